This is an optimization exercise on Yosys and OpenROAD, whose aim is small area, a short achievable clock period and few clock cycles, not a production implementation. At most, simulation tests tie the RTL to the original design; equivalence was not proved. Runs are listed by start time; runs that overlapped did not see each other's results, and the first one shown may already differ from the original design. Not every run is shown, and edits may drop behaviour that the tests do not exercise. For runs 3 to 10, 13, 16, 19, 21 and 22, only the layout was checked, not whether the RTL still works.

==> flow/design.v <==
module tpx3_codec (
    input  wire        clk,
    input  wire        rst,
    input  wire        in_valid,
    output wire        in_ready,
    input  wire [7:0]  in_op,
    input  wire [47:0] in_a,
    input  wire [31:0] in_b,
    input  wire [31:0] in_c,
    input  wire [31:0] in_d,
    output wire        out_valid,
    input  wire        out_ready,
    output wire [47:0] out_res,
    output wire        out_err,
    output wire        out_amb
);
    localparam [7:0] OP_ADDR_ENC  = 8'h01;
    localparam [7:0] OP_ADDR_DEC  = 8'h02;
    localparam [7:0] OP_LFSR_STEP = 8'h08;
    localparam [7:0] OP_ENC_TOA   = 8'h10;
    localparam [7:0] OP_DEC_TOA   = 8'h11;
    localparam [7:0] OP_ENC_FTOA  = 8'h12;
    localparam [7:0] OP_DEC_FTOA  = 8'h13;
    localparam [7:0] OP_ENC_TOT   = 8'h14;
    localparam [7:0] OP_DEC_TOT   = 8'h15;
    localparam [7:0] OP_ENC_PC10  = 8'h18;
    localparam [7:0] OP_DEC_PC10  = 8'h19;
    localparam [7:0] OP_PKT_ASM   = 8'h40;
    localparam [7:0] OP_PKT_DIS   = 8'h41;
    localparam [7:0] OP_HIT_DEC   = 8'h43;
    localparam [9:0] TOT_SEED = 10'h3FF;
    localparam [9:0] TOT_OVV  = 10'h1FF;
    localparam [9:0] TOT_LAST = 10'd1022;    
    localparam [1:0] S_IDLE = 2'd0;
    localparam [1:0] S_EXEC = 2'd1;
    localparam [1:0] S_RUN  = 2'd2;
    localparam [1:0] S_DONE = 2'd3;
    reg [1:0]  state;
    reg [7:0]  op_q;
    reg [47:0] a_q;
    reg [31:0] b_q, c_q, d_q;
    reg [47:0] res_q;
    reg        err_q, amb_q;
    reg [9:0]  lfsr;
    reg [9:0]  cnt;
    reg [9:0]  target;
    reg        run_dec;      
    reg        run_hit;      
    reg        run_wdec;     
    assign in_ready  = (state == S_IDLE);
    assign out_valid = (state == S_DONE);
    assign out_res   = res_q;
    assign out_err   = err_q;
    assign out_amb   = amb_q;
    function [9:0] tot_step(input [9:0] r);
        tot_step = {r[8:0], r[6] ^ r[9]};
    endfunction
    function [13:0] gray2bin(input [13:0] g);
        integer i;
        begin
            gray2bin[13] = g[13];
            for (i = 12; i >= 0; i = i - 1)
                gray2bin[i] = gray2bin[i + 1] ^ g[i];
        end
    endfunction
    reg [47:0] c_res;
    reg        c_err;
    reg        c_run;         
    reg        c_run_dec;
    reg [9:0]  c_run_cnt;
    reg [9:0]  c_target;
    wire [7:0]  t1 = c_q[7:0];
    wire [7:0]  t2 = c_q[15:8];
    wire [7:0]  t3 = c_q[23:16];
    wire [7:0]  t4 = c_q[31:24];
    wire        four = (t3 != 8'd0) && (t4 != 8'd0);
    wire        step_width_bad = (b_q < 32'd1) || (b_q > 32'd16);
    wire [4:0]  w5 = b_q[4:0];
    wire        step_taps_bad = ({24'd0, t1} >= b_q) || ({24'd0, t2} >= b_q) ||
                                (four && (({24'd0, t3} >= b_q) || ({24'd0, t4} >= b_q)));
    wire [16:0] step_mask = (17'd1 << w5) - 17'd1;
    wire        step_reg_bad = ({31'd0, a_q[16:0]} > {15'd0, step_mask}) || (a_q[47:17] != 31'd0);
    wire [15:0] sreg = a_q[15:0];
    wire        step_fb = sreg[t1[3:0]] ^ sreg[t2[3:0]] ^
                          (four ? (sreg[t3[3:0]] ^ sreg[t4[3:0]]) : 1'b0);
    wire [16:0] step_out = ({sreg, 1'b0} & step_mask) | {16'd0, step_fb};
    wire [3:0]  p_hdr  = a_q[47:44];
    wire [15:0] p_addr = a_q[43:28];
    wire [13:0] p_toa  = a_q[27:14];
    wire [9:0]  p_sec  = a_q[13:4];
    wire [3:0]  p_ftoa = a_q[3:0];
    wire [7:0]  p_x    = {p_addr[15:9], p_addr[2]};
    wire [7:0]  p_y    = {p_addr[8:3], p_addr[1:0]};
    always @* begin
        c_res     = 48'd0;
        c_err     = 1'b0;
        c_run     = 1'b0;
        c_run_dec = 1'b0;
        c_run_cnt = 10'd0;
        c_target  = 10'd0;
        case (op_q)
            OP_ADDR_ENC: begin
                if (a_q > 48'd255 || b_q > 32'd255)
                    c_err = 1'b1;
                else
                    c_res[15:0] = {a_q[7:1], b_q[7:2], a_q[0], b_q[1:0]};
            end
            OP_ADDR_DEC: begin
                if (a_q > 48'd65535)
                    c_err = 1'b1;
                else
                    c_res[15:0] = {a_q[15:9], a_q[2], a_q[8:3], a_q[1:0]};
            end
            OP_LFSR_STEP: begin
                if (step_width_bad || step_taps_bad || step_reg_bad)
                    c_err = 1'b1;
                else
                    c_res[15:0] = step_out[15:0];
            end
            OP_ENC_TOA: begin
                if (a_q > 48'd16383)
                    c_err = 1'b1;
                else
                    c_res[13:0] = a_q[13:0] ^ {1'b0, a_q[13:1]};
            end
            OP_DEC_TOA: begin
                if (a_q > 48'd16383)
                    c_err = 1'b1;
                else
                    c_res[13:0] = gray2bin(a_q[13:0]);
            end
            OP_ENC_FTOA: begin
                c_res[3:0] = (a_q > 48'd15) ? 4'd15 : a_q[3:0];
            end
            OP_DEC_FTOA: begin
                if (a_q > 48'd15)
                    c_err = 1'b1;
                else
                    c_res[3:0] = a_q[3:0];
            end
            OP_ENC_TOT, OP_ENC_PC10: begin
                if (a_q >= {38'd0, TOT_LAST})
                    c_res[9:0] = TOT_OVV;
                else begin
                    c_run     = 1'b1;
                    c_run_cnt = a_q[9:0];
                end
            end
            OP_DEC_TOT, OP_DEC_PC10: begin
                if (a_q > 48'd1023)
                    c_err = 1'b1;
                else if (a_q[9:0] == TOT_OVV)
                    c_res[9:0] = TOT_LAST;
                else begin
                    c_run     = 1'b1;
                    c_run_dec = 1'b1;
                    c_target  = a_q[9:0];
                end
            end
            OP_PKT_ASM: begin
                if (a_q > 48'd65535 || b_q > 32'd16383 || c_q > 32'd1023 || d_q > 32'd15)
                    c_err = 1'b1;
                else
                    c_res = {4'b1010, a_q[15:0], b_q[13:0], c_q[9:0], d_q[3:0]};
            end
            OP_PKT_DIS: begin
                if (p_hdr != 4'b1010)
                    c_err = 1'b1;
                else
                    c_res = {4'd0, a_q[43:0]};
            end
            OP_HIT_DEC: begin
                if (b_q > 32'd1 || d_q[0] || p_hdr != 4'b1010)
                    c_err = 1'b1;
                else begin
                    c_res = {4'd0, p_x, p_y,
                             c_q[0] ? gray2bin(p_toa) : p_toa,
                             p_sec, p_ftoa};
                    if (b_q[0] == 1'b0) begin
                        if (p_sec == TOT_OVV) begin
                            if (c_q[0]) c_res[13:4] = TOT_LAST;
                        end else begin
                            c_run     = 1'b1;
                            c_run_dec = 1'b1;
                            c_target  = p_sec;
                        end
                    end
                end
            end
            default: c_err = 1'b1;
        endcase
    end
    always @(posedge clk) begin
        if (rst) begin
            state <= S_IDLE;
        end else begin
            case (state)
                S_IDLE: begin
                    if (in_valid) begin
                        op_q  <= in_op;
                        a_q   <= in_a;
                        b_q   <= in_b;
                        c_q   <= in_c;
                        d_q   <= in_d;
                        state <= S_EXEC;
                    end
                end
                S_EXEC: begin
                    res_q <= c_res;
                    err_q <= c_err;
                    amb_q <= 1'b0;
                    if (c_run) begin
                        lfsr     <= TOT_SEED;
                        cnt      <= c_run_dec ? 10'd0 : c_run_cnt;
                        target   <= c_target;
                        run_dec  <= c_run_dec;
                        run_hit  <= (op_q == OP_HIT_DEC);
                        run_wdec <= c_q[0];
                        state    <= S_RUN;
                    end else begin
                        state <= S_DONE;
                    end
                end
                S_RUN: begin
                    if (run_dec) begin
                        if (lfsr == target || cnt == TOT_LAST) begin
                            if (lfsr == target) begin
                                if (!run_hit)
                                    res_q[9:0] <= cnt;
                                else if (run_wdec)
                                    res_q[13:4] <= cnt;
                            end else begin
                                amb_q <= 1'b1;
                                if (!run_hit)
                                    res_q[9:0] <= 10'd0;
                                else if (run_wdec)
                                    res_q[13:4] <= 10'd0;
                            end
                            state <= S_DONE;
                        end else begin
                            lfsr <= tot_step(lfsr);
                            cnt  <= cnt + 10'd1;
                        end
                    end else begin
                        if (cnt == 10'd0) begin
                            res_q[9:0] <= lfsr;
                            state      <= S_DONE;
                        end else begin
                            lfsr <= tot_step(lfsr);
                            cnt  <= cnt - 10'd1;
                        end
                    end
                end
                S_DONE: begin
                    if (out_ready)
                        state <= S_IDLE;
                end
            endcase
        end
    end
endmodule
==> flow/run.sh <==
#!/bin/bash
# synth_recipe.tcl (not shown) runs the flow's synth.tcl, then flattens the netlist and writes it again
# the make line also repeats each setting of config.mk as NAME=value (left out here)
make -C /OpenROAD-flow-scripts/flow DESIGN_CONFIG=/design/flow/config.mk WORK_HOME=/design/flow/orfs CLKGATE_MAP_FILE= SYNTH_SCRIPT=/design/flow/synth_recipe.tcl finish
==> flow/config.mk <==
export PLATFORM = sky130hd
export DESIGN_NAME = tpx3_codec
export DESIGN_NICKNAME = tpx3_codec
export VERILOG_FILES = /design/flow/design.v
export SDC_FILE = /design/flow/constraint.sdc
export NUM_CORES = 4
export LEC_CHECK = 0
export CAP_MARGIN = 20
export CORE_MARGIN = 2
export CORE_UTILIZATION = 40
export PLACE_DENSITY = 0.6
export SLEW_MARGIN = 20
==> flow/constraint.sdc <==
create_clock -name core_clock -period 8.0 [get_ports {clk}]
set_input_delay 1.6000 -clock core_clock [delete_from_list [all_inputs] [get_ports {clk}]]
set_output_delay 1.6000 -clock core_clock [all_outputs]
set_load 0.01 [all_outputs]
==> impl_metrics.env, run 1 <==
export IMPL_run_status="timing/DRC/antenna clean"
export IMPL_place_congestion=0.920
export IMPL_via_count_of_the_first_global_routing_pass=10200
export IMPL_critical_path_buf_inv_count=0
export IMPL_max_slew_margin_pct=30.1
export IMPL_dp_slack_ps=2580
export IMPL_worstHoldStart="b_q[8]"
export IMPL_ys_seq_area_share_pct=53.5
export IMPL_crit_fanout=17
export IMPL_synthToLayoutAreaGrowth_pct=26.1
export IMPL_grt_setup_unrepaired="no"
export IMPL_hp_class="reg2reg"
export IMPL_regToRegStartpoint="b_q[2]"
export IMPL_slew_violations=0
export IMPL_final_period_utilization_pct=68.8
export IMPL_yosys_area_top_type="sky130_fd_sc_hd__edfxtp_1"
export IMPL_global_route_overflow_total=0
export IMPL_die_width_um=185
export IMPL_floorplan_initialDensity_pct=40.5
export IMPL_cts_sinks=234
export IMPL_hold_viol=0
export IMPL_critical_path_slowest_cell="sky130_fd_sc_hd__or4_1"
export IMPL_postSynthCellCount=1100
export IMPL_detailedRoute_firstIterationViolations=1182
export IMPL_holdBufCountCts=0
export IMPL_setup_worst_path_start_class="register"
export IMPL_cts_buffers_inserted=27
export IMPL_clkTransAtPathRegs_ps=60
export IMPL_route_final_wire_length_mm=42.3
export IMPL_post_cts_sizing=0
export IMPL_post_synth_top_count_cell="sky130_fd_sc_hd__edfxtp_1"
export IMPL_dpl_cell_area_mm2=0.0157
export IMPL_grt_pass1_wl_mm=62.6
export IMPL_post_place_cells=1715
export IMPL_post_synth_num_cell_types=84
export IMPL_tritoncts="built"
export IMPL_core_area_mm2=0.0324
export IMPL_worst_path_dominant_cell_family="simple AND/OR/NAND/NOR gates"
export IMPL_dp_hpwl_mm=31.4
export IMPL_route_antenna_remaining_nets=0
export IMPL_post_synth_top_area_fraction_pct=53.2
export IMPL_seqCellArea_mm2=0.00701
export IMPL_cp_arrival_ps=5880
export IMPL_clockRootBuffer="sky130_fd_sc_hd__clkbuf_16"
export IMPL_ys_warnings_count=1
export IMPL_grt_max_degree=153
export IMPL_timing_worst_setup_path_type="reg2reg"
export IMPL_grt_usage_pct=24.6
export IMPL_synth_edf_count=232
export IMPL_timing_critical_path_slowest_cell_delay_ps=680
export IMPL_routed_via_count=10300
export IMPL_synth_async_sr_flop_share_pct=0
export IMPL_ys_seq_elements=234
export IMPL_final_setup_viol_count=0
export IMPL_post_drt_wl_per_cell_um=24.0
export IMPL_grt_antenna_before_repair=0
export IMPL_achievable_freq_mhz=182
export IMPL_synth_area_mm2=0.0131
export IMPL_max_clock_path_buffers=3
export IMPL_post_drt_via_cell_ratio=5.87
export IMPL_worstPathRequired_ps=8380
export IMPL_multi_input_area_mm2=0.00568
export IMPL_final_design_area_no_fill_mm2=0.0165
export IMPL_post_route_drc_count=0
export IMPL_placementRows=66
export IMPL_cts_setup_buffers=0
export IMPL_synth_avg_cell_area_um2=11.9
export IMPL_fillers=2876
export IMPL_final_critical_path_setup_slack_ps=2500
export IMPL_io_pins=208
export IMPL_floorplan_die_area_mm2=0.0342
export IMPL_layoutNonFillerInstCount=1760
export IMPL_critPathLaunch="b_q[2]"
export IMPL_transition_at_the_pin_with_the_smallest_max_transition_slack_ps=1040
export IMPL_die_height_um=185
export IMPL_clk_latency_ps=560
export IMPL_drtPass1Iterations=9
export IMPL_setup_tns_final_ps=0
export IMPL_synth_area_leaders="sky130_fd_sc_hd__edfxtp_1 (53%), sky130_fd_sc_hd__ha_1 (7.4%), sky130_fd_sc_hd__mux4_2 (3.4%), sky130_fd_sc_hd__xnor2_1 (2.3%), sky130_fd_sc_hd__nand2_1 (1.9%)"
export IMPL_nNetsFinal=1537
export IMPL_final_skew_ps=20.2
export IMPL_drv_cap=0
export IMPL_synth_flop_cell="sky130_fd_sc_hd__edfxtp_1"
export IMPL_io_buffers=205
export IMPL_crit_path_cell_trace="or2_1 > or3_1 > ha_1 > nor3_1 > a21oi_1 > o41a_1 > ha_1 > a21o_1 > a21o_1 > a21oi_1 > o2111ai_1 > and2_1 > or4_1 > or4b_1 > o211ai_1"
export IMPL_htreeDepth=1
export IMPL_final_min_clock_period_ps=5500
export IMPL_fraction_of_final_layout_cells_sized_beyond_drive_strength_1_pct=7.59
export IMPL_synth_top_cells_by_count="sky130_fd_sc_hd__edfxtp_1 (232), sky130_fd_sc_hd__ha_1 (78), sky130_fd_sc_hd__nand2_1 (68), sky130_fd_sc_hd__inv_1 (63), sky130_fd_sc_hd__nor2_1 (61)"
export IMPL_worstSetupEndpointType="register"
layout make-up:
class	instances	share of cell area, %
multi-input combinational	746	34.4
clock inverter	8	0.477
sequential	234	42.4
antenna	1	0.0151
clock buffer	36	4.29
inverter	63	1.43
tap	442	3.35
timing repair buffer	230	13.6
registers in the layout (all words and copies together) (netlist names), 8 cells and up:
| register | flops |
|---|---|
| d_q | 32 |
| a_q | 48 |
| c_q | 32 |
| target | 10 |
| cnt | 10 |
| res_q | 45 |
| lfsr | 10 |
| op_q | 8 |
| b_q | 32 |
cell usage in the layout, fill, tap and decap left out, types with 11 or more instances in the layout:
| master | synthesis | final |
|---|---|---|
| sky130_fd_sc_hd__clkdlybuf4s50_1 | 0 | 205 |
| sky130_fd_sc_hd__inv_1 | 63 | 63 |
| sky130_fd_sc_hd__nand2_1 | 68 | 68 |
| sky130_fd_sc_hd__xnor2_1 | 34 | 34 |
| sky130_fd_sc_hd__a21o_1 | 16 | 16 |
| sky130_fd_sc_hd__nand3_1 | 34 | 34 |
| sky130_fd_sc_hd__nor3_1 | 23 | 20 |
| sky130_fd_sc_hd__a22o_1 | 19 | 19 |
| sky130_fd_sc_hd__o21ai_0 | 46 | 46 |
| sky130_fd_sc_hd__nor2_1 | 61 | 61 |
| sky130_fd_sc_hd__a31oi_1 | 12 | 12 |
| sky130_fd_sc_hd__nand4_1 | 23 | 23 |
| sky130_fd_sc_hd__o31ai_1 | 11 | 11 |
| sky130_fd_sc_hd__buf_4 | 3 | 24 |
| sky130_fd_sc_hd__xor2_1 | 14 | 14 |
| sky130_fd_sc_hd__a21oi_1 | 45 | 45 |
| sky130_fd_sc_hd__nand2b_1 | 15 | 15 |
| sky130_fd_sc_hd__a222oi_1 | 13 | 13 |
| sky130_fd_sc_hd__and3_1 | 18 | 18 |
| sky130_fd_sc_hd__ha_1 | 78 | 78 |
| sky130_fd_sc_hd__clkbuf_16 | 0 | 27 |
| sky130_fd_sc_hd__mux4_2 | 20 | 20 |
| sky130_fd_sc_hd__nor4_1 | 31 | 30 |
| sky130_fd_sc_hd__edfxtp_1 | 232 | 232 |
layer usage:
layer  share of wire, %  GRT usage (%)
met3                9.2           4.72
met1                 41           32.6
met5                  0              0
met4                2.4           6.83
met2                 47           41.1
final timing paths:
path | slack [ps] | endpoint | cells past startpoint
max | 2500 | res_q[5] | 15
min | 550 | res_q[22] | 2
max reg2reg | 2500 | res_q[5] | 15
min reg2reg | 550 | res_q[22] | 2
tightest hold or removal path, cell delays in order (launching register included):
cell                       delay, ps
sky130_fd_sc_hd__edfxtp_1        340
sky130_fd_sc_hd__nand2_1          60
sky130_fd_sc_hd__nand2_1          50
metrics by stage:
stage          hold slack, ps  util [%]
2_1_floorplan             424         -
3_3_place_gp              532      48.5
3_5_place_dp              546      48.6
4_1_cts                   559      51.0
5_1_grt                   586      51.0
6_report                  553      51.0
logic make-up (layout without fill, tap and decap cells):
kind of cell | count (synthesis) | count (layout) | share of synthesized area, %
AND/OR/NAND/NOR | 327 | 327 | 13.3
adder cells (fa/ha/maj) | 79 | 79 | 7.60
multiplexers | 30 | 30 | 4.26
buffers and inverters | 121 | 337 | 3.59
XOR/XNOR | 52 | 52 | 3.86
AO/OA/AOI/OAI | 256 | 256 | 13.9
flip-flops | 234 | 234 | 53.5
other | 1 | 3 | 0.0286
Testbench counts, summed over its fixed seeds: cycles 527,408.
Power of run 1 is not shown: the default activity estimate is doubtful for this run.
==> run 2: changes to the inputs <==
==> flow/design.v (replaced) <==
module tpx3_codec (
    input  wire        clk,
    input  wire        rst,
    input  wire        in_valid,
    output wire        in_ready,
    input  wire [7:0]  in_op,
    input  wire [47:0] in_a,
    input  wire [31:0] in_b,
    input  wire [31:0] in_c,
    input  wire [31:0] in_d,
    output wire        out_valid,
    input  wire        out_ready,
    output wire [47:0] out_res,
    output wire        out_err,
    output wire        out_amb
);
    localparam [7:0] OP_ADDR_ENC  = 8'h01;
    localparam [7:0] OP_ADDR_DEC  = 8'h02;
    localparam [7:0] OP_LFSR_STEP = 8'h08;
    localparam [7:0] OP_ENC_TOA   = 8'h10;
    localparam [7:0] OP_DEC_TOA   = 8'h11;
    localparam [7:0] OP_ENC_FTOA  = 8'h12;
    localparam [7:0] OP_DEC_FTOA  = 8'h13;
    localparam [7:0] OP_ENC_TOT   = 8'h14;
    localparam [7:0] OP_DEC_TOT   = 8'h15;
    localparam [7:0] OP_ENC_PC10  = 8'h18;
    localparam [7:0] OP_DEC_PC10  = 8'h19;
    localparam [7:0] OP_PKT_ASM   = 8'h40;
    localparam [7:0] OP_PKT_DIS   = 8'h41;
    localparam [7:0] OP_HIT_DEC   = 8'h43;
    localparam [9:0] TOT_OVV  = 10'h1FF;
    reg        s1_vld;
    reg [47:0] s1_res;       
    reg        s1_err, s1_amb;
    reg [9:0]  s1_v;         
    reg        s1_enc;       
    reg        s1_dlo;       
    reg        s1_dhi;       
    reg        s2_vld;
    reg [47:0] s2_res;
    reg        s2_err, s2_amb;
    wire adv = !s2_vld || out_ready;      
    assign in_ready  = !s1_vld || adv;
    assign out_valid = s2_vld;
    assign out_res   = s2_res;
    assign out_err   = s2_err;
    assign out_amb   = s2_amb;
    function [14:0] t1_rom(input [4:0] k);
        case (k)
            5'd1: t1_rom = 15'd16063;
            5'd2: t1_rom = 15'd14711;
            5'd3: t1_rom = 15'd3507;
            5'd4: t1_rom = 15'd22589;
            5'd5: t1_rom = 15'd14062;
            5'd6: t1_rom = 15'd19944;
            5'd7: t1_rom = 15'd2918;
            5'd8: t1_rom = 15'd12757;
            5'd9: t1_rom = 15'd7902;
            5'd10: t1_rom = 15'd21626;
            5'd11: t1_rom = 15'd5994;
            5'd12: t1_rom = 15'd29010;
            5'd13: t1_rom = 15'd1733;
            5'd14: t1_rom = 15'd11101;
            5'd15: t1_rom = 15'd19408;
            5'd16: t1_rom = 15'd12202;
            5'd17: t1_rom = 15'd29865;
            5'd18: t1_rom = 15'd6581;
            5'd19: t1_rom = 15'd8559;
            5'd20: t1_rom = 15'd24090;
            5'd21: t1_rom = 15'd20724;
            5'd22: t1_rom = 15'd17243;
            5'd23: t1_rom = 15'd4829;
            5'd24: t1_rom = 15'd387;
            5'd25: t1_rom = 15'd26242;
            5'd26: t1_rom = 15'd28324;
            5'd27: t1_rom = 15'd26945;
            5'd28: t1_rom = 15'd24845;
            5'd29: t1_rom = 15'd18345;
            5'd30: t1_rom = 15'd31312;
            5'd31: t1_rom = 15'd9907;
            default: t1_rom = 15'bxxxxxxxxxxxxxxx;
        endcase
    endfunction
    function [5:0] t2_rom(input [6:0] k);
        case (k)
            7'd1: t2_rom = 6'd0;
            7'd5: t2_rom = 6'd7;
            7'd6: t2_rom = 6'd5;
            7'd8: t2_rom = 6'd20;
            7'd14: t2_rom = 6'd13;
            7'd16: t2_rom = 6'd10;
            7'd21: t2_rom = 6'd26;
            7'd38: t2_rom = 6'd21;
            7'd39: t2_rom = 6'd1;
            7'd40: t2_rom = 6'd18;
            7'd45: t2_rom = 6'd29;
            7'd48: t2_rom = 6'd9;
            7'd49: t2_rom = 6'd2;
            7'd52: t2_rom = 6'd25;
            7'd54: t2_rom = 6'd32;
            7'd55: t2_rom = 6'd30;
            7'd56: t2_rom = 6'd31;
            7'd59: t2_rom = 6'd6;
            7'd60: t2_rom = 6'd22;
            7'd61: t2_rom = 6'd11;
            7'd63: t2_rom = 6'd24;
            7'd65: t2_rom = 6'd14;
            7'd73: t2_rom = 6'd19;
            7'd83: t2_rom = 6'd28;
            7'd91: t2_rom = 6'd23;
            7'd104: t2_rom = 6'd17;
            7'd105: t2_rom = 6'd27;
            7'd108: t2_rom = 6'd15;
            7'd111: t2_rom = 6'd16;
            7'd117: t2_rom = 6'd3;
            7'd121: t2_rom = 6'd4;
            7'd124: t2_rom = 6'd12;
            7'd126: t2_rom = 6'd8;
            default: t2_rom = 6'bxxxxxx;
        endcase
    endfunction
    function [19:0] enc_rom(input [4:0] k);
        case (k)
            5'd0: enc_rom = 20'd2047;
            5'd1: enc_rom = 20'd318455;
            5'd2: enc_rom = 20'd882663;
            5'd3: enc_rom = 20'd628679;
            5'd4: enc_rom = 20'd565127;
            5'd5: enc_rom = 20'd328455;
            5'd6: enc_rom = 20'd309767;
            5'd7: enc_rom = 20'd453639;
            5'd8: enc_rom = 20'd276494;
            5'd9: enc_rom = 20'd845852;
            5'd10: enc_rom = 20'd626744;
            5'd11: enc_rom = 20'd803952;
            5'd12: enc_rom = 20'd554208;
            5'd13: enc_rom = 20'd863680;
            5'd14: enc_rom = 20'd947072;
            5'd15: enc_rom = 20'd80649;
            5'd16: enc_rom = 20'd545307;
            5'd17: enc_rom = 20'd1014847;
            5'd18: enc_rom = 20'd556158;
            5'd19: enc_rom = 20'd302332;
            5'd20: enc_rom = 20'd310776;
            5'd21: enc_rom = 20'd145392;
            5'd22: enc_rom = 20'd610281;
            5'd23: enc_rom = 20'd360411;
            5'd24: enc_rom = 20'd69567;
            5'd25: enc_rom = 20'd608119;
            5'd26: enc_rom = 20'd839399;
            5'd27: enc_rom = 20'd770503;
            5'd28: enc_rom = 20'd674702;
            5'd29: enc_rom = 20'd906005;
            5'd30: enc_rom = 20'd115235;
            5'd31: enc_rom = 20'd211023;
            default: enc_rom = 20'b00000000000000000000;
        endcase
    endfunction
    function [13:0] gray2bin(input [13:0] g);
        integer i;
        begin
            gray2bin[13] = g[13];
            for (i = 12; i >= 0; i = i - 1)
                gray2bin[i] = gray2bin[i + 1] ^ g[i];
        end
    endfunction
    wire [7:0]  op = in_op;
    wire [47:0] a  = in_a;
    wire [31:0] b  = in_b;
    wire [31:0] c  = in_c;
    wire [31:0] d  = in_d;
    wire a_hi4  = |a[47:4];
    wire a_hi8  = |a[47:8];
    wire a_hi10 = |a[47:10];
    wire a_hi14 = |a[47:14];
    wire a_hi16 = |a[47:16];
    wire hdr_ok = (a[47:44] == 4'b1010);
    wire [7:0]  t1 = c[7:0];
    wire [7:0]  t2 = c[15:8];
    wire [7:0]  t3 = c[23:16];
    wire [7:0]  t4 = c[31:24];
    wire        four = (t3 != 8'd0) && (t4 != 8'd0);
    wire        step_width_bad = (b < 32'd1) || (b > 32'd16);
    wire [4:0]  w5 = b[4:0];
    wire        step_taps_bad = ({24'd0, t1} >= b) || ({24'd0, t2} >= b) ||
                                (four && (({24'd0, t3} >= b) || ({24'd0, t4} >= b)));
    wire [16:0] step_mask = (17'd1 << w5) - 17'd1;
    wire        step_reg_bad = ({31'd0, a[16:0]} > {15'd0, step_mask}) || (a[47:17] != 31'd0);
    wire [15:0] sreg = a[15:0];
    wire        step_fb = sreg[t1[3:0]] ^ sreg[t2[3:0]] ^
                          (four ? (sreg[t3[3:0]] ^ sreg[t4[3:0]]) : 1'b0);
    wire [16:0] step_out = ({sreg, 1'b0} & step_mask) | {16'd0, step_fb};
    wire        is_hit  = (op == OP_HIT_DEC);
    wire [13:0] g2b_out = gray2bin(is_hit ? a[27:14] : a[13:0]);
    reg [47:0] c_res;
    reg        c_err, c_amb;
    reg [9:0]  c_v;
    reg        c_enc, c_dlo, c_dhi;
    always @* begin
        c_res = 48'd0;
        c_err = 1'b0;
        c_amb = 1'b0;
        c_v   = a[9:0];
        c_enc = 1'b0;
        c_dlo = 1'b0;
        c_dhi = 1'b0;
        case (op)
            OP_ADDR_ENC: begin
                if (a_hi8 || (|b[31:8])) c_err = 1'b1;
                else c_res[15:0] = {a[7:1], b[7:2], a[0], b[1:0]};
            end
            OP_ADDR_DEC: begin
                if (a_hi16) c_err = 1'b1;
                else c_res[15:0] = {a[15:9], a[2], a[8:3], a[1:0]};
            end
            OP_LFSR_STEP: begin
                if (step_width_bad || step_taps_bad || step_reg_bad) c_err = 1'b1;
                else c_res[15:0] = step_out[15:0];
            end
            OP_ENC_TOA: begin
                if (a_hi14) c_err = 1'b1;
                else c_res[13:0] = a[13:0] ^ {1'b0, a[13:1]};
            end
            OP_DEC_TOA: begin
                if (a_hi14) c_err = 1'b1;
                else c_res[13:0] = g2b_out;
            end
            OP_ENC_FTOA: begin
                c_res[3:0] = a_hi4 ? 4'd15 : a[3:0];
            end
            OP_DEC_FTOA: begin
                if (a_hi4) c_err = 1'b1;
                else c_res[3:0] = a[3:0];
            end
            OP_ENC_TOT, OP_ENC_PC10: begin
                if (a_hi10 || a[9:1] == 9'h1FF) c_res[9:0] = TOT_OVV;
                else c_enc = 1'b1;
            end
            OP_DEC_TOT, OP_DEC_PC10: begin
                if (a_hi10) c_err = 1'b1;
                else if (a[9:0] == 10'd0) c_amb = 1'b1;
                else c_dlo = 1'b1;
            end
            OP_PKT_ASM: begin
                if (a_hi16 || (|b[31:14]) || (|c[31:10]) || (|d[31:4])) c_err = 1'b1;
                else c_res = {4'b1010, a[15:0], b[13:0], c[9:0], d[3:0]};
            end
            OP_PKT_DIS: begin
                if (!hdr_ok) c_err = 1'b1;
                else c_res = {4'd0, a[43:0]};
            end
            OP_HIT_DEC: begin
                c_v = a[13:4];
                if ((|b[31:1]) || d[0] || !hdr_ok) c_err = 1'b1;
                else begin
                    c_res = {4'd0, a[43:37], a[30], a[36:31], a[29:28],
                             c[0] ? g2b_out : a[27:14], 10'd0, a[3:0]};
                    if (b[0] || !c[0]) c_res[13:4] = a[13:4];
                    else c_dhi = (a[13:4] != 10'd0);
                    c_amb = !b[0] && (a[13:4] == 10'd0);
                end
            end
            default: c_err = 1'b1;
        endcase
    end
    always @(posedge clk) begin
        if (rst) begin
            s1_vld <= 1'b0;
        end else if (in_ready) begin
            s1_vld <= in_valid;
        end
        if (in_ready && in_valid) begin
            s1_res <= c_res;
            s1_err <= c_err;
            s1_amb <= c_amb;
            s1_v   <= c_v;
            s1_enc <= c_enc;
            s1_dlo <= c_dlo;
            s1_dhi <= c_dhi;
        end
    end
    wire [9:0]  fa = {s1_v[6:0], s1_v[9:7]};    
    wire [4:0]  pk;
    assign pk[0] = (fa[0] & (fa[1] ^ fa[3] ^ fa[7] ^ fa[9])) ^ (fa[1] & (1'b1 ^ fa[2] ^ fa[4])) ^ (fa[2] & (fa[4] ^ fa[5] ^ fa[6])) ^ (fa[3] & (1'b1 ^ fa[4] ^ fa[6] ^ fa[8])) ^ (fa[4] & (fa[5] ^ fa[7] ^ fa[8] ^ fa[9])) ^ (fa[5] & (1'b1 ^ fa[6] ^ fa[7])) ^ (fa[6] & (1'b1 ^ fa[8] ^ fa[9])) ^ (fa[7] & (fa[9])) ^ fa[8];
    assign pk[1] = (fa[0] & (fa[1] ^ fa[2] ^ fa[6] ^ fa[8])) ^ (fa[1] & (fa[2] ^ fa[4] ^ fa[8])) ^ (fa[2] & (1'b1 ^ fa[3] ^ fa[5])) ^ (fa[3] & (fa[5] ^ fa[6] ^ fa[7])) ^ (fa[4] & (1'b1 ^ fa[5] ^ fa[7] ^ fa[9])) ^ (fa[5] & (fa[6] ^ fa[8] ^ fa[9])) ^ (fa[6] & (1'b1 ^ fa[7] ^ fa[8])) ^ (fa[7] & (1'b1 ^ fa[9])) ^ fa[9];
    assign pk[2] = (fa[0] & (fa[1] ^ fa[3] ^ fa[5] ^ fa[8])) ^ (fa[1] & (1'b1 ^ fa[3] ^ fa[4] ^ fa[6] ^ fa[7] ^ fa[8])) ^ (fa[2] & (fa[6] ^ fa[7] ^ fa[8])) ^ (fa[3] & (fa[5] ^ fa[6] ^ fa[9])) ^ fa[4] ^ (fa[5] & (1'b1 ^ fa[6] ^ fa[7] ^ fa[9])) ^ (fa[6] & (1'b1 ^ fa[7] ^ fa[8])) ^ fa[7] ^ fa[8];
    assign pk[3] = (fa[0] & (1'b1 ^ fa[2] ^ fa[3] ^ fa[6] ^ fa[8] ^ fa[9])) ^ (fa[1] & (fa[2] ^ fa[3] ^ fa[5] ^ fa[8])) ^ (fa[2] & (fa[7] ^ fa[9])) ^ (fa[3] & (fa[4] ^ fa[5] ^ fa[8] ^ fa[9])) ^ (fa[4] & (fa[6] ^ fa[7] ^ fa[9])) ^ (fa[5] & (1'b1 ^ fa[6] ^ fa[7])) ^ (fa[6] & (1'b1 ^ fa[7] ^ fa[9])) ^ (fa[8] & (fa[9])) ^ fa[9];
    assign pk[4] = (fa[0] & (fa[1] ^ fa[2] ^ fa[4] ^ fa[7] ^ fa[9])) ^ (fa[1] & (fa[6] ^ fa[8] ^ fa[9])) ^ (fa[2] & (fa[3] ^ fa[4] ^ fa[7] ^ fa[8] ^ fa[9])) ^ (fa[3] & (fa[5] ^ fa[6] ^ fa[8] ^ fa[9])) ^ (fa[4] & (1'b1 ^ fa[5] ^ fa[6] ^ fa[9])) ^ (fa[5] & (1'b1 ^ fa[6] ^ fa[8] ^ fa[9])) ^ (fa[7] & (fa[8])) ^ fa[8];
    wire [14:0] t1o = t1_rom(pk);
    wire [19:0] eo  = enc_rom(s1_v[4:0]);
    wire [19:0] eo2 = enc_rom(s1_v[9:5]);
    wire [9:0]  mx  = s1_enc ? eo[9:0]    : fa;
    wire [9:0]  my  = s1_enc ? eo2[19:10] : t1o[9:0];
    wire [9:0]  mp;
    wire mx_my_d0 = (mx[0] & my[0]);
    wire mx_my_d1 = (mx[0] & my[1]) ^ (mx[1] & my[0]);
    wire mx_my_d2 = (mx[0] & my[2]) ^ (mx[1] & my[1]) ^ (mx[2] & my[0]);
    wire mx_my_d3 = (mx[0] & my[3]) ^ (mx[1] & my[2]) ^ (mx[2] & my[1]) ^ (mx[3] & my[0]);
    wire mx_my_d4 = (mx[0] & my[4]) ^ (mx[1] & my[3]) ^ (mx[2] & my[2]) ^ (mx[3] & my[1]) ^ (mx[4] & my[0]);
    wire mx_my_d5 = (mx[0] & my[5]) ^ (mx[1] & my[4]) ^ (mx[2] & my[3]) ^ (mx[3] & my[2]) ^ (mx[4] & my[1]) ^ (mx[5] & my[0]);
    wire mx_my_d6 = (mx[0] & my[6]) ^ (mx[1] & my[5]) ^ (mx[2] & my[4]) ^ (mx[3] & my[3]) ^ (mx[4] & my[2]) ^ (mx[5] & my[1]) ^ (mx[6] & my[0]);
    wire mx_my_d7 = (mx[0] & my[7]) ^ (mx[1] & my[6]) ^ (mx[2] & my[5]) ^ (mx[3] & my[4]) ^ (mx[4] & my[3]) ^ (mx[5] & my[2]) ^ (mx[6] & my[1]) ^ (mx[7] & my[0]);
    wire mx_my_d8 = (mx[0] & my[8]) ^ (mx[1] & my[7]) ^ (mx[2] & my[6]) ^ (mx[3] & my[5]) ^ (mx[4] & my[4]) ^ (mx[5] & my[3]) ^ (mx[6] & my[2]) ^ (mx[7] & my[1]) ^ (mx[8] & my[0]);
    wire mx_my_d9 = (mx[0] & my[9]) ^ (mx[1] & my[8]) ^ (mx[2] & my[7]) ^ (mx[3] & my[6]) ^ (mx[4] & my[5]) ^ (mx[5] & my[4]) ^ (mx[6] & my[3]) ^ (mx[7] & my[2]) ^ (mx[8] & my[1]) ^ (mx[9] & my[0]);
    wire mx_my_d10 = (mx[1] & my[9]) ^ (mx[2] & my[8]) ^ (mx[3] & my[7]) ^ (mx[4] & my[6]) ^ (mx[5] & my[5]) ^ (mx[6] & my[4]) ^ (mx[7] & my[3]) ^ (mx[8] & my[2]) ^ (mx[9] & my[1]);
    wire mx_my_d11 = (mx[2] & my[9]) ^ (mx[3] & my[8]) ^ (mx[4] & my[7]) ^ (mx[5] & my[6]) ^ (mx[6] & my[5]) ^ (mx[7] & my[4]) ^ (mx[8] & my[3]) ^ (mx[9] & my[2]);
    wire mx_my_d12 = (mx[3] & my[9]) ^ (mx[4] & my[8]) ^ (mx[5] & my[7]) ^ (mx[6] & my[6]) ^ (mx[7] & my[5]) ^ (mx[8] & my[4]) ^ (mx[9] & my[3]);
    wire mx_my_d13 = (mx[4] & my[9]) ^ (mx[5] & my[8]) ^ (mx[6] & my[7]) ^ (mx[7] & my[6]) ^ (mx[8] & my[5]) ^ (mx[9] & my[4]);
    wire mx_my_d14 = (mx[5] & my[9]) ^ (mx[6] & my[8]) ^ (mx[7] & my[7]) ^ (mx[8] & my[6]) ^ (mx[9] & my[5]);
    wire mx_my_d15 = (mx[6] & my[9]) ^ (mx[7] & my[8]) ^ (mx[8] & my[7]) ^ (mx[9] & my[6]);
    wire mx_my_d16 = (mx[7] & my[9]) ^ (mx[8] & my[8]) ^ (mx[9] & my[7]);
    wire mx_my_d17 = (mx[8] & my[9]) ^ (mx[9] & my[8]);
    wire mx_my_d18 = (mx[9] & my[9]);
    assign mp[0] = mx_my_d0 ^ mx_my_d10 ^ mx_my_d17;
    assign mp[1] = mx_my_d1 ^ mx_my_d11 ^ mx_my_d18;
    assign mp[2] = mx_my_d2 ^ mx_my_d12;
    assign mp[3] = mx_my_d3 ^ mx_my_d10 ^ mx_my_d13 ^ mx_my_d17;
    assign mp[4] = mx_my_d4 ^ mx_my_d11 ^ mx_my_d14 ^ mx_my_d18;
    assign mp[5] = mx_my_d5 ^ mx_my_d12 ^ mx_my_d15;
    assign mp[6] = mx_my_d6 ^ mx_my_d13 ^ mx_my_d16;
    assign mp[7] = mx_my_d7 ^ mx_my_d14 ^ mx_my_d17;
    assign mp[8] = mx_my_d8 ^ mx_my_d15 ^ mx_my_d18;
    assign mp[9] = mx_my_d9 ^ mx_my_d16;
    wire [5:0]  jj  = t2_rom({mp[9], mp[7], mp[6], mp[5], mp[3], mp[1], mp[0]});
    wire [9:0]  dcnt = {jj[4:0], t1o[14:10]} - {4'd0, jj};
    wire [9:0]  ecnt = {mp[2:0], mp[9:3]};
    wire [9:0]  cod  = s1_enc ? ecnt : dcnt;
    always @(posedge clk) begin
        if (rst) begin
            s2_vld <= 1'b0;
        end else if (adv) begin
            s2_vld <= s1_vld;
        end
        if (adv && s1_vld) begin
            s2_res <= {s1_res[47:14],
                       s1_res[13:10] | (s1_dhi ? cod[9:6] : 4'd0),
                       s1_res[9:4]   | (s1_dhi ? cod[5:0] : 6'd0) | ((s1_dlo | s1_enc) ? cod[9:4] : 6'd0),
                       s1_res[3:0]   | ((s1_dlo | s1_enc) ? cod[3:0] : 4'd0)};
            s2_err <= s1_err;
            s2_amb <= s1_amb;
        end
    end
endmodule
==> impl_metrics.env, run 2 <==
export IMPL_htreeDepth=4
export IMPL_route_antenna_remaining_nets=0
export IMPL_reg_top3="s1_res: 45 flops, s2_res: 45 flops"
export IMPL_synth_flop_cell="sky130_fd_sc_hd__edfxtp_1"
export IMPL_grt_antenna_before_repair=0
export IMPL_crit_fanout=8
export IMPL_clk_latency_ps=430
export IMPL_io_buffers=205
export IMPL_postSynthCellCount=1624
export IMPL_layout_common_cells="sky130_fd_sc_hd__clkdlybuf4s50_1 (205), sky130_fd_sc_hd__buf_4 (177), sky130_fd_sc_hd__nor2_1 (162), sky130_fd_sc_hd__nand2_1 (133), sky130_fd_sc_hd__a21oi_1 (109)"
export IMPL_final_setup_viol_count=0
export IMPL_die_width_um=193
export IMPL_worstSetupEndpointType="register"
export IMPL_synth_async_sr_flop_share_pct=0
export IMPL_post_synth_top_count_cell="sky130_fd_sc_hd__nor2_1"
export IMPL_global_route_overflow_total=0
export IMPL_synth_edf_count=107
export IMPL_cp_arrival_ps=7970
export IMPL_synth_area_leaders="sky130_fd_sc_hd__edfxtp_1 (22%), sky130_fd_sc_hd__ha_1 (8.6%), sky130_fd_sc_hd__xnor2_1 (5.4%), sky130_fd_sc_hd__nor2_1 (4.3%), sky130_fd_sc_hd__a21oi_1 (3.9%)"
export IMPL_post_synth_top_area_fraction_pct=22.4
export IMPL_ys_seq_elements=129
export IMPL_final_skew_ps=9.64
export IMPL_hp_class="reg2reg"
export IMPL_floorplan_die_area_mm2=0.0374
export IMPL_final_min_clock_period_ps=7790
export IMPL_post_synth_num_cell_types=102
export IMPL_slew_violations=0
export IMPL_achievable_freq_mhz=128
export IMPL_die_height_um=193
export IMPL_via_count_of_the_first_global_routing_pass=13800
export IMPL_setup_worst_path_start_class="register"
export IMPL_cts_buffers_inserted=17
export IMPL_dp_hpwl_mm=42.3
export IMPL_drtPass1Iterations=9
export IMPL_post_route_drc_count=0
export IMPL_final_period_utilization_pct=97.4
export IMPL_ys_warnings_count=1
export IMPL_ys_seq_area_share_pct=25.5
export IMPL_run_status="timing/DRC/antenna clean"
export IMPL_critical_path_slowest_cell="sky130_fd_sc_hd__xor3_2"
export IMPL_post_drt_via_cell_ratio=6.13
export IMPL_synth_area_mm2=0.0144
export IMPL_yosys_area_top_type="sky130_fd_sc_hd__edfxtp_1"
export IMPL_cts_sinks=129
export IMPL_worst_path_most_repeated_cell="sky130_fd_sc_hd__buf_4"
export IMPL_final_design_area_no_fill_mm2=0.0188
export IMPL_io_pins=208
export IMPL_max_slew_margin_pct=32.3
export IMPL_route_final_wire_length_mm=55.5
export IMPL_dpl_cell_area_mm2=0.0176
export IMPL_post_drt_wl_per_cell_um=23.2
export IMPL_fraction_of_final_layout_cells_sized_beyond_drive_strength_1_pct=18.1
export IMPL_timing_critical_path_slowest_cell_delay_ps=440
export IMPL_hold_viol=0
export IMPL_floorplan_initialDensity_pct=40.4
export IMPL_clockRootBuffer="sky130_fd_sc_hd__clkbuf_16"
export IMPL_nNetsFinal=2176
export IMPL_drv_cap=0
export IMPL_grt_pass1_wl_mm=83.4
export IMPL_max_clock_path_buffers=2
export IMPL_core_area_mm2=0.0355
export IMPL_clkTransAtPathRegs_ps=70
export IMPL_tritoncts="built"
export IMPL_timing_worst_setup_path_type="reg2reg"
export IMPL_place_congestion=0.972
export IMPL_routed_via_count=14700
export IMPL_transition_at_the_pin_with_the_smallest_max_transition_slack_ps=1010
export IMPL_mostFrequentLayoutCell="sky130_fd_sc_hd__clkdlybuf4s50_1"
export IMPL_grt_max_degree=67
export IMPL_synth_avg_cell_area_um2=8.84
export IMPL_synth_top_cells_by_count="sky130_fd_sc_hd__nor2_1 (165), sky130_fd_sc_hd__nand2_1 (134), sky130_fd_sc_hd__a21oi_1 (112), sky130_fd_sc_hd__edfxtp_1 (107), sky130_fd_sc_hd__ha_1 (99)"
export IMPL_detailedRoute_firstIterationViolations=1904
export IMPL_grt_usage_pct=28.6
export IMPL_synthToLayoutAreaGrowth_pct=31.1
export IMPL_placementRows=69
export IMPL_worstPathRequired_ps=8180
==> run 2: kinds of logic (layout without fill, tap and decap cells) <==
family,Yosys count,count (layout),share of synthesized area [%]
buf+inv,175,483,5.34
xor+xnor,165,165,14.0
mux,49,49,5.20
simple gates,540,540,18.2
compound gates,465,465,23.0
fa+ha+maj,100,100,8.77
other cells,1,3,0.0261
flops,129,129,25.5
==> run 2: worst max-delay path, delay by kind of cell, from the launching register on <==
kind | cells | cell delay, ps
flops | 1 | 420
compound gates | 11 | 2160
buf+inv | 8 | 1100
xor+xnor | 9 | 2760
simple gates | 6 | 630
fa+ha+maj | 2 | 460
==> run 2: what timing repair did <==
item | in CTS | in global routing
setup endpoints to repair | 0 | 10
setup buffers | 0 | 33
hold buffers | 0 | 0
gates resized for setup | 0 | 64
==> run 2: metrics by stage <==
step / utilization [%] / setup slack (ps) / cells / TNS, ps / hold slack (ps)
after floorplan: - / 822 / 1625 / 0 / 400
after global placement: 49.7 / 288 / 2329 / 0 / 401
after detailed placement: 49.7 / 177 / 2329 / 0 / 405
after CTS: 51.4 / 150 / 2361 / 0 / 413
after global routing: 53.0 / -114 / 2394 / -635 / 421
final: 53.0 / 209 / 2395 / 0 / 415
==> run 2: layout make-up <==
| cell class | instances | area, um2 |
|---|---|---|
| clock inverter | 15 | 166 |
| multi-input combinational | 1321 | 10300 |
| tap | 461 | 577 |
| antenna | 1 | 2.50 |
| inverter | 62 | 233 |
| sequential | 129 | 3650 |
| clock buffer | 17 | 425 |
| timing repair buffer | 389 | 3470 |
| fill | 3256 | 16700 |
==> run 2: worst paths after layout <==
kind                 from        end  slack, ps  cells past startpoint
setup / recovery  s1_v[3]  s2_res[9]        210                     36
hold / removal     s1_amb     s2_amb        420                      0
setup reg to reg  s1_v[3]  s2_res[9]        210                     36
hold reg to reg    s1_amb     s2_amb        420                      0
==> run 2: per-layer routing <==
layer | up-vias | track usage, % | wire length (um)
met5 | - | 0 | 0
met3 | 136 | 4.04 | 4830
met2 | 857 | 44.7 | 24800
met4 | 0 | 9.27 | 1790
li1 | 6714 | - | -
met1 | 6968 | 40.7 | 24100
Testbench counts for the RTL of run 2, summed over its fixed seeds: cycles 1,616.
Power of run 2 is not shown: default switching activity piles up to over one toggle a cycle in this logic, so the estimate is an artifact.
==> run 3: changes to the inputs <==
--- a/flow/design.v
+++ b/flow/design.v
@@ -29,22 +29,23 @@
     localparam [7:0] OP_PKT_DIS   = 8'h41;
     localparam [7:0] OP_HIT_DEC   = 8'h43;
     localparam [9:0] TOT_OVV  = 10'h1FF;
-    reg        s1_vld;
-    reg [47:0] s1_res;       
-    reg        s1_err, s1_amb;
+    reg        s1_vld, s2_vld, s3_vld, s4_vld;
+    reg [47:0] s1_res, s2_res, s3_res, s4_res;    
+    reg        s1_err, s2_err, s3_err, s4_err;
+    reg        s1_amb, s2_amb, s3_amb, s4_amb;
+    reg        s1_enc, s2_enc, s3_enc;            
+    reg        s1_dlo, s2_dlo, s3_dlo;            
+    reg        s1_dhi, s2_dhi, s3_dhi;            
     reg [9:0]  s1_v;         
-    reg        s1_enc;       
-    reg        s1_dlo;       
-    reg        s1_dhi;       
-    reg        s2_vld;
-    reg [47:0] s2_res;
-    reg        s2_err, s2_amb;
-    wire adv = !s2_vld || out_ready;      
-    assign in_ready  = !s1_vld || adv;
-    assign out_valid = s2_vld;
-    assign out_res   = s2_res;
-    assign out_err   = s2_err;
-    assign out_amb   = s2_amb;
+    reg [9:0]  s2_x, s2_y;   
+    reg [4:0]  s2_r, s3_r;   
+    reg [9:0]  s3_p;         
+    wire en = !s4_vld || out_ready;      
+    assign in_ready  = en;
+    assign out_valid = s4_vld;
+    assign out_res   = s4_res;
+    assign out_err   = s4_err;
+    assign out_amb   = s4_amb;
     function [14:0] t1_rom(input [4:0] k);
         case (k)
             5'd1: t1_rom = 15'd16063;
@@ -81,42 +82,42 @@
             default: t1_rom = 15'bxxxxxxxxxxxxxxx;
         endcase
     endfunction
-    function [5:0] t2_rom(input [6:0] k);
+    function [14:0] t2_rom(input [6:0] k);
         case (k)
-            7'd1: t2_rom = 6'd0;
-            7'd5: t2_rom = 6'd7;
-            7'd6: t2_rom = 6'd5;
-            7'd8: t2_rom = 6'd20;
-            7'd14: t2_rom = 6'd13;
-            7'd16: t2_rom = 6'd10;
-            7'd21: t2_rom = 6'd26;
-            7'd38: t2_rom = 6'd21;
-            7'd39: t2_rom = 6'd1;
-            7'd40: t2_rom = 6'd18;
-            7'd45: t2_rom = 6'd29;
-            7'd48: t2_rom = 6'd9;
-            7'd49: t2_rom = 6'd2;
-            7'd52: t2_rom = 6'd25;
-            7'd54: t2_rom = 6'd32;
-            7'd55: t2_rom = 6'd30;
-            7'd56: t2_rom = 6'd31;
-            7'd59: t2_rom = 6'd6;
-            7'd60: t2_rom = 6'd22;
-            7'd61: t2_rom = 6'd11;
-            7'd63: t2_rom = 6'd24;
-            7'd65: t2_rom = 6'd14;
-            7'd73: t2_rom = 6'd19;
-            7'd83: t2_rom = 6'd28;
-            7'd91: t2_rom = 6'd23;
-            7'd104: t2_rom = 6'd17;
-            7'd105: t2_rom = 6'd27;
-            7'd108: t2_rom = 6'd15;
-            7'd111: t2_rom = 6'd16;
-            7'd117: t2_rom = 6'd3;
-            7'd121: t2_rom = 6'd4;
-            7'd124: t2_rom = 6'd12;
-            7'd126: t2_rom = 6'd8;
-            default: t2_rom = 6'bxxxxxx;
+            7'd1: t2_rom = 15'd1024;
+            7'd5: t2_rom = 15'd7385;
+            7'd6: t2_rom = 15'd5275;
+            7'd8: t2_rom = 15'd21100;
+            7'd14: t2_rom = 15'd13715;
+            7'd16: t2_rom = 15'd10550;
+            7'd21: t2_rom = 15'd27430;
+            7'd38: t2_rom = 15'd22155;
+            7'd39: t2_rom = 15'd1055;
+            7'd40: t2_rom = 15'd18990;
+            7'd45: t2_rom = 15'd30595;
+            7'd48: t2_rom = 15'd9495;
+            7'd49: t2_rom = 15'd2110;
+            7'd52: t2_rom = 15'd26375;
+            7'd54: t2_rom = 15'd992;
+            7'd55: t2_rom = 15'd31650;
+            7'd56: t2_rom = 15'd32705;
+            7'd59: t2_rom = 15'd6330;
+            7'd60: t2_rom = 15'd23210;
+            7'd61: t2_rom = 15'd11605;
+            7'd63: t2_rom = 15'd25320;
+            7'd65: t2_rom = 15'd14770;
+            7'd73: t2_rom = 15'd20045;
+            7'd83: t2_rom = 15'd29540;
+            7'd91: t2_rom = 15'd24265;
+            7'd104: t2_rom = 15'd17935;
+            7'd105: t2_rom = 15'd28485;
+            7'd108: t2_rom = 15'd15825;
+            7'd111: t2_rom = 15'd16880;
+            7'd117: t2_rom = 15'd3165;
+            7'd121: t2_rom = 15'd4220;
+            7'd124: t2_rom = 15'd12660;
+            7'd126: t2_rom = 15'd8440;
+            default: t2_rom = 15'bxxxxxxxxxxxxxxx;
         endcase
     endfunction
     function [19:0] enc_rom(input [4:0] k);
@@ -266,17 +267,27 @@
     always @(posedge clk) begin
         if (rst) begin
             s1_vld <= 1'b0;
-        end else if (in_ready) begin
+            s2_vld <= 1'b0;
+            s3_vld <= 1'b0;
+            s4_vld <= 1'b0;
+        end else if (en) begin
             s1_vld <= in_valid;
+            s2_vld <= s1_vld;
+            s3_vld <= s2_vld;
+            s4_vld <= s3_vld;
         end
-        if (in_ready && in_valid) begin
-            s1_res <= c_res;
-            s1_err <= c_err;
-            s1_amb <= c_amb;
-            s1_v   <= c_v;
-            s1_enc <= c_enc;
-            s1_dlo <= c_dlo;
-            s1_dhi <= c_dhi;
+    end
+    always @(posedge clk) begin
+        if (en) begin
+            s1_res <= c_res;  s1_err <= c_err;  s1_amb <= c_amb;
+            s1_v   <= c_v;    s1_enc <= c_enc;  s1_dlo <= c_dlo;  s1_dhi <= c_dhi;
+            s2_res <= s1_res; s2_err <= s1_err; s2_amb <= s1_amb;
+            s2_enc <= s1_enc; s2_dlo <= s1_dlo; s2_dhi <= s1_dhi;
+            s2_x   <= b_x;    s2_y   <= b_y;    s2_r   <= b_r;
+            s3_res <= s2_res; s3_err <= s2_err; s3_amb <= s2_amb;
+            s3_enc <= s2_enc; s3_dlo <= s2_dlo; s3_dhi <= s2_dhi;
+            s3_p   <= c_p;    s3_r   <= s2_r;
+            s4_res <= d_res;  s4_err <= s3_err; s4_amb <= s3_amb;
         end
     end
     wire [9:0]  fa = {s1_v[6:0], s1_v[9:7]};    
@@ -287,57 +298,48 @@
     assign pk[3] = (fa[0] & (1'b1 ^ fa[2] ^ fa[3] ^ fa[6] ^ fa[8] ^ fa[9])) ^ (fa[1] & (fa[2] ^ fa[3] ^ fa[5] ^ fa[8])) ^ (fa[2] & (fa[7] ^ fa[9])) ^ (fa[3] & (fa[4] ^ fa[5] ^ fa[8] ^ fa[9])) ^ (fa[4] & (fa[6] ^ fa[7] ^ fa[9])) ^ (fa[5] & (1'b1 ^ fa[6] ^ fa[7])) ^ (fa[6] & (1'b1 ^ fa[7] ^ fa[9])) ^ (fa[8] & (fa[9])) ^ fa[9];
     assign pk[4] = (fa[0] & (fa[1] ^ fa[2] ^ fa[4] ^ fa[7] ^ fa[9])) ^ (fa[1] & (fa[6] ^ fa[8] ^ fa[9])) ^ (fa[2] & (fa[3] ^ fa[4] ^ fa[7] ^ fa[8] ^ fa[9])) ^ (fa[3] & (fa[5] ^ fa[6] ^ fa[8] ^ fa[9])) ^ (fa[4] & (1'b1 ^ fa[5] ^ fa[6] ^ fa[9])) ^ (fa[5] & (1'b1 ^ fa[6] ^ fa[8] ^ fa[9])) ^ (fa[7] & (fa[8])) ^ fa[8];
     wire [14:0] t1o = t1_rom(pk);
-    wire [19:0] eo  = enc_rom(s1_v[4:0]);
-    wire [19:0] eo2 = enc_rom(s1_v[9:5]);
-    wire [9:0]  mx  = s1_enc ? eo[9:0]    : fa;
-    wire [9:0]  my  = s1_enc ? eo2[19:10] : t1o[9:0];
-    wire [9:0]  mp;
-    wire mx_my_d0 = (mx[0] & my[0]);
-    wire mx_my_d1 = (mx[0] & my[1]) ^ (mx[1] & my[0]);
-    wire mx_my_d2 = (mx[0] & my[2]) ^ (mx[1] & my[1]) ^ (mx[2] & my[0]);
-    wire mx_my_d3 = (mx[0] & my[3]) ^ (mx[1] & my[2]) ^ (mx[2] & my[1]) ^ (mx[3] & my[0]);
-    wire mx_my_d4 = (mx[0] & my[4]) ^ (mx[1] & my[3]) ^ (mx[2] & my[2]) ^ (mx[3] & my[1]) ^ (mx[4] & my[0]);
-    wire mx_my_d5 = (mx[0] & my[5]) ^ (mx[1] & my[4]) ^ (mx[2] & my[3]) ^ (mx[3] & my[2]) ^ (mx[4] & my[1]) ^ (mx[5] & my[0]);
-    wire mx_my_d6 = (mx[0] & my[6]) ^ (mx[1] & my[5]) ^ (mx[2] & my[4]) ^ (mx[3] & my[3]) ^ (mx[4] & my[2]) ^ (mx[5] & my[1]) ^ (mx[6] & my[0]);
-    wire mx_my_d7 = (mx[0] & my[7]) ^ (mx[1] & my[6]) ^ (mx[2] & my[5]) ^ (mx[3] & my[4]) ^ (mx[4] & my[3]) ^ (mx[5] & my[2]) ^ (mx[6] & my[1]) ^ (mx[7] & my[0]);
-    wire mx_my_d8 = (mx[0] & my[8]) ^ (mx[1] & my[7]) ^ (mx[2] & my[6]) ^ (mx[3] & my[5]) ^ (mx[4] & my[4]) ^ (mx[5] & my[3]) ^ (mx[6] & my[2]) ^ (mx[7] & my[1]) ^ (mx[8] & my[0]);
-    wire mx_my_d9 = (mx[0] & my[9]) ^ (mx[1] & my[8]) ^ (mx[2] & my[7]) ^ (mx[3] & my[6]) ^ (mx[4] & my[5]) ^ (mx[5] & my[4]) ^ (mx[6] & my[3]) ^ (mx[7] & my[2]) ^ (mx[8] & my[1]) ^ (mx[9] & my[0]);
-    wire mx_my_d10 = (mx[1] & my[9]) ^ (mx[2] & my[8]) ^ (mx[3] & my[7]) ^ (mx[4] & my[6]) ^ (mx[5] & my[5]) ^ (mx[6] & my[4]) ^ (mx[7] & my[3]) ^ (mx[8] & my[2]) ^ (mx[9] & my[1]);
-    wire mx_my_d11 = (mx[2] & my[9]) ^ (mx[3] & my[8]) ^ (mx[4] & my[7]) ^ (mx[5] & my[6]) ^ (mx[6] & my[5]) ^ (mx[7] & my[4]) ^ (mx[8] & my[3]) ^ (mx[9] & my[2]);
-    wire mx_my_d12 = (mx[3] & my[9]) ^ (mx[4] & my[8]) ^ (mx[5] & my[7]) ^ (mx[6] & my[6]) ^ (mx[7] & my[5]) ^ (mx[8] & my[4]) ^ (mx[9] & my[3]);
-    wire mx_my_d13 = (mx[4] & my[9]) ^ (mx[5] & my[8]) ^ (mx[6] & my[7]) ^ (mx[7] & my[6]) ^ (mx[8] & my[5]) ^ (mx[9] & my[4]);
-    wire mx_my_d14 = (mx[5] & my[9]) ^ (mx[6] & my[8]) ^ (mx[7] & my[7]) ^ (mx[8] & my[6]) ^ (mx[9] & my[5]);
-    wire mx_my_d15 = (mx[6] & my[9]) ^ (mx[7] & my[8]) ^ (mx[8] & my[7]) ^ (mx[9] & my[6]);
-    wire mx_my_d16 = (mx[7] & my[9]) ^ (mx[8] & my[8]) ^ (mx[9] & my[7]);
-    wire mx_my_d17 = (mx[8] & my[9]) ^ (mx[9] & my[8]);
-    wire mx_my_d18 = (mx[9] & my[9]);
-    assign mp[0] = mx_my_d0 ^ mx_my_d10 ^ mx_my_d17;
-    assign mp[1] = mx_my_d1 ^ mx_my_d11 ^ mx_my_d18;
-    assign mp[2] = mx_my_d2 ^ mx_my_d12;
-    assign mp[3] = mx_my_d3 ^ mx_my_d10 ^ mx_my_d13 ^ mx_my_d17;
-    assign mp[4] = mx_my_d4 ^ mx_my_d11 ^ mx_my_d14 ^ mx_my_d18;
-    assign mp[5] = mx_my_d5 ^ mx_my_d12 ^ mx_my_d15;
-    assign mp[6] = mx_my_d6 ^ mx_my_d13 ^ mx_my_d16;
-    assign mp[7] = mx_my_d7 ^ mx_my_d14 ^ mx_my_d17;
-    assign mp[8] = mx_my_d8 ^ mx_my_d15 ^ mx_my_d18;
-    assign mp[9] = mx_my_d9 ^ mx_my_d16;
-    wire [5:0]  jj  = t2_rom({mp[9], mp[7], mp[6], mp[5], mp[3], mp[1], mp[0]});
-    wire [9:0]  dcnt = {jj[4:0], t1o[14:10]} - {4'd0, jj};
-    wire [9:0]  ecnt = {mp[2:0], mp[9:3]};
-    wire [9:0]  cod  = s1_enc ? ecnt : dcnt;
-    always @(posedge clk) begin
-        if (rst) begin
-            s2_vld <= 1'b0;
-        end else if (adv) begin
-            s2_vld <= s1_vld;
-        end
-        if (adv && s1_vld) begin
-            s2_res <= {s1_res[47:14],
-                       s1_res[13:10] | (s1_dhi ? cod[9:6] : 4'd0),
-                       s1_res[9:4]   | (s1_dhi ? cod[5:0] : 6'd0) | ((s1_dlo | s1_enc) ? cod[9:4] : 6'd0),
-                       s1_res[3:0]   | ((s1_dlo | s1_enc) ? cod[3:0] : 4'd0)};
-            s2_err <= s1_err;
-            s2_amb <= s1_amb;
-        end
-    end
+    wire [19:0] elo = enc_rom(s1_v[4:0]);
+    wire [19:0] ehi = enc_rom(s1_v[9:5]);
+    wire [9:0]  b_x = s1_enc ? elo[9:0]    : fa;
+    wire [9:0]  b_y = s1_enc ? ehi[19:10] : t1o[9:0];
+    wire [4:0]  b_r = t1o[14:10];
+    wire [9:0]  c_p;
+    wire s2_x_s2_y_d0 = (s2_x[0] & s2_y[0]);
+    wire s2_x_s2_y_d1 = (s2_x[0] & s2_y[1]) ^ (s2_x[1] & s2_y[0]);
+    wire s2_x_s2_y_d2 = (s2_x[0] & s2_y[2]) ^ (s2_x[1] & s2_y[1]) ^ (s2_x[2] & s2_y[0]);
+    wire s2_x_s2_y_d3 = (s2_x[0] & s2_y[3]) ^ (s2_x[1] & s2_y[2]) ^ (s2_x[2] & s2_y[1]) ^ (s2_x[3] & s2_y[0]);
+    wire s2_x_s2_y_d4 = (s2_x[0] & s2_y[4]) ^ (s2_x[1] & s2_y[3]) ^ (s2_x[2] & s2_y[2]) ^ (s2_x[3] & s2_y[1]) ^ (s2_x[4] & s2_y[0]);
+    wire s2_x_s2_y_d5 = (s2_x[0] & s2_y[5]) ^ (s2_x[1] & s2_y[4]) ^ (s2_x[2] & s2_y[3]) ^ (s2_x[3] & s2_y[2]) ^ (s2_x[4] & s2_y[1]) ^ (s2_x[5] & s2_y[0]);
+    wire s2_x_s2_y_d6 = (s2_x[0] & s2_y[6]) ^ (s2_x[1] & s2_y[5]) ^ (s2_x[2] & s2_y[4]) ^ (s2_x[3] & s2_y[3]) ^ (s2_x[4] & s2_y[2]) ^ (s2_x[5] & s2_y[1]) ^ (s2_x[6] & s2_y[0]);
+    wire s2_x_s2_y_d7 = (s2_x[0] & s2_y[7]) ^ (s2_x[1] & s2_y[6]) ^ (s2_x[2] & s2_y[5]) ^ (s2_x[3] & s2_y[4]) ^ (s2_x[4] & s2_y[3]) ^ (s2_x[5] & s2_y[2]) ^ (s2_x[6] & s2_y[1]) ^ (s2_x[7] & s2_y[0]);
+    wire s2_x_s2_y_d8 = (s2_x[0] & s2_y[8]) ^ (s2_x[1] & s2_y[7]) ^ (s2_x[2] & s2_y[6]) ^ (s2_x[3] & s2_y[5]) ^ (s2_x[4] & s2_y[4]) ^ (s2_x[5] & s2_y[3]) ^ (s2_x[6] & s2_y[2]) ^ (s2_x[7] & s2_y[1]) ^ (s2_x[8] & s2_y[0]);
+    wire s2_x_s2_y_d9 = (s2_x[0] & s2_y[9]) ^ (s2_x[1] & s2_y[8]) ^ (s2_x[2] & s2_y[7]) ^ (s2_x[3] & s2_y[6]) ^ (s2_x[4] & s2_y[5]) ^ (s2_x[5] & s2_y[4]) ^ (s2_x[6] & s2_y[3]) ^ (s2_x[7] & s2_y[2]) ^ (s2_x[8] & s2_y[1]) ^ (s2_x[9] & s2_y[0]);
+    wire s2_x_s2_y_d10 = (s2_x[1] & s2_y[9]) ^ (s2_x[2] & s2_y[8]) ^ (s2_x[3] & s2_y[7]) ^ (s2_x[4] & s2_y[6]) ^ (s2_x[5] & s2_y[5]) ^ (s2_x[6] & s2_y[4]) ^ (s2_x[7] & s2_y[3]) ^ (s2_x[8] & s2_y[2]) ^ (s2_x[9] & s2_y[1]);
+    wire s2_x_s2_y_d11 = (s2_x[2] & s2_y[9]) ^ (s2_x[3] & s2_y[8]) ^ (s2_x[4] & s2_y[7]) ^ (s2_x[5] & s2_y[6]) ^ (s2_x[6] & s2_y[5]) ^ (s2_x[7] & s2_y[4]) ^ (s2_x[8] & s2_y[3]) ^ (s2_x[9] & s2_y[2]);
+    wire s2_x_s2_y_d12 = (s2_x[3] & s2_y[9]) ^ (s2_x[4] & s2_y[8]) ^ (s2_x[5] & s2_y[7]) ^ (s2_x[6] & s2_y[6]) ^ (s2_x[7] & s2_y[5]) ^ (s2_x[8] & s2_y[4]) ^ (s2_x[9] & s2_y[3]);
+    wire s2_x_s2_y_d13 = (s2_x[4] & s2_y[9]) ^ (s2_x[5] & s2_y[8]) ^ (s2_x[6] & s2_y[7]) ^ (s2_x[7] & s2_y[6]) ^ (s2_x[8] & s2_y[5]) ^ (s2_x[9] & s2_y[4]);
+    wire s2_x_s2_y_d14 = (s2_x[5] & s2_y[9]) ^ (s2_x[6] & s2_y[8]) ^ (s2_x[7] & s2_y[7]) ^ (s2_x[8] & s2_y[6]) ^ (s2_x[9] & s2_y[5]);
+    wire s2_x_s2_y_d15 = (s2_x[6] & s2_y[9]) ^ (s2_x[7] & s2_y[8]) ^ (s2_x[8] & s2_y[7]) ^ (s2_x[9] & s2_y[6]);
+    wire s2_x_s2_y_d16 = (s2_x[7] & s2_y[9]) ^ (s2_x[8] & s2_y[8]) ^ (s2_x[9] & s2_y[7]);
+    wire s2_x_s2_y_d17 = (s2_x[8] & s2_y[9]) ^ (s2_x[9] & s2_y[8]);
+    wire s2_x_s2_y_d18 = (s2_x[9] & s2_y[9]);
+    assign c_p[0] = s2_x_s2_y_d0 ^ s2_x_s2_y_d10 ^ s2_x_s2_y_d17;
+    assign c_p[1] = s2_x_s2_y_d1 ^ s2_x_s2_y_d11 ^ s2_x_s2_y_d18;
+    assign c_p[2] = s2_x_s2_y_d2 ^ s2_x_s2_y_d12;
+    assign c_p[3] = s2_x_s2_y_d3 ^ s2_x_s2_y_d10 ^ s2_x_s2_y_d13 ^ s2_x_s2_y_d17;
+    assign c_p[4] = s2_x_s2_y_d4 ^ s2_x_s2_y_d11 ^ s2_x_s2_y_d14 ^ s2_x_s2_y_d18;
+    assign c_p[5] = s2_x_s2_y_d5 ^ s2_x_s2_y_d12 ^ s2_x_s2_y_d15;
+    assign c_p[6] = s2_x_s2_y_d6 ^ s2_x_s2_y_d13 ^ s2_x_s2_y_d16;
+    assign c_p[7] = s2_x_s2_y_d7 ^ s2_x_s2_y_d14 ^ s2_x_s2_y_d17;
+    assign c_p[8] = s2_x_s2_y_d8 ^ s2_x_s2_y_d15 ^ s2_x_s2_y_d18;
+    assign c_p[9] = s2_x_s2_y_d9 ^ s2_x_s2_y_d16;
+    wire [14:0] t2o  = t2_rom({s3_p[9], s3_p[7], s3_p[6], s3_p[5], s3_p[3], s3_p[1], s3_p[0]});
+    wire [5:0]  dlo  = {1'b0, t2o[4:0]} + {1'b0, s3_r};
+    wire [9:0]  dcnt = {dlo[5] ? t2o[14:10] : t2o[9:5], dlo[4:0]};
+    wire [9:0]  ecnt = {s3_p[2:0], s3_p[9:3]};
+    wire [9:0]  cod  = s3_enc ? ecnt : dcnt;
+    wire [47:0] d_res = {s3_res[47:14],
+                         s3_res[13:10] | (s3_dhi ? cod[9:6] : 4'd0),
+                         s3_res[9:4]   | (s3_dhi ? cod[5:0] : 6'd0) | ((s3_dlo | s3_enc) ? cod[9:4] : 6'd0),
+                         s3_res[3:0]   | ((s3_dlo | s3_enc) ? cod[3:0] : 4'd0)};
 endmodule
==> impl_metrics.env, run 3 <==
export IMPL_cts_buffers_inserted=30
export IMPL_post_synth_top_area_fraction_pct=38.7
export IMPL_min_delay_path_depth=0
export IMPL_grt_setup_unrepaired="no"
export IMPL_grt_antenna_before_repair=0
export IMPL_layout_common_cells="sky130_fd_sc_hd__edfxtp_1 (247), sky130_fd_sc_hd__nand2_1 (245), sky130_fd_sc_hd__clkdlybuf4s50_1 (205), sky130_fd_sc_hd__nor2_1 (120), sky130_fd_sc_hd__ha_1 (111)"
export IMPL_post_synth_top_count_cell="sky130_fd_sc_hd__edfxtp_1"
export IMPL_cts_setup_buffers=0
export IMPL_synth_flop_cell="sky130_fd_sc_hd__edfxtp_1"
export IMPL_io_pins=208
export IMPL_floorplan_initialDensity_pct=40.3
export IMPL_synth_avg_cell_area_um2=10.3
export IMPL_synthToLayoutAreaGrowth_pct=17.6
export IMPL_cts_sinks=286
export IMPL_worst_path_most_repeated_cell="sky130_fd_sc_hd__o21ai_0"
export IMPL_final_skew_ps=17.1
export IMPL_post_cts_sizing=0
export IMPL_crit_path_cell_trace="clkdlybuf4s50_1 > buf_4 > nor3_1 > nand2_1 > ha_1 > nor3_1 > inv_1 > o21ai_0 > a22oi_1 > o21a_1 > ha_1 > a21oi_1 > nor2b_1 > o21ai_0 > o21ai_0 > a211oi_1 > o21ai_0 > o21ai_0 > nand3_1 > o311ai_0"
export IMPL_hp_class="reg2reg"
export IMPL_drv_cap=0
export IMPL_place_congestion=0.969
export IMPL_mostFrequentLayoutCell="sky130_fd_sc_hd__edfxtp_1"
export IMPL_final_period_utilization_pct=77.4
export IMPL_grt_max_degree=97
export IMPL_antenna_cells_inserted=0
export IMPL_synth_async_sr_flop_share_pct=0
export IMPL_yosys_area_top_type="sky130_fd_sc_hd__edfxtp_1"
export IMPL_slew_violations=0
export IMPL_htreeDepth=1
export IMPL_timing_worst_setup_path_type="in2reg"
export IMPL_post_drt_via_cell_ratio=5.79
export IMPL_worst_path_dominant_cell_family="compound AO/OA/AOI/OAI gates"
export IMPL_nNetsFinal=2263
export IMPL_tritoncts="built"
export IMPL_timing_critical_path_slowest_cell_delay_ps=600
export IMPL_holdBufCountCts=0
export IMPL_post_synth_num_cell_types=91
export IMPL_via_count_of_the_first_global_routing_pass=14400
export IMPL_synth_edf_count=247
export IMPL_synth_area_leaders="sky130_fd_sc_hd__edfxtp_1 (39%), sky130_fd_sc_hd__ha_1 (7.3%), sky130_fd_sc_hd__xnor2_1 (5.0%), sky130_fd_sc_hd__nand2_1 (4.8%), sky130_fd_sc_hd__dfxtp_1 (4.1%)"
export IMPL_route_final_wire_length_mm=55.9
export IMPL_die_width_um=223
export IMPL_final_setup_viol_count=0
export IMPL_final_min_clock_period_ps=6200
export IMPL_ys_seq_elements=286
export IMPL_ys_seq_area_share_pct=42.8
export IMPL_global_route_overflow_total=0
export IMPL_clockRootBuffer="sky130_fd_sc_hd__clkbuf_16"
export IMPL_max_clock_path_buffers=3
export IMPL_post_route_drc_count=0
export IMPL_post_drt_wl_per_cell_um=21.2
export IMPL_critical_path_buf_inv_count=3
export IMPL_worstPathRequired_ps=8350
export IMPL_grt_pass1_wl_mm=85.7
export IMPL_crit_fanout=17
export IMPL_grt_usage_pct=21.9
export IMPL_cp_arrival_ps=6540
export IMPL_final_critical_path_setup_slack_ps=1800
export IMPL_floorplan_die_area_mm2=0.0496
export IMPL_die_height_um=223
export IMPL_critical_path_slowest_cell="sky130_fd_sc_hd__nor3_1"
export IMPL_dp_hpwl_mm=40.4
export IMPL_drtPass1Iterations=9
export IMPL_placementRows=80
export IMPL_reg2regPathDepth=12
export IMPL_routed_via_count=15200
export IMPL_worst_path_stages=20
export IMPL_ys_warnings_count=1
export IMPL_max_slew_margin_pct=21.6
export IMPL_dp_slack_ps=1360
export IMPL_detailedRoute_firstIterationViolations=1425
export IMPL_worstSetupEndpointType="register"
export IMPL_run_status="timing/DRC/antenna clean"
export IMPL_hold_viol=0
export IMPL_core_area_mm2=0.0474
export IMPL_postSynthCellCount=1859
export IMPL_setup_tns_final_ps=0
export IMPL_synth_area_mm2=0.0191
export IMPL_io_buffers=205
export IMPL_route_antenna_remaining_nets=0
export IMPL_fraction_of_final_layout_cells_sized_beyond_drive_strength_1_pct=7.14
export IMPL_achievable_freq_mhz=161
export IMPL_reg2reg_slack_ps=3590
export IMPL_fillers=4414
export IMPL_clkTransAtPathRegs_ps=70
export IMPL_transition_at_the_pin_with_the_smallest_max_transition_slack_ps=1170
export IMPL_synth_top_cells_by_count="sky130_fd_sc_hd__edfxtp_1 (247), sky130_fd_sc_hd__nand2_1 (245), sky130_fd_sc_hd__nor2_1 (120), sky130_fd_sc_hd__ha_1 (111), sky130_fd_sc_hd__xnor2_1 (109)"
export IMPL_clk_latency_ps=590
export IMPL_setup_worst_path_start_class="input port"
==> run 3: cell count changes after synthesis, sizes merged, moves of 12 or more <==
cell and change:
buf +20, dfxtp +17, edfxtp +140, ha +12, inv +14, nand2 +111, nor2 -47, nor2b -15
nor3 -19, nor4 -15, o21ai +13, xnor2 +15
==> run 3: final timing paths <==
kind | from | end
max | in_b[2] | s1_res[1]
min reg2reg | s2_r[1] | s3_r[1]
max reg2reg | s1_v[3] | s2_y[0]
min | s2_r[1] | s3_r[1]
==> run 3: area by class of cell <==
cell class | instances | area [um2] | area share (%)
clock inverters | 22 | 236 | 1.05
well taps | 615 | 769 | 3.42
clock buffers | 33 | 762 | 3.39
repair buffers | 229 | 2230 | 9.92
flip-flops and latches | 286 | 8200 | 36.4
multi-input cells | 1371 | 10000 | 44.5
inverters | 77 | 297 | 1.32
==> run 3: kinds of logic (layout without fill, tap and decap cells) <==
| logic type | Yosys count | count (layout) | synth area share (%) |
|---|---|---|---|
| AOI/OAI and AO/OA | 463 | 463 | 16.5 |
| other | 1 | 2 | 0.0196 |
| buffers and inverters | 203 | 361 | 4.93 |
| DFF | 286 | 286 | 42.8 |
| xor gates and xnor gates | 180 | 180 | 10.1 |
| adders and majority gates | 112 | 112 | 7.36 |
| muxes | 70 | 70 | 5.41 |
| and+or+nand+nor | 544 | 544 | 12.9 |
==> run 3: through the flow <==
step	util, %	std cells	hold slack (ps)	cell area, um2
6_report	47.4	2633	409	22500
5_1_grt	47.4	2633	423	22500
4_1_cts	47.4	2633	413	22500
3_5_place_dp	45.3	2578	405	21500
3_3_place_gp	45.3	2578	400	21500
2_1_floorplan	-	1860	400	19100
==> run 3: worst register-to-register path, cell delays in order (launching register included) <==
cell and delay, ps:
sky130_fd_sc_hd__edfxtp_1 970, sky130_fd_sc_hd__xor3_1 500, sky130_fd_sc_hd__a211o_1 280, sky130_fd_sc_hd__o311ai_1 110, sky130_fd_sc_hd__xnor2_1 180, sky130_fd_sc_hd__xnor2_2 570
sky130_fd_sc_hd__inv_2 210, sky130_fd_sc_hd__ha_1 410, sky130_fd_sc_hd__inv_1 200, sky130_fd_sc_hd__nand2_1 130, sky130_fd_sc_hd__o211a_1 170, sky130_fd_sc_hd__a311o_1 320
sky130_fd_sc_hd__o211ai_1 190
==> run 3: layer usage <==
layer	share of wire [%]	vias to the layer above	track usage, %
met4	2.6	0	6.26
met1	45	7316	32.1
met3	7.5	92	3.54
met2	45	666	33.4
met5	0	-	0
li1	-	7162	-
Power of run 3 is not shown: the default activity estimate is doubtful for this run.
==> run 4: changes to the inputs <==
--- a/flow/design.v
+++ b/flow/design.v
@@ -159,11 +159,8 @@
     endfunction
     function [13:0] gray2bin(input [13:0] g);
         integer i;
-        begin
-            gray2bin[13] = g[13];
-            for (i = 12; i >= 0; i = i - 1)
-                gray2bin[i] = gray2bin[i + 1] ^ g[i];
-        end
+        for (i = 0; i < 14; i = i + 1)
+            gray2bin[i] = ^(g >> i);
     endfunction
     wire [7:0]  op = in_op;
     wire [47:0] a  = in_a;
@@ -180,17 +177,24 @@
     wire [7:0]  t2 = c[15:8];
     wire [7:0]  t3 = c[23:16];
     wire [7:0]  t4 = c[31:24];
-    wire        four = (t3 != 8'd0) && (t4 != 8'd0);
-    wire        step_width_bad = (b < 32'd1) || (b > 32'd16);
-    wire [4:0]  w5 = b[4:0];
-    wire        step_taps_bad = ({24'd0, t1} >= b) || ({24'd0, t2} >= b) ||
-                                (four && (({24'd0, t3} >= b) || ({24'd0, t4} >= b)));
-    wire [16:0] step_mask = (17'd1 << w5) - 17'd1;
-    wire        step_reg_bad = ({31'd0, a[16:0]} > {15'd0, step_mask}) || (a[47:17] != 31'd0);
+    wire        four = (|t3) && (|t4);
+    wire        step_width_bad = (|b[31:5]) || (b[4:0] == 5'd0) || (b[4] && (|b[3:0]));
+    wire        tb1 = (|t1[7:4]) || (!b[4] && (t1[3:0] >= b[3:0]));
+    wire        tb2 = (|t2[7:4]) || (!b[4] && (t2[3:0] >= b[3:0]));
+    wire        tb3 = (|t3[7:4]) || (!b[4] && (t3[3:0] >= b[3:0]));
+    wire        tb4 = (|t4[7:4]) || (!b[4] && (t4[3:0] >= b[3:0]));
+    wire        step_taps_bad = tb1 || tb2 || (four && (tb3 || tb4));
+    reg  [15:0] step_mask;       
+    integer     mi;
+    always @* begin
+        for (mi = 0; mi < 16; mi = mi + 1)
+            step_mask[mi] = b[4] || (mi < b[3:0]);
+    end
+    wire        step_reg_bad = a_hi16 || (|(a[15:0] & ~step_mask));
     wire [15:0] sreg = a[15:0];
     wire        step_fb = sreg[t1[3:0]] ^ sreg[t2[3:0]] ^
                           (four ? (sreg[t3[3:0]] ^ sreg[t4[3:0]]) : 1'b0);
-    wire [16:0] step_out = ({sreg, 1'b0} & step_mask) | {16'd0, step_fb};
+    wire [15:0] step_out = ({sreg[14:0], 1'b0} & step_mask) | {15'd0, step_fb};
     wire        is_hit  = (op == OP_HIT_DEC);
     wire [13:0] g2b_out = gray2bin(is_hit ? a[27:14] : a[13:0]);
     reg [47:0] c_res;
@@ -216,7 +220,7 @@
             end
             OP_LFSR_STEP: begin
                 if (step_width_bad || step_taps_bad || step_reg_bad) c_err = 1'b1;
-                else c_res[15:0] = step_out[15:0];
+                else c_res[15:0] = step_out;
             end
             OP_ENC_TOA: begin
                 if (a_hi14) c_err = 1'b1;
--- a/flow/config.mk
+++ b/flow/config.mk
@@ -9,4 +9,5 @@
 export CORE_MARGIN = 2
 export CORE_UTILIZATION = 40
 export PLACE_DENSITY = 0.6
+export SETUP_SLACK_MARGIN = 5
 export SLEW_MARGIN = 20
==> impl_metrics.env, run 4 <==
export IMPL_drv_cap=0
export IMPL_post_drt_wl_per_cell_um=23.3
export IMPL_tritoncts="built"
export IMPL_detailedRoute_firstIterationViolations=2370
export IMPL_worstPathRequired_ps=8280
export IMPL_nNetsFinal=2465
export IMPL_yosys_area_top_type="sky130_fd_sc_hd__edfxtp_1"
export IMPL_slew_violations=0
export IMPL_synth_top_cells_by_count="sky130_fd_sc_hd__edfxtp_1 (247), sky130_fd_sc_hd__nand2_1 (217), sky130_fd_sc_hd__nor2_1 (130), sky130_fd_sc_hd__xnor2_1 (110), sky130_fd_sc_hd__a21oi_1 (107)"
export IMPL_grt_max_degree=83
export IMPL_worstSetupEndpointType="register"
export IMPL_regToRegStartpoint="s1_v[7]"
export IMPL_dp_hpwl_mm=37.6
export IMPL_worstHoldStart="s2_res[13]"
export IMPL_min_delay_path_depth=0
export IMPL_timing_worst_setup_path_type="in2reg"
export IMPL_grt_antenna_before_repair=1
export IMPL_final_setup_viol_count=0
export IMPL_post_route_drc_count=0
export IMPL_synth_compound_area_share_pct=16.0
export IMPL_mostFrequentLayoutCell="sky130_fd_sc_hd__edfxtp_1"
export IMPL_final_skew_ps=12.2
export IMPL_placementRows=78
export IMPL_cts_buffers_inserted=30
export IMPL_reg2regPathDepth=12
export IMPL_die_width_um=218
export IMPL_timing_critical_path_slowest_cell_delay_ps=460
export IMPL_crit_fanout=6
export IMPL_synth_async_sr_flop_share_pct=0
export IMPL_hp_class="reg2reg"
export IMPL_route_antenna_remaining_nets=0
export IMPL_area_fraction_in_and_or_nand_and_nor_cells_after_synthesis_pct=12.7
export IMPL_via_count_of_the_first_global_routing_pass=16000
export IMPL_cp_arrival_ps=4070
export IMPL_timing_hold_worst_endpoint="s3_res[13]"
export IMPL_final_period_utilization_pct=47.5
export IMPL_floorplan_initialDensity_pct=40.4
export IMPL_final_min_clock_period_ps=3800
export IMPL_clockRootBuffer="sky130_fd_sc_hd__clkbuf_16"
export IMPL_drtPass1Iterations=9
export IMPL_setup_worst_path_start_class="input port"
export IMPL_core_area_mm2=0.0452
export IMPL_layout_common_cells="sky130_fd_sc_hd__edfxtp_1 (247), sky130_fd_sc_hd__buf_4 (237), sky130_fd_sc_hd__nand2_1 (198), sky130_fd_sc_hd__dlygate4sd2_1 (115), sky130_fd_sc_hd__buf_6 (96)"
export IMPL_synth_adder_area_share_pct=5.39
export IMPL_holdBufCountCts=0
export IMPL_htreeDepth=1
export IMPL_synthToLayoutAreaGrowth_pct=53.7
export IMPL_synth_area_mm2=0.0182
export IMPL_place_congestion=0.950
export IMPL_achievable_freq_mhz=263
export IMPL_cts_sinks=286
export IMPL_max_slew_margin_pct=34.7
export IMPL_grt_setup_unrepaired="yes"
export IMPL_hold_viol=0
export IMPL_fin_util_pct=62.0
export IMPL_hold_slack_ps=413
export IMPL_io_pins=208
export IMPL_postSynthCellCount=1728
export IMPL_ys_seq_elements=286
export IMPL_synth_avg_cell_area_um2=10.6
export IMPL_transition_at_the_pin_with_the_smallest_max_transition_slack_ps=974
export IMPL_global_route_overflow_total=0
export IMPL_r2r_end="s2_y[2]"
export IMPL_critical_path_buf_inv_count=3
export IMPL_clk_latency_ps=580
export IMPL_synth_edf_count=247
export IMPL_run_status="timing/DRC/antenna clean"
export IMPL_crit_path_cell_trace="buf_8 > xnor3_1 > xor2_2 > xor2_2 > xnor2_2 > xnor3_2 > o21ai_4 > buf_6 > xnor2_4 > buf_4 > a21oi_2 > o221ai_2"
export IMPL_max_clock_path_buffers=3
export IMPL_worst_path_dominant_cell_family="XOR/XNOR gates"
export IMPL_setup_tns_final_ps=0
export IMPL_fraction_of_final_layout_cells_sized_beyond_drive_strength_1_pct=41.7
export IMPL_die_height_um=218
export IMPL_synth_flop_cell="sky130_fd_sc_hd__edfxtp_1"
export IMPL_yosys_mux_area_fraction_pct=5.38
export IMPL_grt_usage_pct=26.0
export IMPL_floorplan_die_area_mm2=0.0473
export IMPL_post_synth_top_count_cell="sky130_fd_sc_hd__edfxtp_1"
export IMPL_grt_pass1_wl_mm=95.0
export IMPL_synthXorXnorAreaFrac_pct=11.0
export IMPL_synth_comb_area_leader="compound AO/OA/AOI/OAI gates"
export IMPL_antenna_cells_inserted=0
export IMPL_worst_path_most_repeated_cell="sky130_fd_sc_hd__xor2_2"
export IMPL_post_drt_via_cell_ratio=5.92
export IMPL_synth_area_leaders="sky130_fd_sc_hd__edfxtp_1 (41%), sky130_fd_sc_hd__ha_1 (5.3%), sky130_fd_sc_hd__xnor2_1 (5.3%), sky130_fd_sc_hd__nand2_1 (4.5%), sky130_fd_sc_hd__dfxtp_1 (4.3%)"
export IMPL_ys_warnings_count=1
export IMPL_route_final_wire_length_mm=66.4
export IMPL_ys_seq_area_share_pct=44.9
export IMPL_fillers=3390
export IMPL_post_synth_num_cell_types=92
export IMPL_routed_via_count=16900
export IMPL_reg2reg_slack_ps=4640
export IMPL_io_buffers=205
export IMPL_clkTransAtPathRegs_ps=60
export IMPL_post_synth_top_area_fraction_pct=40.7
export IMPL_critical_path_slowest_cell="sky130_fd_sc_hd__xnor3_1"
run 4: changes by cell type after synthesis, sizes merged, moves of 10 or more:
cell	previous run	this run
a31oi	21	10
xnor3	16	26
o211ai	19	9
ha	111	77
nor2b	7	17
nand3	40	22
nor2	120	134
nand2	247	218
a21o	31	19
xor2	46	31
inv	74	59
run 4: worst reg2reg max path, stage by stage (launching register included):
cell and delay [ps]:
sky130_fd_sc_hd__edfxtp_1 580, sky130_fd_sc_hd__mux4_2 570, sky130_fd_sc_hd__a31oi_2 260, sky130_fd_sc_hd__xnor2_2 140
sky130_fd_sc_hd__xor2_2 190, sky130_fd_sc_hd__buf_6 140, sky130_fd_sc_hd__buf_8 130, sky130_fd_sc_hd__ha_4 300
sky130_fd_sc_hd__inv_4 40, sky130_fd_sc_hd__mux4_2 460, sky130_fd_sc_hd__nand2_1 80, sky130_fd_sc_hd__mux2i_1 90
sky130_fd_sc_hd__a21oi_1 210
run 4: metrics by stage:
stage / worst slack, ps / instance area (um2) / cells
after CTS: 4250 / 26400 / 2775
final: 4200 / 28000 / 2854
after global placement: 2600 / 21100 / 2433
after detailed placement: 2540 / 21100 / 2433
after floorplan: 3830 / 18900 / 1729
after global routing: 4160 / 28000 / 2854
run 4: metal layers:
metal  vias to the layer above  share of wire, %  global-route usage (%)
met5                         -             0.017                       0
met4                         2               4.6                    10.2
met3                       245               9.2                    4.21
met2                      1033                46                    41.1
met1                      8165                40                    35.8
li1                       7443                 -                       -
run 4: cell families after synthesis:
group                    Yosys count
AO/OA/AOI/OAI                    424
XOR/XNOR                         175
adder cells (fa/ha/maj)           78
buffers and inverters            183
flip-flops                       286
multiplexers                      67
other                              1
AND/OR/NAND/NOR                  514
run 4: cell type report:
type,instances,area [um2],share of cell area [%]
sequential,286,8200,29.2
tap,600,751,2.68
timing repair buffer,583,5740,20.5
timing repair inverter,4,55.1,0.196
clock buffer,33,762,2.72
clock inverter,22,259,0.924
inverter,61,368,1.31
multi-input combinational,1265,11900,42.4
run 4: how the worst max path moves through the flow:
stage	start	end	depth (start not counted)
after floorplan	out_ready	in_ready	4
final	in_a[25]	s1_res[15]	12
after CTS	out_ready	in_ready	5
after detailed placement	in_op[1]	elo[6]	11
after global routing	in_a[25]	s1_res[14]	12
after global placement	out_ready	in_ready	4
run 4: repair_timing:
| item | CTS | global route |
|---|---|---|
| cloned | 21 | 5 |
| resized for setup | 826 | 250 |
| pin swaps | 198 | 155 |
| endpoints found under the setup margin | 379 | 157 |
| setup buffers | 266 | 74 |
Power of run 4 is not shown: the default activity estimate is doubtful for this run.
==> run 5: changes to the inputs <==
--- a/flow/config.mk
+++ b/flow/config.mk
@@ -9,5 +9,5 @@
 export CORE_MARGIN = 2
 export CORE_UTILIZATION = 40
 export PLACE_DENSITY = 0.6
-export SETUP_SLACK_MARGIN = 5
+export SETUP_SLACK_MARGIN = 4
 export SLEW_MARGIN = 20
==> impl_metrics.env, run 5 <==
export IMPL_synth_flop_cell="sky130_fd_sc_hd__edfxtp_1"
export IMPL_final_skew_ps=21.4
export IMPL_fraction_of_final_layout_cells_sized_beyond_drive_strength_1_pct=14.6
export IMPL_routed_wl_met2_mm=25.1
export IMPL_post_drt_via_cell_ratio=5.78
export IMPL_synth_area_leaders="sky130_fd_sc_hd__edfxtp_1 (41%), sky130_fd_sc_hd__ha_1 (5.3%), sky130_fd_sc_hd__xnor2_1 (5.3%), sky130_fd_sc_hd__nand2_1 (4.5%), sky130_fd_sc_hd__dfxtp_1 (4.3%)"
export IMPL_final_critical_path_setup_slack_ps=4000
export IMPL_postSynthCellCount=1728
export IMPL_worstHoldStart="s2_res[24]"
export IMPL_cts_sinks=286
export IMPL_drv_cap=0
export IMPL_die_width_um=218
export IMPL_post_place_cells=2436
export IMPL_synth_edf_count=247
export IMPL_grt_antenna_before_repair=0
export IMPL_dr_wl_met3_mm=3.85
export IMPL_regToRegStartpoint="s1_v[1]"
export IMPL_die_height_um=218
export IMPL_routed_top_layer="met4"
export IMPL_synthToLayoutAreaGrowth_pct=23.9
export IMPL_ys_seq_elements=286
export IMPL_place_congestion=0.952
export IMPL_synth_area_mm2=0.0182
export IMPL_worstSetupEndpointType="register"
export IMPL_synth_avg_cell_area_um2=10.6
export IMPL_dp_slack_ps=2470
export IMPL_tritoncts="built"
export IMPL_layoutNonFillerInstCount=2553
export IMPL_core_area_mm2=0.0452
export IMPL_critPathLaunch="in_a[13]"
export IMPL_ys_warnings_count=1
export IMPL_post_route_drc_count=0
export IMPL_mostFrequentLayoutCell="sky130_fd_sc_hd__edfxtp_1"
export IMPL_grt_usage_pct=22.5
export IMPL_reg2regPathDepth=12
export IMPL_detailedRoute_firstIterationViolations=1672
export IMPL_dp_hpwl_mm=37.4
export IMPL_post_synth_top_area_fraction_pct=40.7
export IMPL_final_period_utilization_pct=50.0
export IMPL_cp_arrival_ps=4320
export IMPL_grt_max_degree=88
export IMPL_final_min_clock_period_ps=4000
export IMPL_drtPass1Iterations=8
export IMPL_timing_worst_setup_path_type="in2reg"
export IMPL_clockRootBuffer="sky130_fd_sc_hd__clkbuf_16"
export IMPL_io_buffers=205
export IMPL_grt_pass1_wl_mm=82.9
export IMPL_cts_buffers_inserted=30
export IMPL_max_slew_margin_pct=35.5
export IMPL_reg2reg_slack_ps=4160
export IMPL_run_status="timing/DRC/antenna clean"
export IMPL_post_drt_wl_per_cell_um=21.6
export IMPL_crit_fanout=9
export IMPL_clk_latency_ps=590
export IMPL_met1_layer_wirelength_in_the_final_routing_mm=24.7
export IMPL_worstPathRequired_ps=8320
export IMPL_nNetsFinal=2163
export IMPL_setup_tns_final_ps=0
export IMPL_htreeDepth=1
export IMPL_route_final_wire_length_mm=55.2
export IMPL_route_antenna_remaining_nets=0
export IMPL_post_synth_top_count_cell="sky130_fd_sc_hd__edfxtp_1"
export IMPL_max_clock_path_buffers=3
export IMPL_layout_common_cells="sky130_fd_sc_hd__edfxtp_1 (247), sky130_fd_sc_hd__nand2_1 (213), sky130_fd_sc_hd__clkdlybuf4s50_1 (175), sky130_fd_sc_hd__nor2_1 (125), sky130_fd_sc_hd__xnor2_1 (106)"
export IMPL_post_synth_num_cell_types=92
export IMPL_hp_class="reg2reg"
export IMPL_yosys_area_top_type="sky130_fd_sc_hd__edfxtp_1"
export IMPL_holdBufCountCts=0
export IMPL_hold_viol=0
export IMPL_synth_top_cells_by_count="sky130_fd_sc_hd__edfxtp_1 (247), sky130_fd_sc_hd__nand2_1 (217), sky130_fd_sc_hd__nor2_1 (130), sky130_fd_sc_hd__xnor2_1 (110), sky130_fd_sc_hd__a21oi_1 (107)"
export IMPL_antenna_cells_inserted=0
export IMPL_io_pins=208
export IMPL_via_count_of_the_first_global_routing_pass=14100
export IMPL_floorplan_initialDensity_pct=40.4
export IMPL_final_setup_viol_count=0
export IMPL_synth_async_sr_flop_share_pct=0
export IMPL_floorplan_die_area_mm2=0.0473
export IMPL_clkTransAtPathRegs_ps=70
export IMPL_ys_seq_area_share_pct=44.9
export IMPL_grt_setup_unrepaired="no"
export IMPL_min_delay_path_depth=0
export IMPL_transition_at_the_pin_with_the_smallest_max_transition_slack_ps=961
export IMPL_slew_violations=0
export IMPL_placementRows=78
export IMPL_global_route_overflow_total=0
export IMPL_routed_via_count=14800
export IMPL_achievable_freq_mhz=250
export IMPL_setup_worst_path_start_class="input port"
-- run 5: kinds of logic (layout without fill, tap and decap cells) --
logic type / count (synthesis) / in the layout / synth area share (%)
XOR/XNOR: 175 / 175 / 11.0
AO/OA/AOI/OAI: 424 / 424 / 16.0
adder cells (fa/ha/maj): 78 / 78 / 5.39
buffers and inverters: 183 / 406 / 4.55
multiplexers: 67 / 67 / 5.38
other: 1 / 2 / 0.0206
flip-flops: 286 / 286 / 44.9
AND/OR/NAND/NOR: 514 / 515 / 12.7
-- run 5: worst paths after layout --
path | endpoint
worst max register to register | s2_y[9]
worst max-delay path | s1_res[6]
worst min register to register | s3_res[24]
worst min-delay path | s3_res[24]
-- run 5: area by class of cell --
class / count / area, um2
timing repair buffer: 286 / 2720
clock inverter: 23 / 241
inverter: 61 / 263
timing repair inverter: 3 / 48.8
fill: 4055 / 22600
multi-input combinational: 1261 / 9620
clock buffer: 33 / 762
sequential: 286 / 8200
tap: 600 / 751
-- run 5: timing repair --
item,in CTS,in global routing
resized for setup,88,57
endpoints found under the setup margin,185,51
setup buffers,37,18
cloned,4,2
pin swaps,8,9
-- run 5: per-stage QoR --
| step | instance area, um2 | hold slack (ps) | utilization, % |
|---|---|---|---|
| floorplan | 18300 | 400 | - |
| global placement | 20700 | 400 | 45.8 |
| detailed placement | 20700 | 405 | 45.8 |
| CTS | 22300 | 416 | 49.3 |
| global route | 22600 | 422 | 50.0 |
| finish | 22600 | 417 | 50.0 |
-- run 5: metal layers --
metal  GRT usage, %  vias to the layer above
met1           32.3                     7204
li1               -                     6796
met2           35.3                      640
met3           3.08                      117
met5              0                        -
met4           6.87                        0
-- run 5: worst max-delay path, stage by stage --
cell and delay (ps):
sky130_fd_sc_hd__clkdlybuf4s50_1 450, sky130_fd_sc_hd__buf_4 240, sky130_fd_sc_hd__xnor2_2 190, sky130_fd_sc_hd__xnor3_2 360
sky130_fd_sc_hd__xnor3_1 250, sky130_fd_sc_hd__xnor2_1 150, sky130_fd_sc_hd__nand2_1 110, sky130_fd_sc_hd__o21ai_4 130
sky130_fd_sc_hd__buf_4 160, sky130_fd_sc_hd__buf_4 130, sky130_fd_sc_hd__a221oi_1 380, sky130_fd_sc_hd__o31ai_2 150
Power of run 5 is not shown: the default activity estimate is doubtful for this run.
==> run 6: changes to the inputs <==
--- a/flow/design.v
+++ b/flow/design.v
@@ -36,6 +36,7 @@
     reg        s1_enc, s2_enc, s3_enc;            
     reg        s1_dlo, s2_dlo, s3_dlo;            
     reg        s1_dhi, s2_dhi, s3_dhi;            
+    reg        s1_glo, s1_ghi;                    
     reg [9:0]  s1_v;         
     reg [9:0]  s2_x, s2_y;   
     reg [4:0]  s2_r, s3_r;   
@@ -47,115 +48,66 @@
     assign out_err   = s4_err;
     assign out_amb   = s4_amb;
     function [14:0] t1_rom(input [4:0] k);
-        case (k)
-            5'd1: t1_rom = 15'd16063;
-            5'd2: t1_rom = 15'd14711;
-            5'd3: t1_rom = 15'd3507;
-            5'd4: t1_rom = 15'd22589;
-            5'd5: t1_rom = 15'd14062;
-            5'd6: t1_rom = 15'd19944;
-            5'd7: t1_rom = 15'd2918;
-            5'd8: t1_rom = 15'd12757;
-            5'd9: t1_rom = 15'd7902;
-            5'd10: t1_rom = 15'd21626;
-            5'd11: t1_rom = 15'd5994;
-            5'd12: t1_rom = 15'd29010;
-            5'd13: t1_rom = 15'd1733;
-            5'd14: t1_rom = 15'd11101;
-            5'd15: t1_rom = 15'd19408;
-            5'd16: t1_rom = 15'd12202;
-            5'd17: t1_rom = 15'd29865;
-            5'd18: t1_rom = 15'd6581;
-            5'd19: t1_rom = 15'd8559;
-            5'd20: t1_rom = 15'd24090;
-            5'd21: t1_rom = 15'd20724;
-            5'd22: t1_rom = 15'd17243;
-            5'd23: t1_rom = 15'd4829;
-            5'd24: t1_rom = 15'd387;
-            5'd25: t1_rom = 15'd26242;
-            5'd26: t1_rom = 15'd28324;
-            5'd27: t1_rom = 15'd26945;
-            5'd28: t1_rom = 15'd24845;
-            5'd29: t1_rom = 15'd18345;
-            5'd30: t1_rom = 15'd31312;
-            5'd31: t1_rom = 15'd9907;
-            default: t1_rom = 15'bxxxxxxxxxxxxxxx;
-        endcase
+        begin
+            t1_rom[0] = 32'hb9ce611e >> k;
+            t1_rom[1] = 32'h83591eae >> k;
+            t1_rom[2] = 32'h14ac63b6 >> k;
+            t1_rom[3] = 32'h30db4e72 >> k;
+            t1_rom[4] = 32'hc0f4d71e >> k;
+            t1_rom[5] = 32'ha42f0cfe >> k;
+            t1_rom[6] = 32'h48e8ffe4 >> k;
+            t1_rom[7] = 32'ha7a7a36a >> k;
+            t1_rom[8] = 32'h394dd9cc >> k;
+            t1_rom[9] = 32'he6d1eaa2 >> k;
+            t1_rom[10] = 32'ha6132e6a >> k;
+            t1_rom[11] = 32'h4c15c2de >> k;
+            t1_rom[12] = 32'h40b61f36 >> k;
+            t1_rom[13] = 32'hde0b5126 >> k;
+            t1_rom[14] = 32'h7e729450 >> k;
+        end
     endfunction
     function [14:0] t2_rom(input [6:0] k);
-        case (k)
-            7'd1: t2_rom = 15'd1024;
-            7'd5: t2_rom = 15'd7385;
-            7'd6: t2_rom = 15'd5275;
-            7'd8: t2_rom = 15'd21100;
-            7'd14: t2_rom = 15'd13715;
-            7'd16: t2_rom = 15'd10550;
-            7'd21: t2_rom = 15'd27430;
-            7'd38: t2_rom = 15'd22155;
-            7'd39: t2_rom = 15'd1055;
-            7'd40: t2_rom = 15'd18990;
-            7'd45: t2_rom = 15'd30595;
-            7'd48: t2_rom = 15'd9495;
-            7'd49: t2_rom = 15'd2110;
-            7'd52: t2_rom = 15'd26375;
-            7'd54: t2_rom = 15'd992;
-            7'd55: t2_rom = 15'd31650;
-            7'd56: t2_rom = 15'd32705;
-            7'd59: t2_rom = 15'd6330;
-            7'd60: t2_rom = 15'd23210;
-            7'd61: t2_rom = 15'd11605;
-            7'd63: t2_rom = 15'd25320;
-            7'd65: t2_rom = 15'd14770;
-            7'd73: t2_rom = 15'd20045;
-            7'd83: t2_rom = 15'd29540;
-            7'd91: t2_rom = 15'd24265;
-            7'd104: t2_rom = 15'd17935;
-            7'd105: t2_rom = 15'd28485;
-            7'd108: t2_rom = 15'd15825;
-            7'd111: t2_rom = 15'd16880;
-            7'd117: t2_rom = 15'd3165;
-            7'd121: t2_rom = 15'd4220;
-            7'd124: t2_rom = 15'd12660;
-            7'd126: t2_rom = 15'd8440;
-            default: t2_rom = 15'bxxxxxxxxxxxxxxx;
-        endcase
+        begin
+            t2_rom[0] = 128'h0020130008000200211120c000004060 >> k;
+            t2_rom[1] = 128'h0000010000000002189321c000214040 >> k;
+            t2_rom[2] = 128'h12200300000802002013018000210100 >> k;
+            t2_rom[3] = 128'h4220010008000200980201c000000160 >> k;
+            t2_rom[4] = 128'h52209000000000022803008000014060 >> k;
+            t2_rom[5] = 128'h520080000008000298c2010000210100 >> k;
+            t2_rom[6] = 128'h5220920008080200a140000000000120 >> k;
+            t2_rom[7] = 128'h400090000800000299c0204000004060 >> k;
+            t2_rom[8] = 128'h100092000008000221d1200000214000 >> k;
+            t2_rom[9] = 128'h000003000808020091d0214000200100 >> k;
+            t2_rom[10] = 128'h0020130008000200211120c000004062 >> k;
+            t2_rom[11] = 128'h00201200080002023982010000210020 >> k;
+            t2_rom[12] = 128'h12001000080800021980204000004160 >> k;
+            t2_rom[13] = 128'h5000120000080002a191200000214000 >> k;
+            t2_rom[14] = 128'h00008300080802009190214000200100 >> k;
+        end
     endfunction
     function [19:0] enc_rom(input [4:0] k);
-        case (k)
-            5'd0: enc_rom = 20'd2047;
-            5'd1: enc_rom = 20'd318455;
-            5'd2: enc_rom = 20'd882663;
-            5'd3: enc_rom = 20'd628679;
-            5'd4: enc_rom = 20'd565127;
-            5'd5: enc_rom = 20'd328455;
-            5'd6: enc_rom = 20'd309767;
-            5'd7: enc_rom = 20'd453639;
-            5'd8: enc_rom = 20'd276494;
-            5'd9: enc_rom = 20'd845852;
-            5'd10: enc_rom = 20'd626744;
-            5'd11: enc_rom = 20'd803952;
-            5'd12: enc_rom = 20'd554208;
-            5'd13: enc_rom = 20'd863680;
-            5'd14: enc_rom = 20'd947072;
-            5'd15: enc_rom = 20'd80649;
-            5'd16: enc_rom = 20'd545307;
-            5'd17: enc_rom = 20'd1014847;
-            5'd18: enc_rom = 20'd556158;
-            5'd19: enc_rom = 20'd302332;
-            5'd20: enc_rom = 20'd310776;
-            5'd21: enc_rom = 20'd145392;
-            5'd22: enc_rom = 20'd610281;
-            5'd23: enc_rom = 20'd360411;
-            5'd24: enc_rom = 20'd69567;
-            5'd25: enc_rom = 20'd608119;
-            5'd26: enc_rom = 20'd839399;
-            5'd27: enc_rom = 20'd770503;
-            5'd28: enc_rom = 20'd674702;
-            5'd29: enc_rom = 20'd906005;
-            5'd30: enc_rom = 20'd115235;
-            5'd31: enc_rom = 20'd211023;
-            default: enc_rom = 20'b00000000000000000000;
-        endcase
+        begin
+            enc_rom[0] = 32'hefc380ff >> k;
+            enc_rom[1] = 32'hdf8701ff >> k;
+            enc_rom[2] = 32'hbf0e03ff >> k;
+            enc_rom[3] = 32'h91df8701 >> k;
+            enc_rom[4] = 32'h23bf0e03 >> k;
+            enc_rom[5] = 32'h477e1c07 >> k;
+            enc_rom[6] = 32'h8efc380f >> k;
+            enc_rom[7] = 32'h1df8701f >> k;
+            enc_rom[8] = 32'h3bf0e03f >> k;
+            enc_rom[9] = 32'h77e1c07f >> k;
+            enc_rom[10] = 32'h07fe389d >> k;
+            enc_rom[11] = 32'h95dea3d2 >> k;
+            enc_rom[12] = 32'ha0bfd55e >> k;
+            enc_rom[13] = 32'h80b6f3c4 >> k;
+            enc_rom[14] = 32'h7ec75a86 >> k;
+            enc_rom[15] = 32'h6c1806da >> k;
+            enc_rom[16] = 32'hebc2a42c >> k;
+            enc_rom[17] = 32'h98224080 >> k;
+            enc_rom[18] = 32'h249a6be6 >> k;
+            enc_rom[19] = 32'h3e477e1c >> k;
+        end
     endfunction
     function [13:0] gray2bin(input [13:0] g);
         integer i;
@@ -195,12 +147,11 @@
     wire        step_fb = sreg[t1[3:0]] ^ sreg[t2[3:0]] ^
                           (four ? (sreg[t3[3:0]] ^ sreg[t4[3:0]]) : 1'b0);
     wire [15:0] step_out = ({sreg[14:0], 1'b0} & step_mask) | {15'd0, step_fb};
-    wire        is_hit  = (op == OP_HIT_DEC);
-    wire [13:0] g2b_out = gray2bin(is_hit ? a[27:14] : a[13:0]);
     reg [47:0] c_res;
     reg        c_err, c_amb;
     reg [9:0]  c_v;
     reg        c_enc, c_dlo, c_dhi;
+    reg        c_glo, c_ghi;
     always @* begin
         c_res = 48'd0;
         c_err = 1'b0;
@@ -209,6 +160,8 @@
         c_enc = 1'b0;
         c_dlo = 1'b0;
         c_dhi = 1'b0;
+        c_glo = 1'b0;
+        c_ghi = 1'b0;
         case (op)
             OP_ADDR_ENC: begin
                 if (a_hi8 || (|b[31:8])) c_err = 1'b1;
@@ -228,7 +181,10 @@
             end
             OP_DEC_TOA: begin
                 if (a_hi14) c_err = 1'b1;
-                else c_res[13:0] = g2b_out;
+                else begin
+                    c_res[13:0] = a[13:0];       
+                    c_glo = 1'b1;
+                end
             end
             OP_ENC_FTOA: begin
                 c_res[3:0] = a_hi4 ? 4'd15 : a[3:0];
@@ -259,7 +215,8 @@
                 if ((|b[31:1]) || d[0] || !hdr_ok) c_err = 1'b1;
                 else begin
                     c_res = {4'd0, a[43:37], a[30], a[36:31], a[29:28],
-                             c[0] ? g2b_out : a[27:14], 10'd0, a[3:0]};
+                             a[27:14], 10'd0, a[3:0]};
+                    c_ghi = c[0];                
                     if (b[0] || !c[0]) c_res[13:4] = a[13:4];
                     else c_dhi = (a[13:4] != 10'd0);
                     c_amb = !b[0] && (a[13:4] == 10'd0);
@@ -285,7 +242,8 @@
         if (en) begin
             s1_res <= c_res;  s1_err <= c_err;  s1_amb <= c_amb;
             s1_v   <= c_v;    s1_enc <= c_enc;  s1_dlo <= c_dlo;  s1_dhi <= c_dhi;
-            s2_res <= s1_res; s2_err <= s1_err; s2_amb <= s1_amb;
+            s1_glo <= c_glo;  s1_ghi <= c_ghi;
+            s2_res <= b_res;  s2_err <= s1_err; s2_amb <= s1_amb;
             s2_enc <= s1_enc; s2_dlo <= s1_dlo; s2_dhi <= s1_dhi;
             s2_x   <= b_x;    s2_y   <= b_y;    s2_r   <= b_r;
             s3_res <= s2_res; s3_err <= s2_err; s3_amb <= s2_amb;
@@ -307,6 +265,11 @@
     wire [9:0]  b_x = s1_enc ? elo[9:0]    : fa;
     wire [9:0]  b_y = s1_enc ? ehi[19:10] : t1o[9:0];
     wire [4:0]  b_r = t1o[14:10];
+    wire [13:0] gsrc = s1_ghi ? s1_res[27:14] : s1_res[13:0];
+    wire [13:0] gbin = gray2bin(gsrc);
+    wire [47:0] b_res = {s1_res[47:28],
+                         s1_ghi ? gbin : s1_res[27:14],
+                         s1_glo ? gbin : s1_res[13:0]};
     wire [9:0]  c_p;
     wire s2_x_s2_y_d0 = (s2_x[0] & s2_y[0]);
     wire s2_x_s2_y_d1 = (s2_x[0] & s2_y[1]) ^ (s2_x[1] & s2_y[0]);
--- a/flow/config.mk
+++ b/flow/config.mk
@@ -9,5 +9,5 @@
 export CORE_MARGIN = 2
 export CORE_UTILIZATION = 40
 export PLACE_DENSITY = 0.6
-export SETUP_SLACK_MARGIN = 4
+export SETUP_SLACK_MARGIN = 5
 export SLEW_MARGIN = 20
==> impl_metrics.env, run 6 <==
export IMPL_timing_worst_setup_path_type="reg2reg"
export IMPL_floorplan_initialDensity_pct=40.6
export IMPL_tritoncts="built"
export IMPL_critPathLaunch="s3_p[1]"
export IMPL_synth_area_mm2=0.0179
export IMPL_ys_seq_elements=253
export IMPL_grt_usage_pct=23.9
export IMPL_critical_path_buf_inv_count=3
export IMPL_post_synth_top_area_fraction_pct=41.7
export IMPL_post_drt_via_cell_ratio=5.85
export IMPL_crit_path_cell_trace="buf_12 > clkinv_8 > ha_4 > and2_4 > o211ai_1 > a21oi_1 > a22o_1 > ha_1 > a21o_1 > a21oi_2 > o21bai_1 > a21o_4 > buf_4 > ha_4 > nand2_2 > nand3_2 > nand3_2 > nand3_1 > o21ai_1 > a21oi_1 > a41oi_2 > o21ai_2 > a221o_1"
export IMPL_transition_at_the_pin_with_the_smallest_max_transition_slack_ps=778
export IMPL_routed_via_count=16400
export IMPL_worst_path_dominant_cell_family="compound AO/OA/AOI/OAI gates"
export IMPL_max_clock_path_buffers=3
export IMPL_post_synth_top_count_cell="sky130_fd_sc_hd__nand2_1"
export IMPL_worstSetupEndpointType="register"
export IMPL_global_route_overflow_total=0
export IMPL_synth_edf_count=249
export IMPL_dpl_cell_area_mm2=0.0207
export IMPL_yosys_area_top_type="sky130_fd_sc_hd__edfxtp_1"
export IMPL_via_count_of_the_first_global_routing_pass=15200
export IMPL_io_pins=208
export IMPL_achievable_freq_mhz=230
export IMPL_setup_tns_final_ps=0
export IMPL_floorplan_die_area_mm2=0.0465
export IMPL_die_height_um=216
export IMPL_layout_common_cells="sky130_fd_sc_hd__nand2_1 (252), sky130_fd_sc_hd__edfxtp_1 (249), sky130_fd_sc_hd__buf_4 (163), sky130_fd_sc_hd__xnor2_1 (117), sky130_fd_sc_hd__dlygate4sd2_1 (107)"
export IMPL_cts_buffers_inserted=27
export IMPL_final_skew_ps=15.0
export IMPL_setup_worst_path_start_class="register"
export IMPL_nNetsFinal=2412
export IMPL_synth_async_sr_flop_share_pct=0
export IMPL_final_setup_viol_count=0
export IMPL_synth_top_cells_by_count="sky130_fd_sc_hd__nand2_1 (264), sky130_fd_sc_hd__edfxtp_1 (249), sky130_fd_sc_hd__xnor2_1 (123), sky130_fd_sc_hd__o21ai_0 (117), sky130_fd_sc_hd__clkbuf_1 (111)"
export IMPL_reg2regPathDepth=23
export IMPL_cts_sinks=253
export IMPL_placementRows=77
export IMPL_final_design_area_no_fill_mm2=0.0254
export IMPL_place_congestion=0.958
export IMPL_max_slew_margin_pct=48.1
export IMPL_crit_fanout=11
export IMPL_route_final_wire_length_mm=59.7
export IMPL_post_place_cells=2513
export IMPL_core_area_mm2=0.0442
export IMPL_detailedRoute_firstIterationViolations=2372
export IMPL_critical_path_slowest_cell="sky130_fd_sc_hd__edfxtp_1"
export IMPL_synth_area_leaders="sky130_fd_sc_hd__edfxtp_1 (42%), sky130_fd_sc_hd__xnor2_1 (6.0%), sky130_fd_sc_hd__nand2_1 (5.5%), sky130_fd_sc_hd__ha_1 (5.0%), sky130_fd_sc_hd__o21ai_0 (3.3%)"
export IMPL_drv_cap=0
export IMPL_ys_seq_area_share_pct=42.1
export IMPL_layoutNonFillerInstCount=2797
export IMPL_slew_violations=0
export IMPL_final_period_utilization_pct=54.4
export IMPL_timing_critical_path_slowest_cell_delay_ps=390
export IMPL_worstPathRequired_ps=8300
export IMPL_hold_viol=0
export IMPL_drtPass1Iterations=10
export IMPL_grt_max_degree=90
export IMPL_worst_path_stages=23
export IMPL_synth_flop_cell="sky130_fd_sc_hd__edfxtp_1"
export IMPL_fraction_of_final_layout_cells_sized_beyond_drive_strength_1_pct=30.7
export IMPL_dp_hpwl_mm=36.9
export IMPL_min_delay_path_depth=0
export IMPL_grt_setup_unrepaired="yes"
export IMPL_ys_warnings_count=1
export IMPL_clk_latency_ps=570
export IMPL_post_route_drc_count=0
export IMPL_grt_antenna_before_repair=1
export IMPL_post_synth_num_cell_types=95
export IMPL_post_drt_wl_per_cell_um=21.3
export IMPL_mostFrequentLayoutCell="sky130_fd_sc_hd__nand2_1"
export IMPL_route_antenna_remaining_nets=0
export IMPL_postSynthCellCount=1841
export IMPL_clkTransAtPathRegs_ps=60
export IMPL_synthToLayoutAreaGrowth_pct=41.6
export IMPL_final_min_clock_period_ps=4350
export IMPL_worstHoldStart="s2_res[12]"
export IMPL_grt_pass1_wl_mm=88.6
export IMPL_cp_arrival_ps=4660
export IMPL_synth_avg_cell_area_um2=9.74
export IMPL_fillers=3706
export IMPL_run_status="timing/DRC/antenna clean"
export IMPL_die_width_um=216
export IMPL_regToRegStartpoint="s3_p[1]"
export IMPL_htreeDepth=1
export IMPL_io_buffers=205
export IMPL_hp_class="reg2reg"
export IMPL_clockRootBuffer="sky130_fd_sc_hd__clkbuf_16"
## run 6: per-layer routing
metal	wire, um	share of wire (%)	GRT usage [%]
met1	24900	42	34.3
met2	27800	47	38.3
met3	4980	8.3	2.99
met4	2050	3.4	6.34
met5	0	0	0
## run 6: path summary, 6_finish.rpt
check | endpoint | slack (ps)
worst min-delay path | s3_res[12] | 410
worst min register to register | s3_res[12] | 410
worst max-delay path | s4_res[8] | 3650
worst max register to register | s4_res[8] | 3650
## run 6: cells by family (layout without fill, tap and decap cells)
group / after synthesis / after routing / share of synthesized area [%]
compound gates: 478 / 479 / 17.7
xor+xnor: 189 / 190 / 10.8
fa+ha+maj: 73 / 73 / 5.12
buf+inv: 223 / 581 / 4.99
flops: 253 / 253 / 42.1
mux: 55 / 55 / 4.83
other cells: 1 / 3 / 0.0209
simple gates: 569 / 571 / 14.4
## run 6: final cells by class
class                   count  area, um2  area share, %
diodes                      1       2.50        0.00986
flip-flops and latches    253       7560           29.8
inverters                  73        364           1.43
clock buffers              31        691           2.72
multi-input cells        1370      11300           44.7
clock inverters            18        156          0.616
repair buffers            459       4530           17.8
well taps                 592        741           2.92
## run 6: through the flow
stage / setup slack (ps) / util, % / hold slack [ps]
3_5_place_dp: 2690 / 46.9 / 405
2_1_floorplan: 1770 / - / 400
4_1_cts: 3630 / 54.4 / 408
3_3_place_gp: 2680 / 46.9 / 401
6_report: 3650 / 57.4 / 413
5_1_grt: 3440 / 57.4 / 419
## run 6: timing repair
item / 4_1_cts / 5_1_grt
setup endpoints to repair: 392 / 152
gates resized for setup: 521 / 212
setup buffers: 127 / 85
gates cloned: 18 / 4
pin swaps: 132 / 127
hold buffers: 0 / 0
Power of run 6 is not shown: the default activity estimate is doubtful for this run.
==> run 7: changes to the inputs <==
--- a/flow/config.mk
+++ b/flow/config.mk
@@ -9,5 +9,5 @@
 export CORE_MARGIN = 2
 export CORE_UTILIZATION = 40
 export PLACE_DENSITY = 0.6
-export SETUP_SLACK_MARGIN = 5
+export SETUP_SLACK_MARGIN = 4
 export SLEW_MARGIN = 20
==> impl_metrics.env, run 7 <==
export IMPL_layout_common_cells="sky130_fd_sc_hd__nand2_1 (258), sky130_fd_sc_hd__edfxtp_1 (249), sky130_fd_sc_hd__clkdlybuf4s50_1 (177), sky130_fd_sc_hd__xnor2_1 (122), sky130_fd_sc_hd__o21ai_0 (104)"
export IMPL_post_route_drc_count=0
export IMPL_reg2regPathDepth=23
export IMPL_synth_adder_area_share_pct=5.12
export IMPL_clockRootBuffer="sky130_fd_sc_hd__clkbuf_16"
export IMPL_grt_pass1_wl_mm=82.9
export IMPL_fraction_of_final_layout_cells_sized_beyond_drive_strength_1_pct=15.3
export IMPL_global_route_overflow_total=0
export IMPL_timing_critical_path_slowest_cell_delay_ps=370
export IMPL_yosys_area_top_type="sky130_fd_sc_hd__edfxtp_1"
export IMPL_placementRows=77
export IMPL_min_delay_path_depth=0
export IMPL_setup_worst_path_start_class="register"
export IMPL_post_drt_via_cell_ratio=5.81
export IMPL_crit_path_cell_trace="buf_12 > clkinvlp_4 > buf_12 > nand2_2 > o21ai_0 > a22o_1 > a22oi_1 > a22oi_2 > ha_1 > a21oi_2 > o21bai_1 > a21o_4 > inv_6 > ha_4 > buf_4 > and2_4 > o21ai_2 > inv_1 > o21ai_1 > nand2_1 > a41oi_2 > o21ai_2 > a221o_1"
export IMPL_io_pins=208
export IMPL_synth_avg_cell_area_um2=9.74
export IMPL_place_congestion=0.955
export IMPL_synth_area_mm2=0.0179
export IMPL_routed_via_count=15400
export IMPL_cts_buffers_inserted=27
export IMPL_hold_viol=0
export IMPL_die_height_um=216
export IMPL_dp_hpwl_mm=37.6
export IMPL_max_slew_margin_pct=33.2
export IMPL_r2r_end="s4_res[8]"
export IMPL_floorplan_die_area_mm2=0.0465
export IMPL_drtPass1Iterations=6
export IMPL_worstPathRequired_ps=8310
export IMPL_hp_class="reg2reg"
export IMPL_synthToLayoutAreaGrowth_pct=26.1
export IMPL_die_width_um=216
export IMPL_regToRegStartpoint="s3_p[5]"
export IMPL_clk_latency_ps=560
export IMPL_synth_area_leaders="sky130_fd_sc_hd__edfxtp_1 (42%), sky130_fd_sc_hd__xnor2_1 (6.0%), sky130_fd_sc_hd__nand2_1 (5.5%), sky130_fd_sc_hd__ha_1 (5.0%), sky130_fd_sc_hd__o21ai_0 (3.3%)"
export IMPL_area_fraction_in_and_or_nand_and_nor_cells_after_synthesis_pct=14.4
export IMPL_htreeDepth=1
export IMPL_via_count_of_the_first_global_routing_pass=14400
export IMPL_final_period_utilization_pct=55.6
export IMPL_synth_edf_count=249
export IMPL_seqCellArea_mm2=0.00756
export IMPL_fillers=3945
export IMPL_final_setup_viol_count=0
export IMPL_synth_comb_area_leader="compound AO/OA/AOI/OAI gates"
export IMPL_synth_async_sr_flop_share_pct=0
export IMPL_holdBufCountCts=0
export IMPL_ys_seq_area_share_pct=42.1
export IMPL_setup_tns_final_ps=0
export IMPL_slew_violations=0
export IMPL_mostFrequentLayoutCell="sky130_fd_sc_hd__nand2_1"
export IMPL_worstSetupEndpointType="register"
export IMPL_floorplan_initialDensity_pct=40.6
export IMPL_post_synth_top_count_cell="sky130_fd_sc_hd__nand2_1"
export IMPL_yosys_mux_area_fraction_pct=4.83
export IMPL_layoutNonFillerInstCount=2645
export IMPL_timing_worst_setup_path_type="reg2reg"
export IMPL_multi_input_area_mm2=0.0101
export IMPL_run_status="timing/DRC/antenna clean"
export IMPL_synth_top_cells_by_count="sky130_fd_sc_hd__nand2_1 (264), sky130_fd_sc_hd__edfxtp_1 (249), sky130_fd_sc_hd__xnor2_1 (123), sky130_fd_sc_hd__o21ai_0 (117), sky130_fd_sc_hd__clkbuf_1 (111)"
export IMPL_post_drt_wl_per_cell_um=20.8
export IMPL_route_antenna_remaining_nets=0
export IMPL_postSynthCellCount=1841
export IMPL_final_min_clock_period_ps=4450
export IMPL_ys_warnings_count=1
export IMPL_cts_sinks=253
export IMPL_post_synth_top_area_fraction_pct=41.7
export IMPL_transition_at_the_pin_with_the_smallest_max_transition_slack_ps=1000
export IMPL_timing_hold_worst_endpoint="s2_res[40]"
export IMPL_core_area_mm2=0.0442
export IMPL_nNetsFinal=2259
export IMPL_post_place_cells=2513
export IMPL_synth_flop_cell="sky130_fd_sc_hd__edfxtp_1"
export IMPL_detailedRoute_firstIterationViolations=1928
export IMPL_post_synth_num_cell_types=95
export IMPL_grt_usage_pct=22.5
export IMPL_cp_arrival_ps=4750
export IMPL_synth_compound_area_share_pct=17.7
export IMPL_grt_antenna_before_repair=1
export IMPL_synthXorXnorAreaFrac_pct=10.8
export IMPL_grt_setup_unrepaired="yes"
export IMPL_drv_cap=0
export IMPL_max_clock_path_buffers=3
export IMPL_io_buffers=205
export IMPL_ys_seq_elements=253
export IMPL_grt_max_degree=176
export IMPL_critical_path_slowest_cell="sky130_fd_sc_hd__edfxtp_1"
export IMPL_crit_fanout=41
export IMPL_reg2reg_slack_ps=3550
export IMPL_tritoncts="built"
export IMPL_clkTransAtPathRegs_ps=60
export IMPL_route_final_wire_length_mm=54.9
export IMPL_worstHoldStart="s1_res[40]"
export IMPL_final_skew_ps=11.3
export IMPL_achievable_freq_mhz=225
-- run 7: kinds of logic after synthesis --
logic type	after synthesis
AOI/OAI and AO/OA	478
xor gates and xnor gates	189
adders and majority gates	73
buffers and inverters	223
DFF	253
muxes	55
other	1
and+or+nand+nor	569
-- run 7: worst max-delay path by stage --
| stage | slack [ps] | endpoint | cells after the start | start |
|---|---|---|---|---|
| after floorplan | 1770 | in_ready | 3 | out_ready |
| after global placement | 2920 | s1_res[2] | 10 | in_a[18] |
| after detailed placement | 2880 | in_ready | 4 | out_ready |
| after CTS | 3600 | s4_res[9] | 23 | s3_p[1] |
| after global routing | 3410 | s4_res[12] | 24 | s3_p[5] |
| final | 3550 | s4_res[8] | 23 | s3_p[5] |
-- run 7: per-layer routing --
metal  up-vias  GRT usage, %  wire length (um)  part of all wire, %
met4         0          7.84              1730                  3.2
met5         -             0                 0                    0
met1      7405          31.5             23800                   43
li1       7148             -                 -                    -
met2       672          35.5             25400                   46
met3       137          3.34              4000                  7.3
-- run 7: layout make-up --
| type | count | share of cell area (%) |
|---|---|---|
| multi-input combinational | 1367 | 44.5 |
| sequential | 253 | 33.4 |
| timing repair buffer | 309 | 13.3 |
| tap | 592 | 3.28 |
| clock buffer | 30 | 3.04 |
| inverter | 73 | 1.42 |
| clock inverter | 20 | 1.03 |
| antenna | 1 | 0.0111 |
-- run 7: what timing repair did --
| action | CTS | global route |
|---|---|---|
| pin swaps | 30 | 43 |
| endpoints found under the setup margin | 61 | 110 |
| resized for setup | 85 | 91 |
| setup buffers | 42 | 35 |
| cloned | 2 | 2 |
-- run 7: stage by stage --
| step | hold WS [ps] | util, % | setup slack (ps) | instance area (um2) |
|---|---|---|---|---|
| global route | 423 | 51.1 | 3410 | 22600 |
| CTS | 416 | 49.6 | 3600 | 21900 |
| detailed placement | 405 | 46.2 | 2880 | 20400 |
| finish | 414 | 51.1 | 3550 | 22600 |
| floorplan | 400 | - | 1770 | 18100 |
| global placement | 401 | 46.2 | 2920 | 20400 |
-- run 7: critical path: cells and delay by family (launching register included) --
kind,cells,cell delay (ps)
and+or+nand+nor,3,380
DFF,1,370
AOI/OAI and AO/OA,12,2010
buffers and inverters,6,890
adders and majority gates,2,530
Power of run 7 is not shown: the default activity estimate is doubtful for this run.
==> run 8: changes to the inputs <==
==> flow/design.v (replaced) <==
module tpx3_codec (
    input  wire        clk,
    input  wire        rst,
    input  wire        in_valid,
    output wire        in_ready,
    input  wire [7:0]  in_op,
    input  wire [47:0] in_a,
    input  wire [31:0] in_b,
    input  wire [31:0] in_c,
    input  wire [31:0] in_d,
    output wire        out_valid,
    input  wire        out_ready,
    output wire [47:0] out_res,
    output wire        out_err,
    output wire        out_amb
);
    localparam [7:0] OP_ADDR_ENC  = 8'h01;
    localparam [7:0] OP_ADDR_DEC  = 8'h02;
    localparam [7:0] OP_LFSR_STEP = 8'h08;
    localparam [7:0] OP_ENC_TOA   = 8'h10;
    localparam [7:0] OP_DEC_TOA   = 8'h11;
    localparam [7:0] OP_ENC_FTOA  = 8'h12;
    localparam [7:0] OP_DEC_FTOA  = 8'h13;
    localparam [7:0] OP_ENC_TOT   = 8'h14;
    localparam [7:0] OP_DEC_TOT   = 8'h15;
    localparam [7:0] OP_ENC_PC10  = 8'h18;
    localparam [7:0] OP_DEC_PC10  = 8'h19;
    localparam [7:0] OP_PKT_ASM   = 8'h40;
    localparam [7:0] OP_PKT_DIS   = 8'h41;
    localparam [7:0] OP_HIT_DEC   = 8'h43;
    localparam [9:0] TOT_OVV  = 10'h1FF;
    reg        s1_vld, s2_vld, s3_vld, s4_vld;
    reg [47:0] s1_res, s2_res, s3_res, s4_res;    
    reg        s1_err, s2_err, s3_err, s4_err;
    reg        s1_amb, s2_amb, s3_amb, s4_amb;
    reg        s1_enc, s2_enc, s3_enc;            
    reg        s1_dlo, s2_dlo, s3_dlo;            
    reg        s1_dhi, s2_dhi, s3_dhi;            
    reg        s1_glo, s1_ghi;                    
    reg [9:0]  s1_v;         
    reg [9:0]  s2_x;         
    reg [4:0]  s2_k;         
    reg [4:0]  s3_r;         
    reg [9:0]  s3_p;         
    wire en = !s4_vld || out_ready;      
    assign in_ready  = en;
    assign out_valid = s4_vld;
    assign out_res   = s4_res;
    assign out_err   = s4_err;
    assign out_amb   = s4_amb;
    function [13:0] gray2bin(input [13:0] g);
        integer i;
        for (i = 0; i < 14; i = i + 1)
            gray2bin[i] = ^(g >> i);
    endfunction
    wire [7:0]  op = in_op;
    wire [47:0] a  = in_a;
    wire [31:0] b  = in_b;
    wire [31:0] c  = in_c;
    wire [31:0] d  = in_d;
    wire a_hi4  = |a[47:4];
    wire a_hi8  = |a[47:8];
    wire a_hi10 = |a[47:10];
    wire a_hi14 = |a[47:14];
    wire a_hi16 = |a[47:16];
    wire hdr_ok = (a[47:44] == 4'b1010);
    wire [7:0]  t1 = c[7:0];
    wire [7:0]  t2 = c[15:8];
    wire [7:0]  t3 = c[23:16];
    wire [7:0]  t4 = c[31:24];
    wire        four = (|t3) && (|t4);
    wire        step_width_bad = (|b[31:5]) || (b[4:0] == 5'd0) || (b[4] && (|b[3:0]));
    wire        tb1 = (|t1[7:4]) || (!b[4] && (t1[3:0] >= b[3:0]));
    wire        tb2 = (|t2[7:4]) || (!b[4] && (t2[3:0] >= b[3:0]));
    wire        tb3 = (|t3[7:4]) || (!b[4] && (t3[3:0] >= b[3:0]));
    wire        tb4 = (|t4[7:4]) || (!b[4] && (t4[3:0] >= b[3:0]));
    wire        step_taps_bad = tb1 || tb2 || (four && (tb3 || tb4));
    reg  [15:0] step_mask;       
    integer     mi;
    always @* begin
        for (mi = 0; mi < 16; mi = mi + 1)
            step_mask[mi] = b[4] || (mi < b[3:0]);
    end
    wire        step_reg_bad = a_hi16 || (|(a[15:0] & ~step_mask));
    wire [15:0] sreg = a[15:0];
    wire        step_fb = sreg[t1[3:0]] ^ sreg[t2[3:0]] ^
                          (four ? (sreg[t3[3:0]] ^ sreg[t4[3:0]]) : 1'b0);
    wire [15:0] step_out = ({sreg[14:0], 1'b0} & step_mask) | {15'd0, step_fb};
    reg [47:0] c_res;
    reg        c_err, c_amb;
    reg [9:0]  c_v;
    reg        c_enc, c_dlo, c_dhi;
    reg        c_glo, c_ghi;
    always @* begin
        c_res = 48'd0;
        c_err = 1'b0;
        c_amb = 1'b0;
        c_v   = a[9:0];
        c_enc = 1'b0;
        c_dlo = 1'b0;
        c_dhi = 1'b0;
        c_glo = 1'b0;
        c_ghi = 1'b0;
        case (op)
            OP_ADDR_ENC: begin
                c_err       = a_hi8 || (|b[31:8]);
                c_res[15:0] = {a[7:1], b[7:2], a[0], b[1:0]};
            end
            OP_ADDR_DEC: begin
                c_err       = a_hi16;
                c_res[15:0] = {a[15:9], a[2], a[8:3], a[1:0]};
            end
            OP_LFSR_STEP: begin
                c_err       = step_width_bad || step_taps_bad || step_reg_bad;
                c_res[15:0] = step_out;
            end
            OP_ENC_TOA: begin
                c_err       = a_hi14;
                c_res[13:0] = a[13:0] ^ {1'b0, a[13:1]};
            end
            OP_DEC_TOA: begin
                c_err       = a_hi14;
                c_res[13:0] = a[13:0];
                c_glo       = 1'b1;
            end
            OP_ENC_FTOA: begin
                c_res[3:0] = a_hi4 ? 4'd15 : a[3:0];
            end
            OP_DEC_FTOA: begin
                c_err      = a_hi4;
                c_res[3:0] = a[3:0];
            end
            OP_ENC_TOT, OP_ENC_PC10: begin
                if (a_hi10 || a[9:1] == 9'h1FF) c_res[9:0] = TOT_OVV;
                else c_enc = 1'b1;
            end
            OP_DEC_TOT, OP_DEC_PC10: begin
                c_err = a_hi10;
                c_amb = (a[9:0] == 10'd0);
                c_dlo = !c_amb;
            end
            OP_PKT_ASM: begin
                c_err = a_hi16 || (|b[31:14]) || (|c[31:10]) || (|d[31:4]);
                c_res = {4'b1010, a[15:0], b[13:0], c[9:0], d[3:0]};
            end
            OP_PKT_DIS: begin
                c_err = !hdr_ok;
                c_res = {4'd0, a[43:0]};
            end
            OP_HIT_DEC: begin
                c_err = (|b[31:1]) || d[0] || !hdr_ok;
                c_v   = a[13:4];
                c_res = {4'd0, a[43:37], a[30], a[36:31], a[29:28],
                         a[27:14], a[13:4], a[3:0]};
                c_ghi = c[0];
                c_amb = !b[0] && (a[13:4] == 10'd0);
                if (!b[0] && c[0]) begin
                    c_res[13:4] = 10'd0;
                    c_dhi       = !c_amb;
                end
            end
            default: c_err = 1'b1;
        endcase
    end
    always @(posedge clk) begin
        if (rst) begin
            s1_vld <= 1'b0;
            s2_vld <= 1'b0;
            s3_vld <= 1'b0;
            s4_vld <= 1'b0;
        end else if (en) begin
            s1_vld <= in_valid;
            s2_vld <= s1_vld;
            s3_vld <= s2_vld;
            s4_vld <= s3_vld;
        end
    end
    always @(posedge clk) begin
        if (en) begin
            s1_res <= c_res;  s1_err <= c_err;  s1_amb <= c_amb;
            s1_v   <= c_v;    s1_enc <= c_enc;  s1_dlo <= c_dlo;  s1_dhi <= c_dhi;
            s1_glo <= c_glo;  s1_ghi <= c_ghi;
            s2_res <= b_res;  s2_err <= s1_err; s2_amb <= s1_amb & ~s1_err;
            s2_enc <= s1_enc; s2_dlo <= s1_dlo & ~s1_err; s2_dhi <= s1_dhi & ~s1_err;
            s2_x   <= b_x;    s2_k   <= b_k;
            s3_res <= s2_res; s3_err <= s2_err; s3_amb <= s2_amb;
            s3_enc <= s2_enc; s3_dlo <= s2_dlo; s3_dhi <= s2_dhi;
            s3_p   <= c_p;    s3_r   <= c_r;
            s4_res <= d_res;  s4_err <= s3_err; s4_amb <= s3_amb;
        end
    end
    wire [13:0] gsrc = s1_ghi ? s1_res[27:14] : s1_res[13:0];
    wire [13:0] gbin = gray2bin(gsrc);
    wire [47:0] b_res = s1_err ? 48'd0 :
                        {s1_res[47:28],
                         s1_ghi ? gbin : s1_res[27:14],
                         s1_glo ? gbin : s1_res[13:0]};
    wire [9:0]  fa = {s1_v[6:0], s1_v[9:7]};    
    wire [4:0]  pk;                                
    assign pk[0] = (fa[0] & (fa[1] ^ fa[3] ^ fa[7] ^ fa[9])) ^ (fa[1] & (1'b1 ^ fa[2] ^ fa[4])) ^ (fa[2] & (fa[4] ^ fa[5] ^ fa[6])) ^ (fa[3] & (1'b1 ^ fa[4] ^ fa[6] ^ fa[8])) ^ (fa[4] & (fa[5] ^ fa[7] ^ fa[8] ^ fa[9])) ^ (fa[5] & (1'b1 ^ fa[6] ^ fa[7])) ^ (fa[6] & (1'b1 ^ fa[8] ^ fa[9])) ^ (fa[7] & (fa[9])) ^ fa[8];
    assign pk[1] = (fa[0] & (fa[1] ^ fa[2] ^ fa[6] ^ fa[8])) ^ (fa[1] & (fa[2] ^ fa[4] ^ fa[8])) ^ (fa[2] & (1'b1 ^ fa[3] ^ fa[5])) ^ (fa[3] & (fa[5] ^ fa[6] ^ fa[7])) ^ (fa[4] & (1'b1 ^ fa[5] ^ fa[7] ^ fa[9])) ^ (fa[5] & (fa[6] ^ fa[8] ^ fa[9])) ^ (fa[6] & (1'b1 ^ fa[7] ^ fa[8])) ^ (fa[7] & (1'b1 ^ fa[9])) ^ fa[9];
    assign pk[2] = (fa[0] & (fa[1] ^ fa[3] ^ fa[5] ^ fa[8])) ^ (fa[1] & (1'b1 ^ fa[3] ^ fa[4] ^ fa[6] ^ fa[7] ^ fa[8])) ^ (fa[2] & (fa[6] ^ fa[7] ^ fa[8])) ^ (fa[3] & (fa[5] ^ fa[6] ^ fa[9])) ^ fa[4] ^ (fa[5] & (1'b1 ^ fa[6] ^ fa[7] ^ fa[9])) ^ (fa[6] & (1'b1 ^ fa[7] ^ fa[8])) ^ fa[7] ^ fa[8];
    assign pk[3] = (fa[0] & (1'b1 ^ fa[2] ^ fa[3] ^ fa[6] ^ fa[8] ^ fa[9])) ^ (fa[1] & (fa[2] ^ fa[3] ^ fa[5] ^ fa[8])) ^ (fa[2] & (fa[7] ^ fa[9])) ^ (fa[3] & (fa[4] ^ fa[5] ^ fa[8] ^ fa[9])) ^ (fa[4] & (fa[6] ^ fa[7] ^ fa[9])) ^ (fa[5] & (1'b1 ^ fa[6] ^ fa[7])) ^ (fa[6] & (1'b1 ^ fa[7] ^ fa[9])) ^ (fa[8] & (fa[9])) ^ fa[9];
    assign pk[4] = (fa[0] & (fa[1] ^ fa[2] ^ fa[4] ^ fa[7] ^ fa[9])) ^ (fa[1] & (fa[6] ^ fa[8] ^ fa[9])) ^ (fa[2] & (fa[3] ^ fa[4] ^ fa[7] ^ fa[8] ^ fa[9])) ^ (fa[3] & (fa[5] ^ fa[6] ^ fa[8] ^ fa[9])) ^ (fa[4] & (1'b1 ^ fa[5] ^ fa[6] ^ fa[9])) ^ (fa[5] & (1'b1 ^ fa[6] ^ fa[8] ^ fa[9])) ^ (fa[7] & (fa[8])) ^ fa[8];
    wire [4:0]  elo_k = s1_v[4:0];
    wire [9:0]  elo;                               
    assign elo[0] = (~elo_k[0] & elo_k[4]) | (elo_k[0] & elo_k[1] & elo_k[3]) | (~elo_k[0] & elo_k[1] & elo_k[2]) | (elo_k[0] & elo_k[2] & elo_k[3]) | (~elo_k[1] & elo_k[2] & ~elo_k[3] & ~elo_k[4]) | (~elo_k[0] & elo_k[1] & ~elo_k[3]);
    assign elo[1] = (elo_k[0] & elo_k[4]) | (~elo_k[0] & elo_k[2] & elo_k[3]) | (elo_k[1] & elo_k[2] & ~elo_k[4]) | (~elo_k[0] & ~elo_k[1] & ~elo_k[2] & ~elo_k[3]) | (elo_k[0] & elo_k[1] & ~elo_k[3]) | (elo_k[0] & elo_k[2] & ~elo_k[3]);
    assign elo[2] = (~elo_k[0] & elo_k[4]) | (elo_k[0] & elo_k[2] & elo_k[3]) | (~elo_k[0] & elo_k[2] & ~elo_k[3]) | (elo_k[0] & ~elo_k[1] & ~elo_k[2] & ~elo_k[3]) | (~elo_k[0] & ~elo_k[1] & ~elo_k[2] & elo_k[3]) | (elo_k[0] & elo_k[1] & elo_k[2] & ~elo_k[4]);
    assign elo[3] = (~elo_k[0] & elo_k[2] & ~elo_k[3]) | (~elo_k[1] & ~elo_k[2] & elo_k[3]) | (elo_k[0] & ~elo_k[3] & elo_k[4]) | (elo_k[0] & elo_k[3] & ~elo_k[4]) | (elo_k[1] & elo_k[2] & ~elo_k[3]) | (~elo_k[0] & ~elo_k[1] & elo_k[2] & elo_k[4]) | (~elo_k[0] & ~elo_k[2] & elo_k[3] & elo_k[4]);
    assign elo[4] = (~elo_k[0] & ~elo_k[1] & ~elo_k[2]) | (elo_k[0] & elo_k[2] & ~elo_k[3]) | (~elo_k[0] & elo_k[3] & ~elo_k[4]) | (~elo_k[0] & ~elo_k[3] & elo_k[4]) | (~elo_k[2] & elo_k[3] & elo_k[4]) | (~elo_k[1] & ~elo_k[2] & elo_k[3]) | (elo_k[0] & ~elo_k[1] & elo_k[2] & elo_k[4]);
    assign elo[5] = (~elo_k[2] & elo_k[3]) | (elo_k[0] & ~elo_k[3] & elo_k[4]) | (~elo_k[1] & ~elo_k[2] & ~elo_k[4]) | (elo_k[0] & elo_k[3] & ~elo_k[4]) | (~elo_k[0] & elo_k[3] & elo_k[4]) | (~elo_k[0] & elo_k[1] & elo_k[2] & ~elo_k[3]);
    assign elo[6] = (~elo_k[0] & elo_k[1] & ~elo_k[2]) | (elo_k[0] & ~elo_k[2] & elo_k[3]) | (~elo_k[0] & ~elo_k[1] & elo_k[4]) | (elo_k[0] & elo_k[3] & elo_k[4]) | (elo_k[0] & elo_k[1] & elo_k[2] & ~elo_k[3]) | (~elo_k[0] & elo_k[2] & elo_k[3] & ~elo_k[4]) | (~elo_k[1] & ~elo_k[2] & ~elo_k[3] & ~elo_k[4]) | (~elo_k[0] & ~elo_k[3] & elo_k[4]);
    assign elo[7] = (elo_k[0] & elo_k[1] & ~elo_k[2]) | (~elo_k[0] & ~elo_k[1] & elo_k[3]) | (elo_k[0] & ~elo_k[1] & elo_k[4]) | (~elo_k[0] & ~elo_k[2] & elo_k[3]) | (elo_k[0] & elo_k[2] & elo_k[3] & ~elo_k[4]) | (elo_k[0] & ~elo_k[2] & ~elo_k[3]) | (elo_k[1] & ~elo_k[2] & ~elo_k[4]) | (elo_k[0] & ~elo_k[3] & elo_k[4]) | (~elo_k[0] & elo_k[3] & elo_k[4]);
    assign elo[8] = (~elo_k[0] & elo_k[4]) | (elo_k[3] & elo_k[4]) | (~elo_k[0] & ~elo_k[1] & elo_k[2]) | (elo_k[0] & ~elo_k[1] & elo_k[3]) | (~elo_k[0] & ~elo_k[2] & ~elo_k[3]) | (elo_k[0] & elo_k[1] & ~elo_k[2] & ~elo_k[4]) | (~elo_k[0] & elo_k[2] & elo_k[3]);
    assign elo[9] = (elo_k[2] & elo_k[3]) | (elo_k[0] & elo_k[4]) | (elo_k[0] & ~elo_k[1] & ~elo_k[3]) | (~elo_k[0] & elo_k[1] & elo_k[3]) | (elo_k[0] & ~elo_k[2] & ~elo_k[3]) | (~elo_k[1] & elo_k[2] & ~elo_k[4]);
    wire [9:0]  b_x = s1_enc ? elo : fa;
    wire [4:0]  b_k = s1_enc ? s1_v[9:5] : pk;
    wire [5:0]  t6k = {s2_enc, s2_k};
    wire [4:0]  c_r;
    wire [9:0]  c_y;
    assign c_r[0] = (t6k[0] & ~t6k[1] & ~t6k[2]) | (t6k[0] & ~t6k[1] & t6k[3]) | (t6k[0] & ~t6k[2] & ~t6k[4]) | (~t6k[0] & t6k[1] & ~t6k[2] & t6k[3]) | (~t6k[0] & ~t6k[1] & ~t6k[3] & t6k[4]) | (t6k[0] & ~t6k[1] & ~t6k[4]) | (t6k[0] & t6k[2] & t6k[3] & t6k[4]) | (~t6k[0] & t6k[1] & t6k[2] & ~t6k[3] & ~t6k[4]);
    assign c_r[1] = (t6k[1] & t6k[2] & ~t6k[4]) | (~t6k[0] & ~t6k[1] & ~t6k[3]) | (~t6k[2] & ~t6k[3] & ~t6k[4]) | (~t6k[0] & t6k[1] & ~t6k[2] & t6k[4]) | (~t6k[0] & t6k[1] & t6k[2] & t6k[3]) | (t6k[0] & ~t6k[1] & ~t6k[2] & ~t6k[4]) | (t6k[1] & ~t6k[2] & t6k[3] & t6k[4]);
    assign c_r[2] = (t6k[0] & ~t6k[1] & ~t6k[3]) | (~t6k[2] & t6k[3] & ~t6k[4]) | (~t6k[1] & t6k[2] & ~t6k[3]) | (~t6k[0] & t6k[1] & ~t6k[2] & ~t6k[3]) | (~t6k[0] & ~t6k[1] & ~t6k[4]) | (t6k[0] & t6k[2] & ~t6k[3] & t6k[4]) | (~t6k[0] & t6k[1] & t6k[2] & t6k[3] & t6k[4]);
    assign c_r[3] = (~t6k[0] & t6k[2] & t6k[3]) | (t6k[0] & ~t6k[2] & t6k[4]) | (~t6k[1] & ~t6k[2] & ~t6k[3]) | (t6k[1] & t6k[3] & t6k[4]) | (~t6k[0] & ~t6k[1] & ~t6k[2] & ~t6k[4]) | (t6k[0] & ~t6k[1] & ~t6k[3] & ~t6k[4]) | (~t6k[0] & ~t6k[2] & ~t6k[3] & ~t6k[4]);
    assign c_r[4] = (~t6k[0] & ~t6k[1] & t6k[2]) | (t6k[0] & ~t6k[1] & t6k[4]) | (~t6k[0] & t6k[2] & ~t6k[3]) | (~t6k[0] & t6k[1] & ~t6k[2] & t6k[3]) | (~t6k[0] & t6k[2] & t6k[4]) | (t6k[0] & ~t6k[2] & t6k[3] & t6k[4]) | (t6k[0] & t6k[1] & t6k[2] & t6k[3] & ~t6k[4]);
    assign c_y[0] = (t6k[0] & t6k[1] & ~t6k[2] & ~t6k[3]) | (~t6k[0] & ~t6k[1] & t6k[2] & ~t6k[3]) | (t6k[0] & t6k[1] & t6k[2] & t6k[3]) | (~t6k[0] & t6k[1] & t6k[2] & ~t6k[4]) | (t6k[0] & ~t6k[1] & ~t6k[3] & t6k[5]) | (~t6k[2] & t6k[3] & t6k[4] & ~t6k[5]) | (~t6k[0] & ~t6k[1] & t6k[2] & t6k[4]) | (~t6k[0] & t6k[1] & t6k[3] & ~t6k[4]) | (t6k[0] & ~t6k[1] & t6k[4] & t6k[5]) | (~t6k[1] & t6k[2] & ~t6k[3] & t6k[4]) | (~t6k[0] & ~t6k[1] & t6k[2] & t6k[5]) | (t6k[0] & t6k[2] & t6k[4] & t6k[5]) | (t6k[1] & t6k[2] & ~t6k[4] & ~t6k[5]) | (~t6k[1] & ~t6k[3] & t6k[4] & t6k[5]) | (t6k[0] & t6k[2] & t6k[3] & ~t6k[4] & ~t6k[5]);
    assign c_y[1] = (t6k[0] & ~t6k[4] & t6k[5]) | (~t6k[0] & ~t6k[1] & t6k[2] & t6k[4]) | (t6k[0] & ~t6k[1] & t6k[3] & ~t6k[5]) | (~t6k[0] & t6k[2] & t6k[3] & t6k[5]) | (~t6k[1] & ~t6k[2] & ~t6k[3] & t6k[5]) | (t6k[0] & t6k[1] & t6k[2] & ~t6k[4]) | (t6k[0] & t6k[3] & t6k[4] & ~t6k[5]) | (~t6k[0] & t6k[1] & ~t6k[2] & t6k[4] & t6k[5]) | (~t6k[0] & t6k[2] & ~t6k[3] & ~t6k[4] & ~t6k[5]) | (~t6k[0] & t6k[2] & t6k[3] & t6k[4]) | (~t6k[1] & t6k[2] & t6k[4] & ~t6k[5]) | (~t6k[1] & t6k[3] & t6k[4] & ~t6k[5]) | (t6k[0] & t6k[1] & ~t6k[2] & t6k[4] & ~t6k[5]) | (~t6k[0] & t6k[1] & ~t6k[2] & t6k[3] & ~t6k[4] & ~t6k[5]);
    assign c_y[2] = (~t6k[0] & t6k[1] & t6k[2] & ~t6k[3]) | (~t6k[0] & t6k[2] & t6k[3] & t6k[4]) | (t6k[0] & ~t6k[1] & t6k[3] & ~t6k[5]) | (~t6k[0] & t6k[2] & ~t6k[3] & ~t6k[5]) | (t6k[0] & ~t6k[1] & t6k[4] & ~t6k[5]) | (t6k[1] & t6k[2] & t6k[4] & t6k[5]) | (t6k[0] & t6k[1] & ~t6k[2] & ~t6k[3] & t6k[4]) | (~t6k[0] & ~t6k[1] & ~t6k[2] & ~t6k[3] & t6k[5]) | (t6k[0] & ~t6k[1] & t6k[2] & ~t6k[3] & t6k[5]) | (t6k[0] & t6k[1] & ~t6k[2] & ~t6k[4] & t6k[5]) | (~t6k[0] & ~t6k[1] & t6k[3] & ~t6k[4] & t6k[5]) | (~t6k[1] & t6k[3] & t6k[4] & ~t6k[5]) | (~t6k[0] & t6k[1] & ~t6k[3] & t6k[4] & ~t6k[5]) | (t6k[0] & ~t6k[1] & ~t6k[3] & ~t6k[4] & t6k[5]) | (t6k[0] & t6k[2] & t6k[3] & ~t6k[4] & ~t6k[5]) | (~t6k[0] & t6k[1] & ~t6k[2] & t6k[3] & ~t6k[4] & ~t6k[5]);
    assign c_y[3] = (t6k[0] & ~t6k[2] & t6k[3]) | (t6k[0] & ~t6k[2] & ~t6k[5]) | (~t6k[0] & t6k[2] & ~t6k[3] & t6k[5]) | (~t6k[0] & t6k[1] & t6k[4] & ~t6k[5]) | (t6k[0] & t6k[1] & t6k[4] & t6k[5]) | (t6k[0] & ~t6k[1] & t6k[3] & ~t6k[4]) | (~t6k[1] & ~t6k[2] & t6k[3] & t6k[5]) | (t6k[0] & t6k[3] & t6k[4] & ~t6k[5]) | (~t6k[0] & t6k[1] & t6k[2] & t6k[3] & ~t6k[4]) | (t6k[1] & ~t6k[2] & t6k[3] & t6k[4]) | (t6k[0] & t6k[1] & t6k[3] & t6k[5]) | (t6k[0] & t6k[1] & ~t6k[3] & ~t6k[4] & ~t6k[5]) | (~t6k[0] & t6k[2] & t6k[3] & ~t6k[4] & ~t6k[5]);
    assign c_y[4] = (t6k[1] & t6k[3] & t6k[4]) | (t6k[1] & t6k[4] & ~t6k[5]) | (t6k[0] & ~t6k[1] & ~t6k[2] & ~t6k[3]) | (t6k[0] & t6k[1] & t6k[2] & ~t6k[3]) | (t6k[0] & ~t6k[2] & t6k[3] & ~t6k[5]) | (~t6k[0] & ~t6k[2] & t6k[3] & t6k[4]) | (~t6k[1] & ~t6k[2] & ~t6k[3] & t6k[5]) | (~t6k[0] & ~t6k[1] & t6k[2] & t6k[3] & ~t6k[5]) | (~t6k[0] & t6k[2] & ~t6k[3] & ~t6k[4] & t6k[5]) | (~t6k[0] & t6k[1] & ~t6k[2] & ~t6k[3] & ~t6k[5]) | (t6k[0] & ~t6k[1] & t6k[3] & ~t6k[4] & ~t6k[5]) | (t6k[0] & t6k[1] & ~t6k[3] & ~t6k[4] & t6k[5]);
    assign c_y[5] = (~t6k[0] & t6k[3] & t6k[4]) | (t6k[0] & ~t6k[2] & ~t6k[5]) | (~t6k[0] & ~t6k[2] & ~t6k[3] & ~t6k[4]) | (~t6k[0] & ~t6k[1] & t6k[2] & t6k[3]) | (t6k[0] & t6k[1] & ~t6k[2] & t6k[4]) | (~t6k[0] & ~t6k[1] & t6k[2] & t6k[4]) | (~t6k[0] & t6k[1] & t6k[3] & t6k[5]) | (t6k[0] & ~t6k[1] & ~t6k[4] & ~t6k[5]) | (t6k[1] & ~t6k[2] & ~t6k[3] & ~t6k[5]) | (~t6k[0] & t6k[2] & t6k[4] & t6k[5]) | (t6k[0] & t6k[1] & ~t6k[3] & t6k[4] & ~t6k[5]) | (~t6k[1] & t6k[2] & ~t6k[3] & t6k[4] & t6k[5]) | (t6k[0] & t6k[1] & t6k[2] & ~t6k[3] & ~t6k[4] & t6k[5]);
    assign c_y[6] = (~t6k[0] & ~t6k[1] & t6k[3] & t6k[4]) | (t6k[0] & ~t6k[2] & t6k[3] & ~t6k[5]) | (~t6k[0] & ~t6k[1] & t6k[2] & ~t6k[5]) | (~t6k[0] & t6k[3] & t6k[4] & ~t6k[5]) | (~t6k[0] & t6k[1] & ~t6k[2] & ~t6k[3] & t6k[4]) | (t6k[0] & t6k[1] & t6k[2] & ~t6k[3] & ~t6k[5]) | (t6k[1] & ~t6k[2] & ~t6k[3] & ~t6k[4] & ~t6k[5]) | (~t6k[1] & ~t6k[2] & t6k[3] & t6k[4]) | (~t6k[0] & ~t6k[1] & t6k[3] & ~t6k[5]) | (~t6k[0] & ~t6k[1] & t6k[2] & ~t6k[3] & ~t6k[4]) | (t6k[0] & t6k[1] & ~t6k[2] & t6k[3] & ~t6k[4]) | (t6k[0] & ~t6k[1] & ~t6k[2] & t6k[4] & ~t6k[5]) | (t6k[0] & t6k[2] & ~t6k[3] & ~t6k[4] & ~t6k[5]) | (~t6k[0] & t6k[1] & t6k[2] & t6k[3] & ~t6k[4] & t6k[5]) | (t6k[0] & t6k[1] & t6k[2] & t6k[3] & t6k[4] & t6k[5]);
    assign c_y[7] = (~t6k[0] & ~t6k[1] & t6k[2] & ~t6k[3]) | (~t6k[0] & t6k[1] & ~t6k[2] & t6k[3]) | (t6k[0] & t6k[1] & ~t6k[2] & ~t6k[4]) | (~t6k[1] & ~t6k[2] & ~t6k[3] & t6k[4]) | (~t6k[0] & t6k[1] & ~t6k[4] & t6k[5]) | (~t6k[1] & t6k[2] & ~t6k[4] & ~t6k[5]) | (~t6k[0] & ~t6k[2] & t6k[3] & ~t6k[4]) | (t6k[0] & t6k[1] & t6k[2] & ~t6k[3] & t6k[4]) | (t6k[0] & ~t6k[2] & t6k[3] & t6k[4] & ~t6k[5]) | (~t6k[0] & t6k[2] & t6k[3] & t6k[4] & ~t6k[5]) | (~t6k[1] & t6k[2] & ~t6k[3] & ~t6k[4]) | (t6k[0] & t6k[1] & t6k[2] & ~t6k[3] & ~t6k[5]) | (~t6k[0] & t6k[1] & ~t6k[2] & t6k[4] & ~t6k[5]);
    assign c_y[8] = (~t6k[0] & ~t6k[2] & t6k[3]) | (t6k[1] & t6k[2] & t6k[5]) | (~t6k[0] & ~t6k[1] & ~t6k[5]) | (~t6k[1] & ~t6k[2] & ~t6k[4] & t6k[5]) | (t6k[0] & t6k[1] & t6k[2] & ~t6k[3]) | (t6k[1] & ~t6k[2] & t6k[3] & ~t6k[4]) | (~t6k[1] & ~t6k[2] & t6k[3] & t6k[4]) | (~t6k[1] & ~t6k[3] & t6k[4] & ~t6k[5]) | (t6k[0] & ~t6k[1] & t6k[2] & t6k[3] & ~t6k[4]) | (~t6k[0] & t6k[1] & t6k[3] & ~t6k[4]) | (t6k[1] & ~t6k[2] & t6k[3] & ~t6k[5]) | (t6k[0] & t6k[1] & ~t6k[2] & ~t6k[4] & ~t6k[5]) | (t6k[0] & t6k[1] & ~t6k[3] & t6k[4] & t6k[5]);
    assign c_y[9] = (~t6k[3] & t6k[4] & t6k[5]) | (~t6k[0] & ~t6k[1] & ~t6k[3]) | (~t6k[0] & t6k[1] & t6k[3] & ~t6k[4]) | (~t6k[2] & t6k[3] & t6k[4] & ~t6k[5]) | (t6k[0] & t6k[1] & t6k[2] & t6k[4]) | (~t6k[1] & ~t6k[2] & ~t6k[4] & t6k[5]) | (~t6k[0] & ~t6k[1] & t6k[2] & ~t6k[5]) | (t6k[0] & t6k[1] & ~t6k[3] & ~t6k[4] & ~t6k[5]) | (t6k[0] & t6k[2] & ~t6k[3] & t6k[4]) | (~t6k[0] & t6k[2] & ~t6k[4] & ~t6k[5]) | (t6k[0] & t6k[1] & t6k[2] & t6k[3] & t6k[5]) | (~t6k[1] & t6k[2] & t6k[3] & ~t6k[4] & ~t6k[5]);
    wire [9:0]  c_p;
    wire s2_x_c_y_d0 = (s2_x[0] & c_y[0]);
    wire s2_x_c_y_d1 = (s2_x[0] & c_y[1]) ^ (s2_x[1] & c_y[0]);
    wire s2_x_c_y_d2 = (s2_x[0] & c_y[2]) ^ (s2_x[1] & c_y[1]) ^ (s2_x[2] & c_y[0]);
    wire s2_x_c_y_d3 = (s2_x[0] & c_y[3]) ^ (s2_x[1] & c_y[2]) ^ (s2_x[2] & c_y[1]) ^ (s2_x[3] & c_y[0]);
    wire s2_x_c_y_d4 = (s2_x[0] & c_y[4]) ^ (s2_x[1] & c_y[3]) ^ (s2_x[2] & c_y[2]) ^ (s2_x[3] & c_y[1]) ^ (s2_x[4] & c_y[0]);
    wire s2_x_c_y_d5 = (s2_x[0] & c_y[5]) ^ (s2_x[1] & c_y[4]) ^ (s2_x[2] & c_y[3]) ^ (s2_x[3] & c_y[2]) ^ (s2_x[4] & c_y[1]) ^ (s2_x[5] & c_y[0]);
    wire s2_x_c_y_d6 = (s2_x[0] & c_y[6]) ^ (s2_x[1] & c_y[5]) ^ (s2_x[2] & c_y[4]) ^ (s2_x[3] & c_y[3]) ^ (s2_x[4] & c_y[2]) ^ (s2_x[5] & c_y[1]) ^ (s2_x[6] & c_y[0]);
    wire s2_x_c_y_d7 = (s2_x[0] & c_y[7]) ^ (s2_x[1] & c_y[6]) ^ (s2_x[2] & c_y[5]) ^ (s2_x[3] & c_y[4]) ^ (s2_x[4] & c_y[3]) ^ (s2_x[5] & c_y[2]) ^ (s2_x[6] & c_y[1]) ^ (s2_x[7] & c_y[0]);
    wire s2_x_c_y_d8 = (s2_x[0] & c_y[8]) ^ (s2_x[1] & c_y[7]) ^ (s2_x[2] & c_y[6]) ^ (s2_x[3] & c_y[5]) ^ (s2_x[4] & c_y[4]) ^ (s2_x[5] & c_y[3]) ^ (s2_x[6] & c_y[2]) ^ (s2_x[7] & c_y[1]) ^ (s2_x[8] & c_y[0]);
    wire s2_x_c_y_d9 = (s2_x[0] & c_y[9]) ^ (s2_x[1] & c_y[8]) ^ (s2_x[2] & c_y[7]) ^ (s2_x[3] & c_y[6]) ^ (s2_x[4] & c_y[5]) ^ (s2_x[5] & c_y[4]) ^ (s2_x[6] & c_y[3]) ^ (s2_x[7] & c_y[2]) ^ (s2_x[8] & c_y[1]) ^ (s2_x[9] & c_y[0]);
    wire s2_x_c_y_d10 = (s2_x[1] & c_y[9]) ^ (s2_x[2] & c_y[8]) ^ (s2_x[3] & c_y[7]) ^ (s2_x[4] & c_y[6]) ^ (s2_x[5] & c_y[5]) ^ (s2_x[6] & c_y[4]) ^ (s2_x[7] & c_y[3]) ^ (s2_x[8] & c_y[2]) ^ (s2_x[9] & c_y[1]);
    wire s2_x_c_y_d11 = (s2_x[2] & c_y[9]) ^ (s2_x[3] & c_y[8]) ^ (s2_x[4] & c_y[7]) ^ (s2_x[5] & c_y[6]) ^ (s2_x[6] & c_y[5]) ^ (s2_x[7] & c_y[4]) ^ (s2_x[8] & c_y[3]) ^ (s2_x[9] & c_y[2]);
    wire s2_x_c_y_d12 = (s2_x[3] & c_y[9]) ^ (s2_x[4] & c_y[8]) ^ (s2_x[5] & c_y[7]) ^ (s2_x[6] & c_y[6]) ^ (s2_x[7] & c_y[5]) ^ (s2_x[8] & c_y[4]) ^ (s2_x[9] & c_y[3]);
    wire s2_x_c_y_d13 = (s2_x[4] & c_y[9]) ^ (s2_x[5] & c_y[8]) ^ (s2_x[6] & c_y[7]) ^ (s2_x[7] & c_y[6]) ^ (s2_x[8] & c_y[5]) ^ (s2_x[9] & c_y[4]);
    wire s2_x_c_y_d14 = (s2_x[5] & c_y[9]) ^ (s2_x[6] & c_y[8]) ^ (s2_x[7] & c_y[7]) ^ (s2_x[8] & c_y[6]) ^ (s2_x[9] & c_y[5]);
    wire s2_x_c_y_d15 = (s2_x[6] & c_y[9]) ^ (s2_x[7] & c_y[8]) ^ (s2_x[8] & c_y[7]) ^ (s2_x[9] & c_y[6]);
    wire s2_x_c_y_d16 = (s2_x[7] & c_y[9]) ^ (s2_x[8] & c_y[8]) ^ (s2_x[9] & c_y[7]);
    wire s2_x_c_y_d17 = (s2_x[8] & c_y[9]) ^ (s2_x[9] & c_y[8]);
    wire s2_x_c_y_d18 = (s2_x[9] & c_y[9]);
    assign c_p[0] = s2_x_c_y_d0 ^ s2_x_c_y_d10 ^ s2_x_c_y_d17;
    assign c_p[1] = s2_x_c_y_d1 ^ s2_x_c_y_d11 ^ s2_x_c_y_d18;
    assign c_p[2] = s2_x_c_y_d2 ^ s2_x_c_y_d12;
    assign c_p[3] = s2_x_c_y_d3 ^ s2_x_c_y_d10 ^ s2_x_c_y_d13 ^ s2_x_c_y_d17;
    assign c_p[4] = s2_x_c_y_d4 ^ s2_x_c_y_d11 ^ s2_x_c_y_d14 ^ s2_x_c_y_d18;
    assign c_p[5] = s2_x_c_y_d5 ^ s2_x_c_y_d12 ^ s2_x_c_y_d15;
    assign c_p[6] = s2_x_c_y_d6 ^ s2_x_c_y_d13 ^ s2_x_c_y_d16;
    assign c_p[7] = s2_x_c_y_d7 ^ s2_x_c_y_d14 ^ s2_x_c_y_d17;
    assign c_p[8] = s2_x_c_y_d8 ^ s2_x_c_y_d15 ^ s2_x_c_y_d18;
    assign c_p[9] = s2_x_c_y_d9 ^ s2_x_c_y_d16;
    wire [6:0]  t2k = {s3_p[8], s3_p[7], s3_p[6], s3_p[4], s3_p[2], s3_p[1], s3_p[0]};
    wire [9:0]  u;                                 
    assign u[0] = (t2k[3] & ~t2k[4] & t2k[6]) | (t2k[0] & ~t2k[2] & t2k[4] & ~t2k[5]) | (t2k[3] & ~t2k[5] & ~t2k[6]) | (t2k[0] & t2k[4] & ~t2k[6]) | (~t2k[1] & ~t2k[4] & t2k[6]) | (~t2k[0] & t2k[1] & ~t2k[2] & t2k[4] & t2k[5]);
    assign u[1] = (~t2k[0] & ~t2k[3] & t2k[5]) | (~t2k[0] & t2k[2] & ~t2k[5]) | (~t2k[0] & ~t2k[1] & ~t2k[2] & t2k[6]) | (~t2k[0] & t2k[1] & ~t2k[4] & t2k[5]) | (t2k[0] & ~t2k[1] & ~t2k[3]) | (t2k[0] & ~t2k[4] & ~t2k[5]);
    assign u[2] = (t2k[2] & t2k[4]) | (~t2k[4] & ~t2k[5] & ~t2k[6]) | (~t2k[1] & t2k[2]) | (~t2k[0] & ~t2k[1] & t2k[4] & t2k[5]) | (~t2k[0] & t2k[2] & t2k[5]) | (t2k[0] & t2k[3] & ~t2k[5]);
    assign u[3] = (~t2k[1] & t2k[4] & ~t2k[5]) | (t2k[1] & ~t2k[4] & t2k[6]) | (~t2k[3] & ~t2k[5] & ~t2k[6]) | (~t2k[2] & ~t2k[3] & t2k[4] & t2k[5]) | (t2k[0] & t2k[1] & t2k[3]) | (~t2k[0] & ~t2k[1] & t2k[2] & t2k[5]);
    assign u[4] = (~t2k[0] & ~t2k[3] & t2k[5]) | (t2k[0] & t2k[5] & t2k[6]) | (~t2k[0] & t2k[1] & ~t2k[4] & ~t2k[5]) | (~t2k[0] & t2k[2] & ~t2k[4] & t2k[5]) | (~t2k[1] & ~t2k[4] & ~t2k[6]) | (t2k[1] & ~t2k[2] & t2k[4] & t2k[5]);
    assign u[5] = (~t2k[0] & ~t2k[3] & t2k[4]) | (t2k[1] & ~t2k[3] & ~t2k[4]) | (~t2k[1] & t2k[4] & t2k[5]) | (t2k[2] & t2k[4] & t2k[6]) | (~t2k[0] & t2k[5] & ~t2k[6]) | (t2k[0] & ~t2k[2] & ~t2k[3] & t2k[5]);
    assign u[6] = (t2k[0] & t2k[5]) | (t2k[0] & t2k[1] & t2k[4]) | (~t2k[0] & ~t2k[2] & ~t2k[5] & ~t2k[6]) | (t2k[1] & t2k[3] & t2k[4] & t2k[5]) | (t2k[0] & t2k[3]) | (~t2k[1] & t2k[2] & t2k[5]);
    assign u[7] = (~t2k[2] & ~t2k[4] & t2k[5]) | (~t2k[3] & t2k[4] & ~t2k[5]) | (t2k[0] & ~t2k[2] & t2k[5]) | (t2k[0] & t2k[2] & ~t2k[4]) | (t2k[1] & ~t2k[2] & t2k[5]) | (~t2k[0] & t2k[1] & t2k[2] & ~t2k[5]);
    assign u[8] = (t2k[3] & t2k[4] & t2k[5]) | (t2k[5] & ~t2k[6]) | (~t2k[1] & ~t2k[2] & ~t2k[4]) | (~t2k[1] & ~t2k[4] & ~t2k[5]) | (t2k[2] & ~t2k[3]) | (t2k[1] & t2k[3] & ~t2k[6]) | (t2k[1] & ~t2k[3] & ~t2k[5] & t2k[6]);
    assign u[9] = (t2k[0] & ~t2k[5]) | (t2k[4] & ~t2k[6]) | (t2k[1] & t2k[5] & ~t2k[6]) | (~t2k[1] & ~t2k[5] & t2k[6]) | (~t2k[0] & ~t2k[1] & ~t2k[2] & t2k[3]) | (~t2k[0] & t2k[2] & t2k[3] & t2k[4]);
    wire [4:0]  ag = u[4:0] & s3_r;
    wire [4:0]  ap = u[4:0] ^ s3_r;
    wire [5:0]  ac;
    assign ac[0] = 1'b0;
    assign ac[1] = ag[0];
    assign ac[2] = ag[1] | (ap[1] & ag[0]);
    assign ac[3] = ag[2] | (ap[2] & ag[1]) | (ap[2] & ap[1] & ag[0]);
    assign ac[4] = ag[3] | (ap[3] & ag[2]) | (ap[3] & ap[2] & ag[1]) | (ap[3] & ap[2] & ap[1] & ag[0]);
    assign ac[5] = ag[4] | (ap[4] & ac[4]);
    wire [4:0]  uhi1 = u[9:5] ^ {&u[8:5], &u[7:5], &u[6:5], u[5], 1'b1};
    wire [9:0]  dcnt = {ac[5] ? uhi1 : u[9:5], ap ^ ac[4:0]};
    wire [9:0]  ecnt = {s3_p[2:0], s3_p[9:3]};   
    wire [9:0]  cod  = s3_enc ? ecnt : dcnt;
    wire        cl   = s3_enc | s3_dlo;
    wire [47:0] d_res = {s3_res[47:14],
                         s3_res[13:10] | (s3_dhi ? cod[9:6] : 4'd0),
                         s3_res[9:4]   | (s3_dhi ? cod[5:0] : 6'd0) | (cl ? cod[9:4] : 6'd0),
                         s3_res[3:0]   | (cl ? cod[3:0] : 4'd0)};
endmodule
==> impl_metrics.env, run 8 <==
export IMPL_via_count_of_the_first_global_routing_pass=12800
export IMPL_detailedRoute_firstIterationViolations=1322
export IMPL_grt_setup_unrepaired="no"
export IMPL_dp_hpwl_mm=33.9
export IMPL_post_drt_via_cell_ratio=5.75
export IMPL_final_skew_ps=25.4
export IMPL_mostFrequentLayoutCell="sky130_fd_sc_hd__edfxtp_1"
export IMPL_hold_viol=0
export IMPL_synth_top_cells_by_count="sky130_fd_sc_hd__edfxtp_1 (239), sky130_fd_sc_hd__nand2_1 (170), sky130_fd_sc_hd__nor2_1 (119), sky130_fd_sc_hd__xnor2_1 (101), sky130_fd_sc_hd__o21ai_0 (96)"
export IMPL_achievable_freq_mhz=252
export IMPL_die_width_um=209
export IMPL_yosys_area_top_type="sky130_fd_sc_hd__edfxtp_1"
export IMPL_grt_pass1_wl_mm=73.9
export IMPL_crit_path_cell_trace="clkdlybuf4s50_1 > inv_1 > ha_1 > and3_1 > nor2b_1 > nor3_1 > o21ai_0 > nand4_1"
export IMPL_post_synth_top_count_cell="sky130_fd_sc_hd__edfxtp_1"
export IMPL_layout_common_cells="sky130_fd_sc_hd__edfxtp_1 (239), sky130_fd_sc_hd__clkdlybuf4s50_1 (202), sky130_fd_sc_hd__nand2_1 (170), sky130_fd_sc_hd__nor2_1 (117), sky130_fd_sc_hd__xnor2_1 (101)"
export IMPL_worst_path_dominant_cell_family="buffers and inverters"
export IMPL_cts_sinks=243
export IMPL_tritoncts="built"
export IMPL_post_drt_wl_per_cell_um=20.6
export IMPL_holdBufCountCts=0
export IMPL_ys_seq_area_share_pct=43.4
export IMPL_synth_area_leaders="sky130_fd_sc_hd__edfxtp_1 (43%), sky130_fd_sc_hd__xnor2_1 (5.3%), sky130_fd_sc_hd__ha_1 (4.0%), sky130_fd_sc_hd__nand2_1 (3.8%), sky130_fd_sc_hd__xnor3_1 (3.0%)"
export IMPL_clockRootBuffer="sky130_fd_sc_hd__clkbuf_16"
export IMPL_placementRows=74
export IMPL_synthToLayoutAreaGrowth_pct=19.3
export IMPL_cts_buffers_inserted=26
export IMPL_synth_edf_count=239
export IMPL_route_final_wire_length_mm=47.5
export IMPL_max_slew_margin_pct=36.1
export IMPL_final_setup_viol_count=0
export IMPL_cp_arrival_ps=4330
export IMPL_io_buffers=205
export IMPL_io_pins=208
export IMPL_worstSetupEndpointType="register"
export IMPL_worstPathRequired_ps=8370
export IMPL_clkTransAtPathRegs_ps=70
export IMPL_post_synth_num_cell_types=98
export IMPL_critical_path_buf_inv_count=2
export IMPL_core_area_mm2=0.0411
export IMPL_routed_via_count=13200
export IMPL_grt_usage_pct=21.4
export IMPL_synth_async_sr_flop_share_pct=0
export IMPL_slew_violations=0
export IMPL_seqCellArea_mm2=0.00726
export IMPL_transition_at_the_pin_with_the_smallest_max_transition_slack_ps=959
export IMPL_timing_worst_setup_path_type="in2reg"
export IMPL_drv_cap=0
export IMPL_run_status="timing/DRC/antenna clean"
export IMPL_clk_latency_ps=540
export IMPL_synth_avg_cell_area_um2=10.3
export IMPL_final_min_clock_period_ps=3960
export IMPL_ys_seq_elements=243
export IMPL_die_height_um=209
export IMPL_critical_path_slowest_cell="sky130_fd_sc_hd__clkdlybuf4s50_1"
export IMPL_post_route_drc_count=0
export IMPL_setup_worst_path_start_class="input port"
export IMPL_post_synth_top_area_fraction_pct=42.9
export IMPL_hp_class="reg2reg"
export IMPL_place_congestion=0.963
export IMPL_antenna_cells_inserted=0
export IMPL_grt_max_degree=189
export IMPL_synth_flop_cell="sky130_fd_sc_hd__edfxtp_1"
export IMPL_postSynthCellCount=1633
export IMPL_fillers=3823
export IMPL_ys_warnings_count=1
export IMPL_htreeDepth=1
export IMPL_multi_input_area_mm2=0.00871
export IMPL_floorplan_die_area_mm2=0.0435
export IMPL_fraction_of_final_layout_cells_sized_beyond_drive_strength_1_pct=6.50
export IMPL_max_clock_path_buffers=3
export IMPL_global_route_overflow_total=0
export IMPL_setup_tns_final_ps=0
export IMPL_final_period_utilization_pct=49.5
export IMPL_crit_fanout=11
export IMPL_synth_area_mm2=0.0167
export IMPL_drtPass1Iterations=6
export IMPL_floorplan_initialDensity_pct=40.7
export IMPL_nNetsFinal=1963
export IMPL_route_antenna_remaining_nets=0
export IMPL_timing_critical_path_slowest_cell_delay_ps=930
export IMPL_grt_antenna_before_repair=0
==> run 8: changes by cell type after synthesis, moves of 12 or more <==
| cell | before | now |
|---|---|---|
| sky130_fd_sc_hd__nand3_1 | 41 | 21 |
| sky130_fd_sc_hd__nand4_1 | 4 | 18 |
| sky130_fd_sc_hd__a21oi_1 | 109 | 80 |
| sky130_fd_sc_hd__xnor3_1 | 7 | 22 |
| sky130_fd_sc_hd__nor2b_1 | 15 | 47 |
| sky130_fd_sc_hd__xnor2_1 | 123 | 101 |
| sky130_fd_sc_hd__o21ai_0 | 117 | 96 |
| sky130_fd_sc_hd__inv_1 | 69 | 57 |
| sky130_fd_sc_hd__clkbuf_1 | 111 | 91 |
| sky130_fd_sc_hd__ha_1 | 71 | 53 |
| sky130_fd_sc_hd__nor2_1 | 107 | 119 |
| sky130_fd_sc_hd__a31oi_1 | 24 | 10 |
| sky130_fd_sc_hd__o211ai_1 | 28 | 7 |
| sky130_fd_sc_hd__nand2_1 | 264 | 170 |
==> run 8: logic make-up (layout without fill, tap and decap cells) <==
kind of cell	after synthesis	count (layout)	share of synthesized area (%)
simple gates	505	505	14.7
xor+xnor	183	183	11.9
mux	55	55	4.82
other cells	1	2	0.0224
compound gates	391	391	16.0
buf+inv	199	335	4.96
fa+ha+maj	56	56	4.26
flops	243	243	43.4
==> run 8: metrics by stage <==
stage	util (%)	hold slack, ps	area, um2	setup slack (ps)	instances
2_1_floorplan	-	400	16700	1880	1634
3_3_place_gp	46.2	401	19000	3270	2249
3_5_place_dp	46.2	405	19000	3230	2249
4_1_cts	48.4	413	19900	4020	2297
5_1_grt	48.6	418	20000	4030	2302
6_report	48.6	413	20000	4040	2302
==> run 8: layout make-up <==
type | count | area share [%]
repair buffers | 228 | 11.2
well taps | 532 | 3.33
clock buffers | 28 | 3.30
clock inverters | 18 | 1.03
flip-flops and latches | 243 | 36.3
multi-input cells | 1192 | 43.6
inverters | 61 | 1.17
==> run 8: metal layers <==
layer / GRT usage, % / routed length, um / share of wire, % / up-vias
met3: 3.55 / 3480 / 7.3 / 75
li1: - / - / - / 6274
met4: 6.13 / 1090 / 2.3 / 0
met5: 0 / 0 / 0 / -
met2: 34.1 / 22000 / 46 / 563
met1: 30.0 / 20900 / 44 / 6321
==> run 8: final timing paths <==
| kind | to | startpoint | cells past startpoint | slack, ps |
|---|---|---|---|---|
| worst min register to register | s4_res[37] | s3_res[37] | 0 | 410 |
| worst max-delay path | s1_res[3] | in_a[8] | 8 | 4040 |
| worst min-delay path | s4_res[37] | s3_res[37] | 0 | 410 |
| worst max register to register | s3_p[3] | s2_k[3] | 9 | 4230 |
==> run 8: worst reg2reg max path, delay by kind of cell, from the launching register on <==
kind	cells	cell delay [ps]
buffers and inverters	2	680
DFF	1	320
xor gates and xnor gates	3	1260
and+or+nand+nor	4	1230
==> run 8: what timing repair did <==
action                                  CTS  global route
resized for setup                         7             9
endpoints found under the setup margin   15            20
setup buffers                             2             5
pin swaps                                 0             0
Power of run 8 is not shown: the default activity estimate is doubtful for this run.
==> run 9: changes to the inputs <==
--- a/flow/config.mk
+++ b/flow/config.mk
@@ -9,5 +9,5 @@
 export CORE_MARGIN = 2
 export CORE_UTILIZATION = 40
 export PLACE_DENSITY = 0.6
-export SETUP_SLACK_MARGIN = 4
+export SETUP_SLACK_MARGIN = 5
 export SLEW_MARGIN = 20
==> impl_metrics.env, run 9 <==
export IMPL_clockRootBuffer="sky130_fd_sc_hd__clkbuf_16"
export IMPL_via_count_of_the_first_global_routing_pass=13800
export IMPL_fraction_of_final_layout_cells_sized_beyond_drive_strength_1_pct=26.5
export IMPL_hp_class="reg2reg"
export IMPL_worstHoldStart="s2_res[6]"
export IMPL_mostFrequentLayoutCell="sky130_fd_sc_hd__edfxtp_1"
export IMPL_worstPathRequired_ps=6400
export IMPL_placementRows=74
export IMPL_reg2regPathDepth=13
export IMPL_cp_arrival_ps=2060
export IMPL_synthToLayoutAreaGrowth_pct=37.5
export IMPL_min_delay_path_depth=0
export IMPL_final_min_clock_period_ps=3660
export IMPL_multi_input_area_mm2=0.00982
export IMPL_regToRegStartpoint="s2_k[4]"
export IMPL_post_synth_top_count_cell="sky130_fd_sc_hd__edfxtp_1"
export IMPL_htreeDepth=1
export IMPL_holdBufCountCts=0
export IMPL_hold_viol=0
export IMPL_io_pins=208
export IMPL_seqCellArea_mm2=0.00726
export IMPL_grt_max_degree=188
export IMPL_critical_path_slowest_cell="sky130_fd_sc_hd__nor2b_4"
export IMPL_floorplan_initialDensity_pct=40.7
export IMPL_setup_tns_final_ps=0
export IMPL_postSynthCellCount=1633
export IMPL_transition_at_the_pin_with_the_smallest_max_transition_slack_ps=850
export IMPL_post_route_drc_count=0
export IMPL_post_synth_num_cell_types=98
export IMPL_fillers=3442
export IMPL_post_synth_top_area_fraction_pct=42.9
export IMPL_synth_avg_cell_area_um2=10.3
export IMPL_cts_sinks=243
export IMPL_crit_fanout=2
export IMPL_slew_violations=0
export IMPL_critical_path_buf_inv_count=3
export IMPL_worst_path_dominant_cell_family="buffers and inverters"
export IMPL_post_drt_via_cell_ratio=5.88
export IMPL_route_antenna_remaining_nets=0
export IMPL_ys_seq_elements=243
export IMPL_clk_latency_ps=530
export IMPL_final_skew_ps=22.3
export IMPL_grt_antenna_before_repair=2
export IMPL_post_place_cells=2246
export IMPL_die_width_um=209
export IMPL_crit_path_cell_trace="buf_6 > nor2b_4 > clkinvlp_4 > buf_6"
export IMPL_synth_area_leaders="sky130_fd_sc_hd__edfxtp_1 (43%), sky130_fd_sc_hd__xnor2_1 (5.3%), sky130_fd_sc_hd__ha_1 (4.0%), sky130_fd_sc_hd__nand2_1 (3.8%), sky130_fd_sc_hd__xnor3_1 (3.0%)"
export IMPL_synth_flop_cell="sky130_fd_sc_hd__edfxtp_1"
export IMPL_worstSetupEndpointType="primary output"
export IMPL_layout_common_cells="sky130_fd_sc_hd__edfxtp_1 (239), sky130_fd_sc_hd__nand2_1 (160), sky130_fd_sc_hd__buf_4 (137), sky130_fd_sc_hd__nor2_1 (101), sky130_fd_sc_hd__xnor2_1 (85)"
export IMPL_io_buffers=205
export IMPL_synth_area_mm2=0.0167
export IMPL_core_area_mm2=0.0411
export IMPL_final_setup_viol_count=0
export IMPL_setup_worst_path_start_class="input port"
export IMPL_drtPass1Iterations=8
export IMPL_floorplan_die_area_mm2=0.0435
export IMPL_place_congestion=0.930
export IMPL_ys_seq_area_share_pct=43.4
export IMPL_global_route_overflow_total=0
export IMPL_detailedRoute_firstIterationViolations=1552
export IMPL_grt_setup_unrepaired="yes"
export IMPL_nNetsFinal=2138
export IMPL_synth_async_sr_flop_share_pct=0
export IMPL_die_height_um=209
export IMPL_timing_worst_setup_path_type="in2out"
export IMPL_yosys_area_top_type="sky130_fd_sc_hd__edfxtp_1"
export IMPL_ys_warnings_count=1
export IMPL_grt_usage_pct=23.1
export IMPL_timing_critical_path_slowest_cell_delay_ps=140
export IMPL_dp_hpwl_mm=33.4
export IMPL_hold_slack_ps=400
export IMPL_achievable_freq_mhz=273
export IMPL_grt_pass1_wl_mm=79.9
export IMPL_run_status="timing/DRC/antenna clean"
export IMPL_r2r_end="s3_p[8]"
export IMPL_max_clock_path_buffers=3
export IMPL_post_drt_wl_per_cell_um=21.5
export IMPL_tritoncts="built"
export IMPL_max_slew_margin_pct=43.3
export IMPL_route_final_wire_length_mm=53.2
export IMPL_timing_hold_worst_endpoint="s3_res[6]"
export IMPL_layoutNonFillerInstCount=2478
export IMPL_reg2reg_slack_ps=4770
export IMPL_routed_via_count=14600
export IMPL_final_period_utilization_pct=45.8
export IMPL_synth_top_cells_by_count="sky130_fd_sc_hd__edfxtp_1 (239), sky130_fd_sc_hd__nand2_1 (170), sky130_fd_sc_hd__nor2_1 (119), sky130_fd_sc_hd__xnor2_1 (101), sky130_fd_sc_hd__o21ai_0 (96)"
export IMPL_drv_cap=0
export IMPL_worst_path_most_repeated_cell="sky130_fd_sc_hd__buf_6"
export IMPL_clkTransAtPathRegs_ps=60
export IMPL_cts_buffers_inserted=26
export IMPL_synth_edf_count=239
## run 9: changes by cell type in the layout (fill, tap and decap cells not counted), moves of 16 or more
cell	previous run	this run
sky130_fd_sc_hd__clkdlybuf4s50_1	202	62
sky130_fd_sc_hd__buf_4	20	137
sky130_fd_sc_hd__dlygate4sd2_1	1	53
sky130_fd_sc_hd__buf_6	1	37
sky130_fd_sc_hd__buf_12	1	32
sky130_fd_sc_hd__buf_2	0	31
sky130_fd_sc_hd__nor4_1	25	8
sky130_fd_sc_hd__nor2_1	117	101
sky130_fd_sc_hd__xnor2_1	101	85
## run 9: cell families (layout without fill, tap and decap cells)
group / count (synthesis) / count (layout) / share of synthesized area, %
AO/OA/AOI/OAI: 391 / 391 / 16.0
XOR/XNOR: 183 / 183 / 11.9
adder cells (fa/ha/maj): 56 / 56 / 4.26
buffers and inverters: 199 / 507 / 4.96
flip-flops: 243 / 243 / 43.4
multiplexers: 55 / 55 / 4.82
other: 1 / 3 / 0.0224
AND/OR/NAND/NOR: 505 / 508 / 14.7
## run 9: stage by stage
step,util (%),setup slack (ps),instance area [um2]
after floorplan,-,1880,17100
after global placement,46.7,3270,19200
after detailed placement,46.7,3250,19200
after CTS,53.4,4350,21900
after global routing,56.0,4320,23000
final,56.0,4340,23000
## run 9: layer usage
| metal | vias up | global-route usage (%) | routed length [um] |
|---|---|---|---|
| li1 | 6636 | - | - |
| met2 | 878 | 37.7 | 24100 |
| met1 | 6891 | 32.0 | 22300 |
| met5 | - | 0 | 13 |
| met4 | 2 | 7.04 | 2000 |
| met3 | 168 | 3.35 | 4820 |
## run 9: cell type report
class                      instances  share of cell area, %
clock buffer                      29                   2.88
sequential                       243                   31.5
clock inverter                    17                  0.663
timing repair buffer             400                   18.2
multi-input combinational       1195                   42.7
inverter                          61                   1.12
tap                              532                   2.89
antenna                            1                 0.0109
## run 9: how the worst max path moves through the flow
stage / to / slack, ps / from / depth (start not counted)
after floorplan: in_ready / 1880 / out_ready / 3
after global routing: in_ready / 4320 / out_ready / 4
after CTS: in_ready / 4350 / out_ready / 4
final: in_ready / 4340 / out_ready / 4
after global placement: in_ready / 3270 / out_ready / 4
after detailed placement: in_ready / 3250 / out_ready / 4
## run 9: worst register-to-register path, cell delays in order (launching register included)
cell and delay (ps):
sky130_fd_sc_hd__edfxtp_1 480, sky130_fd_sc_hd__buf_6 190, sky130_fd_sc_hd__clkbuf_16 160, sky130_fd_sc_hd__buf_4 150, sky130_fd_sc_hd__and2_1 170, sky130_fd_sc_hd__a22oi_2 200
sky130_fd_sc_hd__a21oi_2 100, sky130_fd_sc_hd__or2_4 260, sky130_fd_sc_hd__buf_4 160, sky130_fd_sc_hd__buf_4 160, sky130_fd_sc_hd__nand2_1 110, sky130_fd_sc_hd__xor2_2 170
sky130_fd_sc_hd__xnor3_1 250, sky130_fd_sc_hd__xnor3_1 410
## run 9: what timing repair did
item | 4_1_cts | 5_1_grt
endpoints found under the setup margin | 321 | 248
setup buffers | 104 | 59
resized for setup | 636 | 133
pin swaps | 109 | 69
cloned | 14 | 8
Power of run 9 is not shown: the default activity estimate is doubtful for this run.
==> run 10: changes to the inputs <==
==> flow/flow/run.sh (new file) <==
#!/bin/bash
# The standard layout (standard.sh), except that the port buffers are
# buf_2 cells and timing repair may resize any cell to any size, not only to
# cells of the same footprint.  make's full output goes to make.log.
set -euo pipefail
bash standard.sh MATCH_CELL_FOOTPRINT=0 \
    "BUFFER_PORTS_ARGS=-buffer_cell sky130_fd_sc_hd__buf_2" finish > make.log 2>&1
==> flow/standard.sh (new file) <==
#!/bin/bash
# synth_recipe.tcl (not shown) runs the flow's synth.tcl, then flattens the netlist and writes it again
# the make line also repeats each setting of config.mk as NAME=value (left out here)
make -C /OpenROAD-flow-scripts/flow DESIGN_CONFIG=/design/flow/config.mk WORK_HOME=/design/flow/orfs CLKGATE_MAP_FILE= SYNTH_SCRIPT=/design/flow/synth_recipe.tcl "${@:-finish}"
removed: flow/run.sh
==> impl_metrics.env, run 10 <==
export IMPL_crit_path_cell_trace="buf_6 > nor2b_4 > clkinvlp_4 > buf_6"
export IMPL_post_drt_wl_per_cell_um=21.5
export IMPL_drv_cap=0
export IMPL_setup_tns_final_ps=0
export IMPL_setup_worst_path_start_class="input port"
export IMPL_cts_buffers_inserted=26
export IMPL_grt_setup_unrepaired="yes"
export IMPL_placementRows=74
export IMPL_timing_critical_path_slowest_cell_delay_ps=140
export IMPL_place_congestion=0.941
export IMPL_post_place_cells=2246
export IMPL_floorplan_initialDensity_pct=40.7
export IMPL_hold_viol=0
export IMPL_final_skew_ps=21.0
export IMPL_antenna_cells_inserted=0
export IMPL_die_height_um=209
export IMPL_slew_violations=0
export IMPL_fillers=3551
export IMPL_via_count_of_the_first_global_routing_pass=13700
export IMPL_post_synth_top_count_cell="sky130_fd_sc_hd__edfxtp_1"
export IMPL_mostFrequentLayoutCell="sky130_fd_sc_hd__edfxtp_1"
export IMPL_synthToLayoutAreaGrowth_pct=29.4
export IMPL_drtPass1Iterations=8
export IMPL_synth_avg_cell_area_um2=10.3
export IMPL_io_buffers=205
export IMPL_run_status="timing/DRC/antenna clean"
export IMPL_post_drt_via_cell_ratio=5.94
export IMPL_route_antenna_remaining_nets=0
export IMPL_cts_sinks=243
export IMPL_htreeDepth=1
export IMPL_core_area_mm2=0.0411
export IMPL_dp_hpwl_mm=32.5
export IMPL_critical_path_slowest_cell="sky130_fd_sc_hd__nor2b_4"
export IMPL_cp_arrival_ps=2070
export IMPL_postSynthCellCount=1633
export IMPL_seqCellArea_mm2=0.00726
export IMPL_die_width_um=209
export IMPL_hp_class="reg2reg"
export IMPL_transition_at_the_pin_with_the_smallest_max_transition_slack_ps=826
export IMPL_synth_edf_count=239
export IMPL_clk_latency_ps=540
export IMPL_routed_via_count=14500
export IMPL_ys_seq_elements=243
export IMPL_synth_area_mm2=0.0167
export IMPL_nNetsFinal=2108
export IMPL_io_pins=208
export IMPL_post_synth_num_cell_types=98
export IMPL_final_period_utilization_pct=45.9
export IMPL_worstSetupEndpointType="primary output"
export IMPL_layoutNonFillerInstCount=2448
export IMPL_ys_warnings_count=1
export IMPL_max_slew_margin_pct=44.9
export IMPL_route_final_wire_length_mm=52.7
export IMPL_worst_path_most_repeated_cell="sky130_fd_sc_hd__buf_6"
export IMPL_grt_antenna_before_repair=1
export IMPL_yosys_area_top_type="sky130_fd_sc_hd__edfxtp_1"
export IMPL_final_min_clock_period_ps=3670
export IMPL_grt_pass1_wl_mm=78.1
export IMPL_global_route_overflow_total=0
export IMPL_grt_max_degree=214
export IMPL_multi_input_area_mm2=0.00956
export IMPL_grt_usage_pct=22.7
export IMPL_crit_fanout=2
export IMPL_fin_util_pct=52.7
export IMPL_achievable_freq_mhz=272
export IMPL_post_synth_top_area_fraction_pct=42.9
export IMPL_synth_top_cells_by_count="sky130_fd_sc_hd__edfxtp_1 (239), sky130_fd_sc_hd__nand2_1 (170), sky130_fd_sc_hd__nor2_1 (119), sky130_fd_sc_hd__xnor2_1 (101), sky130_fd_sc_hd__o21ai_0 (96)"
export IMPL_ys_seq_area_share_pct=43.4
export IMPL_clkTransAtPathRegs_ps=60
export IMPL_clockRootBuffer="sky130_fd_sc_hd__clkbuf_16"
export IMPL_max_clock_path_buffers=3
export IMPL_synth_flop_cell="sky130_fd_sc_hd__edfxtp_1"
export IMPL_final_setup_viol_count=0
export IMPL_worstPathRequired_ps=6400
export IMPL_floorplan_die_area_mm2=0.0435
export IMPL_tritoncts="built"
export IMPL_detailedRoute_firstIterationViolations=1993
export IMPL_post_route_drc_count=0
export IMPL_synth_area_leaders="sky130_fd_sc_hd__edfxtp_1 (43%), sky130_fd_sc_hd__xnor2_1 (5.3%), sky130_fd_sc_hd__ha_1 (4.0%), sky130_fd_sc_hd__nand2_1 (3.8%), sky130_fd_sc_hd__xnor3_1 (3.0%)"
export IMPL_fraction_of_final_layout_cells_sized_beyond_drive_strength_1_pct=30.6
export IMPL_timing_worst_setup_path_type="in2out"
export IMPL_layout_common_cells="sky130_fd_sc_hd__edfxtp_1 (239), sky130_fd_sc_hd__buf_2 (175), sky130_fd_sc_hd__nand2_1 (163), sky130_fd_sc_hd__buf_4 (114), sky130_fd_sc_hd__nor2_1 (108)"
export IMPL_synth_async_sr_flop_share_pct=0
run 10: metrics by stage:
stage          cell area [um2]  hold slack, ps  worst slack, ps
2_1_floorplan            17100             400             1900
3_3_place_gp             18100             401             3280
3_5_place_dp             18100             405             3190
4_1_cts                  20900             416             4340
5_1_grt                  21700             420             4300
6_report                 21700             406             4330
run 10: cell families (layout without fill, tap and decap cells):
| group | Yosys count | in the layout | share of synthesized area [%] |
|---|---|---|---|
| AO/OA/AOI/OAI | 391 | 391 | 16.0 |
| flip-flops | 243 | 243 | 43.4 |
| other | 1 | 2 | 0.0224 |
| buffers and inverters | 199 | 481 | 4.96 |
| adder cells (fa/ha/maj) | 56 | 56 | 4.26 |
| multiplexers | 55 | 55 | 4.82 |
| XOR/XNOR | 183 | 183 | 11.9 |
| AND/OR/NAND/NOR | 505 | 505 | 14.7 |
run 10: layout make-up:
type	instances	share of cell area, %
multi-input combinational	1192	44.1
sequential	243	33.5
timing repair buffer	372	14.1
clock buffer	31	3.09
tap	532	3.07
inverter	61	1.14
clock inverter	16	0.873
timing repair inverter	1	0.0231
run 10: worst paths after layout:
check / slack (ps) / end / start / depth (start not counted)
min reg2reg: 410 / s3_res[19] / s2_res[19] / 0
max reg2reg: 4670 / s3_p[6] / s2_enc / 11
min: 410 / s3_res[19] / s2_res[19] / 0
max: 4330 / in_ready / out_ready / 4
run 10: worst max-delay path: cells and delay by family:
kind / cells / cell delay (ps)
buf+inv: 3 / 330
simple gates: 1 / 140
run 10: repair_timing:
item                       4_1_cts  5_1_grt
hold buffers                     0        0
hold endpoints to repair         0        0
cloned                          16        4
setup endpoints to repair      273       56
resized for setup              224       86
setup buffers                   97       37
pin swaps                       61       62
run 10: layer usage:
metal | up-vias | track usage (%) | part of all wire, %
met5 | - | 0 | 0.021
met3 | 201 | 3.80 | 9.1
met1 | 6846 | 30.4 | 41
li1 | 6562 | - | -
met4 | 2 | 7.93 | 4.2
met2 | 918 | 37.1 | 46
Power of run 10 is not shown: the default activity estimate is doubtful for this run.
==> run 11: changes to the inputs <==
--- a/flow/design.v
+++ b/flow/design.v
@@ -29,25 +29,30 @@
     localparam [7:0] OP_PKT_DIS   = 8'h41;
     localparam [7:0] OP_HIT_DEC   = 8'h43;
     localparam [9:0] TOT_OVV  = 10'h1FF;
-    reg        s1_vld, s2_vld, s3_vld, s4_vld;
-    reg [47:0] s1_res, s2_res, s3_res, s4_res;    
-    reg        s1_err, s2_err, s3_err, s4_err;
-    reg        s1_amb, s2_amb, s3_amb, s4_amb;
+    reg        s1_vld, s2_vld, s3_vld;
+    reg [47:0] s1_res, s2_res, s3_res;            
+    reg        s1_err, s2_err, s3_err;
+    reg        s1_amb, s2_amb, s3_amb;
+    reg [47:0] q0_res, q1_res;
+    reg        q0_err, q1_err, q0_amb, q1_amb;
+    reg        q0_vld, q1_vld;
+    reg        wp, rp;
     reg        s1_enc, s2_enc, s3_enc;            
     reg        s1_dlo, s2_dlo, s3_dlo;            
     reg        s1_dhi, s2_dhi, s3_dhi;            
     reg        s1_glo, s1_ghi;                    
-    reg [9:0]  s1_v;         
-    reg [9:0]  s2_x;         
+    wire       s1_cod = s1_enc | s1_dlo | s1_dhi;
+    reg        s2_cod;       
     reg [4:0]  s2_k;         
     reg [4:0]  s3_r;         
-    reg [9:0]  s3_p;         
-    wire en = !s4_vld || out_ready;      
+    wire en   = !(q0_vld && q1_vld);     
+    wire take = out_valid && out_ready;
+    wire put  = en && s3_vld;             
     assign in_ready  = en;
-    assign out_valid = s4_vld;
-    assign out_res   = s4_res;
-    assign out_err   = s4_err;
-    assign out_amb   = s4_amb;
+    assign out_valid = rp ? q1_vld : q0_vld;
+    assign out_res   = rp ? q1_res : q0_res;
+    assign out_err   = rp ? q1_err : q0_err;
+    assign out_amb   = rp ? q1_amb : q0_amb;
     function [13:0] gray2bin(input [13:0] g);
         integer i;
         for (i = 0; i < 14; i = i + 1)
@@ -88,14 +93,12 @@
     wire [15:0] step_out = ({sreg[14:0], 1'b0} & step_mask) | {15'd0, step_fb};
     reg [47:0] c_res;
     reg        c_err, c_amb;
-    reg [9:0]  c_v;
     reg        c_enc, c_dlo, c_dhi;
     reg        c_glo, c_ghi;
     always @* begin
         c_res = 48'd0;
         c_err = 1'b0;
         c_amb = 1'b0;
-        c_v   = a[9:0];
         c_enc = 1'b0;
         c_dlo = 1'b0;
         c_dhi = 1'b0;
@@ -132,12 +135,16 @@
             end
             OP_ENC_TOT, OP_ENC_PC10: begin
                 if (a_hi10 || a[9:1] == 9'h1FF) c_res[9:0] = TOT_OVV;
-                else c_enc = 1'b1;
+                else begin
+                    c_enc        = 1'b1;
+                    c_res[13:4]  = a[9:0];
+                end
             end
             OP_DEC_TOT, OP_DEC_PC10: begin
-                c_err = a_hi10;
-                c_amb = (a[9:0] == 10'd0);
-                c_dlo = !c_amb;
+                c_err       = a_hi10;
+                c_amb       = (a[9:0] == 10'd0);
+                c_dlo       = !c_amb;
+                c_res[13:4] = a[9:0];
             end
             OP_PKT_ASM: begin
                 c_err = a_hi16 || (|b[31:14]) || (|c[31:10]) || (|d[31:4]);
@@ -149,15 +156,11 @@
             end
             OP_HIT_DEC: begin
                 c_err = (|b[31:1]) || d[0] || !hdr_ok;
-                c_v   = a[13:4];
                 c_res = {4'd0, a[43:37], a[30], a[36:31], a[29:28],
                          a[27:14], a[13:4], a[3:0]};
                 c_ghi = c[0];
                 c_amb = !b[0] && (a[13:4] == 10'd0);
-                if (!b[0] && c[0]) begin
-                    c_res[13:4] = 10'd0;
-                    c_dhi       = !c_amb;
-                end
+                c_dhi = !b[0] && c[0] && !c_amb;    
             end
             default: c_err = 1'b1;
         endcase
@@ -167,26 +170,42 @@
             s1_vld <= 1'b0;
             s2_vld <= 1'b0;
             s3_vld <= 1'b0;
-            s4_vld <= 1'b0;
-        end else if (en) begin
-            s1_vld <= in_valid;
-            s2_vld <= s1_vld;
-            s3_vld <= s2_vld;
-            s4_vld <= s3_vld;
+            q0_vld <= 1'b0;
+            q1_vld <= 1'b0;
+            wp     <= 1'b0;
+            rp     <= 1'b0;
+        end else begin
+            if (en) begin
+                s1_vld <= in_valid;
+                s2_vld <= s1_vld;
+                s3_vld <= s2_vld;
+            end
+            if ((put && !wp) || (take && !rp)) q0_vld <= put && !wp;
+            if ((put &&  wp) || (take &&  rp)) q1_vld <= put &&  wp;
+            if (put)  wp <= !wp;
+            if (take) rp <= !rp;
+        end
+    end
+    always @(posedge clk) begin
+        if (put && !wp) begin
+            q0_res <= d_res;  q0_err <= s3_err; q0_amb <= s3_amb;
+        end
+        if (put && wp) begin
+            q1_res <= d_res;  q1_err <= s3_err; q1_amb <= s3_amb;
         end
     end
     always @(posedge clk) begin
         if (en) begin
             s1_res <= c_res;  s1_err <= c_err;  s1_amb <= c_amb;
-            s1_v   <= c_v;    s1_enc <= c_enc;  s1_dlo <= c_dlo;  s1_dhi <= c_dhi;
+            s1_enc <= c_enc;  s1_dlo <= c_dlo;  s1_dhi <= c_dhi;
             s1_glo <= c_glo;  s1_ghi <= c_ghi;
             s2_res <= b_res;  s2_err <= s1_err; s2_amb <= s1_amb & ~s1_err;
             s2_enc <= s1_enc; s2_dlo <= s1_dlo & ~s1_err; s2_dhi <= s1_dhi & ~s1_err;
-            s2_x   <= b_x;    s2_k   <= b_k;
-            s3_res <= s2_res; s3_err <= s2_err; s3_amb <= s2_amb;
+            s2_cod <= (s1_enc | s1_dlo | s1_dhi) & ~s1_err;
+            s2_k   <= b_k;
+            s3_res <= c_res3; s3_err <= s2_err; s3_amb <= s2_amb;
             s3_enc <= s2_enc; s3_dlo <= s2_dlo; s3_dhi <= s2_dhi;
-            s3_p   <= c_p;    s3_r   <= c_r;
-            s4_res <= d_res;  s4_err <= s3_err; s4_amb <= s3_amb;
+            s3_r   <= c_r;
         end
     end
     wire [13:0] gsrc = s1_ghi ? s1_res[27:14] : s1_res[13:0];
@@ -194,7 +213,9 @@
     wire [47:0] b_res = s1_err ? 48'd0 :
                         {s1_res[47:28],
                          s1_ghi ? gbin : s1_res[27:14],
-                         s1_glo ? gbin : s1_res[13:0]};
+                         s1_cod ? b_x  : s1_glo ? gbin[13:4] : s1_res[13:4],
+                         s1_glo ? gbin[3:0] : s1_res[3:0]};
+    wire [9:0]  s1_v = s1_res[13:4];
     wire [9:0]  fa = {s1_v[6:0], s1_v[9:7]};    
     wire [4:0]  pk;                                
     assign pk[0] = (fa[0] & (fa[1] ^ fa[3] ^ fa[7] ^ fa[9])) ^ (fa[1] & (1'b1 ^ fa[2] ^ fa[4])) ^ (fa[2] & (fa[4] ^ fa[5] ^ fa[6])) ^ (fa[3] & (1'b1 ^ fa[4] ^ fa[6] ^ fa[8])) ^ (fa[4] & (fa[5] ^ fa[7] ^ fa[8] ^ fa[9])) ^ (fa[5] & (1'b1 ^ fa[6] ^ fa[7])) ^ (fa[6] & (1'b1 ^ fa[8] ^ fa[9])) ^ (fa[7] & (fa[9])) ^ fa[8];
@@ -234,6 +255,7 @@
     assign c_y[7] = (~t6k[0] & ~t6k[1] & t6k[2] & ~t6k[3]) | (~t6k[0] & t6k[1] & ~t6k[2] & t6k[3]) | (t6k[0] & t6k[1] & ~t6k[2] & ~t6k[4]) | (~t6k[1] & ~t6k[2] & ~t6k[3] & t6k[4]) | (~t6k[0] & t6k[1] & ~t6k[4] & t6k[5]) | (~t6k[1] & t6k[2] & ~t6k[4] & ~t6k[5]) | (~t6k[0] & ~t6k[2] & t6k[3] & ~t6k[4]) | (t6k[0] & t6k[1] & t6k[2] & ~t6k[3] & t6k[4]) | (t6k[0] & ~t6k[2] & t6k[3] & t6k[4] & ~t6k[5]) | (~t6k[0] & t6k[2] & t6k[3] & t6k[4] & ~t6k[5]) | (~t6k[1] & t6k[2] & ~t6k[3] & ~t6k[4]) | (t6k[0] & t6k[1] & t6k[2] & ~t6k[3] & ~t6k[5]) | (~t6k[0] & t6k[1] & ~t6k[2] & t6k[4] & ~t6k[5]);
     assign c_y[8] = (~t6k[0] & ~t6k[2] & t6k[3]) | (t6k[1] & t6k[2] & t6k[5]) | (~t6k[0] & ~t6k[1] & ~t6k[5]) | (~t6k[1] & ~t6k[2] & ~t6k[4] & t6k[5]) | (t6k[0] & t6k[1] & t6k[2] & ~t6k[3]) | (t6k[1] & ~t6k[2] & t6k[3] & ~t6k[4]) | (~t6k[1] & ~t6k[2] & t6k[3] & t6k[4]) | (~t6k[1] & ~t6k[3] & t6k[4] & ~t6k[5]) | (t6k[0] & ~t6k[1] & t6k[2] & t6k[3] & ~t6k[4]) | (~t6k[0] & t6k[1] & t6k[3] & ~t6k[4]) | (t6k[1] & ~t6k[2] & t6k[3] & ~t6k[5]) | (t6k[0] & t6k[1] & ~t6k[2] & ~t6k[4] & ~t6k[5]) | (t6k[0] & t6k[1] & ~t6k[3] & t6k[4] & t6k[5]);
     assign c_y[9] = (~t6k[3] & t6k[4] & t6k[5]) | (~t6k[0] & ~t6k[1] & ~t6k[3]) | (~t6k[0] & t6k[1] & t6k[3] & ~t6k[4]) | (~t6k[2] & t6k[3] & t6k[4] & ~t6k[5]) | (t6k[0] & t6k[1] & t6k[2] & t6k[4]) | (~t6k[1] & ~t6k[2] & ~t6k[4] & t6k[5]) | (~t6k[0] & ~t6k[1] & t6k[2] & ~t6k[5]) | (t6k[0] & t6k[1] & ~t6k[3] & ~t6k[4] & ~t6k[5]) | (t6k[0] & t6k[2] & ~t6k[3] & t6k[4]) | (~t6k[0] & t6k[2] & ~t6k[4] & ~t6k[5]) | (t6k[0] & t6k[1] & t6k[2] & t6k[3] & t6k[5]) | (~t6k[1] & t6k[2] & t6k[3] & ~t6k[4] & ~t6k[5]);
+    wire [9:0]  s2_x = s2_res[13:4];
     wire [9:0]  c_p;
     wire s2_x_c_y_d0 = (s2_x[0] & c_y[0]);
     wire s2_x_c_y_d1 = (s2_x[0] & c_y[1]) ^ (s2_x[1] & c_y[0]);
@@ -264,6 +286,8 @@
     assign c_p[7] = s2_x_c_y_d7 ^ s2_x_c_y_d14 ^ s2_x_c_y_d17;
     assign c_p[8] = s2_x_c_y_d8 ^ s2_x_c_y_d15 ^ s2_x_c_y_d18;
     assign c_p[9] = s2_x_c_y_d9 ^ s2_x_c_y_d16;
+    wire [47:0] c_res3 = {s2_res[47:14], s2_cod ? c_p : s2_res[13:4], s2_res[3:0]};
+    wire [9:0]  s3_p = s3_res[13:4];
     wire [6:0]  t2k = {s3_p[8], s3_p[7], s3_p[6], s3_p[4], s3_p[2], s3_p[1], s3_p[0]};
     wire [9:0]  u;                                 
     assign u[0] = (t2k[3] & ~t2k[4] & t2k[6]) | (t2k[0] & ~t2k[2] & t2k[4] & ~t2k[5]) | (t2k[3] & ~t2k[5] & ~t2k[6]) | (t2k[0] & t2k[4] & ~t2k[6]) | (~t2k[1] & ~t2k[4] & t2k[6]) | (~t2k[0] & t2k[1] & ~t2k[2] & t2k[4] & t2k[5]);
@@ -291,7 +315,6 @@
     wire [9:0]  cod  = s3_enc ? ecnt : dcnt;
     wire        cl   = s3_enc | s3_dlo;
     wire [47:0] d_res = {s3_res[47:14],
-                         s3_res[13:10] | (s3_dhi ? cod[9:6] : 4'd0),
-                         s3_res[9:4]   | (s3_dhi ? cod[5:0] : 6'd0) | (cl ? cod[9:4] : 6'd0),
-                         s3_res[3:0]   | (cl ? cod[3:0] : 4'd0)};
+                         s3_dhi ? cod : cl ? {4'd0, cod[9:4]} : s3_res[13:4],
+                         cl ? cod[3:0] : s3_res[3:0]};
 endmodule
==> flow/run.sh (new file) <==
#!/bin/bash
# synth_recipe.tcl (not shown) runs the flow's synth.tcl, then flattens the netlist and writes it again
# the make line also repeats each setting of config.mk as NAME=value (left out here)
make -C /OpenROAD-flow-scripts/flow DESIGN_CONFIG=/design/flow/config.mk WORK_HOME=/design/flow/orfs CLKGATE_MAP_FILE= SYNTH_SCRIPT=/design/flow/synth_recipe.tcl finish
removed: flow/flow/run.sh
removed: flow/standard.sh
==> impl_metrics.env, run 11 <==
export IMPL_run_status="timing/DRC/antenna clean"
export IMPL_final_skew_ps=12.4
export IMPL_htreeDepth=1
export IMPL_hold_viol=0
export IMPL_via_count_of_the_first_global_routing_pass=15500
export IMPL_io_buffers=205
export IMPL_dp_hpwl_mm=37.5
export IMPL_timing_hold_worst_endpoint="s3_res[29]"
export IMPL_final_design_area_no_fill_mm2=0.0247
export IMPL_post_drt_via_cell_ratio=5.96
export IMPL_fillers=3906
export IMPL_routed_via_count=15700
export IMPL_fraction_of_final_layout_cells_sized_beyond_drive_strength_1_pct=31.4
export IMPL_cts_sinks=264
export IMPL_r2r_end="s3_res[9]"
export IMPL_setup_worst_path_start_class="register"
export IMPL_worstSetupEndpointType="register"
export IMPL_drtPass1Iterations=7
export IMPL_min_delay_path_depth=0
export IMPL_synth_compound_area_share_pct=16.3
export IMPL_yosys_mux_area_fraction_pct=7.67
export IMPL_ys_warnings_count=1
export IMPL_yosys_area_top_type="sky130_fd_sc_hd__edfxtp_1"
export IMPL_timing_critical_path_slowest_cell_delay_ps=370
export IMPL_regToRegStartpoint="s2_k[4]"
export IMPL_synth_adder_area_share_pct=3.90
export IMPL_post_drt_wl_per_cell_um=22.6
export IMPL_cp_arrival_ps=3710
export IMPL_final_min_clock_period_ps=3410
export IMPL_crit_fanout=7
export IMPL_detailedRoute_firstIterationViolations=1943
export IMPL_max_slew_margin_pct=34.4
export IMPL_transition_at_the_pin_with_the_smallest_max_transition_slack_ps=984
export IMPL_worst_path_dominant_cell_family="buffers and inverters"
export IMPL_mostFrequentLayoutCell="sky130_fd_sc_hd__edfxtp_1"
export IMPL_grt_max_degree=80
export IMPL_cts_buffers_inserted=28
export IMPL_synth_avg_cell_area_um2=10.6
export IMPL_achievable_freq_mhz=293
export IMPL_ys_seq_area_share_pct=43.0
export IMPL_core_area_mm2=0.0453
export IMPL_layout_common_cells="sky130_fd_sc_hd__edfxtp_1 (257), sky130_fd_sc_hd__nand2_1 (153), sky130_fd_sc_hd__buf_4 (114), sky130_fd_sc_hd__buf_6 (95), sky130_fd_sc_hd__nor2_1 (89)"
export IMPL_route_antenna_remaining_nets=0
export IMPL_nNetsFinal=2222
export IMPL_drv_cap=0
export IMPL_route_final_wire_length_mm=59.4
export IMPL_max_clock_path_buffers=3
export IMPL_area_fraction_in_and_or_nand_and_nor_cells_after_synthesis_pct=13.6
export IMPL_clk_latency_ps=560
export IMPL_global_route_overflow_total=0
export IMPL_synth_area_leaders="sky130_fd_sc_hd__edfxtp_1 (42%), sky130_fd_sc_hd__xnor2_1 (4.3%), sky130_fd_sc_hd__ha_1 (3.6%), sky130_fd_sc_hd__nand2_1 (3.4%), sky130_fd_sc_hd__mux2_2 (3.4%)"
export IMPL_io_pins=208
export IMPL_antenna_cells_inserted=0
export IMPL_die_width_um=218
export IMPL_grt_setup_unrepaired="yes"
export IMPL_reg2reg_slack_ps=4590
export IMPL_synth_comb_area_leader="compound AO/OA/AOI/OAI gates"
export IMPL_grt_usage_pct=24.3
export IMPL_worstHoldStart="s2_res[29]"
export IMPL_slew_violations=0
export IMPL_post_route_drc_count=0
export IMPL_timing_worst_setup_path_type="reg2reg"
export IMPL_place_congestion=0.930
export IMPL_synthXorXnorAreaFrac_pct=10.7
export IMPL_post_synth_num_cell_types=109
export IMPL_critical_path_slowest_cell="sky130_fd_sc_hd__edfxtp_1"
export IMPL_synth_top_cells_by_count="sky130_fd_sc_hd__edfxtp_1 (257), sky130_fd_sc_hd__nand2_1 (167), sky130_fd_sc_hd__nor2_1 (103), sky130_fd_sc_hd__o21ai_0 (100), sky130_fd_sc_hd__a21oi_1 (93)"
export IMPL_critical_path_buf_inv_count=8
export IMPL_floorplan_initialDensity_pct=40.4
export IMPL_post_synth_top_area_fraction_pct=42.2
export IMPL_die_height_um=218
export IMPL_grt_pass1_wl_mm=90.1
export IMPL_worstPathRequired_ps=8300
export IMPL_clkTransAtPathRegs_ps=60
export IMPL_synthToLayoutAreaGrowth_pct=35.0
export IMPL_dpl_cell_area_mm2=0.0209
export IMPL_postSynthCellCount=1731
export IMPL_final_setup_viol_count=0
export IMPL_hp_class="reg2reg"
export IMPL_synth_area_mm2=0.0183
export IMPL_synth_flop_cell="sky130_fd_sc_hd__edfxtp_1"
export IMPL_placementRows=78
export IMPL_ys_seq_elements=264
export IMPL_reg2regPathDepth=16
export IMPL_final_period_utilization_pct=42.6
export IMPL_tritoncts="built"
export IMPL_synth_async_sr_flop_share_pct=0
export IMPL_post_synth_top_count_cell="sky130_fd_sc_hd__edfxtp_1"
export IMPL_floorplan_die_area_mm2=0.0474
export IMPL_setup_tns_final_ps=0
export IMPL_clockRootBuffer="sky130_fd_sc_hd__clkbuf_16"
export IMPL_grt_antenna_before_repair=1
export IMPL_synth_edf_count=257
export IMPL_crit_path_cell_trace="buf_6 > buf_12 > buf_16 > buf_4 > clkinvlp_4 > buf_12 > nand3_4 > buf_4 > a31oi_2 > nor3_2 > buf_6 > nand2_1 > xnor3_1 > xor2_1 > xnor3_1 > mux2_2"
==> run 11: cell count changes after synthesis, moves of 11 or more <==
cell                       before  now
sky130_fd_sc_hd__a21oi_1       80   93
sky130_fd_sc_hd__edfxtp_1     239  257
sky130_fd_sc_hd__mux2_2         5   55
sky130_fd_sc_hd__nor2_1       119  103
sky130_fd_sc_hd__xnor2_1      101   90
==> run 11: cells by family after synthesis <==
| logic type | Yosys count |
|---|---|
| mux | 107 |
| simple gates | 499 |
| compound gates | 436 |
| flops | 264 |
| other cells | 1 |
| buf+inv | 199 |
| xor+xnor | 169 |
| fa+ha+maj | 56 |
==> run 11: how the worst max path moves through the flow <==
stage	start	to	slack, ps	cells past startpoint
6_report	s2_k[4]	s3_res[9]	4590	16
2_1_floorplan	in_b[15]	s1_err	4380	7
5_1_grt	s2_k[4]	s3_res[9]	4510	13
4_1_cts	rp	out_res[47]	4590	5
3_3_place_gp	in_b[15]	s1_err	3400	9
3_5_place_dp	in_b[15]	s1_err	3440	9
==> run 11: cell type report <==
type | instances | area (um2) | area share (%)
repair buffers | 384 | 4030 | 16.3
inverters | 61 | 256 | 1.04
multi-input cells | 1272 | 10900 | 44.3
clock buffers | 30 | 708 | 2.87
clock inverters | 19 | 139 | 0.563
flip-flops and latches | 264 | 7870 | 31.9
well taps | 600 | 751 | 3.04
==> run 11: layer usage <==
metal / vias to the layer above / track usage [%] / part of all wire [%]
li1: 7051 / - / -
met1: 7607 / 31.7 / 40
met2: 846 / 41.3 / 48
met3: 176 / 3.82 / 7.9
met4: 2 / 8.00 / 3.6
met5: - / 0 / 0.013
==> run 11: timing repair <==
item	in CTS	in global routing
hold buffers	0	0
endpoints found under the setup margin	141	121
pin swaps	106	47
gates cloned	23	0
hold endpoints to repair	0	0
setup buffers	107	31
gates resized for setup	842	93
==> run 11: stage by stage <==
| step | hold WS, ps | util, % | instances | setup slack, ps |
|---|---|---|---|---|
| 6_report | 417 | 54.5 | 2630 | 4590 |
| 3_5_place_dp | 405 | 46.0 | 2420 | 3440 |
| 2_1_floorplan | 400 | - | 1732 | 4380 |
| 4_1_cts | 419 | 53.3 | 2599 | 4590 |
| 5_1_grt | 426 | 54.5 | 2630 | 4510 |
| 3_3_place_gp | 401 | 46.0 | 2420 | 3400 |
Testbench counts for the RTL of run 11, summed over its fixed seeds: cycles 1,632.
Power of run 11 is not shown: the default activity estimate is doubtful for this run.
==> run 12: changes to the inputs <==
==> flow/flow/run.sh (new file) <==
#!/bin/bash
# The standard layout (standard.sh), except that the port buffers are
# buf_2 cells and timing repair may resize any cell to any size, not only to
# cells of the same footprint.  make's full output goes to make.log.
set -euo pipefail
bash standard.sh MATCH_CELL_FOOTPRINT=0 \
    "BUFFER_PORTS_ARGS=-buffer_cell sky130_fd_sc_hd__buf_2" finish > make.log 2>&1
==> flow/standard.sh (new file) <==
#!/bin/bash
# synth_recipe.tcl (not shown) runs the flow's synth.tcl, then flattens the netlist and writes it again
# the make line also repeats each setting of config.mk as NAME=value (left out here)
make -C /OpenROAD-flow-scripts/flow DESIGN_CONFIG=/design/flow/config.mk WORK_HOME=/design/flow/orfs CLKGATE_MAP_FILE= SYNTH_SCRIPT=/design/flow/synth_recipe.tcl "${@:-finish}"
removed: flow/run.sh
==> impl_metrics.env, run 12 <==
export IMPL_run_status="timing/DRC/antenna clean"
export IMPL_postSynthCellCount=1731
export IMPL_post_drt_via_cell_ratio=5.86
export IMPL_synth_area_leaders="sky130_fd_sc_hd__edfxtp_1 (42%), sky130_fd_sc_hd__xnor2_1 (4.3%), sky130_fd_sc_hd__ha_1 (3.6%), sky130_fd_sc_hd__nand2_1 (3.4%), sky130_fd_sc_hd__mux2_2 (3.4%)"
export IMPL_drv_cap=0
export IMPL_core_area_mm2=0.0453
export IMPL_setup_worst_path_start_class="register"
export IMPL_drtPass1Iterations=8
export IMPL_timing_worst_setup_path_type="reg2reg"
export IMPL_routed_via_count=15400
export IMPL_grt_antenna_before_repair=0
export IMPL_via_count_of_the_first_global_routing_pass=14700
export IMPL_dp_hpwl_mm=37.5
export IMPL_post_synth_top_area_fraction_pct=42.2
export IMPL_final_period_utilization_pct=41.6
export IMPL_max_slew_margin_pct=36.7
export IMPL_floorplan_die_area_mm2=0.0474
export IMPL_post_synth_top_count_cell="sky130_fd_sc_hd__edfxtp_1"
export IMPL_crit_fanout=22
export IMPL_fraction_of_final_layout_cells_sized_beyond_drive_strength_1_pct=35.0
export IMPL_final_min_clock_period_ps=3330
export IMPL_htreeDepth=1
export IMPL_die_width_um=218
export IMPL_route_antenna_remaining_nets=0
export IMPL_io_pins=208
export IMPL_hp_class="reg2reg"
export IMPL_worstPathRequired_ps=8310
export IMPL_placementRows=78
export IMPL_clkTransAtPathRegs_ps=60
export IMPL_final_setup_viol_count=0
export IMPL_die_height_um=218
export IMPL_antenna_cells_inserted=0
export IMPL_synth_area_mm2=0.0183
export IMPL_cp_arrival_ps=3640
export IMPL_yosys_area_top_type="sky130_fd_sc_hd__edfxtp_1"
export IMPL_mostFrequentLayoutCell="sky130_fd_sc_hd__edfxtp_1"
export IMPL_cts_sinks=264
export IMPL_worstSetupEndpointType="register"
export IMPL_hold_viol=0
export IMPL_detailedRoute_firstIterationViolations=1887
export IMPL_max_clock_path_buffers=3
export IMPL_synth_async_sr_flop_share_pct=0
export IMPL_grt_max_degree=62
export IMPL_io_buffers=205
export IMPL_place_congestion=0.948
export IMPL_post_synth_num_cell_types=109
export IMPL_dpl_cell_area_mm2=0.0198
export IMPL_clockRootBuffer="sky130_fd_sc_hd__clkbuf_16"
export IMPL_setup_tns_final_ps=0
export IMPL_hold_slack_ps=419
export IMPL_global_route_overflow_total=0
export IMPL_layoutNonFillerInstCount=2633
export IMPL_post_drt_wl_per_cell_um=22.0
export IMPL_route_final_wire_length_mm=57.9
export IMPL_tritoncts="built"
export IMPL_ys_warnings_count=1
export IMPL_clk_latency_ps=560
export IMPL_achievable_freq_mhz=300
export IMPL_floorplan_initialDensity_pct=40.4
export IMPL_post_place_cells=2420
export IMPL_grt_setup_unrepaired="yes"
export IMPL_synth_edf_count=257
export IMPL_cts_buffers_inserted=28
export IMPL_holdBufCountCts=0
export IMPL_ys_seq_elements=264
export IMPL_synth_avg_cell_area_um2=10.6
export IMPL_slew_violations=0
export IMPL_final_design_area_no_fill_mm2=0.0239
export IMPL_post_route_drc_count=0
export IMPL_grt_usage_pct=23.3
export IMPL_synth_flop_cell="sky130_fd_sc_hd__edfxtp_1"
export IMPL_ys_seq_area_share_pct=43.0
export IMPL_fillers=3938
export IMPL_layout_common_cells="sky130_fd_sc_hd__edfxtp_1 (257), sky130_fd_sc_hd__nand2_1 (158), sky130_fd_sc_hd__buf_4 (137), sky130_fd_sc_hd__buf_2 (120), sky130_fd_sc_hd__buf_6 (92)"
export IMPL_nNetsFinal=2222
export IMPL_synthToLayoutAreaGrowth_pct=30.5
export IMPL_final_skew_ps=9.99
export IMPL_synth_top_cells_by_count="sky130_fd_sc_hd__edfxtp_1 (257), sky130_fd_sc_hd__nand2_1 (167), sky130_fd_sc_hd__nor2_1 (103), sky130_fd_sc_hd__o21ai_0 (100), sky130_fd_sc_hd__a21oi_1 (93)"
export IMPL_transition_at_the_pin_with_the_smallest_max_transition_slack_ps=949
export IMPL_grt_pass1_wl_mm=86.8
==> run 12: cell type report <==
class                           count  area, um2  share of cell area [%]
Multi-Input combinational cell   1272      10800                    45.1
Sequential cell                   264       7870                    33.0
Timing Repair Buffer              384       3320                    13.9
Tap cell                          600        751                    3.15
Clock buffer                       31        712                    2.98
Inverter                           61        259                    1.09
Clock inverter                     21        198                   0.828
==> run 12: worst max-delay path, stage by stage, from the launching register on <==
cell and delay, ps:
sky130_fd_sc_hd__edfxtp_1 410, sky130_fd_sc_hd__buf_12 180, sky130_fd_sc_hd__or2_4 180, sky130_fd_sc_hd__o22ai_1 110
sky130_fd_sc_hd__o31a_1 340, sky130_fd_sc_hd__buf_4 160, sky130_fd_sc_hd__nor3_4 220, sky130_fd_sc_hd__buf_4 170
sky130_fd_sc_hd__nand2_1 50, sky130_fd_sc_hd__xnor3_1 410, sky130_fd_sc_hd__xnor3_2 420, sky130_fd_sc_hd__xnor2_1 160
sky130_fd_sc_hd__mux2_2 270
==> run 12: layer usage <==
metal  GRT usage (%)  wire length [um]
met2            38.4             27400
met4            7.35              2130
met3            2.80              4090
met5               0                 0
met1            32.1             24200
==> run 12: kinds of logic after synthesis <==
logic type,synth area share [%]
adders and majority gates,3.90
buffers and inverters,4.78
muxes,7.67
other,0.0205
xor gates and xnor gates,10.7
AOI/OAI and AO/OA,16.3
and+or+nand+nor,13.6
DFF,43.0
==> run 12: repair_timing <==
| action | CTS | global route |
|---|---|---|
| setup buffers | 97 | 43 |
| pin swaps | 70 | 46 |
| resized for setup | 173 | 254 |
| setup endpoints to repair | 115 | 102 |
| cloned | 14 | 7 |
==> run 12: metrics by stage <==
stage                     utilization, %  setup slack (ps)
after floorplan                        -              4380
after global placement              43.7              3810
after detailed placement            43.7              3790
after CTS                           49.3              4680
after global routing                52.7              4570
final                               52.7              4670
==> run 12: final timing paths <==
path | startpoint | endpoint | slack [ps] | cells after the start
max | s2_k[4] | s3_res[7] | 4670 | 12
min | s2_res[32] | s3_res[32] | 420 | 0
min reg2reg | s2_res[32] | s3_res[32] | 420 | 0
max reg2reg | s2_k[4] | s3_res[7] | 4670 | 12
Power of run 12 is not shown: the default activity estimate is doubtful for this run.
==> run 13: too many edits to list; what changed since run 12 <==
flow/design.v: 320 -> 322 lines; modules unchanged: 0
  tpx3_codec: edited, 320 -> 322 lines, shown in part
==> module tpx3_codec, changes in run 13, first 46 of 268 lines <==
@@ -36,23 +36,25 @@
     reg [47:0] q0_res, q1_res;
     reg        q0_err, q1_err, q0_amb, q1_amb;
     reg        q0_vld, q1_vld;
-    reg        wp, rp;
     reg        s1_enc, s2_enc, s3_enc;            
     reg        s1_dlo, s2_dlo, s3_dlo;            
     reg        s1_dhi, s2_dhi, s3_dhi;            
     reg        s1_glo, s1_ghi;                    
+    reg        s1_erb;                            
+    wire       s1_ref = s1_err | s1_erb;          
     wire       s1_cod = s1_enc | s1_dlo | s1_dhi;
     reg        s2_cod;       
-    reg [4:0]  s2_k;         
-    reg [4:0]  s3_r;         
-    wire en   = !(q0_vld && q1_vld);     
-    wire take = out_valid && out_ready;
+    reg [9:0]  s2_y;         
+    reg [4:0]  s2_r, s3_r;   
+    wire en   = !q1_vld;                  
+    wire take = q0_vld && out_ready;
     wire put  = en && s3_vld;             
+    wire ld0  = take || !q0_vld;          
     assign in_ready  = en;
-    assign out_valid = rp ? q1_vld : q0_vld;
-    assign out_res   = rp ? q1_res : q0_res;
-    assign out_err   = rp ? q1_err : q0_err;
-    assign out_amb   = rp ? q1_amb : q0_amb;
+    assign out_valid = q0_vld;
+    assign out_res   = q0_res;
+    assign out_err   = q0_err;
+    assign out_amb   = q0_amb;
     function [13:0] gray2bin(input [13:0] g);
         integer i;
         for (i = 0; i < 14; i = i + 1)
@@ -92,12 +94,13 @@
                           (four ? (sreg[t3[3:0]] ^ sreg[t4[3:0]]) : 1'b0);
     wire [15:0] step_out = ({sreg[14:0], 1'b0} & step_mask) | {15'd0, step_fb};
     reg [47:0] c_res;
-    reg        c_err, c_amb;
+    reg        c_err, c_erb, c_amb;    
     reg        c_enc, c_dlo, c_dhi;
     reg        c_glo, c_ghi;
     always @* begin
         c_res = 48'd0;
         c_err = 1'b0;
--- a/flow/config.mk
+++ b/flow/config.mk
@@ -9,5 +9,5 @@
 export CORE_MARGIN = 2
 export CORE_UTILIZATION = 40
 export PLACE_DENSITY = 0.6
-export SETUP_SLACK_MARGIN = 5
+export SETUP_SLACK_MARGIN = 4
 export SLEW_MARGIN = 20
==> impl_metrics.env, run 13 <==
export IMPL_run_status="timing/DRC/antenna clean"
export IMPL_io_pins=208
export IMPL_post_drt_via_cell_ratio=5.73
export IMPL_grt_usage_pct=21.4
export IMPL_io_buffers=205
export IMPL_post_synth_top_area_fraction_pct=43.5
export IMPL_final_setup_viol_count=0
export IMPL_routed_via_count=14700
export IMPL_synth_top_cells_by_count="sky130_fd_sc_hd__edfxtp_1 (267), sky130_fd_sc_hd__nand2_1 (228), sky130_fd_sc_hd__xnor2_1 (139), sky130_fd_sc_hd__nor2_1 (132), sky130_fd_sc_hd__a21oi_1 (104)"
export IMPL_final_min_clock_period_ps=3890
export IMPL_setup_tns_final_ps=0
export IMPL_antenna_cells_inserted=0
export IMPL_final_skew_ps=14.7
export IMPL_grt_antenna_before_repair=0
export IMPL_clk_latency_ps=560
export IMPL_transition_at_the_pin_with_the_smallest_max_transition_slack_ps=1160
export IMPL_core_area_mm2=0.0454
export IMPL_yosys_area_top_type="sky130_fd_sc_hd__edfxtp_1"
export IMPL_worstSetupEndpointType="register"
export IMPL_max_clock_path_buffers=3
export IMPL_grt_setup_unrepaired="yes"
export IMPL_post_drt_wl_per_cell_um=20.2
export IMPL_crit_fanout=33
export IMPL_global_route_overflow_total=0
export IMPL_mostFrequentLayoutCell="sky130_fd_sc_hd__edfxtp_1"
export IMPL_route_final_wire_length_mm=51.9
export IMPL_synth_area_mm2=0.0184
export IMPL_final_critical_path_setup_slack_ps=4110
export IMPL_layoutNonFillerInstCount=2571
export IMPL_slew_violations=0
export IMPL_floorplan_die_area_mm2=0.0478
export IMPL_max_slew_margin_pct=22.6
export IMPL_synth_avg_cell_area_um2=10.2
export IMPL_postSynthCellCount=1802
export IMPL_tritoncts="built"
export IMPL_clockRootBuffer="sky130_fd_sc_hd__clkbuf_16"
export IMPL_grt_pass1_wl_mm=81.6
export IMPL_synthToLayoutAreaGrowth_pct=14.5
export IMPL_clkTransAtPathRegs_ps=70
export IMPL_achievable_freq_mhz=257
export IMPL_synth_flop_cell="sky130_fd_sc_hd__edfxtp_1"
export IMPL_detailedRoute_firstIterationViolations=1461
export IMPL_synth_edf_count=267
export IMPL_post_route_drc_count=0
export IMPL_via_count_of_the_first_global_routing_pass=14400
export IMPL_hold_viol=0
export IMPL_layout_common_cells="sky130_fd_sc_hd__edfxtp_1 (267), sky130_fd_sc_hd__nand2_1 (225), sky130_fd_sc_hd__buf_2 (205), sky130_fd_sc_hd__xnor2_1 (137), sky130_fd_sc_hd__nor2_1 (132)"
export IMPL_nNetsFinal=2162
export IMPL_cp_arrival_ps=4190
export IMPL_hp_class="reg2reg"
export IMPL_worstPathRequired_ps=8300
export IMPL_placementRows=78
export IMPL_timing_worst_setup_path_type="reg2reg"
export IMPL_synth_area_leaders="sky130_fd_sc_hd__edfxtp_1 (44%), sky130_fd_sc_hd__xnor2_1 (6.6%), sky130_fd_sc_hd__nand2_1 (4.6%), sky130_fd_sc_hd__mux2_2 (3.6%), sky130_fd_sc_hd__ha_1 (3.6%)"
export IMPL_place_congestion=0.970
export IMPL_die_width_um=219
export IMPL_setup_worst_path_start_class="register"
export IMPL_htreeDepth=1
export IMPL_cts_sinks=272
export IMPL_ys_warnings_count=1
export IMPL_cts_buffers_inserted=29
export IMPL_post_place_cells=2483
export IMPL_die_height_um=219
export IMPL_ys_seq_area_share_pct=44.1
export IMPL_dp_slack_ps=3370
export IMPL_synth_async_sr_flop_share_pct=0
export IMPL_dp_hpwl_mm=35.5
export IMPL_ys_seq_elements=272
export IMPL_drtPass1Iterations=6
export IMPL_post_synth_num_cell_types=84
export IMPL_drv_cap=0
export IMPL_final_period_utilization_pct=48.6
export IMPL_post_synth_top_count_cell="sky130_fd_sc_hd__edfxtp_1"
export IMPL_grt_max_degree=82
export IMPL_fraction_of_final_layout_cells_sized_beyond_drive_strength_1_pct=21.3
export IMPL_route_antenna_remaining_nets=0
export IMPL_floorplan_initialDensity_pct=40.6
export IMPL_hold_slack_ps=417
run 13: path summary, 6_finish.rpt:
kind / slack, ps / to / startpoint / cells past startpoint
hold reg to reg: 420 / s3_res[14] / s2_res[14] / 0
hold / removal: 420 / s3_res[14] / s2_res[14] / 0
setup reg to reg: 4110 / s2_y[1] / s1_res[9] / 12
setup / recovery: 4110 / s2_y[1] / s1_res[9] / 12
run 13: logic make-up (layout without fill, tap and decap cells):
family / after synthesis / in the layout / share of synthesized area (%)
other cells: 1 / 2 / 0.0204
mux: 115 / 115 / 8.15
simple gates: 562 / 563 / 14.1
flops: 272 / 272 / 44.1
buf+inv: 198 / 362 / 4.53
xor+xnor: 208 / 209 / 11.3
fa+ha+maj: 57 / 57 / 3.93
compound gates: 389 / 391 / 13.9
run 13: per-stage QoR:
stage          util (%)  area, um2
2_1_floorplan         -      18400
3_3_place_gp       43.5      19700
3_5_place_dp       43.5      19700
4_1_cts            45.8      20800
5_1_grt            46.5      21100
6_report           46.5      21100
run 13: area by class of cell:
| class | count | area (um2) |
|---|---|---|
| repair buffers | 254 | 1480 |
| inverters | 56 | 223 |
| well taps | 600 | 751 |
| repair inverters | 1 | 5.00 |
| fillers | 4228 | 24300 |
| clock buffers | 35 | 748 |
| flip-flops and latches | 272 | 8120 |
| clock inverters | 16 | 133 |
| multi-input cells | 1337 | 9620 |
run 13: routing by layer:
layer,vias up,GRT usage [%],part of all wire [%]
li1,6915,-,-
met1,7053,30.3,44
met2,655,34.4,47
met3,119,2.66,7.0
met4,0,6.17,2.7
met5,-,0,0
run 13: timing repair:
| action | 4_1_cts | 5_1_grt |
|---|---|---|
| setup endpoints to repair | 18 | 38 |
| hold buffers | 0 | 0 |
| resized for setup | 11 | 20 |
| pin swaps | 2 | 2 |
| gates cloned | 3 | 2 |
| setup buffers | 11 | 21 |
run 13: critical path, cell delays in order, from the launching register on:
cell	delay [ps]
sky130_fd_sc_hd__edfxtp_1	380
sky130_fd_sc_hd__clkbuf_8	270
sky130_fd_sc_hd__ha_1	330
sky130_fd_sc_hd__and2b_1	240
sky130_fd_sc_hd__xnor3_1	390
sky130_fd_sc_hd__xnor2_2	290
sky130_fd_sc_hd__a2111oi_1	110
sky130_fd_sc_hd__or3_1	450
sky130_fd_sc_hd__o21ai_2	170
sky130_fd_sc_hd__buf_6	280
sky130_fd_sc_hd__nor2_1	180
sky130_fd_sc_hd__a31oi_1	350
sky130_fd_sc_hd__nand4_1	150
Power of run 13 is not shown: the default activity estimate is doubtful for this run.
==> run 14: changes to the inputs <==
==> flow/design.v: back to that of run 11 <==
==> impl_metrics.env, run 14 <==
export IMPL_die_height_um=218
export IMPL_cts_buffers_inserted=29
export IMPL_hp_class="reg2reg"
export IMPL_worstPathRequired_ps=8310
export IMPL_grt_setup_unrepaired="no"
export IMPL_final_setup_viol_count=0
export IMPL_run_status="timing/DRC/antenna clean"
export IMPL_synthToLayoutAreaGrowth_pct=12.7
export IMPL_ys_seq_elements=264
export IMPL_post_drt_via_cell_ratio=5.73
export IMPL_achievable_freq_mhz=267
export IMPL_post_route_drc_count=0
export IMPL_floorplan_die_area_mm2=0.0474
export IMPL_antenna_cells_inserted=0
export IMPL_slew_violations=0
export IMPL_crit_fanout=43
export IMPL_floorplan_initialDensity_pct=40.4
export IMPL_ys_warnings_count=1
export IMPL_synth_top_cells_by_count="sky130_fd_sc_hd__edfxtp_1 (257), sky130_fd_sc_hd__nand2_1 (167), sky130_fd_sc_hd__nor2_1 (103), sky130_fd_sc_hd__o21ai_0 (100), sky130_fd_sc_hd__a21oi_1 (93)"
export IMPL_yosys_mux_area_fraction_pct=7.67
export IMPL_cts_sinks=264
export IMPL_placementRows=78
export IMPL_post_drt_wl_per_cell_um=20.9
export IMPL_post_synth_top_area_fraction_pct=42.2
export IMPL_synth_compound_area_share_pct=16.3
export IMPL_final_skew_ps=18.3
export IMPL_worst_path_dominant_cell_family="XOR/XNOR gates"
export IMPL_dp_hpwl_mm=36.8
export IMPL_synth_flop_cell="sky130_fd_sc_hd__edfxtp_1"
export IMPL_transition_at_the_pin_with_the_smallest_max_transition_slack_ps=911
export IMPL_clockRootBuffer="sky130_fd_sc_hd__clkbuf_16"
export IMPL_synth_adder_area_share_pct=3.90
export IMPL_io_pins=208
export IMPL_worst_path_most_repeated_cell="sky130_fd_sc_hd__xnor3_1"
export IMPL_nNetsFinal=2073
export IMPL_global_route_overflow_total=0
export IMPL_core_area_mm2=0.0453
export IMPL_crit_path_cell_trace="buf_4 > inv_1 > a32oi_1 > nand3_1 > o21ai_1 > xnor3_1 > xnor3_2 > xnor2_1 > xnor3_1 > mux2_2"
export IMPL_synth_async_sr_flop_share_pct=0
export IMPL_postSynthCellCount=1731
export IMPL_via_count_of_the_first_global_routing_pass=13800
export IMPL_yosys_area_top_type="sky130_fd_sc_hd__edfxtp_1"
export IMPL_cp_arrival_ps=4060
export IMPL_timing_critical_path_slowest_cell_delay_ps=450
export IMPL_layout_common_cells="sky130_fd_sc_hd__edfxtp_1 (257), sky130_fd_sc_hd__buf_2 (205), sky130_fd_sc_hd__nand2_1 (166), sky130_fd_sc_hd__nor2_1 (102), sky130_fd_sc_hd__o21ai_0 (100)"
export IMPL_io_buffers=205
export IMPL_timing_worst_setup_path_type="reg2reg"
export IMPL_post_synth_top_count_cell="sky130_fd_sc_hd__edfxtp_1"
export IMPL_area_fraction_in_and_or_nand_and_nor_cells_after_synthesis_pct=13.6
export IMPL_synthXorXnorAreaFrac_pct=10.7
export IMPL_htreeDepth=1
export IMPL_die_width_um=218
export IMPL_post_synth_num_cell_types=109
export IMPL_routed_via_count=14300
export IMPL_synth_comb_area_leader="compound AO/OA/AOI/OAI gates"
export IMPL_fraction_of_final_layout_cells_sized_beyond_drive_strength_1_pct=21.5
export IMPL_holdBufCountCts=0
export IMPL_setup_worst_path_start_class="register"
export IMPL_tritoncts="built"
export IMPL_synth_avg_cell_area_um2=10.6
export IMPL_clkTransAtPathRegs_ps=60
export IMPL_route_final_wire_length_mm=52.0
export IMPL_synth_area_mm2=0.0183
export IMPL_max_clock_path_buffers=3
export IMPL_critical_path_slowest_cell="sky130_fd_sc_hd__xnor3_2"
export IMPL_dpl_cell_area_mm2=0.0196
export IMPL_clk_latency_ps=570
export IMPL_route_antenna_remaining_nets=0
export IMPL_grt_usage_pct=21.4
export IMPL_final_min_clock_period_ps=3750
export IMPL_max_slew_margin_pct=39.2
export IMPL_mostFrequentLayoutCell="sky130_fd_sc_hd__edfxtp_1"
export IMPL_detailedRoute_firstIterationViolations=1518
export IMPL_setup_tns_final_ps=0
export IMPL_final_period_utilization_pct=46.9
export IMPL_critical_path_buf_inv_count=2
export IMPL_drtPass1Iterations=8
export IMPL_synth_edf_count=257
export IMPL_grt_antenna_before_repair=0
export IMPL_place_congestion=0.956
export IMPL_worstSetupEndpointType="register"
export IMPL_synth_area_leaders="sky130_fd_sc_hd__edfxtp_1 (42%), sky130_fd_sc_hd__xnor2_1 (4.3%), sky130_fd_sc_hd__ha_1 (3.6%), sky130_fd_sc_hd__nand2_1 (3.4%), sky130_fd_sc_hd__mux2_2 (3.4%)"
export IMPL_ys_seq_area_share_pct=43.0
export IMPL_final_design_area_no_fill_mm2=0.0206
export IMPL_drv_cap=0
export IMPL_hold_viol=0
export IMPL_grt_pass1_wl_mm=80.3
export IMPL_grt_max_degree=101
==> run 14: cell count changes after synthesis, moves of 14 or more <==
cell	delta
sky130_fd_sc_hd__a222oi_1	+14
sky130_fd_sc_hd__xnor2_1	-49
sky130_fd_sc_hd__nor2b_1	+26
sky130_fd_sc_hd__nand2_1	-61
sky130_fd_sc_hd__a211oi_1	-14
sky130_fd_sc_hd__and2_1	-19
sky130_fd_sc_hd__nor2_1	-29
==> run 14: kinds of logic after synthesis <==
| group | count (synthesis) |
|---|---|
| fa+ha+maj | 56 |
| xor+xnor | 169 |
| compound gates | 436 |
| flops | 264 |
| mux | 107 |
| simple gates | 499 |
| other cells | 1 |
| buf+inv | 199 |
==> run 14: final timing paths <==
kind | from | end | slack, ps | depth (start not counted)
hold / removal | s2_res[31] | s3_res[31] | 420 | 0
setup / recovery | s2_k[4] | s3_res[8] | 4250 | 10
hold reg to reg | s2_res[31] | s3_res[31] | 420 | 0
setup reg to reg | s2_k[4] | s3_res[8] | 4250 | 10
==> run 14: worst reg2reg max path: stages, from the launching register on <==
cell                       delay [ps]
sky130_fd_sc_hd__edfxtp_1         330
sky130_fd_sc_hd__buf_4            380
sky130_fd_sc_hd__inv_1            290
sky130_fd_sc_hd__a32oi_1          260
sky130_fd_sc_hd__nand3_1          390
sky130_fd_sc_hd__o21ai_1          270
sky130_fd_sc_hd__xnor3_1          430
sky130_fd_sc_hd__xnor3_2          450
sky130_fd_sc_hd__xnor2_1          170
sky130_fd_sc_hd__xnor3_1          250
sky130_fd_sc_hd__mux2_2           280
==> run 14: layout make-up <==
class	instances	area, um2
Clock buffer	33	741
Timing Repair Buffer	237	1280
Clock inverter	21	151
Fill cell	4248	24700
Sequential cell	264	7860
Inverter	61	233
Tap cell	600	751
Multi-Input combinational cell	1269	9590
==> run 14: stage by stage <==
stage	hold slack [ps]	cells	setup slack, ps	utilization, %
6_report	416	2485	4250	45.5
5_1_grt	419	2485	3990	45.5
4_1_cts	414	2474	4050	45.3
3_5_place_dp	405	2420	3870	43.3
3_3_place_gp	403	2419	3880	43.3
2_1_floorplan	400	1732	4270	-
==> run 14: routing by layer <==
| metal | part of all wire, % | global-route usage [%] |
|---|---|---|
| met4 | 2.3 | 5.53 |
| met3 | 6.5 | 2.68 |
| met5 | 0 | 0 |
| met2 | 48 | 35.6 |
| met1 | 43 | 29.4 |
==> run 14: what timing repair did <==
action / in CTS / in global routing
resized for setup: 0 / 3
setup buffers: 0 / 11
setup endpoints to repair: 0 / 16
Testbench counts for the RTL of run 14, summed over its fixed seeds: cycles 1,632.
Power of run 14 is not shown: the default activity estimate is doubtful for this run.
==> run 15: changes to the inputs <==
==> flow/design.v (replaced) <==
module tpx3_codec (
    input  wire        clk,
    input  wire        rst,
    input  wire        in_valid,
    output wire        in_ready,
    input  wire [7:0]  in_op,
    input  wire [47:0] in_a,
    input  wire [31:0] in_b,
    input  wire [31:0] in_c,
    input  wire [31:0] in_d,
    output wire        out_valid,
    input  wire        out_ready,
    output wire [47:0] out_res,
    output wire        out_err,
    output wire        out_amb
);
    localparam [7:0] OP_ADDR_ENC  = 8'h01;
    localparam [7:0] OP_ADDR_DEC  = 8'h02;
    localparam [7:0] OP_LFSR_STEP = 8'h08;
    localparam [7:0] OP_ENC_TOA   = 8'h10;
    localparam [7:0] OP_DEC_TOA   = 8'h11;
    localparam [7:0] OP_ENC_FTOA  = 8'h12;
    localparam [7:0] OP_DEC_FTOA  = 8'h13;
    localparam [7:0] OP_ENC_TOT   = 8'h14;
    localparam [7:0] OP_DEC_TOT   = 8'h15;
    localparam [7:0] OP_ENC_PC10  = 8'h18;
    localparam [7:0] OP_DEC_PC10  = 8'h19;
    localparam [7:0] OP_PKT_ASM   = 8'h40;
    localparam [7:0] OP_PKT_DIS   = 8'h41;
    localparam [7:0] OP_HIT_DEC   = 8'h43;
    localparam [9:0] TOT_OVV  = 10'h1FF;
    reg        s1_vld, s2_vld, s3_vld;
    reg [47:0] s1_res, s2_res, s3_res;            
    reg        s1_err, s2_err, s3_err;
    reg        s1_amb, s2_amb, s3_amb;
    reg        s4_vld;
    reg [47:0] s4_res;
    reg        s4_err, s4_amb;
    reg        s1_enc, s2_enc, s3_enc;            
    reg        s1_dlo, s2_dlo, s3_dlo;            
    reg        s1_dhi, s2_dhi, s3_dhi;            
    reg        s1_glo, s1_ghi;                    
    reg        s1_erb;                            
    wire       s1_ref = s1_err | s1_erb;          
    wire       s1_cod = s1_enc | s1_dlo | s1_dhi;
    reg        s2_cod;       
    reg [9:0]  s2_y;         
    reg [4:0]  s2_r, s3_r;   
    wire en = !s4_vld || out_ready;       
    assign in_ready  = en;
    assign out_valid = s4_vld;
    assign out_res   = s4_res;
    assign out_err   = s4_err;
    assign out_amb   = s4_amb;
    function [13:0] gray2bin(input [13:0] g);
        integer i;
        begin
            gray2bin[13] = g[13];
            for (i = 12; i >= 0; i = i - 1)
                gray2bin[i] = gray2bin[i + 1] ^ g[i];
        end
    endfunction
    wire [7:0]  op = in_op;
    wire [47:0] a  = in_a;
    wire [31:0] b  = in_b;
    wire [31:0] c  = in_c;
    wire [31:0] d  = in_d;
    wire a_hi4  = |a[47:4];
    wire a_hi8  = |a[47:8];
    wire a_hi10 = |a[47:10];
    wire a_hi14 = |a[47:14];
    wire a_hi16 = |a[47:16];
    wire hdr_ok = (a[47:44] == 4'b1010);
    wire [7:0]  t1 = c[7:0];
    wire [7:0]  t2 = c[15:8];
    wire [7:0]  t3 = c[23:16];
    wire [7:0]  t4 = c[31:24];
    wire        four = (|t3) && (|t4);
    wire        step_width_bad = (|b[31:5]) || (b[4:0] == 5'd0) || (b[4] && (|b[3:0]));
    wire        tb1 = (|t1[7:4]) || (!b[4] && (t1[3:0] >= b[3:0]));
    wire        tb2 = (|t2[7:4]) || (!b[4] && (t2[3:0] >= b[3:0]));
    wire        tb3 = (|t3[7:4]) || (!b[4] && (t3[3:0] >= b[3:0]));
    wire        tb4 = (|t4[7:4]) || (!b[4] && (t4[3:0] >= b[3:0]));
    wire        step_taps_bad = tb1 || tb2 || (four && (tb3 || tb4));
    reg  [15:0] step_mask;       
    integer     mi;
    always @* begin
        for (mi = 0; mi < 16; mi = mi + 1)
            step_mask[mi] = b[4] || (mi < b[3:0]);
    end
    wire        step_reg_bad = a_hi16 || (|(a[15:0] & ~step_mask));
    wire [15:0] sreg = a[15:0];
    wire        step_fb = sreg[t1[3:0]] ^ sreg[t2[3:0]] ^
                          (four ? (sreg[t3[3:0]] ^ sreg[t4[3:0]]) : 1'b0);
    wire [15:0] step_out = ({sreg[14:0], 1'b0} & step_mask) | {15'd0, step_fb};
    reg [47:0] c_res;
    reg        c_err, c_erb, c_amb;    
    reg        c_enc, c_dlo, c_dhi;
    reg        c_glo, c_ghi;
    always @* begin
        c_res = 48'd0;
        c_err = 1'b0;
        c_erb = 1'b0;
        c_amb = 1'b0;
        c_enc = 1'b0;
        c_dlo = 1'b0;
        c_dhi = 1'b0;
        c_glo = 1'b0;
        c_ghi = 1'b0;
        case (op)
            OP_ADDR_ENC: begin
                c_err       = a_hi8 || (|b[31:8]);
                c_res[15:0] = {a[7:1], b[7:2], a[0], b[1:0]};
            end
            OP_ADDR_DEC: begin
                c_err       = a_hi16;
                c_res[15:0] = {a[15:9], a[2], a[8:3], a[1:0]};
            end
            OP_LFSR_STEP: begin
                c_err       = step_width_bad || step_taps_bad || step_reg_bad;
                c_res[15:0] = step_out;
            end
            OP_ENC_TOA: begin
                c_err       = a_hi14;
                c_res[13:0] = a[13:0] ^ {1'b0, a[13:1]};
            end
            OP_DEC_TOA: begin
                c_err       = a_hi14;
                c_res[13:0] = a[13:0];
                c_glo       = 1'b1;
            end
            OP_ENC_FTOA: begin
                c_res[3:0] = a_hi4 ? 4'd15 : a[3:0];
            end
            OP_DEC_FTOA: begin
                c_err      = a_hi4;
                c_res[3:0] = a[3:0];
            end
            OP_ENC_TOT, OP_ENC_PC10: begin
                if (a_hi10 || a[9:1] == 9'h1FF) c_res[9:0] = TOT_OVV;
                else begin
                    c_enc        = 1'b1;
                    c_res[13:4]  = a[9:0];
                end
            end
            OP_DEC_TOT, OP_DEC_PC10: begin
                c_erb       = a_hi10;
                c_amb       = (a[9:0] == 10'd0);
                c_dlo       = !c_amb;
                c_res[13:4] = a[9:0];
            end
            OP_PKT_ASM: begin
                c_erb = a_hi16 || (|b[31:14]) || (|c[31:10]) || (|d[31:4]);
                c_res = {4'b1010, a[15:0], b[13:0], c[9:0], d[3:0]};
            end
            OP_PKT_DIS: begin
                c_erb = !hdr_ok;
                c_res = {4'd0, a[43:0]};
            end
            OP_HIT_DEC: begin
                c_erb = (|b[31:1]) || d[0] || !hdr_ok;
                c_res = {4'd0, a[43:37], a[30], a[36:31], a[29:28],
                         a[27:14], a[13:4], a[3:0]};
                c_ghi = c[0];
                c_amb = !b[0] && (a[13:4] == 10'd0);
                c_dhi = !b[0] && c[0] && !c_amb;    
            end
            default: c_erb = 1'b1;
        endcase
    end
    always @(posedge clk) begin
        if (rst) begin
            s1_vld <= 1'b0;
            s2_vld <= 1'b0;
            s3_vld <= 1'b0;
            s4_vld <= 1'b0;
        end else begin
            if (en) begin
                s1_vld <= in_valid;
                s2_vld <= s1_vld;
                s3_vld <= s2_vld;
                s4_vld <= s3_vld;
            end
        end
    end
    always @(posedge clk) begin
        if (en) begin
            s1_res <= c_res;  s1_err <= c_err;  s1_erb <= c_erb;  s1_amb <= c_amb;
            s1_enc <= c_enc;  s1_dlo <= c_dlo;  s1_dhi <= c_dhi;
            s1_glo <= c_glo;  s1_ghi <= c_ghi;
            s2_res <= b_res;  s2_err <= s1_ref; s2_amb <= s1_amb & ~s1_ref;
            s2_enc <= s1_enc; s2_dlo <= s1_dlo & ~s1_ref; s2_dhi <= s1_dhi & ~s1_ref;
            s2_cod <= (s1_enc | s1_dlo | s1_dhi) & ~s1_ref;
            s2_y   <= b_y;    s2_r   <= b_r;
            s3_res <= c_res3; s3_err <= s2_err; s3_amb <= s2_amb;
            s3_enc <= s2_enc; s3_dlo <= s2_dlo; s3_dhi <= s2_dhi;
            s3_r   <= s2_r;
            s4_res <= d_res;  s4_err <= s3_err; s4_amb <= s3_amb;
        end
    end
    wire [13:0] gsrc = s1_ghi ? s1_res[27:14] : s1_res[13:0];
    wire [13:0] gbin = gray2bin(gsrc);
    wire [47:0] b_res = s1_ref ? 48'd0 :
                        {s1_res[47:28],
                         s1_ghi ? gbin : s1_res[27:14],
                         s1_cod ? b_x  : s1_glo ? gbin[13:4] : s1_res[13:4],
                         s1_glo ? gbin[3:0] : s1_res[3:0]};
    wire [9:0]  s1_v = s1_res[13:4];
    wire [9:0]  fa = {s1_v[6:0], s1_v[9:7]};    
    wire [4:0]  pk;                                
    assign pk[0] = (fa[0] & (fa[1] ^ fa[3] ^ fa[7] ^ fa[9])) ^ (fa[1] & (1'b1 ^ fa[2] ^ fa[4])) ^ (fa[2] & (fa[4] ^ fa[5] ^ fa[6])) ^ (fa[3] & (1'b1 ^ fa[4] ^ fa[6] ^ fa[8])) ^ (fa[4] & (fa[5] ^ fa[7] ^ fa[8] ^ fa[9])) ^ (fa[5] & (1'b1 ^ fa[6] ^ fa[7])) ^ (fa[6] & (1'b1 ^ fa[8] ^ fa[9])) ^ (fa[7] & (fa[9])) ^ fa[8];
    assign pk[1] = (fa[0] & (fa[1] ^ fa[2] ^ fa[6] ^ fa[8])) ^ (fa[1] & (fa[2] ^ fa[4] ^ fa[8])) ^ (fa[2] & (1'b1 ^ fa[3] ^ fa[5])) ^ (fa[3] & (fa[5] ^ fa[6] ^ fa[7])) ^ (fa[4] & (1'b1 ^ fa[5] ^ fa[7] ^ fa[9])) ^ (fa[5] & (fa[6] ^ fa[8] ^ fa[9])) ^ (fa[6] & (1'b1 ^ fa[7] ^ fa[8])) ^ (fa[7] & (1'b1 ^ fa[9])) ^ fa[9];
    assign pk[2] = (fa[0] & (fa[1] ^ fa[3] ^ fa[5] ^ fa[8])) ^ (fa[1] & (1'b1 ^ fa[3] ^ fa[4] ^ fa[6] ^ fa[7] ^ fa[8])) ^ (fa[2] & (fa[6] ^ fa[7] ^ fa[8])) ^ (fa[3] & (fa[5] ^ fa[6] ^ fa[9])) ^ fa[4] ^ (fa[5] & (1'b1 ^ fa[6] ^ fa[7] ^ fa[9])) ^ (fa[6] & (1'b1 ^ fa[7] ^ fa[8])) ^ fa[7] ^ fa[8];
    assign pk[3] = (fa[0] & (1'b1 ^ fa[2] ^ fa[3] ^ fa[6] ^ fa[8] ^ fa[9])) ^ (fa[1] & (fa[2] ^ fa[3] ^ fa[5] ^ fa[8])) ^ (fa[2] & (fa[7] ^ fa[9])) ^ (fa[3] & (fa[4] ^ fa[5] ^ fa[8] ^ fa[9])) ^ (fa[4] & (fa[6] ^ fa[7] ^ fa[9])) ^ (fa[5] & (1'b1 ^ fa[6] ^ fa[7])) ^ (fa[6] & (1'b1 ^ fa[7] ^ fa[9])) ^ (fa[8] & (fa[9])) ^ fa[9];
    assign pk[4] = (fa[0] & (fa[1] ^ fa[2] ^ fa[4] ^ fa[7] ^ fa[9])) ^ (fa[1] & (fa[6] ^ fa[8] ^ fa[9])) ^ (fa[2] & (fa[3] ^ fa[4] ^ fa[7] ^ fa[8] ^ fa[9])) ^ (fa[3] & (fa[5] ^ fa[6] ^ fa[8] ^ fa[9])) ^ (fa[4] & (1'b1 ^ fa[5] ^ fa[6] ^ fa[9])) ^ (fa[5] & (1'b1 ^ fa[6] ^ fa[8] ^ fa[9])) ^ (fa[7] & (fa[8])) ^ fa[8];
    wire [4:0]  elo_k = s1_v[4:0];
    wire [9:0]  elo;                               
    assign elo[0] = (~elo_k[0] & elo_k[4]) | (elo_k[0] & elo_k[1] & elo_k[3]) | (~elo_k[0] & elo_k[1] & elo_k[2]) | (elo_k[0] & elo_k[2] & elo_k[3]) | (~elo_k[1] & elo_k[2] & ~elo_k[3] & ~elo_k[4]) | (~elo_k[0] & elo_k[1] & ~elo_k[3]);
    assign elo[1] = (elo_k[0] & elo_k[4]) | (~elo_k[0] & elo_k[2] & elo_k[3]) | (elo_k[1] & elo_k[2] & ~elo_k[4]) | (~elo_k[0] & ~elo_k[1] & ~elo_k[2] & ~elo_k[3]) | (elo_k[0] & elo_k[1] & ~elo_k[3]) | (elo_k[0] & elo_k[2] & ~elo_k[3]);
    assign elo[2] = (~elo_k[0] & elo_k[4]) | (elo_k[0] & elo_k[2] & elo_k[3]) | (~elo_k[0] & elo_k[2] & ~elo_k[3]) | (elo_k[0] & ~elo_k[1] & ~elo_k[2] & ~elo_k[3]) | (~elo_k[0] & ~elo_k[1] & ~elo_k[2] & elo_k[3]) | (elo_k[0] & elo_k[1] & elo_k[2] & ~elo_k[4]);
    assign elo[3] = (~elo_k[0] & elo_k[2] & ~elo_k[3]) | (~elo_k[1] & ~elo_k[2] & elo_k[3]) | (elo_k[0] & ~elo_k[3] & elo_k[4]) | (elo_k[0] & elo_k[3] & ~elo_k[4]) | (elo_k[1] & elo_k[2] & ~elo_k[3]) | (~elo_k[0] & ~elo_k[1] & elo_k[2] & elo_k[4]) | (~elo_k[0] & ~elo_k[2] & elo_k[3] & elo_k[4]);
    assign elo[4] = (~elo_k[0] & ~elo_k[1] & ~elo_k[2]) | (elo_k[0] & elo_k[2] & ~elo_k[3]) | (~elo_k[0] & elo_k[3] & ~elo_k[4]) | (~elo_k[0] & ~elo_k[3] & elo_k[4]) | (~elo_k[2] & elo_k[3] & elo_k[4]) | (~elo_k[1] & ~elo_k[2] & elo_k[3]) | (elo_k[0] & ~elo_k[1] & elo_k[2] & elo_k[4]);
    assign elo[5] = (~elo_k[2] & elo_k[3]) | (elo_k[0] & ~elo_k[3] & elo_k[4]) | (~elo_k[1] & ~elo_k[2] & ~elo_k[4]) | (elo_k[0] & elo_k[3] & ~elo_k[4]) | (~elo_k[0] & elo_k[3] & elo_k[4]) | (~elo_k[0] & elo_k[1] & elo_k[2] & ~elo_k[3]);
    assign elo[6] = (~elo_k[0] & elo_k[1] & ~elo_k[2]) | (elo_k[0] & ~elo_k[2] & elo_k[3]) | (~elo_k[0] & ~elo_k[1] & elo_k[4]) | (elo_k[0] & elo_k[3] & elo_k[4]) | (elo_k[0] & elo_k[1] & elo_k[2] & ~elo_k[3]) | (~elo_k[0] & elo_k[2] & elo_k[3] & ~elo_k[4]) | (~elo_k[1] & ~elo_k[2] & ~elo_k[3] & ~elo_k[4]) | (~elo_k[0] & ~elo_k[3] & elo_k[4]);
    assign elo[7] = (elo_k[0] & elo_k[1] & ~elo_k[2]) | (~elo_k[0] & ~elo_k[1] & elo_k[3]) | (elo_k[0] & ~elo_k[1] & elo_k[4]) | (~elo_k[0] & ~elo_k[2] & elo_k[3]) | (elo_k[0] & elo_k[2] & elo_k[3] & ~elo_k[4]) | (elo_k[0] & ~elo_k[2] & ~elo_k[3]) | (elo_k[1] & ~elo_k[2] & ~elo_k[4]) | (elo_k[0] & ~elo_k[3] & elo_k[4]) | (~elo_k[0] & elo_k[3] & elo_k[4]);
    assign elo[8] = (~elo_k[0] & elo_k[4]) | (elo_k[3] & elo_k[4]) | (~elo_k[0] & ~elo_k[1] & elo_k[2]) | (elo_k[0] & ~elo_k[1] & elo_k[3]) | (~elo_k[0] & ~elo_k[2] & ~elo_k[3]) | (elo_k[0] & elo_k[1] & ~elo_k[2] & ~elo_k[4]) | (~elo_k[0] & elo_k[2] & elo_k[3]);
    assign elo[9] = (elo_k[2] & elo_k[3]) | (elo_k[0] & elo_k[4]) | (elo_k[0] & ~elo_k[1] & ~elo_k[3]) | (~elo_k[0] & elo_k[1] & elo_k[3]) | (elo_k[0] & ~elo_k[2] & ~elo_k[3]) | (~elo_k[1] & elo_k[2] & ~elo_k[4]);
    wire [9:0]  b_x = s1_enc ? elo : fa;
    wire [5:0]  t6k = {s1_enc, s1_enc ? s1_v[9:5] : pk};
    wire [4:0]  b_r;
    wire [9:0]  b_y;
    assign b_r[0] = (t6k[0] & ~t6k[1] & ~t6k[2]) | (t6k[0] & ~t6k[1] & t6k[3]) | (t6k[0] & ~t6k[2] & ~t6k[4]) | (~t6k[0] & t6k[1] & ~t6k[2] & t6k[3]) | (~t6k[0] & ~t6k[1] & ~t6k[3] & t6k[4]) | (t6k[0] & ~t6k[1] & ~t6k[4]) | (t6k[0] & t6k[2] & t6k[3] & t6k[4]) | (~t6k[0] & t6k[1] & t6k[2] & ~t6k[3] & ~t6k[4]);
    assign b_r[1] = (t6k[1] & t6k[2] & ~t6k[4]) | (~t6k[0] & ~t6k[1] & ~t6k[3]) | (~t6k[2] & ~t6k[3] & ~t6k[4]) | (~t6k[0] & t6k[1] & ~t6k[2] & t6k[4]) | (~t6k[0] & t6k[1] & t6k[2] & t6k[3]) | (t6k[0] & ~t6k[1] & ~t6k[2] & ~t6k[4]) | (t6k[1] & ~t6k[2] & t6k[3] & t6k[4]);
    assign b_r[2] = (t6k[0] & ~t6k[1] & ~t6k[3]) | (~t6k[2] & t6k[3] & ~t6k[4]) | (~t6k[1] & t6k[2] & ~t6k[3]) | (~t6k[0] & t6k[1] & ~t6k[2] & ~t6k[3]) | (~t6k[0] & ~t6k[1] & ~t6k[4]) | (t6k[0] & t6k[2] & ~t6k[3] & t6k[4]) | (~t6k[0] & t6k[1] & t6k[2] & t6k[3] & t6k[4]);
    assign b_r[3] = (~t6k[0] & t6k[2] & t6k[3]) | (t6k[0] & ~t6k[2] & t6k[4]) | (~t6k[1] & ~t6k[2] & ~t6k[3]) | (t6k[1] & t6k[3] & t6k[4]) | (~t6k[0] & ~t6k[1] & ~t6k[2] & ~t6k[4]) | (t6k[0] & ~t6k[1] & ~t6k[3] & ~t6k[4]) | (~t6k[0] & ~t6k[2] & ~t6k[3] & ~t6k[4]);
    assign b_r[4] = (~t6k[0] & ~t6k[1] & t6k[2]) | (t6k[0] & ~t6k[1] & t6k[4]) | (~t6k[0] & t6k[2] & ~t6k[3]) | (~t6k[0] & t6k[1] & ~t6k[2] & t6k[3]) | (~t6k[0] & t6k[2] & t6k[4]) | (t6k[0] & ~t6k[2] & t6k[3] & t6k[4]) | (t6k[0] & t6k[1] & t6k[2] & t6k[3] & ~t6k[4]);
    assign b_y[0] = (t6k[0] & t6k[1] & ~t6k[2] & ~t6k[3]) | (~t6k[0] & ~t6k[1] & t6k[2] & ~t6k[3]) | (t6k[0] & t6k[1] & t6k[2] & t6k[3]) | (~t6k[0] & t6k[1] & t6k[2] & ~t6k[4]) | (t6k[0] & ~t6k[1] & ~t6k[3] & t6k[5]) | (~t6k[2] & t6k[3] & t6k[4] & ~t6k[5]) | (~t6k[0] & ~t6k[1] & t6k[2] & t6k[4]) | (~t6k[0] & t6k[1] & t6k[3] & ~t6k[4]) | (t6k[0] & ~t6k[1] & t6k[4] & t6k[5]) | (~t6k[1] & t6k[2] & ~t6k[3] & t6k[4]) | (~t6k[0] & ~t6k[1] & t6k[2] & t6k[5]) | (t6k[0] & t6k[2] & t6k[4] & t6k[5]) | (t6k[1] & t6k[2] & ~t6k[4] & ~t6k[5]) | (~t6k[1] & ~t6k[3] & t6k[4] & t6k[5]) | (t6k[0] & t6k[2] & t6k[3] & ~t6k[4] & ~t6k[5]);
    assign b_y[1] = (t6k[0] & ~t6k[4] & t6k[5]) | (~t6k[0] & ~t6k[1] & t6k[2] & t6k[4]) | (t6k[0] & ~t6k[1] & t6k[3] & ~t6k[5]) | (~t6k[0] & t6k[2] & t6k[3] & t6k[5]) | (~t6k[1] & ~t6k[2] & ~t6k[3] & t6k[5]) | (t6k[0] & t6k[1] & t6k[2] & ~t6k[4]) | (t6k[0] & t6k[3] & t6k[4] & ~t6k[5]) | (~t6k[0] & t6k[1] & ~t6k[2] & t6k[4] & t6k[5]) | (~t6k[0] & t6k[2] & ~t6k[3] & ~t6k[4] & ~t6k[5]) | (~t6k[0] & t6k[2] & t6k[3] & t6k[4]) | (~t6k[1] & t6k[2] & t6k[4] & ~t6k[5]) | (~t6k[1] & t6k[3] & t6k[4] & ~t6k[5]) | (t6k[0] & t6k[1] & ~t6k[2] & t6k[4] & ~t6k[5]) | (~t6k[0] & t6k[1] & ~t6k[2] & t6k[3] & ~t6k[4] & ~t6k[5]);
    assign b_y[2] = (~t6k[0] & t6k[1] & t6k[2] & ~t6k[3]) | (~t6k[0] & t6k[2] & t6k[3] & t6k[4]) | (t6k[0] & ~t6k[1] & t6k[3] & ~t6k[5]) | (~t6k[0] & t6k[2] & ~t6k[3] & ~t6k[5]) | (t6k[0] & ~t6k[1] & t6k[4] & ~t6k[5]) | (t6k[1] & t6k[2] & t6k[4] & t6k[5]) | (t6k[0] & t6k[1] & ~t6k[2] & ~t6k[3] & t6k[4]) | (~t6k[0] & ~t6k[1] & ~t6k[2] & ~t6k[3] & t6k[5]) | (t6k[0] & ~t6k[1] & t6k[2] & ~t6k[3] & t6k[5]) | (t6k[0] & t6k[1] & ~t6k[2] & ~t6k[4] & t6k[5]) | (~t6k[0] & ~t6k[1] & t6k[3] & ~t6k[4] & t6k[5]) | (~t6k[1] & t6k[3] & t6k[4] & ~t6k[5]) | (~t6k[0] & t6k[1] & ~t6k[3] & t6k[4] & ~t6k[5]) | (t6k[0] & ~t6k[1] & ~t6k[3] & ~t6k[4] & t6k[5]) | (t6k[0] & t6k[2] & t6k[3] & ~t6k[4] & ~t6k[5]) | (~t6k[0] & t6k[1] & ~t6k[2] & t6k[3] & ~t6k[4] & ~t6k[5]);
    assign b_y[3] = (t6k[0] & ~t6k[2] & t6k[3]) | (t6k[0] & ~t6k[2] & ~t6k[5]) | (~t6k[0] & t6k[2] & ~t6k[3] & t6k[5]) | (~t6k[0] & t6k[1] & t6k[4] & ~t6k[5]) | (t6k[0] & t6k[1] & t6k[4] & t6k[5]) | (t6k[0] & ~t6k[1] & t6k[3] & ~t6k[4]) | (~t6k[1] & ~t6k[2] & t6k[3] & t6k[5]) | (t6k[0] & t6k[3] & t6k[4] & ~t6k[5]) | (~t6k[0] & t6k[1] & t6k[2] & t6k[3] & ~t6k[4]) | (t6k[1] & ~t6k[2] & t6k[3] & t6k[4]) | (t6k[0] & t6k[1] & t6k[3] & t6k[5]) | (t6k[0] & t6k[1] & ~t6k[3] & ~t6k[4] & ~t6k[5]) | (~t6k[0] & t6k[2] & t6k[3] & ~t6k[4] & ~t6k[5]);
    assign b_y[4] = (t6k[1] & t6k[3] & t6k[4]) | (t6k[1] & t6k[4] & ~t6k[5]) | (t6k[0] & ~t6k[1] & ~t6k[2] & ~t6k[3]) | (t6k[0] & t6k[1] & t6k[2] & ~t6k[3]) | (t6k[0] & ~t6k[2] & t6k[3] & ~t6k[5]) | (~t6k[0] & ~t6k[2] & t6k[3] & t6k[4]) | (~t6k[1] & ~t6k[2] & ~t6k[3] & t6k[5]) | (~t6k[0] & ~t6k[1] & t6k[2] & t6k[3] & ~t6k[5]) | (~t6k[0] & t6k[2] & ~t6k[3] & ~t6k[4] & t6k[5]) | (~t6k[0] & t6k[1] & ~t6k[2] & ~t6k[3] & ~t6k[5]) | (t6k[0] & ~t6k[1] & t6k[3] & ~t6k[4] & ~t6k[5]) | (t6k[0] & t6k[1] & ~t6k[3] & ~t6k[4] & t6k[5]);
    assign b_y[5] = (~t6k[0] & t6k[3] & t6k[4]) | (t6k[0] & ~t6k[2] & ~t6k[5]) | (~t6k[0] & ~t6k[2] & ~t6k[3] & ~t6k[4]) | (~t6k[0] & ~t6k[1] & t6k[2] & t6k[3]) | (t6k[0] & t6k[1] & ~t6k[2] & t6k[4]) | (~t6k[0] & ~t6k[1] & t6k[2] & t6k[4]) | (~t6k[0] & t6k[1] & t6k[3] & t6k[5]) | (t6k[0] & ~t6k[1] & ~t6k[4] & ~t6k[5]) | (t6k[1] & ~t6k[2] & ~t6k[3] & ~t6k[5]) | (~t6k[0] & t6k[2] & t6k[4] & t6k[5]) | (t6k[0] & t6k[1] & ~t6k[3] & t6k[4] & ~t6k[5]) | (~t6k[1] & t6k[2] & ~t6k[3] & t6k[4] & t6k[5]) | (t6k[0] & t6k[1] & t6k[2] & ~t6k[3] & ~t6k[4] & t6k[5]);
    assign b_y[6] = (~t6k[0] & ~t6k[1] & t6k[3] & t6k[4]) | (t6k[0] & ~t6k[2] & t6k[3] & ~t6k[5]) | (~t6k[0] & ~t6k[1] & t6k[2] & ~t6k[5]) | (~t6k[0] & t6k[3] & t6k[4] & ~t6k[5]) | (~t6k[0] & t6k[1] & ~t6k[2] & ~t6k[3] & t6k[4]) | (t6k[0] & t6k[1] & t6k[2] & ~t6k[3] & ~t6k[5]) | (t6k[1] & ~t6k[2] & ~t6k[3] & ~t6k[4] & ~t6k[5]) | (~t6k[1] & ~t6k[2] & t6k[3] & t6k[4]) | (~t6k[0] & ~t6k[1] & t6k[3] & ~t6k[5]) | (~t6k[0] & ~t6k[1] & t6k[2] & ~t6k[3] & ~t6k[4]) | (t6k[0] & t6k[1] & ~t6k[2] & t6k[3] & ~t6k[4]) | (t6k[0] & ~t6k[1] & ~t6k[2] & t6k[4] & ~t6k[5]) | (t6k[0] & t6k[2] & ~t6k[3] & ~t6k[4] & ~t6k[5]) | (~t6k[0] & t6k[1] & t6k[2] & t6k[3] & ~t6k[4] & t6k[5]) | (t6k[0] & t6k[1] & t6k[2] & t6k[3] & t6k[4] & t6k[5]);
    assign b_y[7] = (~t6k[0] & ~t6k[1] & t6k[2] & ~t6k[3]) | (~t6k[0] & t6k[1] & ~t6k[2] & t6k[3]) | (t6k[0] & t6k[1] & ~t6k[2] & ~t6k[4]) | (~t6k[1] & ~t6k[2] & ~t6k[3] & t6k[4]) | (~t6k[0] & t6k[1] & ~t6k[4] & t6k[5]) | (~t6k[1] & t6k[2] & ~t6k[4] & ~t6k[5]) | (~t6k[0] & ~t6k[2] & t6k[3] & ~t6k[4]) | (t6k[0] & t6k[1] & t6k[2] & ~t6k[3] & t6k[4]) | (t6k[0] & ~t6k[2] & t6k[3] & t6k[4] & ~t6k[5]) | (~t6k[0] & t6k[2] & t6k[3] & t6k[4] & ~t6k[5]) | (~t6k[1] & t6k[2] & ~t6k[3] & ~t6k[4]) | (t6k[0] & t6k[1] & t6k[2] & ~t6k[3] & ~t6k[5]) | (~t6k[0] & t6k[1] & ~t6k[2] & t6k[4] & ~t6k[5]);
    assign b_y[8] = (~t6k[0] & ~t6k[2] & t6k[3]) | (t6k[1] & t6k[2] & t6k[5]) | (~t6k[0] & ~t6k[1] & ~t6k[5]) | (~t6k[1] & ~t6k[2] & ~t6k[4] & t6k[5]) | (t6k[0] & t6k[1] & t6k[2] & ~t6k[3]) | (t6k[1] & ~t6k[2] & t6k[3] & ~t6k[4]) | (~t6k[1] & ~t6k[2] & t6k[3] & t6k[4]) | (~t6k[1] & ~t6k[3] & t6k[4] & ~t6k[5]) | (t6k[0] & ~t6k[1] & t6k[2] & t6k[3] & ~t6k[4]) | (~t6k[0] & t6k[1] & t6k[3] & ~t6k[4]) | (t6k[1] & ~t6k[2] & t6k[3] & ~t6k[5]) | (t6k[0] & t6k[1] & ~t6k[2] & ~t6k[4] & ~t6k[5]) | (t6k[0] & t6k[1] & ~t6k[3] & t6k[4] & t6k[5]);
    assign b_y[9] = (~t6k[3] & t6k[4] & t6k[5]) | (~t6k[0] & ~t6k[1] & ~t6k[3]) | (~t6k[0] & t6k[1] & t6k[3] & ~t6k[4]) | (~t6k[2] & t6k[3] & t6k[4] & ~t6k[5]) | (t6k[0] & t6k[1] & t6k[2] & t6k[4]) | (~t6k[1] & ~t6k[2] & ~t6k[4] & t6k[5]) | (~t6k[0] & ~t6k[1] & t6k[2] & ~t6k[5]) | (t6k[0] & t6k[1] & ~t6k[3] & ~t6k[4] & ~t6k[5]) | (t6k[0] & t6k[2] & ~t6k[3] & t6k[4]) | (~t6k[0] & t6k[2] & ~t6k[4] & ~t6k[5]) | (t6k[0] & t6k[1] & t6k[2] & t6k[3] & t6k[5]) | (~t6k[1] & t6k[2] & t6k[3] & ~t6k[4] & ~t6k[5]);
    wire [9:0]  s2_x = s2_res[13:4];
    wire [9:0]  c_p;
    wire s2_x_s2_y_d0 = (s2_x[0] & s2_y[0]);
    wire s2_x_s2_y_d1 = (s2_x[0] & s2_y[1]) ^ (s2_x[1] & s2_y[0]);
    wire s2_x_s2_y_d2 = (s2_x[0] & s2_y[2]) ^ (s2_x[1] & s2_y[1]) ^ (s2_x[2] & s2_y[0]);
    wire s2_x_s2_y_d3 = (s2_x[0] & s2_y[3]) ^ (s2_x[1] & s2_y[2]) ^ (s2_x[2] & s2_y[1]) ^ (s2_x[3] & s2_y[0]);
    wire s2_x_s2_y_d4 = (s2_x[0] & s2_y[4]) ^ (s2_x[1] & s2_y[3]) ^ (s2_x[2] & s2_y[2]) ^ (s2_x[3] & s2_y[1]) ^ (s2_x[4] & s2_y[0]);
    wire s2_x_s2_y_d5 = (s2_x[0] & s2_y[5]) ^ (s2_x[1] & s2_y[4]) ^ (s2_x[2] & s2_y[3]) ^ (s2_x[3] & s2_y[2]) ^ (s2_x[4] & s2_y[1]) ^ (s2_x[5] & s2_y[0]);
    wire s2_x_s2_y_d6 = (s2_x[0] & s2_y[6]) ^ (s2_x[1] & s2_y[5]) ^ (s2_x[2] & s2_y[4]) ^ (s2_x[3] & s2_y[3]) ^ (s2_x[4] & s2_y[2]) ^ (s2_x[5] & s2_y[1]) ^ (s2_x[6] & s2_y[0]);
    wire s2_x_s2_y_d7 = (s2_x[0] & s2_y[7]) ^ (s2_x[1] & s2_y[6]) ^ (s2_x[2] & s2_y[5]) ^ (s2_x[3] & s2_y[4]) ^ (s2_x[4] & s2_y[3]) ^ (s2_x[5] & s2_y[2]) ^ (s2_x[6] & s2_y[1]) ^ (s2_x[7] & s2_y[0]);
    wire s2_x_s2_y_d8 = (s2_x[0] & s2_y[8]) ^ (s2_x[1] & s2_y[7]) ^ (s2_x[2] & s2_y[6]) ^ (s2_x[3] & s2_y[5]) ^ (s2_x[4] & s2_y[4]) ^ (s2_x[5] & s2_y[3]) ^ (s2_x[6] & s2_y[2]) ^ (s2_x[7] & s2_y[1]) ^ (s2_x[8] & s2_y[0]);
    wire s2_x_s2_y_d9 = (s2_x[0] & s2_y[9]) ^ (s2_x[1] & s2_y[8]) ^ (s2_x[2] & s2_y[7]) ^ (s2_x[3] & s2_y[6]) ^ (s2_x[4] & s2_y[5]) ^ (s2_x[5] & s2_y[4]) ^ (s2_x[6] & s2_y[3]) ^ (s2_x[7] & s2_y[2]) ^ (s2_x[8] & s2_y[1]) ^ (s2_x[9] & s2_y[0]);
    wire s2_x_s2_y_d10 = (s2_x[1] & s2_y[9]) ^ (s2_x[2] & s2_y[8]) ^ (s2_x[3] & s2_y[7]) ^ (s2_x[4] & s2_y[6]) ^ (s2_x[5] & s2_y[5]) ^ (s2_x[6] & s2_y[4]) ^ (s2_x[7] & s2_y[3]) ^ (s2_x[8] & s2_y[2]) ^ (s2_x[9] & s2_y[1]);
    wire s2_x_s2_y_d11 = (s2_x[2] & s2_y[9]) ^ (s2_x[3] & s2_y[8]) ^ (s2_x[4] & s2_y[7]) ^ (s2_x[5] & s2_y[6]) ^ (s2_x[6] & s2_y[5]) ^ (s2_x[7] & s2_y[4]) ^ (s2_x[8] & s2_y[3]) ^ (s2_x[9] & s2_y[2]);
    wire s2_x_s2_y_d12 = (s2_x[3] & s2_y[9]) ^ (s2_x[4] & s2_y[8]) ^ (s2_x[5] & s2_y[7]) ^ (s2_x[6] & s2_y[6]) ^ (s2_x[7] & s2_y[5]) ^ (s2_x[8] & s2_y[4]) ^ (s2_x[9] & s2_y[3]);
    wire s2_x_s2_y_d13 = (s2_x[4] & s2_y[9]) ^ (s2_x[5] & s2_y[8]) ^ (s2_x[6] & s2_y[7]) ^ (s2_x[7] & s2_y[6]) ^ (s2_x[8] & s2_y[5]) ^ (s2_x[9] & s2_y[4]);
    wire s2_x_s2_y_d14 = (s2_x[5] & s2_y[9]) ^ (s2_x[6] & s2_y[8]) ^ (s2_x[7] & s2_y[7]) ^ (s2_x[8] & s2_y[6]) ^ (s2_x[9] & s2_y[5]);
    wire s2_x_s2_y_d15 = (s2_x[6] & s2_y[9]) ^ (s2_x[7] & s2_y[8]) ^ (s2_x[8] & s2_y[7]) ^ (s2_x[9] & s2_y[6]);
    wire s2_x_s2_y_d16 = (s2_x[7] & s2_y[9]) ^ (s2_x[8] & s2_y[8]) ^ (s2_x[9] & s2_y[7]);
    wire s2_x_s2_y_d17 = (s2_x[8] & s2_y[9]) ^ (s2_x[9] & s2_y[8]);
    wire s2_x_s2_y_d18 = (s2_x[9] & s2_y[9]);
    assign c_p[0] = s2_x_s2_y_d0 ^ s2_x_s2_y_d10 ^ s2_x_s2_y_d17;
    assign c_p[1] = s2_x_s2_y_d1 ^ s2_x_s2_y_d11 ^ s2_x_s2_y_d18;
    assign c_p[2] = s2_x_s2_y_d2 ^ s2_x_s2_y_d12;
    assign c_p[3] = s2_x_s2_y_d3 ^ s2_x_s2_y_d10 ^ s2_x_s2_y_d13 ^ s2_x_s2_y_d17;
    assign c_p[4] = s2_x_s2_y_d4 ^ s2_x_s2_y_d11 ^ s2_x_s2_y_d14 ^ s2_x_s2_y_d18;
    assign c_p[5] = s2_x_s2_y_d5 ^ s2_x_s2_y_d12 ^ s2_x_s2_y_d15;
    assign c_p[6] = s2_x_s2_y_d6 ^ s2_x_s2_y_d13 ^ s2_x_s2_y_d16;
    assign c_p[7] = s2_x_s2_y_d7 ^ s2_x_s2_y_d14 ^ s2_x_s2_y_d17;
    assign c_p[8] = s2_x_s2_y_d8 ^ s2_x_s2_y_d15 ^ s2_x_s2_y_d18;
    assign c_p[9] = s2_x_s2_y_d9 ^ s2_x_s2_y_d16;
    wire [9:0]  ecnt = {c_p[2:0], c_p[9:3]};     
    wire        c_e  = s2_cod & s2_enc;
    wire [47:0] c_res3 = {s2_res[47:14],
                          c_e ? {4'd0, ecnt[9:4]} : s2_cod ? c_p : s2_res[13:4],
                          c_e ? ecnt[3:0] : s2_res[3:0]};
    wire [9:0]  s3_p = s3_res[13:4];
    wire [6:0]  t2k = {s3_p[8], s3_p[7], s3_p[6], s3_p[4], s3_p[2], s3_p[1], s3_p[0]};
    wire [9:0]  u;                                 
    assign u[0] = (t2k[3] & ~t2k[4] & t2k[6]) | (t2k[0] & ~t2k[2] & t2k[4] & ~t2k[5]) | (t2k[3] & ~t2k[5] & ~t2k[6]) | (t2k[0] & t2k[4] & ~t2k[6]) | (~t2k[1] & ~t2k[4] & t2k[6]) | (~t2k[0] & t2k[1] & ~t2k[2] & t2k[4] & t2k[5]);
    assign u[1] = (~t2k[0] & ~t2k[3] & t2k[5]) | (~t2k[0] & t2k[2] & ~t2k[5]) | (~t2k[0] & ~t2k[1] & ~t2k[2] & t2k[6]) | (~t2k[0] & t2k[1] & ~t2k[4] & t2k[5]) | (t2k[0] & ~t2k[1] & ~t2k[3]) | (t2k[0] & ~t2k[4] & ~t2k[5]);
    assign u[2] = (t2k[2] & t2k[4]) | (~t2k[4] & ~t2k[5] & ~t2k[6]) | (~t2k[1] & t2k[2]) | (~t2k[0] & ~t2k[1] & t2k[4] & t2k[5]) | (~t2k[0] & t2k[2] & t2k[5]) | (t2k[0] & t2k[3] & ~t2k[5]);
    assign u[3] = (~t2k[1] & t2k[4] & ~t2k[5]) | (t2k[1] & ~t2k[4] & t2k[6]) | (~t2k[3] & ~t2k[5] & ~t2k[6]) | (~t2k[2] & ~t2k[3] & t2k[4] & t2k[5]) | (t2k[0] & t2k[1] & t2k[3]) | (~t2k[0] & ~t2k[1] & t2k[2] & t2k[5]);
    assign u[4] = (~t2k[0] & ~t2k[3] & t2k[5]) | (t2k[0] & t2k[5] & t2k[6]) | (~t2k[0] & t2k[1] & ~t2k[4] & ~t2k[5]) | (~t2k[0] & t2k[2] & ~t2k[4] & t2k[5]) | (~t2k[1] & ~t2k[4] & ~t2k[6]) | (t2k[1] & ~t2k[2] & t2k[4] & t2k[5]);
    assign u[5] = (~t2k[0] & ~t2k[3] & t2k[4]) | (t2k[1] & ~t2k[3] & ~t2k[4]) | (~t2k[1] & t2k[4] & t2k[5]) | (t2k[2] & t2k[4] & t2k[6]) | (~t2k[0] & t2k[5] & ~t2k[6]) | (t2k[0] & ~t2k[2] & ~t2k[3] & t2k[5]);
    assign u[6] = (t2k[0] & t2k[5]) | (t2k[0] & t2k[1] & t2k[4]) | (~t2k[0] & ~t2k[2] & ~t2k[5] & ~t2k[6]) | (t2k[1] & t2k[3] & t2k[4] & t2k[5]) | (t2k[0] & t2k[3]) | (~t2k[1] & t2k[2] & t2k[5]);
    assign u[7] = (~t2k[2] & ~t2k[4] & t2k[5]) | (~t2k[3] & t2k[4] & ~t2k[5]) | (t2k[0] & ~t2k[2] & t2k[5]) | (t2k[0] & t2k[2] & ~t2k[4]) | (t2k[1] & ~t2k[2] & t2k[5]) | (~t2k[0] & t2k[1] & t2k[2] & ~t2k[5]);
    assign u[8] = (t2k[3] & t2k[4] & t2k[5]) | (t2k[5] & ~t2k[6]) | (~t2k[1] & ~t2k[2] & ~t2k[4]) | (~t2k[1] & ~t2k[4] & ~t2k[5]) | (t2k[2] & ~t2k[3]) | (t2k[1] & t2k[3] & ~t2k[6]) | (t2k[1] & ~t2k[3] & ~t2k[5] & t2k[6]);
    assign u[9] = (t2k[0] & ~t2k[5]) | (t2k[4] & ~t2k[6]) | (t2k[1] & t2k[5] & ~t2k[6]) | (~t2k[1] & ~t2k[5] & t2k[6]) | (~t2k[0] & ~t2k[1] & ~t2k[2] & t2k[3]) | (~t2k[0] & t2k[2] & t2k[3] & t2k[4]);
    wire [4:0]  ag = u[4:0] & s3_r;
    wire [4:0]  ap = u[4:0] ^ s3_r;
    wire [5:0]  ac;
    assign ac[0] = 1'b0;
    assign ac[1] = ag[0];
    assign ac[2] = ag[1] | (ap[1] & ag[0]);
    assign ac[3] = ag[2] | (ap[2] & ag[1]) | (ap[2] & ap[1] & ag[0]);
    assign ac[4] = ag[3] | (ap[3] & ag[2]) | (ap[3] & ap[2] & ag[1]) | (ap[3] & ap[2] & ap[1] & ag[0]);
    assign ac[5] = ag[4] | (ap[4] & ac[4]);
    wire [4:0]  uhi1 = u[9:5] ^ {&u[8:5], &u[7:5], &u[6:5], u[5], 1'b1};
    wire [9:0]  dcnt = {ac[5] ? uhi1 : u[9:5], ap ^ ac[4:0]};
    wire [47:0] d_res = {s3_res[47:14],
                         s3_dhi ? dcnt : s3_dlo ? {4'd0, dcnt[9:4]} : s3_res[13:4],
                         s3_dlo ? dcnt[3:0] : s3_res[3:0]};
endmodule
==> impl_metrics.env, run 15 <==
export IMPL_route_final_wire_length_mm=48.4
export IMPL_worstSetupEndpointType="primary output"
export IMPL_mostFrequentLayoutCell="sky130_fd_sc_hd__edfxtp_1"
export IMPL_final_skew_ps=28.7
export IMPL_synth_avg_cell_area_um2=9.71
export IMPL_global_route_overflow_total=0
export IMPL_transition_at_the_pin_with_the_smallest_max_transition_slack_ps=1040
export IMPL_fraction_of_final_layout_cells_sized_beyond_drive_strength_1_pct=20.1
export IMPL_hold_slack_ps=402
export IMPL_critical_path_slowest_cell="sky130_fd_sc_hd__nand2b_4"
export IMPL_hold_viol=0
export IMPL_timing_critical_path_slowest_cell_delay_ps=400
export IMPL_io_buffers=205
export IMPL_io_pins=208
export IMPL_grt_usage_pct=22.1
export IMPL_hp_class="reg2reg"
export IMPL_grt_antenna_before_repair=1
export IMPL_synthToLayoutAreaGrowth_pct=14.6
export IMPL_detailedRoute_firstIterationViolations=1553
export IMPL_grt_pass1_wl_mm=74.3
export IMPL_max_clock_path_buffers=3
export IMPL_synth_flop_cell="sky130_fd_sc_hd__edfxtp_1"
export IMPL_clockRootBuffer="sky130_fd_sc_hd__clkbuf_16"
export IMPL_cts_buffers_inserted=24
export IMPL_via_count_of_the_first_global_routing_pass=13100
export IMPL_setup_tns_final_ps=0
export IMPL_timing_worst_setup_path_type="in2out"
export IMPL_grt_max_degree=84
export IMPL_floorplan_initialDensity_pct=40.7
export IMPL_nNetsFinal=2027
export IMPL_final_min_clock_period_ps=3920
export IMPL_post_synth_top_area_fraction_pct=40.7
export IMPL_post_drt_via_cell_ratio=5.93
export IMPL_regToRegStartpoint="s1_res[4]"
export IMPL_floorplan_die_area_mm2=0.0422
export IMPL_post_drt_wl_per_cell_um=20.5
export IMPL_routed_via_count=14000
export IMPL_antenna_cells_inserted=0
export IMPL_dp_hpwl_mm=33.4
export IMPL_grt_setup_unrepaired="yes"
export IMPL_place_congestion=0.927
export IMPL_cts_sinks=224
export IMPL_crit_fanout=33
export IMPL_drv_cap=0
export IMPL_post_synth_num_cell_types=87
export IMPL_crit_path_cell_trace="buf_2 > nand2b_4 > buf_2"
export IMPL_drtPass1Iterations=8
export IMPL_worst_path_most_repeated_cell="sky130_fd_sc_hd__buf_2"
export IMPL_setup_worst_path_start_class="input port"
export IMPL_postSynthCellCount=1671
export IMPL_synth_edf_count=220
export IMPL_placementRows=73
export IMPL_clkTransAtPathRegs_ps=60
export IMPL_synth_area_mm2=0.0162
export IMPL_post_route_drc_count=0
export IMPL_fillers=3722
export IMPL_cp_arrival_ps=2320
export IMPL_die_width_um=205
export IMPL_synth_area_leaders="sky130_fd_sc_hd__edfxtp_1 (41%), sky130_fd_sc_hd__xnor2_1 (6.3%), sky130_fd_sc_hd__nand2_1 (5.0%), sky130_fd_sc_hd__ha_1 (4.1%), sky130_fd_sc_hd__a21oi_1 (3.2%)"
export IMPL_htreeDepth=1
export IMPL_worstHoldStart="s2_res[17]"
export IMPL_fin_util_pct=46.6
export IMPL_slew_violations=0
export IMPL_yosys_area_top_type="sky130_fd_sc_hd__edfxtp_1"
export IMPL_worstPathRequired_ps=6400
export IMPL_clk_latency_ps=550
export IMPL_final_design_area_no_fill_mm2=0.0186
export IMPL_die_height_um=205
export IMPL_dpl_cell_area_mm2=0.0175
export IMPL_max_slew_margin_pct=30.5
export IMPL_core_area_mm2=0.0399
export IMPL_final_period_utilization_pct=49.0
export IMPL_post_synth_top_count_cell="sky130_fd_sc_hd__edfxtp_1"
export IMPL_critPathLaunch="out_ready"
export IMPL_final_setup_viol_count=0
export IMPL_tritoncts="built"
export IMPL_synth_top_cells_by_count="sky130_fd_sc_hd__edfxtp_1 (220), sky130_fd_sc_hd__nand2_1 (216), sky130_fd_sc_hd__nor2_1 (121), sky130_fd_sc_hd__xnor2_1 (116), sky130_fd_sc_hd__a21oi_1 (104)"
export IMPL_route_antenna_remaining_nets=0
export IMPL_ys_seq_elements=224
export IMPL_reg2reg_slack_ps=4150
export IMPL_synth_async_sr_flop_share_pct=0
export IMPL_ys_warnings_count=1
export IMPL_ys_seq_area_share_pct=41.2
export IMPL_layout_common_cells="sky130_fd_sc_hd__edfxtp_1 (220), sky130_fd_sc_hd__nand2_1 (215), sky130_fd_sc_hd__buf_2 (206), sky130_fd_sc_hd__nor2_1 (119), sky130_fd_sc_hd__xnor2_1 (116)"
export IMPL_run_status="timing/DRC/antenna clean"
export IMPL_achievable_freq_mhz=255
==> run 15: cell types whose count changed after synthesis, moves of 11 or more <==
cell                       before  now
sky130_fd_sc_hd__mux2_2        55   14
sky130_fd_sc_hd__and2_1         6   26
sky130_fd_sc_hd__xnor3_1       22    9
sky130_fd_sc_hd__nor2b_1       42   17
sky130_fd_sc_hd__nand2_1      167  216
sky130_fd_sc_hd__clkbuf_1      85   99
sky130_fd_sc_hd__buf_1         19    5
sky130_fd_sc_hd__edfxtp_1     257  220
sky130_fd_sc_hd__xnor2_1       90  116
sky130_fd_sc_hd__a21oi_1       93  104
sky130_fd_sc_hd__nor2_1       103  121
sky130_fd_sc_hd__o21ai_0      100   76
==> run 15: metrics by stage <==
stage	setup WS, ps	cells
after global placement	3560	2288
final	4080	2359
after floorplan	4020	1672
after detailed placement	3490	2288
after CTS	3930	2339
after global routing	3920	2359
==> run 15: cells by family (layout without fill, tap and decap cells) <==
group	after synthesis	count (layout)	share of synthesized area [%]
adders and majority gates	55	55	4.33
xor gates and xnor gates	182	182	11.3
other	1	2	0.0231
DFF	224	224	41.2
buffers and inverters	194	353	4.90
AOI/OAI and AO/OA	414	415	17.3
and+or+nand+nor	540	542	15.5
muxes	61	61	5.44
==> run 15: area by class of cell <==
type | count | area, um2 | area share [%]
Timing Repair Buffer | 249 | 1370 | 7.38
Clock buffer | 35 | 692 | 3.72
Multi-Input combinational cell | 1257 | 8850 | 47.6
Tap cell | 525 | 657 | 3.53
Inverter | 60 | 233 | 1.25
Clock inverter | 9 | 100 | 0.538
Sequential cell | 224 | 6690 | 36.0
==> run 15: final timing paths <==
| path | endpoint | depth (start not counted) |
|---|---|---|
| setup reg to reg | s2_y[4] | 14 |
| setup / recovery | in_ready | 3 |
| hold / removal | s3_res[17] | 0 |
| hold reg to reg | s3_res[17] | 0 |
==> run 15: worst max-delay path: cells and delay by family <==
kind / cells / cell delay, ps
simple gates: 1 / 400
buf+inv: 2 / 320
==> run 15: metal layers <==
| layer | vias up | GRT usage (%) | share of wire, % |
|---|---|---|---|
| met5 | - | 0 | 0.023 |
| met4 | 2 | 5.45 | 1.9 |
| met3 | 85 | 2.55 | 8.0 |
| met2 | 671 | 35.3 | 46 |
| met1 | 6785 | 32.1 | 44 |
| li1 | 6454 | - | - |
==> run 15: what timing repair did <==
item                       CTS  global route
gates resized for setup      3            16
cloned                       1             3
setup buffers                6            17
setup endpoints to repair   16            18
hold buffers                 0             0
pin swaps                    0             3
Testbench counts for the RTL of run 15, summed over its fixed seeds: cycles 1,632.
Power of run 15 is not shown: the default activity estimate is doubtful for this run.
--- run 16: outline of the changes from run 15 ---
flow/design.v: 310 -> 332 lines; modules unchanged: 0
  tpx3_codec: edited, 310 -> 332 lines, shown in part
==> module tpx3_codec, changes in run 16, first 40 of 310 lines <==
@@ -29,29 +29,31 @@
     localparam [7:0] OP_PKT_DIS   = 8'h41;
     localparam [7:0] OP_HIT_DEC   = 8'h43;
     localparam [9:0] TOT_OVV  = 10'h1FF;
-    reg        s1_vld, s2_vld, s3_vld;
-    reg [47:0] s1_res, s2_res, s3_res;            
-    reg        s1_err, s2_err, s3_err;
-    reg        s1_amb, s2_amb, s3_amb;
-    reg        s4_vld;
-    reg [47:0] s4_res;
-    reg        s4_err, s4_amb;
-    reg        s1_enc, s2_enc, s3_enc;            
-    reg        s1_dlo, s2_dlo, s3_dlo;            
-    reg        s1_dhi, s2_dhi, s3_dhi;            
-    reg        s1_glo, s1_ghi;                    
-    reg        s1_erb;                            
-    wire       s1_ref = s1_err | s1_erb;          
-    wire       s1_cod = s1_enc | s1_dlo | s1_dhi;
-    reg        s2_cod;       
-    reg [9:0]  s2_y;         
-    reg [4:0]  s2_r, s3_r;   
-    wire en = !s4_vld || out_ready;       
+    reg        r1_vld, r2_vld, r3_vld, r4_vld;
+    reg [47:0] r1_res, r2_res, r3_res, r4_res;    
+    reg        r1_err, r1_erb;                    
+    reg        r2_err, r3_err, r4_err;            
+    reg        r1_amb, r2_amb, r3_amb, r4_amb;
+    reg        r1_enc, r2_enc, r3_enc;            
+    reg        r1_dlo, r2_dlo, r3_dlo, r4_dlo;    
+    reg        r1_dhi, r2_dhi, r3_dhi, r4_dhi;    
+    reg        r1_glo, r1_ghi;                    
+    reg        r2_cod, r3_cod;                    
+    reg [4:0]  r2_k;                              
+    reg [9:0]  r3_y;                              
+    reg [4:0]  r3_r, r4_r;                        
+    reg [47:0] q0_res, q1_res;
+    reg        q0_err, q1_err, q0_amb, q1_amb;
+    reg        q0_vld, q1_vld;
+    wire en   = !q1_vld;                  
+    wire take = q0_vld && out_ready;
--- a/flow/config.mk
+++ b/flow/config.mk
@@ -9,5 +9,5 @@
 export CORE_MARGIN = 2
 export CORE_UTILIZATION = 40
 export PLACE_DENSITY = 0.6
-export SETUP_SLACK_MARGIN = 4
+export SETUP_SLACK_MARGIN = 5
 export SLEW_MARGIN = 20
==> impl_metrics.env, run 16 <==
export IMPL_achievable_freq_mhz=297
export IMPL_htreeDepth=2
export IMPL_die_width_um=229
export IMPL_post_synth_top_area_fraction_pct=48.1
export IMPL_worstPathRequired_ps=8270
export IMPL_grt_usage_pct=20.2
export IMPL_worstSetupEndpointType="register"
export IMPL_layout_common_cells="sky130_fd_sc_hd__edfxtp_1 (323), sky130_fd_sc_hd__nand2_1 (216), sky130_fd_sc_hd__buf_2 (179), sky130_fd_sc_hd__xnor2_1 (120), sky130_fd_sc_hd__nor2_1 (119)"
export IMPL_transition_at_the_pin_with_the_smallest_max_transition_slack_ps=1080
export IMPL_final_design_area_no_fill_mm2=0.0241
export IMPL_cts_buffers_inserted=35
export IMPL_io_pins=208
export IMPL_mostFrequentLayoutCell="sky130_fd_sc_hd__edfxtp_1"
export IMPL_synthToLayoutAreaGrowth_pct=19.7
export IMPL_tritoncts="built"
export IMPL_cts_sinks=329
export IMPL_post_drt_wl_per_cell_um=19.8
export IMPL_global_route_overflow_total=0
export IMPL_grt_max_degree=88
export IMPL_grt_pass1_wl_mm=85.5
export IMPL_setup_worst_path_start_class="register"
export IMPL_route_antenna_remaining_nets=0
export IMPL_floorplan_initialDensity_pct=40.4
export IMPL_synth_edf_count=323
export IMPL_timing_worst_setup_path_type="reg2reg"
export IMPL_route_final_wire_length_mm=54.9
export IMPL_via_count_of_the_first_global_routing_pass=15200
export IMPL_detailedRoute_firstIterationViolations=1354
export IMPL_hold_viol=0
export IMPL_dpl_cell_area_mm2=0.0219
export IMPL_synth_avg_cell_area_um2=10.6
export IMPL_antenna_cells_inserted=0
export IMPL_final_skew_ps=21.6
export IMPL_post_synth_num_cell_types=79
export IMPL_ys_seq_elements=329
export IMPL_setup_tns_final_ps=0
export IMPL_regToRegStartpoint="r4_res[11]"
export IMPL_max_slew_margin_pct=28.1
export IMPL_hold_slack_ps=412
export IMPL_synth_async_sr_flop_share_pct=0
export IMPL_io_buffers=205
export IMPL_final_period_utilization_pct=42.1
export IMPL_drv_cap=0
export IMPL_clkTransAtPathRegs_ps=60
export IMPL_ys_seq_area_share_pct=48.7
export IMPL_nNetsFinal=2285
export IMPL_synth_top_cells_by_count="sky130_fd_sc_hd__edfxtp_1 (323), sky130_fd_sc_hd__nand2_1 (219), sky130_fd_sc_hd__nor2_1 (131), sky130_fd_sc_hd__clkbuf_1 (128), sky130_fd_sc_hd__xnor2_1 (124)"
export IMPL_hp_class="reg2reg"
export IMPL_crit_path_cell_trace="buf_6 > o21ai_2 > a221oi_2 > a21oi_1 > a21o_1 > ha_2 > a21o_1 > a21oi_2 > inv_1 > a21oi_2 > fa_2 > mux2_4 > mux2i_1 > o21ai_1 > mux2_4"
export IMPL_die_height_um=229
export IMPL_critPathLaunch="r4_res[11]"
export IMPL_worstHoldStart="r3_res[26]"
export IMPL_routed_via_count=15600
export IMPL_cp_arrival_ps=3640
export IMPL_fraction_of_final_layout_cells_sized_beyond_drive_strength_1_pct=25.3
export IMPL_clk_latency_ps=540
export IMPL_slew_violations=0
export IMPL_synth_area_leaders="sky130_fd_sc_hd__edfxtp_1 (48%), sky130_fd_sc_hd__xnor2_1 (5.4%), sky130_fd_sc_hd__nand2_1 (4.1%), sky130_fd_sc_hd__mux2_2 (3.5%), sky130_fd_sc_hd__ha_1 (3.3%)"
export IMPL_run_status="timing/DRC/antenna clean"
export IMPL_final_setup_viol_count=0
export IMPL_crit_fanout=8
export IMPL_clockRootBuffer="sky130_fd_sc_hd__clkbuf_16"
export IMPL_grt_antenna_before_repair=0
export IMPL_max_clock_path_buffers=3
export IMPL_fillers=4496
export IMPL_critical_path_slowest_cell="sky130_fd_sc_hd__edfxtp_1"
export IMPL_synth_flop_cell="sky130_fd_sc_hd__edfxtp_1"
export IMPL_final_min_clock_period_ps=3370
export IMPL_ys_warnings_count=1
export IMPL_place_congestion=0.942
export IMPL_yosys_area_top_type="sky130_fd_sc_hd__edfxtp_1"
export IMPL_post_synth_top_count_cell="sky130_fd_sc_hd__edfxtp_1"
export IMPL_timing_critical_path_slowest_cell_delay_ps=570
export IMPL_dp_hpwl_mm=37.1
export IMPL_core_area_mm2=0.0500
export IMPL_post_drt_via_cell_ratio=5.64
export IMPL_post_route_drc_count=0
export IMPL_grt_setup_unrepaired="yes"
export IMPL_postSynthCellCount=1897
export IMPL_synth_area_mm2=0.0202
export IMPL_floorplan_die_area_mm2=0.0522
export IMPL_drtPass1Iterations=5
export IMPL_placementRows=82
==> run 16: cells by family (layout without fill, tap and decap cells) <==
logic type               after synthesis  in the layout  share of synthesized area (%)
adder cells (fa/ha/maj)               56             56                           3.54
buffers and inverters                209            407                           4.02
multiplexers                         110            110                           6.98
AND/OR/NAND/NOR                      565            567                           13.0
AO/OA/AOI/OAI                        437            437                           14.5
XOR/XNOR                             190            190                           9.35
flip-flops                           329            329                           48.7
other                                  1              2                         0.0186
==> run 16: per-stage QoR <==
| stage | setup WS, ps | util [%] | cells |
|---|---|---|---|
| 2_1_floorplan | 4270 | - | 1898 |
| 3_3_place_gp | 4040 | 43.8 | 2644 |
| 3_5_place_dp | 3960 | 43.8 | 2644 |
| 4_1_cts | 4650 | 47.1 | 2741 |
| 5_1_grt | 4470 | 48.3 | 2770 |
| 6_report | 4630 | 48.3 | 2770 |
==> run 16: worst max-delay path: cells and delay by family (launching register included) <==
| family | cells | cell delay, ps |
|---|---|---|
| AO/OA/AOI/OAI | 8 | 1090 |
| adder cells (fa/ha/maj) | 2 | 490 |
| buffers and inverters | 2 | 230 |
| flip-flops | 1 | 570 |
| multiplexers | 3 | 740 |
==> run 16: area by class of cell <==
class | count | area, um2 | share of cell area (%)
timing repair inverter | 2 | 22.5 | 0.0933
tap | 672 | 841 | 3.48
timing repair buffer | 287 | 1920 | 7.94
clock buffer | 40 | 895 | 3.70
multi-input combinational | 1362 | 10200 | 42.1
clock inverter | 21 | 223 | 0.922
sequential | 329 | 9820 | 40.7
inverter | 57 | 265 | 1.10
==> run 16: final timing paths <==
check / cells after the start / slack, ps / to
max: 15 / 4630 / q0_res[6]
min: 0 / 410 / r4_res[26]
max reg2reg: 15 / 4630 / q0_res[6]
min reg2reg: 0 / 410 / r4_res[26]
==> run 16: what timing repair did <==
item,CTS,global route
setup buffers,34,25
hold buffers,0,0
resized for setup,94,64
setup endpoints to repair,84,61
pin swaps,14,32
cloned,2,4
==> run 16: layer usage <==
| layer | wire, um | track usage (%) | part of all wire (%) | vias up |
|---|---|---|---|---|
| li1 | - | - | - | 7365 |
| met5 | 0 | 0 | 0 | - |
| met1 | 24500 | 28.0 | 45 | 7601 |
| met4 | 1410 | 6.07 | 2.6 | 0 |
| met3 | 2910 | 2.25 | 5.3 | 110 |
| met2 | 26000 | 33.5 | 47 | 548 |
Power of run 16 is not shown: the default activity estimate is doubtful for this run.
==> run 17: changes to the inputs <==
==> flow/design.v: back to that of run 15 <==
==> impl_metrics.env, run 17 <==
export IMPL_r2r_end="s2_y[1]"
export IMPL_reg2reg_slack_ps=4450
export IMPL_final_min_clock_period_ps=3590
export IMPL_max_clock_path_buffers=3
export IMPL_layout_common_cells="sky130_fd_sc_hd__edfxtp_1 (220), sky130_fd_sc_hd__nand2_1 (201), sky130_fd_sc_hd__buf_2 (156), sky130_fd_sc_hd__buf_4 (155), sky130_fd_sc_hd__nor2_1 (106)"
export IMPL_ys_seq_elements=224
export IMPL_floorplan_die_area_mm2=0.0422
export IMPL_setup_tns_final_ps=0
export IMPL_grt_setup_unrepaired="yes"
export IMPL_clk_latency_ps=550
export IMPL_post_drt_wl_per_cell_um=21.2
export IMPL_postSynthCellCount=1671
export IMPL_final_period_utilization_pct=44.8
export IMPL_tritoncts="built"
export IMPL_routed_wl_met2_mm=25.5
export IMPL_setup_worst_path_start_class="input port"
export IMPL_layoutNonFillerInstCount=2529
export IMPL_yosys_area_top_type="sky130_fd_sc_hd__edfxtp_1"
export IMPL_route_antenna_remaining_nets=0
export IMPL_core_area_mm2=0.0399
export IMPL_synth_async_sr_flop_share_pct=0
export IMPL_htreeDepth=1
export IMPL_place_congestion=0.947
export IMPL_mostFrequentLayoutCell="sky130_fd_sc_hd__edfxtp_1"
export IMPL_via_count_of_the_first_global_routing_pass=14600
export IMPL_drv_cap=0
export IMPL_final_design_area_no_fill_mm2=0.0221
export IMPL_die_height_um=205
export IMPL_reg2regPathDepth=14
export IMPL_clockRootBuffer="sky130_fd_sc_hd__clkbuf_16"
export IMPL_cp_arrival_ps=1990
export IMPL_final_skew_ps=16.7
export IMPL_die_width_um=205
export IMPL_timing_worst_setup_path_type="in2out"
export IMPL_dp_hpwl_mm=33.4
export IMPL_hold_viol=0
export IMPL_grt_antenna_before_repair=0
export IMPL_timing_hold_worst_endpoint="s4_res[43]"
export IMPL_drtPass1Iterations=8
export IMPL_run_status="timing/DRC/antenna clean"
export IMPL_routed_top_layer="met4"
export IMPL_crit_fanout=2
export IMPL_synth_area_mm2=0.0162
export IMPL_transition_at_the_pin_with_the_smallest_max_transition_slack_ps=1030
export IMPL_synth_flop_cell="sky130_fd_sc_hd__edfxtp_1"
export IMPL_placementRows=73
export IMPL_grt_usage_pct=24.8
export IMPL_final_setup_viol_count=0
export IMPL_worstSetupEndpointType="primary output"
export IMPL_ys_seq_area_share_pct=41.2
export IMPL_post_synth_top_count_cell="sky130_fd_sc_hd__edfxtp_1"
export IMPL_cts_buffers_inserted=25
export IMPL_synthToLayoutAreaGrowth_pct=35.9
export IMPL_floorplan_initialDensity_pct=40.7
export IMPL_multi_input_area_mm2=0.0102
export IMPL_fillers=3412
export IMPL_synth_top_cells_by_count="sky130_fd_sc_hd__edfxtp_1 (220), sky130_fd_sc_hd__nand2_1 (216), sky130_fd_sc_hd__nor2_1 (121), sky130_fd_sc_hd__xnor2_1 (116), sky130_fd_sc_hd__a21oi_1 (104)"
export IMPL_fraction_of_final_layout_cells_sized_beyond_drive_strength_1_pct=35.8
export IMPL_post_drt_via_cell_ratio=5.88
export IMPL_met1_layer_wirelength_in_the_final_routing_mm=22.7
export IMPL_dpl_cell_area_mm2=0.0177
export IMPL_nNetsFinal=2197
export IMPL_post_route_drc_count=0
export IMPL_global_route_overflow_total=0
export IMPL_dr_wl_met3_mm=3.79
export IMPL_antenna_cells_inserted=0
export IMPL_seqCellArea_mm2=0.00669
export IMPL_cts_sinks=224
export IMPL_grt_pass1_wl_mm=82.5
export IMPL_achievable_freq_mhz=279
export IMPL_hold_slack_ps=412
export IMPL_post_place_cells=2283
export IMPL_max_slew_margin_pct=31.1
export IMPL_synth_avg_cell_area_um2=9.71
export IMPL_regToRegStartpoint="s1_res[8]"
export IMPL_hp_class="reg2reg"
export IMPL_min_delay_path_depth=0
export IMPL_io_buffers=205
export IMPL_grt_max_degree=80
export IMPL_routed_via_count=14900
export IMPL_worstHoldStart="s3_res[43]"
export IMPL_ys_warnings_count=1
export IMPL_synth_area_leaders="sky130_fd_sc_hd__edfxtp_1 (41%), sky130_fd_sc_hd__xnor2_1 (6.3%), sky130_fd_sc_hd__nand2_1 (5.0%), sky130_fd_sc_hd__ha_1 (4.1%), sky130_fd_sc_hd__a21oi_1 (3.2%)"
export IMPL_post_synth_num_cell_types=87
export IMPL_post_synth_top_area_fraction_pct=40.7
export IMPL_worstPathRequired_ps=6400
export IMPL_clkTransAtPathRegs_ps=60
export IMPL_detailedRoute_firstIterationViolations=1497
export IMPL_io_pins=208
export IMPL_slew_violations=0
export IMPL_synth_edf_count=220
export IMPL_route_final_wire_length_mm=53.7
-- run 17: cell types whose count changed in the layout (fill, tap and decap cells not counted), sizes merged, moves of 6 or more --
| cell | previous run | this run |
|---|---|---|
| mux2 | 62 | 15 |
| clkinv | 19 | 13 |
| a222oi | 2 | 19 |
| a211oi | 10 | 20 |
| nand2b | 27 | 16 |
| nor2b | 27 | 17 |
| nand4 | 10 | 16 |
| buf | 283 | 402 |
| o22ai | 25 | 13 |
| o21ai | 91 | 85 |
| edfxtp | 323 | 220 |
| a221o | 14 | 6 |
| nor2 | 133 | 124 |
| a221oi | 18 | 11 |
-- run 17: through the flow --
step                utilization [%]  setup WS [ps]
finish                         55.3           4410
global route                   55.3           4320
CTS                            52.6           4410
detailed placement             44.4           3420
global placement               44.4           3490
floorplan                         -           4050
-- run 17: layout make-up --
cell class              count  share of cell area [%]
multi-input cells        1262                    46.1
flip-flops and latches    224                    30.3
repair buffers            412                    15.7
well taps                 525                    2.98
clock buffers              31                    2.94
inverters                  60                    1.23
clock inverters            14                   0.647
repair inverters            1                  0.0227
-- run 17: logic make-up after synthesis --
group           synth area share [%]
simple gates                    15.5
compound gates                  17.3
flops                           41.2
buf+inv                         4.90
xor+xnor                        11.3
mux                             5.44
fa+ha+maj                       4.33
other cells                   0.0231
-- run 17: worst max-delay path by stage --
stage	startpoint	to	slack [ps]	cells after the start
floorplan	out_ready	in_ready	4050	2
global placement	s1_res[8]	s2_y[8]	3490	12
detailed placement	s1_res[8]	s2_y[8]	3420	12
CTS	out_ready	in_ready	4410	3
global route	s1_res[8]	s2_y[6]	4320	13
finish	out_ready	in_ready	4410	3
-- run 17: worst max-delay path: stages --
cell                       delay [ps]
sky130_fd_sc_hd__buf_12           100
sky130_fd_sc_hd__nand2b_4         150
sky130_fd_sc_hd__buf_6            130
-- run 17: what timing repair did --
action / 4_1_cts / 5_1_grt
gates resized for setup: 300 / 128
hold buffers: 0 / 0
cloned: 14 / 1
pin swaps: 74 / 76
endpoints found under the setup margin: 215 / 53
endpoints found under the hold margin: 0 / 0
setup buffers: 139 / 47
-- run 17: per-layer routing --
layer	vias up	track usage [%]
met5	-	0
met4	0	8.27
met3	128	2.22
met2	684	41.3
met1	7234	34.1
li1	6829	-
Testbench counts for the RTL of run 17, summed over its fixed seeds: cycles 1,632.
Power of run 17 is not shown: the default activity estimate is doubtful for this run.
==> run 18: changes to the inputs <==
--- a/flow/config.mk
+++ b/flow/config.mk
@@ -9,5 +9,5 @@
 export CORE_MARGIN = 2
 export CORE_UTILIZATION = 40
 export PLACE_DENSITY = 0.6
-export SETUP_SLACK_MARGIN = 5
+export SETUP_SLACK_MARGIN = 4.5
 export SLEW_MARGIN = 20
==> impl_metrics.env, run 18 <==
export IMPL_seqCellArea_mm2=0.00669
export IMPL_cp_arrival_ps=1980
export IMPL_synth_top_cells_by_count="sky130_fd_sc_hd__edfxtp_1 (220), sky130_fd_sc_hd__nand2_1 (216), sky130_fd_sc_hd__nor2_1 (121), sky130_fd_sc_hd__xnor2_1 (116), sky130_fd_sc_hd__a21oi_1 (104)"
export IMPL_setup_tns_final_ps=0
export IMPL_synthToLayoutAreaGrowth_pct=22.9
export IMPL_via_count_of_the_first_global_routing_pass=13400
export IMPL_final_setup_viol_count=0
export IMPL_place_congestion=0.908
export IMPL_slew_violations=0
export IMPL_layout_common_cells="sky130_fd_sc_hd__edfxtp_1 (220), sky130_fd_sc_hd__nand2_1 (206), sky130_fd_sc_hd__buf_2 (202), sky130_fd_sc_hd__nor2_1 (114), sky130_fd_sc_hd__xnor2_1 (110)"
export IMPL_die_height_um=205
export IMPL_max_slew_margin_pct=39.4
export IMPL_fraction_of_final_layout_cells_sized_beyond_drive_strength_1_pct=27.2
export IMPL_critical_path_buf_inv_count=2
export IMPL_post_synth_top_count_cell="sky130_fd_sc_hd__edfxtp_1"
export IMPL_synth_area_leaders="sky130_fd_sc_hd__edfxtp_1 (41%), sky130_fd_sc_hd__xnor2_1 (6.3%), sky130_fd_sc_hd__nand2_1 (5.0%), sky130_fd_sc_hd__ha_1 (4.1%), sky130_fd_sc_hd__a21oi_1 (3.2%)"
export IMPL_clk_latency_ps=550
export IMPL_worstSetupEndpointType="primary output"
export IMPL_detailedRoute_firstIterationViolations=1816
export IMPL_core_area_mm2=0.0399
export IMPL_antenna_cells_inserted=0
export IMPL_grt_antenna_before_repair=0
export IMPL_route_antenna_remaining_nets=0
export IMPL_post_place_cells=2286
export IMPL_final_min_clock_period_ps=3580
export IMPL_floorplan_die_area_mm2=0.0422
export IMPL_htreeDepth=1
export IMPL_run_status="timing/DRC/antenna clean"
export IMPL_timing_worst_setup_path_type="in2out"
export IMPL_drv_cap=0
export IMPL_hold_slack_ps=408
export IMPL_post_synth_num_cell_types=87
export IMPL_final_period_utilization_pct=44.8
export IMPL_floorplan_initialDensity_pct=40.7
export IMPL_hold_viol=0
export IMPL_route_final_wire_length_mm=49.9
export IMPL_worst_path_dominant_cell_family="buffers and inverters"
export IMPL_post_synth_top_area_fraction_pct=40.7
export IMPL_dp_slack_ps=3430
export IMPL_multi_input_area_mm2=0.00930
export IMPL_placementRows=73
export IMPL_synth_area_mm2=0.0162
export IMPL_die_width_um=205
export IMPL_io_pins=208
export IMPL_min_delay_path_depth=0
export IMPL_setup_worst_path_start_class="input port"
export IMPL_holdBufCountCts=0
export IMPL_worst_path_stages=3
export IMPL_cts_buffers_inserted=26
export IMPL_worstPathRequired_ps=6400
export IMPL_reg2regPathDepth=13
export IMPL_synth_async_sr_flop_share_pct=0
export IMPL_grt_pass1_wl_mm=76.9
export IMPL_yosys_area_top_type="sky130_fd_sc_hd__edfxtp_1"
export IMPL_cts_sinks=224
export IMPL_ys_warnings_count=1
export IMPL_achievable_freq_mhz=279
export IMPL_critical_path_slowest_cell="sky130_fd_sc_hd__nand2b_4"
export IMPL_dp_hpwl_mm=32.5
export IMPL_post_drt_via_cell_ratio=5.86
export IMPL_ys_seq_area_share_pct=41.2
export IMPL_post_drt_wl_per_cell_um=20.5
export IMPL_io_buffers=205
export IMPL_drtPass1Iterations=8
export IMPL_fillers=3580
export IMPL_mostFrequentLayoutCell="sky130_fd_sc_hd__edfxtp_1"
export IMPL_crit_fanout=2
export IMPL_crit_path_cell_trace="buf_8 > nand2b_4 > buf_6"
export IMPL_nNetsFinal=2107
export IMPL_max_clock_path_buffers=3
export IMPL_final_critical_path_setup_slack_ps=4420
export IMPL_global_route_overflow_total=0
export IMPL_grt_setup_unrepaired="yes"
export IMPL_hp_class="reg2reg"
export IMPL_ys_seq_elements=224
export IMPL_tritoncts="built"
export IMPL_postSynthCellCount=1671
export IMPL_post_route_drc_count=0
export IMPL_grt_usage_pct=23.1
export IMPL_synth_flop_cell="sky130_fd_sc_hd__edfxtp_1"
export IMPL_final_skew_ps=18.9
export IMPL_synth_edf_count=220
export IMPL_clockRootBuffer="sky130_fd_sc_hd__clkbuf_16"
export IMPL_layoutNonFillerInstCount=2439
export IMPL_grt_max_degree=89
export IMPL_clkTransAtPathRegs_ps=60
export IMPL_timing_critical_path_slowest_cell_delay_ps=150
export IMPL_transition_at_the_pin_with_the_smallest_max_transition_slack_ps=909
export IMPL_routed_via_count=14300
export IMPL_synth_avg_cell_area_um2=9.71
run 18: final cells by class:
cell class,count,share of cell area (%)
multi-input combinational,1260,46.6
sequential,224,33.5
timing repair buffer,324,10.7
clock buffer,29,3.32
tap,525,3.29
clock inverter,17,1.27
inverter,60,1.25
run 18: worst reg2reg max path: stages (launching register included):
cell,delay (ps)
sky130_fd_sc_hd__edfxtp_1,430
sky130_fd_sc_hd__buf_12,160
sky130_fd_sc_hd__buf_4,180
sky130_fd_sc_hd__ha_4,250
sky130_fd_sc_hd__nand2_1,70
sky130_fd_sc_hd__xnor3_1,230
sky130_fd_sc_hd__mux2i_2,270
sky130_fd_sc_hd__and3_2,300
sky130_fd_sc_hd__o41a_1,230
sky130_fd_sc_hd__and2_4,300
sky130_fd_sc_hd__nor2_4,100
sky130_fd_sc_hd__nand2_1,120
sky130_fd_sc_hd__a221oi_1,80
sky130_fd_sc_hd__or4_1,530
run 18: path summary, 6_finish.rpt:
check	slack, ps	to	start
max	4420	in_ready	out_ready
min	410	s4_res[18]	s3_res[18]
max reg2reg	4480	s2_y[4]	s1_res[9]
min reg2reg	410	s4_res[18]	s3_res[18]
run 18: cell families after synthesis:
| family | after synthesis | synth area share, % |
|---|---|---|
| XOR/XNOR | 182 | 11.3 |
| adder cells (fa/ha/maj) | 55 | 4.33 |
| AND/OR/NAND/NOR | 540 | 15.5 |
| flip-flops | 224 | 41.2 |
| AO/OA/AOI/OAI | 414 | 17.3 |
| multiplexers | 61 | 5.44 |
| other | 1 | 0.0231 |
| buffers and inverters | 194 | 4.90 |
run 18: what timing repair did:
| action | CTS | global route |
|---|---|---|
| setup endpoints to repair | 29 | 28 |
| gates resized for setup | 58 | 85 |
| cloned | 11 | 2 |
| setup buffers | 58 | 36 |
| pin swaps | 17 | 29 |
run 18: metal layers:
metal | wire, um | global-route usage [%] | part of all wire [%] | vias up
met5 | 0 | 0 | 0 | -
met3 | 4340 | 3.22 | 8.7 | 100
met4 | 1220 | 6.37 | 2.4 | 0
met2 | 23200 | 37.5 | 47 | 687
met1 | 21100 | 32.3 | 42 | 6855
li1 | - | - | - | 6645
run 18: per-stage QoR:
step,util [%],area (um2)
after floorplan,-,16300
after global placement,43.8,17500
after detailed placement,43.8,17500
after CTS,48.2,19200
after global routing,50.0,19900
final,50.0,19900
Power of run 18 is not shown: the default activity estimate is doubtful for this run.
==> run 19: changes to the inputs <==
--- a/flow/design.v
+++ b/flow/design.v
@@ -44,8 +44,8 @@
     wire       s1_ref = s1_err | s1_erb;          
     wire       s1_cod = s1_enc | s1_dlo | s1_dhi;
     reg        s2_cod;       
-    reg [9:0]  s2_y;         
-    reg [4:0]  s2_r, s3_r;   
+    reg [4:0]  s2_k;         
+    reg [4:0]  s3_r;         
     wire en = !s4_vld || out_ready;       
     assign in_ready  = en;
     assign out_valid = s4_vld;
@@ -191,10 +191,10 @@
             s2_res <= b_res;  s2_err <= s1_ref; s2_amb <= s1_amb & ~s1_ref;
             s2_enc <= s1_enc; s2_dlo <= s1_dlo & ~s1_ref; s2_dhi <= s1_dhi & ~s1_ref;
             s2_cod <= (s1_enc | s1_dlo | s1_dhi) & ~s1_ref;
-            s2_y   <= b_y;    s2_r   <= b_r;
+            s2_k   <= b_k;
             s3_res <= c_res3; s3_err <= s2_err; s3_amb <= s2_amb;
             s3_enc <= s2_enc; s3_dlo <= s2_dlo; s3_dhi <= s2_dhi;
-            s3_r   <= s2_r;
+            s3_r   <= c_r;
             s4_res <= d_res;  s4_err <= s3_err; s4_amb <= s3_amb;
         end
     end
@@ -226,24 +226,25 @@
     assign elo[8] = (~elo_k[0] & elo_k[4]) | (elo_k[3] & elo_k[4]) | (~elo_k[0] & ~elo_k[1] & elo_k[2]) | (elo_k[0] & ~elo_k[1] & elo_k[3]) | (~elo_k[0] & ~elo_k[2] & ~elo_k[3]) | (elo_k[0] & elo_k[1] & ~elo_k[2] & ~elo_k[4]) | (~elo_k[0] & elo_k[2] & elo_k[3]);
     assign elo[9] = (elo_k[2] & elo_k[3]) | (elo_k[0] & elo_k[4]) | (elo_k[0] & ~elo_k[1] & ~elo_k[3]) | (~elo_k[0] & elo_k[1] & elo_k[3]) | (elo_k[0] & ~elo_k[2] & ~elo_k[3]) | (~elo_k[1] & elo_k[2] & ~elo_k[4]);
     wire [9:0]  b_x = s1_enc ? elo : fa;
-    wire [5:0]  t6k = {s1_enc, s1_enc ? s1_v[9:5] : pk};
-    wire [4:0]  b_r;
-    wire [9:0]  b_y;
-    assign b_r[0] = (t6k[0] & ~t6k[1] & ~t6k[2]) | (t6k[0] & ~t6k[1] & t6k[3]) | (t6k[0] & ~t6k[2] & ~t6k[4]) | (~t6k[0] & t6k[1] & ~t6k[2] & t6k[3]) | (~t6k[0] & ~t6k[1] & ~t6k[3] & t6k[4]) | (t6k[0] & ~t6k[1] & ~t6k[4]) | (t6k[0] & t6k[2] & t6k[3] & t6k[4]) | (~t6k[0] & t6k[1] & t6k[2] & ~t6k[3] & ~t6k[4]);
-    assign b_r[1] = (t6k[1] & t6k[2] & ~t6k[4]) | (~t6k[0] & ~t6k[1] & ~t6k[3]) | (~t6k[2] & ~t6k[3] & ~t6k[4]) | (~t6k[0] & t6k[1] & ~t6k[2] & t6k[4]) | (~t6k[0] & t6k[1] & t6k[2] & t6k[3]) | (t6k[0] & ~t6k[1] & ~t6k[2] & ~t6k[4]) | (t6k[1] & ~t6k[2] & t6k[3] & t6k[4]);
-    assign b_r[2] = (t6k[0] & ~t6k[1] & ~t6k[3]) | (~t6k[2] & t6k[3] & ~t6k[4]) | (~t6k[1] & t6k[2] & ~t6k[3]) | (~t6k[0] & t6k[1] & ~t6k[2] & ~t6k[3]) | (~t6k[0] & ~t6k[1] & ~t6k[4]) | (t6k[0] & t6k[2] & ~t6k[3] & t6k[4]) | (~t6k[0] & t6k[1] & t6k[2] & t6k[3] & t6k[4]);
-    assign b_r[3] = (~t6k[0] & t6k[2] & t6k[3]) | (t6k[0] & ~t6k[2] & t6k[4]) | (~t6k[1] & ~t6k[2] & ~t6k[3]) | (t6k[1] & t6k[3] & t6k[4]) | (~t6k[0] & ~t6k[1] & ~t6k[2] & ~t6k[4]) | (t6k[0] & ~t6k[1] & ~t6k[3] & ~t6k[4]) | (~t6k[0] & ~t6k[2] & ~t6k[3] & ~t6k[4]);
-    assign b_r[4] = (~t6k[0] & ~t6k[1] & t6k[2]) | (t6k[0] & ~t6k[1] & t6k[4]) | (~t6k[0] & t6k[2] & ~t6k[3]) | (~t6k[0] & t6k[1] & ~t6k[2] & t6k[3]) | (~t6k[0] & t6k[2] & t6k[4]) | (t6k[0] & ~t6k[2] & t6k[3] & t6k[4]) | (t6k[0] & t6k[1] & t6k[2] & t6k[3] & ~t6k[4]);
-    assign b_y[0] = (t6k[0] & t6k[1] & ~t6k[2] & ~t6k[3]) | (~t6k[0] & ~t6k[1] & t6k[2] & ~t6k[3]) | (t6k[0] & t6k[1] & t6k[2] & t6k[3]) | (~t6k[0] & t6k[1] & t6k[2] & ~t6k[4]) | (t6k[0] & ~t6k[1] & ~t6k[3] & t6k[5]) | (~t6k[2] & t6k[3] & t6k[4] & ~t6k[5]) | (~t6k[0] & ~t6k[1] & t6k[2] & t6k[4]) | (~t6k[0] & t6k[1] & t6k[3] & ~t6k[4]) | (t6k[0] & ~t6k[1] & t6k[4] & t6k[5]) | (~t6k[1] & t6k[2] & ~t6k[3] & t6k[4]) | (~t6k[0] & ~t6k[1] & t6k[2] & t6k[5]) | (t6k[0] & t6k[2] & t6k[4] & t6k[5]) | (t6k[1] & t6k[2] & ~t6k[4] & ~t6k[5]) | (~t6k[1] & ~t6k[3] & t6k[4] & t6k[5]) | (t6k[0] & t6k[2] & t6k[3] & ~t6k[4] & ~t6k[5]);
-    assign b_y[1] = (t6k[0] & ~t6k[4] & t6k[5]) | (~t6k[0] & ~t6k[1] & t6k[2] & t6k[4]) | (t6k[0] & ~t6k[1] & t6k[3] & ~t6k[5]) | (~t6k[0] & t6k[2] & t6k[3] & t6k[5]) | (~t6k[1] & ~t6k[2] & ~t6k[3] & t6k[5]) | (t6k[0] & t6k[1] & t6k[2] & ~t6k[4]) | (t6k[0] & t6k[3] & t6k[4] & ~t6k[5]) | (~t6k[0] & t6k[1] & ~t6k[2] & t6k[4] & t6k[5]) | (~t6k[0] & t6k[2] & ~t6k[3] & ~t6k[4] & ~t6k[5]) | (~t6k[0] & t6k[2] & t6k[3] & t6k[4]) | (~t6k[1] & t6k[2] & t6k[4] & ~t6k[5]) | (~t6k[1] & t6k[3] & t6k[4] & ~t6k[5]) | (t6k[0] & t6k[1] & ~t6k[2] & t6k[4] & ~t6k[5]) | (~t6k[0] & t6k[1] & ~t6k[2] & t6k[3] & ~t6k[4] & ~t6k[5]);
-    assign b_y[2] = (~t6k[0] & t6k[1] & t6k[2] & ~t6k[3]) | (~t6k[0] & t6k[2] & t6k[3] & t6k[4]) | (t6k[0] & ~t6k[1] & t6k[3] & ~t6k[5]) | (~t6k[0] & t6k[2] & ~t6k[3] & ~t6k[5]) | (t6k[0] & ~t6k[1] & t6k[4] & ~t6k[5]) | (t6k[1] & t6k[2] & t6k[4] & t6k[5]) | (t6k[0] & t6k[1] & ~t6k[2] & ~t6k[3] & t6k[4]) | (~t6k[0] & ~t6k[1] & ~t6k[2] & ~t6k[3] & t6k[5]) | (t6k[0] & ~t6k[1] & t6k[2] & ~t6k[3] & t6k[5]) | (t6k[0] & t6k[1] & ~t6k[2] & ~t6k[4] & t6k[5]) | (~t6k[0] & ~t6k[1] & t6k[3] & ~t6k[4] & t6k[5]) | (~t6k[1] & t6k[3] & t6k[4] & ~t6k[5]) | (~t6k[0] & t6k[1] & ~t6k[3] & t6k[4] & ~t6k[5]) | (t6k[0] & ~t6k[1] & ~t6k[3] & ~t6k[4] & t6k[5]) | (t6k[0] & t6k[2] & t6k[3] & ~t6k[4] & ~t6k[5]) | (~t6k[0] & t6k[1] & ~t6k[2] & t6k[3] & ~t6k[4] & ~t6k[5]);
-    assign b_y[3] = (t6k[0] & ~t6k[2] & t6k[3]) | (t6k[0] & ~t6k[2] & ~t6k[5]) | (~t6k[0] & t6k[2] & ~t6k[3] & t6k[5]) | (~t6k[0] & t6k[1] & t6k[4] & ~t6k[5]) | (t6k[0] & t6k[1] & t6k[4] & t6k[5]) | (t6k[0] & ~t6k[1] & t6k[3] & ~t6k[4]) | (~t6k[1] & ~t6k[2] & t6k[3] & t6k[5]) | (t6k[0] & t6k[3] & t6k[4] & ~t6k[5]) | (~t6k[0] & t6k[1] & t6k[2] & t6k[3] & ~t6k[4]) | (t6k[1] & ~t6k[2] & t6k[3] & t6k[4]) | (t6k[0] & t6k[1] & t6k[3] & t6k[5]) | (t6k[0] & t6k[1] & ~t6k[3] & ~t6k[4] & ~t6k[5]) | (~t6k[0] & t6k[2] & t6k[3] & ~t6k[4] & ~t6k[5]);
-    assign b_y[4] = (t6k[1] & t6k[3] & t6k[4]) | (t6k[1] & t6k[4] & ~t6k[5]) | (t6k[0] & ~t6k[1] & ~t6k[2] & ~t6k[3]) | (t6k[0] & t6k[1] & t6k[2] & ~t6k[3]) | (t6k[0] & ~t6k[2] & t6k[3] & ~t6k[5]) | (~t6k[0] & ~t6k[2] & t6k[3] & t6k[4]) | (~t6k[1] & ~t6k[2] & ~t6k[3] & t6k[5]) | (~t6k[0] & ~t6k[1] & t6k[2] & t6k[3] & ~t6k[5]) | (~t6k[0] & t6k[2] & ~t6k[3] & ~t6k[4] & t6k[5]) | (~t6k[0] & t6k[1] & ~t6k[2] & ~t6k[3] & ~t6k[5]) | (t6k[0] & ~t6k[1] & t6k[3] & ~t6k[4] & ~t6k[5]) | (t6k[0] & t6k[1] & ~t6k[3] & ~t6k[4] & t6k[5]);
-    assign b_y[5] = (~t6k[0] & t6k[3] & t6k[4]) | (t6k[0] & ~t6k[2] & ~t6k[5]) | (~t6k[0] & ~t6k[2] & ~t6k[3] & ~t6k[4]) | (~t6k[0] & ~t6k[1] & t6k[2] & t6k[3]) | (t6k[0] & t6k[1] & ~t6k[2] & t6k[4]) | (~t6k[0] & ~t6k[1] & t6k[2] & t6k[4]) | (~t6k[0] & t6k[1] & t6k[3] & t6k[5]) | (t6k[0] & ~t6k[1] & ~t6k[4] & ~t6k[5]) | (t6k[1] & ~t6k[2] & ~t6k[3] & ~t6k[5]) | (~t6k[0] & t6k[2] & t6k[4] & t6k[5]) | (t6k[0] & t6k[1] & ~t6k[3] & t6k[4] & ~t6k[5]) | (~t6k[1] & t6k[2] & ~t6k[3] & t6k[4] & t6k[5]) | (t6k[0] & t6k[1] & t6k[2] & ~t6k[3] & ~t6k[4] & t6k[5]);
-    assign b_y[6] = (~t6k[0] & ~t6k[1] & t6k[3] & t6k[4]) | (t6k[0] & ~t6k[2] & t6k[3] & ~t6k[5]) | (~t6k[0] & ~t6k[1] & t6k[2] & ~t6k[5]) | (~t6k[0] & t6k[3] & t6k[4] & ~t6k[5]) | (~t6k[0] & t6k[1] & ~t6k[2] & ~t6k[3] & t6k[4]) | (t6k[0] & t6k[1] & t6k[2] & ~t6k[3] & ~t6k[5]) | (t6k[1] & ~t6k[2] & ~t6k[3] & ~t6k[4] & ~t6k[5]) | (~t6k[1] & ~t6k[2] & t6k[3] & t6k[4]) | (~t6k[0] & ~t6k[1] & t6k[3] & ~t6k[5]) | (~t6k[0] & ~t6k[1] & t6k[2] & ~t6k[3] & ~t6k[4]) | (t6k[0] & t6k[1] & ~t6k[2] & t6k[3] & ~t6k[4]) | (t6k[0] & ~t6k[1] & ~t6k[2] & t6k[4] & ~t6k[5]) | (t6k[0] & t6k[2] & ~t6k[3] & ~t6k[4] & ~t6k[5]) | (~t6k[0] & t6k[1] & t6k[2] & t6k[3] & ~t6k[4] & t6k[5]) | (t6k[0] & t6k[1] & t6k[2] & t6k[3] & t6k[4] & t6k[5]);
-    assign b_y[7] = (~t6k[0] & ~t6k[1] & t6k[2] & ~t6k[3]) | (~t6k[0] & t6k[1] & ~t6k[2] & t6k[3]) | (t6k[0] & t6k[1] & ~t6k[2] & ~t6k[4]) | (~t6k[1] & ~t6k[2] & ~t6k[3] & t6k[4]) | (~t6k[0] & t6k[1] & ~t6k[4] & t6k[5]) | (~t6k[1] & t6k[2] & ~t6k[4] & ~t6k[5]) | (~t6k[0] & ~t6k[2] & t6k[3] & ~t6k[4]) | (t6k[0] & t6k[1] & t6k[2] & ~t6k[3] & t6k[4]) | (t6k[0] & ~t6k[2] & t6k[3] & t6k[4] & ~t6k[5]) | (~t6k[0] & t6k[2] & t6k[3] & t6k[4] & ~t6k[5]) | (~t6k[1] & t6k[2] & ~t6k[3] & ~t6k[4]) | (t6k[0] & t6k[1] & t6k[2] & ~t6k[3] & ~t6k[5]) | (~t6k[0] & t6k[1] & ~t6k[2] & t6k[4] & ~t6k[5]);
-    assign b_y[8] = (~t6k[0] & ~t6k[2] & t6k[3]) | (t6k[1] & t6k[2] & t6k[5]) | (~t6k[0] & ~t6k[1] & ~t6k[5]) | (~t6k[1] & ~t6k[2] & ~t6k[4] & t6k[5]) | (t6k[0] & t6k[1] & t6k[2] & ~t6k[3]) | (t6k[1] & ~t6k[2] & t6k[3] & ~t6k[4]) | (~t6k[1] & ~t6k[2] & t6k[3] & t6k[4]) | (~t6k[1] & ~t6k[3] & t6k[4] & ~t6k[5]) | (t6k[0] & ~t6k[1] & t6k[2] & t6k[3] & ~t6k[4]) | (~t6k[0] & t6k[1] & t6k[3] & ~t6k[4]) | (t6k[1] & ~t6k[2] & t6k[3] & ~t6k[5]) | (t6k[0] & t6k[1] & ~t6k[2] & ~t6k[4] & ~t6k[5]) | (t6k[0] & t6k[1] & ~t6k[3] & t6k[4] & t6k[5]);
-    assign b_y[9] = (~t6k[3] & t6k[4] & t6k[5]) | (~t6k[0] & ~t6k[1] & ~t6k[3]) | (~t6k[0] & t6k[1] & t6k[3] & ~t6k[4]) | (~t6k[2] & t6k[3] & t6k[4] & ~t6k[5]) | (t6k[0] & t6k[1] & t6k[2] & t6k[4]) | (~t6k[1] & ~t6k[2] & ~t6k[4] & t6k[5]) | (~t6k[0] & ~t6k[1] & t6k[2] & ~t6k[5]) | (t6k[0] & t6k[1] & ~t6k[3] & ~t6k[4] & ~t6k[5]) | (t6k[0] & t6k[2] & ~t6k[3] & t6k[4]) | (~t6k[0] & t6k[2] & ~t6k[4] & ~t6k[5]) | (t6k[0] & t6k[1] & t6k[2] & t6k[3] & t6k[5]) | (~t6k[1] & t6k[2] & t6k[3] & ~t6k[4] & ~t6k[5]);
+    wire [4:0]  b_k = s1_enc ? s1_v[9:5] : pk;
+    wire [5:0]  t6k = {s2_enc, s2_k};
+    wire [4:0]  c_r;
+    wire [9:0]  s2_y;
+    assign c_r[0] = (t6k[0] & ~t6k[1] & ~t6k[2]) | (t6k[0] & ~t6k[1] & t6k[3]) | (t6k[0] & ~t6k[2] & ~t6k[4]) | (~t6k[0] & t6k[1] & ~t6k[2] & t6k[3]) | (~t6k[0] & ~t6k[1] & ~t6k[3] & t6k[4]) | (t6k[0] & ~t6k[1] & ~t6k[4]) | (t6k[0] & t6k[2] & t6k[3] & t6k[4]) | (~t6k[0] & t6k[1] & t6k[2] & ~t6k[3] & ~t6k[4]);
+    assign c_r[1] = (t6k[1] & t6k[2] & ~t6k[4]) | (~t6k[0] & ~t6k[1] & ~t6k[3]) | (~t6k[2] & ~t6k[3] & ~t6k[4]) | (~t6k[0] & t6k[1] & ~t6k[2] & t6k[4]) | (~t6k[0] & t6k[1] & t6k[2] & t6k[3]) | (t6k[0] & ~t6k[1] & ~t6k[2] & ~t6k[4]) | (t6k[1] & ~t6k[2] & t6k[3] & t6k[4]);
+    assign c_r[2] = (t6k[0] & ~t6k[1] & ~t6k[3]) | (~t6k[2] & t6k[3] & ~t6k[4]) | (~t6k[1] & t6k[2] & ~t6k[3]) | (~t6k[0] & t6k[1] & ~t6k[2] & ~t6k[3]) | (~t6k[0] & ~t6k[1] & ~t6k[4]) | (t6k[0] & t6k[2] & ~t6k[3] & t6k[4]) | (~t6k[0] & t6k[1] & t6k[2] & t6k[3] & t6k[4]);
+    assign c_r[3] = (~t6k[0] & t6k[2] & t6k[3]) | (t6k[0] & ~t6k[2] & t6k[4]) | (~t6k[1] & ~t6k[2] & ~t6k[3]) | (t6k[1] & t6k[3] & t6k[4]) | (~t6k[0] & ~t6k[1] & ~t6k[2] & ~t6k[4]) | (t6k[0] & ~t6k[1] & ~t6k[3] & ~t6k[4]) | (~t6k[0] & ~t6k[2] & ~t6k[3] & ~t6k[4]);
+    assign c_r[4] = (~t6k[0] & ~t6k[1] & t6k[2]) | (t6k[0] & ~t6k[1] & t6k[4]) | (~t6k[0] & t6k[2] & ~t6k[3]) | (~t6k[0] & t6k[1] & ~t6k[2] & t6k[3]) | (~t6k[0] & t6k[2] & t6k[4]) | (t6k[0] & ~t6k[2] & t6k[3] & t6k[4]) | (t6k[0] & t6k[1] & t6k[2] & t6k[3] & ~t6k[4]);
+    assign s2_y[0] = (t6k[0] & t6k[1] & ~t6k[2] & ~t6k[3]) | (~t6k[0] & ~t6k[1] & t6k[2] & ~t6k[3]) | (t6k[0] & t6k[1] & t6k[2] & t6k[3]) | (~t6k[0] & t6k[1] & t6k[2] & ~t6k[4]) | (t6k[0] & ~t6k[1] & ~t6k[3] & t6k[5]) | (~t6k[2] & t6k[3] & t6k[4] & ~t6k[5]) | (~t6k[0] & ~t6k[1] & t6k[2] & t6k[4]) | (~t6k[0] & t6k[1] & t6k[3] & ~t6k[4]) | (t6k[0] & ~t6k[1] & t6k[4] & t6k[5]) | (~t6k[1] & t6k[2] & ~t6k[3] & t6k[4]) | (~t6k[0] & ~t6k[1] & t6k[2] & t6k[5]) | (t6k[0] & t6k[2] & t6k[4] & t6k[5]) | (t6k[1] & t6k[2] & ~t6k[4] & ~t6k[5]) | (~t6k[1] & ~t6k[3] & t6k[4] & t6k[5]) | (t6k[0] & t6k[2] & t6k[3] & ~t6k[4] & ~t6k[5]);
+    assign s2_y[1] = (t6k[0] & ~t6k[4] & t6k[5]) | (~t6k[0] & ~t6k[1] & t6k[2] & t6k[4]) | (t6k[0] & ~t6k[1] & t6k[3] & ~t6k[5]) | (~t6k[0] & t6k[2] & t6k[3] & t6k[5]) | (~t6k[1] & ~t6k[2] & ~t6k[3] & t6k[5]) | (t6k[0] & t6k[1] & t6k[2] & ~t6k[4]) | (t6k[0] & t6k[3] & t6k[4] & ~t6k[5]) | (~t6k[0] & t6k[1] & ~t6k[2] & t6k[4] & t6k[5]) | (~t6k[0] & t6k[2] & ~t6k[3] & ~t6k[4] & ~t6k[5]) | (~t6k[0] & t6k[2] & t6k[3] & t6k[4]) | (~t6k[1] & t6k[2] & t6k[4] & ~t6k[5]) | (~t6k[1] & t6k[3] & t6k[4] & ~t6k[5]) | (t6k[0] & t6k[1] & ~t6k[2] & t6k[4] & ~t6k[5]) | (~t6k[0] & t6k[1] & ~t6k[2] & t6k[3] & ~t6k[4] & ~t6k[5]);
+    assign s2_y[2] = (~t6k[0] & t6k[1] & t6k[2] & ~t6k[3]) | (~t6k[0] & t6k[2] & t6k[3] & t6k[4]) | (t6k[0] & ~t6k[1] & t6k[3] & ~t6k[5]) | (~t6k[0] & t6k[2] & ~t6k[3] & ~t6k[5]) | (t6k[0] & ~t6k[1] & t6k[4] & ~t6k[5]) | (t6k[1] & t6k[2] & t6k[4] & t6k[5]) | (t6k[0] & t6k[1] & ~t6k[2] & ~t6k[3] & t6k[4]) | (~t6k[0] & ~t6k[1] & ~t6k[2] & ~t6k[3] & t6k[5]) | (t6k[0] & ~t6k[1] & t6k[2] & ~t6k[3] & t6k[5]) | (t6k[0] & t6k[1] & ~t6k[2] & ~t6k[4] & t6k[5]) | (~t6k[0] & ~t6k[1] & t6k[3] & ~t6k[4] & t6k[5]) | (~t6k[1] & t6k[3] & t6k[4] & ~t6k[5]) | (~t6k[0] & t6k[1] & ~t6k[3] & t6k[4] & ~t6k[5]) | (t6k[0] & ~t6k[1] & ~t6k[3] & ~t6k[4] & t6k[5]) | (t6k[0] & t6k[2] & t6k[3] & ~t6k[4] & ~t6k[5]) | (~t6k[0] & t6k[1] & ~t6k[2] & t6k[3] & ~t6k[4] & ~t6k[5]);
+    assign s2_y[3] = (t6k[0] & ~t6k[2] & t6k[3]) | (t6k[0] & ~t6k[2] & ~t6k[5]) | (~t6k[0] & t6k[2] & ~t6k[3] & t6k[5]) | (~t6k[0] & t6k[1] & t6k[4] & ~t6k[5]) | (t6k[0] & t6k[1] & t6k[4] & t6k[5]) | (t6k[0] & ~t6k[1] & t6k[3] & ~t6k[4]) | (~t6k[1] & ~t6k[2] & t6k[3] & t6k[5]) | (t6k[0] & t6k[3] & t6k[4] & ~t6k[5]) | (~t6k[0] & t6k[1] & t6k[2] & t6k[3] & ~t6k[4]) | (t6k[1] & ~t6k[2] & t6k[3] & t6k[4]) | (t6k[0] & t6k[1] & t6k[3] & t6k[5]) | (t6k[0] & t6k[1] & ~t6k[3] & ~t6k[4] & ~t6k[5]) | (~t6k[0] & t6k[2] & t6k[3] & ~t6k[4] & ~t6k[5]);
+    assign s2_y[4] = (t6k[1] & t6k[3] & t6k[4]) | (t6k[1] & t6k[4] & ~t6k[5]) | (t6k[0] & ~t6k[1] & ~t6k[2] & ~t6k[3]) | (t6k[0] & t6k[1] & t6k[2] & ~t6k[3]) | (t6k[0] & ~t6k[2] & t6k[3] & ~t6k[5]) | (~t6k[0] & ~t6k[2] & t6k[3] & t6k[4]) | (~t6k[1] & ~t6k[2] & ~t6k[3] & t6k[5]) | (~t6k[0] & ~t6k[1] & t6k[2] & t6k[3] & ~t6k[5]) | (~t6k[0] & t6k[2] & ~t6k[3] & ~t6k[4] & t6k[5]) | (~t6k[0] & t6k[1] & ~t6k[2] & ~t6k[3] & ~t6k[5]) | (t6k[0] & ~t6k[1] & t6k[3] & ~t6k[4] & ~t6k[5]) | (t6k[0] & t6k[1] & ~t6k[3] & ~t6k[4] & t6k[5]);
+    assign s2_y[5] = (~t6k[0] & t6k[3] & t6k[4]) | (t6k[0] & ~t6k[2] & ~t6k[5]) | (~t6k[0] & ~t6k[2] & ~t6k[3] & ~t6k[4]) | (~t6k[0] & ~t6k[1] & t6k[2] & t6k[3]) | (t6k[0] & t6k[1] & ~t6k[2] & t6k[4]) | (~t6k[0] & ~t6k[1] & t6k[2] & t6k[4]) | (~t6k[0] & t6k[1] & t6k[3] & t6k[5]) | (t6k[0] & ~t6k[1] & ~t6k[4] & ~t6k[5]) | (t6k[1] & ~t6k[2] & ~t6k[3] & ~t6k[5]) | (~t6k[0] & t6k[2] & t6k[4] & t6k[5]) | (t6k[0] & t6k[1] & ~t6k[3] & t6k[4] & ~t6k[5]) | (~t6k[1] & t6k[2] & ~t6k[3] & t6k[4] & t6k[5]) | (t6k[0] & t6k[1] & t6k[2] & ~t6k[3] & ~t6k[4] & t6k[5]);
+    assign s2_y[6] = (~t6k[0] & ~t6k[1] & t6k[3] & t6k[4]) | (t6k[0] & ~t6k[2] & t6k[3] & ~t6k[5]) | (~t6k[0] & ~t6k[1] & t6k[2] & ~t6k[5]) | (~t6k[0] & t6k[3] & t6k[4] & ~t6k[5]) | (~t6k[0] & t6k[1] & ~t6k[2] & ~t6k[3] & t6k[4]) | (t6k[0] & t6k[1] & t6k[2] & ~t6k[3] & ~t6k[5]) | (t6k[1] & ~t6k[2] & ~t6k[3] & ~t6k[4] & ~t6k[5]) | (~t6k[1] & ~t6k[2] & t6k[3] & t6k[4]) | (~t6k[0] & ~t6k[1] & t6k[3] & ~t6k[5]) | (~t6k[0] & ~t6k[1] & t6k[2] & ~t6k[3] & ~t6k[4]) | (t6k[0] & t6k[1] & ~t6k[2] & t6k[3] & ~t6k[4]) | (t6k[0] & ~t6k[1] & ~t6k[2] & t6k[4] & ~t6k[5]) | (t6k[0] & t6k[2] & ~t6k[3] & ~t6k[4] & ~t6k[5]) | (~t6k[0] & t6k[1] & t6k[2] & t6k[3] & ~t6k[4] & t6k[5]) | (t6k[0] & t6k[1] & t6k[2] & t6k[3] & t6k[4] & t6k[5]);
+    assign s2_y[7] = (~t6k[0] & ~t6k[1] & t6k[2] & ~t6k[3]) | (~t6k[0] & t6k[1] & ~t6k[2] & t6k[3]) | (t6k[0] & t6k[1] & ~t6k[2] & ~t6k[4]) | (~t6k[1] & ~t6k[2] & ~t6k[3] & t6k[4]) | (~t6k[0] & t6k[1] & ~t6k[4] & t6k[5]) | (~t6k[1] & t6k[2] & ~t6k[4] & ~t6k[5]) | (~t6k[0] & ~t6k[2] & t6k[3] & ~t6k[4]) | (t6k[0] & t6k[1] & t6k[2] & ~t6k[3] & t6k[4]) | (t6k[0] & ~t6k[2] & t6k[3] & t6k[4] & ~t6k[5]) | (~t6k[0] & t6k[2] & t6k[3] & t6k[4] & ~t6k[5]) | (~t6k[1] & t6k[2] & ~t6k[3] & ~t6k[4]) | (t6k[0] & t6k[1] & t6k[2] & ~t6k[3] & ~t6k[5]) | (~t6k[0] & t6k[1] & ~t6k[2] & t6k[4] & ~t6k[5]);
+    assign s2_y[8] = (~t6k[0] & ~t6k[2] & t6k[3]) | (t6k[1] & t6k[2] & t6k[5]) | (~t6k[0] & ~t6k[1] & ~t6k[5]) | (~t6k[1] & ~t6k[2] & ~t6k[4] & t6k[5]) | (t6k[0] & t6k[1] & t6k[2] & ~t6k[3]) | (t6k[1] & ~t6k[2] & t6k[3] & ~t6k[4]) | (~t6k[1] & ~t6k[2] & t6k[3] & t6k[4]) | (~t6k[1] & ~t6k[3] & t6k[4] & ~t6k[5]) | (t6k[0] & ~t6k[1] & t6k[2] & t6k[3] & ~t6k[4]) | (~t6k[0] & t6k[1] & t6k[3] & ~t6k[4]) | (t6k[1] & ~t6k[2] & t6k[3] & ~t6k[5]) | (t6k[0] & t6k[1] & ~t6k[2] & ~t6k[4] & ~t6k[5]) | (t6k[0] & t6k[1] & ~t6k[3] & t6k[4] & t6k[5]);
+    assign s2_y[9] = (~t6k[3] & t6k[4] & t6k[5]) | (~t6k[0] & ~t6k[1] & ~t6k[3]) | (~t6k[0] & t6k[1] & t6k[3] & ~t6k[4]) | (~t6k[2] & t6k[3] & t6k[4] & ~t6k[5]) | (t6k[0] & t6k[1] & t6k[2] & t6k[4]) | (~t6k[1] & ~t6k[2] & ~t6k[4] & t6k[5]) | (~t6k[0] & ~t6k[1] & t6k[2] & ~t6k[5]) | (t6k[0] & t6k[1] & ~t6k[3] & ~t6k[4] & ~t6k[5]) | (t6k[0] & t6k[2] & ~t6k[3] & t6k[4]) | (~t6k[0] & t6k[2] & ~t6k[4] & ~t6k[5]) | (t6k[0] & t6k[1] & t6k[2] & t6k[3] & t6k[5]) | (~t6k[1] & t6k[2] & t6k[3] & ~t6k[4] & ~t6k[5]);
     wire [9:0]  s2_x = s2_res[13:4];
     wire [9:0]  c_p;
     wire s2_x_s2_y_d0 = (s2_x[0] & s2_y[0]);
==> impl_metrics.env, run 19 <==
export IMPL_run_status="timing/DRC/antenna clean"
export IMPL_io_buffers=205
export IMPL_route_antenna_remaining_nets=0
export IMPL_postSynthCellCount=1653
export IMPL_transition_at_the_pin_with_the_smallest_max_transition_slack_ps=970
export IMPL_final_skew_ps=8.06
export IMPL_clk_latency_ps=540
export IMPL_tritoncts="built"
export IMPL_max_clock_path_buffers=3
export IMPL_die_height_um=205
export IMPL_ys_warnings_count=1
export IMPL_global_route_overflow_total=0
export IMPL_holdBufCountCts=0
export IMPL_grt_antenna_before_repair=0
export IMPL_worstPathRequired_ps=8290
export IMPL_post_route_drc_count=0
export IMPL_grt_setup_unrepaired="yes"
export IMPL_post_synth_top_area_fraction_pct=39.1
export IMPL_placementRows=73
export IMPL_final_period_utilization_pct=45.7
export IMPL_post_synth_top_count_cell="sky130_fd_sc_hd__edfxtp_1"
export IMPL_post_synth_num_cell_types=99
export IMPL_cts_sinks=214
export IMPL_timing_worst_setup_path_type="reg2reg"
export IMPL_via_count_of_the_first_global_routing_pass=13200
export IMPL_place_congestion=0.966
export IMPL_io_pins=208
export IMPL_synth_avg_cell_area_um2=9.75
export IMPL_synth_async_sr_flop_share_pct=0
export IMPL_htreeDepth=1
export IMPL_worstSetupEndpointType="register"
export IMPL_slew_violations=0
export IMPL_route_final_wire_length_mm=48.4
export IMPL_achievable_freq_mhz=273
export IMPL_synth_flop_cell="sky130_fd_sc_hd__edfxtp_1"
export IMPL_fraction_of_final_layout_cells_sized_beyond_drive_strength_1_pct=23.3
export IMPL_synth_area_mm2=0.0161
export IMPL_cts_buffers_inserted=25
export IMPL_grt_pass1_wl_mm=75.1
export IMPL_detailedRoute_firstIterationViolations=1656
export IMPL_final_min_clock_period_ps=3660
export IMPL_drtPass1Iterations=8
export IMPL_clkTransAtPathRegs_ps=60
export IMPL_crit_fanout=21
export IMPL_grt_max_degree=81
export IMPL_setup_worst_path_start_class="register"
export IMPL_dp_hpwl_mm=32.5
export IMPL_synthToLayoutAreaGrowth_pct=18.2
export IMPL_yosys_area_top_type="sky130_fd_sc_hd__edfxtp_1"
export IMPL_synth_top_cells_by_count="sky130_fd_sc_hd__edfxtp_1 (210), sky130_fd_sc_hd__nand2_1 (207), sky130_fd_sc_hd__nor2_1 (102), sky130_fd_sc_hd__clkbuf_1 (95), sky130_fd_sc_hd__xnor2_1 (94)"
export IMPL_cp_arrival_ps=3950
export IMPL_die_width_um=205
export IMPL_setup_tns_final_ps=0
export IMPL_final_setup_viol_count=0
export IMPL_post_drt_via_cell_ratio=5.92
export IMPL_floorplan_die_area_mm2=0.0419
export IMPL_hp_class="reg2reg"
export IMPL_mostFrequentLayoutCell="sky130_fd_sc_hd__edfxtp_1"
export IMPL_clockRootBuffer="sky130_fd_sc_hd__clkbuf_16"
export IMPL_floorplan_initialDensity_pct=40.6
export IMPL_layout_common_cells="sky130_fd_sc_hd__edfxtp_1 (210), sky130_fd_sc_hd__nand2_1 (203), sky130_fd_sc_hd__buf_2 (203), sky130_fd_sc_hd__nor2_1 (97), sky130_fd_sc_hd__o21ai_0 (90)"
export IMPL_nNetsFinal=2029
export IMPL_max_slew_margin_pct=35.4
export IMPL_drv_cap=0
export IMPL_core_area_mm2=0.0397
export IMPL_post_drt_wl_per_cell_um=20.5
export IMPL_synth_edf_count=210
export IMPL_grt_usage_pct=22.6
export IMPL_routed_via_count=14000
export IMPL_hold_viol=0
export IMPL_fillers=3738
export IMPL_ys_seq_area_share_pct=39.6
export IMPL_synth_area_leaders="sky130_fd_sc_hd__edfxtp_1 (39%), sky130_fd_sc_hd__xnor2_1 (5.1%), sky130_fd_sc_hd__nand2_1 (4.8%), sky130_fd_sc_hd__ha_1 (4.1%), sky130_fd_sc_hd__xor2_1 (3.1%)"
export IMPL_ys_seq_elements=214
## run 19: final cells by class
cell class,count,area (um2),share of cell area [%]
multi-input combinational,1236,9170,48.1
clock inverter,13,133,0.696
timing repair buffer,277,1820,9.56
sequential,214,6390,33.5
inverter,64,245,1.29
antenna,1,2.50,0.0131
clock buffer,31,648,3.40
tap,525,657,3.45
## run 19: routing by layer
layer  global-route usage, %  share of wire (%)
met5                       0                  0
met1                    32.3                 43
met2                    35.7                 46
met3                    2.67                8.1
met4                    7.38                3.2
## run 19: kinds of logic after synthesis
logic type,share of synthesized area (%)
AO/OA/AOI/OAI,17.7
flip-flops,39.6
AND/OR/NAND/NOR,15.8
adder cells (fa/ha/maj),4.36
buffers and inverters,5.69
XOR/XNOR,11.4
multiplexers,5.39
other,0.0233
## run 19: final timing paths
kind	from	endpoint	slack, ps	cells past startpoint
hold reg to reg	s2_dlo	s3_dlo	420	0
setup / recovery	s2_enc	s3_res[4]	4340	12
setup reg to reg	s2_enc	s3_res[4]	4340	12
hold / removal	s2_dlo	s3_dlo	420	0
## run 19: timing repair
action,4_1_cts,5_1_grt
pin swaps,17,9
endpoints found under the setup margin,111,41
resized for setup,65,33
setup buffers,33,12
gates cloned,8,1
## run 19: worst max-delay path: stages, from the launching register on
cell and delay [ps]:
sky130_fd_sc_hd__edfxtp_1 390, sky130_fd_sc_hd__buf_12 190, sky130_fd_sc_hd__clkinvlp_4 180, sky130_fd_sc_hd__buf_4 190, sky130_fd_sc_hd__a221o_1 270, sky130_fd_sc_hd__a32oi_2 290, sky130_fd_sc_hd__nand2_2 190, sky130_fd_sc_hd__nand2_1 110
sky130_fd_sc_hd__xnor3_1 410, sky130_fd_sc_hd__xnor3_2 420, sky130_fd_sc_hd__xnor2_4 240, sky130_fd_sc_hd__mux2_4 320, sky130_fd_sc_hd__o211a_1 210
## run 19: metrics by stage
stage	cell area (um2)	std cells	utilization [%]	setup slack [ps]	hold slack [ps]
floorplan	16200	1654	-	4070	400
global placement	17300	2262	43.5	3850	401
detailed placement	17300	2262	43.5	3840	405
CTS	18800	2347	47.2	4380	418
global route	19100	2360	48.0	4270	422
finish	19100	2361	48.0	4340	418
Power of run 19 is not shown: the default activity estimate is doubtful for this run.
==> run 20: changes to the inputs <==
==> flow/design.v: back to that of run 15 <==
--- a/flow/config.mk
+++ b/flow/config.mk
@@ -8,6 +8,7 @@
 export CAP_MARGIN = 20
 export CORE_MARGIN = 2
 export CORE_UTILIZATION = 40
+export CTS_BUF_LIST = sky130_fd_sc_hd__clkbuf_4 sky130_fd_sc_hd__clkbuf_8
 export PLACE_DENSITY = 0.6
 export SETUP_SLACK_MARGIN = 4.5
 export SLEW_MARGIN = 20
==> impl_metrics.env, run 20 <==
export IMPL_timing_worst_setup_path_type="in2out"
export IMPL_dp_slack_ps=3430
export IMPL_max_slew_margin_pct=41.0
export IMPL_die_height_um=205
export IMPL_post_synth_top_count_cell="sky130_fd_sc_hd__edfxtp_1"
export IMPL_regToRegStartpoint="s1_res[8]"
export IMPL_ys_warnings_count=1
export IMPL_worstHoldStart="s2_res[22]"
export IMPL_slew_violations=0
export IMPL_synth_top_cells_by_count="sky130_fd_sc_hd__edfxtp_1 (220), sky130_fd_sc_hd__nand2_1 (216), sky130_fd_sc_hd__nor2_1 (121), sky130_fd_sc_hd__xnor2_1 (116), sky130_fd_sc_hd__a21oi_1 (104)"
export IMPL_io_pins=208
export IMPL_ys_seq_elements=224
export IMPL_worstPathRequired_ps=6400
export IMPL_reg2reg_slack_ps=4450
export IMPL_placementRows=73
export IMPL_synth_edf_count=220
export IMPL_synthToLayoutAreaGrowth_pct=20.2
export IMPL_routed_via_count=14300
export IMPL_detailedRoute_firstIterationViolations=1707
export IMPL_synth_avg_cell_area_um2=9.71
export IMPL_fillers=3640
export IMPL_cts_sinks=224
export IMPL_setup_tns_final_ps=0
export IMPL_mostFrequentLayoutCell="sky130_fd_sc_hd__edfxtp_1"
export IMPL_worstSetupEndpointType="primary output"
export IMPL_place_congestion=0.908
export IMPL_timing_hold_worst_endpoint="s3_res[22]"
export IMPL_via_count_of_the_first_global_routing_pass=13400
export IMPL_final_period_utilization_pct=44.8
export IMPL_synth_async_sr_flop_share_pct=0
export IMPL_io_buffers=205
export IMPL_post_drt_via_cell_ratio=5.86
export IMPL_floorplan_initialDensity_pct=40.7
export IMPL_final_skew_ps=37.7
export IMPL_clkTransAtPathRegs_ps=60
export IMPL_global_route_overflow_total=0
export IMPL_layout_common_cells="sky130_fd_sc_hd__edfxtp_1 (220), sky130_fd_sc_hd__nand2_1 (208), sky130_fd_sc_hd__buf_2 (202), sky130_fd_sc_hd__nor2_1 (113), sky130_fd_sc_hd__xnor2_1 (112)"
export IMPL_setup_worst_path_start_class="input port"
export IMPL_max_clock_path_buffers=3
export IMPL_final_setup_viol_count=0
export IMPL_route_final_wire_length_mm=49.5
export IMPL_core_area_mm2=0.0399
export IMPL_crit_fanout=2
export IMPL_transition_at_the_pin_with_the_smallest_max_transition_slack_ps=885
export IMPL_drtPass1Iterations=8
export IMPL_r2r_end="s2_y[4]"
export IMPL_final_critical_path_setup_slack_ps=4420
export IMPL_tritoncts="built"
export IMPL_post_drt_wl_per_cell_um=20.3
export IMPL_post_route_drc_count=0
export IMPL_synth_area_mm2=0.0162
export IMPL_hp_class="reg2reg"
export IMPL_min_delay_path_depth=0
export IMPL_synth_area_leaders="sky130_fd_sc_hd__edfxtp_1 (41%), sky130_fd_sc_hd__xnor2_1 (6.3%), sky130_fd_sc_hd__nand2_1 (5.0%), sky130_fd_sc_hd__ha_1 (4.1%), sky130_fd_sc_hd__a21oi_1 (3.2%)"
export IMPL_hold_viol=0
export IMPL_final_min_clock_period_ps=3580
export IMPL_htreeDepth=2
export IMPL_critical_path_slowest_cell="sky130_fd_sc_hd__nand2b_4"
export IMPL_drv_cap=0
export IMPL_cts_buffers_inserted=37
export IMPL_grt_usage_pct=23.1
export IMPL_post_synth_num_cell_types=87
export IMPL_hold_slack_ps=407
export IMPL_grt_setup_unrepaired="yes"
export IMPL_post_synth_top_area_fraction_pct=40.7
export IMPL_postSynthCellCount=1671
export IMPL_route_antenna_remaining_nets=0
export IMPL_fraction_of_final_layout_cells_sized_beyond_drive_strength_1_pct=26.5
export IMPL_ys_seq_area_share_pct=41.2
export IMPL_floorplan_die_area_mm2=0.0422
export IMPL_clk_latency_ps=560
export IMPL_crit_path_cell_trace="buf_8 > nand2b_4 > buf_6"
export IMPL_die_width_um=205
export IMPL_cp_arrival_ps=1980
export IMPL_run_status="timing/DRC/antenna clean"
export IMPL_grt_max_degree=89
export IMPL_achievable_freq_mhz=279
export IMPL_holdBufCountCts=0
export IMPL_antenna_cells_inserted=0
export IMPL_clockRootBuffer="sky130_fd_sc_hd__clkbuf_8"
export IMPL_synth_flop_cell="sky130_fd_sc_hd__edfxtp_1"
export IMPL_reg2regPathDepth=11
export IMPL_dp_hpwl_mm=32.5
export IMPL_grt_antenna_before_repair=0
export IMPL_yosys_area_top_type="sky130_fd_sc_hd__edfxtp_1"
export IMPL_grt_pass1_wl_mm=76.7
export IMPL_timing_critical_path_slowest_cell_delay_ps=150
export IMPL_nNetsFinal=2094
## run 20: worst max-delay path by stage
stage | from | end | slack, ps
2_1_floorplan | out_ready | in_ready | 4050
5_1_grt | s1_res[8] | s2_y[5] | 4330
3_3_place_gp | s1_res[6] | s2_y[4] | 3510
6_report | out_ready | in_ready | 4420
4_1_cts | out_ready | in_ready | 4420
3_5_place_dp | s1_res[6] | s2_y[1] | 3430
## run 20: timing repair
item | CTS | global route
endpoints found under the setup margin | 29 | 26
pin swaps | 12 | 31
gates cloned | 10 | 0
gates resized for setup | 52 | 75
setup buffers | 56 | 17
## run 20: cell type report
class / count / area [um2] / share of cell area [%]
clock buffer: 54 / 649 / 3.33
tap: 525 / 657 / 3.37
inverter: 60 / 248 / 1.27
timing repair buffer: 300 / 1940 / 9.97
sequential: 224 / 6690 / 34.3
multi-input combinational: 1260 / 9240 / 47.4
clock inverter: 13 / 80.1 / 0.410
## run 20: critical path: cells and delay by family
| family | cells | cell delay [ps] |
|---|---|---|
| AND/OR/NAND/NOR | 1 | 150 |
| buffers and inverters | 2 | 220 |
## run 20: logic make-up (layout without fill, tap and decap cells)
| logic type | Yosys count | count (layout) | share of synthesized area (%) |
|---|---|---|---|
| muxes | 61 | 61 | 5.44 |
| xor gates and xnor gates | 182 | 182 | 11.3 |
| buffers and inverters | 194 | 427 | 4.90 |
| other | 1 | 2 | 0.0231 |
| AOI/OAI and AO/OA | 414 | 416 | 17.3 |
| DFF | 224 | 224 | 41.2 |
| and+or+nand+nor | 540 | 544 | 15.5 |
| adders and majority gates | 55 | 55 | 4.33 |
## run 20: per-stage QoR
stage,cells,area (um2),utilization (%)
2_1_floorplan,1672,16300,-
3_3_place_gp,2286,17500,43.8
3_5_place_dp,2286,17500,43.8
4_1_cts,2419,19000,47.6
5_1_grt,2436,19500,48.9
6_report,2436,19500,48.9
## run 20: per-layer routing
layer | track usage [%] | vias to the layer above | wire length (um)
li1 | - | 6621 | -
met1 | 32.7 | 6813 | 21200
met2 | 37.1 | 721 | 22900
met3 | 3.14 | 116 | 4180
met4 | 6.47 | 0 | 1200
met5 | 0 | - | 0
Testbench counts for the RTL of run 20, summed over its fixed seeds: cycles 1,632.
Power of run 20 is not shown: the default activity estimate is doubtful for this run.
==> run 21: changes to the inputs <==
==> flow/design.v: back to that of run 19 <==
==> impl_metrics.env, run 21 <==
export IMPL_run_status="timing/DRC/antenna clean"
export IMPL_met1_layer_wirelength_in_the_final_routing_mm=21.1
export IMPL_route_antenna_remaining_nets=0
export IMPL_route_final_wire_length_mm=49.1
export IMPL_core_area_mm2=0.0397
export IMPL_final_skew_ps=25.8
export IMPL_routed_wl_met2_mm=22.3
export IMPL_post_synth_top_area_fraction_pct=39.1
export IMPL_clk_latency_ps=570
export IMPL_cts_buffers_inserted=36
export IMPL_post_synth_top_count_cell="sky130_fd_sc_hd__edfxtp_1"
export IMPL_setup_worst_path_start_class="register"
export IMPL_crit_path_cell_trace="buf_6 > buf_12 > nand3b_1 > buf_4 > a31oi_1 > a32oi_2 > nand2_2 > nand2_1 > xnor3_1 > xnor3_2 > xnor2_4 > mux2_4 > o211a_1"
export IMPL_yosys_area_top_type="sky130_fd_sc_hd__edfxtp_1"
export IMPL_dpl_cell_area_mm2=0.0173
export IMPL_synth_top_cells_by_count="sky130_fd_sc_hd__edfxtp_1 (210), sky130_fd_sc_hd__nand2_1 (207), sky130_fd_sc_hd__nor2_1 (102), sky130_fd_sc_hd__clkbuf_1 (95), sky130_fd_sc_hd__xnor2_1 (94)"
export IMPL_worstPathRequired_ps=8320
export IMPL_post_drt_via_cell_ratio=5.86
export IMPL_final_critical_path_setup_slack_ps=4390
export IMPL_setup_tns_final_ps=0
export IMPL_routed_via_count=14100
export IMPL_transition_at_the_pin_with_the_smallest_max_transition_slack_ps=1070
export IMPL_grt_setup_unrepaired="yes"
export IMPL_placementRows=73
export IMPL_final_period_utilization_pct=45.2
export IMPL_floorplan_initialDensity_pct=40.6
export IMPL_synth_edf_count=210
export IMPL_cts_sinks=214
export IMPL_dp_slack_ps=3840
export IMPL_dp_hpwl_mm=32.5
export IMPL_grt_antenna_before_repair=0
export IMPL_io_buffers=205
export IMPL_worstSetupEndpointType="register"
export IMPL_ys_seq_elements=214
export IMPL_timing_worst_setup_path_type="reg2reg"
export IMPL_final_setup_viol_count=0
export IMPL_fillers=3733
export IMPL_hp_class="reg2reg"
export IMPL_fraction_of_final_layout_cells_sized_beyond_drive_strength_1_pct=25.3
export IMPL_slew_violations=0
export IMPL_cp_arrival_ps=3930
export IMPL_layout_common_cells="sky130_fd_sc_hd__edfxtp_1 (210), sky130_fd_sc_hd__buf_2 (203), sky130_fd_sc_hd__nand2_1 (201), sky130_fd_sc_hd__nor2_1 (98), sky130_fd_sc_hd__o21ai_0 (88)"
export IMPL_clkTransAtPathRegs_ps=60
export IMPL_max_clock_path_buffers=3
export IMPL_grt_max_degree=81
export IMPL_crit_fanout=13
export IMPL_grt_usage_pct=23.2
export IMPL_floorplan_die_area_mm2=0.0419
export IMPL_mostFrequentLayoutCell="sky130_fd_sc_hd__edfxtp_1"
export IMPL_ys_seq_area_share_pct=39.6
export IMPL_synthToLayoutAreaGrowth_pct=19.3
export IMPL_grt_pass1_wl_mm=76.4
export IMPL_global_route_overflow_total=0
export IMPL_max_slew_margin_pct=28.3
export IMPL_die_height_um=205
export IMPL_hold_viol=0
export IMPL_timing_critical_path_slowest_cell_delay_ps=430
export IMPL_synth_avg_cell_area_um2=9.75
export IMPL_die_width_um=205
export IMPL_nNetsFinal=2068
export IMPL_final_design_area_no_fill_mm2=0.0192
export IMPL_io_pins=208
export IMPL_synth_async_sr_flop_share_pct=0
export IMPL_clockRootBuffer="sky130_fd_sc_hd__clkbuf_8"
export IMPL_post_drt_wl_per_cell_um=20.4
export IMPL_drtPass1Iterations=8
export IMPL_postSynthCellCount=1653
export IMPL_routed_top_layer="met4"
export IMPL_holdBufCountCts=0
export IMPL_htreeDepth=2
export IMPL_post_synth_num_cell_types=99
export IMPL_critical_path_slowest_cell="sky130_fd_sc_hd__xnor3_2"
export IMPL_dr_wl_met3_mm=4.26
export IMPL_achievable_freq_mhz=277
export IMPL_ys_warnings_count=1
export IMPL_final_min_clock_period_ps=3610
export IMPL_place_congestion=0.966
export IMPL_drv_cap=0
export IMPL_synth_area_mm2=0.0161
export IMPL_fin_util_pct=48.4
export IMPL_synth_area_leaders="sky130_fd_sc_hd__edfxtp_1 (39%), sky130_fd_sc_hd__xnor2_1 (5.1%), sky130_fd_sc_hd__nand2_1 (4.8%), sky130_fd_sc_hd__ha_1 (4.1%), sky130_fd_sc_hd__xor2_1 (3.1%)"
export IMPL_tritoncts="built"
export IMPL_via_count_of_the_first_global_routing_pass=13500
export IMPL_synth_flop_cell="sky130_fd_sc_hd__edfxtp_1"
export IMPL_detailedRoute_firstIterationViolations=1713
export IMPL_post_route_drc_count=0
[run 21: cell types whose count changed after synthesis, moves of 10 or more]
cell,before,now
sky130_fd_sc_hd__nor2_1,121,102
sky130_fd_sc_hd__xnor2_1,116,94
sky130_fd_sc_hd__a21oi_1,104,81
sky130_fd_sc_hd__o21ai_0,76,93
sky130_fd_sc_hd__edfxtp_1,220,210
[run 21: final cells by class]
class | count | area (um2) | share of cell area (%)
multi-input cells | 1236 | 9200 | 47.8
flip-flops and latches | 214 | 6390 | 33.2
repair buffers | 305 | 2060 | 10.7
well taps | 525 | 657 | 3.42
clock buffers | 44 | 556 | 2.89
inverters | 64 | 249 | 1.29
clock inverters | 18 | 121 | 0.631
diodes | 1 | 2.50 | 0.0130
[run 21: cell families (layout without fill, tap and decap cells)]
| kind of cell | after synthesis | after routing | share of synthesized area (%) |
|---|---|---|---|
| simple gates | 531 | 531 | 15.8 |
| buf+inv | 204 | 431 | 5.69 |
| fa+ha+maj | 55 | 55 | 4.36 |
| xor+xnor | 174 | 174 | 11.4 |
| flops | 214 | 214 | 39.6 |
| other cells | 1 | 3 | 0.0233 |
| mux | 63 | 63 | 5.39 |
| compound gates | 411 | 411 | 17.7 |
[run 21: metal layers]
| layer | vias up | global-route usage [%] |
|---|---|---|
| met5 | - | 0 |
| met4 | 0 | 8.18 |
| met3 | 121 | 3.90 |
| met2 | 758 | 36.1 |
| met1 | 6702 | 32.5 |
| li1 | 6522 | - |
[run 21: final timing paths]
path,from,to,slack (ps),cells after the start
min reg2reg,s3_res[41],s4_res[41],420,0
min,s3_res[41],s4_res[41],420,0
max reg2reg,s2_k[4],s3_res[4],4390,13
max,s2_k[4],s3_res[4],4390,13
[run 21: critical path: cells and delay by family, from the launching register on]
family / cells / cell delay, ps
AOI/OAI and AO/OA: 3 / 540
muxes: 1 / 320
xor gates and xnor gates: 3 / 1080
buffers and inverters: 3 / 500
and+or+nand+nor: 3 / 520
DFF: 1 / 420
[run 21: stage by stage]
stage	hold WS, ps	std cells
floorplan	400	1654
detailed placement	405	2262
CTS	413	2372
finish	416	2407
global placement	401	2262
global route	417	2406
[run 21: repair_timing]
item | in CTS | in global routing
pin swaps | 14 | 27
setup buffers | 38 | 32
gates resized for setup | 63 | 53
setup endpoints to repair | 31 | 120
gates cloned | 10 | 2
Power of run 21 is not shown: the default activity estimate is doubtful for this run.
==> run 22: changes to the inputs <==
--- a/flow/config.mk
+++ b/flow/config.mk
@@ -7,8 +7,8 @@
 export LEC_CHECK = 0
 export CAP_MARGIN = 20
 export CORE_MARGIN = 2
-export CORE_UTILIZATION = 40
+export CORE_UTILIZATION = 50
 export CTS_BUF_LIST = sky130_fd_sc_hd__clkbuf_4 sky130_fd_sc_hd__clkbuf_8
-export PLACE_DENSITY = 0.6
+export PLACE_DENSITY = 0.7
 export SETUP_SLACK_MARGIN = 4.5
 export SLEW_MARGIN = 20
==> impl_metrics.env, run 22 <==
export IMPL_clkTransAtPathRegs_ps=60
export IMPL_area_fraction_in_and_or_nand_and_nor_cells_after_synthesis_pct=15.8
export IMPL_core_area_mm2=0.0316
export IMPL_detailedRoute_firstIterationViolations=1696
export IMPL_post_drt_via_cell_ratio=6.24
export IMPL_clockRootBuffer="sky130_fd_sc_hd__clkbuf_8"
export IMPL_crit_fanout=2
export IMPL_clk_latency_ps=540
export IMPL_ys_warnings_count=1
export IMPL_transition_at_the_pin_with_the_smallest_max_transition_slack_ps=1040
export IMPL_htreeDepth=2
export IMPL_hp_class="reg2reg"
export IMPL_timing_worst_setup_path_type="in2out"
export IMPL_max_clock_path_buffers=3
export IMPL_synth_area_mm2=0.0161
export IMPL_synthToLayoutAreaGrowth_pct=18.1
export IMPL_ys_seq_elements=214
export IMPL_nNetsFinal=2061
export IMPL_final_design_area_no_fill_mm2=0.0190
export IMPL_post_drt_wl_per_cell_um=20.7
export IMPL_io_buffers=205
export IMPL_yosys_mux_area_fraction_pct=5.39
export IMPL_grt_usage_pct=26.6
export IMPL_tritoncts="built"
export IMPL_synthXorXnorAreaFrac_pct=11.4
export IMPL_run_status="timing/DRC/antenna clean"
export IMPL_global_route_overflow_total=0
export IMPL_cp_arrival_ps=2080
export IMPL_antenna_cells_inserted=0
export IMPL_synth_adder_area_share_pct=4.36
export IMPL_post_synth_num_cell_types=99
export IMPL_final_min_clock_period_ps=3680
export IMPL_setup_tns_final_ps=0
export IMPL_synth_comb_area_leader="compound AO/OA/AOI/OAI gates"
export IMPL_max_slew_margin_pct=30.9
export IMPL_synth_avg_cell_area_um2=9.75
export IMPL_slew_violations=0
export IMPL_grt_pass1_wl_mm=71.3
export IMPL_post_synth_top_count_cell="sky130_fd_sc_hd__edfxtp_1"
export IMPL_fraction_of_final_layout_cells_sized_beyond_drive_strength_1_pct=24.6
export IMPL_cts_buffers_inserted=37
export IMPL_yosys_area_top_type="sky130_fd_sc_hd__edfxtp_1"
export IMPL_drtPass1Iterations=6
export IMPL_worstSetupEndpointType="primary output"
export IMPL_floorplan_initialDensity_pct=51.0
export IMPL_routed_via_count=14200
export IMPL_grt_setup_unrepaired="yes"
export IMPL_final_skew_ps=19.6
export IMPL_postSynthCellCount=1653
export IMPL_dp_slack_ps=3610
export IMPL_floorplan_die_area_mm2=0.0337
export IMPL_grt_max_degree=85
export IMPL_synth_top_cells_by_count="sky130_fd_sc_hd__edfxtp_1 (210), sky130_fd_sc_hd__nand2_1 (207), sky130_fd_sc_hd__nor2_1 (102), sky130_fd_sc_hd__clkbuf_1 (95), sky130_fd_sc_hd__xnor2_1 (94)"
export IMPL_route_final_wire_length_mm=47.2
export IMPL_synth_compound_area_share_pct=17.7
export IMPL_route_antenna_remaining_nets=0
export IMPL_synth_area_leaders="sky130_fd_sc_hd__edfxtp_1 (39%), sky130_fd_sc_hd__xnor2_1 (5.1%), sky130_fd_sc_hd__nand2_1 (4.8%), sky130_fd_sc_hd__ha_1 (4.1%), sky130_fd_sc_hd__xor2_1 (3.1%)"
export IMPL_final_setup_viol_count=0
export IMPL_setup_worst_path_start_class="input port"
export IMPL_hold_viol=0
export IMPL_worstPathRequired_ps=6400
export IMPL_io_pins=208
export IMPL_layout_common_cells="sky130_fd_sc_hd__edfxtp_1 (210), sky130_fd_sc_hd__buf_2 (204), sky130_fd_sc_hd__nand2_1 (202), sky130_fd_sc_hd__nor2_1 (99), sky130_fd_sc_hd__o21ai_0 (89)"
export IMPL_die_height_um=184
export IMPL_placementRows=65
export IMPL_drv_cap=0
export IMPL_synth_edf_count=210
export IMPL_die_width_um=184
export IMPL_final_critical_path_setup_slack_ps=4320
export IMPL_synth_async_sr_flop_share_pct=0
export IMPL_grt_antenna_before_repair=0
export IMPL_cts_sinks=214
export IMPL_hold_slack_ps=412
export IMPL_final_period_utilization_pct=46.0
export IMPL_post_synth_top_area_fraction_pct=39.1
export IMPL_mostFrequentLayoutCell="sky130_fd_sc_hd__edfxtp_1"
export IMPL_ys_seq_area_share_pct=39.6
export IMPL_post_route_drc_count=0
export IMPL_achievable_freq_mhz=272
export IMPL_dpl_cell_area_mm2=0.0171
export IMPL_dp_hpwl_mm=31.1
export IMPL_place_congestion=0.987
export IMPL_synth_flop_cell="sky130_fd_sc_hd__edfxtp_1"
export IMPL_via_count_of_the_first_global_routing_pass=13000
==> run 22: cell types whose count changed in the layout (fill, tap and decap cells not counted), sizes merged <==
cell,before,now
inv,63,61
bufinv,1,4
buf,295,285
diode,1,0
clkinv,17,15
clkinvlp,1,5
clkbuf,54,55
==> run 22: final cells by class <==
| cell class | count | area, um2 |
|---|---|---|
| Fill cell | 2596 | 12600 |
| Multi-Input combinational cell | 1236 | 9090 |
| Sequential cell | 214 | 6390 |
| Timing Repair Buffer | 297 | 2030 |
| Clock buffer | 43 | 554 |
| Tap cell | 402 | 503 |
| Inverter | 64 | 253 |
| Clock inverter | 21 | 220 |
==> run 22: metrics by stage <==
step,instances,util [%]
floorplan,1654,-
global placement,2138,54.1
detailed placement,2138,54.1
CTS,2219,57.8
global route,2277,60.2
finish,2277,60.2
==> run 22: kinds of logic after synthesis <==
logic type	Yosys count
DFF	214
buffers and inverters	204
and+or+nand+nor	531
other	1
AOI/OAI and AO/OA	411
muxes	63
adders and majority gates	55
xor gates and xnor gates	174
==> run 22: worst paths after layout <==
kind / endpoint / slack, ps / depth (start not counted) / from
min: s3_err / 410 / 0 / s2_err
min reg2reg: s3_err / 410 / 0 / s2_err
max: in_ready / 4320 / 4 / out_ready
max reg2reg: s3_res[8] / 4450 / 12 / s2_k[0]
==> run 22: critical path, cell delays in order <==
cell and delay, ps:
sky130_fd_sc_hd__buf_6 90, sky130_fd_sc_hd__nand2b_4 150, sky130_fd_sc_hd__buf_16 140, sky130_fd_sc_hd__buf_6 110
==> run 22: repair_timing <==
item,in CTS,in global routing
pin swaps,3,15
gates cloned,2,11
hold buffers,0,0
resized for setup,53,40
setup buffers,15,47
setup endpoints to repair,28,42
==> run 22: per-layer routing <==
metal | part of all wire (%) | up-vias | track usage [%]
met5 | 0 | - | 0
met4 | 2.7 | 0 | 7.71
met3 | 10 | 116 | 4.56
met2 | 45 | 840 | 41.8
met1 | 42 | 6742 | 37.9
li1 | - | 6514 | -
Power of run 22 is not shown: the default activity estimate is doubtful for this run.
==> run 23: changes to the inputs <==
==> flow/design.v (replaced) <==
module tpx3_codec (
    input  wire        clk,
    input  wire        rst,
    input  wire        in_valid,
    output wire        in_ready,
    input  wire [7:0]  in_op,
    input  wire [47:0] in_a,
    input  wire [31:0] in_b,
    input  wire [31:0] in_c,
    input  wire [31:0] in_d,
    output wire        out_valid,
    input  wire        out_ready,
    output wire [47:0] out_res,
    output wire        out_err,
    output wire        out_amb
);
    localparam [7:0] OP_ADDR_ENC  = 8'h01;
    localparam [7:0] OP_ADDR_DEC  = 8'h02;
    localparam [7:0] OP_LFSR_STEP = 8'h08;
    localparam [7:0] OP_ENC_TOA   = 8'h10;
    localparam [7:0] OP_DEC_TOA   = 8'h11;
    localparam [7:0] OP_ENC_FTOA  = 8'h12;
    localparam [7:0] OP_DEC_FTOA  = 8'h13;
    localparam [7:0] OP_ENC_TOT   = 8'h14;
    localparam [7:0] OP_DEC_TOT   = 8'h15;
    localparam [7:0] OP_ENC_PC10  = 8'h18;
    localparam [7:0] OP_DEC_PC10  = 8'h19;
    localparam [7:0] OP_PKT_ASM   = 8'h40;
    localparam [7:0] OP_PKT_DIS   = 8'h41;
    localparam [7:0] OP_HIT_DEC   = 8'h43;
    localparam [9:0] TOT_OVV  = 10'h1FF;
    reg        r1_vld, r2_vld;
    reg [47:0] r1_res, r2_res;                    
    reg        r1_err, r1_erb;                    
    reg        r2_err;                            
    reg        r1_amb, r2_amb;
    reg        r1_enc;                            
    reg        r1_dlo, r2_dlo;                    
    reg        r1_dhi, r2_dhi;                    
    reg        r1_glo, r1_ghi;                    
    reg [4:0]  r1_k;                              
    reg [4:0]  r2_r;                              
    reg        o_vld;
    reg [47:0] o_res;
    reg        o_err, o_amb;
    wire en = !o_vld || out_ready;        
    assign in_ready  = en;
    assign out_valid = o_vld;
    assign out_res   = o_res;
    assign out_err   = o_err;
    assign out_amb   = o_amb;
    function [13:0] gray2bin(input [13:0] g);
        integer i;
        begin
            gray2bin[13] = g[13];
            for (i = 12; i >= 0; i = i - 1)
                gray2bin[i] = gray2bin[i + 1] ^ g[i];
        end
    endfunction
    wire [7:0]  op = in_op;
    wire [47:0] a  = in_a;
    wire [31:0] b  = in_b;
    wire [31:0] c  = in_c;
    wire [31:0] d  = in_d;
    wire a_hi4  = |a[47:4];
    wire a_hi8  = |a[47:8];
    wire a_hi10 = |a[47:10];
    wire a_hi14 = |a[47:14];
    wire a_hi16 = |a[47:16];
    wire hdr_ok = (a[47:44] == 4'b1010);
    wire [7:0]  t1 = c[7:0];
    wire [7:0]  t2 = c[15:8];
    wire [7:0]  t3 = c[23:16];
    wire [7:0]  t4 = c[31:24];
    wire        four = (|t3) && (|t4);
    wire        step_width_bad = (|b[31:5]) || (b[4:0] == 5'd0) || (b[4] && (|b[3:0]));
    wire        tb1 = (|t1[7:4]) || (!b[4] && (t1[3:0] >= b[3:0]));
    wire        tb2 = (|t2[7:4]) || (!b[4] && (t2[3:0] >= b[3:0]));
    wire        tb3 = (|t3[7:4]) || (!b[4] && (t3[3:0] >= b[3:0]));
    wire        tb4 = (|t4[7:4]) || (!b[4] && (t4[3:0] >= b[3:0]));
    wire        step_taps_bad = tb1 || tb2 || (four && (tb3 || tb4));
    reg  [15:0] step_mask;       
    integer     mi;
    always @* begin
        for (mi = 0; mi < 16; mi = mi + 1)
            step_mask[mi] = b[4] || (mi < b[3:0]);
    end
    wire        step_reg_bad = a_hi16 || (|(a[15:0] & ~step_mask));
    wire [15:0] sreg = a[15:0];
    wire        step_fb = sreg[t1[3:0]] ^ sreg[t2[3:0]] ^
                          (four ? (sreg[t3[3:0]] ^ sreg[t4[3:0]]) : 1'b0);
    wire [15:0] step_out = ({sreg[14:0], 1'b0} & step_mask) | {15'd0, step_fb};
    reg [47:0] c_res;
    reg        c_err, c_erb, c_amb;    
    reg        c_enc, c_dlo, c_dhi;
    reg        c_glo, c_ghi;
    always @* begin
        c_res = 48'd0;
        c_err = 1'b0;
        c_erb = 1'b0;
        c_amb = 1'b0;
        c_enc = 1'b0;
        c_dlo = 1'b0;
        c_dhi = 1'b0;
        c_glo = 1'b0;
        c_ghi = 1'b0;
        case (op)
            OP_ADDR_ENC: begin
                c_err       = a_hi8 || (|b[31:8]);
                c_res[15:0] = {a[7:1], b[7:2], a[0], b[1:0]};
            end
            OP_ADDR_DEC: begin
                c_err       = a_hi16;
                c_res[15:0] = {a[15:9], a[2], a[8:3], a[1:0]};
            end
            OP_LFSR_STEP: begin
                c_err       = step_width_bad || step_taps_bad || step_reg_bad;
                c_res[15:0] = step_out;
            end
            OP_ENC_TOA: begin
                c_err       = a_hi14;
                c_res[13:0] = a[13:0] ^ {1'b0, a[13:1]};
            end
            OP_DEC_TOA: begin
                c_err       = a_hi14;
                c_res[13:0] = a[13:0];
                c_glo       = 1'b1;
            end
            OP_ENC_FTOA: begin
                c_res[3:0] = a_hi4 ? 4'd15 : a[3:0];
            end
            OP_DEC_FTOA: begin
                c_err      = a_hi4;
                c_res[3:0] = a[3:0];
            end
            OP_ENC_TOT, OP_ENC_PC10: begin
                if (a_hi10 || a[9:1] == 9'h1FF) c_res[9:0] = TOT_OVV;
                else begin
                    c_enc        = 1'b1;
                    c_res[13:4]  = a[9:0];
                end
            end
            OP_DEC_TOT, OP_DEC_PC10: begin
                c_erb       = a_hi10;
                c_amb       = (a[9:0] == 10'd0);
                c_dlo       = !c_amb;
                c_res[13:4] = a[9:0];
            end
            OP_PKT_ASM: begin
                c_erb = a_hi16 || (|b[31:14]) || (|c[31:10]) || (|d[31:4]);
                c_res = {4'b1010, a[15:0], b[13:0], c[9:0], d[3:0]};
            end
            OP_PKT_DIS: begin
                c_erb = !hdr_ok;
                c_res = {4'd0, a[43:0]};
            end
            OP_HIT_DEC: begin
                c_erb = (|b[31:1]) || d[0] || !hdr_ok;
                c_res = {4'd0, a[43:37], a[30], a[36:31], a[29:28],
                         a[27:14], a[13:4], a[3:0]};
                c_ghi = c[0];
                c_amb = !b[0] && (a[13:4] == 10'd0);
                c_dhi = !b[0] && c[0] && !c_amb;    
            end
            default: c_erb = 1'b1;
        endcase
    end
    wire [9:0]  a_v = op[6] ? a[13:4] : a[9:0];
    wire [9:0]  fa  = {a_v[6:0], a_v[9:7]};    
    wire [4:0]  pk;                                
    assign pk[0] = (fa[0] & (fa[1] ^ fa[3] ^ fa[7] ^ fa[9])) ^ (fa[1] & (1'b1 ^ fa[2] ^ fa[4])) ^ (fa[2] & (fa[4] ^ fa[5] ^ fa[6])) ^ (fa[3] & (1'b1 ^ fa[4] ^ fa[6] ^ fa[8])) ^ (fa[4] & (fa[5] ^ fa[7] ^ fa[8] ^ fa[9])) ^ (fa[5] & (1'b1 ^ fa[6] ^ fa[7])) ^ (fa[6] & (1'b1 ^ fa[8] ^ fa[9])) ^ (fa[7] & (fa[9])) ^ fa[8];
    assign pk[1] = (fa[0] & (fa[1] ^ fa[2] ^ fa[6] ^ fa[8])) ^ (fa[1] & (fa[2] ^ fa[4] ^ fa[8])) ^ (fa[2] & (1'b1 ^ fa[3] ^ fa[5])) ^ (fa[3] & (fa[5] ^ fa[6] ^ fa[7])) ^ (fa[4] & (1'b1 ^ fa[5] ^ fa[7] ^ fa[9])) ^ (fa[5] & (fa[6] ^ fa[8] ^ fa[9])) ^ (fa[6] & (1'b1 ^ fa[7] ^ fa[8])) ^ (fa[7] & (1'b1 ^ fa[9])) ^ fa[9];
    assign pk[2] = (fa[0] & (fa[1] ^ fa[3] ^ fa[5] ^ fa[8])) ^ (fa[1] & (1'b1 ^ fa[3] ^ fa[4] ^ fa[6] ^ fa[7] ^ fa[8])) ^ (fa[2] & (fa[6] ^ fa[7] ^ fa[8])) ^ (fa[3] & (fa[5] ^ fa[6] ^ fa[9])) ^ fa[4] ^ (fa[5] & (1'b1 ^ fa[6] ^ fa[7] ^ fa[9])) ^ (fa[6] & (1'b1 ^ fa[7] ^ fa[8])) ^ fa[7] ^ fa[8];
    assign pk[3] = (fa[0] & (1'b1 ^ fa[2] ^ fa[3] ^ fa[6] ^ fa[8] ^ fa[9])) ^ (fa[1] & (fa[2] ^ fa[3] ^ fa[5] ^ fa[8])) ^ (fa[2] & (fa[7] ^ fa[9])) ^ (fa[3] & (fa[4] ^ fa[5] ^ fa[8] ^ fa[9])) ^ (fa[4] & (fa[6] ^ fa[7] ^ fa[9])) ^ (fa[5] & (1'b1 ^ fa[6] ^ fa[7])) ^ (fa[6] & (1'b1 ^ fa[7] ^ fa[9])) ^ (fa[8] & (fa[9])) ^ fa[9];
    assign pk[4] = (fa[0] & (fa[1] ^ fa[2] ^ fa[4] ^ fa[7] ^ fa[9])) ^ (fa[1] & (fa[6] ^ fa[8] ^ fa[9])) ^ (fa[2] & (fa[3] ^ fa[4] ^ fa[7] ^ fa[8] ^ fa[9])) ^ (fa[3] & (fa[5] ^ fa[6] ^ fa[8] ^ fa[9])) ^ (fa[4] & (1'b1 ^ fa[5] ^ fa[6] ^ fa[9])) ^ (fa[5] & (1'b1 ^ fa[6] ^ fa[8] ^ fa[9])) ^ (fa[7] & (fa[8])) ^ fa[8];
    wire [4:0]  elo_k = a[4:0];
    wire [9:0]  elo;                               
    assign elo[0] = (~elo_k[0] & elo_k[4]) | (elo_k[0] & elo_k[1] & elo_k[3]) | (~elo_k[0] & elo_k[1] & elo_k[2]) | (elo_k[0] & elo_k[2] & elo_k[3]) | (~elo_k[1] & elo_k[2] & ~elo_k[3] & ~elo_k[4]) | (~elo_k[0] & elo_k[1] & ~elo_k[3]);
    assign elo[1] = (elo_k[0] & elo_k[4]) | (~elo_k[0] & elo_k[2] & elo_k[3]) | (elo_k[1] & elo_k[2] & ~elo_k[4]) | (~elo_k[0] & ~elo_k[1] & ~elo_k[2] & ~elo_k[3]) | (elo_k[0] & elo_k[1] & ~elo_k[3]) | (elo_k[0] & elo_k[2] & ~elo_k[3]);
    assign elo[2] = (~elo_k[0] & elo_k[4]) | (elo_k[0] & elo_k[2] & elo_k[3]) | (~elo_k[0] & elo_k[2] & ~elo_k[3]) | (elo_k[0] & ~elo_k[1] & ~elo_k[2] & ~elo_k[3]) | (~elo_k[0] & ~elo_k[1] & ~elo_k[2] & elo_k[3]) | (elo_k[0] & elo_k[1] & elo_k[2] & ~elo_k[4]);
    assign elo[3] = (~elo_k[0] & elo_k[2] & ~elo_k[3]) | (~elo_k[1] & ~elo_k[2] & elo_k[3]) | (elo_k[0] & ~elo_k[3] & elo_k[4]) | (elo_k[0] & elo_k[3] & ~elo_k[4]) | (elo_k[1] & elo_k[2] & ~elo_k[3]) | (~elo_k[0] & ~elo_k[1] & elo_k[2] & elo_k[4]) | (~elo_k[0] & ~elo_k[2] & elo_k[3] & elo_k[4]);
    assign elo[4] = (~elo_k[0] & ~elo_k[1] & ~elo_k[2]) | (elo_k[0] & elo_k[2] & ~elo_k[3]) | (~elo_k[0] & elo_k[3] & ~elo_k[4]) | (~elo_k[0] & ~elo_k[3] & elo_k[4]) | (~elo_k[2] & elo_k[3] & elo_k[4]) | (~elo_k[1] & ~elo_k[2] & elo_k[3]) | (elo_k[0] & ~elo_k[1] & elo_k[2] & elo_k[4]);
    assign elo[5] = (~elo_k[2] & elo_k[3]) | (elo_k[0] & ~elo_k[3] & elo_k[4]) | (~elo_k[1] & ~elo_k[2] & ~elo_k[4]) | (elo_k[0] & elo_k[3] & ~elo_k[4]) | (~elo_k[0] & elo_k[3] & elo_k[4]) | (~elo_k[0] & elo_k[1] & elo_k[2] & ~elo_k[3]);
    assign elo[6] = (~elo_k[0] & elo_k[1] & ~elo_k[2]) | (elo_k[0] & ~elo_k[2] & elo_k[3]) | (~elo_k[0] & ~elo_k[1] & elo_k[4]) | (elo_k[0] & elo_k[3] & elo_k[4]) | (elo_k[0] & elo_k[1] & elo_k[2] & ~elo_k[3]) | (~elo_k[0] & elo_k[2] & elo_k[3] & ~elo_k[4]) | (~elo_k[1] & ~elo_k[2] & ~elo_k[3] & ~elo_k[4]) | (~elo_k[0] & ~elo_k[3] & elo_k[4]);
    assign elo[7] = (elo_k[0] & elo_k[1] & ~elo_k[2]) | (~elo_k[0] & ~elo_k[1] & elo_k[3]) | (elo_k[0] & ~elo_k[1] & elo_k[4]) | (~elo_k[0] & ~elo_k[2] & elo_k[3]) | (elo_k[0] & elo_k[2] & elo_k[3] & ~elo_k[4]) | (elo_k[0] & ~elo_k[2] & ~elo_k[3]) | (elo_k[1] & ~elo_k[2] & ~elo_k[4]) | (elo_k[0] & ~elo_k[3] & elo_k[4]) | (~elo_k[0] & elo_k[3] & elo_k[4]);
    assign elo[8] = (~elo_k[0] & elo_k[4]) | (elo_k[3] & elo_k[4]) | (~elo_k[0] & ~elo_k[1] & elo_k[2]) | (elo_k[0] & ~elo_k[1] & elo_k[3]) | (~elo_k[0] & ~elo_k[2] & ~elo_k[3]) | (elo_k[0] & elo_k[1] & ~elo_k[2] & ~elo_k[4]) | (~elo_k[0] & elo_k[2] & elo_k[3]);
    assign elo[9] = (elo_k[2] & elo_k[3]) | (elo_k[0] & elo_k[4]) | (elo_k[0] & ~elo_k[1] & ~elo_k[3]) | (~elo_k[0] & elo_k[1] & elo_k[3]) | (elo_k[0] & ~elo_k[2] & ~elo_k[3]) | (~elo_k[1] & elo_k[2] & ~elo_k[4]);
    wire        a_enc = (op == OP_ENC_TOT) || (op == OP_ENC_PC10);
    wire [9:0]  a_x = a_enc ? elo : fa;
    wire [4:0]  a_k = a_enc ? a[9:5] : pk;
    wire        c_cod = c_enc | c_dlo | c_dhi;
    wire [47:0] a_res = {c_res[47:14], c_cod ? a_x : c_res[13:4], c_res[3:0]};
    wire        r1_ref = r1_err | r1_erb;
    wire        r1_cod = r1_enc | r1_dlo | r1_dhi;
    wire [5:0]  t6k = {r1_enc, r1_k};
    wire [4:0]  b_r;
    wire [9:0]  b_y;
    assign b_r[0] = (t6k[0] & ~t6k[1] & ~t6k[2]) | (t6k[0] & ~t6k[1] & t6k[3]) | (t6k[0] & ~t6k[2] & ~t6k[4]) | (~t6k[0] & t6k[1] & ~t6k[2] & t6k[3]) | (~t6k[0] & ~t6k[1] & ~t6k[3] & t6k[4]) | (t6k[0] & ~t6k[1] & ~t6k[4]) | (t6k[0] & t6k[2] & t6k[3] & t6k[4]) | (~t6k[0] & t6k[1] & t6k[2] & ~t6k[3] & ~t6k[4]);
    assign b_r[1] = (t6k[1] & t6k[2] & ~t6k[4]) | (~t6k[0] & ~t6k[1] & ~t6k[3]) | (~t6k[2] & ~t6k[3] & ~t6k[4]) | (~t6k[0] & t6k[1] & ~t6k[2] & t6k[4]) | (~t6k[0] & t6k[1] & t6k[2] & t6k[3]) | (t6k[0] & ~t6k[1] & ~t6k[2] & ~t6k[4]) | (t6k[1] & ~t6k[2] & t6k[3] & t6k[4]);
    assign b_r[2] = (t6k[0] & ~t6k[1] & ~t6k[3]) | (~t6k[2] & t6k[3] & ~t6k[4]) | (~t6k[1] & t6k[2] & ~t6k[3]) | (~t6k[0] & t6k[1] & ~t6k[2] & ~t6k[3]) | (~t6k[0] & ~t6k[1] & ~t6k[4]) | (t6k[0] & t6k[2] & ~t6k[3] & t6k[4]) | (~t6k[0] & t6k[1] & t6k[2] & t6k[3] & t6k[4]);
    assign b_r[3] = (~t6k[0] & t6k[2] & t6k[3]) | (t6k[0] & ~t6k[2] & t6k[4]) | (~t6k[1] & ~t6k[2] & ~t6k[3]) | (t6k[1] & t6k[3] & t6k[4]) | (~t6k[0] & ~t6k[1] & ~t6k[2] & ~t6k[4]) | (t6k[0] & ~t6k[1] & ~t6k[3] & ~t6k[4]) | (~t6k[0] & ~t6k[2] & ~t6k[3] & ~t6k[4]);
    assign b_r[4] = (~t6k[0] & ~t6k[1] & t6k[2]) | (t6k[0] & ~t6k[1] & t6k[4]) | (~t6k[0] & t6k[2] & ~t6k[3]) | (~t6k[0] & t6k[1] & ~t6k[2] & t6k[3]) | (~t6k[0] & t6k[2] & t6k[4]) | (t6k[0] & ~t6k[2] & t6k[3] & t6k[4]) | (t6k[0] & t6k[1] & t6k[2] & t6k[3] & ~t6k[4]);
    assign b_y[0] = (t6k[0] & t6k[1] & ~t6k[2] & ~t6k[3]) | (~t6k[0] & ~t6k[1] & t6k[2] & ~t6k[3]) | (t6k[0] & t6k[1] & t6k[2] & t6k[3]) | (~t6k[0] & t6k[1] & t6k[2] & ~t6k[4]) | (t6k[0] & ~t6k[1] & ~t6k[3] & t6k[5]) | (~t6k[2] & t6k[3] & t6k[4] & ~t6k[5]) | (~t6k[0] & ~t6k[1] & t6k[2] & t6k[4]) | (~t6k[0] & t6k[1] & t6k[3] & ~t6k[4]) | (t6k[0] & ~t6k[1] & t6k[4] & t6k[5]) | (~t6k[1] & t6k[2] & ~t6k[3] & t6k[4]) | (~t6k[0] & ~t6k[1] & t6k[2] & t6k[5]) | (t6k[0] & t6k[2] & t6k[4] & t6k[5]) | (t6k[1] & t6k[2] & ~t6k[4] & ~t6k[5]) | (~t6k[1] & ~t6k[3] & t6k[4] & t6k[5]) | (t6k[0] & t6k[2] & t6k[3] & ~t6k[4] & ~t6k[5]);
    assign b_y[1] = (t6k[0] & ~t6k[4] & t6k[5]) | (~t6k[0] & ~t6k[1] & t6k[2] & t6k[4]) | (t6k[0] & ~t6k[1] & t6k[3] & ~t6k[5]) | (~t6k[0] & t6k[2] & t6k[3] & t6k[5]) | (~t6k[1] & ~t6k[2] & ~t6k[3] & t6k[5]) | (t6k[0] & t6k[1] & t6k[2] & ~t6k[4]) | (t6k[0] & t6k[3] & t6k[4] & ~t6k[5]) | (~t6k[0] & t6k[1] & ~t6k[2] & t6k[4] & t6k[5]) | (~t6k[0] & t6k[2] & ~t6k[3] & ~t6k[4] & ~t6k[5]) | (~t6k[0] & t6k[2] & t6k[3] & t6k[4]) | (~t6k[1] & t6k[2] & t6k[4] & ~t6k[5]) | (~t6k[1] & t6k[3] & t6k[4] & ~t6k[5]) | (t6k[0] & t6k[1] & ~t6k[2] & t6k[4] & ~t6k[5]) | (~t6k[0] & t6k[1] & ~t6k[2] & t6k[3] & ~t6k[4] & ~t6k[5]);
    assign b_y[2] = (~t6k[0] & t6k[1] & t6k[2] & ~t6k[3]) | (~t6k[0] & t6k[2] & t6k[3] & t6k[4]) | (t6k[0] & ~t6k[1] & t6k[3] & ~t6k[5]) | (~t6k[0] & t6k[2] & ~t6k[3] & ~t6k[5]) | (t6k[0] & ~t6k[1] & t6k[4] & ~t6k[5]) | (t6k[1] & t6k[2] & t6k[4] & t6k[5]) | (t6k[0] & t6k[1] & ~t6k[2] & ~t6k[3] & t6k[4]) | (~t6k[0] & ~t6k[1] & ~t6k[2] & ~t6k[3] & t6k[5]) | (t6k[0] & ~t6k[1] & t6k[2] & ~t6k[3] & t6k[5]) | (t6k[0] & t6k[1] & ~t6k[2] & ~t6k[4] & t6k[5]) | (~t6k[0] & ~t6k[1] & t6k[3] & ~t6k[4] & t6k[5]) | (~t6k[1] & t6k[3] & t6k[4] & ~t6k[5]) | (~t6k[0] & t6k[1] & ~t6k[3] & t6k[4] & ~t6k[5]) | (t6k[0] & ~t6k[1] & ~t6k[3] & ~t6k[4] & t6k[5]) | (t6k[0] & t6k[2] & t6k[3] & ~t6k[4] & ~t6k[5]) | (~t6k[0] & t6k[1] & ~t6k[2] & t6k[3] & ~t6k[4] & ~t6k[5]);
    assign b_y[3] = (t6k[0] & ~t6k[2] & t6k[3]) | (t6k[0] & ~t6k[2] & ~t6k[5]) | (~t6k[0] & t6k[2] & ~t6k[3] & t6k[5]) | (~t6k[0] & t6k[1] & t6k[4] & ~t6k[5]) | (t6k[0] & t6k[1] & t6k[4] & t6k[5]) | (t6k[0] & ~t6k[1] & t6k[3] & ~t6k[4]) | (~t6k[1] & ~t6k[2] & t6k[3] & t6k[5]) | (t6k[0] & t6k[3] & t6k[4] & ~t6k[5]) | (~t6k[0] & t6k[1] & t6k[2] & t6k[3] & ~t6k[4]) | (t6k[1] & ~t6k[2] & t6k[3] & t6k[4]) | (t6k[0] & t6k[1] & t6k[3] & t6k[5]) | (t6k[0] & t6k[1] & ~t6k[3] & ~t6k[4] & ~t6k[5]) | (~t6k[0] & t6k[2] & t6k[3] & ~t6k[4] & ~t6k[5]);
    assign b_y[4] = (t6k[1] & t6k[3] & t6k[4]) | (t6k[1] & t6k[4] & ~t6k[5]) | (t6k[0] & ~t6k[1] & ~t6k[2] & ~t6k[3]) | (t6k[0] & t6k[1] & t6k[2] & ~t6k[3]) | (t6k[0] & ~t6k[2] & t6k[3] & ~t6k[5]) | (~t6k[0] & ~t6k[2] & t6k[3] & t6k[4]) | (~t6k[1] & ~t6k[2] & ~t6k[3] & t6k[5]) | (~t6k[0] & ~t6k[1] & t6k[2] & t6k[3] & ~t6k[5]) | (~t6k[0] & t6k[2] & ~t6k[3] & ~t6k[4] & t6k[5]) | (~t6k[0] & t6k[1] & ~t6k[2] & ~t6k[3] & ~t6k[5]) | (t6k[0] & ~t6k[1] & t6k[3] & ~t6k[4] & ~t6k[5]) | (t6k[0] & t6k[1] & ~t6k[3] & ~t6k[4] & t6k[5]);
    assign b_y[5] = (~t6k[0] & t6k[3] & t6k[4]) | (t6k[0] & ~t6k[2] & ~t6k[5]) | (~t6k[0] & ~t6k[2] & ~t6k[3] & ~t6k[4]) | (~t6k[0] & ~t6k[1] & t6k[2] & t6k[3]) | (t6k[0] & t6k[1] & ~t6k[2] & t6k[4]) | (~t6k[0] & ~t6k[1] & t6k[2] & t6k[4]) | (~t6k[0] & t6k[1] & t6k[3] & t6k[5]) | (t6k[0] & ~t6k[1] & ~t6k[4] & ~t6k[5]) | (t6k[1] & ~t6k[2] & ~t6k[3] & ~t6k[5]) | (~t6k[0] & t6k[2] & t6k[4] & t6k[5]) | (t6k[0] & t6k[1] & ~t6k[3] & t6k[4] & ~t6k[5]) | (~t6k[1] & t6k[2] & ~t6k[3] & t6k[4] & t6k[5]) | (t6k[0] & t6k[1] & t6k[2] & ~t6k[3] & ~t6k[4] & t6k[5]);
    assign b_y[6] = (~t6k[0] & ~t6k[1] & t6k[3] & t6k[4]) | (t6k[0] & ~t6k[2] & t6k[3] & ~t6k[5]) | (~t6k[0] & ~t6k[1] & t6k[2] & ~t6k[5]) | (~t6k[0] & t6k[3] & t6k[4] & ~t6k[5]) | (~t6k[0] & t6k[1] & ~t6k[2] & ~t6k[3] & t6k[4]) | (t6k[0] & t6k[1] & t6k[2] & ~t6k[3] & ~t6k[5]) | (t6k[1] & ~t6k[2] & ~t6k[3] & ~t6k[4] & ~t6k[5]) | (~t6k[1] & ~t6k[2] & t6k[3] & t6k[4]) | (~t6k[0] & ~t6k[1] & t6k[3] & ~t6k[5]) | (~t6k[0] & ~t6k[1] & t6k[2] & ~t6k[3] & ~t6k[4]) | (t6k[0] & t6k[1] & ~t6k[2] & t6k[3] & ~t6k[4]) | (t6k[0] & ~t6k[1] & ~t6k[2] & t6k[4] & ~t6k[5]) | (t6k[0] & t6k[2] & ~t6k[3] & ~t6k[4] & ~t6k[5]) | (~t6k[0] & t6k[1] & t6k[2] & t6k[3] & ~t6k[4] & t6k[5]) | (t6k[0] & t6k[1] & t6k[2] & t6k[3] & t6k[4] & t6k[5]);
    assign b_y[7] = (~t6k[0] & ~t6k[1] & t6k[2] & ~t6k[3]) | (~t6k[0] & t6k[1] & ~t6k[2] & t6k[3]) | (t6k[0] & t6k[1] & ~t6k[2] & ~t6k[4]) | (~t6k[1] & ~t6k[2] & ~t6k[3] & t6k[4]) | (~t6k[0] & t6k[1] & ~t6k[4] & t6k[5]) | (~t6k[1] & t6k[2] & ~t6k[4] & ~t6k[5]) | (~t6k[0] & ~t6k[2] & t6k[3] & ~t6k[4]) | (t6k[0] & t6k[1] & t6k[2] & ~t6k[3] & t6k[4]) | (t6k[0] & ~t6k[2] & t6k[3] & t6k[4] & ~t6k[5]) | (~t6k[0] & t6k[2] & t6k[3] & t6k[4] & ~t6k[5]) | (~t6k[1] & t6k[2] & ~t6k[3] & ~t6k[4]) | (t6k[0] & t6k[1] & t6k[2] & ~t6k[3] & ~t6k[5]) | (~t6k[0] & t6k[1] & ~t6k[2] & t6k[4] & ~t6k[5]);
    assign b_y[8] = (~t6k[0] & ~t6k[2] & t6k[3]) | (t6k[1] & t6k[2] & t6k[5]) | (~t6k[0] & ~t6k[1] & ~t6k[5]) | (~t6k[1] & ~t6k[2] & ~t6k[4] & t6k[5]) | (t6k[0] & t6k[1] & t6k[2] & ~t6k[3]) | (t6k[1] & ~t6k[2] & t6k[3] & ~t6k[4]) | (~t6k[1] & ~t6k[2] & t6k[3] & t6k[4]) | (~t6k[1] & ~t6k[3] & t6k[4] & ~t6k[5]) | (t6k[0] & ~t6k[1] & t6k[2] & t6k[3] & ~t6k[4]) | (~t6k[0] & t6k[1] & t6k[3] & ~t6k[4]) | (t6k[1] & ~t6k[2] & t6k[3] & ~t6k[5]) | (t6k[0] & t6k[1] & ~t6k[2] & ~t6k[4] & ~t6k[5]) | (t6k[0] & t6k[1] & ~t6k[3] & t6k[4] & t6k[5]);
    assign b_y[9] = (~t6k[3] & t6k[4] & t6k[5]) | (~t6k[0] & ~t6k[1] & ~t6k[3]) | (~t6k[0] & t6k[1] & t6k[3] & ~t6k[4]) | (~t6k[2] & t6k[3] & t6k[4] & ~t6k[5]) | (t6k[0] & t6k[1] & t6k[2] & t6k[4]) | (~t6k[1] & ~t6k[2] & ~t6k[4] & t6k[5]) | (~t6k[0] & ~t6k[1] & t6k[2] & ~t6k[5]) | (t6k[0] & t6k[1] & ~t6k[3] & ~t6k[4] & ~t6k[5]) | (t6k[0] & t6k[2] & ~t6k[3] & t6k[4]) | (~t6k[0] & t6k[2] & ~t6k[4] & ~t6k[5]) | (t6k[0] & t6k[1] & t6k[2] & t6k[3] & t6k[5]) | (~t6k[1] & t6k[2] & t6k[3] & ~t6k[4] & ~t6k[5]);
    wire [9:0]  r1_x = r1_res[13:4];
    wire [9:0]  b_p;
    wire r1_x_b_y_d0 = (r1_x[0] & b_y[0]);
    wire r1_x_b_y_d1 = (r1_x[0] & b_y[1]) ^ (r1_x[1] & b_y[0]);
    wire r1_x_b_y_d2 = (r1_x[0] & b_y[2]) ^ (r1_x[1] & b_y[1]) ^ (r1_x[2] & b_y[0]);
    wire r1_x_b_y_d3 = (r1_x[0] & b_y[3]) ^ (r1_x[1] & b_y[2]) ^ (r1_x[2] & b_y[1]) ^ (r1_x[3] & b_y[0]);
    wire r1_x_b_y_d4 = (r1_x[0] & b_y[4]) ^ (r1_x[1] & b_y[3]) ^ (r1_x[2] & b_y[2]) ^ (r1_x[3] & b_y[1]) ^ (r1_x[4] & b_y[0]);
    wire r1_x_b_y_d5 = (r1_x[0] & b_y[5]) ^ (r1_x[1] & b_y[4]) ^ (r1_x[2] & b_y[3]) ^ (r1_x[3] & b_y[2]) ^ (r1_x[4] & b_y[1]) ^ (r1_x[5] & b_y[0]);
    wire r1_x_b_y_d6 = (r1_x[0] & b_y[6]) ^ (r1_x[1] & b_y[5]) ^ (r1_x[2] & b_y[4]) ^ (r1_x[3] & b_y[3]) ^ (r1_x[4] & b_y[2]) ^ (r1_x[5] & b_y[1]) ^ (r1_x[6] & b_y[0]);
    wire r1_x_b_y_d7 = (r1_x[0] & b_y[7]) ^ (r1_x[1] & b_y[6]) ^ (r1_x[2] & b_y[5]) ^ (r1_x[3] & b_y[4]) ^ (r1_x[4] & b_y[3]) ^ (r1_x[5] & b_y[2]) ^ (r1_x[6] & b_y[1]) ^ (r1_x[7] & b_y[0]);
    wire r1_x_b_y_d8 = (r1_x[0] & b_y[8]) ^ (r1_x[1] & b_y[7]) ^ (r1_x[2] & b_y[6]) ^ (r1_x[3] & b_y[5]) ^ (r1_x[4] & b_y[4]) ^ (r1_x[5] & b_y[3]) ^ (r1_x[6] & b_y[2]) ^ (r1_x[7] & b_y[1]) ^ (r1_x[8] & b_y[0]);
    wire r1_x_b_y_d9 = (r1_x[0] & b_y[9]) ^ (r1_x[1] & b_y[8]) ^ (r1_x[2] & b_y[7]) ^ (r1_x[3] & b_y[6]) ^ (r1_x[4] & b_y[5]) ^ (r1_x[5] & b_y[4]) ^ (r1_x[6] & b_y[3]) ^ (r1_x[7] & b_y[2]) ^ (r1_x[8] & b_y[1]) ^ (r1_x[9] & b_y[0]);
    wire r1_x_b_y_d10 = (r1_x[1] & b_y[9]) ^ (r1_x[2] & b_y[8]) ^ (r1_x[3] & b_y[7]) ^ (r1_x[4] & b_y[6]) ^ (r1_x[5] & b_y[5]) ^ (r1_x[6] & b_y[4]) ^ (r1_x[7] & b_y[3]) ^ (r1_x[8] & b_y[2]) ^ (r1_x[9] & b_y[1]);
    wire r1_x_b_y_d11 = (r1_x[2] & b_y[9]) ^ (r1_x[3] & b_y[8]) ^ (r1_x[4] & b_y[7]) ^ (r1_x[5] & b_y[6]) ^ (r1_x[6] & b_y[5]) ^ (r1_x[7] & b_y[4]) ^ (r1_x[8] & b_y[3]) ^ (r1_x[9] & b_y[2]);
    wire r1_x_b_y_d12 = (r1_x[3] & b_y[9]) ^ (r1_x[4] & b_y[8]) ^ (r1_x[5] & b_y[7]) ^ (r1_x[6] & b_y[6]) ^ (r1_x[7] & b_y[5]) ^ (r1_x[8] & b_y[4]) ^ (r1_x[9] & b_y[3]);
    wire r1_x_b_y_d13 = (r1_x[4] & b_y[9]) ^ (r1_x[5] & b_y[8]) ^ (r1_x[6] & b_y[7]) ^ (r1_x[7] & b_y[6]) ^ (r1_x[8] & b_y[5]) ^ (r1_x[9] & b_y[4]);
    wire r1_x_b_y_d14 = (r1_x[5] & b_y[9]) ^ (r1_x[6] & b_y[8]) ^ (r1_x[7] & b_y[7]) ^ (r1_x[8] & b_y[6]) ^ (r1_x[9] & b_y[5]);
    wire r1_x_b_y_d15 = (r1_x[6] & b_y[9]) ^ (r1_x[7] & b_y[8]) ^ (r1_x[8] & b_y[7]) ^ (r1_x[9] & b_y[6]);
    wire r1_x_b_y_d16 = (r1_x[7] & b_y[9]) ^ (r1_x[8] & b_y[8]) ^ (r1_x[9] & b_y[7]);
    wire r1_x_b_y_d17 = (r1_x[8] & b_y[9]) ^ (r1_x[9] & b_y[8]);
    wire r1_x_b_y_d18 = (r1_x[9] & b_y[9]);
    assign b_p[0] = r1_x_b_y_d0 ^ r1_x_b_y_d10 ^ r1_x_b_y_d17;
    assign b_p[1] = r1_x_b_y_d1 ^ r1_x_b_y_d11 ^ r1_x_b_y_d18;
    assign b_p[2] = r1_x_b_y_d2 ^ r1_x_b_y_d12;
    assign b_p[3] = r1_x_b_y_d3 ^ r1_x_b_y_d10 ^ r1_x_b_y_d13 ^ r1_x_b_y_d17;
    assign b_p[4] = r1_x_b_y_d4 ^ r1_x_b_y_d11 ^ r1_x_b_y_d14 ^ r1_x_b_y_d18;
    assign b_p[5] = r1_x_b_y_d5 ^ r1_x_b_y_d12 ^ r1_x_b_y_d15;
    assign b_p[6] = r1_x_b_y_d6 ^ r1_x_b_y_d13 ^ r1_x_b_y_d16;
    assign b_p[7] = r1_x_b_y_d7 ^ r1_x_b_y_d14 ^ r1_x_b_y_d17;
    assign b_p[8] = r1_x_b_y_d8 ^ r1_x_b_y_d15 ^ r1_x_b_y_d18;
    assign b_p[9] = r1_x_b_y_d9 ^ r1_x_b_y_d16;
    wire [9:0]  ecnt = {b_p[2:0], b_p[9:3]};     
    wire [13:0] gsrc = r1_ghi ? r1_res[27:14] : r1_res[13:0];
    wire [13:0] gbin = gray2bin(gsrc);
    wire [47:0] b_res = r1_ref ? 48'd0 :
                        {r1_res[47:28],
                         r1_ghi ? gbin : r1_res[27:14],
                         r1_enc ? {4'd0, ecnt[9:4]} : r1_cod ? b_p : r1_glo ? gbin[13:4] : r1_res[13:4],
                         r1_enc ? ecnt[3:0] : r1_glo ? gbin[3:0] : r1_res[3:0]};
    wire [6:0]  t2k = {r2_res[12], r2_res[11], r2_res[10], r2_res[8], r2_res[6], r2_res[5], r2_res[4]};
    wire [9:0]  u;                                 
    assign u[0] = (t2k[3] & ~t2k[4] & t2k[6]) | (t2k[0] & ~t2k[2] & t2k[4] & ~t2k[5]) | (t2k[3] & ~t2k[5] & ~t2k[6]) | (t2k[0] & t2k[4] & ~t2k[6]) | (~t2k[1] & ~t2k[4] & t2k[6]) | (~t2k[0] & t2k[1] & ~t2k[2] & t2k[4] & t2k[5]);
    assign u[1] = (~t2k[0] & ~t2k[3] & t2k[5]) | (~t2k[0] & t2k[2] & ~t2k[5]) | (~t2k[0] & ~t2k[1] & ~t2k[2] & t2k[6]) | (~t2k[0] & t2k[1] & ~t2k[4] & t2k[5]) | (t2k[0] & ~t2k[1] & ~t2k[3]) | (t2k[0] & ~t2k[4] & ~t2k[5]);
    assign u[2] = (t2k[2] & t2k[4]) | (~t2k[4] & ~t2k[5] & ~t2k[6]) | (~t2k[1] & t2k[2]) | (~t2k[0] & ~t2k[1] & t2k[4] & t2k[5]) | (~t2k[0] & t2k[2] & t2k[5]) | (t2k[0] & t2k[3] & ~t2k[5]);
    assign u[3] = (~t2k[1] & t2k[4] & ~t2k[5]) | (t2k[1] & ~t2k[4] & t2k[6]) | (~t2k[3] & ~t2k[5] & ~t2k[6]) | (~t2k[2] & ~t2k[3] & t2k[4] & t2k[5]) | (t2k[0] & t2k[1] & t2k[3]) | (~t2k[0] & ~t2k[1] & t2k[2] & t2k[5]);
    assign u[4] = (~t2k[0] & ~t2k[3] & t2k[5]) | (t2k[0] & t2k[5] & t2k[6]) | (~t2k[0] & t2k[1] & ~t2k[4] & ~t2k[5]) | (~t2k[0] & t2k[2] & ~t2k[4] & t2k[5]) | (~t2k[1] & ~t2k[4] & ~t2k[6]) | (t2k[1] & ~t2k[2] & t2k[4] & t2k[5]);
    assign u[5] = (~t2k[0] & ~t2k[3] & t2k[4]) | (t2k[1] & ~t2k[3] & ~t2k[4]) | (~t2k[1] & t2k[4] & t2k[5]) | (t2k[2] & t2k[4] & t2k[6]) | (~t2k[0] & t2k[5] & ~t2k[6]) | (t2k[0] & ~t2k[2] & ~t2k[3] & t2k[5]);
    assign u[6] = (t2k[0] & t2k[5]) | (t2k[0] & t2k[1] & t2k[4]) | (~t2k[0] & ~t2k[2] & ~t2k[5] & ~t2k[6]) | (t2k[1] & t2k[3] & t2k[4] & t2k[5]) | (t2k[0] & t2k[3]) | (~t2k[1] & t2k[2] & t2k[5]);
    assign u[7] = (~t2k[2] & ~t2k[4] & t2k[5]) | (~t2k[3] & t2k[4] & ~t2k[5]) | (t2k[0] & ~t2k[2] & t2k[5]) | (t2k[0] & t2k[2] & ~t2k[4]) | (t2k[1] & ~t2k[2] & t2k[5]) | (~t2k[0] & t2k[1] & t2k[2] & ~t2k[5]);
    assign u[8] = (t2k[3] & t2k[4] & t2k[5]) | (t2k[5] & ~t2k[6]) | (~t2k[1] & ~t2k[2] & ~t2k[4]) | (~t2k[1] & ~t2k[4] & ~t2k[5]) | (t2k[2] & ~t2k[3]) | (t2k[1] & t2k[3] & ~t2k[6]) | (t2k[1] & ~t2k[3] & ~t2k[5] & t2k[6]);
    assign u[9] = (t2k[0] & ~t2k[5]) | (t2k[4] & ~t2k[6]) | (t2k[1] & t2k[5] & ~t2k[6]) | (~t2k[1] & ~t2k[5] & t2k[6]) | (~t2k[0] & ~t2k[1] & ~t2k[2] & t2k[3]) | (~t2k[0] & t2k[2] & t2k[3] & t2k[4]);
    wire [4:0]  ag = u[4:0] & r2_r;
    wire [4:0]  ap = u[4:0] ^ r2_r;
    wire [5:0]  ac;
    assign ac[0] = 1'b0;
    assign ac[1] = ag[0];
    assign ac[2] = ag[1] | (ap[1] & ag[0]);
    assign ac[3] = ag[2] | (ap[2] & ag[1]) | (ap[2] & ap[1] & ag[0]);
    assign ac[4] = ag[3] | (ap[3] & ag[2]) | (ap[3] & ap[2] & ag[1]) | (ap[3] & ap[2] & ap[1] & ag[0]);
    assign ac[5] = ag[4] | (ap[4] & ac[4]);
    wire [4:0]  uhi1 = u[9:5] ^ {&u[8:5], &u[7:5], &u[6:5], u[5], 1'b1};
    wire [9:0]  dcnt = {ac[5] ? uhi1 : u[9:5], ap ^ ac[4:0]};
    wire [47:0] c_out = {r2_res[47:14],
                         r2_dhi ? dcnt : r2_dlo ? {4'd0, dcnt[9:4]} : r2_res[13:4],
                         r2_dlo ? dcnt[3:0] : r2_res[3:0]};
    always @(posedge clk) begin
        if (rst) begin
            r1_vld <= 1'b0;
            r2_vld <= 1'b0;
            o_vld  <= 1'b0;
        end else if (en) begin
            r1_vld <= in_valid;
            r2_vld <= r1_vld;
            o_vld  <= r2_vld;
        end
    end
    always @(posedge clk) begin
        if (en) begin
            r1_res <= a_res;  r1_err <= c_err;  r1_erb <= c_erb;  r1_amb <= c_amb;
            r1_enc <= c_enc;  r1_dlo <= c_dlo;  r1_dhi <= c_dhi;
            r1_glo <= c_glo;  r1_ghi <= c_ghi;
            r1_k   <= a_k;
            r2_res <= b_res;  r2_err <= r1_ref; r2_amb <= r1_amb & ~r1_ref;
            r2_dlo <= r1_dlo & ~r1_ref; r2_dhi <= r1_dhi & ~r1_ref;
            r2_r   <= b_r;
            o_res  <= c_out;  o_err  <= r2_err; o_amb  <= r2_amb;
        end
    end
endmodule
--- a/flow/config.mk
+++ b/flow/config.mk
@@ -7,8 +7,8 @@
 export LEC_CHECK = 0
 export CAP_MARGIN = 20
 export CORE_MARGIN = 2
-export CORE_UTILIZATION = 50
+export CORE_UTILIZATION = 40
 export CTS_BUF_LIST = sky130_fd_sc_hd__clkbuf_4 sky130_fd_sc_hd__clkbuf_8
-export PLACE_DENSITY = 0.7
-export SETUP_SLACK_MARGIN = 4.5
+export PLACE_DENSITY = 0.6
+export SETUP_SLACK_MARGIN = 4.6
 export SLEW_MARGIN = 20
==> impl_metrics.env, run 23 <==
export IMPL_postSynthCellCount=1668
export IMPL_die_height_um=196
export IMPL_grt_setup_unrepaired="yes"
export IMPL_max_clock_path_buffers=2
export IMPL_final_min_clock_period_ps=3640
export IMPL_dp_hpwl_mm=34.3
export IMPL_seqCellArea_mm2=0.00483
export IMPL_tritoncts="built"
export IMPL_synth_flop_cell="sky130_fd_sc_hd__edfxtp_1"
export IMPL_antenna_cells_inserted=0
export IMPL_post_drt_wl_per_cell_um=21.6
export IMPL_place_congestion=0.980
export IMPL_synth_async_sr_flop_share_pct=0
export IMPL_setup_worst_path_start_class="input port"
export IMPL_post_synth_num_cell_types=99
export IMPL_post_drt_via_cell_ratio=6.05
export IMPL_crit_fanout=2
export IMPL_ys_seq_elements=162
export IMPL_synth_top_cells_by_count="sky130_fd_sc_hd__nand2_1 (181), sky130_fd_sc_hd__edfxtp_1 (159), sky130_fd_sc_hd__nor2_1 (147), sky130_fd_sc_hd__o21ai_0 (113), sky130_fd_sc_hd__xnor2_1 (109)"
export IMPL_final_period_utilization_pct=45.5
export IMPL_cp_arrival_ps=2040
export IMPL_die_width_um=196
export IMPL_mostFrequentLayoutCell="sky130_fd_sc_hd__buf_2"
export IMPL_grt_antenna_before_repair=0
export IMPL_floorplan_die_area_mm2=0.0384
export IMPL_timing_worst_setup_path_type="in2out"
export IMPL_io_pins=208
export IMPL_transition_at_the_pin_with_the_smallest_max_transition_slack_ps=898
export IMPL_ys_warnings_count=1
export IMPL_io_buffers=205
export IMPL_clk_latency_ps=460
export IMPL_run_status="timing/DRC/antenna clean"
export IMPL_worstPathRequired_ps=6400
export IMPL_detailedRoute_firstIterationViolations=1717
export IMPL_grt_pass1_wl_mm=77.1
export IMPL_max_slew_margin_pct=40.1
export IMPL_fillers=3302
export IMPL_htreeDepth=4
export IMPL_floorplan_initialDensity_pct=40.5
export IMPL_route_final_wire_length_mm=51.8
export IMPL_slew_violations=0
export IMPL_reg2reg_slack_ps=4500
export IMPL_global_route_overflow_total=0
export IMPL_layout_common_cells="sky130_fd_sc_hd__buf_2 (186), sky130_fd_sc_hd__nand2_1 (172), sky130_fd_sc_hd__edfxtp_1 (159), sky130_fd_sc_hd__nor2_1 (137), sky130_fd_sc_hd__buf_4 (129)"
export IMPL_post_synth_top_area_fraction_pct=32.4
export IMPL_hp_class="reg2reg"
export IMPL_reg_top3="o_res: 45 flops, r1_res: 45 flops, r2_res: 45 flops"
export IMPL_drtPass1Iterations=7
export IMPL_placementRows=70
export IMPL_via_count_of_the_first_global_routing_pass=13500
export IMPL_post_route_drc_count=0
export IMPL_synth_area_mm2=0.0148
export IMPL_drv_cap=0
export IMPL_core_area_mm2=0.0364
export IMPL_grt_usage_pct=25.6
export IMPL_synthToLayoutAreaGrowth_pct=28.6
export IMPL_fraction_of_final_layout_cells_sized_beyond_drive_strength_1_pct=33.1
export IMPL_multi_input_area_mm2=0.0102
export IMPL_cts_sinks=162
export IMPL_grt_max_degree=74
export IMPL_synth_avg_cell_area_um2=8.84
export IMPL_routed_via_count=14500
export IMPL_ys_seq_area_share_pct=32.8
export IMPL_route_antenna_remaining_nets=0
export IMPL_setup_tns_final_ps=0
export IMPL_yosys_area_top_type="sky130_fd_sc_hd__edfxtp_1"
export IMPL_achievable_freq_mhz=275
export IMPL_final_setup_viol_count=0
export IMPL_cts_buffers_inserted=17
export IMPL_worstSetupEndpointType="primary output"
export IMPL_synth_area_leaders="sky130_fd_sc_hd__edfxtp_1 (32%), sky130_fd_sc_hd__xnor2_1 (6.5%), sky130_fd_sc_hd__nand2_1 (4.6%), sky130_fd_sc_hd__ha_1 (3.9%), sky130_fd_sc_hd__o21ai_0 (3.8%)"
export IMPL_nNetsFinal=2123
export IMPL_clockRootBuffer="sky130_fd_sc_hd__clkbuf_8"
export IMPL_clkTransAtPathRegs_ps=110
export IMPL_post_synth_top_count_cell="sky130_fd_sc_hd__nand2_1"
export IMPL_synth_edf_count=159
export IMPL_final_skew_ps=19.0
export IMPL_hold_viol=0
[run 23: layer usage]
| layer | track usage (%) | routed length, um |
|---|---|---|
| met5 | 0 | 0 |
| met4 | 11.3 | 2290 |
| met3 | 3.03 | 4340 |
| met2 | 41.8 | 24500 |
| met1 | 34.3 | 20700 |
[run 23: cell families (layout without fill, tap and decap cells)]
family / Yosys count / in the layout / synth area share [%]
buf+inv: 196 / 455 / 5.78
mux: 53 / 53 / 5.41
fa+ha+maj: 48 / 48 / 4.17
xor+xnor: 183 / 183 / 12.6
other cells: 1 / 2 / 0.0254
flops: 162 / 162 / 32.8
simple gates: 575 / 579 / 18.7
compound gates: 450 / 450 / 20.5
[run 23: what timing repair did]
item                                    in CTS  in global routing
resized for setup                          135                143
setup buffers                               75                 63
gates cloned                                 9                  3
endpoints found under the hold margin        0                  0
endpoints found under the setup margin      54                 42
pin swaps                                   27                 81
hold buffers                                 0                  0
[run 23: cell type report]
class / instances / area share (%)
repair buffers: 370 / 14.1
well taps: 468 / 3.09
multi-input cells: 1315 / 53.8
flip-flops and latches: 162 / 25.5
inverters: 53 / 1.16
clock buffers: 17 / 1.23
clock inverters: 15 / 1.13
[run 23: worst paths after layout]
kind,end,from,cells past startpoint
max,in_ready,out_ready,3
min,o_res[29],r2_res[29],0
max reg2reg,r2_res[10],r1_k[0],13
min reg2reg,o_res[29],r2_res[29],0
[run 23: critical path, stage by stage]
cell and delay [ps]:
sky130_fd_sc_hd__buf_8 90, sky130_fd_sc_hd__nand2b_4 180, sky130_fd_sc_hd__buf_6 160
[run 23: through the flow]
stage	hold WS (ps)	instances	setup slack (ps)	area, um2	util, %
3_3_place_gp	403	2218	3370	16100	44.1
2_1_floorplan	400	1669	3610	15100	-
6_report	420	2400	4360	19000	52.1
4_1_cts	426	2334	4350	17800	48.8
3_5_place_dp	405	2218	3240	16100	44.1
5_1_grt	428	2400	4350	19000	52.1
Testbench counts for the RTL of run 23, summed over its fixed seeds: cycles 1,624.
Power of run 23 is not shown: the default activity estimate is doubtful for this run.
==> run 24: changes to the inputs <==
--- a/flow/config.mk
+++ b/flow/config.mk
@@ -8,7 +8,6 @@
 export CAP_MARGIN = 20
 export CORE_MARGIN = 2
 export CORE_UTILIZATION = 40
-export CTS_BUF_LIST = sky130_fd_sc_hd__clkbuf_4 sky130_fd_sc_hd__clkbuf_8
 export PLACE_DENSITY = 0.6
-export SETUP_SLACK_MARGIN = 4.6
+export SETUP_SLACK_MARGIN = 4.3
 export SLEW_MARGIN = 20
==> impl_metrics.env, run 24 <==
export IMPL_layout_common_cells="sky130_fd_sc_hd__buf_2 (197), sky130_fd_sc_hd__nand2_1 (181), sky130_fd_sc_hd__edfxtp_1 (159), sky130_fd_sc_hd__nor2_1 (142), sky130_fd_sc_hd__o21ai_0 (113)"
export IMPL_worst_path_dominant_cell_family="compound AO/OA/AOI/OAI gates"
export IMPL_grt_antenna_before_repair=0
export IMPL_via_count_of_the_first_global_routing_pass=12800
export IMPL_worstSetupEndpointType="register"
export IMPL_nNetsFinal=2015
export IMPL_cp_arrival_ps=3900
export IMPL_synth_avg_cell_area_um2=8.84
export IMPL_yosys_mux_area_fraction_pct=5.41
export IMPL_post_drt_via_cell_ratio=5.95
export IMPL_clkTransAtPathRegs_ps=70
export IMPL_ys_seq_elements=162
export IMPL_synth_edf_count=159
export IMPL_critical_path_buf_inv_count=2
export IMPL_synth_compound_area_share_pct=20.5
export IMPL_reg_top3="o_res: 45 flops, r1_res: 45 flops, r2_res: 45 flops"
export IMPL_crit_path_cell_trace="clkbuf_4 > inv_1 > ha_1 > and3_1 > nand3_1 > o21ai_0 > o21bai_1 > nor2_2 > a31oi_1"
export IMPL_synth_area_mm2=0.0148
export IMPL_io_pins=208
export IMPL_core_area_mm2=0.0364
export IMPL_post_drt_wl_per_cell_um=20.7
export IMPL_global_route_overflow_total=0
export IMPL_grt_usage_pct=24.2
export IMPL_floorplan_initialDensity_pct=40.5
export IMPL_dp_slack_ps=2940
export IMPL_setup_worst_path_start_class="input port"
export IMPL_synthXorXnorAreaFrac_pct=12.6
export IMPL_seqCellArea_mm2=0.00483
export IMPL_place_congestion=0.959
export IMPL_die_width_um=196
export IMPL_crit_fanout=14
export IMPL_mostFrequentLayoutCell="sky130_fd_sc_hd__buf_2"
export IMPL_synth_async_sr_flop_share_pct=0
export IMPL_antenna_cells_inserted=0
export IMPL_htreeDepth=4
export IMPL_synth_comb_area_leader="compound AO/OA/AOI/OAI gates"
export IMPL_routed_via_count=13600
export IMPL_critical_path_slowest_cell="sky130_fd_sc_hd__o21ai_0"
export IMPL_io_buffers=205
export IMPL_max_clock_path_buffers=2
export IMPL_achievable_freq_mhz=268
export IMPL_ys_seq_area_share_pct=32.8
export IMPL_ys_warnings_count=1
export IMPL_detailedRoute_firstIterationViolations=1623
export IMPL_die_height_um=196
export IMPL_timing_worst_setup_path_type="in2reg"
export IMPL_yosys_area_top_type="sky130_fd_sc_hd__edfxtp_1"
export IMPL_post_synth_num_cell_types=99
export IMPL_routed_wl_met2_mm=22.3
export IMPL_hp_class="reg2reg"
export IMPL_drv_cap=0
export IMPL_floorplan_die_area_mm2=0.0384
export IMPL_final_skew_ps=16.7
export IMPL_post_synth_top_count_cell="sky130_fd_sc_hd__nand2_1"
export IMPL_synthToLayoutAreaGrowth_pct=16.3
export IMPL_synth_adder_area_share_pct=4.17
export IMPL_final_critical_path_setup_slack_ps=4270
export IMPL_postSynthCellCount=1668
export IMPL_area_fraction_in_and_or_nand_and_nor_cells_after_synthesis_pct=18.7
export IMPL_final_setup_viol_count=0
export IMPL_setup_tns_final_ps=0
export IMPL_grt_pass1_wl_mm=72.6
export IMPL_post_route_drc_count=0
export IMPL_transition_at_the_pin_with_the_smallest_max_transition_slack_ps=1070
export IMPL_grt_max_degree=86
export IMPL_fillers=3503
export IMPL_max_slew_margin_pct=27.9
export IMPL_cts_sinks=162
export IMPL_timing_critical_path_slowest_cell_delay_ps=390
export IMPL_dp_hpwl_mm=33.8
export IMPL_dr_wl_met3_mm=3.45
export IMPL_placementRows=70
export IMPL_drtPass1Iterations=8
export IMPL_post_synth_top_area_fraction_pct=32.4
export IMPL_slew_violations=0
export IMPL_met1_layer_wirelength_in_the_final_routing_mm=20.4
export IMPL_run_status="timing/DRC/antenna clean"
export IMPL_final_min_clock_period_ps=3730
export IMPL_synth_area_leaders="sky130_fd_sc_hd__edfxtp_1 (32%), sky130_fd_sc_hd__xnor2_1 (6.5%), sky130_fd_sc_hd__nand2_1 (4.6%), sky130_fd_sc_hd__ha_1 (3.9%), sky130_fd_sc_hd__o21ai_0 (3.8%)"
export IMPL_synth_top_cells_by_count="sky130_fd_sc_hd__nand2_1 (181), sky130_fd_sc_hd__edfxtp_1 (159), sky130_fd_sc_hd__nor2_1 (147), sky130_fd_sc_hd__o21ai_0 (113), sky130_fd_sc_hd__xnor2_1 (109)"
export IMPL_synth_flop_cell="sky130_fd_sc_hd__edfxtp_1"
export IMPL_fraction_of_final_layout_cells_sized_beyond_drive_strength_1_pct=22.6
export IMPL_multi_input_area_mm2=0.00938
export IMPL_final_period_utilization_pct=46.6
export IMPL_cts_buffers_inserted=17
export IMPL_tritoncts="built"
export IMPL_route_final_wire_length_mm=47.5
export IMPL_hold_viol=0
export IMPL_route_antenna_remaining_nets=0
export IMPL_worstPathRequired_ps=8170
export IMPL_grt_setup_unrepaired="yes"
export IMPL_clk_latency_ps=430
export IMPL_clockRootBuffer="sky130_fd_sc_hd__clkbuf_16"
export IMPL_routed_top_layer="met4"
-- run 24: changes by cell type in the layout (fill, tap and decap cells not counted), sizes merged --
cell,previous run,this run
buf,361,258
bufinv,2,0
clkbuf,26,24
clkinv,6,4
clkinvlp,6,10
nand2b,32,30
or3,6,5
-- run 24: final cells by class --
class / count / area share (%)
flip-flops and latches: 162 / 28.2
repair buffers: 265 / 9.17
well taps: 468 / 3.41
inverters: 53 / 1.31
clock buffers: 17 / 2.48
clock inverters: 15 / 0.831
multi-input cells: 1312 / 54.6
-- run 24: stage by stage --
stage	hold WS [ps]	utilization (%)	cells	area (um2)
2_1_floorplan	400	-	1669	14900
3_3_place_gp	402	43.8	2216	16000
3_5_place_dp	405	43.8	2216	16000
4_1_cts	421	45.9	2260	16700
5_1_grt	427	47.1	2292	17200
6_report	421	47.1	2292	17200
-- run 24: cells by family after synthesis --
| kind of cell | count (synthesis) |
|---|---|
| XOR/XNOR | 183 |
| buffers and inverters | 196 |
| other | 1 |
| adder cells (fa/ha/maj) | 48 |
| AO/OA/AOI/OAI | 450 |
| flip-flops | 162 |
| multiplexers | 53 |
| AND/OR/NAND/NOR | 575 |
-- run 24: worst paths after layout --
kind                                  from         to  slack [ps]  depth (start not counted)
worst min register to register  r2_res[37]  o_res[37]         420                          0
worst max-delay path               in_a[8]  r1_res[6]        4270                          9
worst max register to register      r1_enc  r2_res[2]        4470                         12
worst min-delay path            r2_res[37]  o_res[37]         420                          0
-- run 24: timing repair --
action	CTS	global route
endpoints found under the setup margin	74	45
cloned	0	1
setup buffers	12	31
pin swaps	1	6
hold buffers	0	0
resized for setup	33	45
-- run 24: per-layer routing --
metal | GRT usage [%] | vias up
li1 | - | 6408
met1 | 33.0 | 6502
met2 | 39.5 | 660
met3 | 3.66 | 78
met4 | 7.88 | 0
met5 | 0 | -
Power of run 24 is not shown: the default activity estimate is doubtful for this run.
==> run 25: changes to the inputs <==
--- a/flow/config.mk
+++ b/flow/config.mk
@@ -8,6 +8,7 @@
 export CAP_MARGIN = 20
 export CORE_MARGIN = 2
 export CORE_UTILIZATION = 40
+export CTS_BUF_LIST = sky130_fd_sc_hd__clkbuf_4 sky130_fd_sc_hd__clkbuf_8
 export PLACE_DENSITY = 0.6
 export SETUP_SLACK_MARGIN = 4.3
 export SLEW_MARGIN = 20
==> impl_metrics.env, run 25 <==
export IMPL_hp_class="reg2reg"
export IMPL_timing_worst_setup_path_type="in2reg"
export IMPL_synth_area_mm2=0.0148
export IMPL_core_area_mm2=0.0364
export IMPL_synth_area_leaders="sky130_fd_sc_hd__edfxtp_1 (32%), sky130_fd_sc_hd__xnor2_1 (6.5%), sky130_fd_sc_hd__nand2_1 (4.6%), sky130_fd_sc_hd__ha_1 (3.9%), sky130_fd_sc_hd__o21ai_0 (3.8%)"
export IMPL_slew_violations=0
export IMPL_ys_warnings_count=1
export IMPL_synth_avg_cell_area_um2=8.84
export IMPL_route_antenna_remaining_nets=0
export IMPL_clkTransAtPathRegs_ps=90
export IMPL_fraction_of_final_layout_cells_sized_beyond_drive_strength_1_pct=21.8
export IMPL_via_count_of_the_first_global_routing_pass=12800
export IMPL_final_period_utilization_pct=45.9
export IMPL_post_synth_top_count_cell="sky130_fd_sc_hd__nand2_1"
export IMPL_synth_flop_cell="sky130_fd_sc_hd__edfxtp_1"
export IMPL_die_height_um=196
export IMPL_global_route_overflow_total=0
export IMPL_nNetsFinal=1998
export IMPL_grt_pass1_wl_mm=72.2
export IMPL_layout_common_cells="sky130_fd_sc_hd__buf_2 (198), sky130_fd_sc_hd__nand2_1 (181), sky130_fd_sc_hd__edfxtp_1 (159), sky130_fd_sc_hd__nor2_1 (142), sky130_fd_sc_hd__o21ai_0 (113)"
export IMPL_grt_usage_pct=24.1
export IMPL_grt_max_degree=86
export IMPL_crit_fanout=22
export IMPL_synth_top_cells_by_count="sky130_fd_sc_hd__nand2_1 (181), sky130_fd_sc_hd__edfxtp_1 (159), sky130_fd_sc_hd__nor2_1 (147), sky130_fd_sc_hd__o21ai_0 (113), sky130_fd_sc_hd__xnor2_1 (109)"
export IMPL_floorplan_initialDensity_pct=40.5
export IMPL_tritoncts="built"
export IMPL_yosys_area_top_type="sky130_fd_sc_hd__edfxtp_1"
export IMPL_floorplan_die_area_mm2=0.0384
export IMPL_synthToLayoutAreaGrowth_pct=13.9
export IMPL_synth_edf_count=159
export IMPL_layoutNonFillerInstCount=2275
export IMPL_final_min_clock_period_ps=3670
export IMPL_grt_setup_unrepaired="yes"
export IMPL_routed_via_count=13600
export IMPL_post_drt_wl_per_cell_um=20.8
export IMPL_placementRows=70
export IMPL_final_skew_ps=32.3
export IMPL_setup_tns_final_ps=0
export IMPL_dp_hpwl_mm=33.8
export IMPL_grt_antenna_before_repair=0
export IMPL_cp_arrival_ps=3880
export IMPL_worstPathRequired_ps=8210
export IMPL_post_place_cells=2216
export IMPL_mostFrequentLayoutCell="sky130_fd_sc_hd__buf_2"
export IMPL_run_status="timing/DRC/antenna clean"
export IMPL_post_drt_via_cell_ratio=5.97
export IMPL_ys_seq_area_share_pct=32.8
export IMPL_synth_async_sr_flop_share_pct=0
export IMPL_post_route_drc_count=0
export IMPL_io_pins=208
export IMPL_die_width_um=196
export IMPL_setup_worst_path_start_class="input port"
export IMPL_achievable_freq_mhz=272
export IMPL_drv_cap=0
export IMPL_clockRootBuffer="sky130_fd_sc_hd__clkbuf_8"
export IMPL_cts_buffers_inserted=17
export IMPL_transition_at_the_pin_with_the_smallest_max_transition_slack_ps=1060
export IMPL_post_synth_num_cell_types=99
export IMPL_drtPass1Iterations=8
export IMPL_detailedRoute_firstIterationViolations=1608
export IMPL_cts_sinks=162
export IMPL_ys_seq_elements=162
export IMPL_io_buffers=205
export IMPL_hold_viol=0
export IMPL_post_synth_top_area_fraction_pct=32.4
export IMPL_worstSetupEndpointType="register"
export IMPL_max_clock_path_buffers=2
export IMPL_final_setup_viol_count=0
export IMPL_max_slew_margin_pct=28.7
export IMPL_postSynthCellCount=1668
export IMPL_reg_top3="o_res: 45 flops, r1_res: 45 flops, r2_res: 45 flops"
export IMPL_htreeDepth=4
export IMPL_route_final_wire_length_mm=47.2
export IMPL_place_congestion=0.959
export IMPL_antenna_cells_inserted=0
export IMPL_clk_latency_ps=490
run 25: final timing paths:
kind	from	endpoint	slack [ps]	depth (start not counted)
max	in_op[6]	r1_k[3]	4330	11
min	r2_res[30]	o_res[30]	420	0
max reg2reg	r1_enc	r2_res[10]	4460	11
min reg2reg	r2_res[30]	o_res[30]	420	0
run 25: critical path: stages:
cell and delay [ps]:
sky130_fd_sc_hd__buf_8 200, sky130_fd_sc_hd__mux2i_1 250, sky130_fd_sc_hd__buf_6 200, sky130_fd_sc_hd__inv_1 160, sky130_fd_sc_hd__ha_1 330, sky130_fd_sc_hd__a22o_1 220
sky130_fd_sc_hd__a221oi_2 290, sky130_fd_sc_hd__xor2_1 220, sky130_fd_sc_hd__xnor2_1 180, sky130_fd_sc_hd__xnor2_1 150, sky130_fd_sc_hd__a21oi_1 80
run 25: final cells by class:
class | instances | area [um2]
Clock buffer | 17 | 234
Clock inverter | 15 | 143
Fill cell | 3559 | 19600
Inverter | 53 | 221
Multi-Input combinational cell | 1311 | 9350
Sequential cell | 162 | 4830
Tap cell | 468 | 586
Timing Repair Buffer | 249 | 1440
run 25: cells by family after synthesis:
family / count (synthesis) / share of synthesized area, %
and+or+nand+nor: 575 / 18.7
DFF: 162 / 32.8
xor gates and xnor gates: 183 / 12.6
AOI/OAI and AO/OA: 450 / 20.5
adders and majority gates: 48 / 4.17
muxes: 53 / 5.41
other: 1 / 0.0254
buffers and inverters: 196 / 5.78
run 25: repair_timing:
| item | 4_1_cts | 5_1_grt |
|---|---|---|
| resized for setup | 26 | 44 |
| endpoints found under the setup margin | 75 | 46 |
| hold buffers | 0 | 0 |
| setup buffers | 12 | 15 |
| pin swaps | 1 | 5 |
run 25: through the flow:
step	hold WS (ps)	worst slack, ps	utilization (%)	area [um2]
floorplan	400	3610	-	14900
global placement	402	3060	43.8	16000
detailed placement	405	2940	43.8	16000
CTS	427	4270	45.4	16500
global route	434	4180	46.1	16800
finish	423	4330	46.1	16800
run 25: layer usage:
metal  part of all wire, %  global-route usage, %  vias up
met3                   7.1                   3.39       76
met2                    47                   39.0      660
met5                     0                      0        -
met4                   2.8                   8.47        0
li1                      -                      -     6380
met1                    43                   32.9     6466
Power of run 25 is not shown: the default activity estimate is doubtful for this run.
==> run 26: changes to the inputs <==
--- a/flow/config.mk
+++ b/flow/config.mk
@@ -10,5 +10,5 @@
 export CORE_UTILIZATION = 40
 export CTS_BUF_LIST = sky130_fd_sc_hd__clkbuf_4 sky130_fd_sc_hd__clkbuf_8
 export PLACE_DENSITY = 0.6
-export SETUP_SLACK_MARGIN = 4.3
+export SETUP_SLACK_MARGIN = 4.1
 export SLEW_MARGIN = 20
==> impl_metrics.env, run 26 <==
export IMPL_die_height_um=196
export IMPL_drtPass1Iterations=6
export IMPL_route_final_wire_length_mm=46.5
export IMPL_max_slew_margin_pct=37.0
export IMPL_area_fraction_in_and_or_nand_and_nor_cells_after_synthesis_pct=18.7
export IMPL_yosys_area_top_type="sky130_fd_sc_hd__edfxtp_1"
export IMPL_cts_sinks=162
export IMPL_ys_seq_area_share_pct=32.8
export IMPL_post_drt_via_cell_ratio=5.94
export IMPL_floorplan_die_area_mm2=0.0384
export IMPL_timing_worst_setup_path_type="in2reg"
export IMPL_tritoncts="built"
export IMPL_dp_hpwl_mm=33.7
export IMPL_postSynthCellCount=1668
export IMPL_grt_max_degree=75
export IMPL_worstSetupEndpointType="register"
export IMPL_final_period_utilization_pct=48.0
export IMPL_hp_class="reg2reg"
export IMPL_global_route_overflow_total=0
export IMPL_max_clock_path_buffers=2
export IMPL_clkTransAtPathRegs_ps=110
export IMPL_setup_worst_path_start_class="input port"
export IMPL_io_buffers=205
export IMPL_fraction_of_final_layout_cells_sized_beyond_drive_strength_1_pct=20.1
export IMPL_antenna_cells_inserted=0
export IMPL_r2r_end="r2_res[7]"
export IMPL_routed_via_count=13500
export IMPL_post_synth_top_count_cell="sky130_fd_sc_hd__nand2_1"
export IMPL_layoutNonFillerInstCount=2272
export IMPL_synth_comb_area_leader="compound AO/OA/AOI/OAI gates"
export IMPL_io_pins=208
export IMPL_mostFrequentLayoutCell="sky130_fd_sc_hd__buf_2"
export IMPL_slew_violations=0
export IMPL_synth_edf_count=159
export IMPL_yosys_mux_area_fraction_pct=5.41
export IMPL_hold_viol=0
export IMPL_grt_setup_unrepaired="yes"
export IMPL_grt_usage_pct=23.6
export IMPL_core_area_mm2=0.0364
export IMPL_die_width_um=196
export IMPL_transition_at_the_pin_with_the_smallest_max_transition_slack_ps=936
export IMPL_layout_common_cells="sky130_fd_sc_hd__buf_2 (203), sky130_fd_sc_hd__nand2_1 (181), sky130_fd_sc_hd__edfxtp_1 (159), sky130_fd_sc_hd__nor2_1 (145), sky130_fd_sc_hd__o21ai_0 (113)"
export IMPL_route_antenna_remaining_nets=0
export IMPL_final_min_clock_period_ps=3840
export IMPL_detailedRoute_firstIterationViolations=1314
export IMPL_grt_pass1_wl_mm=70.7
export IMPL_post_route_drc_count=0
export IMPL_post_synth_top_area_fraction_pct=32.4
export IMPL_setup_tns_final_ps=0
export IMPL_cp_arrival_ps=4040
export IMPL_timing_hold_worst_endpoint="o_res[37]"
export IMPL_synth_flop_cell="sky130_fd_sc_hd__edfxtp_1"
export IMPL_synth_avg_cell_area_um2=8.84
export IMPL_achievable_freq_mhz=261
export IMPL_clockRootBuffer="sky130_fd_sc_hd__clkbuf_8"
export IMPL_synth_compound_area_share_pct=20.5
export IMPL_grt_antenna_before_repair=0
export IMPL_via_count_of_the_first_global_routing_pass=12400
export IMPL_crit_fanout=7
export IMPL_floorplan_initialDensity_pct=40.5
export IMPL_post_synth_num_cell_types=99
export IMPL_synthXorXnorAreaFrac_pct=12.6
export IMPL_synthToLayoutAreaGrowth_pct=12.2
export IMPL_synth_area_leaders="sky130_fd_sc_hd__edfxtp_1 (32%), sky130_fd_sc_hd__xnor2_1 (6.5%), sky130_fd_sc_hd__nand2_1 (4.6%), sky130_fd_sc_hd__ha_1 (3.9%), sky130_fd_sc_hd__o21ai_0 (3.8%)"
export IMPL_ys_warnings_count=1
export IMPL_htreeDepth=4
export IMPL_drv_cap=0
export IMPL_nNetsFinal=1995
export IMPL_synth_area_mm2=0.0148
export IMPL_reg2regPathDepth=11
export IMPL_reg2reg_slack_ps=4330
export IMPL_fin_util_pct=45.4
export IMPL_ys_seq_elements=162
export IMPL_run_status="timing/DRC/antenna clean"
export IMPL_cts_buffers_inserted=17
export IMPL_synth_top_cells_by_count="sky130_fd_sc_hd__nand2_1 (181), sky130_fd_sc_hd__edfxtp_1 (159), sky130_fd_sc_hd__nor2_1 (147), sky130_fd_sc_hd__o21ai_0 (113), sky130_fd_sc_hd__xnor2_1 (109)"
export IMPL_worstHoldStart="r2_res[37]"
export IMPL_final_setup_viol_count=0
export IMPL_place_congestion=1.00
export IMPL_min_delay_path_depth=0
export IMPL_reg_top3="o_res: 45 flops, r1_res: 45 flops, r2_res: 45 flops"
export IMPL_post_place_cells=2218
export IMPL_synth_adder_area_share_pct=4.17
export IMPL_clk_latency_ps=480
export IMPL_placementRows=70
export IMPL_regToRegStartpoint="r1_k[4]"
export IMPL_post_drt_wl_per_cell_um=20.5
export IMPL_final_skew_ps=24.1
export IMPL_worstPathRequired_ps=8200
export IMPL_synth_async_sr_flop_share_pct=0
-- run 26: cell counts after synthesis --
Identical to the previous run, type by type.
-- run 26: cell type report --
type                            instances  area (um2)
Clock buffer                           17         234
Inverter                               53         214
Fill cell                            3641       19900
Sequential cell                       162        4830
Timing Repair Buffer                  245        1370
Multi-Input combinational cell       1312        9180
Clock inverter                         15         144
Tap cell                              468         586
-- run 26: per-layer routing --
layer	GRT usage, %	up-vias	routed length [um]
met5	0	-	0
met4	8.05	0	1370
met3	3.40	93	3600
met2	38.4	659	21600
met1	32.3	6371	19900
li1	-	6375	-
-- run 26: cell families (layout without fill, tap and decap cells) --
kind of cell	after synthesis	in the layout
AND/OR/NAND/NOR	575	576
AO/OA/AOI/OAI	450	450
buffers and inverters	196	330
XOR/XNOR	183	183
flip-flops	162	162
multiplexers	53	53
adder cells (fa/ha/maj)	48	48
other	1	2
-- run 26: through the flow --
| step | instance area, um2 | hold slack [ps] | worst slack, ps |
|---|---|---|---|
| final | 16600 | 421 | 4160 |
| after floorplan | 14800 | 400 | 3610 |
| after global placement | 15900 | 403 | 3260 |
| after CTS | 16400 | 426 | 4130 |
| after detailed placement | 15900 | 405 | 3160 |
| after global routing | 16600 | 433 | 4050 |
-- run 26: what timing repair did --
| action | CTS | global route |
|---|---|---|
| hold buffers | 0 | 0 |
| setup buffers | 4 | 16 |
| endpoints found under the setup margin | 41 | 30 |
| resized for setup | 11 | 13 |
| gates cloned | 1 | 0 |
| pin swaps | 1 | 3 |
-- run 26: critical path, cell delays in order --
cell and delay, ps:
sky130_fd_sc_hd__buf_2 130, sky130_fd_sc_hd__nor4_1 810, sky130_fd_sc_hd__nand4_1 160, sky130_fd_sc_hd__nor2_1 400
sky130_fd_sc_hd__o211ai_1 220, sky130_fd_sc_hd__nand2b_1 260, sky130_fd_sc_hd__o311ai_0 170, sky130_fd_sc_hd__o21ai_0 190
sky130_fd_sc_hd__o21ai_0 100
-- run 26: how the worst max path moves through the flow --
stage,from,endpoint
finish,in_a[33],r1_res[5]
CTS,out_ready,in_ready
detailed placement,in_op[6],r1_res[7]
global placement,in_op[6],r1_res[5]
floorplan,out_ready,in_ready
global route,r1_k[3],r2_res[7]
Power of run 26 is not shown: the default activity estimate is doubtful for this run.
==> run 27: changes to the inputs <==
--- a/flow/config.mk
+++ b/flow/config.mk
@@ -10,5 +10,5 @@
 export CORE_UTILIZATION = 40
 export CTS_BUF_LIST = sky130_fd_sc_hd__clkbuf_4 sky130_fd_sc_hd__clkbuf_8
 export PLACE_DENSITY = 0.6
-export SETUP_SLACK_MARGIN = 4.1
+export SETUP_SLACK_MARGIN = 4.45
 export SLEW_MARGIN = 20
==> impl_metrics.env, run 27 <==
export IMPL_nNetsFinal=2050
export IMPL_post_synth_num_cell_types=99
export IMPL_synth_async_sr_flop_share_pct=0
export IMPL_io_buffers=205
export IMPL_htreeDepth=4
export IMPL_dp_slack_ps=3040
export IMPL_ys_warnings_count=1
export IMPL_die_width_um=196
export IMPL_detailedRoute_firstIterationViolations=1525
export IMPL_hold_viol=0
export IMPL_cp_arrival_ps=2020
export IMPL_reg2regPathDepth=12
export IMPL_crit_fanout=2
export IMPL_layout_common_cells="sky130_fd_sc_hd__buf_2 (195), sky130_fd_sc_hd__nand2_1 (178), sky130_fd_sc_hd__edfxtp_1 (159), sky130_fd_sc_hd__nor2_1 (138), sky130_fd_sc_hd__o21ai_0 (109)"
export IMPL_slew_violations=0
export IMPL_post_drt_wl_per_cell_um=21.4
export IMPL_route_antenna_remaining_nets=0
export IMPL_cts_buffers_inserted=17
export IMPL_post_drt_via_cell_ratio=6.01
export IMPL_final_skew_ps=17.9
export IMPL_placementRows=70
export IMPL_globalRouteMet1Util_pct=33.6
export IMPL_cts_sinks=162
export IMPL_min_delay_path_depth=0
export IMPL_synth_avg_cell_area_um2=8.84
export IMPL_met3_resource_use_gr_pct=3.54
export IMPL_max_slew_margin_pct=38.8
export IMPL_fillers=3470
export IMPL_ys_seq_area_share_pct=32.8
export IMPL_reg2reg_slack_ps=4470
export IMPL_antenna_cells_inserted=0
export IMPL_die_height_um=196
export IMPL_clockRootBuffer="sky130_fd_sc_hd__clkbuf_8"
export IMPL_io_pins=208
export IMPL_drtPass1Iterations=9
export IMPL_post_route_drc_count=0
export IMPL_clkTransAtPathRegs_ps=90
export IMPL_synth_edf_count=159
export IMPL_max_clock_path_buffers=2
export IMPL_worstPathRequired_ps=6400
export IMPL_setup_tns_final_ps=0
export IMPL_synthToLayoutAreaGrowth_pct=19.8
export IMPL_drv_cap=0
export IMPL_final_min_clock_period_ps=3620
export IMPL_mostFrequentLayoutCell="sky130_fd_sc_hd__buf_2"
export IMPL_groute_layer_met2_usage_pct=40.1
export IMPL_clk_latency_ps=470
export IMPL_final_setup_viol_count=0
export IMPL_grt_busiest_layer="met2"
export IMPL_worstHoldStart="r2_res[20]"
export IMPL_global_route_overflow_total=0
export IMPL_synth_area_leaders="sky130_fd_sc_hd__edfxtp_1 (32%), sky130_fd_sc_hd__xnor2_1 (6.5%), sky130_fd_sc_hd__nand2_1 (4.6%), sky130_fd_sc_hd__ha_1 (3.9%), sky130_fd_sc_hd__o21ai_0 (3.8%)"
export IMPL_timing_worst_setup_path_type="in2out"
export IMPL_run_status="timing/DRC/antenna clean"
export IMPL_post_synth_top_area_fraction_pct=32.4
export IMPL_dp_hpwl_mm=34.0
export IMPL_transition_at_the_pin_with_the_smallest_max_transition_slack_ps=918
export IMPL_r2r_end="r2_res[9]"
export IMPL_regToRegStartpoint="r1_k[0]"
export IMPL_postSynthCellCount=1668
export IMPL_synth_top_cells_by_count="sky130_fd_sc_hd__nand2_1 (181), sky130_fd_sc_hd__edfxtp_1 (159), sky130_fd_sc_hd__nor2_1 (147), sky130_fd_sc_hd__o21ai_0 (113), sky130_fd_sc_hd__xnor2_1 (109)"
export IMPL_setup_worst_path_start_class="input port"
export IMPL_grt_setup_unrepaired="yes"
export IMPL_grt_usage_pct=24.8
export IMPL_yosys_area_top_type="sky130_fd_sc_hd__edfxtp_1"
export IMPL_fraction_of_final_layout_cells_sized_beyond_drive_strength_1_pct=25.8
export IMPL_worstSetupEndpointType="primary output"
export IMPL_ys_seq_elements=162
export IMPL_floorplan_initialDensity_pct=40.5
export IMPL_achievable_freq_mhz=276
export IMPL_route_final_wire_length_mm=49.9
export IMPL_place_congestion=1.00
export IMPL_final_critical_path_setup_slack_ps=4380
export IMPL_core_area_mm2=0.0364
export IMPL_post_synth_top_count_cell="sky130_fd_sc_hd__nand2_1"
export IMPL_via_count_of_the_first_global_routing_pass=12800
export IMPL_holdBufCountCts=0
export IMPL_floorplan_die_area_mm2=0.0384
export IMPL_routed_via_count=14000
export IMPL_synth_area_mm2=0.0148
export IMPL_synth_flop_cell="sky130_fd_sc_hd__edfxtp_1"
export IMPL_reg_top3="o_res: 45 flops, r1_res: 45 flops, r2_res: 45 flops"
export IMPL_grt_pass1_wl_mm=74.5
export IMPL_grt_max_degree=75
export IMPL_hp_class="reg2reg"
export IMPL_final_period_utilization_pct=45.3
export IMPL_grt_antenna_before_repair=0
export IMPL_tritoncts="built"
export IMPL_timing_hold_worst_endpoint="o_res[20]"
[run 27: cell counts after synthesis]
No cell type changed its count.
[run 27: worst max-delay path: stages]
cell,delay [ps]
sky130_fd_sc_hd__buf_6,90
sky130_fd_sc_hd__nand2b_4,180
sky130_fd_sc_hd__buf_6,150
[run 27: cells by family (layout without fill, tap and decap cells)]
| group | after synthesis | count (layout) | synth area share [%] |
|---|---|---|---|
| muxes | 53 | 53 | 5.41 |
| AOI/OAI and AO/OA | 450 | 450 | 20.5 |
| and+or+nand+nor | 575 | 578 | 18.7 |
| xor gates and xnor gates | 183 | 183 | 12.6 |
| buffers and inverters | 196 | 381 | 5.78 |
| DFF | 162 | 162 | 32.8 |
| other | 1 | 2 | 0.0254 |
| adders and majority gates | 48 | 48 | 4.17 |
[run 27: cell type report]
type | count | area [um2] | share of cell area [%]
well taps | 468 | 586 | 3.31
repair buffers | 298 | 2020 | 11.4
multi-input cells | 1314 | 9620 | 54.4
clock inverters | 13 | 150 | 0.850
flip-flops and latches | 162 | 4830 | 27.4
inverters | 53 | 221 | 1.25
clock buffers | 17 | 234 | 1.32
[run 27: worst max-delay path by stage]
stage,from,endpoint,slack (ps),depth (start not counted)
final,out_ready,in_ready,4380,3
after detailed placement,in_op[6],r1_res[7],3040,9
after global placement,in_op[6],r1_res[5],3150,9
after global routing,out_ready,in_ready,4360,3
after floorplan,out_ready,in_ready,3610,1
after CTS,out_ready,in_ready,4360,3
[run 27: repair_timing]
action,in CTS,in global routing
pin swaps,9,15
setup buffers,34,33
setup endpoints to repair,79,48
cloned,3,7
gates resized for setup,64,61
[run 27: metrics by stage]
step / area [um2] / utilization [%] / std cells / hold slack, ps
after floorplan: 15000 / - / 1669 / 400
after global placement: 16000 / 44.0 / 2218 / 402
after detailed placement: 16000 / 44.0 / 2218 / 405
after CTS: 17000 / 46.6 / 2285 / 427
after global routing: 17700 / 48.5 / 2325 / 430
final: 17700 / 48.5 / 2325 / 423
[run 27: routing by layer]
| metal | share of wire, % | routed length [um] |
|---|---|---|
| met3 | 8.3 | 4140 |
| met1 | 41 | 20300 |
| met2 | 48 | 23700 |
| met4 | 3.4 | 1680 |
| met5 | 0 | 0 |
Power of run 27 is not shown: the default activity estimate is doubtful for this run.
==> run 28: changes to the inputs <==
--- a/flow/config.mk
+++ b/flow/config.mk
@@ -10,5 +10,5 @@
 export CORE_UTILIZATION = 40
 export CTS_BUF_LIST = sky130_fd_sc_hd__clkbuf_4 sky130_fd_sc_hd__clkbuf_8
 export PLACE_DENSITY = 0.6
-export SETUP_SLACK_MARGIN = 4.45
+export SETUP_SLACK_MARGIN = 4.2
 export SLEW_MARGIN = 20
==> impl_metrics.env, run 28 <==
export IMPL_run_status="timing/DRC/antenna clean"
export IMPL_setup_tns_final_ps=0
export IMPL_synth_area_leaders="sky130_fd_sc_hd__edfxtp_1 (32%), sky130_fd_sc_hd__xnor2_1 (6.5%), sky130_fd_sc_hd__nand2_1 (4.6%), sky130_fd_sc_hd__ha_1 (3.9%), sky130_fd_sc_hd__o21ai_0 (3.8%)"
export IMPL_antenna_cells_inserted=0
export IMPL_post_drt_via_cell_ratio=5.96
export IMPL_slew_violations=0
export IMPL_critical_path_buf_inv_count=1
export IMPL_cts_sinks=162
export IMPL_clk_latency_ps=460
export IMPL_grt_setup_unrepaired="no"
export IMPL_hold_viol=0
export IMPL_htreeDepth=4
export IMPL_global_route_overflow_total=0
export IMPL_drtPass1Iterations=7
export IMPL_synth_avg_cell_area_um2=8.84
export IMPL_final_setup_viol_count=0
export IMPL_final_critical_path_setup_slack_ps=4290
export IMPL_fraction_of_final_layout_cells_sized_beyond_drive_strength_1_pct=21.3
export IMPL_io_buffers=205
export IMPL_nNetsFinal=2006
export IMPL_die_height_um=196
export IMPL_tritoncts="built"
export IMPL_yosys_area_top_type="sky130_fd_sc_hd__edfxtp_1"
export IMPL_post_synth_num_cell_types=99
export IMPL_final_period_utilization_pct=46.4
export IMPL_layout_common_cells="sky130_fd_sc_hd__buf_2 (199), sky130_fd_sc_hd__nand2_1 (180), sky130_fd_sc_hd__edfxtp_1 (159), sky130_fd_sc_hd__nor2_1 (142), sky130_fd_sc_hd__o21ai_0 (113)"
export IMPL_placementRows=70
export IMPL_worst_path_most_repeated_cell="sky130_fd_sc_hd__o21ai_0"
export IMPL_ys_warnings_count=1
export IMPL_io_pins=208
export IMPL_clockRootBuffer="sky130_fd_sc_hd__clkbuf_8"
export IMPL_postSynthCellCount=1668
export IMPL_clkTransAtPathRegs_ps=100
export IMPL_reg_top3="o_res: 45 flops, r1_res: 45 flops, r2_res: 45 flops"
export IMPL_route_antenna_remaining_nets=0
export IMPL_place_congestion=0.967
export IMPL_critical_path_slowest_cell="sky130_fd_sc_hd__nor4_2"
export IMPL_post_synth_top_count_cell="sky130_fd_sc_hd__nand2_1"
export IMPL_via_count_of_the_first_global_routing_pass=12500
export IMPL_drv_cap=0
export IMPL_post_route_drc_count=0
export IMPL_final_min_clock_period_ps=3710
export IMPL_synth_flop_cell="sky130_fd_sc_hd__edfxtp_1"
export IMPL_transition_at_the_pin_with_the_smallest_max_transition_slack_ps=1070
export IMPL_routed_via_count=13600
export IMPL_max_slew_margin_pct=28.6
export IMPL_synth_top_cells_by_count="sky130_fd_sc_hd__nand2_1 (181), sky130_fd_sc_hd__edfxtp_1 (159), sky130_fd_sc_hd__nor2_1 (147), sky130_fd_sc_hd__o21ai_0 (113), sky130_fd_sc_hd__xnor2_1 (109)"
export IMPL_timing_critical_path_slowest_cell_delay_ps=550
export IMPL_achievable_freq_mhz=269
export IMPL_dp_slack_ps=3020
export IMPL_synth_async_sr_flop_share_pct=0
export IMPL_detailedRoute_firstIterationViolations=1435
export IMPL_core_area_mm2=0.0364
export IMPL_die_width_um=196
export IMPL_dp_hpwl_mm=33.3
export IMPL_fillers=3532
export IMPL_post_drt_wl_per_cell_um=20.5
export IMPL_grt_max_degree=83
export IMPL_setup_worst_path_start_class="input port"
export IMPL_final_design_area_no_fill_mm2=0.0168
export IMPL_grt_antenna_before_repair=0
export IMPL_ys_seq_elements=162
export IMPL_worst_path_dominant_cell_family="simple AND/OR/NAND/NOR gates"
export IMPL_max_clock_path_buffers=2
export IMPL_floorplan_initialDensity_pct=40.5
export IMPL_route_final_wire_length_mm=46.8
export IMPL_synthToLayoutAreaGrowth_pct=13.8
export IMPL_crit_path_cell_trace="buf_2 > nor4_2 > nand4_1 > nor2_1 > o211ai_1 > nand2b_1 > o311ai_0 > o21ai_0 > o21ai_0"
export IMPL_cp_arrival_ps=3910
export IMPL_grt_usage_pct=23.8
export IMPL_crit_fanout=7
export IMPL_worstSetupEndpointType="register"
export IMPL_timing_worst_setup_path_type="in2reg"
export IMPL_dpl_cell_area_mm2=0.0159
export IMPL_mostFrequentLayoutCell="sky130_fd_sc_hd__buf_2"
export IMPL_ys_seq_area_share_pct=32.8
export IMPL_cts_buffers_inserted=17
export IMPL_grt_pass1_wl_mm=71.8
export IMPL_worstPathRequired_ps=8200
export IMPL_synth_area_mm2=0.0148
export IMPL_floorplan_die_area_mm2=0.0384
export IMPL_hp_class="reg2reg"
export IMPL_synth_edf_count=159
export IMPL_post_synth_top_area_fraction_pct=32.4
export IMPL_final_skew_ps=20.0
-- run 28: cell counts after synthesis --
Identical to the previous run, type by type.
-- run 28: layer usage --
metal | GRT usage [%] | wire length [um] | up-vias
li1 | - | - | 6390
met1 | 32.8 | 19800 | 6385
met2 | 37.8 | 21500 | 720
met3 | 3.99 | 3950 | 106
met4 | 8.39 | 1510 | 0
met5 | 0 | 0 | -
-- run 28: cell families after synthesis --
kind of cell | Yosys count | synth area share (%)
AOI/OAI and AO/OA | 450 | 20.5
other | 1 | 0.0254
DFF | 162 | 32.8
adders and majority gates | 48 | 4.17
buffers and inverters | 196 | 5.78
muxes | 53 | 5.41
and+or+nand+nor | 575 | 18.7
xor gates and xnor gates | 183 | 12.6
-- run 28: repair_timing --
action,CTS,global route
hold buffers,0,0
setup endpoints to repair,48,39
setup buffers,6,29
gates resized for setup,19,29
pin swaps,0,5
-- run 28: area by class of cell --
type                    count  area, um2  area share [%]
flip-flops and latches    162       4830            28.8
well taps                 468        586            3.49
repair buffers            257       1480            8.80
inverters                  53        218            1.30
clock inverters            14        170            1.01
clock buffers              18        241            1.44
multi-input cells        1311       9270            55.2
-- run 28: through the flow --
stage | hold WS (ps) | utilization (%) | instances
after floorplan | 400 | - | 1669
after global placement | 403 | 43.6 | 2216
after detailed placement | 405 | 43.6 | 2216
after CTS | 406 | 45.2 | 2254
after global routing | 411 | 46.1 | 2283
final | 412 | 46.1 | 2283
-- run 28: final timing paths --
kind	from	slack [ps]	end	cells past startpoint
worst min register to register	r2_res[42]	410	o_res[42]	0
worst max-delay path	in_a[33]	4290	r1_res[5]	9
worst max register to register	r1_k[1]	4350	r2_res[2]	12
worst min-delay path	r2_res[42]	410	o_res[42]	0
Power of run 28 is not shown: the default activity estimate is doubtful for this run.
==> run 29: changes to the inputs <==
--- a/flow/config.mk
+++ b/flow/config.mk
@@ -7,8 +7,8 @@
 export LEC_CHECK = 0
 export CAP_MARGIN = 20
 export CORE_MARGIN = 2
-export CORE_UTILIZATION = 40
+export CORE_UTILIZATION = 45
 export CTS_BUF_LIST = sky130_fd_sc_hd__clkbuf_4 sky130_fd_sc_hd__clkbuf_8
-export PLACE_DENSITY = 0.6
-export SETUP_SLACK_MARGIN = 4.2
+export PLACE_DENSITY = 0.65
+export SETUP_SLACK_MARGIN = 4.3
 export SLEW_MARGIN = 20
==> impl_metrics.env, run 29 <==
export IMPL_postSynthCellCount=1668
export IMPL_synth_area_leaders="sky130_fd_sc_hd__edfxtp_1 (32%), sky130_fd_sc_hd__xnor2_1 (6.5%), sky130_fd_sc_hd__nand2_1 (4.6%), sky130_fd_sc_hd__ha_1 (3.9%), sky130_fd_sc_hd__o21ai_0 (3.8%)"
export IMPL_reg_top3="o_res: 45 flops, r1_res: 45 flops, r2_res: 45 flops"
export IMPL_r2r_end="r2_res[7]"
export IMPL_die_height_um=185
export IMPL_htreeDepth=4
export IMPL_final_min_clock_period_ps=3710
export IMPL_hp_class="reg2reg"
export IMPL_grt_pass1_wl_mm=72.0
export IMPL_setup_worst_path_start_class="register"
export IMPL_critical_path_slowest_cell="sky130_fd_sc_hd__edfxtp_1"
export IMPL_achievable_freq_mhz=270
export IMPL_layoutNonFillerInstCount=2267
export IMPL_setup_tns_final_ps=0
export IMPL_clkTransAtPathRegs_ps=90
export IMPL_grt_usage_pct=27.4
export IMPL_final_setup_viol_count=0
export IMPL_max_slew_margin_pct=29.7
export IMPL_crit_fanout=16
export IMPL_route_final_wire_length_mm=47.4
export IMPL_worst_path_most_repeated_cell="sky130_fd_sc_hd__xnor3_1"
export IMPL_ys_warnings_count=1
export IMPL_grt_max_degree=69
export IMPL_ys_seq_elements=162
export IMPL_post_place_cells=2189
export IMPL_clockRootBuffer="sky130_fd_sc_hd__clkbuf_8"
export IMPL_transition_at_the_pin_with_the_smallest_max_transition_slack_ps=1030
export IMPL_synth_area_mm2=0.0148
export IMPL_post_drt_wl_per_cell_um=20.9
export IMPL_groute_layer_met2_usage_pct=45.3
export IMPL_final_period_utilization_pct=46.3
export IMPL_synth_top_cells_by_count="sky130_fd_sc_hd__nand2_1 (181), sky130_fd_sc_hd__edfxtp_1 (159), sky130_fd_sc_hd__nor2_1 (147), sky130_fd_sc_hd__o21ai_0 (113), sky130_fd_sc_hd__xnor2_1 (109)"
export IMPL_met3_resource_use_gr_pct=3.38
export IMPL_reg2regPathDepth=11
export IMPL_timing_hold_worst_endpoint="o_res[32]"
export IMPL_hold_slack_ps=417
export IMPL_post_drt_via_cell_ratio=6.09
export IMPL_grt_busiest_layer="met2"
export IMPL_post_synth_top_count_cell="sky130_fd_sc_hd__nand2_1"
export IMPL_globalRouteMet1Util_pct=36.0
export IMPL_synth_async_sr_flop_share_pct=0
export IMPL_synth_flop_cell="sky130_fd_sc_hd__edfxtp_1"
export IMPL_max_clock_path_buffers=2
export IMPL_floorplan_die_area_mm2=0.0342
export IMPL_ys_seq_area_share_pct=32.8
export IMPL_run_status="timing/DRC/antenna clean"
export IMPL_dp_hpwl_mm=33.9
export IMPL_die_width_um=185
export IMPL_detailedRoute_firstIterationViolations=1364
export IMPL_worstSetupEndpointType="register"
export IMPL_io_buffers=205
export IMPL_post_route_drc_count=0
export IMPL_drtPass1Iterations=5
export IMPL_yosys_area_top_type="sky130_fd_sc_hd__edfxtp_1"
export IMPL_fraction_of_final_layout_cells_sized_beyond_drive_strength_1_pct=22.6
export IMPL_io_pins=208
export IMPL_tritoncts="built"
export IMPL_regToRegStartpoint="r1_enc"
export IMPL_hold_viol=0
export IMPL_floorplan_initialDensity_pct=45.6
export IMPL_timing_worst_setup_path_type="reg2reg"
export IMPL_cts_sinks=162
export IMPL_min_delay_path_depth=0
export IMPL_placementRows=66
export IMPL_mostFrequentLayoutCell="sky130_fd_sc_hd__buf_2"
export IMPL_grt_antenna_before_repair=1
export IMPL_post_synth_num_cell_types=99
export IMPL_worstHoldStart="r2_res[32]"
export IMPL_cts_buffers_inserted=17
export IMPL_final_skew_ps=14.7
export IMPL_global_route_overflow_total=0
export IMPL_worstPathRequired_ps=8210
export IMPL_place_congestion=0.988
export IMPL_via_count_of_the_first_global_routing_pass=12600
export IMPL_nNetsFinal=2015
export IMPL_cp_arrival_ps=3920
export IMPL_worst_path_dominant_cell_family="XOR/XNOR gates"
export IMPL_critical_path_buf_inv_count=2
export IMPL_slew_violations=0
export IMPL_synthToLayoutAreaGrowth_pct=15.0
export IMPL_timing_critical_path_slowest_cell_delay_ps=540
export IMPL_layout_common_cells="sky130_fd_sc_hd__buf_2 (198), sky130_fd_sc_hd__nand2_1 (180), sky130_fd_sc_hd__edfxtp_1 (159), sky130_fd_sc_hd__nor2_1 (142), sky130_fd_sc_hd__o21ai_0 (112)"
export IMPL_clk_latency_ps=470
export IMPL_post_synth_top_area_fraction_pct=32.4
export IMPL_grt_setup_unrepaired="yes"
export IMPL_synth_edf_count=159
export IMPL_routed_via_count=13800
export IMPL_synth_avg_cell_area_um2=8.84
export IMPL_drv_cap=0
export IMPL_core_area_mm2=0.0324
export IMPL_route_antenna_remaining_nets=0
export IMPL_reg2reg_slack_ps=4290
export IMPL_crit_path_cell_trace="clkinvlp_4 > o32ai_1 > o41ai_2 > buf_4 > nand3_1 > xor2_1 > xnor3_1 > xor2_2 > xnor3_1 > nor3_1 > a211oi_2"
run 29: cell counts after synthesis:
No cell type changed its count.
run 29: metal layers:
layer | up-vias | part of all wire (%)
met3 | 109 | 7.9
met4 | 0 | 3.9
met5 | - | 0
met2 | 759 | 48
li1 | 6424 | -
met1 | 6510 | 40
run 29: kinds of logic (layout without fill, tap and decap cells):
group,after synthesis,in the layout,share of synthesized area [%]
xor gates and xnor gates,183,183,12.6
DFF,162,162,32.8
muxes,53,53,5.41
other,1,3,0.0254
and+or+nand+nor,575,576,18.7
adders and majority gates,48,48,4.17
AOI/OAI and AO/OA,450,450,20.5
buffers and inverters,196,350,5.78
run 29: final cells by class:
| type | count | area (um2) |
|---|---|---|
| Timing Repair Buffer | 265 | 1550 |
| Tap cell | 442 | 553 |
| Clock inverter | 15 | 191 |
| Inverter | 53 | 218 |
| Clock buffer | 17 | 234 |
| Antenna cell | 1 | 2.50 |
| Multi-Input combinational cell | 1312 | 9380 |
| Sequential cell | 162 | 4830 |
| Fill cell | 3080 | 15400 |
run 29: per-stage QoR:
stage	utilization, %	cell area [um2]	setup WS [ps]
6_report	52.4	17000	4290
2_1_floorplan	-	14900	3610
5_1_grt	52.4	17000	4160
3_5_place_dp	49.2	15900	3060
4_1_cts	51.3	16600	4300
3_3_place_gp	49.2	15900	3190
run 29: repair_timing:
action,4_1_cts,5_1_grt
pin swaps,3,3
resized for setup,29,39
setup buffers,20,23
endpoints found under the hold margin,0,0
cloned,1,0
setup endpoints to repair,78,36
hold buffers,0,0
run 29: worst max path at each step:
stage / from / endpoint / slack (ps) / cells after the start
after floorplan: out_ready / in_ready / 3610 / 1
after global placement: in_op[6] / r1_res[5] / 3190 / 9
after detailed placement: in_op[6] / r1_res[11] / 3060 / 9
after CTS: in_a[8] / r1_res[11] / 4300 / 9
after global routing: r1_enc / r2_res[7] / 4160 / 11
final: r1_enc / r2_res[7] / 4290 / 11
Power of run 29 is not shown: the default activity estimate is doubtful for this run.

==> afterwards: timing with drivers on the ports <==
In the flow no input, the clock included, has a driving cell. The finished layouts below were timed again as built, in two steps.
Step 1 assumes that a clkbuf_16 drives the clock port and a buf_2 every other input.
Step 2 also shifts input and output timing later by t, the mid clock arrival at the registers, as if the neighbouring blocks saw the same clock.
Three values: ideal ports, drivers, drivers and shift; two values: the first two.
run	t (ns)	setup WS [ns]	worst setup path after step 2	clock arrival spread, ns	worst register clock-pin slew, ns
run 1	0.597	2.498 / 2.498 / 2.498	register to register	0.021 / 0.020	0.06 / 0.06
run 2	0.473	0.209 / 0.209 / 0.209	register to register	0.012 / 0.012	0.07 / 0.07
run 3	0.635	1.804 / 1.833 / 1.199	input to register	0.019 / 0.019	0.07 / 0.07
run 4	0.621	4.202 / 4.200 / 3.588	input to register	0.020 / 0.021	0.07 / 0.07
run 5	0.628	4.001 / 4.021 / 3.393	input to register	0.024 / 0.024	0.07 / 0.07
run 6	0.611	3.646 / 3.646 / 3.646	register to register	0.016 / 0.015	0.07 / 0.07
run 7	0.612	3.555 / 3.555 / 3.420	input to register	0.013 / 0.012	0.07 / 0.07
run 8	0.581	4.039 / 4.037 / 3.480	input to register	0.028 / 0.028	0.07 / 0.07
run 9	0.574	4.340 / 4.308 / 4.256	input to register	0.024 / 0.025	0.06 / 0.06
run 10	0.584	4.330 / 4.296 / 4.250	input to register	0.025 / 0.026	0.07 / 0.07
run 11	0.609	4.591 / 4.565 / 4.226	input to register	0.013 / 0.014	0.06 / 0.06
run 12	0.609	4.670 / 4.634 / 4.200	input to register	0.013 / 0.013	0.06 / 0.06
run 13	0.607	4.110 / 4.110 / 3.692	input to register	0.015 / 0.015	0.07 / 0.07
run 14	0.607	4.250 / 4.250 / 3.903	input to register	0.020 / 0.021	0.07 / 0.07
run 15	0.577	4.083 / 4.060 / 3.845	input to register	0.031 / 0.031	0.06 / 0.06
run 16	0.579	4.631 / 4.631 / 4.202	input to register	0.023 / 0.023	0.07 / 0.07
run 17	0.580	4.415 / 4.361 / 4.101	input to register	0.018 / 0.018	0.07 / 0.07
run 18	0.589	4.417 / 4.378 / 3.959	input to register	0.024 / 0.024	0.06 / 0.06
run 19	0.579	4.341 / 4.341 / 3.954	input to register	0.008 / 0.008	0.06 / 0.06
run 20	0.585	4.417 / 4.378 / 3.957	input to register	0.042 / 0.042	0.07 / 0.07
run 21	0.602	4.387 / 4.368 / 3.976	input to register	0.025 / 0.026	0.06 / 0.06
run 22	0.569	4.317 / 4.286 / 4.050	input to register	0.020 / 0.020	0.07 / 0.07
run 23	0.492	4.361 / 4.324 / 4.089	input to register	0.019 / 0.019	0.11 / 0.11
run 24	0.476	4.272 / 4.300 / 3.824	input to register	0.019 / 0.019	0.08 / 0.08
run 25	0.514	4.326 / 4.315 / 3.800	input to register	0.033 / 0.033	0.12 / 0.12
run 26	0.514	4.164 / 4.162 / 3.677	input to register	0.028 / 0.027	0.11 / 0.11
run 27	0.504	4.376 / 4.345 / 3.996	input to register	0.024 / 0.023	0.11 / 0.11
run 28	0.498	4.289 / 4.308 / 3.810	input to register	0.021 / 0.021	0.11 / 0.11
run 29	0.506	4.292 / 4.292 / 3.837	input to register	0.016 / 0.015	0.10 / 0.10
After both steps every run listed still meets setup and hold. The setup slack of run 4, which loses most, moves by -0.002 ns with the drivers and by -0.614 ns with both steps.
